This design comes from an exercise in tuning for small area, a short achievable clock period and few clock cycles per item on the open sky130 flow, not from production work.
At most, simulation tests tie the RTL to the original design; equivalence was not proved.
Runs are listed by start time; runs that overlapped did not see each other's results, and the first one shown may already differ from the original design.
Not every run is shown, and edits may drop behaviour that the tests do not exercise.
The RTL of runs 1 to 4 was laid out without a check of its function.
Power is estimated from default activity; no workload was simulated.

==> flow/design.v <==
module xf_unit (
    input  wire [7:0]  op,
    input  wire [31:0] arg0,
    input  wire [31:0] arg1,
    input  wire [31:0] arg2,
    input  wire [31:0] arg3,
    output reg  [31:0] q0,
    output reg  [31:0] q1,
    output reg         bad_arg
);
    localparam OP_XF_I2W  = 8'h10;
    localparam OP_XF_W2I  = 8'h11;
    localparam OP_XF_W2S  = 8'h12;
    localparam OP_XF_EXP  = 8'h13;
    localparam OP_XF_NAR  = 8'h14;
    localparam OP_XF_WCOL = 8'h15;
    wire [15:0] a = arg0[15:0];
    wire [15:0] b = arg1[15:0];
    wire [15:0] w = arg2[15:0];
    wire [15:0] h = arg3[15:0];
    wire [15:0] i2w_x = a + 16'h8000;
    wire [15:0] i2w_y = 16'h8000 - b;
    wire [15:0] w2i_x = a - 16'h8000;
    wire [15:0] w2i_y = 16'h8000 - b;
    wire [31:0] sx = a * w;
    wire [31:0] sy = b * h;
    wire [15:0] exp8  = {arg0[7:0], arg0[7:0]};
    wire [15:0] nar16 = (a > 16'd255) ? {8'd0, a[15:8]} : a;
    wire [15:0] wexp  = (a > 16'd255) ? a : {a[7:0], a[7:0]};
    wire [15:0] wcol  = arg1[0] ? 16'd0 : wexp;
    always @(*) begin
        q0 = 32'd0;
        q1 = 32'd0;
        bad_arg = 1'b0;
        case (op)
            OP_XF_I2W: begin q0 = {16'd0, i2w_x}; q1 = {16'd0, i2w_y}; end
            OP_XF_W2I: begin q0 = {16'd0, w2i_x}; q1 = {16'd0, w2i_y}; end
            OP_XF_W2S: begin
                if (w == 16'd0 || h == 16'd0) begin
                    bad_arg = 1'b1;
                end else begin
                    q0 = {16'd0, sx[31:16]};
                    q1 = {16'd0, sy[31:16]};
                end
            end
            OP_XF_EXP:  q0 = {16'd0, exp8};
            OP_XF_NAR:  q0 = {16'd0, nar16};
            OP_XF_WCOL: q0 = {16'd0, wcol};
            default: ;
        endcase
    end
endmodule
module period_div (
    input  wire        clk,
    input  wire        rst,
    input  wire        start,
    input  wire [31:0] hz,
    output reg         done,
    output reg  [31:0] period
);
    localparam [19:0] DIVIDEND = 20'd1000000;
    reg [31:0] d;         
    reg [19:0] rem;       
    reg [19:0] quo;
    reg [4:0]  bitn;
    reg        busy;
    reg        fin;
    wire [20:0] trial = {rem, DIVIDEND[bitn]};
    wire        ge    = {11'd0, trial} >= d;
    wire [32:0] rem2  = {12'd0, rem, 1'b0};
    wire [20:0] q_rnd = (rem2 > {1'b0, d}) ? {1'b0, quo} + 21'd1 :
                        (rem2 < {1'b0, d}) ? {1'b0, quo} :
                                             {1'b0, quo} + {20'd0, quo[0]};
    always @(posedge clk) begin
        if (rst) begin
            busy   <= 1'b0;
            fin    <= 1'b0;
            done   <= 1'b0;
            period <= 32'd1;
            d      <= 32'd0;
            rem    <= 20'd0;
            quo    <= 20'd0;
            bitn   <= 5'd0;
        end else begin
            done <= 1'b0;
            fin  <= 1'b0;
            if (start) begin
                d    <= hz;
                rem  <= 20'd0;
                quo  <= 20'd0;
                bitn <= 5'd19;
                busy <= 1'b1;
            end else if (busy) begin
                if (ge) begin
                    rem <= trial[19:0] - d[19:0];
                    quo <= {quo[18:0], 1'b1};
                end else begin
                    rem <= trial[19:0];
                    quo <= {quo[18:0], 1'b0};
                end
                if (bitn == 5'd0) begin
                    busy <= 1'b0;
                    fin  <= 1'b1;
                end else begin
                    bitn <= bitn - 5'd1;
                end
            end else if (fin) begin
                done <= 1'b1;
                if (d == 32'd0 || q_rnd == 21'd0)
                    period <= 32'd1;
                else
                    period <= {11'd0, q_rnd};
            end
        end
    end
endmodule
module iwp_cmd_core (
    input  wire        clk,
    input  wire        rst,
    input  wire        cmd_valid,
    output wire        cmd_ready,
    input  wire [7:0]  cmd_op,
    input  wire [31:0] cmd_arg0,
    input  wire [31:0] cmd_arg1,
    input  wire [31:0] cmd_arg2,
    input  wire [31:0] cmd_arg3,
    input  wire [63:0] cmd_now,
    output reg         rsp_valid,
    output reg  [31:0] rsp_q0,
    output reg  [31:0] rsp_q1,
    output reg  [31:0] rsp_q2,
    output reg  [31:0] rsp_q3,
    output reg  [7:0]  rsp_status
);
    localparam OP_NOP          = 8'h00;
    localparam OP_TX_OPEN      = 8'h30;
    localparam OP_TX_SET_RATE  = 8'h31;
    localparam OP_TX_CLOSE     = 8'h33;
    localparam OP_TX_SET_MAXDG = 8'h34;
    localparam OP_SEQ_LOAD     = 8'h40;
    localparam OP_SEQ_PLAY     = 8'h41;
    localparam OP_SEQ_PAUSE    = 8'h42;
    localparam OP_SEQ_STOP     = 8'h43;
    localparam OP_SEQ_UPDATE   = 8'h44;
    localparam OP_SEQ_NEXT     = 8'h45;
    localparam OP_SEQ_PREV     = 8'h46;
    localparam OP_SEQ_SET_FPS  = 8'h47;
    localparam OP_SEQ_SET_SPD  = 8'h48;
    localparam OP_SEQ_SET_LOOP = 8'h49;
    localparam OP_SEQ_SNAPSHOT = 8'h4A;
    localparam OP_RD_REG       = 8'h50;
    localparam ST_OK      = 8'h00;
    localparam ST_BAD_ARG = 8'hE0;
    localparam ST_REFUSED = 8'hFF;
    localparam [1:0] STOPPED = 2'd0;
    localparam [1:0] PAUSED  = 2'd1;
    localparam [1:0] PLAYING = 2'd2;
    reg [1:0]  seq_state;
    reg [15:0] seq_index;
    reg [15:0] seq_n;
    reg        seq_loop;
    reg [19:0] seq_fps;      
    reg [13:0] seq_speed;    
    reg [63:0] seq_last;
    reg [15:0] tx_maxdg;
    reg [31:0] tx_scan_hz;
    reg        tx_session;
    reg [31:0] tx_ndgram;
    reg        busy;
    reg        busy_open;
    assign cmd_ready = !busy;
    wire accept = cmd_valid && cmd_ready;
    wire        div_done;
    wire [31:0] tx_period;
    period_div u_div (
        .clk    (clk),
        .rst    (rst),
        .start  (accept && (cmd_op == OP_TX_OPEN || cmd_op == OP_TX_SET_RATE)),
        .hz     (cmd_arg0),
        .done   (div_done),
        .period (tx_period)
    );
    wire [31:0] xf_q0, xf_q1;
    wire        xf_bad;
    xf_unit u_xf (
        .op      (cmd_op),
        .arg0    (cmd_arg0),
        .arg1    (cmd_arg1),
        .arg2    (cmd_arg2),
        .arg3    (cmd_arg3),
        .q0      (xf_q0),
        .q1      (xf_q1),
        .bad_arg (xf_bad)
    );
    wire [63:0] elapsed = (cmd_now >= seq_last) ? (cmd_now - seq_last) : 64'd0;
    wire [33:0] rate    = seq_fps * seq_speed;
    wire [97:0] prod    = elapsed * rate;
    wire        due     = prod >= 98'd1000000000000;
    wire [16:0] idx_p1    = {1'b0, seq_index} + 17'd1;
    wire        adv_in    = idx_p1 < {1'b0, seq_n};
    wire [15:0] adv_index = adv_in ? idx_p1[15:0] : (seq_loop ? 16'd0 : seq_n - 16'd1);
    wire [1:0]  adv_state = (!adv_in && !seq_loop && seq_state == PLAYING) ? PAUSED : seq_state;
    wire [15:0] prev_index = (seq_index == 16'd0) ? seq_n - 16'd1 : seq_index - 16'd1;
    wire [19:0] fps_clamped = (cmd_arg0 < 32'd100)     ? 20'd100 :
                              (cmd_arg0 > 32'd1000000) ? 20'd1000000 : cmd_arg0[19:0];
    wire [13:0] spd_clamped = (cmd_arg0 < 32'd100)     ? 14'd100 :
                              (cmd_arg0 > 32'd10000)   ? 14'd10000 : cmd_arg0[13:0];
    reg [31:0] rd_val;
    reg        rd_ok;
    always @(*) begin
        rd_ok  = 1'b1;
        rd_val = 32'd0;
        case (cmd_arg0[7:0])
            8'h00: rd_val = {24'd0, rsp_status};
            8'h01: rd_val = rsp_q0;
            8'h02: rd_val = rsp_q1;
            8'h03: rd_val = rsp_q2;
            8'h04: rd_val = rsp_q3;
            8'h08: rd_val = cmd_arg0;
            8'h09: rd_val = cmd_arg1;
            8'h0A: rd_val = cmd_arg2;
            8'h0B: rd_val = cmd_arg3;
            8'h20: rd_val = {30'd0, seq_state};
            8'h21: rd_val = {16'd0, seq_index};
            8'h22: rd_val = {31'd0, seq_loop};
            8'h23: rd_val = {12'd0, seq_fps};
            8'h24: rd_val = {18'd0, seq_speed};
            8'h25: rd_val = seq_last[31:0];
            8'h26: rd_val = seq_last[63:32];
            8'h27: rd_val = {16'd0, seq_n};
            8'h30: rd_val = {16'd0, tx_maxdg};
            8'h31: rd_val = tx_scan_hz;
            8'h32: rd_val = tx_period;
            8'h33: rd_val = {31'd0, tx_session};
            8'h34: rd_val = tx_ndgram;
            8'h10, 8'h11, 8'h12,
            8'h40, 8'h41, 8'h42,
            8'h48, 8'h49, 8'h4A, 8'h4B, 8'h4C, 8'h4D, 8'h4E, 8'h4F, 8'h50,
            8'h60: rd_val = 32'd0;
            default: rd_ok = 1'b0;
        endcase
    end
    always @(posedge clk) begin
        if (rst) begin
            seq_state  <= STOPPED;
            seq_index  <= 16'd0;
            seq_n      <= 16'd0;
            seq_loop   <= 1'b1;
            seq_fps    <= 20'd30000;
            seq_speed  <= 14'd1000;
            seq_last   <= 64'd0;
            tx_maxdg   <= 16'd1023;
            tx_scan_hz <= 32'd0;
            tx_session <= 1'b0;
            tx_ndgram  <= 32'd0;
            busy       <= 1'b0;
            busy_open  <= 1'b0;
            rsp_valid  <= 1'b0;
            rsp_q0     <= 32'd0;
            rsp_q1     <= 32'd0;
            rsp_q2     <= 32'd0;
            rsp_q3     <= 32'd0;
            rsp_status <= ST_OK;
        end else begin
            rsp_valid <= 1'b0;
            if (busy) begin
                if (div_done) begin
                    busy       <= 1'b0;
                    rsp_valid  <= 1'b1;
                    rsp_q0     <= tx_period;
                    rsp_status <= ST_OK;
                    if (busy_open || tx_session) begin
                        tx_ndgram  <= tx_ndgram + 32'd1;
                        tx_session <= 1'b1;
                    end
                end
            end else if (accept) begin
                rsp_valid  <= 1'b1;
                rsp_status <= ST_OK;
                case (cmd_op)
                    OP_NOP: ;
                    8'h10, 8'h11, 8'h12, 8'h13, 8'h14, 8'h15: begin
                        rsp_q0 <= xf_q0;
                        if (cmd_op == 8'h10 || cmd_op == 8'h11 || cmd_op == 8'h12)
                            rsp_q1 <= xf_q1;
                        if (xf_bad)
                            rsp_status <= ST_BAD_ARG;
                    end
                    OP_TX_OPEN, OP_TX_SET_RATE: begin
                        busy       <= 1'b1;
                        busy_open  <= (cmd_op == OP_TX_OPEN);
                        rsp_valid  <= 1'b0;
                        tx_scan_hz <= cmd_arg0;
                    end
                    OP_TX_CLOSE: begin
                        if (tx_session) begin
                            tx_session <= 1'b0;
                            tx_ndgram  <= tx_ndgram + 32'd1;
                            rsp_q0     <= 32'd1;
                        end else begin
                            rsp_q0     <= 32'd0;
                        end
                    end
                    OP_TX_SET_MAXDG: begin
                        if (cmd_arg0 >= 32'd11 && cmd_arg0 <= 32'd65535)
                            tx_maxdg <= cmd_arg0[15:0];
                        else
                            rsp_status <= ST_BAD_ARG;
                    end
                    OP_SEQ_LOAD: begin
                        seq_n     <= cmd_arg0[15:0];
                        seq_index <= 16'd0;
                        seq_state <= STOPPED;
                        rsp_q0    <= {16'd0, cmd_arg0[15:0]};
                    end
                    OP_SEQ_PLAY: begin
                        if (seq_state != PLAYING) begin
                            seq_state <= PLAYING;
                            seq_last  <= cmd_now;
                        end
                        rsp_q0 <= {30'd0, PLAYING};
                    end
                    OP_SEQ_PAUSE: begin
                        if (seq_state == PLAYING) begin
                            seq_state <= PAUSED;
                            rsp_q0    <= {30'd0, PAUSED};
                        end else begin
                            rsp_q0    <= {30'd0, seq_state};
                        end
                    end
                    OP_SEQ_STOP: begin
                        seq_state <= STOPPED;
                        seq_index <= 16'd0;
                        rsp_q0    <= {30'd0, STOPPED};
                    end
                    OP_SEQ_UPDATE: begin
                        if (seq_state == PLAYING && seq_n != 16'd0 && due) begin
                            seq_index <= adv_index;
                            seq_state <= adv_state;
                            seq_last  <= cmd_now;
                            rsp_q0    <= {31'd0, adv_index != seq_index};
                            rsp_q1    <= {16'd0, adv_index};
                        end else begin
                            rsp_q0    <= 32'd0;
                            rsp_q1    <= {16'd0, seq_index};
                        end
                    end
                    OP_SEQ_NEXT: begin
                        if (seq_n != 16'd0) begin
                            seq_index <= adv_index;
                            seq_state <= adv_state;
                            rsp_q0    <= {16'd0, adv_index};
                        end else begin
                            rsp_q0    <= {16'd0, seq_index};
                        end
                    end
                    OP_SEQ_PREV: begin
                        if (seq_n != 16'd0) begin
                            seq_index <= prev_index;
                            rsp_q0    <= {16'd0, prev_index};
                        end else begin
                            rsp_q0    <= {16'd0, seq_index};
                        end
                    end
                    OP_SEQ_SET_FPS: begin
                        seq_fps <= fps_clamped;
                        rsp_q0  <= {12'd0, fps_clamped};
                    end
                    OP_SEQ_SET_SPD: begin
                        seq_speed <= spd_clamped;
                        rsp_q0    <= {18'd0, spd_clamped};
                    end
                    OP_SEQ_SET_LOOP: begin
                        seq_loop <= cmd_arg0[0];
                        rsp_q0   <= {31'd0, cmd_arg0[0]};
                    end
                    OP_SEQ_SNAPSHOT: begin
                        rsp_q0 <= {16'd0, seq_index};
                        rsp_q1 <= {16'd0, seq_n};
                        rsp_q2 <= {30'd0, seq_state};
                    end
                    OP_RD_REG: begin
                        rsp_q0 <= rd_ok ? rd_val : 32'd0;
                        if (!rd_ok)
                            rsp_status <= ST_BAD_ARG;
                    end
                    default: rsp_status <= ST_REFUSED;
                endcase
            end
        end
    end
endmodule
==> flow/run.sh <==
#!/bin/bash
# synth_recipe.tcl (not shown) runs the flow's synth.tcl, then flattens the netlist and writes it again
# the make line also repeats each setting of config.mk as NAME=value (left out here)
make -C /OpenROAD-flow-scripts/flow DESIGN_CONFIG=/design/flow/config.mk WORK_HOME=/design/flow/orfs CLKGATE_MAP_FILE= SYNTH_SCRIPT=/design/flow/synth_recipe.tcl finish
==> flow/config.mk <==
export PLATFORM = sky130hd
export DESIGN_NAME = iwp_cmd_core
export DESIGN_NICKNAME = iwp_cmd_core
export VERILOG_FILES = /design/flow/design.v
export SDC_FILE = /design/flow/constraint.sdc
export NUM_CORES = 4
export LEC_CHECK = 0
export CAP_MARGIN = 20
export CORE_MARGIN = 2
export CORE_UTILIZATION = 40
export SLEW_MARGIN = 20
==> flow/constraint.sdc <==
create_clock -name core_clock -period 24.0 [get_ports {clk}]
set_input_delay 4.8000 -clock core_clock [delete_from_list [all_inputs] [get_ports {clk}]]
set_output_delay 4.8000 -clock core_clock [all_outputs]
set_load 0.01 [all_outputs]
==> results.txt, run 1 <==
* Result of the run: finished clean
* DRT antenna net count at 0
* Die outline area at about 0.3 sq mm
* # rows at slightly below 200
* Critical path data arrival time at approximately 22,000 ps
* Per-cell via count in the routed design at about 5.5
* Drt initial violations at 9,377
* Hold Crit Class: reg -> reg
* Max-cap violation count at 0
* CP endpoint kind: flop
* RSZ-0062 raised after global routing: no
* Placed insts at 17,700
* Slowest stage delay, CP at 890 ps
* Setup skew after layout at around 67 ps
* Prevailing post-synth register cell: sky130_fd_sc_hd__dfxtp_1
* Number of buffers added for setup after CTS at 0
* Vertical extent of the die at 547 um
* Reg clk slew, reported paths at ~60 ps
* Via count at roughly 99,000
* Worst-case clock buffer depth at 3
* Quantity of I/O buffers inserted on ports at approximately 260
* Die width at ~550 um
* Ratio of cells with drive above 1 in the final layout at 0.0375
* Slowest CP cell: sky130_fd_sc_hd__and2_1
* Count of unique library cells instantiated by Yosys at 94
* Post-synthesis sequential area ratio at 0.0628
* Top-level port count at ~340
* Total Nets Final at 17,300
* Final-report setup violation count at 0
* Slew of the pin with the lowest slew margin at around 1200 ps
* Hold bufs inserted after CTS at 0
* Routed length per placed instance at 24.1 um
* Number of antenna violations at the first check in global routing at 24
* Number of max-slew violations in the final report at 0
* Layout-stage area growth over the synthesis result at 6.74%
* Flip-flop and latch count after synthesis at 370
* Max frequency at around 47 MHz
* Fraction of registers with async set/reset at 0
* Post-Syn Instances at 14,100
* CTS tree: built
* GRT Overall Usage at 0.288
* Critical Path Start Type: primary input
* Number of failing hold endpoints at the final stage at 0
* Number of flops mapped to enable cells by yosys at 0
* First-pass GRT wire length at about 650 mm
* Warnings, synthesis at 3
* Routability congestion estimate from global placement at 1.03
* Worst slew slack as a fraction of its limit at 0.212
* Required @ worst endpoint at ~25,000 ps
* Global-route congestion overflow total at 0
* Cell Count, Final, Fillers Out at between 15,000 and 20,000
* Synthesized area per cell at roughly 8.3 sq um
* Detailed-routing iteration count for the pre-antenna-repair pass at 19
* Post-Syn Area at about 0.12 sq mm
* Cell at the root of the clock tree: sky130_fd_sc_hd__clkbuf_16
* Period minus WS final at 21,340 ps
* Highest fanout seen on the critical path at 41
* Largest net degree at the start of global routing at between 100 and 150
* Number of clock sinks seen by CTS at 370
* Deepest level of the CTS H-tree at 2
* Routed WL at roughly 430 mm
* Number of DRC violations after detailed routing at 0
* Initial core utilization at 0.402
* Crit Path Class: in -> reg
* Total negative setup slack at 0 ps
* Insertion delay of the later-clocked pin in the worst-skew pair at 630 ps
* Critical Path Most Common Cell: sky130_fd_sc_hd__fa_1
* Total of cells resized after clock tree synthesis at 0
* Ratio of final minimum period to clock period at 0.889
* Vias in the first global route at between 100k and 150k
* CTS Buf Count at 42
* Dpl hpwl at between 300 and 400 mm
* Area of the core region at approximately 0.3 sq mm
## sequential cells by signal (all words and copies together) (netlist names), 2 cells and up
name,cells
seq_speed,14
u_div.rem,20
rsp_q1,16
seq_fps,20
rsp_q0,32
u_div.bitn,5
tx_scan_hz,32
u_div.period,21
rsp_q2,2
seq_state,2
seq_index,16
rsp_status,2
seq_last,64
u_div.quo,20
seq_n,16
tx_maxdg,16
tx_ndgram,32
u_div.d,32
## final cells by class
type / count / area, sq um
multi-input combinational: 10100 / 97200
antenna: 11 / 27.5
sequential: 370 / 7410
fill: 29800 / 168000
timing repair buffer: 540 / 4780
tap: 3919 / 4900
clock inverter: 21 / 282
inverter: 2720 / 10200
clock buffer: 55 / 1190
## worst max-delay path, delay by kind of cell
family	cells	cell delay, ps
XOR/XNOR	1	150
buffers and inverters	9	1740
AO/OA/AOI/OAI	24	6510
AND/OR/NAND/NOR	8	3830
adder cells (fa/ha/maj)	11	4800
## metal layers
layer / part of all wire / up-vias / GRT usage
met3: 0.090 / 891 / 0.0514
met2: 0.45 / 4723 / 0.451
met4: 0.058 / 24 / 0.137
met5: 0.00040 / - / 0
met1: 0.41 / 50400 / 0.387
li1: - / 42500 / -
## synth_stat cells, types with 105 or more instances
master	number	share of area
sky130_fd_sc_hd__a21oi_1	484	0.021
sky130_fd_sc_hd__and2_1	506	0.027
sky130_fd_sc_hd__and3_1	156	0.0083
sky130_fd_sc_hd__clkbuf_1	824	0.026
sky130_fd_sc_hd__dfxtp_1	370	0.063
sky130_fd_sc_hd__fa_1	2581	0.44
sky130_fd_sc_hd__ha_1	725	0.077
sky130_fd_sc_hd__inv_1	2717	0.086
sky130_fd_sc_hd__nand2_1	2801	0.089
sky130_fd_sc_hd__nand3_1	144	0.0061
sky130_fd_sc_hd__nand4_1	105	0.0056
sky130_fd_sc_hd__nor2_1	569	0.018
sky130_fd_sc_hd__nor3_1	141	0.0060
sky130_fd_sc_hd__o21ai_0	282	0.012
sky130_fd_sc_hd__xnor2_1	205	0.015
sky130_fd_sc_hd__xor2_1	114	0.0085
## logic make-up after synthesis
| logic type | Yosys count | share of synthesized area |
|---|---|---|
| other cells | 1 | 0.0000318 |
| simple gates | 4748 | 0.178 |
| xor+xnor | 319 | 0.0237 |
| mux | 89 | 0.00915 |
| compound gates | 1597 | 0.0899 |
| fa+ha+maj | 3306 | 0.515 |
| buf+inv | 3703 | 0.121 |
| flops | 370 | 0.0628 |
## through the flow
| stage | hold slack [ps] | setup slack (ps) | area (sq um) | utilization |
|---|---|---|---|---|
| after floorplan | 431 | 6460 | 118000 | - |
| after global placement | 438 | 2320 | 124000 | 0.423 |
| after detailed placement | 445 | 2080 | 124000 | 0.423 |
| after CTS | 454 | 2690 | 126000 | 0.428 |
| after global routing | 468 | 2030 | 126000 | 0.429 |
| final | 454 | 2660 | 126000 | 0.429 |
## final timing paths
check	from	endpoint	slack, ps	cells after the start
min	tx_scan_hz[31]$_SDFFE_PP0P_	tx_scan_hz[31]$_SDFFE_PP0P_	450	2
max reg2reg	seq_fps[6]$_SDFFE_PP0P_	seq_last[3]$_SDFFE_PP0P_	2910	57
max	cmd_now[0]	seq_last[3]$_SDFFE_PP0P_	2660	53
min reg2reg	tx_scan_hz[31]$_SDFFE_PP0P_	tx_scan_hz[31]$_SDFFE_PP0P_	450	2
## cells in the final DEF (no fill, tap or decap), types with 42 or more instances in the layout
master | Yosys | final
sky130_fd_sc_hd__o21a_1 | 56 | 56
sky130_fd_sc_hd__nand2_1 | 2801 | 2801
sky130_fd_sc_hd__clkdlybuf4s50_1 | 0 | 259
sky130_fd_sc_hd__nor4_1 | 58 | 56
sky130_fd_sc_hd__xor2_1 | 114 | 106
sky130_fd_sc_hd__nor3_1 | 141 | 133
sky130_fd_sc_hd__conb_1 | 1 | 78
sky130_fd_sc_hd__nand2b_1 | 74 | 74
sky130_fd_sc_hd__nor2_1 | 569 | 544
sky130_fd_sc_hd__a21oi_1 | 484 | 484
sky130_fd_sc_hd__a22oi_1 | 73 | 73
sky130_fd_sc_hd__nand3_1 | 144 | 143
sky130_fd_sc_hd__a31oi_1 | 51 | 49
sky130_fd_sc_hd__and2_1 | 506 | 505
sky130_fd_sc_hd__nand4_1 | 105 | 105
sky130_fd_sc_hd__and3_1 | 156 | 156
sky130_fd_sc_hd__a21o_1 | 103 | 103
sky130_fd_sc_hd__fa_1 | 2581 | 2580
sky130_fd_sc_hd__dfxtp_1 | 370 | 369
sky130_fd_sc_hd__nor2b_1 | 67 | 67
sky130_fd_sc_hd__inv_1 | 2717 | 2716
sky130_fd_sc_hd__ha_1 | 725 | 723
sky130_fd_sc_hd__xnor2_1 | 205 | 178
sky130_fd_sc_hd__a211oi_1 | 65 | 65
sky130_fd_sc_hd__a221oi_1 | 81 | 81
sky130_fd_sc_hd__o21ai_0 | 282 | 282
sky130_fd_sc_hd__clkbuf_16 | 0 | 42
sky130_fd_sc_hd__a32o_1 | 65 | 65
sky130_fd_sc_hd__buf_4 | 84 | 275
sky130_fd_sc_hd__mux2i_1 | 49 | 49
Power of run 1 is left out: the tool's default activity adds up to more than one toggle a clock period on the data nets, which glitch-free logic cannot reach.
==> run 2, diff against run 1 <==
==> flow/design.v (replaced) <==
module iwp_cmd_core (
    input  wire        clk,
    input  wire        rst,
    input  wire        cmd_valid,
    output wire        cmd_ready,
    input  wire [7:0]  cmd_op,
    input  wire [31:0] cmd_arg0,
    input  wire [31:0] cmd_arg1,
    input  wire [31:0] cmd_arg2,
    input  wire [31:0] cmd_arg3,
    input  wire [63:0] cmd_now,
    output reg         rsp_valid,
    output reg  [31:0] rsp_q0,
    output wire [31:0] rsp_q1,
    output wire [31:0] rsp_q2,
    output wire [31:0] rsp_q3,
    output wire [7:0]  rsp_status
);
    localparam [1:0] STOPPED = 2'd0;
    localparam [1:0] PAUSED  = 2'd1;
    localparam [1:0] PLAYING = 2'd2;
    localparam integer K = 2;                
    reg  [15:0] q1;
    reg  [1:0]  q2;
    reg         st_nz, st_ref;
    assign rsp_q1     = {16'd0, q1};
    assign rsp_q2     = {30'd0, q2};
    assign rsp_q3     = 32'd0;
    assign rsp_status = {st_nz, st_nz, st_nz, st_ref, st_ref, st_ref, st_ref, st_ref};
    reg [1:0]  seq_state;
    reg [15:0] seq_index;
    reg [15:0] seq_n;
    reg        seq_loop;
    reg [19:0] seq_fps;
    reg [13:0] seq_speed;
    reg [63:0] seq_last;
    reg [15:0] tx_maxdg;
    reg [31:0] tx_scan_hz;
    reg        tx_session;
    reg [31:0] tx_ndgram;
    reg [19:0] tx_period;
    reg        ready_q;
    reg        s_v;
    reg [7:0]  s_op;
    reg [31:0] s_a0, s_a1, s_a2, s_a3;
    reg [63:0] s_now;
    assign cmd_ready = ready_q;
    wire op_w2s  = s_op == 8'h12;
    wire op_tx   = s_op == 8'h30 || s_op == 8'h31;
    wire op_upd  = s_op == 8'h44;
    wire op_set  = s_op == 8'h47 || s_op == 8'h48;
    reg         wph;             
    reg  [2:0]  tst;             
    localparam [2:0] T_IDLE = 3'd0, T_MUL1 = 3'd1, T_MUL2 = 3'd2, T_START = 3'd3, T_DIV = 3'd4;
    wire        w2s_act = s_v && op_w2s;
    reg  [15:0] ma, mb;
    always @(*) begin
        if (w2s_act) begin
            ma = wph ? s_a1[15:0] : s_a0[15:0];
            mb = wph ? s_a3[15:0] : s_a2[15:0];
        end else begin
            ma = {2'd0, seq_speed};
            mb = (tst == T_MUL1) ? seq_fps[15:0] : {12'd0, seq_fps[19:16]};
        end
    end
    wire [31:0] mp = ma * mb;
    localparam [39:0] NT = 40'd999999999999;
    localparam [19:0] NX = 20'd1000000;
    reg  [33:0] rmul;            
    reg  [26:0] tf;              
    reg  [33:0] rem;
    reg  [4:0]  pos;             
    reg         dmode;
    reg  [1:0]  txst;            
    wire [33:0] dd = dmode ? {14'd0, tx_scan_hz[19:0]} : rmul;
    function nbit(input md, input [4:0] p);
        nbit = md ? NX[p] : NT[p];
    endfunction
    wire        st1   = pos != 5'd0;
    wire        st2   = pos > 5'd1;
    wire [4:0]  p1    = pos - 5'd1;
    wire [4:0]  p2    = pos - 5'd2;
    wire [34:0] tr1   = {rem, nbit(dmode, p1)};
    wire [35:0] df1   = {1'b0, tr1} - {2'd0, dd};
    wire        ge1   = !df1[35];
    wire [33:0] r1    = ge1 ? df1[33:0] : tr1[33:0];
    wire [34:0] tr2   = {r1, nbit(dmode, p2)};
    wire [35:0] df2   = {1'b0, tr2} - {2'd0, dd};
    wire        ge2   = !df2[35];
    wire [33:0] r2    = ge2 ? df2[33:0] : tr2[33:0];
    wire [26:0] qset  = ({26'd0, ge1} << p1) | ({26'd0, ge2 & st2} << p2);
    wire [33:0] rem_n = st2 ? r2 : r1;
    wire [4:0]  pos_n = st2 ? pos - 5'd2 : 5'd0;
    wire        div_run = (tst == T_DIV) || (txst == 2'd1);
    reg  [5:0]  rb;              
    reg  [4:0]  hb;              
    integer i;
    always @(*) begin
        rb = 6'd0;
        for (i = 0; i < 34; i = i + 1) if (rmul[i]) rb = i + 1;
        hb = 5'd0;
        for (i = 0; i < 20; i = i + 1) if (s_a0[i]) hb = i + 1;
    end
    wire [4:0]  tnp   = 6'd41 - rb;               
    wire [33:0] tinit = NT >> tnp;
    wire [4:0]  xnp   = 5'd21 - hb;               
    wire [33:0] xinit = {14'd0, NX >> xnp};
    wire [35:0] rdf   = {1'b0, rem, 1'b0} - {2'd0, dd};
    wire        r_gt  = !rdf[35] && (rdf[34:0] != 35'd0);
    wire        r_eq  = rdf == 36'd0;
    wire [19:0] per_r = tx_period + {19'd0, r_gt || (r_eq && tx_period[0])};
    wire [64:0] ed    = {1'b0, s_now} - {1'b0, seq_last};
    wire        e_neg = ed[64];
    wire        e_big = |ed[63:27];
    wire [26:0] tmask = (dmode || tst == T_IDLE) ? 27'd0 : ~(27'h7ffffff << pos);
    wire [26:0] qhi   = tf | tmask;
    wire        d_yes = !e_neg && (e_big || ed[26:0] > qhi);
    wire        d_no  = e_neg || (!e_big && ed[26:0] <= tf);
    wire        playing = seq_state == PLAYING;
    wire        upd_go  = playing && seq_n != 16'd0;
    wire [16:0] idx_p1    = {1'b0, seq_index} + 17'd1;
    wire        adv_in    = idx_p1 < {1'b0, seq_n};
    wire [15:0] nm1       = seq_n - 16'd1;
    wire [15:0] adv_index = adv_in ? idx_p1[15:0] : (seq_loop ? 16'd0 : nm1);
    wire [1:0]  adv_state = (!adv_in && !seq_loop && playing) ? PAUSED : seq_state;
    wire [15:0] prev_index = (seq_index == 16'd0) ? nm1 : seq_index - 16'd1;
    wire [19:0] fps_c = (s_a0 < 32'd100) ? 20'd100 : (s_a0 > 32'd1000000) ? 20'd1000000 : s_a0[19:0];
    wire [13:0] spd_c = (s_a0 < 32'd100) ? 14'd100 : (s_a0 > 32'd10000) ? 14'd10000 : s_a0[13:0];
    wire [15:0] xa = s_a0[15:0];
    wire [15:0] xb = s_a1[15:0];
    wire        a_gt = xa > 16'd255;
    wire [15:0] y_neg = 16'h8000 - xb;
    reg [31:0] rd_val;
    reg        rd_ok;
    always @(*) begin
        rd_ok  = 1'b1;
        rd_val = 32'd0;
        case (s_a0[7:0])
            8'h00: rd_val = {24'd0, rsp_status};
            8'h01: rd_val = rsp_q0;
            8'h02: rd_val = {16'd0, q1};
            8'h03: rd_val = {30'd0, q2};
            8'h04: rd_val = 32'd0;
            8'h08: rd_val = s_a0;
            8'h09: rd_val = s_a1;
            8'h0A: rd_val = s_a2;
            8'h0B: rd_val = s_a3;
            8'h20: rd_val = {30'd0, seq_state};
            8'h21: rd_val = {16'd0, seq_index};
            8'h22: rd_val = {31'd0, seq_loop};
            8'h23: rd_val = {12'd0, seq_fps};
            8'h24: rd_val = {18'd0, seq_speed};
            8'h25: rd_val = seq_last[31:0];
            8'h26: rd_val = seq_last[63:32];
            8'h27: rd_val = {16'd0, seq_n};
            8'h30: rd_val = {16'd0, tx_maxdg};
            8'h31: rd_val = tx_scan_hz;
            8'h32: rd_val = {12'd0, tx_period};
            8'h33: rd_val = {31'd0, tx_session};
            8'h34: rd_val = tx_ndgram;
            8'h10, 8'h11, 8'h12,
            8'h40, 8'h41, 8'h42,
            8'h48, 8'h49, 8'h4A, 8'h4B, 8'h4C, 8'h4D, 8'h4E, 8'h4F, 8'h50,
            8'h60: rd_val = 32'd0;
            default: rd_ok = 1'b0;
        endcase
    end
    wire tx_triv = s_a0 == 32'd0 || s_a0 > 32'd1000000;
    reg  done;
    always @(*) begin
        if (op_w2s)      done = wph;
        else if (op_tx)  done = tx_triv || txst == 2'd2;
        else if (op_upd) done = !upd_go || d_yes || d_no;
        else             done = 1'b1;
    end
    wire fin = s_v && done;
    wire tpend_n = (s_v && op_set) || (tst != T_IDLE && !(tst == T_DIV && pos <= K));
    wire in_mc   = cmd_op == 8'h12 || cmd_op == 8'h30 || cmd_op == 8'h31 ||
                   (cmd_op == 8'h44 && tpend_n);
    wire will_fin = s_v && ((op_w2s && !wph) ||
                            (op_tx && txst == 2'd1 && pos <= K));
    always @(posedge clk) begin
        if (ready_q) begin
            s_op  <= cmd_op;
            s_a0  <= cmd_arg0;
            s_a1  <= cmd_arg1;
            s_a2  <= cmd_arg2;
            s_a3  <= cmd_arg3;
            s_now <= cmd_now;
        end
    end
    always @(posedge clk) begin
        if (rst) begin
            ready_q    <= 1'b1;
            s_v        <= 1'b0;
            wph        <= 1'b0;
            tst        <= T_IDLE;
            txst       <= 2'd0;
            dmode      <= 1'b0;
            pos        <= 5'd0;
            rem        <= 34'd0;
            rmul       <= 34'd30000000;
            tf         <= 27'd33333;
            seq_state  <= STOPPED;
            seq_index  <= 16'd0;
            seq_n      <= 16'd0;
            seq_loop   <= 1'b1;
            seq_fps    <= 20'd30000;
            seq_speed  <= 14'd1000;
            seq_last   <= 64'd0;
            tx_maxdg   <= 16'd1023;
            tx_scan_hz <= 32'd0;
            tx_session <= 1'b0;
            tx_ndgram  <= 32'd0;
            tx_period  <= 20'd1;
            rsp_valid  <= 1'b0;
            rsp_q0     <= 32'd0;
            q1         <= 16'd0;
            q2         <= 2'd0;
            st_nz      <= 1'b0;
            st_ref     <= 1'b0;
        end else begin
            if (ready_q) begin
                s_v     <= cmd_valid;
                ready_q <= !(cmd_valid && in_mc);
            end else if (fin) begin
                s_v     <= 1'b0;
                ready_q <= 1'b1;
            end else begin
                ready_q <= will_fin;
            end
            case (tst)
                T_MUL1: if (!w2s_act) begin
                    rmul <= {4'd0, mp[29:0]};
                    tst  <= T_MUL2;
                end
                T_MUL2: if (!w2s_act) begin
                    rmul[33:16] <= rmul[33:16] + mp[17:0];
                    tst  <= T_START;
                end
                T_START: begin
                    pos <= tnp;
                    rem <= tinit;
                    tst <= T_DIV;
                end
                default: ;
            endcase
            if (div_run) begin
                rem <= rem_n;
                pos <= pos_n;
                if (dmode) tx_period <= tx_period | qset[19:0];
                else       tf        <= tf | qset;
                if (pos <= K) begin
                    if (dmode) txst <= 2'd2;
                    else       tst  <= T_IDLE;
                end
            end
            rsp_valid <= fin;
            if (s_v) begin
                if (fin) begin
                    st_nz  <= 1'b0;
                    st_ref <= 1'b0;
                end
                case (s_op)
                    8'h00: ;
                    8'h10, 8'h11: begin
                        rsp_q0 <= {16'd0, (s_op[0] ? xa - 16'h8000 : xa + 16'h8000)};
                        q1     <= y_neg;
                    end
                    8'h12: begin
                        wph <= !wph;
                        if (!wph) rsp_q0 <= (s_a2[15:0] == 16'd0 || s_a3[15:0] == 16'd0) ? 32'd0 : {16'd0, mp[31:16]};
                        else begin
                            q1 <= (s_a2[15:0] == 16'd0 || s_a3[15:0] == 16'd0) ? 16'd0 : mp[31:16];
                            if (s_a2[15:0] == 16'd0 || s_a3[15:0] == 16'd0) st_nz <= 1'b1;
                        end
                    end
                    8'h13: rsp_q0 <= {16'd0, s_a0[7:0], s_a0[7:0]};
                    8'h14: rsp_q0 <= {16'd0, a_gt ? {8'd0, xa[15:8]} : xa};
                    8'h15: rsp_q0 <= {16'd0, s_a1[0] ? 16'd0 : a_gt ? xa : {xa[7:0], xa[7:0]}};
                    8'h30, 8'h31: begin
                        tx_scan_hz <= s_a0;
                        if (tx_triv) begin
                            tx_period <= 20'd1;
                            rsp_q0    <= 32'd1;
                        end else if (txst == 2'd0) begin
                            if (tst == T_IDLE) begin
                                dmode     <= 1'b1;
                                pos       <= xnp;
                                rem       <= xinit;
                                tx_period <= 20'd0;
                                txst      <= 2'd1;
                            end
                        end else if (txst == 2'd2) begin
                            tx_period <= per_r;
                            rsp_q0    <= {12'd0, per_r};
                            txst      <= 2'd0;
                        end
                        if (fin && (s_op == 8'h30 || tx_session)) begin
                            tx_ndgram  <= tx_ndgram + 32'd1;
                            tx_session <= 1'b1;
                        end
                    end
                    8'h33: begin
                        if (tx_session) begin
                            tx_session <= 1'b0;
                            tx_ndgram  <= tx_ndgram + 32'd1;
                        end
                        rsp_q0 <= {31'd0, tx_session};
                    end
                    8'h34: begin
                        if (s_a0 >= 32'd11 && s_a0 <= 32'd65535)
                            tx_maxdg <= s_a0[15:0];
                        else
                            st_nz <= 1'b1;
                    end
                    8'h40: begin
                        seq_n     <= s_a0[15:0];
                        seq_index <= 16'd0;
                        seq_state <= STOPPED;
                        rsp_q0    <= {16'd0, s_a0[15:0]};
                    end
                    8'h41: begin
                        if (!playing) begin
                            seq_state <= PLAYING;
                            seq_last  <= s_now;
                        end
                        rsp_q0 <= {30'd0, PLAYING};
                    end
                    8'h42: begin
                        if (playing) seq_state <= PAUSED;
                        rsp_q0 <= {30'd0, playing ? PAUSED : seq_state};
                    end
                    8'h43: begin
                        seq_state <= STOPPED;
                        seq_index <= 16'd0;
                        rsp_q0    <= 32'd0;
                    end
                    8'h44: if (fin) begin
                        if (upd_go && d_yes) begin
                            seq_index <= adv_index;
                            seq_state <= adv_state;
                            seq_last  <= s_now;
                            rsp_q0    <= {31'd0, adv_index != seq_index};
                            q1        <= adv_index;
                        end else begin
                            rsp_q0    <= 32'd0;
                            q1        <= seq_index;
                        end
                    end
                    8'h45: begin
                        if (seq_n != 16'd0) begin
                            seq_index <= adv_index;
                            seq_state <= adv_state;
                            rsp_q0    <= {16'd0, adv_index};
                        end else begin
                            rsp_q0    <= {16'd0, seq_index};
                        end
                    end
                    8'h46: begin
                        if (seq_n != 16'd0) begin
                            seq_index <= prev_index;
                            rsp_q0    <= {16'd0, prev_index};
                        end else begin
                            rsp_q0    <= {16'd0, seq_index};
                        end
                    end
                    8'h47: begin
                        seq_fps <= fps_c;
                        rsp_q0  <= {12'd0, fps_c};
                    end
                    8'h48: begin
                        seq_speed <= spd_c;
                        rsp_q0    <= {18'd0, spd_c};
                    end
                    8'h49: begin
                        seq_loop <= s_a0[0];
                        rsp_q0   <= {31'd0, s_a0[0]};
                    end
                    8'h4A: begin
                        rsp_q0 <= {16'd0, seq_index};
                        q1     <= seq_n;
                        q2     <= seq_state;
                    end
                    8'h50: begin
                        rsp_q0 <= rd_ok ? rd_val : 32'd0;
                        if (!rd_ok) st_nz <= 1'b1;
                    end
                    default: begin
                        st_nz  <= 1'b1;
                        st_ref <= 1'b1;
                    end
                endcase
                if (op_set) begin
                    tst   <= T_MUL1;
                    tf    <= 27'd0;
                    pos   <= 5'd27;
                    dmode <= 1'b0;
                end
            end
        end
    end
endmodule
==> results.txt, run 2 <==
* Result of the run: finished clean
* Number of DRC violations after detailed routing at 0 (unchanged)
* Worst-case clock buffer depth at 3 (unchanged)
* First-pass GRT wire length at 381 mm (-42%)
* Most instantiated cells after synthesis: sky130_fd_sc_hd__nand2_1 (844), sky130_fd_sc_hd__nor2_1 (615), sky130_fd_sc_hd__a21oi_1 (550), sky130_fd_sc_hd__inv_1 (458), sky130_fd_sc_hd__dfxtp_1 (396)
* Insertion delay of the later-clocked pin in the worst-skew pair at 750 ps (+120 ps)
* Area of the core region at 0.134 sq mm (-54%)
* Hold bufs inserted after CTS at 0 (unchanged)
* Dominant cell by count in the synthesized netlist: sky130_fd_sc_hd__nand2_1
* Ratio of final minimum period to clock period at 0.420 (-0.469)
* Cell types with the largest area share after synthesis: sky130_fd_sc_hd__dfxtp_1 (15%), sky130_fd_sc_hd__edfxtp_1 (11%), sky130_fd_sc_hd__ha_1 (8.2%), sky130_fd_sc_hd__fa_1 (7.3%), sky130_fd_sc_hd__nand2_1 (5.9%)
* Crit Path Class: reg -> reg
* Number of buffers added for setup after CTS at 0 (unchanged)
* Max-cap violation count at 0 (unchanged)
* Dpl hpwl at 216 mm (-36%)
* Vias in the first global route at 51,100 (-50%)
* Required @ worst endpoint at 24,580 ps (+30 ps)
* CTS Buf Count at 76 (+81%)
* Final-report setup violation count at 0 (unchanged)
* Total negative setup slack at 0 ps (unchanged)
* Number of antenna violations at the first check in global routing at 18 (-25%)
* Hold Crit Class: reg -> reg
* Deepest level of the CTS H-tree at 3 (+1)
* Number of flops mapped to enable cells by yosys at 200 (+200)
* Area after detailed placement at 0.0580 sq mm (-53%)
* Flip-flop and latch count after synthesis at 596 (+61%)
* Ratio of cells with drive above 1 in the final layout at 0.0805 (+0.0430)
* Top-level port count at 341 (unchanged)
* Die width at 372 um (-32%)
* Initial core utilization at 0.404 (+0.00214)
* Drt initial violations at 8,248 (-12%)
* CTS tree: built
* Highest fanout seen on the critical path at 36 (-12%)
* Origin of the critical flop-to-flop path: pos[1]$_SDFF_PP0_
* Largest net degree at the start of global routing at 157 (+14%)
* Largest registers ranked by flip-flop count: s_now: 64 flops, seq_last: 64 flops
* Worst hold path endpoint: seq_last[15]$_SDFFE_PP0P_
* Source of the worst hold timing path: seq_last[15]$_SDFFE_PP0P_
* Warnings, synthesis at 1 (-2)
* Per-cell via count in the routed design at 6.42 (+16%)
* # rows at 134 (-33%)
* Number of max-slew violations in the final report at 0 (unchanged)
* Worst R2R Path Depth at 37 (-35%)
* Number of clock sinks seen by CTS at 596 (+61%)
* DRT antenna net count at 0 (unchanged)
* R2r setup slk at 13,920 ps (+11,010 ps)
* Total Nets Final at 7,546 (-56%)
* Count of unique library cells instantiated by Yosys at 111 (+18%)
* Slew of the pin with the lowest slew margin at 1230 ps (+51.5 ps)
* Dominant delay contributor by cell family on the critical path: compound AO/OA/AOI/OAI gates
* Leading cell type in the layout, fill and taps excluded: sky130_fd_sc_hd__nand2_1
* Routability congestion estimate from global placement at 1.10 (+6.2%)
* Cell at the root of the clock tree: sky130_fd_sc_hd__clkbuf_16
* Post-synth top area cell: sky130_fd_sc_hd__dfxtp_1
* PnR Total Power at about 2.7 mW
* Routed length per placed instance at 31.7 um (+31%)
* Reg clk slew, reported paths at 60 ps (about the same)
* Critical Path Most Common Cell: sky130_fd_sc_hd__buf_4
* Quantity of I/O buffers inserted on ports at 262 (unchanged)
* Die outline area at 0.138 sq mm (-54%)
* Prevailing post-synth register cell: sky130_fd_sc_hd__dfxtp_1
* Worst IR drop on VDD at ~53 uV
* Placed insts at 8,479 (-52%)
* Number of failing hold endpoints at the final stage at 0 (unchanged)
* Cell Count, Final, Fillers Out at 8,642 (-51%)
* Vertical extent of the die at 372 um (-32%)
* Post-synthesis sequential area ratio at 0.258 (+0.195)
* GRT Overall Usage at 0.385 (+0.0970)
* CP endpoint kind: flop
* Period minus WS final at 10,080 ps (-11,260 ps)
* Post-synth top area share at 0.147 (-0.291)
* Post-Syn Area at 0.0540 sq mm (-54%)
* Via count at 55,500 (-44%)
* Detailed-routing iteration count for the pre-antenna-repair pass at 7 (-12)
* Fraction of registers with async set/reset at 0 (unchanged)
* Final standard cell area without fillers at 0.0608 sq mm (-52%)
* Fill cell total of the finished layout at 13,300 (-55%)
* Hold path depth at 2 (unchanged)
* Post-Syn Instances at 6,713 (-53%)
* RSZ-0062 raised after global routing: no
* Slowest stage delay, CP at 770 ps (-120 ps)
* Leakage at 23.6 nW
* Critical path data arrival time at 10,660 ps (-11,230 ps)
* Max frequency at 99.2 MHz (+110%)
* Setup skew after layout at 101 ps (+34.0 ps)
* Endpoint of the worst register-to-register path: tx_period[16]$_SDFF_PP0_
* Slowest CP cell: sky130_fd_sc_hd__nor3_1
* Global-route congestion overflow total at 0 (unchanged)
* Commonest non-fill, non-tap cells in the layout: sky130_fd_sc_hd__nand2_1 (842), sky130_fd_sc_hd__nor2_1 (605), sky130_fd_sc_hd__a21oi_1 (549)
* Routed WL at 274 mm (-36%)
* Min Hold Slack at 454 ps (-0.120 ps)
* Synthesized area per cell at 8.05 sq um (-3.6%)
* Buffering stage count on the worst path with inverters included at 6 (-3)
* Total of cells resized after clock tree synthesis at 0 (unchanged)
* Worst slew slack as a fraction of its limit at 0.176 (-0.0363)
* Layout-stage area growth over the synthesis result at 12.5%
* Power density of the placed cells at 44.2 mW/mm^2
* Critical Path Start Type: flop
==> run 2: cell types whose count changed in the layout (fill, tap and decap cells not counted), sizes merged, moves of 46 or more <==
| cell | before | now |
|---|---|---|
| and3 | 156 | 53 |
| buf | 280 | 147 |
| fa | 2581 | 198 |
| a21oi | 487 | 612 |
| mux2i | 49 | 95 |
| ha | 725 | 355 |
| edfxtp | 0 | 200 |
| a32o | 65 | 4 |
| nand2 | 2801 | 899 |
| nor2 | 569 | 615 |
| and2 | 513 | 49 |
| inv | 2720 | 467 |
==> run 2: through the flow <==
stage / setup slack [ps] / utilization
after floorplan: 14430 / -
after global placement: 14360 / 0.433
after detailed placement: 14310 / 0.434
after CTS: 14220 / 0.454
after global routing: 13530 / 0.454
final: 13920 / 0.454
==> run 2: layer usage <==
layer  routed length, um  global-route usage  up-vias  share of wire
met2              111000               0.545     3792           0.40
met4               16000               0.187       12          0.059
met5                 246                   0        -        0.00090
li1                    -                   -    24000              -
met1              110000               0.518    27000           0.40
met3               36700               0.134      700           0.13
==> run 2: logic make-up (layout without fill, tap and decap cells) <==
group | count (synthesis) | in the layout | share of synthesized area
buffers and inverters | 950 | 1014 | 0.0780
AOI/OAI and AO/OA | 1879 | 1879 | 0.235
other | 1 | 98 | 0.0000694
muxes | 134 | 134 | 0.0303
and+or+nand+nor | 2306 | 2306 | 0.195
adders and majority gates | 553 | 553 | 0.156
DFF | 596 | 596 | 0.258
xor gates and xnor gates | 294 | 294 | 0.0477
==> run 2: worst register-to-register path: cells and delay by family, from the launching register on <==
| kind | cells | cell delay, ps |
|---|---|---|
| buffers and inverters | 6 | 1550 |
| and+or+nand+nor | 8 | 2390 |
| adders and majority gates | 3 | 880 |
| xor gates and xnor gates | 1 | 480 |
| AOI/OAI and AO/OA | 19 | 4290 |
| DFF | 1 | 300 |
==> run 2: cell type report <==
class | instances | area [sq um] | share of cell area
Inverter | 464 | 1740 | 0.0287
Sequential cell | 596 | 13900 | 0.229
Clock inverter | 45 | 546 | 0.00898
Clock buffer | 97 | 2150 | 0.0355
Antenna cell | 20 | 50.0 | 0.000824
Multi-Input combinational cell | 5244 | 36400 | 0.599
Timing Repair Buffer | 408 | 3750 | 0.0618
Tap cell | 1768 | 2210 | 0.0364
==> run 2: how the worst max path moves through the flow <==
stage / from / slack [ps] / depth (start not counted) / end
after floorplan: ready_q$_SDFF_PP1_ / 14430 / 0 / cmd_ready
final: pos[1]$_SDFF_PP0_ / 13920 / 37 / tx_period[16]$_SDFF_PP0_
after global placement: pos[1]$_SDFF_PP0_ / 14360 / 37 / tx_period[19]$_SDFF_PP0_
after detailed placement: s_op[1]$_DFFE_PP_ / 14310 / 31 / rmul[33]$_SDFFE_PP0P_
after CTS: s_op[1]$_DFFE_PP_ / 14220 / 31 / rmul[33]$_SDFFE_PP0P_
after global routing: pos[1]$_SDFF_PP0_ / 13530 / 37 / tx_period[16]$_SDFF_PP0_
==> run 2: report_power, final <==
| part | switching [mW] | total [mW] | leakage (nW) | internal (mW) |
|---|---|---|---|---|
| Sequential | 0.0325 | 1.10 | 5.31 | 1.06 |
| Clock | 0.532 | 1.25 | 1.32 | 0.722 |
| Combinational | 0.213 | 0.334 | 17.0 | 0.121 |
| Total | 0.778 | 2.68 | 23.6 | 1.91 |
==> run 3, diff against run 2 <==
--- a/flow/design.v
+++ b/flow/design.v
@@ -61,10 +61,11 @@
         end else begin
             ma = {2'd0, seq_speed};
-            mb = (tst == T_MUL1) ? seq_fps[15:0] : {12'd0, seq_fps[19:16]};
+            mb = (tst == T_MUL1) ? {12'd0, seq_fps[19:16]} : seq_fps[15:0];
         end
     end
-    wire [31:0] mp = ma * mb;
+    wire [33:0] madd = (!w2s_act && tst == T_MUL2) ? {rmul[17:0], 16'd0} : 34'd0;
+    wire [33:0] mp = ma * mb + madd;
     localparam [39:0] NT = 40'd999999999999;
-    localparam [19:0] NX = 20'd1000000;
+    localparam [20:0] NX = 21'd2000000;
     reg  [33:0] rmul;            
     reg  [26:0] tf;              
@@ -104,10 +105,8 @@
     wire [4:0]  tnp   = 6'd41 - rb;               
     wire [33:0] tinit = NT >> tnp;
-    wire [4:0]  xnp   = 5'd21 - hb;               
-    wire [33:0] xinit = {14'd0, NX >> xnp};
-    wire [35:0] rdf   = {1'b0, rem, 1'b0} - {2'd0, dd};
-    wire        r_gt  = !rdf[35] && (rdf[34:0] != 35'd0);
-    wire        r_eq  = rdf == 36'd0;
-    wire [19:0] per_r = tx_period + {19'd0, r_gt || (r_eq && tx_period[0])};
+    wire [4:0]  xnp   = 5'd22 - hb;               
+    wire [33:0] xinit = {13'd0, NX >> xnp};
+    reg         xq0;
+    wire [19:0] per_r = tx_period + {19'd0, xq0 && (rem != 34'd0 || tx_period[0])};
     wire [64:0] ed    = {1'b0, s_now} - {1'b0, seq_last};
     wire        e_neg = ed[64];
@@ -176,6 +175,8 @@
     wire fin = s_v && done;
     wire tpend_n = (s_v && op_set) || (tst != T_IDLE && !(tst == T_DIV && pos <= K));
-    wire in_mc   = cmd_op == 8'h12 || cmd_op == 8'h30 || cmd_op == 8'h31 ||
-                   (cmd_op == 8'h44 && tpend_n);
+    wire play_n  = (playing || (s_v && s_op == 8'h41)) && (seq_n != 16'd0 || (s_v && s_op == 8'h40));
+    wire in_mc   = cmd_op == 8'h12 ||
+                   ((cmd_op == 8'h30 || cmd_op == 8'h31) && cmd_arg0[31:20] == 12'd0) ||
+                   (cmd_op == 8'h44 && tpend_n && play_n);
     wire will_fin = s_v && ((op_w2s && !wph) ||
                             (op_tx && txst == 2'd1 && pos <= K));
@@ -198,4 +199,5 @@
             txst       <= 2'd0;
             dmode      <= 1'b0;
+            xq0        <= 1'b0;
             pos        <= 5'd0;
             rem        <= 34'd0;
@@ -232,9 +234,9 @@
             case (tst)
                 T_MUL1: if (!w2s_act) begin
-                    rmul <= {4'd0, mp[29:0]};
+                    rmul <= mp;
                     tst  <= T_MUL2;
                 end
                 T_MUL2: if (!w2s_act) begin
-                    rmul[33:16] <= rmul[33:16] + mp[17:0];
+                    rmul <= mp;
                     tst  <= T_START;
                 end
@@ -249,5 +251,5 @@
                 rem <= rem_n;
                 pos <= pos_n;
-                if (dmode) tx_period <= tx_period | qset[19:0];
+                if (dmode) {tx_period, xq0} <= {tx_period, xq0} | qset[20:0];
                 else       tf        <= tf | qset;
                 if (pos <= K) begin
@@ -290,4 +292,5 @@
                                 rem       <= xinit;
                                 tx_period <= 20'd0;
+                                xq0       <= 1'b0;
                                 txst      <= 2'd1;
                             end
==> results.txt, run 3 <==
* Result of the run: finished clean
* Prevailing post-synth register cell: sky130_fd_sc_hd__dfxtp_1
* Per-cell via count in the routed design at 6.23 (-3.0%)
* Share of the core filled with cells at 0.454 (about the same)
* Worst R2R Path Depth at 36 (-2.7%)
* Final-report setup violation count at 0 (unchanged)
* Post-Syn Area at 0.0524 sq mm (-3.0%)
* Worst slew slack as a fraction of its limit at 0.114 (-0.0616)
* Fraction of registers with async set/reset at 0 (unchanged)
* Number of buffers added for setup after CTS at 0 (unchanged)
* Cell types with the largest area share after synthesis: sky130_fd_sc_hd__dfxtp_1 (15%), sky130_fd_sc_hd__edfxtp_1 (11%), sky130_fd_sc_hd__ha_1 (8.5%), sky130_fd_sc_hd__fa_1 (8.1%), sky130_fd_sc_hd__nand2_1 (5.6%)
* Last element of the critical path: rem[9]$_SDFF_PP0_
* CTS Buf Count at 74 (-2.6%)
* Layout-stage area growth over the synthesis result at 12.4% (about the same)
* Fill cell total of the finished layout at 13,100 (-1.7%)
* Cell at the root of the clock tree: sky130_fd_sc_hd__clkbuf_16
* Number of failing hold endpoints at the final stage at 0 (unchanged)
* Total negative setup slack at 0 ps (unchanged)
* Vertical extent of the die at 366 um (-1.5%)
* Area of the core region at 0.130 sq mm (-3.0%)
* Origin of the critical flop-to-flop path: pos[0]$_SDFF_PP0_
* Initial core utilization at 0.404 (about the same)
* Hold bufs inserted after CTS at 0 (unchanged)
* Setup skew after layout at 30.8 ps (-70.0 ps)
* Post-synth top area share at 0.152 (+0.00488)
* Commonest non-fill, non-tap cells in the layout: sky130_fd_sc_hd__nand2_1 (781), sky130_fd_sc_hd__nor2_1 (572), sky130_fd_sc_hd__a21oi_1 (559)
* CTS tree: built
* Slew of the pin with the lowest slew margin at 1320 ps (+87.5 ps)
* Largest registers ranked by flip-flop count: s_now: 64 flops, seq_last: 64 flops
* Power density of the placed cells at 44.0 mW/mm^2 (-0.43%)
* Leakage at 23.4 nW (-0.93%)
* R2r setup slk at 12,290 ps (-1630 ps)
* Flip-flop and latch count after synthesis at 597 (+0.17%)
* Via count at 52,100 (-6.1%)
* Top-level port count at 341 (unchanged)
* Hold Crit Class: reg -> reg
* Number of flops mapped to enable cells by yosys at 200 (unchanged)
* Total Nets Final at 7,331 (-2.8%)
* Insertion delay of the later-clocked pin in the worst-skew pair at 690 ps (-60 ps)
* GRT Overall Usage at 0.338 (-0.0472)
* Worst-case clock buffer depth at 3 (unchanged)
* Reg clk slew, reported paths at 60 ps (about the same)
* Total of cells resized after clock tree synthesis at 0 (unchanged)
* Number of max-slew violations in the final report at 0 (unchanged)
* Routed WL at 235 mm (-14%)
* Routed length per placed instance at 28.1 um (-11%)
* Post-synth top area cell: sky130_fd_sc_hd__dfxtp_1
* Most instantiated cells after synthesis: sky130_fd_sc_hd__nand2_1 (782), sky130_fd_sc_hd__nor2_1 (586), sky130_fd_sc_hd__a21oi_1 (560), sky130_fd_sc_hd__inv_1 (456), sky130_fd_sc_hd__dfxtp_1 (397)
* Ratio of final minimum period to clock period at 0.488 (+0.0679)
* Dominant cell by count in the synthesized netlist: sky130_fd_sc_hd__nand2_1
* Max-cap violation count at 0 (unchanged)
* Placed insts at 8,223 (-3.0%)
* Global-route congestion overflow total at 0 (unchanged)
* Number of DRC violations after detailed routing at 0 (unchanged)
* Detailed-routing iteration count for the pre-antenna-repair pass at 10 (+3)
* Warnings, synthesis at 1 (unchanged)
* Largest net degree at the start of global routing at 154 (-1.9%)
* PnR Total Power at 2.59 mW (-3.4%)
* Number of antenna violations at the first check in global routing at 11 (-7)
* Quantity of I/O buffers inserted on ports at 262 (unchanged)
* RSZ-0062 raised after global routing: no
* Period minus WS final at 11,710 ps (+1630 ps)
* Launch point of the worst path: pos[0]$_SDFF_PP0_
* Synthesized area per cell at 8.07 sq um (+0.25%)
* Count of unique library cells instantiated by Yosys at 91 (-18%)
* Vias in the first global route at 49,400 (-3.3%)
* Critical Path Start Type: flop
* Drt initial violations at 6,995 (-15%)
* # rows at 132 (-1.5%)
* First-pass GRT wire length at 339 mm (-11%)
* Max frequency at 85.4 MHz (-14%)
* Leading cell type in the layout, fill and taps excluded: sky130_fd_sc_hd__nand2_1
* Post-Syn Instances at 6,497 (-3.2%)
* Highest fanout seen on the critical path at 47 (+31%)
* Dpl hpwl at 181 mm (-16%)
* Hold path depth at 2 (unchanged)
* Ratio of cells with drive above 1 in the final layout at 0.0618 (-0.0187)
* Cell Count, Final, Fillers Out at 8,363 (-3.2%)
* Critical path data arrival time at 12,260 ps (+1600 ps)
* Post-synthesis sequential area ratio at 0.266 (+0.00829)
* Die width at 366 um (-1.5%)
* Critical Path Most Common Cell: sky130_fd_sc_hd__a21oi_1
* Deepest level of the CTS H-tree at 3 (unchanged)
* Worst IR drop on VDD at 61.4 uV (+17%)
* Routability congestion estimate from global placement at 1.03 (-5.9%)
* Number of clock sinks seen by CTS at 597 (+0.17%)
* Slowest stage delay, CP at 710 ps (-60 ps)
* CP endpoint kind: flop
* Endpoint of the worst register-to-register path: rem[9]$_SDFF_PP0_
* Die outline area at 0.134 sq mm (-2.9%)
* Slowest CP cell: sky130_fd_sc_hd__o311ai_0
* Required @ worst endpoint at 24,550 ps (-30 ps)
* Crit Path Class: reg -> reg
* DRT antenna net count at 0 (unchanged)
## run 3: cell count changes after synthesis, moves of 26 or more
| cell | before | now |
|---|---|---|
| sky130_fd_sc_hd__a21oi_2 | 62 | 1 |
| sky130_fd_sc_hd__nand2_2 | 55 | 0 |
| sky130_fd_sc_hd__nor2_1 | 615 | 586 |
| sky130_fd_sc_hd__xor2_1 | 106 | 79 |
| sky130_fd_sc_hd__xnor2_1 | 188 | 131 |
| sky130_fd_sc_hd__nor3_1 | 161 | 130 |
| sky130_fd_sc_hd__nand2_1 | 844 | 782 |
| sky130_fd_sc_hd__mux2_2 | 17 | 46 |
| sky130_fd_sc_hd__a22o_1 | 17 | 86 |
| sky130_fd_sc_hd__clkbuf_1 | 318 | 354 |
| sky130_fd_sc_hd__o21bai_1 | 45 | 19 |
## run 3: metal layers
metal | global-route usage | part of all wire | routed length [um] | up-vias
met5 | 0 | 0.00056 | 132 | -
met4 | 0.215 | 0.073 | 17300 | 18
met3 | 0.0706 | 0.094 | 22100 | 693
met2 | 0.529 | 0.44 | 104000 | 2891
met1 | 0.423 | 0.39 | 91500 | 25100
li1 | - | - | - | 23400
## run 3: cell families after synthesis
family	share of synthesized area
flip-flops	0.266
AO/OA/AOI/OAI	0.236
XOR/XNOR	0.0351
other	0.0000715
multiplexers	0.0331
AND/OR/NAND/NOR	0.188
adder cells (fa/ha/maj)	0.167
buffers and inverters	0.0752
## run 3: layout make-up
| cell class | instances | area [sq um] | area share |
|---|---|---|---|
| clock inverter | 43 | 445 | 0.00756 |
| clock buffer | 94 | 2020 | 0.0343 |
| antenna | 2 | 5.00 | 0.0000849 |
| sequential | 597 | 14000 | 0.237 |
| timing repair buffer | 394 | 3640 | 0.0618 |
| tap | 1742 | 2180 | 0.0370 |
| multi-input combinational | 5033 | 35000 | 0.593 |
| inverter | 458 | 1720 | 0.0292 |
## run 3: critical path: cells and delay by family (launching register included)
kind / cells / cell delay [ps]
compound gates: 21 / 6210
buf+inv: 5 / 1960
fa+ha+maj: 4 / 1390
simple gates: 5 / 1140
mux: 1 / 460
flops: 1 / 310
## run 3: worst min-delay path by stage
stage	from	end	slack (ps)
2_1_floorplan	tx_scan_hz[31]$_SDFFE_PP0P_	tx_scan_hz[31]$_SDFFE_PP0P_	440
3_3_place_gp	rsp_q0[4]$_SDFFE_PP0P_	rsp_q0[4]$_SDFFE_PP0P_	440
3_5_place_dp	rsp_q0[4]$_SDFFE_PP0P_	rsp_q0[4]$_SDFFE_PP0P_	450
4_1_cts	rsp_q0[4]$_SDFFE_PP0P_	rsp_q0[4]$_SDFFE_PP0P_	450
5_1_grt	tx_scan_hz[29]$_SDFFE_PP0P_	tx_scan_hz[29]$_SDFFE_PP0P_	480
6_report	rsp_q0[4]$_SDFFE_PP0P_	rsp_q0[4]$_SDFFE_PP0P_	450
## run 3: per-stage QoR
step           setup slack, ps  hold slack (ps)  cell area (sq um)
2_1_floorplan            14450              436              52700
6_report                 12290              450              58900
4_1_cts                  12460              454              58900
5_1_grt                  11160              479              58900
3_3_place_gp             12780              440              56400
3_5_place_dp             12540              446              56500
## run 3: power breakdown
group	internal, mW	switching (mW)
registers	1.06	0.0283
logic	0.124	0.214
clock network	0.660	0.503
total	1.85	0.745
==> run 4, diff against run 3 <==
--- a/flow/design.v
+++ b/flow/design.v
@@ -20,5 +20,4 @@
     localparam [1:0] PAUSED  = 2'd1;
     localparam [1:0] PLAYING = 2'd2;
-    localparam integer K = 2;                
     reg  [15:0] q1;
     reg  [1:0]  q2;
@@ -46,12 +45,9 @@
     reg [63:0] s_now;
     assign cmd_ready = ready_q;
-    wire op_w2s  = s_op == 8'h12;
-    wire op_tx   = s_op == 8'h30 || s_op == 8'h31;
-    wire op_upd  = s_op == 8'h44;
-    wire op_set  = s_op == 8'h47 || s_op == 8'h48;
+    reg  op_w2s, op_tx, op_upd, op_set;
+    reg  w2s_act;                
     reg         wph;             
     reg  [2:0]  tst;             
     localparam [2:0] T_IDLE = 3'd0, T_MUL1 = 3'd1, T_MUL2 = 3'd2, T_START = 3'd3, T_DIV = 3'd4;
-    wire        w2s_act = s_v && op_w2s;
     reg  [15:0] ma, mb;
     always @(*) begin
@@ -76,21 +72,14 @@
     wire [33:0] dd = dmode ? {14'd0, tx_scan_hz[19:0]} : rmul;
     function nbit(input md, input [4:0] p);
-        nbit = md ? NX[p] : NT[p];
+        nbit = md ? (p < 5'd21 && NX[p]) : NT[p];
     endfunction
-    wire        st1   = pos != 5'd0;
-    wire        st2   = pos > 5'd1;
+    reg         nb;              
     wire [4:0]  p1    = pos - 5'd1;
-    wire [4:0]  p2    = pos - 5'd2;
-    wire [34:0] tr1   = {rem, nbit(dmode, p1)};
+    wire [26:0] p1dec = 27'd1 << p1;
+    wire [34:0] tr1   = {rem, nb};
     wire [35:0] df1   = {1'b0, tr1} - {2'd0, dd};
     wire        ge1   = !df1[35];
-    wire [33:0] r1    = ge1 ? df1[33:0] : tr1[33:0];
-    wire [34:0] tr2   = {r1, nbit(dmode, p2)};
-    wire [35:0] df2   = {1'b0, tr2} - {2'd0, dd};
-    wire        ge2   = !df2[35];
-    wire [33:0] r2    = ge2 ? df2[33:0] : tr2[33:0];
-    wire [26:0] qset  = ({26'd0, ge1} << p1) | ({26'd0, ge2 & st2} << p2);
-    wire [33:0] rem_n = st2 ? r2 : r1;
-    wire [4:0]  pos_n = st2 ? pos - 5'd2 : 5'd0;
+    wire [33:0] rem_n = ge1 ? df1[33:0] : tr1[33:0];
+    wire [26:0] qset  = p1dec & {27{ge1}};
     wire        div_run = (tst == T_DIV) || (txst == 2'd1);
     reg  [5:0]  rb;              
@@ -174,5 +163,5 @@
     end
     wire fin = s_v && done;
-    wire tpend_n = (s_v && op_set) || (tst != T_IDLE && !(tst == T_DIV && pos <= K));
+    wire tpend_n = (s_v && op_set) || (tst != T_IDLE && !(tst == T_DIV && pos == 5'd1));
     wire play_n  = (playing || (s_v && s_op == 8'h41)) && (seq_n != 16'd0 || (s_v && s_op == 8'h40));
     wire in_mc   = cmd_op == 8'h12 ||
@@ -180,7 +169,11 @@
                    (cmd_op == 8'h44 && tpend_n && play_n);
     wire will_fin = s_v && ((op_w2s && !wph) ||
-                            (op_tx && txst == 2'd1 && pos <= K));
+                            (op_tx && txst == 2'd1 && pos == 5'd1));
     always @(posedge clk) begin
         if (ready_q) begin
+            op_w2s <= cmd_op == 8'h12;
+            op_tx  <= cmd_op == 8'h30 || cmd_op == 8'h31;
+            op_upd <= cmd_op == 8'h44;
+            op_set <= cmd_op == 8'h47 || cmd_op == 8'h48;
             s_op  <= cmd_op;
             s_a0  <= cmd_arg0;
@@ -195,4 +188,6 @@
             ready_q    <= 1'b1;
             s_v        <= 1'b0;
+            w2s_act    <= 1'b0;
+            nb         <= 1'b0;
             wph        <= 1'b0;
             tst        <= T_IDLE;
@@ -225,7 +220,9 @@
             if (ready_q) begin
                 s_v     <= cmd_valid;
+                w2s_act <= cmd_valid && cmd_op == 8'h12;
                 ready_q <= !(cmd_valid && in_mc);
             end else if (fin) begin
                 s_v     <= 1'b0;
+                w2s_act <= 1'b0;
                 ready_q <= 1'b1;
             end else begin
@@ -243,4 +240,5 @@
                 T_START: begin
                     pos <= tnp;
+                    nb  <= NT[tnp - 5'd1];
                     rem <= tinit;
                     tst <= T_DIV;
@@ -250,8 +248,9 @@
             if (div_run) begin
                 rem <= rem_n;
-                pos <= pos_n;
+                pos <= p1;
+                nb  <= nbit(dmode, pos - 5'd2);
                 if (dmode) {tx_period, xq0} <= {tx_period, xq0} | qset[20:0];
                 else       tf        <= tf | qset;
-                if (pos <= K) begin
+                if (pos == 5'd1) begin
                     if (dmode) txst <= 2'd2;
                     else       tst  <= T_IDLE;
@@ -290,4 +289,5 @@
                                 dmode     <= 1'b1;
                                 pos       <= xnp;
+                                nb        <= NX[xnp - 5'd1];
                                 rem       <= xinit;
                                 tx_period <= 20'd0;
==> results.txt, run 4 <==
* Part of the power in registers at 0.421 (about the same)
* Leading cell type in the layout, fill and taps excluded: sky130_fd_sc_hd__nand2_1
* Post-Syn Instances at 6,085 (-6.3%)
* Crit Path Class: reg -> reg
* Leakage at 22.9 nW (-2.1%)
* Number of DRC violations after detailed routing at 0 (unchanged)
* Detailed-route wire length on metal 1 at 89.9 mm (-1.8%)
* Internal at 1.87 mW (+1.5%)
* Cell at the root of the clock tree: sky130_fd_sc_hd__clkbuf_16
* # rows at 130 (-1.5%)
* Required @ worst endpoint at 24,610 ps (+60 ps)
* Worst hold path endpoint: rsp_q0[4]$_SDFFE_PP0P_
* Fraction of registers with async set/reset at 0 (unchanged)
* Worst IR drop on VDD at 55.5 uV (-9.7%)
* First-pass GRT wire length at 320 mm (-5.5%)
* Most instantiated cells after synthesis: sky130_fd_sc_hd__nand2_1 (696), sky130_fd_sc_hd__nor2_1 (582), sky130_fd_sc_hd__a21oi_1 (524), sky130_fd_sc_hd__inv_1 (435), sky130_fd_sc_hd__dfxtp_1 (399)
* Worst slew slack as a fraction of its limit at 0.220 (+0.106)
* Post-Syn Area at 0.0505 sq mm (-3.7%)
* Max-cap violation count at 0 (unchanged)
* Via count at 48,900 (-6.2%)
* Ratio of final minimum period to clock period at 0.416 (-0.0719)
* Die outline area at 0.129 sq mm (-3.7%)
* R2r setup slk at 14,020 ps (+1730 ps)
* Routability congestion estimate from global placement at 1.03 (about the same)
* Dominant cell by count in the synthesized netlist: sky130_fd_sc_hd__nand2_1
* Post-synth top area cell: sky130_fd_sc_hd__dfxtp_1
* Result of the run: finished clean
* Met3 wirelength from detailed routing at 21.5 mm (-2.8%)
* Wire length on met2 at 95.2 mm (-8.7%)
* Largest net degree at the start of global routing at 151 (-1.9%)
* Period minus WS final at 9980 ps (-1730 ps)
* Total negative setup slack at 0 ps (unchanged)
* Min Hold Slack at 459 ps (+9.03 ps)
* Total Nets Final at 6,916 (-5.7%)
* DRT antenna net count at 0 (unchanged)
* Drt initial violations at 6,741 (-3.6%)
* Source of the worst hold timing path: rsp_q0[4]$_SDFFE_PP0P_
* Clock share of power at 0.440 (-0.008)
* Number of antenna violations at the first check in global routing at 6 (-5)
* Share of the core filled with cells at 0.453 (-0.000608)
* CTS Buf Count at 72 (-2.7%)
* Routed WL at 222 mm (-5.8%)
* Count of unique library cells instantiated by Yosys at 105 (+15%)
* Ratio of cells with drive above 1 in the final layout at 0.0599 (-0.00187)
* Vertical extent of the die at 359 um (-1.9%)
* Sw Share at 0.284 (-0.00334)
* RSZ-0062 raised after global routing: no
* Area of the core region at 0.125 sq mm (-3.4%)
* Top-level port count at 341 (unchanged)
* Dominant delay contributor by cell family on the critical path: adder cells
* Prevailing post-synth register cell: sky130_fd_sc_hd__dfxtp_1
* Total of cells resized after clock tree synthesis at 0 (unchanged)
* Hold Crit Class: reg -> reg
* Worst R2R Path Depth at 29 (-19%)
* Max frequency at 100 MHz (+17%)
* Endpoint of the worst register-to-register path: rsp_q0[15]$_SDFFE_PP0P_
* Largest registers ranked by flip-flop count: s_now: 64 flops, seq_last: 64 flops
* Worst-case clock buffer depth at 3 (unchanged)
* Post-synth top area share at 0.158 (+0.00664)
* Dpl hpwl at 172 mm (-5.3%)
* Combinational cell fraction of total power at 0.139 (+0.009)
* GRT Overall Usage at 0.333 (-0.00493)
* Commonest non-fill, non-tap cells in the layout: sky130_fd_sc_hd__nand2_1 (696), sky130_fd_sc_hd__nor2_1 (577), sky130_fd_sc_hd__a21oi_1 (521)
* Number of clock sinks seen by CTS at 603 (+1.0%)
* Quantity of I/O buffers inserted on ports at 262 (unchanged)
* Detailed-routing iteration count for the pre-antenna-repair pass at 9 (-1)
* Power density of the placed cells at 46.0 mW/mm^2 (+4.7%)
* Cell types with the largest area share after synthesis: sky130_fd_sc_hd__dfxtp_1 (16%), sky130_fd_sc_hd__edfxtp_1 (12%), sky130_fd_sc_hd__fa_1 (8.4%), sky130_fd_sc_hd__ha_1 (7.9%), sky130_fd_sc_hd__a21oi_1 (5.2%)
* Flip-flop and latch count after synthesis at 603 (+1.0%)
* Number of flops mapped to enable cells by yosys at 204 (+2.0%)
* Hold path depth at 2 (unchanged)
* Slowest CP cell: sky130_fd_sc_hd__a211oi_1
* Critical Path Most Common Cell: sky130_fd_sc_hd__fa_1
* Deepest level of the CTS H-tree at 3 (unchanged)
* Highest fanout seen on the critical path at 17 (-64%)
* Highest metal layer with signal wires: met5
* Setup skew after layout at 34.3 ps (+3.47 ps)
* Critical Path Start Type: flop
* Critical path data arrival time at 10,600 ps (-1660 ps)
* Post-synthesis sequential area ratio at 0.280 (+0.0134)
* Initial core utilization at 0.402 (-0.00133)
* Insertion delay of the later-clocked pin in the worst-skew pair at 690 ps (about the same)
* Slowest stage delay, CP at 830 ps (+120 ps)
* CTS tree: built
* Reg clk slew, reported paths at 60 ps (about the same)
* Switching power summed over all nets at 744 uW (-0.18%)
* Buffering stage count on the worst path with inverters included at 3 (-2)
* Hold bufs inserted after CTS at 0 (unchanged)
* Per-cell via count in the routed design at 6.19 (-0.65%)
* Synthesized area per cell at 8.29 sq um (+2.8%)
* Warnings, synthesis at 1 (unchanged)
* Die width at 359 um (-1.9%)
* Routed length per placed instance at 28.1 um (-0.16%)
* Number of failing hold endpoints at the final stage at 0 (unchanged)
* Vias in the first global route at 45,900 (-7.1%)
* Global-route congestion overflow total at 0 (unchanged)
* Slew of the pin with the lowest slew margin at 1170 ps (-156 ps)
* Layout-stage area growth over the synthesis result at 12.7%
* Number of buffers added for setup after CTS at 0 (unchanged)
* Origin of the critical flop-to-flop path: tst[2]$_SDFF_PP0_
* Number of max-slew violations in the final report at 0 (unchanged)
* CP endpoint kind: flop
* Final-report setup violation count at 0 (unchanged)
==> run 4: cells by family after synthesis <==
logic type,share of synthesized area
xor gates and xnor gates,0.0368
DFF,0.280
AOI/OAI and AO/OA,0.211
adders and majority gates,0.163
muxes,0.0485
other,0.0000743
and+or+nand+nor,0.186
buffers and inverters,0.0755
==> run 4: power groups by stage <==
stage	logic (mW)	registers [mW]	clock network [mW]
after global routing	0.390	1.10	1.21
final	0.363	1.10	1.15
after global placement	0.348	1.12	0
after floorplan	0.219	1.11	0
after CTS	0.353	1.10	1.17
after detailed placement	0.351	1.12	0
==> run 4: routing by layer <==
| layer | vias up | track usage |
|---|---|---|
| met5 | - | 0 |
| met4 | 8 | 0.195 |
| met3 | 561 | 0.0702 |
| met2 | 2714 | 0.505 |
| met1 | 23800 | 0.437 |
| li1 | 21800 | - |
==> run 4: area by class of cell <==
class	count	area, sq um
well taps	1650	2060
multi-input cells	4668	32900
repair buffers	399	3670
clock buffers	93	1950
flip-flops and latches	603	14100
inverters	438	1640
clock inverters	40	472
diodes	4	10.0
fillers	12400	68500
==> run 4: worst max path at each step <==
stage	startpoint	to	slack, ps	cells after the start
4_1_cts	tst[0]$_SDFF_PP0_	rsp_q0[15]$_SDFFE_PP0P_	14150	29
5_1_grt	tst[0]$_SDFF_PP0_	rsp_q0[15]$_SDFFE_PP0P_	13420	29
3_5_place_dp	tst[0]$_SDFF_PP0_	rsp_q0[15]$_SDFFE_PP0P_	14230	29
6_report	tst[2]$_SDFF_PP0_	rsp_q0[15]$_SDFFE_PP0P_	14020	29
2_1_floorplan	ready_q$_SDFF_PP1_	cmd_ready	14320	0
3_3_place_gp	wph$_SDFFE_PP0P_	rsp_q0[15]$_SDFFE_PP0P_	14440	28
==> run 4: worst reg2reg max path, delay by kind of cell, from the launching register on <==
kind            cells  cell delay [ps]
mux                 3             1000
fa+ha+maj           7             3400
compound gates      8             2800
simple gates        7             1730
buf+inv             3              160
flops               1              560
xor+xnor            1              270
==> run 4: stage by stage <==
step	cell area, sq um	std cells	setup WS, ps	power [mW]
4_1_cts	56800	7890	14150	2.62
2_1_floorplan	50800	6162	14320	1.33
3_3_place_gp	54400	7757	14440	1.47
6_report	56900	7895	14020	2.62
3_5_place_dp	54400	7757	14230	1.47
5_1_grt	56900	7891	13420	2.70
==> run 5, diff against run 4 <==
==> flow/design.v (replaced) <==
module iwp_cmd_core (
    input  wire        clk,
    input  wire        rst,
    input  wire        cmd_valid,
    output wire        cmd_ready,
    input  wire [7:0]  cmd_op,
    input  wire [31:0] cmd_arg0,
    input  wire [31:0] cmd_arg1,
    input  wire [31:0] cmd_arg2,
    input  wire [31:0] cmd_arg3,
    input  wire [63:0] cmd_now,
    output reg         rsp_valid,
    output reg  [31:0] rsp_q0,
    output wire [31:0] rsp_q1,
    output wire [31:0] rsp_q2,
    output wire [31:0] rsp_q3,
    output wire [7:0]  rsp_status
);
    localparam [1:0] STOPPED = 2'd0;
    localparam [1:0] PAUSED  = 2'd1;
    localparam [1:0] PLAYING = 2'd2;
    localparam [39:0] NT = 40'd999999999999;    
    localparam [20:0] NX = 21'd2000000;         
    reg  [15:0] q1;
    reg  [1:0]  q2;
    reg         st_nz, st_ref;
    assign rsp_q1     = {16'd0, q1};
    assign rsp_q2     = {30'd0, q2};
    assign rsp_q3     = 32'd0;
    assign rsp_status = {st_nz, st_nz, st_nz, st_ref, st_ref, st_ref, st_ref, st_ref};
    reg [1:0]  seq_state;
    reg [15:0] seq_index;
    reg [15:0] seq_n;
    reg        n_nz;             
    reg        seq_loop;
    reg [19:0] seq_fps;
    reg [13:0] seq_speed;
    reg [63:0] seq_last;
    reg [15:0] tx_maxdg;
    reg [31:0] tx_scan_hz;
    reg        tx_session;
    reg [31:0] tx_ndgram;
    reg [19:0] tx_period;
    reg        ready_q;
    reg        s_v;
    reg [7:0]  s_op;
    reg [31:0] s_a0, s_a1, s_a2, s_a3;
    reg [63:0] s_now;
    reg        op_w2s, op_tx, op_upd, op_set;    
    reg        s_triv;                           
    assign cmd_ready = ready_q;
    reg         m_ph0, m_ph1;    
    reg         m_r;             
    reg         t_mul1, t_mul2, t_start, t_div;    
    reg  [33:0] rmul;            
    wire        r1 = m_r && t_mul1;
    wire        r2 = m_r && t_mul2;
    wire [15:0] ma = ({16{m_ph0}} & s_a0[15:0]) | ({16{m_ph1}} & s_a1[15:0]) |
                     ({16{m_r}} & {2'd0, seq_speed});
    wire [15:0] mb = ({16{m_ph0}} & s_a2[15:0]) | ({16{m_ph1}} & s_a3[15:0]) |
                     ({16{r1}} & {12'd0, seq_fps[19:16]}) | ({16{r2}} & seq_fps[15:0]);
    wire [33:0] madd = r2 ? {rmul[17:0], 16'd0} : 34'd0;
    wire [33:0] mp = ma * mb + madd;
    wire        w2s_bad = s_a2[15:0] == 16'd0 || s_a3[15:0] == 16'd0;
    wire [15:0] w2s_q   = w2s_bad ? 16'd0 : mp[31:16];
    reg  [26:0] tf;              
    reg  [33:0] rem;
    reg  [4:0]  pos;             
    reg         nb;              
    reg         dmode;
    reg  [1:0]  txst;            
    reg         xq0;             
    wire [33:0] dd = dmode ? {14'd0, tx_scan_hz[19:0]} : rmul;
    function nbit(input md, input [4:0] p);
        nbit = md ? (p < 5'd21 && NX[p]) : NT[p];
    endfunction
    wire [4:0]  p1    = pos - 5'd1;
    wire [26:0] p1dec = 27'd1 << p1;
    wire [34:0] tr1   = {rem, nb};
    wire [35:0] df1   = {1'b0, tr1} - {2'd0, dd};
    wire        ge1   = !df1[35];
    wire [33:0] rem_n = ge1 ? df1[33:0] : tr1[33:0];
    wire [26:0] qset  = p1dec & {27{ge1}};
    wire        div_run = t_div || txst == 2'd1;
    reg  [5:0]  rb;              
    reg  [4:0]  hb;              
    integer i;
    always @(*) begin
        rb = 6'd0;
        for (i = 0; i < 34; i = i + 1) if (rmul[i]) rb = i + 1;
        hb = 5'd0;
        for (i = 0; i < 20; i = i + 1) if (s_a0[i]) hb = i + 1;
    end
    wire [4:0]  tnp   = 6'd41 - rb;               
    wire [33:0] tinit = NT >> tnp;
    wire [4:0]  xnp   = 5'd22 - hb;               
    wire [33:0] xinit = {13'd0, NX >> xnp};
    wire [19:0] per_r = tx_period + {19'd0, xq0 && (rem != 34'd0 || tx_period[0])};
    wire [26:0] tmask = t_div ? ~(27'h7ffffff << pos) :
                        (t_mul1 || t_mul2 || t_start) ? 27'h7ffffff : 27'd0;
    wire [26:0] qhi   = tf | tmask;
    wire [65:0] ys    = {2'b00, s_now} + {2'b11, ~seq_last} + {39'h7fffffffff, ~qhi} + 66'd1;
    wire [65:0] ns    = {2'b00, s_now} + {2'b11, ~seq_last} + {39'h7fffffffff, ~tf} + 66'd1;
    wire        d_yes = !ys[65];
    wire        d_no  = ns[65];
    wire        playing = seq_state == PLAYING;
    wire        upd_go  = playing && n_nz;
    wire [16:0] idx_p1    = {1'b0, seq_index} + 17'd1;
    wire        adv_in    = idx_p1 < {1'b0, seq_n};
    wire [15:0] nm1       = seq_n - 16'd1;
    wire [15:0] adv_index = adv_in ? idx_p1[15:0] : (seq_loop ? 16'd0 : nm1);
    wire [1:0]  adv_state = (!adv_in && !seq_loop && playing) ? PAUSED : seq_state;
    wire        adv_chg   = adv_index != seq_index;
    wire [15:0] prev_index = (seq_index == 16'd0) ? nm1 : seq_index - 16'd1;
    wire [19:0] fps_c = (s_a0 < 32'd100) ? 20'd100 : (s_a0 > 32'd1000000) ? 20'd1000000 : s_a0[19:0];
    wire [13:0] spd_c = (s_a0 < 32'd100) ? 14'd100 : (s_a0 > 32'd10000) ? 14'd10000 : s_a0[13:0];
    wire [15:0] xa = s_a0[15:0];
    wire [15:0] xb = s_a1[15:0];
    wire        a_gt = xa > 16'd255;
    reg [31:0] rd_val;
    reg        rd_ok;
    always @(*) begin
        rd_ok  = 1'b1;
        rd_val = 32'd0;
        case (s_a0[7:0])
            8'h00: rd_val = {24'd0, rsp_status};
            8'h01: rd_val = rsp_q0;
            8'h02: rd_val = {16'd0, q1};
            8'h03: rd_val = {30'd0, q2};
            8'h04: rd_val = 32'd0;
            8'h08: rd_val = s_a0;
            8'h09: rd_val = s_a1;
            8'h0A: rd_val = s_a2;
            8'h0B: rd_val = s_a3;
            8'h20: rd_val = {30'd0, seq_state};
            8'h21: rd_val = {16'd0, seq_index};
            8'h22: rd_val = {31'd0, seq_loop};
            8'h23: rd_val = {12'd0, seq_fps};
            8'h24: rd_val = {18'd0, seq_speed};
            8'h25: rd_val = seq_last[31:0];
            8'h26: rd_val = seq_last[63:32];
            8'h27: rd_val = {16'd0, seq_n};
            8'h30: rd_val = {16'd0, tx_maxdg};
            8'h31: rd_val = tx_scan_hz;
            8'h32: rd_val = {12'd0, tx_period};
            8'h33: rd_val = {31'd0, tx_session};
            8'h34: rd_val = tx_ndgram;
            8'h10, 8'h11, 8'h12,
            8'h40, 8'h41, 8'h42,
            8'h48, 8'h49, 8'h4A, 8'h4B, 8'h4C, 8'h4D, 8'h4E, 8'h4F, 8'h50,
            8'h60: rd_val = 32'd0;
            default: rd_ok = 1'b0;
        endcase
    end
    wire tx_fin  = s_v && op_tx && (s_triv || txst == 2'd2);
    wire upd_fin = !upd_go || d_yes || d_no;
    wire fin     = s_v && (op_w2s ? m_ph1 : op_tx ? (s_triv || txst == 2'd2) :
                           op_upd ? upd_fin : 1'b1);
    wire upd_adv = s_v && op_upd && upd_go && d_yes;
    wire tpend_n = (s_v && op_set) || t_mul1 || t_mul2 || t_start || (t_div && pos != 5'd1);
    wire play_n  = (playing || (s_v && s_op == 8'h41)) && (n_nz || (s_v && s_op == 8'h40));
    wire in_w2s  = cmd_op == 8'h12;
    wire in_mc   = in_w2s ||
                   ((cmd_op == 8'h30 || cmd_op == 8'h31) && cmd_arg0[31:20] == 12'd0) ||
                   (cmd_op == 8'h44 && tpend_n && play_n);
    wire will_fin = s_v && (m_ph0 || (op_tx && txst == 2'd1 && pos == 5'd1));
    reg  n_ph0, n_ph1;
    always @(*) begin
        if (ready_q) begin
            n_ph0 = cmd_valid && in_w2s;
            n_ph1 = 1'b0;
        end else begin
            n_ph0 = 1'b0;
            n_ph1 = m_ph0;
        end
    end
    reg [31:0] q0_n;
    reg        q0_we;
    always @(*) begin
        q0_we = 1'b1;
        q0_n  = 32'd0;
        case (s_op)
            8'h10, 8'h11: q0_n = {16'd0, ~xa[15], xa[14:0]};
            8'h13: q0_n = {16'd0, s_a0[7:0], s_a0[7:0]};
            8'h14: q0_n = {16'd0, a_gt ? {8'd0, xa[15:8]} : xa};
            8'h15: q0_n = {16'd0, s_a1[0] ? 16'd0 : a_gt ? xa : {xa[7:0], xa[7:0]}};
            8'h30, 8'h31: q0_n = s_triv ? 32'd1 : {12'd0, per_r};
            8'h33: q0_n = {31'd0, tx_session};
            8'h40: q0_n = {16'd0, s_a0[15:0]};
            8'h41: q0_n = {30'd0, PLAYING};
            8'h42: q0_n = {30'd0, playing ? PAUSED : seq_state};
            8'h43: q0_n = 32'd0;
            8'h44: q0_n = {31'd0, upd_go && d_yes && adv_chg};
            8'h45: q0_n = {16'd0, n_nz ? adv_index : seq_index};
            8'h46: q0_n = {16'd0, n_nz ? prev_index : seq_index};
            8'h47: q0_n = {12'd0, fps_c};
            8'h48: q0_n = {18'd0, spd_c};
            8'h49: q0_n = {31'd0, s_a0[0]};
            8'h4A: q0_n = {16'd0, seq_index};
            8'h50: q0_n = rd_ok ? rd_val : 32'd0;
            default: q0_we = 1'b0;
        endcase
    end
    always @(posedge clk) begin
        if (ready_q) begin
            op_w2s <= in_w2s;
            op_tx  <= cmd_op == 8'h30 || cmd_op == 8'h31;
            op_upd <= cmd_op == 8'h44;
            op_set <= cmd_op == 8'h47 || cmd_op == 8'h48;
            s_triv <= cmd_arg0 == 32'd0 || cmd_arg0 > 32'd1000000;
            s_op   <= cmd_op;
            s_a0   <= cmd_arg0;
            s_a1   <= cmd_arg1;
            s_a2   <= cmd_arg2;
            s_a3   <= cmd_arg3;
            s_now  <= cmd_now;
        end
    end
    always @(posedge clk) begin
        if (rst) begin
            ready_q    <= 1'b1;
            s_v        <= 1'b0;
            m_ph0      <= 1'b0;
            m_ph1      <= 1'b0;
            m_r        <= 1'b1;
            t_mul1     <= 1'b0;
            t_mul2     <= 1'b0;
            t_start    <= 1'b0;
            t_div      <= 1'b0;
            txst       <= 2'd0;
            dmode      <= 1'b0;
            xq0        <= 1'b0;
            nb         <= 1'b0;
            pos        <= 5'd0;
            rem        <= 34'd0;
            rmul       <= 34'd30000000;
            tf         <= 27'd33333;
            seq_state  <= STOPPED;
            seq_index  <= 16'd0;
            seq_n      <= 16'd0;
            n_nz       <= 1'b0;
            seq_loop   <= 1'b1;
            seq_fps    <= 20'd30000;
            seq_speed  <= 14'd1000;
            seq_last   <= 64'd0;
            tx_maxdg   <= 16'd1023;
            tx_scan_hz <= 32'd0;
            tx_session <= 1'b0;
            tx_ndgram  <= 32'd0;
            tx_period  <= 20'd1;
            rsp_valid  <= 1'b0;
            rsp_q0     <= 32'd0;
            q1         <= 16'd0;
            q2         <= 2'd0;
            st_nz      <= 1'b0;
            st_ref     <= 1'b0;
        end else begin
            m_ph0 <= n_ph0;
            m_ph1 <= n_ph1;
            m_r   <= !(n_ph0 || n_ph1);
            if (ready_q) begin
                s_v     <= cmd_valid;
                ready_q <= !(cmd_valid && in_mc);
            end else if (fin) begin
                s_v     <= 1'b0;
                ready_q <= 1'b1;
            end else begin
                ready_q <= will_fin;
            end
            if (r1) begin
                rmul   <= mp;
                t_mul1 <= 1'b0;
                t_mul2 <= 1'b1;
            end
            if (r2) begin
                rmul    <= mp;
                t_mul2  <= 1'b0;
                t_start <= 1'b1;
            end
            if (t_start && txst == 2'd0) begin
                dmode   <= 1'b0;
                pos     <= tnp;
                nb      <= NT[tnp - 5'd1];
                rem     <= tinit;
                t_start <= 1'b0;
                t_div   <= 1'b1;
            end
            if (div_run) begin
                rem <= rem_n;
                pos <= p1;
                nb  <= nbit(dmode, pos - 5'd2);
                if (dmode) {tx_period, xq0} <= {tx_period, xq0} | qset[20:0];
                else       tf        <= tf | qset;
                if (pos == 5'd1) begin
                    if (dmode) txst  <= 2'd2;
                    else       t_div <= 1'b0;
                end
            end
            if (s_v && op_tx) begin
                tx_scan_hz <= s_a0;
                if (s_triv) begin
                    tx_period <= 20'd1;
                end else if (txst == 2'd0) begin
                    if (t_start || (t_div && pos != 5'd1)) begin
                        t_start <= 1'b1;
                        t_div   <= 1'b0;
                        tf      <= 27'd0;
                    end
                    dmode     <= 1'b1;
                    pos       <= xnp;
                    nb        <= NX[xnp - 5'd1];
                    rem       <= xinit;
                    tx_period <= 20'd0;
                    xq0       <= 1'b0;
                    txst      <= 2'd1;
                end else if (txst == 2'd2) begin
                    tx_period <= per_r;
                    txst      <= 2'd0;
                end
            end
            if (tx_fin && (s_op[0] == 1'b0 || tx_session)) begin
                tx_ndgram  <= tx_ndgram + 32'd1;
                tx_session <= 1'b1;
            end
            rsp_valid <= fin;
            if (m_ph0)
                rsp_q0 <= {16'd0, w2s_q};
            else if (s_v && q0_we && fin)
                rsp_q0 <= q0_n;
            if (m_ph1)
                q1 <= w2s_q;
            else if (s_v && (s_op == 8'h10 || s_op == 8'h11))
                q1 <= 16'h8000 - xb;
            else if (s_v && op_upd && fin)
                q1 <= upd_adv ? adv_index : seq_index;
            else if (s_v && s_op == 8'h4A)
                q1 <= seq_n;
            if (fin) begin
                st_nz  <= 1'b0;
                st_ref <= 1'b0;
            end
            if (s_v) begin
                case (s_op)
                    8'h12: if (m_ph1 && w2s_bad) st_nz <= 1'b1;
                    8'h33: if (tx_session) begin
                        tx_session <= 1'b0;
                        tx_ndgram  <= tx_ndgram + 32'd1;
                    end
                    8'h34: begin
                        if (s_a0 >= 32'd11 && s_a0 <= 32'd65535)
                            tx_maxdg <= s_a0[15:0];
                        else
                            st_nz <= 1'b1;
                    end
                    8'h40: begin
                        seq_n     <= s_a0[15:0];
                        n_nz      <= s_a0[15:0] != 16'd0;
                        seq_index <= 16'd0;
                        seq_state <= STOPPED;
                    end
                    8'h41: if (!playing) begin
                        seq_state <= PLAYING;
                        seq_last  <= s_now;
                    end
                    8'h42: if (playing) seq_state <= PAUSED;
                    8'h43: begin
                        seq_state <= STOPPED;
                        seq_index <= 16'd0;
                    end
                    8'h45: if (n_nz) begin
                        seq_index <= adv_index;
                        seq_state <= adv_state;
                    end
                    8'h46: if (n_nz) seq_index <= prev_index;
                    8'h47: seq_fps   <= fps_c;
                    8'h48: seq_speed <= spd_c;
                    8'h49: seq_loop  <= s_a0[0];
                    8'h4A: q2 <= seq_state;
                    8'h50: if (!rd_ok) st_nz <= 1'b1;
                    8'h00, 8'h10, 8'h11, 8'h13, 8'h14, 8'h15,
                    8'h30, 8'h31, 8'h44: ;
                    default: begin
                        st_nz  <= 1'b1;
                        st_ref <= 1'b1;
                    end
                endcase
                if (op_set) begin
                    t_mul1  <= 1'b1;
                    t_mul2  <= 1'b0;
                    t_start <= 1'b0;
                    t_div   <= 1'b0;
                    tf      <= 27'd0;
                end
            end
            if (upd_adv) begin
                seq_index <= adv_index;
                seq_state <= adv_state;
                seq_last  <= s_now;
            end
        end
    end
endmodule
==> flow/flow/run.sh (new file) <==
#!/bin/bash
# Layout flow: the standard ORFS flow (standard.sh, with its unchanged synthesis), changed
# only in how the layout is made:
#  - the port buffers are buf_4 cells instead of buffer_ports' default delay cell;
set -euo pipefail
export BUFFER_PORTS_ARGS="-buffer_cell sky130_fd_sc_hd__buf_4"
export SETUP_SLACK_MARGIN=17
bash standard.sh > standard.log 2>&1
==> flow/standard.sh (new file) <==
#!/bin/bash
# synth_recipe.tcl (not shown) runs the flow's synth.tcl, then flattens the netlist and writes it again
# the make line also repeats each setting of config.mk as NAME=value (left out here)
make -C /OpenROAD-flow-scripts/flow DESIGN_CONFIG=/design/flow/config.mk WORK_HOME=/design/flow/orfs CLKGATE_MAP_FILE= SYNTH_SCRIPT=/design/flow/synth_recipe.tcl "${@:-finish}"
removed: flow/run.sh
==> results.txt, run 5 <==
* Result of the run: finished clean
* Crit Path Class: reg -> reg
* Per-cell via count in the routed design at 6.16 (-0.51%)
* Highest fanout seen on the critical path at 14 (-3)
* Number of DRC violations after detailed routing at 0 (unchanged)
* Worst IR drop on VDD at 59.0 uV (+6.4%)
* Slew of the pin with the lowest slew margin at 1180 ps (+14.9 ps)
* Prevailing post-synth register cell: sky130_fd_sc_hd__dfxtp_1
* RSZ-0062 raised after global routing: yes
* Dominant delay contributor by cell family on the critical path: adder cells
* Total area of multi-input combinational cells at 0.0331 sq mm (+0.63%)
* Power density of the placed cells at 43.5 mW/mm^2 (-5.6%)
* Fraction of registers with async set/reset at 0 (unchanged)
* Synthesized area per cell at 8.07 sq um (-2.8%)
* Via count at 49,800 (+1.9%)
* GRT Overall Usage at 0.342 (+0.00863)
* Critical Path Start Type: flop
* Post-synthesis sequential area ratio at 0.286 (+0.00613)
* First-pass GRT wire length at 322 mm (+0.64%)
* Origin of the critical flop-to-flop path: s_a0[6]$_DFFE_PP_
* Critical path data arrival time at 7820 ps (-2780 ps)
* Flip-flop and latch count after synthesis at 607 (+0.66%)
* Initial core utilization at 0.403 (about the same)
* Top-level port count at 341 (unchanged)
* Sw Share at 0.275 (-0.00888)
* Mux share of post-synthesis cell area at 0.0213 (-0.0271)
* Total Nets Final at 7,114 (+2.9%)
* Clock share of power at 0.455 (+0.015)
* Endpoint of the worst register-to-register path: q1[6]$_SDFFE_PP0P_
* Last element of the critical path: q1[6]$_SDFFE_PP0P_
* Total negative setup slack at 0 ps (unchanged)
* CP endpoint kind: flop
* Adder and majority gate portion of the synthesized area at 0.166 (+0.00252)
* Die width at 357 um (-0.75%)
* Ratio of cells with drive above 1 in the final layout at 0.144 (+0.0843)
* Worst R2R Path Depth at 25 (-14%)
* Most instantiated cells after synthesis: sky130_fd_sc_hd__nand2_1 (872), sky130_fd_sc_hd__a21oi_1 (559), sky130_fd_sc_hd__nor2_1 (542), sky130_fd_sc_hd__inv_1 (452), sky130_fd_sc_hd__dfxtp_1 (402)
* Leakage at 23.1 nW (+0.72%)
* Internal at 1.82 mW (-2.7%)
* Ratio of final minimum period to clock period at 0.305 (-0.111)
* Deepest level of the CTS H-tree at 3 (unchanged)
* Count of unique library cells instantiated by Yosys at 99 (-5.7%)
* Dominant cell by count in the synthesized netlist: sky130_fd_sc_hd__nand2_1
* Switching power summed over all nets at 692 uW (-6.9%)
* Reg clk slew, reported paths at 60 ps (about the same)
* Layout-stage area growth over the synthesis result at 16.4%
* Insertion delay of the later-clocked pin in the worst-skew pair at 680 ps (about the same)
* Dpl hpwl at 169 mm (-1.3%)
* Vertical extent of the die at 357 um (-0.75%)
* Post-synth top area share at 0.162 (+0.00365)
* Placed insts at 7,785 (+0.36%)
* CTS Buf Count at 72 (unchanged)
* Simple logic cell fraction of the synthesized area at 0.192 (+0.00657)
* Drt initial violations at 7,038 (+4.4%)
* Storage cell area at 0.0142 sq mm (+0.72%)
* Hold Crit Class: reg -> reg
* Area of the core region at 0.123 sq mm (-1.5%)
* Number of max-slew violations in the final report at 0 (unchanged)
* Die outline area at 0.127 sq mm (-1.5%)
* Post-synth top area cell: sky130_fd_sc_hd__dfxtp_1
* Number of failing hold endpoints at the final stage at 0 (unchanged)
* Quantity of I/O buffers inserted on ports at 262 (unchanged)
* Buffering stage count on the worst path with inverters included at 5 (+2)
* Slowest CP cell: sky130_fd_sc_hd__xor2_1
* Part of the power in registers at 0.441 (+0.020)
* Main combinational cell family by area after synthesis: compound AO/OA/AOI/OAI gates
* Share of the synthesized area in compound gates (AO/OA/AOI/OAI) at 0.220 (+0.00952)
* Post-Syn Area at 0.0497 sq mm (-1.5%)
* Worst-case clock buffer depth at 3 (unchanged)
* Cell at the root of the clock tree: sky130_fd_sc_hd__clkbuf_16
* Synthesized-area fraction occupied by xor and xnor cells at 0.0375 (+0.000744)
* Global-route congestion overflow total at 0 (unchanged)
* Max frequency at 137 MHz (+37%)
* # rows at 129 (-0.77%)
* Leading cell type in the layout, fill and taps excluded: sky130_fd_sc_hd__nand2_1
* Number of clock sinks seen by CTS at 607 (+0.66%)
* Routed length per placed instance at 27.9 um (-0.78%)
* Vias in the first global route at 46,800 (+1.9%)
* Max-cap violation count at 0 (unchanged)
* Final-report setup violation count at 0 (unchanged)
* R2r setup slk at 16,690 ps (+2680 ps)
* Routability congestion estimate from global placement at 1.02 (-1.5%)
* CTS tree: built
* DRT antenna net count at 0 (unchanged)
* Combinational cell fraction of total power at 0.104 (-0.035)
* Warnings, synthesis at 1 (unchanged)
* Commonest non-fill, non-tap cells in the layout: sky130_fd_sc_hd__nand2_1 (829), sky130_fd_sc_hd__a21oi_1 (539), sky130_fd_sc_hd__nor2_1 (528)
* Period minus WS final at 7310 ps (-2680 ps)
* Largest net degree at the start of global routing at 97 (-36%)
* Largest registers ranked by flip-flop count: s_now: 64 flops, seq_last: 64 flops
* Cell Count, Final, Fillers Out at 8,084 (+2.4%)
* Routed WL at 225 mm (+1.6%)
* Fill cell total of the finished layout at 12,300 (-0.98%)
* Number of antenna violations at the first check in global routing at 13 (+7)
* Setup skew after layout at 31.3 ps (-2.99 ps)
* Worst slew slack as a fraction of its limit at 0.208 (-0.0118)
* Detailed-routing iteration count for the pre-antenna-repair pass at 8 (-1)
* Cell types with the largest area share after synthesis: sky130_fd_sc_hd__dfxtp_1 (16%), sky130_fd_sc_hd__edfxtp_1 (12%), sky130_fd_sc_hd__fa_1 (8.5%), sky130_fd_sc_hd__ha_1 (8.0%), sky130_fd_sc_hd__nand2_1 (6.6%)
* Post-Syn Instances at 6,162 (+1.3%)
* Slowest stage delay, CP at 560 ps (-270 ps)
* Number of flops mapped to enable cells by yosys at 205 (+0.49%)
* Launch point of the worst path: s_a0[6]$_DFFE_PP_
* Number of cells on the critical path at 25 (-14%)
* Required @ worst endpoint at 24,510 ps (-100 ps)
* Critical Path Most Common Cell: sky130_fd_sc_hd__fa_1
## run 5: cell types whose count changed in the layout (fill, tap and decap cells not counted), moves of 22 or more
cell and change:
sky130_fd_sc_hd__a222oi_1 -33, sky130_fd_sc_hd__a22oi_1 +69, sky130_fd_sc_hd__and2_1 -32, sky130_fd_sc_hd__and3_1 +23, sky130_fd_sc_hd__buf_4 +348, sky130_fd_sc_hd__clkdlybuf4s50_1 -261
sky130_fd_sc_hd__mux2i_1 -116, sky130_fd_sc_hd__nand2_1 +133, sky130_fd_sc_hd__nor2_1 -49, sky130_fd_sc_hd__nor2b_1 -22, sky130_fd_sc_hd__xnor2_1 -24
## run 5: power groups by stage
stage / clock network (mW) / registers (mW) / logic [mW]
after floorplan: 0 / 1.11 / 0.162
after global placement: 0 / 1.13 / 0.244
after detailed placement: 0 / 1.13 / 0.244
after CTS: 1.16 / 1.11 / 0.250
after global routing: 1.19 / 1.11 / 0.278
final: 1.15 / 1.11 / 0.261
## run 5: cell families (layout without fill, tap and decap cells)
group | Yosys count | count (layout)
adders and majority gates | 531 | 531
other | 1 | 85
muxes | 101 | 101
xor gates and xnor gates | 213 | 213
DFF | 607 | 607
and+or+nand+nor | 2131 | 2132
AOI/OAI and AO/OA | 1664 | 1665
buffers and inverters | 914 | 1113
## run 5: worst min-delay path by stage
stage                                    from                        end  slack, ps  cells past startpoint
floorplan            seq_last[0]$_SDFFE_PP0P_   seq_last[0]$_SDFFE_PP0P_        430                      2
global placement    seq_last[13]$_SDFFE_PP0P_  seq_last[13]$_SDFFE_PP0P_        440                      2
detailed placement   seq_last[6]$_SDFFE_PP0P_   seq_last[6]$_SDFFE_PP0P_        440                      2
CTS                  seq_last[6]$_SDFFE_PP0P_   seq_last[6]$_SDFFE_PP0P_        450                      2
global route          rsp_q0[23]$_SDFFE_PP0P_    rsp_q0[23]$_SDFFE_PP0P_        480                      2
finish               seq_last[4]$_SDFFE_PP0P_   seq_last[4]$_SDFFE_PP0P_        450                      2
## run 5: worst reg2reg max path: cells and delay by family (launching register included)
family	cells	cell delay (ps)
fa+ha+maj	7	3020
compound gates	9	1940
simple gates	3	630
buf+inv	5	610
xor+xnor	1	560
flops	1	410
## run 5: what timing repair did
| item | in CTS | in global routing |
|---|---|---|
| endpoints found under the setup margin | 151 | 146 |
| hold buffers | 0 | 0 |
| pin swaps | 84 | 96 |
| gates resized for setup | 166 | 122 |
| setup buffers | 90 | 57 |
| cloned | 7 | 4 |
## run 5: per-stage QoR
| stage | hold slack [ps] | util | setup slack [ps] | total power, mW | cell area (sq um) |
|---|---|---|---|---|---|
| 5_1_grt | 476 | 0.469 | 16500 | 2.58 | 57900 |
| 4_1_cts | 452 | 0.460 | 16800 | 2.51 | 56800 |
| 6_report | 451 | 0.469 | 16690 | 2.52 | 57900 |
| 3_3_place_gp | 439 | 0.428 | 15420 | 1.37 | 52900 |
| 3_5_place_dp | 444 | 0.428 | 15320 | 1.37 | 52900 |
| 2_1_floorplan | 432 | - | 17010 | 1.28 | 50200 |
## run 5: per-layer routing
layer | global-route usage | routed length [um] | up-vias
met5 | 0 | 62 | -
met2 | 0.502 | 95200 | 2887
met4 | 0.237 | 18200 | 10
li1 | - | - | 22200
met3 | 0.0694 | 22800 | 647
met1 | 0.449 | 89100 | 24100
## run 5: cell type report
| cell class | instances | area share |
|---|---|---|
| Sequential cell | 607 | 0.246 |
| Clock inverter | 37 | 0.00687 |
| Tap cell | 1637 | 0.0354 |
| Timing Repair Buffer | 526 | 0.0752 |
| Multi-Input combinational cell | 4720 | 0.573 |
| Clock buffer | 97 | 0.0345 |
| Antenna cell | 7 | 0.000303 |
| Inverter | 453 | 0.0294 |
Testbench counts for the RTL of run 5, summed over its fixed seeds: cycles 18,933, commands 16,000.
==> run 6, diff against run 5 <==
--- a/flow/design.v
+++ b/flow/design.v
@@ -1,2 +1,1388 @@
+module mul16 (
+    input  wire [15:0] a,
+    input  wire [15:0] b,
+    input  wire [33:0] c,
+    output wire [33:0] p
+);
+    wire t1;
+    wire t2;
+    wire t3;
+    wire t4;
+    wire t5;
+    wire t6;
+    wire t7;
+    wire t8;
+    wire t9;
+    wire t10;
+    wire t11;
+    wire t12;
+    wire t13;
+    wire t14;
+    wire t15;
+    wire t16;
+    wire t17;
+    wire t18;
+    wire t19;
+    wire t20;
+    wire t21;
+    wire t22;
+    wire t23;
+    wire t24;
+    wire t25;
+    wire t26;
+    wire t27;
+    wire t28;
+    wire t29;
+    wire t30;
+    wire t31;
+    wire t32;
+    wire t33;
+    wire t34;
+    wire t35;
+    wire t36;
+    wire t37;
+    wire t38;
+    wire t39;
+    wire t40;
+    wire t41;
+    wire t42;
+    wire t43;
+    wire t44;
+    wire t45;
+    wire t46;
+    wire t47;
+    wire t48;
+    wire t49;
+    wire t50;
+    wire t51;
+    wire t52;
+    wire t53;
+    wire t54;
+    wire t55;
+    wire t56;
+    wire t57;
+    wire t58;
+    wire t59;
+    wire t60;
+    wire t61;
+    wire t62;
+    wire t63;
+    wire t64;
+    wire t65;
+    wire t66;
+    wire t67;
+    wire t68;
+    wire t69;
+    wire t70;
+    wire t71;
+    wire t72;
+    wire t73;
+    wire t74;
+    wire t75;
+    wire t76;
+    wire t77;
+    wire t78;
+    wire t79;
+    wire t80;
+    wire t81;
+    wire t82;
+    wire t83;
+    wire t84;
+    wire t85;
+    wire t86;
+    wire t87;
+    wire t88;
+    wire t89;
+    wire t90;
+    wire t91;
+    wire t92;
+    wire t93;
+    wire t94;
+    wire t95;
+    wire t96;
+    wire t97;
+    wire t98;
+    wire t99;
+    wire t100;
+    wire t101;
+    wire t102;
+    wire t103;
+    wire t104;
+    wire t105;
+    wire t106;
+    wire t107;
+    wire t108;
+    wire t109;
+    wire t110;
+    wire t111;
+    wire t112;
+    wire t113;
+    wire t114;
+    wire t115;
+    wire t116;
+    wire t117;
+    wire t118;
+    wire t119;
+    wire t120;
+    wire t121;
+    wire t122;
+    wire t123;
+    wire t124;
+    wire t125;
+    wire t126;
+    wire t127;
+    wire t128;
+    wire t129;
+    wire t130;
+    wire t131;
+    wire t132;
+    wire t133;
+    wire t134;
+    wire t135;
+    wire t136;
+    wire t137;
+    wire t138;
+    wire t139;
+    wire t140;
+    wire t141;
+    wire t142;
+    wire t143;
+    wire t144;
+    wire t145;
+    wire t146;
+    wire t147;
+    wire t148;
+    wire t149;
+    wire t150;
+    wire t151;
+    wire t152;
+    wire t153;
+    wire t154;
+    wire t155;
+    wire t156;
+    wire t157;
+    wire t158;
+    wire t159;
+    wire t160;
+    wire t161;
+    wire t162;
+    wire t163;
+    wire t164;
+    wire t165;
+    wire t166;
+    wire t167;
+    wire t168;
+    wire t169;
+    wire t170;
+    wire t171;
+    wire t172;
+    wire t173;
+    wire t174;
+    wire t175;
+    wire t176;
+    wire t177;
+    wire t178;
+    wire t179;
+    wire t180;
+    wire t181;
+    wire t182;
+    wire t183;
+    wire t184;
+    wire t185;
+    wire t186;
+    wire t187;
+    wire t188;
+    wire t189;
+    wire t190;
+    wire t191;
+    wire t192;
+    wire t193;
+    wire t194;
+    wire t195;
+    wire t196;
+    wire t197;
+    wire t198;
+    wire t199;
+    wire t200;
+    wire t201;
+    wire t202;
+    wire t203;
+    wire t204;
+    wire t205;
+    wire t206;
+    wire t207;
+    wire t208;
+    wire t209;
+    wire t210;
+    wire t211;
+    wire t212;
+    wire t213;
+    wire t214;
+    wire t215;
+    wire t216;
+    wire t217;
+    wire t218;
+    wire t219;
+    wire t220;
+    wire t221;
+    wire t222;
+    wire t223;
+    wire t224;
+    wire t225;
+    wire t226;
+    wire t227;
+    wire t228;
+    wire t229;
+    wire t230;
+    wire t231;
+    wire t232;
+    wire t233;
+    wire t234;
+    wire t235;
+    wire t236;
+    wire t237;
+    wire t238;
+    wire t239;
+    wire t240;
+    wire t241;
+    wire t242;
+    wire t243;
+    wire t244;
+    wire t245;
+    wire t246;
+    wire t247;
+    wire t248;
+    wire t249;
+    wire t250;
+    wire t251;
+    wire t252;
+    wire t253;
+    wire t254;
+    wire t255;
+    wire t256;
+    wire t257;
+    wire t258;
+    wire t259;
+    wire t260;
+    wire t261;
+    wire t262;
+    wire t263;
+    wire t264;
+    wire t265;
+    wire t266;
+    wire t267;
+    wire t268;
+    wire t269;
+    wire t270;
+    wire t271;
+    wire t272;
+    wire t273;
+    wire t274;
+    wire t275;
+    wire t276;
+    wire t277;
+    wire t278;
+    wire t279;
+    wire t280;
+    wire t281;
+    wire t282;
+    wire t283;
+    wire t284;
+    wire t285;
+    wire t286;
+    wire t287;
+    wire t288;
+    wire t289;
+    wire t290;
+    wire t291;
+    wire t292;
+    wire t293;
+    wire t294;
+    wire t295;
+    wire t296;
+    wire t297;
+    wire t298;
+    wire t299;
+    wire t300;
+    wire t301;
+    wire t302;
+    wire t303;
+    wire t304;
+    wire t305;
+    wire t306;
+    wire t307;
+    wire t308;
+    wire t309;
+    wire t310;
+    wire t311;
+    wire t312;
+    wire t313;
+    wire t314;
+    wire t315;
+    wire t316;
+    wire t317;
+    wire t318;
+    wire t319;
+    wire t320;
+    wire t321;
+    wire t322;
+    wire t323;
+    wire t324;
+    wire t325;
+    wire t326;
+    wire t327;
+    wire t328;
+    wire t329;
+    wire t330;
+    wire t331;
+    wire t332;
+    wire t333;
+    wire t334;
+    wire t335;
+    wire t336;
+    wire t337;
+    wire t338;
+    wire t339;
+    wire t340;
+    wire t341;
+    wire t342;
+    wire t343;
+    wire t344;
+    wire t345;
+    wire t346;
+    wire t347;
+    wire t348;
+    wire t349;
+    wire t350;
+    wire t351;
+    wire t352;
+    wire t353;
+    wire t354;
+    wire t355;
+    wire t356;
+    wire t357;
+    wire t358;
+    wire t359;
+    wire t360;
+    wire t361;
+    wire t362;
+    wire t363;
+    wire t364;
+    wire t365;
+    wire t366;
+    wire t367;
+    wire t368;
+    wire t369;
+    wire t370;
+    wire t371;
+    wire t372;
+    wire t373;
+    wire t374;
+    wire t375;
+    wire t376;
+    wire t377;
+    wire t378;
+    wire t379;
+    wire t380;
+    wire t381;
+    wire t382;
+    wire t383;
+    wire t384;
+    wire t385;
+    wire t386;
+    wire t387;
+    wire t388;
+    wire t389;
+    wire t390;
+    wire t391;
+    wire t392;
+    wire t393;
+    wire t394;
+    wire t395;
+    wire t396;
+    wire t397;
+    wire t398;
+    wire t399;
+    wire t400;
+    wire t401;
+    wire t402;
+    wire t403;
+    wire t404;
+    wire t405;
+    wire t406;
+    wire t407;
+    wire t408;
+    wire t409;
+    wire t410;
+    wire t411;
+    wire t412;
+    wire t413;
+    wire t414;
+    wire t415;
+    wire t416;
+    wire t417;
+    wire t418;
+    wire t419;
+    wire t420;
+    wire t421;
+    wire t422;
+    wire t423;
+    wire t424;
+    wire t425;
+    wire t426;
+    wire t427;
+    wire t428;
+    wire t429;
+    wire t430;
+    wire t431;
+    wire t432;
+    wire t433;
+    wire t434;
+    wire t435;
+    wire t436;
+    wire t437;
+    wire t438;
+    wire t439;
+    wire t440;
+    wire t441;
+    wire t442;
+    wire t443;
+    wire t444;
+    wire t445;
+    wire t446;
+    wire t447;
+    wire t448;
+    wire t449;
+    wire t450;
+    wire t451;
+    wire t452;
+    wire t453;
+    wire t454;
+    wire t455;
+    wire t456;
+    wire t457;
+    wire t458;
+    wire t459;
+    wire t460;
+    wire t461;
+    wire t462;
+    wire t463;
+    wire t464;
+    wire t465;
+    wire t466;
+    wire t467;
+    wire t468;
+    wire t469;
+    wire t470;
+    wire t471;
+    wire t472;
+    wire t473;
+    wire t474;
+    wire t475;
+    wire t476;
+    wire t477;
+    wire t478;
+    wire t479;
+    wire t480;
+    assign t1 = (a[12] & b[0]) ^ (a[11] & b[1]);
+    assign t2 = (a[12] & b[0]) & (a[11] & b[1]);
+    assign t3 = (a[13] & b[0]) ^ (a[12] & b[1]) ^ (a[11] & b[2]);
+    assign t4 = ((a[13] & b[0]) & (a[12] & b[1])) | ((a[13] & b[0]) & (a[11] & b[2])) | ((a[12] & b[1]) & (a[11] & b[2]));
+    assign t5 = (a[10] & b[3]) ^ (a[9] & b[4]);
+    assign t6 = (a[10] & b[3]) & (a[9] & b[4]);
+    assign t7 = (a[14] & b[0]) ^ (a[13] & b[1]) ^ (a[12] & b[2]);
+    assign t8 = ((a[14] & b[0]) & (a[13] & b[1])) | ((a[14] & b[0]) & (a[12] & b[2])) | ((a[13] & b[1]) & (a[12] & b[2]));
+    assign t9 = (a[11] & b[3]) ^ (a[10] & b[4]) ^ (a[9] & b[5]);
+    assign t10 = ((a[11] & b[3]) & (a[10] & b[4])) | ((a[11] & b[3]) & (a[9] & b[5])) | ((a[10] & b[4]) & (a[9] & b[5]));
+    assign t11 = (a[8] & b[6]) ^ (a[7] & b[7]);
+    assign t12 = (a[8] & b[6]) & (a[7] & b[7]);
+    assign t13 = (a[15] & b[0]) ^ (a[14] & b[1]) ^ (a[13] & b[2]);
+    assign t14 = ((a[15] & b[0]) & (a[14] & b[1])) | ((a[15] & b[0]) & (a[13] & b[2])) | ((a[14] & b[1]) & (a[13] & b[2]));
+    assign t15 = (a[12] & b[3]) ^ (a[11] & b[4]) ^ (a[10] & b[5]);
+    assign t16 = ((a[12] & b[3]) & (a[11] & b[4])) | ((a[12] & b[3]) & (a[10] & b[5])) | ((a[11] & b[4]) & (a[10] & b[5]));
+    assign t17 = (a[9] & b[6]) ^ (a[8] & b[7]) ^ (a[7] & b[8]);
+    assign t18 = ((a[9] & b[6]) & (a[8] & b[7])) | ((a[9] & b[6]) & (a[7] & b[8])) | ((a[8] & b[7]) & (a[7] & b[8]));
+    assign t19 = (a[6] & b[9]) ^ (a[5] & b[10]);
+    assign t20 = (a[6] & b[9]) & (a[5] & b[10]);
+    assign t21 = (a[15] & b[1]) ^ (a[14] & b[2]) ^ (a[13] & b[3]);
+    assign t22 = ((a[15] & b[1]) & (a[14] & b[2])) | ((a[15] & b[1]) & (a[13] & b[3])) | ((a[14] & b[2]) & (a[13] & b[3]));
+    assign t23 = (a[12] & b[4]) ^ (a[11] & b[5]) ^ (a[10] & b[6]);
+    assign t24 = ((a[12] & b[4]) & (a[11] & b[5])) | ((a[12] & b[4]) & (a[10] & b[6])) | ((a[11] & b[5]) & (a[10] & b[6]));
+    assign t25 = (a[9] & b[7]) ^ (a[8] & b[8]) ^ (a[7] & b[9]);
+    assign t26 = ((a[9] & b[7]) & (a[8] & b[8])) | ((a[9] & b[7]) & (a[7] & b[9])) | ((a[8] & b[8]) & (a[7] & b[9]));
+    assign t27 = (a[6] & b[10]) ^ (a[5] & b[11]);
+    assign t28 = (a[6] & b[10]) & (a[5] & b[11]);
+    assign t29 = (a[15] & b[2]) ^ (a[14] & b[3]) ^ (a[13] & b[4]);
+    assign t30 = ((a[15] & b[2]) & (a[14] & b[3])) | ((a[15] & b[2]) & (a[13] & b[4])) | ((a[14] & b[3]) & (a[13] & b[4]));
+    assign t31 = (a[12] & b[5]) ^ (a[11] & b[6]) ^ (a[10] & b[7]);
+    assign t32 = ((a[12] & b[5]) & (a[11] & b[6])) | ((a[12] & b[5]) & (a[10] & b[7])) | ((a[11] & b[6]) & (a[10] & b[7]));
+    assign t33 = (a[9] & b[8]) ^ (a[8] & b[9]) ^ (a[7] & b[10]);
+    assign t34 = ((a[9] & b[8]) & (a[8] & b[9])) | ((a[9] & b[8]) & (a[7] & b[10])) | ((a[8] & b[9]) & (a[7] & b[10]));
+    assign t35 = (a[15] & b[3]) ^ (a[14] & b[4]) ^ (a[13] & b[5]);
+    assign t36 = ((a[15] & b[3]) & (a[14] & b[4])) | ((a[15] & b[3]) & (a[13] & b[5])) | ((a[14] & b[4]) & (a[13] & b[5]));
+    assign t37 = (a[12] & b[6]) ^ (a[11] & b[7]) ^ (a[10] & b[8]);
+    assign t38 = ((a[12] & b[6]) & (a[11] & b[7])) | ((a[12] & b[6]) & (a[10] & b[8])) | ((a[11] & b[7]) & (a[10] & b[8]));
+    assign t39 = (a[15] & b[4]) ^ (a[14] & b[5]) ^ (a[13] & b[6]);
+    assign t40 = ((a[15] & b[4]) & (a[14] & b[5])) | ((a[15] & b[4]) & (a[13] & b[6])) | ((a[14] & b[5]) & (a[13] & b[6]));
+    assign t41 = (a[8] & b[0]) ^ (a[7] & b[1]);
+    assign t42 = (a[8] & b[0]) & (a[7] & b[1]);
+    assign t43 = (a[9] & b[0]) ^ (a[8] & b[1]) ^ (a[7] & b[2]);
+    assign t44 = ((a[9] & b[0]) & (a[8] & b[1])) | ((a[9] & b[0]) & (a[7] & b[2])) | ((a[8] & b[1]) & (a[7] & b[2]));
+    assign t45 = (a[6] & b[3]) ^ (a[5] & b[4]);
+    assign t46 = (a[6] & b[3]) & (a[5] & b[4]);
+    assign t47 = (a[10] & b[0]) ^ (a[9] & b[1]) ^ (a[8] & b[2]);
+    assign t48 = ((a[10] & b[0]) & (a[9] & b[1])) | ((a[10] & b[0]) & (a[8] & b[2])) | ((a[9] & b[1]) & (a[8] & b[2]));
+    assign t49 = (a[7] & b[3]) ^ (a[6] & b[4]) ^ (a[5] & b[5]);
+    assign t50 = ((a[7] & b[3]) & (a[6] & b[4])) | ((a[7] & b[3]) & (a[5] & b[5])) | ((a[6] & b[4]) & (a[5] & b[5]));
+    assign t51 = (a[4] & b[6]) ^ (a[3] & b[7]);
+    assign t52 = (a[4] & b[6]) & (a[3] & b[7]);
+    assign t53 = (a[11] & b[0]) ^ (a[10] & b[1]) ^ (a[9] & b[2]);
+    assign t54 = ((a[11] & b[0]) & (a[10] & b[1])) | ((a[11] & b[0]) & (a[9] & b[2])) | ((a[10] & b[1]) & (a[9] & b[2]));
+    assign t55 = (a[8] & b[3]) ^ (a[7] & b[4]) ^ (a[6] & b[5]);
+    assign t56 = ((a[8] & b[3]) & (a[7] & b[4])) | ((a[8] & b[3]) & (a[6] & b[5])) | ((a[7] & b[4]) & (a[6] & b[5]));
+    assign t57 = (a[5] & b[6]) ^ (a[4] & b[7]) ^ (a[3] & b[8]);
+    assign t58 = ((a[5] & b[6]) & (a[4] & b[7])) | ((a[5] & b[6]) & (a[3] & b[8])) | ((a[4] & b[7]) & (a[3] & b[8]));
+    assign t59 = (a[2] & b[9]) ^ (a[1] & b[10]);
+    assign t60 = (a[2] & b[9]) & (a[1] & b[10]);
+    assign t61 = t1 ^ (a[10] & b[2]) ^ (a[9] & b[3]);
+    assign t62 = (t1 & (a[10] & b[2])) | (t1 & (a[9] & b[3])) | ((a[10] & b[2]) & (a[9] & b[3]));
+    assign t63 = (a[8] & b[4]) ^ (a[7] & b[5]) ^ (a[6] & b[6]);
+    assign t64 = ((a[8] & b[4]) & (a[7] & b[5])) | ((a[8] & b[4]) & (a[6] & b[6])) | ((a[7] & b[5]) & (a[6] & b[6]));
+    assign t65 = (a[5] & b[7]) ^ (a[4] & b[8]) ^ (a[3] & b[9]);
+    assign t66 = ((a[5] & b[7]) & (a[4] & b[8])) | ((a[5] & b[7]) & (a[3] & b[9])) | ((a[4] & b[8]) & (a[3] & b[9]));
+    assign t67 = (a[2] & b[10]) ^ (a[1] & b[11]) ^ (a[0] & b[12]);
+    assign t68 = ((a[2] & b[10]) & (a[1] & b[11])) | ((a[2] & b[10]) & (a[0] & b[12])) | ((a[1] & b[11]) & (a[0] & b[12]));
+    assign t69 = t3 ^ t5 ^ (a[8] & b[5]);
+    assign t70 = (t3 & t5) | (t3 & (a[8] & b[5])) | (t5 & (a[8] & b[5]));
+    assign t71 = (a[7] & b[6]) ^ (a[6] & b[7]) ^ (a[5] & b[8]);
+    assign t72 = ((a[7] & b[6]) & (a[6] & b[7])) | ((a[7] & b[6]) & (a[5] & b[8])) | ((a[6] & b[7]) & (a[5] & b[8]));
+    assign t73 = (a[4] & b[9]) ^ (a[3] & b[10]) ^ (a[2] & b[11]);
+    assign t74 = ((a[4] & b[9]) & (a[3] & b[10])) | ((a[4] & b[9]) & (a[2] & b[11])) | ((a[3] & b[10]) & (a[2] & b[11]));
+    assign t75 = (a[1] & b[12]) ^ (a[0] & b[13]) ^ c[13];
+    assign t76 = ((a[1] & b[12]) & (a[0] & b[13])) | ((a[1] & b[12]) & c[13]) | ((a[0] & b[13]) & c[13]);
+    assign t77 = t7 ^ t9 ^ t11;
+    assign t78 = (t7 & t9) | (t7 & t11) | (t9 & t11);
+    assign t79 = (a[6] & b[8]) ^ (a[5] & b[9]) ^ (a[4] & b[10]);
+    assign t80 = ((a[6] & b[8]) & (a[5] & b[9])) | ((a[6] & b[8]) & (a[4] & b[10])) | ((a[5] & b[9]) & (a[4] & b[10]));
+    assign t81 = (a[3] & b[11]) ^ (a[2] & b[12]) ^ (a[1] & b[13]);
+    assign t82 = ((a[3] & b[11]) & (a[2] & b[12])) | ((a[3] & b[11]) & (a[1] & b[13])) | ((a[2] & b[12]) & (a[1] & b[13]));
+    assign t83 = (a[0] & b[14]) ^ c[14] ^ t4;
+    assign t84 = ((a[0] & b[14]) & c[14]) | ((a[0] & b[14]) & t4) | (c[14] & t4);
+    assign t85 = t13 ^ t15 ^ t17;
+    assign t86 = (t13 & t15) | (t13 & t17) | (t15 & t17);
+    assign t87 = t19 ^ (a[4] & b[11]) ^ (a[3] & b[12]);
+    assign t88 = (t19 & (a[4] & b[11])) | (t19 & (a[3] & b[12])) | ((a[4] & b[11]) & (a[3] & b[12]));
+    assign t89 = (a[2] & b[13]) ^ (a[1] & b[14]) ^ (a[0] & b[15]);
+    assign t90 = ((a[2] & b[13]) & (a[1] & b[14])) | ((a[2] & b[13]) & (a[0] & b[15])) | ((a[1] & b[14]) & (a[0] & b[15]));
+    assign t91 = c[15] ^ t8 ^ t10;
+    assign t92 = (c[15] & t8) | (c[15] & t10) | (t8 & t10);
+    assign t93 = t21 ^ t23 ^ t25;
+    assign t94 = (t21 & t23) | (t21 & t25) | (t23 & t25);
+    assign t95 = t27 ^ (a[4] & b[12]) ^ (a[3] & b[13]);
+    assign t96 = (t27 & (a[4] & b[12])) | (t27 & (a[3] & b[13])) | ((a[4] & b[12]) & (a[3] & b[13]));
+    assign t97 = (a[2] & b[14]) ^ (a[1] & b[15]) ^ c[16];
+    assign t98 = ((a[2] & b[14]) & (a[1] & b[15])) | ((a[2] & b[14]) & c[16]) | ((a[1] & b[15]) & c[16]);
+    assign t99 = t14 ^ t16 ^ t18;
+    assign t100 = (t14 & t16) | (t14 & t18) | (t16 & t18);
+    assign t101 = t29 ^ t31 ^ t33;
+    assign t102 = (t29 & t31) | (t29 & t33) | (t31 & t33);
+    assign t103 = (a[6] & b[11]) ^ (a[5] & b[12]) ^ (a[4] & b[13]);
+    assign t104 = ((a[6] & b[11]) & (a[5] & b[12])) | ((a[6] & b[11]) & (a[4] & b[13])) | ((a[5] & b[12]) & (a[4] & b[13]));
+    assign t105 = (a[3] & b[14]) ^ (a[2] & b[15]) ^ c[17];
+    assign t106 = ((a[3] & b[14]) & (a[2] & b[15])) | ((a[3] & b[14]) & c[17]) | ((a[2] & b[15]) & c[17]);
+    assign t107 = t22 ^ t24 ^ t26;
+    assign t108 = (t22 & t24) | (t22 & t26) | (t24 & t26);
+    assign t109 = t35 ^ t37 ^ (a[9] & b[9]);
+    assign t110 = (t35 & t37) | (t35 & (a[9] & b[9])) | (t37 & (a[9] & b[9]));
+    assign t111 = (a[8] & b[10]) ^ (a[7] & b[11]) ^ (a[6] & b[12]);
+    assign t112 = ((a[8] & b[10]) & (a[7] & b[11])) | ((a[8] & b[10]) & (a[6] & b[12])) | ((a[7] & b[11]) & (a[6] & b[12]));
+    assign t113 = (a[5] & b[13]) ^ (a[4] & b[14]) ^ (a[3] & b[15]);
+    assign t114 = ((a[5] & b[13]) & (a[4] & b[14])) | ((a[5] & b[13]) & (a[3] & b[15])) | ((a[4] & b[14]) & (a[3] & b[15]));
+    assign t115 = c[18] ^ t30 ^ t32;
+    assign t116 = (c[18] & t30) | (c[18] & t32) | (t30 & t32);
+    assign t117 = t39 ^ (a[12] & b[7]) ^ (a[11] & b[8]);
+    assign t118 = (t39 & (a[12] & b[7])) | (t39 & (a[11] & b[8])) | ((a[12] & b[7]) & (a[11] & b[8]));
+    assign t119 = (a[10] & b[9]) ^ (a[9] & b[10]) ^ (a[8] & b[11]);
+    assign t120 = ((a[10] & b[9]) & (a[9] & b[10])) | ((a[10] & b[9]) & (a[8] & b[11])) | ((a[9] & b[10]) & (a[8] & b[11]));
+    assign t121 = (a[7] & b[12]) ^ (a[6] & b[13]) ^ (a[5] & b[14]);
+    assign t122 = ((a[7] & b[12]) & (a[6] & b[13])) | ((a[7] & b[12]) & (a[5] & b[14])) | ((a[6] & b[13]) & (a[5] & b[14]));
+    assign t123 = (a[4] & b[15]) ^ c[19] ^ t36;
+    assign t124 = ((a[4] & b[15]) & c[19]) | ((a[4] & b[15]) & t36) | (c[19] & t36);
+    assign t125 = (a[15] & b[5]) ^ (a[14] & b[6]) ^ (a[13] & b[7]);
+    assign t126 = ((a[15] & b[5]) & (a[14] & b[6])) | ((a[15] & b[5]) & (a[13] & b[7])) | ((a[14] & b[6]) & (a[13] & b[7]));
+    assign t127 = (a[12] & b[8]) ^ (a[11] & b[9]) ^ (a[10] & b[10]);
+    assign t128 = ((a[12] & b[8]) & (a[11] & b[9])) | ((a[12] & b[8]) & (a[10] & b[10])) | ((a[11] & b[9]) & (a[10] & b[10]));
+    assign t129 = (a[9] & b[11]) ^ (a[8] & b[12]) ^ (a[7] & b[13]);
+    assign t130 = ((a[9] & b[11]) & (a[8] & b[12])) | ((a[9] & b[11]) & (a[7] & b[13])) | ((a[8] & b[12]) & (a[7] & b[13]));
+    assign t131 = (a[6] & b[14]) ^ (a[5] & b[15]) ^ c[20];
+    assign t132 = ((a[6] & b[14]) & (a[5] & b[15])) | ((a[6] & b[14]) & c[20]) | ((a[5] & b[15]) & c[20]);
+    assign t133 = (a[15] & b[6]) ^ (a[14] & b[7]) ^ (a[13] & b[8]);
+    assign t134 = ((a[15] & b[6]) & (a[14] & b[7])) | ((a[15] & b[6]) & (a[13] & b[8])) | ((a[14] & b[7]) & (a[13] & b[8]));
+    assign t135 = (a[12] & b[9]) ^ (a[11] & b[10]) ^ (a[10] & b[11]);
+    assign t136 = ((a[12] & b[9]) & (a[11] & b[10])) | ((a[12] & b[9]) & (a[10] & b[11])) | ((a[11] & b[10]) & (a[10] & b[11]));
+    assign t137 = (a[9] & b[12]) ^ (a[8] & b[13]) ^ (a[7] & b[14]);
+    assign t138 = ((a[9] & b[12]) & (a[8] & b[13])) | ((a[9] & b[12]) & (a[7] & b[14])) | ((a[8] & b[13]) & (a[7] & b[14]));
+    assign t139 = (a[15] & b[7]) ^ (a[14] & b[8]) ^ (a[13] & b[9]);
+    assign t140 = ((a[15] & b[7]) & (a[14] & b[8])) | ((a[15] & b[7]) & (a[13] & b[9])) | ((a[14] & b[8]) & (a[13] & b[9]));
+    assign t141 = (a[12] & b[10]) ^ (a[11] & b[11]) ^ (a[10] & b[12]);
+    assign t142 = ((a[12] & b[10]) & (a[11] & b[11])) | ((a[12] & b[10]) & (a[10] & b[12])) | ((a[11] & b[11]) & (a[10] & b[12]));
+    assign t143 = (a[15] & b[8]) ^ (a[14] & b[9]) ^ (a[13] & b[10]);
+    assign t144 = ((a[15] & b[8]) & (a[14] & b[9])) | ((a[15] & b[8]) & (a[13] & b[10])) | ((a[14] & b[9]) & (a[13] & b[10]));
+    assign t145 = (a[5] & b[0]) ^ (a[4] & b[1]);
+    assign t146 = (a[5] & b[0]) & (a[4] & b[1]);
+    assign t147 = (a[6] & b[0]) ^ (a[5] & b[1]) ^ (a[4] & b[2]);
+    assign t148 = ((a[6] & b[0]) & (a[5] & b[1])) | ((a[6] & b[0]) & (a[4] & b[2])) | ((a[5] & b[1]) & (a[4] & b[2]));
+    assign t149 = (a[3] & b[3]) ^ (a[2] & b[4]);
+    assign t150 = (a[3] & b[3]) & (a[2] & b[4]);
+    assign t151 = (a[7] & b[0]) ^ (a[6] & b[1]) ^ (a[5] & b[2]);
+    assign t152 = ((a[7] & b[0]) & (a[6] & b[1])) | ((a[7] & b[0]) & (a[5] & b[2])) | ((a[6] & b[1]) & (a[5] & b[2]));
+    assign t153 = (a[4] & b[3]) ^ (a[3] & b[4]) ^ (a[2] & b[5]);
+    assign t154 = ((a[4] & b[3]) & (a[3] & b[4])) | ((a[4] & b[3]) & (a[2] & b[5])) | ((a[3] & b[4]) & (a[2] & b[5]));
+    assign t155 = (a[1] & b[6]) ^ (a[0] & b[7]);
+    assign t156 = (a[1] & b[6]) & (a[0] & b[7]);
+    assign t157 = t41 ^ (a[6] & b[2]) ^ (a[5] & b[3]);
+    assign t158 = (t41 & (a[6] & b[2])) | (t41 & (a[5] & b[3])) | ((a[6] & b[2]) & (a[5] & b[3]));
+    assign t159 = (a[4] & b[4]) ^ (a[3] & b[5]) ^ (a[2] & b[6]);
+    assign t160 = ((a[4] & b[4]) & (a[3] & b[5])) | ((a[4] & b[4]) & (a[2] & b[6])) | ((a[3] & b[5]) & (a[2] & b[6]));
+    assign t161 = (a[1] & b[7]) ^ (a[0] & b[8]) ^ c[8];
+    assign t162 = ((a[1] & b[7]) & (a[0] & b[8])) | ((a[1] & b[7]) & c[8]) | ((a[0] & b[8]) & c[8]);
+    assign t163 = t43 ^ t45 ^ (a[4] & b[5]);
+    assign t164 = (t43 & t45) | (t43 & (a[4] & b[5])) | (t45 & (a[4] & b[5]));
+    assign t165 = (a[3] & b[6]) ^ (a[2] & b[7]) ^ (a[1] & b[8]);
+    assign t166 = ((a[3] & b[6]) & (a[2] & b[7])) | ((a[3] & b[6]) & (a[1] & b[8])) | ((a[2] & b[7]) & (a[1] & b[8]));
+    assign t167 = (a[0] & b[9]) ^ c[9] ^ t42;
+    assign t168 = ((a[0] & b[9]) & c[9]) | ((a[0] & b[9]) & t42) | (c[9] & t42);
+    assign t169 = t47 ^ t49 ^ t51;
+    assign t170 = (t47 & t49) | (t47 & t51) | (t49 & t51);
+    assign t171 = (a[2] & b[8]) ^ (a[1] & b[9]) ^ (a[0] & b[10]);
+    assign t172 = ((a[2] & b[8]) & (a[1] & b[9])) | ((a[2] & b[8]) & (a[0] & b[10])) | ((a[1] & b[9]) & (a[0] & b[10]));
+    assign t173 = c[10] ^ t44 ^ t46;
+    assign t174 = (c[10] & t44) | (c[10] & t46) | (t44 & t46);
+    assign t175 = t53 ^ t55 ^ t57;
+    assign t176 = (t53 & t55) | (t53 & t57) | (t55 & t57);
+    assign t177 = t59 ^ (a[0] & b[11]) ^ c[11];
+    assign t178 = (t59 & (a[0] & b[11])) | (t59 & c[11]) | ((a[0] & b[11]) & c[11]);
+    assign t179 = t48 ^ t50 ^ t52;
+    assign t180 = (t48 & t50) | (t48 & t52) | (t50 & t52);
+    assign t181 = t61 ^ t63 ^ t65;
+    assign t182 = (t61 & t63) | (t61 & t65) | (t63 & t65);
+    assign t183 = t67 ^ c[12] ^ t54;
+    assign t184 = (t67 & c[12]) | (t67 & t54) | (c[12] & t54);
+    assign t185 = t56 ^ t58 ^ t60;
+    assign t186 = (t56 & t58) | (t56 & t60) | (t58 & t60);
+    assign t187 = t69 ^ t71 ^ t73;
+    assign t188 = (t69 & t71) | (t69 & t73) | (t71 & t73);
+    assign t189 = t75 ^ t2 ^ t62;
+    assign t190 = (t75 & t2) | (t75 & t62) | (t2 & t62);
+    assign t191 = t64 ^ t66 ^ t68;
+    assign t192 = (t64 & t66) | (t64 & t68) | (t66 & t68);
+    assign t193 = t77 ^ t79 ^ t81;
+    assign t194 = (t77 & t79) | (t77 & t81) | (t79 & t81);
+    assign t195 = t83 ^ t6 ^ t70;
+    assign t196 = (t83 & t6) | (t83 & t70) | (t6 & t70);
+    assign t197 = t72 ^ t74 ^ t76;
+    assign t198 = (t72 & t74) | (t72 & t76) | (t74 & t76);
+    assign t199 = t85 ^ t87 ^ t89;
+    assign t200 = (t85 & t87) | (t85 & t89) | (t87 & t89);
+    assign t201 = t91 ^ t12 ^ t78;
+    assign t202 = (t91 & t12) | (t91 & t78) | (t12 & t78);
+    assign t203 = t80 ^ t82 ^ t84;
+    assign t204 = (t80 & t82) | (t80 & t84) | (t82 & t84);
+    assign t205 = t93 ^ t95 ^ t97;
+    assign t206 = (t93 & t95) | (t93 & t97) | (t95 & t97);
+    assign t207 = t99 ^ t20 ^ t86;
+    assign t208 = (t99 & t20) | (t99 & t86) | (t20 & t86);
+    assign t209 = t88 ^ t90 ^ t92;
+    assign t210 = (t88 & t90) | (t88 & t92) | (t90 & t92);
+    assign t211 = t101 ^ t103 ^ t105;
+    assign t212 = (t101 & t103) | (t101 & t105) | (t103 & t105);
+    assign t213 = t107 ^ t28 ^ t94;
+    assign t214 = (t107 & t28) | (t107 & t94) | (t28 & t94);
+    assign t215 = t96 ^ t98 ^ t100;
+    assign t216 = (t96 & t98) | (t96 & t100) | (t98 & t100);
+    assign t217 = t109 ^ t111 ^ t113;
+    assign t218 = (t109 & t111) | (t109 & t113) | (t111 & t113);
+    assign t219 = t115 ^ t34 ^ t102;
+    assign t220 = (t115 & t34) | (t115 & t102) | (t34 & t102);
+    assign t221 = t104 ^ t106 ^ t108;
+    assign t222 = (t104 & t106) | (t104 & t108) | (t106 & t108);
+    assign t223 = t117 ^ t119 ^ t121;
+    assign t224 = (t117 & t119) | (t117 & t121) | (t119 & t121);
+    assign t225 = t123 ^ t38 ^ t110;
+    assign t226 = (t123 & t38) | (t123 & t110) | (t38 & t110);
+    assign t227 = t112 ^ t114 ^ t116;
+    assign t228 = (t112 & t114) | (t112 & t116) | (t114 & t116);
+    assign t229 = t125 ^ t127 ^ t129;
+    assign t230 = (t125 & t127) | (t125 & t129) | (t127 & t129);
+    assign t231 = t131 ^ t40 ^ t118;
+    assign t232 = (t131 & t40) | (t131 & t118) | (t40 & t118);
+    assign t233 = t120 ^ t122 ^ t124;
+    assign t234 = (t120 & t122) | (t120 & t124) | (t122 & t124);
+    assign t235 = t133 ^ t135 ^ t137;
+    assign t236 = (t133 & t135) | (t133 & t137) | (t135 & t137);
+    assign t237 = (a[6] & b[15]) ^ c[21] ^ t126;
+    assign t238 = ((a[6] & b[15]) & c[21]) | ((a[6] & b[15]) & t126) | (c[21] & t126);
+    assign t239 = t128 ^ t130 ^ t132;
+    assign t240 = (t128 & t130) | (t128 & t132) | (t130 & t132);
+    assign t241 = t139 ^ t141 ^ (a[9] & b[13]);
+    assign t242 = (t139 & t141) | (t139 & (a[9] & b[13])) | (t141 & (a[9] & b[13]));
+    assign t243 = (a[8] & b[14]) ^ (a[7] & b[15]) ^ c[22];
+    assign t244 = ((a[8] & b[14]) & (a[7] & b[15])) | ((a[8] & b[14]) & c[22]) | ((a[7] & b[15]) & c[22]);
+    assign t245 = t134 ^ t136 ^ t138;
+    assign t246 = (t134 & t136) | (t134 & t138) | (t136 & t138);
+    assign t247 = t143 ^ (a[12] & b[11]) ^ (a[11] & b[12]);
+    assign t248 = (t143 & (a[12] & b[11])) | (t143 & (a[11] & b[12])) | ((a[12] & b[11]) & (a[11] & b[12]));
+    assign t249 = (a[10] & b[13]) ^ (a[9] & b[14]) ^ (a[8] & b[15]);
+    assign t250 = ((a[10] & b[13]) & (a[9] & b[14])) | ((a[10] & b[13]) & (a[8] & b[15])) | ((a[9] & b[14]) & (a[8] & b[15]));
+    assign t251 = c[23] ^ t140 ^ t142;
+    assign t252 = (c[23] & t140) | (c[23] & t142) | (t140 & t142);
+    assign t253 = (a[15] & b[9]) ^ (a[14] & b[10]) ^ (a[13] & b[11]);
+    assign t254 = ((a[15] & b[9]) & (a[14] & b[10])) | ((a[15] & b[9]) & (a[13] & b[11])) | ((a[14] & b[10]) & (a[13] & b[11]));
+    assign t255 = (a[12] & b[12]) ^ (a[11] & b[13]) ^ (a[10] & b[14]);
+    assign t256 = ((a[12] & b[12]) & (a[11] & b[13])) | ((a[12] & b[12]) & (a[10] & b[14])) | ((a[11] & b[13]) & (a[10] & b[14]));
+    assign t257 = (a[9] & b[15]) ^ c[24] ^ t144;
+    assign t258 = ((a[9] & b[15]) & c[24]) | ((a[9] & b[15]) & t144) | (c[24] & t144);
+    assign t259 = (a[15] & b[10]) ^ (a[14] & b[11]) ^ (a[13] & b[12]);
+    assign t260 = ((a[15] & b[10]) & (a[14] & b[11])) | ((a[15] & b[10]) & (a[13] & b[12])) | ((a[14] & b[11]) & (a[13] & b[12]));
+    assign t261 = (a[12] & b[13]) ^ (a[11] & b[14]) ^ (a[10] & b[15]);
+    assign t262 = ((a[12] & b[13]) & (a[11] & b[14])) | ((a[12] & b[13]) & (a[10] & b[15])) | ((a[11] & b[14]) & (a[10] & b[15]));
+    assign t263 = (a[15] & b[11]) ^ (a[14] & b[12]) ^ (a[13] & b[13]);
+    assign t264 = ((a[15] & b[11]) & (a[14] & b[12])) | ((a[15] & b[11]) & (a[13] & b[13])) | ((a[14] & b[12]) & (a[13] & b[13]));
+    assign t265 = (a[3] & b[0]) ^ (a[2] & b[1]);
+    assign t266 = (a[3] & b[0]) & (a[2] & b[1]);
+    assign t267 = (a[4] & b[0]) ^ (a[3] & b[1]) ^ (a[2] & b[2]);
+    assign t268 = ((a[4] & b[0]) & (a[3] & b[1])) | ((a[4] & b[0]) & (a[2] & b[2])) | ((a[3] & b[1]) & (a[2] & b[2]));
+    assign t269 = (a[1] & b[3]) ^ (a[0] & b[4]);
+    assign t270 = (a[1] & b[3]) & (a[0] & b[4]);
+    assign t271 = t145 ^ (a[3] & b[2]) ^ (a[2] & b[3]);
+    assign t272 = (t145 & (a[3] & b[2])) | (t145 & (a[2] & b[3])) | ((a[3] & b[2]) & (a[2] & b[3]));
+    assign t273 = (a[1] & b[4]) ^ (a[0] & b[5]) ^ c[5];
+    assign t274 = ((a[1] & b[4]) & (a[0] & b[5])) | ((a[1] & b[4]) & c[5]) | ((a[0] & b[5]) & c[5]);
+    assign t275 = t147 ^ t149 ^ (a[1] & b[5]);
+    assign t276 = (t147 & t149) | (t147 & (a[1] & b[5])) | (t149 & (a[1] & b[5]));
+    assign t277 = (a[0] & b[6]) ^ c[6] ^ t146;
+    assign t278 = ((a[0] & b[6]) & c[6]) | ((a[0] & b[6]) & t146) | (c[6] & t146);
+    assign t279 = t151 ^ t153 ^ t155;
+    assign t280 = (t151 & t153) | (t151 & t155) | (t153 & t155);
+    assign t281 = c[7] ^ t148 ^ t150;
+    assign t282 = (c[7] & t148) | (c[7] & t150) | (t148 & t150);
+    assign t283 = t157 ^ t159 ^ t161;
+    assign t284 = (t157 & t159) | (t157 & t161) | (t159 & t161);
+    assign t285 = t152 ^ t154 ^ t156;
+    assign t286 = (t152 & t154) | (t152 & t156) | (t154 & t156);
+    assign t287 = t163 ^ t165 ^ t167;
+    assign t288 = (t163 & t165) | (t163 & t167) | (t165 & t167);
+    assign t289 = t158 ^ t160 ^ t162;
+    assign t290 = (t158 & t160) | (t158 & t162) | (t160 & t162);
+    assign t291 = t169 ^ t171 ^ t173;
+    assign t292 = (t169 & t171) | (t169 & t173) | (t171 & t173);
+    assign t293 = t164 ^ t166 ^ t168;
+    assign t294 = (t164 & t166) | (t164 & t168) | (t166 & t168);
+    assign t295 = t175 ^ t177 ^ t179;
+    assign t296 = (t175 & t177) | (t175 & t179) | (t177 & t179);
+    assign t297 = t170 ^ t172 ^ t174;
+    assign t298 = (t170 & t172) | (t170 & t174) | (t172 & t174);
+    assign t299 = t181 ^ t183 ^ t185;
+    assign t300 = (t181 & t183) | (t181 & t185) | (t183 & t185);
+    assign t301 = t176 ^ t178 ^ t180;
+    assign t302 = (t176 & t178) | (t176 & t180) | (t178 & t180);
+    assign t303 = t187 ^ t189 ^ t191;
+    assign t304 = (t187 & t189) | (t187 & t191) | (t189 & t191);
+    assign t305 = t182 ^ t184 ^ t186;
+    assign t306 = (t182 & t184) | (t182 & t186) | (t184 & t186);
+    assign t307 = t193 ^ t195 ^ t197;
+    assign t308 = (t193 & t195) | (t193 & t197) | (t195 & t197);
+    assign t309 = t188 ^ t190 ^ t192;
+    assign t310 = (t188 & t190) | (t188 & t192) | (t190 & t192);
+    assign t311 = t199 ^ t201 ^ t203;
+    assign t312 = (t199 & t201) | (t199 & t203) | (t201 & t203);
+    assign t313 = t194 ^ t196 ^ t198;
+    assign t314 = (t194 & t196) | (t194 & t198) | (t196 & t198);
+    assign t315 = t205 ^ t207 ^ t209;
+    assign t316 = (t205 & t207) | (t205 & t209) | (t207 & t209);
+    assign t317 = t200 ^ t202 ^ t204;
+    assign t318 = (t200 & t202) | (t200 & t204) | (t202 & t204);
+    assign t319 = t211 ^ t213 ^ t215;
+    assign t320 = (t211 & t213) | (t211 & t215) | (t213 & t215);
+    assign t321 = t206 ^ t208 ^ t210;
+    assign t322 = (t206 & t208) | (t206 & t210) | (t208 & t210);
+    assign t323 = t217 ^ t219 ^ t221;
+    assign t324 = (t217 & t219) | (t217 & t221) | (t219 & t221);
+    assign t325 = t212 ^ t214 ^ t216;
+    assign t326 = (t212 & t214) | (t212 & t216) | (t214 & t216);
+    assign t327 = t223 ^ t225 ^ t227;
+    assign t328 = (t223 & t225) | (t223 & t227) | (t225 & t227);
+    assign t329 = t218 ^ t220 ^ t222;
+    assign t330 = (t218 & t220) | (t218 & t222) | (t220 & t222);
+    assign t331 = t229 ^ t231 ^ t233;
+    assign t332 = (t229 & t231) | (t229 & t233) | (t231 & t233);
+    assign t333 = t224 ^ t226 ^ t228;
+    assign t334 = (t224 & t226) | (t224 & t228) | (t226 & t228);
+    assign t335 = t235 ^ t237 ^ t239;
+    assign t336 = (t235 & t237) | (t235 & t239) | (t237 & t239);
+    assign t337 = t230 ^ t232 ^ t234;
+    assign t338 = (t230 & t232) | (t230 & t234) | (t232 & t234);
+    assign t339 = t241 ^ t243 ^ t245;
+    assign t340 = (t241 & t243) | (t241 & t245) | (t243 & t245);
+    assign t341 = t236 ^ t238 ^ t240;
+    assign t342 = (t236 & t238) | (t236 & t240) | (t238 & t240);
+    assign t343 = t247 ^ t249 ^ t251;
+    assign t344 = (t247 & t249) | (t247 & t251) | (t249 & t251);
+    assign t345 = t242 ^ t244 ^ t246;
+    assign t346 = (t242 & t244) | (t242 & t246) | (t244 & t246);
+    assign t347 = t253 ^ t255 ^ t257;
+    assign t348 = (t253 & t255) | (t253 & t257) | (t255 & t257);
+    assign t349 = t248 ^ t250 ^ t252;
+    assign t350 = (t248 & t250) | (t248 & t252) | (t250 & t252);
+    assign t351 = t259 ^ t261 ^ c[25];
+    assign t352 = (t259 & t261) | (t259 & c[25]) | (t261 & c[25]);
+    assign t353 = t254 ^ t256 ^ t258;
+    assign t354 = (t254 & t256) | (t254 & t258) | (t256 & t258);
+    assign t355 = t263 ^ (a[12] & b[14]) ^ (a[11] & b[15]);
+    assign t356 = (t263 & (a[12] & b[14])) | (t263 & (a[11] & b[15])) | ((a[12] & b[14]) & (a[11] & b[15]));
+    assign t357 = c[26] ^ t260 ^ t262;
+    assign t358 = (c[26] & t260) | (c[26] & t262) | (t260 & t262);
+    assign t359 = (a[15] & b[12]) ^ (a[14] & b[13]) ^ (a[13] & b[14]);
+    assign t360 = ((a[15] & b[12]) & (a[14] & b[13])) | ((a[15] & b[12]) & (a[13] & b[14])) | ((a[14] & b[13]) & (a[13] & b[14]));
+    assign t361 = (a[12] & b[15]) ^ c[27] ^ t264;
+    assign t362 = ((a[12] & b[15]) & c[27]) | ((a[12] & b[15]) & t264) | (c[27] & t264);
+    assign t363 = (a[15] & b[13]) ^ (a[14] & b[14]) ^ (a[13] & b[15]);
+    assign t364 = ((a[15] & b[13]) & (a[14] & b[14])) | ((a[15] & b[13]) & (a[13] & b[15])) | ((a[14] & b[14]) & (a[13] & b[15]));
+    assign t365 = (a[2] & b[0]) ^ (a[1] & b[1]);
+    assign t366 = (a[2] & b[0]) & (a[1] & b[1]);
+    assign t367 = t265 ^ (a[1] & b[2]) ^ (a[0] & b[3]);
+    assign t368 = (t265 & (a[1] & b[2])) | (t265 & (a[0] & b[3])) | ((a[1] & b[2]) & (a[0] & b[3]));
+    assign t369 = t267 ^ t269 ^ c[4];
+    assign t370 = (t267 & t269) | (t267 & c[4]) | (t269 & c[4]);
+    assign t371 = t271 ^ t273 ^ t268;
+    assign t372 = (t271 & t273) | (t271 & t268) | (t273 & t268);
+    assign t373 = t275 ^ t277 ^ t272;
+    assign t374 = (t275 & t277) | (t275 & t272) | (t277 & t272);
+    assign t375 = t279 ^ t281 ^ t276;
+    assign t376 = (t279 & t281) | (t279 & t276) | (t281 & t276);
+    assign t377 = t283 ^ t285 ^ t280;
+    assign t378 = (t283 & t285) | (t283 & t280) | (t285 & t280);
+    assign t379 = t287 ^ t289 ^ t284;
+    assign t380 = (t287 & t289) | (t287 & t284) | (t289 & t284);
+    assign t381 = t291 ^ t293 ^ t288;
+    assign t382 = (t291 & t293) | (t291 & t288) | (t293 & t288);
+    assign t383 = t295 ^ t297 ^ t292;
+    assign t384 = (t295 & t297) | (t295 & t292) | (t297 & t292);
+    assign t385 = t299 ^ t301 ^ t296;
+    assign t386 = (t299 & t301) | (t299 & t296) | (t301 & t296);
+    assign t387 = t303 ^ t305 ^ t300;
+    assign t388 = (t303 & t305) | (t303 & t300) | (t305 & t300);
+    assign t389 = t307 ^ t309 ^ t304;
+    assign t390 = (t307 & t309) | (t307 & t304) | (t309 & t304);
+    assign t391 = t311 ^ t313 ^ t308;
+    assign t392 = (t311 & t313) | (t311 & t308) | (t313 & t308);
+    assign t393 = t315 ^ t317 ^ t312;
+    assign t394 = (t315 & t317) | (t315 & t312) | (t317 & t312);
+    assign t395 = t319 ^ t321 ^ t316;
+    assign t396 = (t319 & t321) | (t319 & t316) | (t321 & t316);
+    assign t397 = t323 ^ t325 ^ t320;
+    assign t398 = (t323 & t325) | (t323 & t320) | (t325 & t320);
+    assign t399 = t327 ^ t329 ^ t324;
+    assign t400 = (t327 & t329) | (t327 & t324) | (t329 & t324);
+    assign t401 = t331 ^ t333 ^ t328;
+    assign t402 = (t331 & t333) | (t331 & t328) | (t333 & t328);
+    assign t403 = t335 ^ t337 ^ t332;
+    assign t404 = (t335 & t337) | (t335 & t332) | (t337 & t332);
+    assign t405 = t339 ^ t341 ^ t336;
+    assign t406 = (t339 & t341) | (t339 & t336) | (t341 & t336);
+    assign t407 = t343 ^ t345 ^ t340;
+    assign t408 = (t343 & t345) | (t343 & t340) | (t345 & t340);
+    assign t409 = t347 ^ t349 ^ t344;
+    assign t410 = (t347 & t349) | (t347 & t344) | (t349 & t344);
+    assign t411 = t351 ^ t353 ^ t348;
+    assign t412 = (t351 & t353) | (t351 & t348) | (t353 & t348);
+    assign t413 = t355 ^ t357 ^ t352;
+    assign t414 = (t355 & t357) | (t355 & t352) | (t357 & t352);
+    assign t415 = t359 ^ t361 ^ t356;
+    assign t416 = (t359 & t361) | (t359 & t356) | (t361 & t356);
+    assign t417 = t363 ^ c[28] ^ t360;
+    assign t418 = (t363 & c[28]) | (t363 & t360) | (c[28] & t360);
+    assign t419 = (a[15] & b[14]) ^ (a[14] & b[15]) ^ c[29];
+    assign t420 = ((a[15] & b[14]) & (a[14] & b[15])) | ((a[15] & b[14]) & c[29]) | ((a[14] & b[15]) & c[29]);
+    assign t421 = (a[1] & b[0]) ^ (a[0] & b[1]);
+    assign t422 = (a[1] & b[0]) & (a[0] & b[1]);
+    assign t423 = t365 ^ (a[0] & b[2]) ^ c[2];
+    assign t424 = (t365 & (a[0] & b[2])) | (t365 & c[2]) | ((a[0] & b[2]) & c[2]);
+    assign t425 = t367 ^ c[3] ^ t366;
+    assign t426 = (t367 & c[3]) | (t367 & t366) | (c[3] & t366);
+    assign t427 = t369 ^ t266 ^ t368;
+    assign t428 = (t369 & t266) | (t369 & t368) | (t266 & t368);
+    assign t429 = t371 ^ t270 ^ t370;
+    assign t430 = (t371 & t270) | (t371 & t370) | (t270 & t370);
+    assign t431 = t373 ^ t274 ^ t372;
+    assign t432 = (t373 & t274) | (t373 & t372) | (t274 & t372);
+    assign t433 = t375 ^ t278 ^ t374;
+    assign t434 = (t375 & t278) | (t375 & t374) | (t278 & t374);
+    assign t435 = t377 ^ t282 ^ t376;
+    assign t436 = (t377 & t282) | (t377 & t376) | (t282 & t376);
+    assign t437 = t379 ^ t286 ^ t378;
+    assign t438 = (t379 & t286) | (t379 & t378) | (t286 & t378);
+    assign t439 = t381 ^ t290 ^ t380;
+    assign t440 = (t381 & t290) | (t381 & t380) | (t290 & t380);
+    assign t441 = t383 ^ t294 ^ t382;
+    assign t442 = (t383 & t294) | (t383 & t382) | (t294 & t382);
+    assign t443 = t385 ^ t298 ^ t384;
+    assign t444 = (t385 & t298) | (t385 & t384) | (t298 & t384);
+    assign t445 = t387 ^ t302 ^ t386;
+    assign t446 = (t387 & t302) | (t387 & t386) | (t302 & t386);
+    assign t447 = t389 ^ t306 ^ t388;
+    assign t448 = (t389 & t306) | (t389 & t388) | (t306 & t388);
+    assign t449 = t391 ^ t310 ^ t390;
+    assign t450 = (t391 & t310) | (t391 & t390) | (t310 & t390);
+    assign t451 = t393 ^ t314 ^ t392;
+    assign t452 = (t393 & t314) | (t393 & t392) | (t314 & t392);
+    assign t453 = t395 ^ t318 ^ t394;
+    assign t454 = (t395 & t318) | (t395 & t394) | (t318 & t394);
+    assign t455 = t397 ^ t322 ^ t396;
+    assign t456 = (t397 & t322) | (t397 & t396) | (t322 & t396);
+    assign t457 = t399 ^ t326 ^ t398;
+    assign t458 = (t399 & t326) | (t399 & t398) | (t326 & t398);
+    assign t459 = t401 ^ t330 ^ t400;
+    assign t460 = (t401 & t330) | (t401 & t400) | (t330 & t400);
+    assign t461 = t403 ^ t334 ^ t402;
+    assign t462 = (t403 & t334) | (t403 & t402) | (t334 & t402);
+    assign t463 = t405 ^ t338 ^ t404;
+    assign t464 = (t405 & t338) | (t405 & t404) | (t338 & t404);
+    assign t465 = t407 ^ t342 ^ t406;
+    assign t466 = (t407 & t342) | (t407 & t406) | (t342 & t406);
+    assign t467 = t409 ^ t346 ^ t408;
+    assign t468 = (t409 & t346) | (t409 & t408) | (t346 & t408);
+    assign t469 = t411 ^ t350 ^ t410;
+    assign t470 = (t411 & t350) | (t411 & t410) | (t350 & t410);
+    assign t471 = t413 ^ t354 ^ t412;
+    assign t472 = (t413 & t354) | (t413 & t412) | (t354 & t412);
+    assign t473 = t415 ^ t358 ^ t414;
+    assign t474 = (t415 & t358) | (t415 & t414) | (t358 & t414);
+    assign t475 = t417 ^ t362 ^ t416;
+    assign t476 = (t417 & t362) | (t417 & t416) | (t362 & t416);
+    assign t477 = t419 ^ t364 ^ t418;
+    assign t478 = (t419 & t364) | (t419 & t418) | (t364 & t418);
+    assign t479 = (a[15] & b[15]) ^ c[30] ^ t420;
+    assign t480 = ((a[15] & b[15]) & c[30]) | ((a[15] & b[15]) & t420) | (c[30] & t420);
+    wire [33:0] fx = {c[33], c[32], c[31], t479, t477, t475, t473, t471, t469, t467, t465, t463, t461, t459, t457, t455, t453, t451, t449, t447, t445, t443, t441, t439, t437, t435, t433, t431, t429, t427, t425, t423, t421, (a[0] & b[0])};
+    wire [33:0] fy = {1'b0, 1'b0, t480, t478, t476, t474, t472, t470, t468, t466, t464, t462, t460, t458, t456, t454, t452, t450, t448, t446, t444, t442, t440, t438, t436, t434, t432, t430, t428, t426, t424, t422, c[1], c[0]};
+    wire [33:0] g0 = fx & fy;
+    wire [33:0] p0 = fx ^ fy;
+    wire [33:0] g1, p1;
+    assign g1[0] = g0[0];
+    assign p1[0] = p0[0];
+    assign g1[1] = g0[1] | (p0[1] & g0[0]);
+    assign p1[1] = p0[1] & p0[0];
+    assign g1[2] = g0[2] | (p0[2] & g0[1]);
+    assign p1[2] = p0[2] & p0[1];
+    assign g1[3] = g0[3] | (p0[3] & g0[2]);
+    assign p1[3] = p0[3] & p0[2];
+    assign g1[4] = g0[4] | (p0[4] & g0[3]);
+    assign p1[4] = p0[4] & p0[3];
+    assign g1[5] = g0[5] | (p0[5] & g0[4]);
+    assign p1[5] = p0[5] & p0[4];
+    assign g1[6] = g0[6] | (p0[6] & g0[5]);
+    assign p1[6] = p0[6] & p0[5];
+    assign g1[7] = g0[7] | (p0[7] & g0[6]);
+    assign p1[7] = p0[7] & p0[6];
+    assign g1[8] = g0[8] | (p0[8] & g0[7]);
+    assign p1[8] = p0[8] & p0[7];
+    assign g1[9] = g0[9] | (p0[9] & g0[8]);
+    assign p1[9] = p0[9] & p0[8];
+    assign g1[10] = g0[10] | (p0[10] & g0[9]);
+    assign p1[10] = p0[10] & p0[9];
+    assign g1[11] = g0[11] | (p0[11] & g0[10]);
+    assign p1[11] = p0[11] & p0[10];
+    assign g1[12] = g0[12] | (p0[12] & g0[11]);
+    assign p1[12] = p0[12] & p0[11];
+    assign g1[13] = g0[13] | (p0[13] & g0[12]);
+    assign p1[13] = p0[13] & p0[12];
+    assign g1[14] = g0[14] | (p0[14] & g0[13]);
+    assign p1[14] = p0[14] & p0[13];
+    assign g1[15] = g0[15] | (p0[15] & g0[14]);
+    assign p1[15] = p0[15] & p0[14];
+    assign g1[16] = g0[16] | (p0[16] & g0[15]);
+    assign p1[16] = p0[16] & p0[15];
+    assign g1[17] = g0[17] | (p0[17] & g0[16]);
+    assign p1[17] = p0[17] & p0[16];
+    assign g1[18] = g0[18] | (p0[18] & g0[17]);
+    assign p1[18] = p0[18] & p0[17];
+    assign g1[19] = g0[19] | (p0[19] & g0[18]);
+    assign p1[19] = p0[19] & p0[18];
+    assign g1[20] = g0[20] | (p0[20] & g0[19]);
+    assign p1[20] = p0[20] & p0[19];
+    assign g1[21] = g0[21] | (p0[21] & g0[20]);
+    assign p1[21] = p0[21] & p0[20];
+    assign g1[22] = g0[22] | (p0[22] & g0[21]);
+    assign p1[22] = p0[22] & p0[21];
+    assign g1[23] = g0[23] | (p0[23] & g0[22]);
+    assign p1[23] = p0[23] & p0[22];
+    assign g1[24] = g0[24] | (p0[24] & g0[23]);
+    assign p1[24] = p0[24] & p0[23];
+    assign g1[25] = g0[25] | (p0[25] & g0[24]);
+    assign p1[25] = p0[25] & p0[24];
+    assign g1[26] = g0[26] | (p0[26] & g0[25]);
+    assign p1[26] = p0[26] & p0[25];
+    assign g1[27] = g0[27] | (p0[27] & g0[26]);
+    assign p1[27] = p0[27] & p0[26];
+    assign g1[28] = g0[28] | (p0[28] & g0[27]);
+    assign p1[28] = p0[28] & p0[27];
+    assign g1[29] = g0[29] | (p0[29] & g0[28]);
+    assign p1[29] = p0[29] & p0[28];
+    assign g1[30] = g0[30] | (p0[30] & g0[29]);
+    assign p1[30] = p0[30] & p0[29];
+    assign g1[31] = g0[31] | (p0[31] & g0[30]);
+    assign p1[31] = p0[31] & p0[30];
+    assign g1[32] = g0[32] | (p0[32] & g0[31]);
+    assign p1[32] = p0[32] & p0[31];
+    assign g1[33] = g0[33] | (p0[33] & g0[32]);
+    assign p1[33] = p0[33] & p0[32];
+    wire [33:0] g2, p2;
+    assign g2[0] = g1[0];
+    assign p2[0] = p1[0];
+    assign g2[1] = g1[1];
+    assign p2[1] = p1[1];
+    assign g2[2] = g1[2] | (p1[2] & g1[0]);
+    assign p2[2] = p1[2] & p1[0];
+    assign g2[3] = g1[3] | (p1[3] & g1[1]);
+    assign p2[3] = p1[3] & p1[1];
+    assign g2[4] = g1[4] | (p1[4] & g1[2]);
+    assign p2[4] = p1[4] & p1[2];
+    assign g2[5] = g1[5] | (p1[5] & g1[3]);
+    assign p2[5] = p1[5] & p1[3];
+    assign g2[6] = g1[6] | (p1[6] & g1[4]);
+    assign p2[6] = p1[6] & p1[4];
+    assign g2[7] = g1[7] | (p1[7] & g1[5]);
+    assign p2[7] = p1[7] & p1[5];
+    assign g2[8] = g1[8] | (p1[8] & g1[6]);
+    assign p2[8] = p1[8] & p1[6];
+    assign g2[9] = g1[9] | (p1[9] & g1[7]);
+    assign p2[9] = p1[9] & p1[7];
+    assign g2[10] = g1[10] | (p1[10] & g1[8]);
+    assign p2[10] = p1[10] & p1[8];
+    assign g2[11] = g1[11] | (p1[11] & g1[9]);
+    assign p2[11] = p1[11] & p1[9];
+    assign g2[12] = g1[12] | (p1[12] & g1[10]);
+    assign p2[12] = p1[12] & p1[10];
+    assign g2[13] = g1[13] | (p1[13] & g1[11]);
+    assign p2[13] = p1[13] & p1[11];
+    assign g2[14] = g1[14] | (p1[14] & g1[12]);
+    assign p2[14] = p1[14] & p1[12];
+    assign g2[15] = g1[15] | (p1[15] & g1[13]);
+    assign p2[15] = p1[15] & p1[13];
+    assign g2[16] = g1[16] | (p1[16] & g1[14]);
+    assign p2[16] = p1[16] & p1[14];
+    assign g2[17] = g1[17] | (p1[17] & g1[15]);
+    assign p2[17] = p1[17] & p1[15];
+    assign g2[18] = g1[18] | (p1[18] & g1[16]);
+    assign p2[18] = p1[18] & p1[16];
+    assign g2[19] = g1[19] | (p1[19] & g1[17]);
+    assign p2[19] = p1[19] & p1[17];
+    assign g2[20] = g1[20] | (p1[20] & g1[18]);
+    assign p2[20] = p1[20] & p1[18];
+    assign g2[21] = g1[21] | (p1[21] & g1[19]);
+    assign p2[21] = p1[21] & p1[19];
+    assign g2[22] = g1[22] | (p1[22] & g1[20]);
+    assign p2[22] = p1[22] & p1[20];
+    assign g2[23] = g1[23] | (p1[23] & g1[21]);
+    assign p2[23] = p1[23] & p1[21];
+    assign g2[24] = g1[24] | (p1[24] & g1[22]);
+    assign p2[24] = p1[24] & p1[22];
+    assign g2[25] = g1[25] | (p1[25] & g1[23]);
+    assign p2[25] = p1[25] & p1[23];
+    assign g2[26] = g1[26] | (p1[26] & g1[24]);
+    assign p2[26] = p1[26] & p1[24];
+    assign g2[27] = g1[27] | (p1[27] & g1[25]);
+    assign p2[27] = p1[27] & p1[25];
+    assign g2[28] = g1[28] | (p1[28] & g1[26]);
+    assign p2[28] = p1[28] & p1[26];
+    assign g2[29] = g1[29] | (p1[29] & g1[27]);
+    assign p2[29] = p1[29] & p1[27];
+    assign g2[30] = g1[30] | (p1[30] & g1[28]);
+    assign p2[30] = p1[30] & p1[28];
+    assign g2[31] = g1[31] | (p1[31] & g1[29]);
+    assign p2[31] = p1[31] & p1[29];
+    assign g2[32] = g1[32] | (p1[32] & g1[30]);
+    assign p2[32] = p1[32] & p1[30];
+    assign g2[33] = g1[33] | (p1[33] & g1[31]);
+    assign p2[33] = p1[33] & p1[31];
+    wire [33:0] g3, p3;
+    assign g3[0] = g2[0];
+    assign p3[0] = p2[0];
+    assign g3[1] = g2[1];
+    assign p3[1] = p2[1];
+    assign g3[2] = g2[2];
+    assign p3[2] = p2[2];
+    assign g3[3] = g2[3];
+    assign p3[3] = p2[3];
+    assign g3[4] = g2[4] | (p2[4] & g2[0]);
+    assign p3[4] = p2[4] & p2[0];
+    assign g3[5] = g2[5] | (p2[5] & g2[1]);
+    assign p3[5] = p2[5] & p2[1];
+    assign g3[6] = g2[6] | (p2[6] & g2[2]);
+    assign p3[6] = p2[6] & p2[2];
+    assign g3[7] = g2[7] | (p2[7] & g2[3]);
+    assign p3[7] = p2[7] & p2[3];
+    assign g3[8] = g2[8] | (p2[8] & g2[4]);
+    assign p3[8] = p2[8] & p2[4];
+    assign g3[9] = g2[9] | (p2[9] & g2[5]);
+    assign p3[9] = p2[9] & p2[5];
+    assign g3[10] = g2[10] | (p2[10] & g2[6]);
+    assign p3[10] = p2[10] & p2[6];
+    assign g3[11] = g2[11] | (p2[11] & g2[7]);
+    assign p3[11] = p2[11] & p2[7];
+    assign g3[12] = g2[12] | (p2[12] & g2[8]);
+    assign p3[12] = p2[12] & p2[8];
+    assign g3[13] = g2[13] | (p2[13] & g2[9]);
+    assign p3[13] = p2[13] & p2[9];
+    assign g3[14] = g2[14] | (p2[14] & g2[10]);
+    assign p3[14] = p2[14] & p2[10];
+    assign g3[15] = g2[15] | (p2[15] & g2[11]);
+    assign p3[15] = p2[15] & p2[11];
+    assign g3[16] = g2[16] | (p2[16] & g2[12]);
+    assign p3[16] = p2[16] & p2[12];
+    assign g3[17] = g2[17] | (p2[17] & g2[13]);
+    assign p3[17] = p2[17] & p2[13];
+    assign g3[18] = g2[18] | (p2[18] & g2[14]);
+    assign p3[18] = p2[18] & p2[14];
+    assign g3[19] = g2[19] | (p2[19] & g2[15]);
+    assign p3[19] = p2[19] & p2[15];
+    assign g3[20] = g2[20] | (p2[20] & g2[16]);
+    assign p3[20] = p2[20] & p2[16];
+    assign g3[21] = g2[21] | (p2[21] & g2[17]);
+    assign p3[21] = p2[21] & p2[17];
+    assign g3[22] = g2[22] | (p2[22] & g2[18]);
+    assign p3[22] = p2[22] & p2[18];
+    assign g3[23] = g2[23] | (p2[23] & g2[19]);
+    assign p3[23] = p2[23] & p2[19];
+    assign g3[24] = g2[24] | (p2[24] & g2[20]);
+    assign p3[24] = p2[24] & p2[20];
+    assign g3[25] = g2[25] | (p2[25] & g2[21]);
+    assign p3[25] = p2[25] & p2[21];
+    assign g3[26] = g2[26] | (p2[26] & g2[22]);
+    assign p3[26] = p2[26] & p2[22];
+    assign g3[27] = g2[27] | (p2[27] & g2[23]);
+    assign p3[27] = p2[27] & p2[23];
+    assign g3[28] = g2[28] | (p2[28] & g2[24]);
+    assign p3[28] = p2[28] & p2[24];
+    assign g3[29] = g2[29] | (p2[29] & g2[25]);
+    assign p3[29] = p2[29] & p2[25];
+    assign g3[30] = g2[30] | (p2[30] & g2[26]);
+    assign p3[30] = p2[30] & p2[26];
+    assign g3[31] = g2[31] | (p2[31] & g2[27]);
+    assign p3[31] = p2[31] & p2[27];
+    assign g3[32] = g2[32] | (p2[32] & g2[28]);
+    assign p3[32] = p2[32] & p2[28];
+    assign g3[33] = g2[33] | (p2[33] & g2[29]);
+    assign p3[33] = p2[33] & p2[29];
+    wire [33:0] g4, p4;
+    assign g4[0] = g3[0];
+    assign p4[0] = p3[0];
+    assign g4[1] = g3[1];
+    assign p4[1] = p3[1];
+    assign g4[2] = g3[2];
+    assign p4[2] = p3[2];
+    assign g4[3] = g3[3];
+    assign p4[3] = p3[3];
+    assign g4[4] = g3[4];
+    assign p4[4] = p3[4];
+    assign g4[5] = g3[5];
+    assign p4[5] = p3[5];
+    assign g4[6] = g3[6];
+    assign p4[6] = p3[6];
+    assign g4[7] = g3[7];
+    assign p4[7] = p3[7];
+    assign g4[8] = g3[8] | (p3[8] & g3[0]);
+    assign p4[8] = p3[8] & p3[0];
+    assign g4[9] = g3[9] | (p3[9] & g3[1]);
+    assign p4[9] = p3[9] & p3[1];
+    assign g4[10] = g3[10] | (p3[10] & g3[2]);
+    assign p4[10] = p3[10] & p3[2];
+    assign g4[11] = g3[11] | (p3[11] & g3[3]);
+    assign p4[11] = p3[11] & p3[3];
+    assign g4[12] = g3[12] | (p3[12] & g3[4]);
+    assign p4[12] = p3[12] & p3[4];
+    assign g4[13] = g3[13] | (p3[13] & g3[5]);
+    assign p4[13] = p3[13] & p3[5];
+    assign g4[14] = g3[14] | (p3[14] & g3[6]);
+    assign p4[14] = p3[14] & p3[6];
+    assign g4[15] = g3[15] | (p3[15] & g3[7]);
+    assign p4[15] = p3[15] & p3[7];
+    assign g4[16] = g3[16] | (p3[16] & g3[8]);
+    assign p4[16] = p3[16] & p3[8];
+    assign g4[17] = g3[17] | (p3[17] & g3[9]);
+    assign p4[17] = p3[17] & p3[9];
+    assign g4[18] = g3[18] | (p3[18] & g3[10]);
+    assign p4[18] = p3[18] & p3[10];
+    assign g4[19] = g3[19] | (p3[19] & g3[11]);
+    assign p4[19] = p3[19] & p3[11];
+    assign g4[20] = g3[20] | (p3[20] & g3[12]);
+    assign p4[20] = p3[20] & p3[12];
+    assign g4[21] = g3[21] | (p3[21] & g3[13]);
+    assign p4[21] = p3[21] & p3[13];
+    assign g4[22] = g3[22] | (p3[22] & g3[14]);
+    assign p4[22] = p3[22] & p3[14];
+    assign g4[23] = g3[23] | (p3[23] & g3[15]);
+    assign p4[23] = p3[23] & p3[15];
+    assign g4[24] = g3[24] | (p3[24] & g3[16]);
+    assign p4[24] = p3[24] & p3[16];
+    assign g4[25] = g3[25] | (p3[25] & g3[17]);
+    assign p4[25] = p3[25] & p3[17];
+    assign g4[26] = g3[26] | (p3[26] & g3[18]);
+    assign p4[26] = p3[26] & p3[18];
+    assign g4[27] = g3[27] | (p3[27] & g3[19]);
+    assign p4[27] = p3[27] & p3[19];
+    assign g4[28] = g3[28] | (p3[28] & g3[20]);
+    assign p4[28] = p3[28] & p3[20];
+    assign g4[29] = g3[29] | (p3[29] & g3[21]);
+    assign p4[29] = p3[29] & p3[21];
+    assign g4[30] = g3[30] | (p3[30] & g3[22]);
+    assign p4[30] = p3[30] & p3[22];
+    assign g4[31] = g3[31] | (p3[31] & g3[23]);
+    assign p4[31] = p3[31] & p3[23];
+    assign g4[32] = g3[32] | (p3[32] & g3[24]);
+    assign p4[32] = p3[32] & p3[24];
+    assign g4[33] = g3[33] | (p3[33] & g3[25]);
+    assign p4[33] = p3[33] & p3[25];
+    wire [33:0] g5, p5;
+    assign g5[0] = g4[0];
+    assign p5[0] = p4[0];
+    assign g5[1] = g4[1];
+    assign p5[1] = p4[1];
+    assign g5[2] = g4[2];
+    assign p5[2] = p4[2];
+    assign g5[3] = g4[3];
+    assign p5[3] = p4[3];
+    assign g5[4] = g4[4];
+    assign p5[4] = p4[4];
+    assign g5[5] = g4[5];
+    assign p5[5] = p4[5];
+    assign g5[6] = g4[6];
+    assign p5[6] = p4[6];
+    assign g5[7] = g4[7];
+    assign p5[7] = p4[7];
+    assign g5[8] = g4[8];
+    assign p5[8] = p4[8];
+    assign g5[9] = g4[9];
+    assign p5[9] = p4[9];
+    assign g5[10] = g4[10];
+    assign p5[10] = p4[10];
+    assign g5[11] = g4[11];
+    assign p5[11] = p4[11];
+    assign g5[12] = g4[12];
+    assign p5[12] = p4[12];
+    assign g5[13] = g4[13];
+    assign p5[13] = p4[13];
+    assign g5[14] = g4[14];
+    assign p5[14] = p4[14];
+    assign g5[15] = g4[15];
+    assign p5[15] = p4[15];
+    assign g5[16] = g4[16] | (p4[16] & g4[0]);
+    assign p5[16] = p4[16] & p4[0];
+    assign g5[17] = g4[17] | (p4[17] & g4[1]);
+    assign p5[17] = p4[17] & p4[1];
+    assign g5[18] = g4[18] | (p4[18] & g4[2]);
+    assign p5[18] = p4[18] & p4[2];
+    assign g5[19] = g4[19] | (p4[19] & g4[3]);
+    assign p5[19] = p4[19] & p4[3];
+    assign g5[20] = g4[20] | (p4[20] & g4[4]);
+    assign p5[20] = p4[20] & p4[4];
+    assign g5[21] = g4[21] | (p4[21] & g4[5]);
+    assign p5[21] = p4[21] & p4[5];
+    assign g5[22] = g4[22] | (p4[22] & g4[6]);
+    assign p5[22] = p4[22] & p4[6];
+    assign g5[23] = g4[23] | (p4[23] & g4[7]);
+    assign p5[23] = p4[23] & p4[7];
+    assign g5[24] = g4[24] | (p4[24] & g4[8]);
+    assign p5[24] = p4[24] & p4[8];
+    assign g5[25] = g4[25] | (p4[25] & g4[9]);
+    assign p5[25] = p4[25] & p4[9];
+    assign g5[26] = g4[26] | (p4[26] & g4[10]);
+    assign p5[26] = p4[26] & p4[10];
+    assign g5[27] = g4[27] | (p4[27] & g4[11]);
+    assign p5[27] = p4[27] & p4[11];
+    assign g5[28] = g4[28] | (p4[28] & g4[12]);
+    assign p5[28] = p4[28] & p4[12];
+    assign g5[29] = g4[29] | (p4[29] & g4[13]);
+    assign p5[29] = p4[29] & p4[13];
+    assign g5[30] = g4[30] | (p4[30] & g4[14]);
+    assign p5[30] = p4[30] & p4[14];
+    assign g5[31] = g4[31] | (p4[31] & g4[15]);
+    assign p5[31] = p4[31] & p4[15];
+    assign g5[32] = g4[32] | (p4[32] & g4[16]);
+    assign p5[32] = p4[32] & p4[16];
+    assign g5[33] = g4[33] | (p4[33] & g4[17]);
+    assign p5[33] = p4[33] & p4[17];
+    wire [33:0] g6, p6;
+    assign g6[0] = g5[0];
+    assign p6[0] = p5[0];
+    assign g6[1] = g5[1];
+    assign p6[1] = p5[1];
+    assign g6[2] = g5[2];
+    assign p6[2] = p5[2];
+    assign g6[3] = g5[3];
+    assign p6[3] = p5[3];
+    assign g6[4] = g5[4];
+    assign p6[4] = p5[4];
+    assign g6[5] = g5[5];
+    assign p6[5] = p5[5];
+    assign g6[6] = g5[6];
+    assign p6[6] = p5[6];
+    assign g6[7] = g5[7];
+    assign p6[7] = p5[7];
+    assign g6[8] = g5[8];
+    assign p6[8] = p5[8];
+    assign g6[9] = g5[9];
+    assign p6[9] = p5[9];
+    assign g6[10] = g5[10];
+    assign p6[10] = p5[10];
+    assign g6[11] = g5[11];
+    assign p6[11] = p5[11];
+    assign g6[12] = g5[12];
+    assign p6[12] = p5[12];
+    assign g6[13] = g5[13];
+    assign p6[13] = p5[13];
+    assign g6[14] = g5[14];
+    assign p6[14] = p5[14];
+    assign g6[15] = g5[15];
+    assign p6[15] = p5[15];
+    assign g6[16] = g5[16];
+    assign p6[16] = p5[16];
+    assign g6[17] = g5[17];
+    assign p6[17] = p5[17];
+    assign g6[18] = g5[18];
+    assign p6[18] = p5[18];
+    assign g6[19] = g5[19];
+    assign p6[19] = p5[19];
+    assign g6[20] = g5[20];
+    assign p6[20] = p5[20];
+    assign g6[21] = g5[21];
+    assign p6[21] = p5[21];
+    assign g6[22] = g5[22];
+    assign p6[22] = p5[22];
+    assign g6[23] = g5[23];
+    assign p6[23] = p5[23];
+    assign g6[24] = g5[24];
+    assign p6[24] = p5[24];
+    assign g6[25] = g5[25];
+    assign p6[25] = p5[25];
+    assign g6[26] = g5[26];
+    assign p6[26] = p5[26];
+    assign g6[27] = g5[27];
+    assign p6[27] = p5[27];
+    assign g6[28] = g5[28];
+    assign p6[28] = p5[28];
+    assign g6[29] = g5[29];
+    assign p6[29] = p5[29];
+    assign g6[30] = g5[30];
+    assign p6[30] = p5[30];
+    assign g6[31] = g5[31];
+    assign p6[31] = p5[31];
+    assign g6[32] = g5[32] | (p5[32] & g5[0]);
+    assign p6[32] = p5[32] & p5[0];
+    assign g6[33] = g5[33] | (p5[33] & g5[1]);
+    assign p6[33] = p5[33] & p5[1];
+    assign p = p0 ^ {g6[32:0], 1'b0};
+endmodule
 module iwp_cmd_core (
     input  wire        clk,
@@ -45,8 +1431,13 @@
     reg        s_v;
     reg [7:0]  s_op;
-    reg [31:0] s_a0, s_a1, s_a2, s_a3;
+    reg [31:0] s_a0;
+    reg [15:0] s_a1, s_a2, s_a3;
+    reg [15:0] s_rhi;            
     reg [63:0] s_now;
     reg        op_w2s, op_tx, op_upd, op_set;    
+    reg        s_one;                            
     reg        s_triv;                           
+    reg        s_open;                           
+    reg        w2s_bad;
     assign cmd_ready = ready_q;
     reg         m_ph0, m_ph1;    
@@ -56,12 +1447,11 @@
     wire        r1 = m_r && t_mul1;
     wire        r2 = m_r && t_mul2;
-    wire [15:0] ma = ({16{m_ph0}} & s_a0[15:0]) | ({16{m_ph1}} & s_a1[15:0]) |
-                     ({16{m_r}} & {2'd0, seq_speed});
-    wire [15:0] mb = ({16{m_ph0}} & s_a2[15:0]) | ({16{m_ph1}} & s_a3[15:0]) |
-                     ({16{r1}} & {12'd0, seq_fps[19:16]}) | ({16{r2}} & seq_fps[15:0]);
+    reg  [15:0] ma, mb;
     wire [33:0] madd = r2 ? {rmul[17:0], 16'd0} : 34'd0;
-    wire [33:0] mp = ma * mb + madd;
-    wire        w2s_bad = s_a2[15:0] == 16'd0 || s_a3[15:0] == 16'd0;
-    wire [15:0] w2s_q   = w2s_bad ? 16'd0 : mp[31:16];
+    wire [33:0] mp;
+    mul16 u_mul (.a(ma), .b(mb), .c(madd), .p(mp));
+    wire        w2s_bad0 = s_a2 == 16'd0 || s_a3 == 16'd0;
+    wire [15:0] w2s_q0   = w2s_bad0 ? 16'd0 : mp[31:16];
+    wire [15:0] w2s_q1   = w2s_bad  ? 16'd0 : mp[31:16];
     reg  [26:0] tf;              
     reg  [33:0] rem;
@@ -100,8 +1490,16 @@
                         (t_mul1 || t_mul2 || t_start) ? 27'h7ffffff : 27'd0;
     wire [26:0] qhi   = tf | tmask;
-    wire [65:0] ys    = {2'b00, s_now} + {2'b11, ~seq_last} + {39'h7fffffffff, ~qhi} + 66'd1;
-    wire [65:0] ns    = {2'b00, s_now} + {2'b11, ~seq_last} + {39'h7fffffffff, ~tf} + 66'd1;
-    wire        d_yes = !ys[65];
-    wire        d_no  = ns[65];
+    wire [36:0] nh    = s_now[63:27];
+    wire [36:0] lh    = seq_last[63:27];
+    wire        h_neg = nh < lh;
+    wire        h_eq0 = nh == lh;
+    wire [37:0] h_a   = {1'b0, nh};
+    wire [37:0] h_b   = {1'b1, ~lh};
+    wire        h_eq1 = (h_a ^ h_b) == {h_a[36:0] | h_b[36:0], 1'b0};    
+    wire        h_ge2 = !h_neg && !h_eq0 && !h_eq1;
+    wire [28:0] xy    = {2'b00, s_now[26:0]} + {2'b11, ~seq_last[26:0]} + {2'b11, ~qhi} + 29'd1;
+    wire [28:0] xn    = {2'b00, s_now[26:0]} + {2'b11, ~seq_last[26:0]} + {2'b11, ~tf} + 29'd1;
+    wire        d_yes = h_ge2 || (h_eq1 && !(xy[28] && !xy[27])) || (h_eq0 && !xy[28]);
+    wire        d_no  = h_neg || (h_eq1 && xn[28] && !xn[27]) || (h_eq0 && xn[28]);
     wire        playing = seq_state == PLAYING;
     wire        upd_go  = playing && n_nz;
@@ -116,5 +1514,5 @@
     wire [13:0] spd_c = (s_a0 < 32'd100) ? 14'd100 : (s_a0 > 32'd10000) ? 14'd10000 : s_a0[13:0];
     wire [15:0] xa = s_a0[15:0];
-    wire [15:0] xb = s_a1[15:0];
+    wire [15:0] xb = s_a1;
     wire        a_gt = xa > 16'd255;
     reg [31:0] rd_val;
@@ -130,7 +1528,7 @@
             8'h04: rd_val = 32'd0;
             8'h08: rd_val = s_a0;
-            8'h09: rd_val = s_a1;
-            8'h0A: rd_val = s_a2;
-            8'h0B: rd_val = s_a3;
+            8'h09: rd_val = {s_rhi, s_a1};
+            8'h0A: rd_val = {s_rhi, s_a2};
+            8'h0B: rd_val = {s_rhi, s_a3};
             8'h20: rd_val = {30'd0, seq_state};
             8'h21: rd_val = {16'd0, seq_index};
@@ -159,5 +1557,5 @@
     wire upd_adv = s_v && op_upd && upd_go && d_yes;
     wire tpend_n = (s_v && op_set) || t_mul1 || t_mul2 || t_start || (t_div && pos != 5'd1);
-    wire play_n  = (playing || (s_v && s_op == 8'h41)) && (n_nz || (s_v && s_op == 8'h40));
+    wire play_n  = (playing || (s_v && s_one && s_op == 8'h41)) && (n_nz || (s_v && s_one && s_op == 8'h40));
     wire in_w2s  = cmd_op == 8'h12;
     wire in_mc   = in_w2s ||
@@ -185,5 +1583,4 @@
             8'h14: q0_n = {16'd0, a_gt ? {8'd0, xa[15:8]} : xa};
             8'h15: q0_n = {16'd0, s_a1[0] ? 16'd0 : a_gt ? xa : {xa[7:0], xa[7:0]}};
-            8'h30, 8'h31: q0_n = s_triv ? 32'd1 : {12'd0, per_r};
             8'h33: q0_n = {31'd0, tx_session};
             8'h40: q0_n = {16'd0, s_a0[15:0]};
@@ -191,5 +1588,4 @@
             8'h42: q0_n = {30'd0, playing ? PAUSED : seq_state};
             8'h43: q0_n = 32'd0;
-            8'h44: q0_n = {31'd0, upd_go && d_yes && adv_chg};
             8'h45: q0_n = {16'd0, n_nz ? adv_index : seq_index};
             8'h46: q0_n = {16'd0, n_nz ? prev_index : seq_index};
@@ -202,5 +1598,30 @@
         endcase
     end
+    wire        t1_n  = (s_v && op_set) || (t_mul1 && !m_r);
+    wire [19:0] fps_n = (s_v && op_set &&  s_op[0]) ? fps_c : seq_fps;
+    wire [13:0] spd_n = (s_v && op_set && !s_op[0]) ? spd_c : seq_speed;
+    always @(posedge clk) begin
+        if (n_ph0) begin
+            ma <= cmd_arg0[15:0];
+            mb <= cmd_arg2[15:0];
+        end else if (n_ph1) begin
+            ma <= s_a1;
+            mb <= s_a3;
+        end else begin
+            ma <= {2'd0, spd_n};
+            mb <= t1_n ? {12'd0, fps_n[19:16]} : fps_n[15:0];
+        end
+    end
     always @(posedge clk) begin
+        s_op  <= cmd_op;
+        s_a0  <= cmd_arg0;
+        s_a1  <= cmd_arg1[15:0];
+        s_a2  <= cmd_arg2[15:0];
+        s_a3  <= cmd_arg3[15:0];
+        case (cmd_arg0[1:0])
+            2'd1:    s_rhi <= cmd_arg1[31:16];
+            2'd2:    s_rhi <= cmd_arg2[31:16];
+            default: s_rhi <= cmd_arg3[31:16];
+        endcase
         if (ready_q) begin
             op_w2s <= in_w2s;
@@ -208,12 +1629,10 @@
             op_upd <= cmd_op == 8'h44;
             op_set <= cmd_op == 8'h47 || cmd_op == 8'h48;
+            s_one  <= !(in_w2s || cmd_op == 8'h30 || cmd_op == 8'h31 || cmd_op == 8'h44);
+            s_open <= cmd_op == 8'h30;
             s_triv <= cmd_arg0 == 32'd0 || cmd_arg0 > 32'd1000000;
-            s_op   <= cmd_op;
-            s_a0   <= cmd_arg0;
-            s_a1   <= cmd_arg1;
-            s_a2   <= cmd_arg2;
-            s_a3   <= cmd_arg3;
             s_now  <= cmd_now;
         end
+        if (m_ph0) w2s_bad <= w2s_bad0;
     end
     always @(posedge clk) begin
@@ -298,5 +1717,5 @@
             end
             if (s_v && op_tx) begin
-                tx_scan_hz <= s_a0;
+                if (txst == 2'd0) tx_scan_hz <= s_a0;
                 if (s_triv) begin
                     tx_period <= 20'd1;
@@ -319,5 +1738,5 @@
                 end
             end
-            if (tx_fin && (s_op[0] == 1'b0 || tx_session)) begin
+            if (tx_fin && (s_open || tx_session)) begin
                 tx_ndgram  <= tx_ndgram + 32'd1;
                 tx_session <= 1'b1;
@@ -325,14 +1744,18 @@
             rsp_valid <= fin;
             if (m_ph0)
-                rsp_q0 <= {16'd0, w2s_q};
-            else if (s_v && q0_we && fin)
+                rsp_q0 <= {16'd0, w2s_q0};
+            else if (tx_fin)
+                rsp_q0 <= s_triv ? 32'd1 : {12'd0, per_r};
+            else if (s_v && op_upd && fin)
+                rsp_q0 <= {31'd0, upd_adv && adv_chg};
+            else if (s_v && s_one && q0_we)
                 rsp_q0 <= q0_n;
             if (m_ph1)
-                q1 <= w2s_q;
-            else if (s_v && (s_op == 8'h10 || s_op == 8'h11))
+                q1 <= w2s_q1;
+            else if (s_v && s_one && (s_op == 8'h10 || s_op == 8'h11))
                 q1 <= 16'h8000 - xb;
             else if (s_v && op_upd && fin)
                 q1 <= upd_adv ? adv_index : seq_index;
-            else if (s_v && s_op == 8'h4A)
+            else if (s_v && s_one && s_op == 8'h4A)
                 q1 <= seq_n;
             if (fin) begin
@@ -340,7 +1763,7 @@
                 st_ref <= 1'b0;
             end
-            if (s_v) begin
+            if (m_ph1 && w2s_bad) st_nz <= 1'b1;
+            if (s_v && s_one) begin
                 case (s_op)
-                    8'h12: if (m_ph1 && w2s_bad) st_nz <= 1'b1;
                     8'h33: if (tx_session) begin
                         tx_session <= 1'b0;
@@ -378,6 +1801,5 @@
                     8'h4A: q2 <= seq_state;
                     8'h50: if (!rd_ok) st_nz <= 1'b1;
-                    8'h00, 8'h10, 8'h11, 8'h13, 8'h14, 8'h15,
-                    8'h30, 8'h31, 8'h44: ;
+                    8'h00, 8'h10, 8'h11, 8'h13, 8'h14, 8'h15: ;
                     default: begin
                         st_nz  <= 1'b1;
@@ -385,5 +1807,7 @@
                     end
                 endcase
-                if (op_set) begin
+            end
+            begin
+                if (s_v && op_set) begin
                     t_mul1  <= 1'b1;
                     t_mul2  <= 1'b0;
==> results.txt, run 6 <==
* Result of the run: finished clean
* Initial core utilization at 0.403 (about the same)
* Hold bufs inserted after CTS at 0 (unchanged)
* Number of antenna violations at the first check in global routing at 9 (-4)
* Count of unique library cells instantiated by Yosys at 115 (+16%)
* Hold Crit Class: reg -> reg
* Post-synth top area share at 0.223 (+0.0613)
* GRT Overall Usage at 0.326 (-0.0152)
* Dominant cell by count in the synthesized netlist: sky130_fd_sc_hd__nand2_1
* Highest fanout seen on the critical path at 8 (-6)
* Via count at 47,000 (-5.6%)
* Slew of the pin with the lowest slew margin at 1230 ps (+49.9 ps)
* Quantity of I/O buffers inserted on ports at 262 (unchanged)
* Die outline area at 0.123 sq mm (-2.9%)
* Power density of the placed cells at 47.9 mW/mm^2 (+10%)
* Detailed-routing iteration count for the pre-antenna-repair pass at 10 (+2)
* Max frequency at 145 MHz (+5.9%)
* Global-route congestion overflow total at 0 (unchanged)
* Vias in the first global route at 44,200 (-5.4%)
* Number of DRC violations after detailed routing at 0 (unchanged)
* # rows at 127 (-1.6%)
* Worst hold path endpoint: seq_last[14]$_SDFFE_PP0P_
* Synthesized area per cell at 8.09 sq um (+0.29%)
* Deepest level of the CTS H-tree at 3 (unchanged)
* Ratio of final minimum period to clock period at 0.288 (-0.0170)
* Post-Syn Area at 0.0483 sq mm (-2.9%)
* Post-synthesis sequential area ratio at 0.268 (-0.0178)
* Min Hold Slack at 454 ps (+3.12 ps)
* Final standard cell area without fillers at 0.0543 sq mm (-6.2%)
* CTS tree: built
* Placement Setup Slack at 16,160 ps (+841 ps)
* Routed WL at 206 mm (-8.4%)
* Setup skew after layout at 50.7 ps (+19.5 ps)
* PnR worst setup slack at 17,100 ps (+407 ps)
* Origin of the critical flop-to-flop path: mb[2]$_DFF_P_
* Die width at 351 um (-1.5%)
* Number of clock sinks seen by CTS at 610 (+0.49%)
* Leakage at 21.8 nW (-5.6%)
* Endpoint of the worst register-to-register path: q1[13]$_SDFFE_PP0P_
* Largest net degree at the start of global routing at 89 (-8.2%)
* Flip-flop and latch count after synthesis at 610 (+0.49%)
* CP endpoint kind: flop
* Hold path depth at 2 (unchanged)
* Ratio of cells with drive above 1 in the final layout at 0.110 (-0.0347)
* Final-report setup violation count at 0 (unchanged)
* R2r setup slk at 17,100 ps (+410 ps)
* Post-synth top area cell: sky130_fd_sc_hd__dfxtp_1
* Cell types with the largest area share after synthesis: sky130_fd_sc_hd__dfxtp_1 (22%), sky130_fd_sc_hd__fa_1 (8.8%), sky130_fd_sc_hd__ha_1 (7.8%), sky130_fd_sc_hd__nand2_1 (5.3%), sky130_fd_sc_hd__a21oi_1 (5.1%)
* Worst R2R Path Depth at 23 (-8.0%)
* Worst-case clock buffer depth at 3 (unchanged)
* Cell at the root of the clock tree: sky130_fd_sc_hd__clkbuf_16
* Source of the worst hold timing path: seq_last[14]$_SDFFE_PP0P_
* Dpl hpwl at 158 mm (-6.5%)
* Leading cell type in the layout, fill and taps excluded: sky130_fd_sc_hd__nand2_1
* Prevailing post-synth register cell: sky130_fd_sc_hd__dfxtp_1
* PnR Total Power at 2.60 mW (+3.3%)
* Drt initial violations at 6,145 (-13%)
* Top-level port count at 341 (unchanged)
* Vertical extent of the die at 351 um (-1.5%)
* Per-cell via count in the routed design at 6.09 (-1.2%)
* Crit Path Class: reg -> reg
* DRT antenna net count at 0 (unchanged)
* Number of failing hold endpoints at the final stage at 0 (unchanged)
* Insertion delay of the later-clocked pin in the worst-skew pair at 710 ps (+30 ps)
* Routability congestion estimate from global placement at 1.05 (+3.7%)
* Post-Syn Instances at 5,965 (-3.2%)
* Critical Path Start Type: flop
* Worst IR drop on VDD at 59.0 uV (about the same)
* Total negative setup slack at 0 ps (unchanged)
* Routed length per placed instance at 26.8 um (-4.0%)
* Period minus WS final at 6900 ps (-407 ps)
* Most instantiated cells after synthesis: sky130_fd_sc_hd__nand2_1 (684), sky130_fd_sc_hd__dfxtp_1 (538), sky130_fd_sc_hd__nor2_1 (519), sky130_fd_sc_hd__a21oi_1 (492), sky130_fd_sc_hd__inv_1 (421)
* Required @ worst endpoint at 24,570 ps (+60 ps)
* Largest registers ranked by flip-flop count: s_now: 64 flops, seq_last: 64 flops
* Total Nets Final at 6,768 (-4.9%)
* Warnings, synthesis at 1 (unchanged)
* Area of the core region at 0.120 sq mm (-3.0%)
* Max-cap violation count at 0 (unchanged)
* Number of max-slew violations in the final report at 0 (unchanged)
* Number of flops mapped to enable cells by yosys at 72 (-65%)
* Reg clk slew, reported paths at 60 ps (about the same)
* Critical path data arrival time at 7470 ps (-350 ps)
* Layout-stage area growth over the synthesis result at 12.5%
* Fraction of registers with async set/reset at 0 (unchanged)
* Area after detailed placement at 0.0513 sq mm (-3.0%)
* First-pass GRT wire length at 299 mm (-7.3%)
* RSZ-0062 raised after global routing: yes
* Worst slew slack as a fraction of its limit at 0.159 (-0.0497)
* Launch point of the worst path: mb[2]$_DFF_P_
* CTS Buf Count at 71 (-1.4%)
* Commonest non-fill, non-tap cells in the layout: sky130_fd_sc_hd__nand2_1 (683), sky130_fd_sc_hd__nor2_1 (514), sky130_fd_sc_hd__dfxtp_1 (513)
[run 6: cell types whose count changed after synthesis, sizes merged, moves of 25 or more]
cell / change
nand2: -187
and2: +178
dfxtp: +136
edfxtp: -133
a21oi: -64
a22oi: -31
inv: -29
a221oi: -27
o211ai: +25
[run 6: worst max-delay path by stage]
stage,to,cells after the start
floorplan,cmd_ready,0
global placement,q1[13]$_SDFFE_PP0P_,22
detailed placement,q1[13]$_SDFFE_PP0P_,22
CTS,q1[11]$_SDFFE_PP0P_,24
global route,rsp_q0[4]$_SDFFE_PP0P_,30
finish,q1[13]$_SDFFE_PP0P_,23
[run 6: worst max-delay path, cell delays in order (launching register included)]
cell	delay [ps]
sky130_fd_sc_hd__dfxtp_4	380
sky130_fd_sc_hd__and2_1	190
sky130_fd_sc_hd__fa_1	520
sky130_fd_sc_hd__fa_1	560
sky130_fd_sc_hd__inv_1	60
sky130_fd_sc_hd__fa_1	530
sky130_fd_sc_hd__inv_1	50
sky130_fd_sc_hd__fa_1	530
sky130_fd_sc_hd__inv_1	60
sky130_fd_sc_hd__fa_1	510
sky130_fd_sc_hd__fa_1	550
sky130_fd_sc_hd__inv_1	60
sky130_fd_sc_hd__ha_4	280
sky130_fd_sc_hd__o21ai_0	80
sky130_fd_sc_hd__nand2b_1	130
sky130_fd_sc_hd__a21oi_4	90
sky130_fd_sc_hd__o311ai_4	510
sky130_fd_sc_hd__a31oi_4	210
sky130_fd_sc_hd__o31a_1	330
sky130_fd_sc_hd__buf_4	160
sky130_fd_sc_hd__nor2b_4	140
sky130_fd_sc_hd__xnor2_4	420
sky130_fd_sc_hd__a22oi_2	150
sky130_fd_sc_hd__a311oi_1	270
[run 6: repair_timing]
item                       in CTS  in global routing
setup buffers                   7                 14
setup endpoints to repair      32                124
gates resized for setup        38                 45
pin swaps                       4                 17
[run 6: layer usage]
metal | global-route usage | share of wire | vias to the layer above
li1 | - | - | 21100
met4 | 0.170 | 0.059 | 8
met5 | 0 | 0.00025 | -
met3 | 0.0835 | 0.11 | 528
met2 | 0.487 | 0.43 | 2622
met1 | 0.432 | 0.40 | 22800
[run 6: layout make-up]
| class | count | area, sq um |
|---|---|---|
| fill | 12100 | 65500 |
| multi-input combinational | 4559 | 32300 |
| sequential | 610 | 13000 |
| timing repair buffer | 383 | 2930 |
| clock buffer | 98 | 2020 |
| tap | 1612 | 2020 |
| inverter | 425 | 1600 |
| clock inverter | 31 | 385 |
| antenna | 1 | 2.50 |
[run 6: where the power goes]
group / internal [mW] / total (mW) / switching [mW] / leakage (nW)
sequential: 1.05 / 1.08 / 0.0287 / 5.15
clock: 0.661 / 1.15 / 0.489 / 1.18
combinational: 0.130 / 0.370 / 0.240 / 15.5
total: 1.84 / 2.60 / 0.758 / 21.8
[run 6: logic make-up after synthesis]
logic type / synth area share
AND/OR/NAND/NOR: 0.204
adder cells (fa/ha/maj): 0.167
other: 0.0000777
AO/OA/AOI/OAI: 0.219
multiplexers: 0.0238
flip-flops: 0.268
XOR/XNOR: 0.0414
buffers and inverters: 0.0771
[run 6: per-stage QoR]
step | util | cells
6_report | 0.453 | 7719
5_1_grt | 0.453 | 7718
4_1_cts | 0.450 | 7704
3_5_place_dp | 0.428 | 7568
3_3_place_gp | 0.428 | 7568
2_1_floorplan | - | 6042
Testbench counts for the RTL of run 6, summed over its fixed seeds: cycles 18,933, commands 16,000.
==> run 7, diff against run 6 <==
--- a/flow/design.v
+++ b/flow/design.v
@@ -1498,8 +1498,9 @@
     wire        h_eq1 = (h_a ^ h_b) == {h_a[36:0] | h_b[36:0], 1'b0};    
     wire        h_ge2 = !h_neg && !h_eq0 && !h_eq1;
-    wire [28:0] xy    = {2'b00, s_now[26:0]} + {2'b11, ~seq_last[26:0]} + {2'b11, ~qhi} + 29'd1;
-    wire [28:0] xn    = {2'b00, s_now[26:0]} + {2'b11, ~seq_last[26:0]} + {2'b11, ~tf} + 29'd1;
-    wire        d_yes = h_ge2 || (h_eq1 && !(xy[28] && !xy[27])) || (h_eq0 && !xy[28]);
-    wire        d_no  = h_neg || (h_eq1 && xn[28] && !xn[27]) || (h_eq0 && xn[28]);
+    wire        xy27, xy28, xn27, xn28;
+    sub3_top u_xy (.n(s_now[26:0]), .l(seq_last[26:0]), .q(qhi), .x27(xy27), .x28(xy28));
+    sub3_top u_xn (.n(s_now[26:0]), .l(seq_last[26:0]), .q(tf),  .x27(xn27), .x28(xn28));
+    wire        d_yes = h_ge2 || (h_eq1 && !(xy28 && !xy27)) || (h_eq0 && !xy28);
+    wire        d_no  = h_neg || (h_eq1 && xn28 && !xn27) || (h_eq0 && xn28);
     wire        playing = seq_state == PLAYING;
     wire        upd_go  = playing && n_nz;
@@ -1747,6 +1748,6 @@
             else if (tx_fin)
                 rsp_q0 <= s_triv ? 32'd1 : {12'd0, per_r};
-            else if (s_v && op_upd && fin)
-                rsp_q0 <= {31'd0, upd_adv && adv_chg};
+            else if (s_v && op_upd)
+                rsp_q0 <= {31'd0, upd_adv && adv_chg};    
             else if (s_v && s_one && q0_we)
                 rsp_q0 <= q0_n;
@@ -1755,5 +1756,5 @@
             else if (s_v && s_one && (s_op == 8'h10 || s_op == 8'h11))
                 q1 <= 16'h8000 - xb;
-            else if (s_v && op_upd && fin)
+            else if (s_v && op_upd)
                 q1 <= upd_adv ? adv_index : seq_index;
             else if (s_v && s_one && s_op == 8'h4A)
@@ -1825,2 +1826,36 @@
     end
 endmodule
+module sub3_top (
+    input  wire [26:0] n,
+    input  wire [26:0] l,
+    input  wire [26:0] q,
+    output wire        x27,
+    output wire        x28
+);
+    wire [28:0] a = {2'b00, n};
+    wire [28:0] b = {2'b11, ~l};
+    wire [28:0] c = {2'b11, ~q};
+    wire [28:0] sm = a ^ b ^ c;
+    wire [28:0] cy = (a & b) | (a & c) | (b & c);
+    wire [28:0] u  = sm;
+    wire [28:0] v  = {cy[27:0], 1'b1};
+    wire [27:0] g0 = u[27:0] & v[27:0];
+    wire [27:0] p0 = u[27:0] | v[27:0];
+    wire [27:0] g1, p1, g2, p2, g3, p3, g4, p4, g5;
+    genvar k;
+    generate
+        for (k = 0; k < 28; k = k + 1) begin : ks
+            assign g1[k] = (k >= 1)  ? g0[k] | (p0[k] & g0[k-1])  : g0[k];
+            assign p1[k] = (k >= 1)  ? p0[k] & p0[k-1]            : p0[k];
+            assign g2[k] = (k >= 2)  ? g1[k] | (p1[k] & g1[k-2])  : g1[k];
+            assign p2[k] = (k >= 2)  ? p1[k] & p1[k-2]            : p1[k];
+            assign g3[k] = (k >= 4)  ? g2[k] | (p2[k] & g2[k-4])  : g2[k];
+            assign p3[k] = (k >= 4)  ? p2[k] & p2[k-4]            : p2[k];
+            assign g4[k] = (k >= 8)  ? g3[k] | (p3[k] & g3[k-8])  : g3[k];
+            assign p4[k] = (k >= 8)  ? p3[k] & p3[k-8]            : p3[k];
+            assign g5[k] = (k >= 16) ? g4[k] | (p4[k] & g4[k-16]) : g4[k];
+        end
+    endgenerate
+    assign x27 = u[27] ^ v[27] ^ g5[26];
+    assign x28 = u[28] ^ v[28] ^ g5[27];
+endmodule
--- a/flow/flow/run.sh
+++ b/flow/flow/run.sh
@@ -5,4 +5,4 @@
 set -euo pipefail
 export BUFFER_PORTS_ARGS="-buffer_cell sky130_fd_sc_hd__buf_4"
-export SETUP_SLACK_MARGIN=17
+export SETUP_SLACK_MARGIN=17.5
 bash standard.sh > standard.log 2>&1
==> results.txt, run 7 <==
* Number of antenna violations at the first check in global routing at 9 (unchanged)
* Largest registers ranked by flip-flop count: s_now: 64 flops, seq_last: 64 flops
* PnR Total Power at 2.54 mW (-2.1%)
* Routed length per placed instance at 27.9 um (+4.3%)
* RSZ-0062 raised after global routing: yes
* Post-synth top area share at 0.225 (+0.00195)
* Slowest CP cell: sky130_fd_sc_hd__mux2i_1
* Setup skew after layout at 56.7 ps (+5.97 ps)
* Highest fanout seen on the critical path at 15 (+7)
* Deepest level of the CTS H-tree at 3 (unchanged)
* GRT Overall Usage at 0.341 (+0.0148)
* Total negative setup slack at 0 ps (unchanged)
* Commonest non-fill, non-tap cells in the layout: sky130_fd_sc_hd__nand2_1 (728), sky130_fd_sc_hd__dfxtp_1 (513), sky130_fd_sc_hd__a21oi_1 (474)
* Flip-flop and latch count after synthesis at 610 (unchanged)
* Vertical extent of the die at 350 um (-0.43%)
* Power density of the placed cells at 46.8 mW/mm^2 (-2.4%)
* Quantity of I/O buffers inserted on ports at 262 (unchanged)
* Slew of the pin with the lowest slew margin at 1280 ps (+53.3 ps)
* Leading cell type in the layout, fill and taps excluded: sky130_fd_sc_hd__nand2_1
* Cell types with the largest area share after synthesis: sky130_fd_sc_hd__dfxtp_1 (23%), sky130_fd_sc_hd__fa_1 (11%), sky130_fd_sc_hd__ha_1 (5.8%), sky130_fd_sc_hd__nand2_1 (5.7%), sky130_fd_sc_hd__a21oi_1 (5.0%)
* Post-synthesis sequential area ratio at 0.270 (+0.00234)
* Number of DRC violations after detailed routing at 0 (unchanged)
* Ratio of cells with drive above 1 in the final layout at 0.118 (+0.00837)
* Crit Path Class: reg -> reg
* # rows at 126 (-0.79%)
* Number of clock sinks seen by CTS at 610 (unchanged)
* Post-synth top area cell: sky130_fd_sc_hd__dfxtp_1
* Final-report setup violation count at 0 (unchanged)
* Hold bufs inserted after CTS at 0 (unchanged)
* Period minus WS final at 6480 ps (-421 ps)
* CTS tree: built
* Warnings, synthesis at 1 (unchanged)
* Leakage at 22.1 nW (+1.5%)
* Share of the core filled with cells at 0.460 (+0.00644)
* Buffering stage count on the worst path with inverters included at 0 (-5)
* Slowest stage delay, CP at 770 ps (+210 ps)
* Dominant delay contributor by cell family on the critical path: simple AND/OR/NAND/NOR gates
* Layout-stage area growth over the synthesis result at 13.7%
* First-pass GRT wire length at 309 mm (+3.6%)
* Area of the core region at 0.118 sq mm (-1.2%)
* Number of failing hold endpoints at the final stage at 0 (unchanged)
* Ratio of final minimum period to clock period at 0.270 (-0.0175)
* Cell at the root of the clock tree: sky130_fd_sc_hd__clkbuf_16
* Dpl hpwl at 164 mm (+3.8%)
* Synthesized area per cell at 8.12 sq um (+0.31%)
* Die width at 350 um (-0.43%)
* Via count at 47,300 (+0.79%)
* Post-Syn Area at 0.0478 sq mm (-0.87%)
* Critical Path Start Type: flop
* Dominant cell by count in the synthesized netlist: sky130_fd_sc_hd__nand2_1
* Detailed-routing iteration count for the pre-antenna-repair pass at 8 (-2)
* Vias in the first global route at 44,900 (+1.4%)
* Fraction of registers with async set/reset at 0 (unchanged)
* DRT antenna net count at 0 (unchanged)
* Post-Syn Instances at 5,895 (-1.2%)
* Number of flops mapped to enable cells by yosys at 72 (unchanged)
* Routability congestion estimate from global placement at 1.04 (-1.3%)
* Reg clk slew, reported paths at 60 ps (about the same)
* CP endpoint kind: flop
* Required @ worst endpoint at 24,530 ps (-40 ps)
* Worst-case clock buffer depth at 3 (unchanged)
* Worst IR drop on VDD at 53.6 uV (-9.2%)
* Most instantiated cells after synthesis: sky130_fd_sc_hd__nand2_1 (729), sky130_fd_sc_hd__dfxtp_1 (538), sky130_fd_sc_hd__nor2_1 (487), sky130_fd_sc_hd__a21oi_1 (480), sky130_fd_sc_hd__inv_1 (396)
* Routed WL at 215 mm (+4.0%)
* Result of the run: finished clean
* Prevailing post-synth register cell: sky130_fd_sc_hd__dfxtp_1
* Initial core utilization at 0.404 (+0.00129)
* Global-route congestion overflow total at 0 (unchanged)
* Max-cap violation count at 0 (unchanged)
* Critical path data arrival time at 7010 ps (-460 ps)
* Min Hold Slack at 456 ps (+1.88 ps)
* Number of max-slew violations in the final report at 0 (unchanged)
* CTS Buf Count at 73 (+2.8%)
* Count of unique library cells instantiated by Yosys at 99 (-14%)
* Worst slew slack as a fraction of its limit at 0.143 (-0.0155)
* Hold Crit Class: reg -> reg
* Largest net degree at the start of global routing at 139 (+56%)
* Top-level port count at 341 (unchanged)
* Critical path, cell by cell: and4_1, and4_1, nand3_1, nor2_1, xor2_1, ha_1, a21o_1, a211o_1, a211oi_1, nand2_1, mux2i_1, a2bb2o_1, nor4_1, a211oi_1, o2111a_1
* Per-cell via count in the routed design at 6.16 (+1.2%)
* Drt initial violations at 6,121 (-0.39%)
* Total Nets Final at 6,722 (-0.68%)
* Max frequency at 154 MHz (+6.5%)
* Die outline area at 0.122 sq mm (-0.86%)
* Insertion delay of the later-clocked pin in the worst-skew pair at 690 ps (-20 ps)
==> run 7: cell count changes in the layout (fill, tap and decap cells not counted), moves of 21 or more <==
cell / delta
sky130_fd_sc_hd__ha_1: -85
sky130_fd_sc_hd__a31oi_1: +21
sky130_fd_sc_hd__xnor2_1: -30
sky130_fd_sc_hd__nand3_1: +21
sky130_fd_sc_hd__nor2_1: -41
sky130_fd_sc_hd__nand2_1: +45
sky130_fd_sc_hd__fa_1: +48
sky130_fd_sc_hd__buf_4: +28
sky130_fd_sc_hd__a22oi_1: -25
sky130_fd_sc_hd__inv_1: -27
==> run 7: worst paths after layout <==
path         slack [ps]                     endpoint  depth (start not counted)                   startpoint
max reg2reg       17520       rsp_q0[0]$_SDFFE_PP0P_                         15    seq_index[5]$_SDFFE_PP0P_
max               17520       rsp_q0[0]$_SDFFE_PP0P_                         15    seq_index[5]$_SDFFE_PP0P_
min                 460  tx_scan_hz[23]$_SDFFE_PP0P_                          2  tx_scan_hz[23]$_SDFFE_PP0P_
min reg2reg         460  tx_scan_hz[23]$_SDFFE_PP0P_                          2  tx_scan_hz[23]$_SDFFE_PP0P_
==> run 7: cells by family after synthesis <==
logic type,count (synthesis),synth area share
AO/OA/AOI/OAI,1533,0.212
adder cells (fa/ha/maj),494,0.171
XOR/XNOR,202,0.0371
flip-flops,610,0.270
buffers and inverters,830,0.0724
other,1,0.0000784
AND/OR/NAND/NOR,2108,0.209
multiplexers,117,0.0277
==> run 7: where the power goes <==
group,leakage (nW),switching (mW),internal (mW)
Sequential,5.15,0.0282,1.05
Combinational,15.8,0.196,0.119
Clock,1.19,0.499,0.652
Total,22.1,0.724,1.82
==> run 7: layout make-up <==
| type | count | area, sq um |
|---|---|---|
| Clock buffer | 101 | 2090 |
| Sequential cell | 610 | 13000 |
| Fill cell | 11800 | 64000 |
| Inverter | 400 | 1500 |
| Tap cell | 1600 | 2000 |
| Clock inverter | 32 | 359 |
| Multi-Input combinational cell | 4532 | 32300 |
| Antenna cell | 2 | 5.00 |
| Timing Repair Buffer | 413 | 3150 |
==> run 7: worst reg2reg max path: stages (launching register included) <==
cell and delay (ps):
sky130_fd_sc_hd__dfxtp_1 710, sky130_fd_sc_hd__and4_1 490, sky130_fd_sc_hd__and4_1 260, sky130_fd_sc_hd__nand3_1 200, sky130_fd_sc_hd__nor2_1 180, sky130_fd_sc_hd__xor2_1 200, sky130_fd_sc_hd__ha_1 280, sky130_fd_sc_hd__a21o_1 160
sky130_fd_sc_hd__a211o_1 330, sky130_fd_sc_hd__a211oi_1 720, sky130_fd_sc_hd__nand2_1 660, sky130_fd_sc_hd__mux2i_1 770, sky130_fd_sc_hd__a2bb2o_1 340, sky130_fd_sc_hd__nor4_1 530, sky130_fd_sc_hd__a211oi_1 230, sky130_fd_sc_hd__o2111a_1 300
==> run 7: per-stage QoR <==
| stage | worst slack (ps) | area (sq um) | cells |
|---|---|---|---|
| 2_1_floorplan | 17510 | 48100 | 5972 |
| 3_3_place_gp | 16600 | 51100 | 7509 |
| 3_5_place_dp | 16480 | 51100 | 7509 |
| 4_1_cts | 17490 | 53900 | 7658 |
| 5_1_grt | 17450 | 54400 | 7688 |
| 6_report | 17520 | 54400 | 7690 |
==> run 7: metal layers <==
metal,global-route usage,vias up,wire length [um]
li1,-,21000,-
met1,0.452,23100,86300
met2,0.517,2701,92900
met3,0.0626,580,20200
met4,0.205,10,15200
met5,0,-,103
==> run 7: timing repair <==
item / CTS / global route
gates resized for setup: 69 / 66
setup buffers: 16 / 29
pin swaps: 17 / 66
setup endpoints to repair: 75 / 65
Testbench counts for the RTL of run 7, summed over its fixed seeds: cycles 18,933, commands 16,000.
==> run 8, diff against run 7 <==
--- a/flow/design.v
+++ b/flow/design.v
@@ -1,5 +1,5 @@
-module mul16 (
+module mul16b (
     input  wire [15:0] a,
-    input  wire [15:0] b,
+    input  wire [26:0] bd,
     input  wire [33:0] c,
     output wire [33:0] p
@@ -345,626 +345,346 @@
     wire t339;
     wire t340;
-    wire t341;
-    wire t342;
-    wire t343;
-    wire t344;
-    wire t345;
-    wire t346;
-    wire t347;
-    wire t348;
-    wire t349;
-    wire t350;
-    wire t351;
-    wire t352;
-    wire t353;
-    wire t354;
-    wire t355;
-    wire t356;
-    wire t357;
-    wire t358;
-    wire t359;
-    wire t360;
-    wire t361;
-    wire t362;
-    wire t363;
-    wire t364;
-    wire t365;
-    wire t366;
-    wire t367;
-    wire t368;
-    wire t369;
-    wire t370;
-    wire t371;
-    wire t372;
-    wire t373;
-    wire t374;
-    wire t375;
-    wire t376;
-    wire t377;
-    wire t378;
-    wire t379;
-    wire t380;
-    wire t381;
-    wire t382;
-    wire t383;
-    wire t384;
-    wire t385;
-    wire t386;
-    wire t387;
-    wire t388;
-    wire t389;
-    wire t390;
-    wire t391;
-    wire t392;
-    wire t393;
-    wire t394;
-    wire t395;
-    wire t396;
-    wire t397;
-    wire t398;
-    wire t399;
-    wire t400;
-    wire t401;
-    wire t402;
-    wire t403;
-    wire t404;
-    wire t405;
-    wire t406;
-    wire t407;
-    wire t408;
-    wire t409;
-    wire t410;
-    wire t411;
-    wire t412;
-    wire t413;
-    wire t414;
-    wire t415;
-    wire t416;
-    wire t417;
-    wire t418;
-    wire t419;
-    wire t420;
-    wire t421;
-    wire t422;
-    wire t423;
-    wire t424;
-    wire t425;
-    wire t426;
-    wire t427;
-    wire t428;
-    wire t429;
-    wire t430;
-    wire t431;
-    wire t432;
-    wire t433;
-    wire t434;
-    wire t435;
-    wire t436;
-    wire t437;
-    wire t438;
-    wire t439;
-    wire t440;
-    wire t441;
-    wire t442;
-    wire t443;
-    wire t444;
-    wire t445;
-    wire t446;
-    wire t447;
-    wire t448;
-    wire t449;
-    wire t450;
-    wire t451;
-    wire t452;
-    wire t453;
-    wire t454;
-    wire t455;
-    wire t456;
-    wire t457;
-    wire t458;
-    wire t459;
-    wire t460;
-    wire t461;
-    wire t462;
-    wire t463;
-    wire t464;
-    wire t465;
-    wire t466;
-    wire t467;
-    wire t468;
-    wire t469;
-    wire t470;
-    wire t471;
-    wire t472;
-    wire t473;
-    wire t474;
-    wire t475;
-    wire t476;
-    wire t477;
-    wire t478;
-    wire t479;
-    wire t480;
-    assign t1 = (a[12] & b[0]) ^ (a[11] & b[1]);
-    assign t2 = (a[12] & b[0]) & (a[11] & b[1]);
-    assign t3 = (a[13] & b[0]) ^ (a[12] & b[1]) ^ (a[11] & b[2]);
-    assign t4 = ((a[13] & b[0]) & (a[12] & b[1])) | ((a[13] & b[0]) & (a[11] & b[2])) | ((a[12] & b[1]) & (a[11] & b[2]));
-    assign t5 = (a[10] & b[3]) ^ (a[9] & b[4]);
-    assign t6 = (a[10] & b[3]) & (a[9] & b[4]);
-    assign t7 = (a[14] & b[0]) ^ (a[13] & b[1]) ^ (a[12] & b[2]);
-    assign t8 = ((a[14] & b[0]) & (a[13] & b[1])) | ((a[14] & b[0]) & (a[12] & b[2])) | ((a[13] & b[1]) & (a[12] & b[2]));
-    assign t9 = (a[11] & b[3]) ^ (a[10] & b[4]) ^ (a[9] & b[5]);
-    assign t10 = ((a[11] & b[3]) & (a[10] & b[4])) | ((a[11] & b[3]) & (a[9] & b[5])) | ((a[10] & b[4]) & (a[9] & b[5]));
-    assign t11 = (a[8] & b[6]) ^ (a[7] & b[7]);
-    assign t12 = (a[8] & b[6]) & (a[7] & b[7]);
-    assign t13 = (a[15] & b[0]) ^ (a[14] & b[1]) ^ (a[13] & b[2]);
-    assign t14 = ((a[15] & b[0]) & (a[14] & b[1])) | ((a[15] & b[0]) & (a[13] & b[2])) | ((a[14] & b[1]) & (a[13] & b[2]));
-    assign t15 = (a[12] & b[3]) ^ (a[11] & b[4]) ^ (a[10] & b[5]);
-    assign t16 = ((a[12] & b[3]) & (a[11] & b[4])) | ((a[12] & b[3]) & (a[10] & b[5])) | ((a[11] & b[4]) & (a[10] & b[5]));
-    assign t17 = (a[9] & b[6]) ^ (a[8] & b[7]) ^ (a[7] & b[8]);
-    assign t18 = ((a[9] & b[6]) & (a[8] & b[7])) | ((a[9] & b[6]) & (a[7] & b[8])) | ((a[8] & b[7]) & (a[7] & b[8]));
-    assign t19 = (a[6] & b[9]) ^ (a[5] & b[10]);
-    assign t20 = (a[6] & b[9]) & (a[5] & b[10]);
-    assign t21 = (a[15] & b[1]) ^ (a[14] & b[2]) ^ (a[13] & b[3]);
-    assign t22 = ((a[15] & b[1]) & (a[14] & b[2])) | ((a[15] & b[1]) & (a[13] & b[3])) | ((a[14] & b[2]) & (a[13] & b[3]));
-    assign t23 = (a[12] & b[4]) ^ (a[11] & b[5]) ^ (a[10] & b[6]);
-    assign t24 = ((a[12] & b[4]) & (a[11] & b[5])) | ((a[12] & b[4]) & (a[10] & b[6])) | ((a[11] & b[5]) & (a[10] & b[6]));
-    assign t25 = (a[9] & b[7]) ^ (a[8] & b[8]) ^ (a[7] & b[9]);
-    assign t26 = ((a[9] & b[7]) & (a[8] & b[8])) | ((a[9] & b[7]) & (a[7] & b[9])) | ((a[8] & b[8]) & (a[7] & b[9]));
-    assign t27 = (a[6] & b[10]) ^ (a[5] & b[11]);
-    assign t28 = (a[6] & b[10]) & (a[5] & b[11]);
-    assign t29 = (a[15] & b[2]) ^ (a[14] & b[3]) ^ (a[13] & b[4]);
-    assign t30 = ((a[15] & b[2]) & (a[14] & b[3])) | ((a[15] & b[2]) & (a[13] & b[4])) | ((a[14] & b[3]) & (a[13] & b[4]));
-    assign t31 = (a[12] & b[5]) ^ (a[11] & b[6]) ^ (a[10] & b[7]);
-    assign t32 = ((a[12] & b[5]) & (a[11] & b[6])) | ((a[12] & b[5]) & (a[10] & b[7])) | ((a[11] & b[6]) & (a[10] & b[7]));
-    assign t33 = (a[9] & b[8]) ^ (a[8] & b[9]) ^ (a[7] & b[10]);
-    assign t34 = ((a[9] & b[8]) & (a[8] & b[9])) | ((a[9] & b[8]) & (a[7] & b[10])) | ((a[8] & b[9]) & (a[7] & b[10]));
-    assign t35 = (a[15] & b[3]) ^ (a[14] & b[4]) ^ (a[13] & b[5]);
-    assign t36 = ((a[15] & b[3]) & (a[14] & b[4])) | ((a[15] & b[3]) & (a[13] & b[5])) | ((a[14] & b[4]) & (a[13] & b[5]));
-    assign t37 = (a[12] & b[6]) ^ (a[11] & b[7]) ^ (a[10] & b[8]);
-    assign t38 = ((a[12] & b[6]) & (a[11] & b[7])) | ((a[12] & b[6]) & (a[10] & b[8])) | ((a[11] & b[7]) & (a[10] & b[8]));
-    assign t39 = (a[15] & b[4]) ^ (a[14] & b[5]) ^ (a[13] & b[6]);
-    assign t40 = ((a[15] & b[4]) & (a[14] & b[5])) | ((a[15] & b[4]) & (a[13] & b[6])) | ((a[14] & b[5]) & (a[13] & b[6]));
-    assign t41 = (a[8] & b[0]) ^ (a[7] & b[1]);
-    assign t42 = (a[8] & b[0]) & (a[7] & b[1]);
-    assign t43 = (a[9] & b[0]) ^ (a[8] & b[1]) ^ (a[7] & b[2]);
-    assign t44 = ((a[9] & b[0]) & (a[8] & b[1])) | ((a[9] & b[0]) & (a[7] & b[2])) | ((a[8] & b[1]) & (a[7] & b[2]));
-    assign t45 = (a[6] & b[3]) ^ (a[5] & b[4]);
-    assign t46 = (a[6] & b[3]) & (a[5] & b[4]);
-    assign t47 = (a[10] & b[0]) ^ (a[9] & b[1]) ^ (a[8] & b[2]);
-    assign t48 = ((a[10] & b[0]) & (a[9] & b[1])) | ((a[10] & b[0]) & (a[8] & b[2])) | ((a[9] & b[1]) & (a[8] & b[2]));
-    assign t49 = (a[7] & b[3]) ^ (a[6] & b[4]) ^ (a[5] & b[5]);
-    assign t50 = ((a[7] & b[3]) & (a[6] & b[4])) | ((a[7] & b[3]) & (a[5] & b[5])) | ((a[6] & b[4]) & (a[5] & b[5]));
-    assign t51 = (a[4] & b[6]) ^ (a[3] & b[7]);
-    assign t52 = (a[4] & b[6]) & (a[3] & b[7]);
-    assign t53 = (a[11] & b[0]) ^ (a[10] & b[1]) ^ (a[9] & b[2]);
-    assign t54 = ((a[11] & b[0]) & (a[10] & b[1])) | ((a[11] & b[0]) & (a[9] & b[2])) | ((a[10] & b[1]) & (a[9] & b[2]));
-    assign t55 = (a[8] & b[3]) ^ (a[7] & b[4]) ^ (a[6] & b[5]);
-    assign t56 = ((a[8] & b[3]) & (a[7] & b[4])) | ((a[8] & b[3]) & (a[6] & b[5])) | ((a[7] & b[4]) & (a[6] & b[5]));
-    assign t57 = (a[5] & b[6]) ^ (a[4] & b[7]) ^ (a[3] & b[8]);
-    assign t58 = ((a[5] & b[6]) & (a[4] & b[7])) | ((a[5] & b[6]) & (a[3] & b[8])) | ((a[4] & b[7]) & (a[3] & b[8]));
-    assign t59 = (a[2] & b[9]) ^ (a[1] & b[10]);
-    assign t60 = (a[2] & b[9]) & (a[1] & b[10]);
-    assign t61 = t1 ^ (a[10] & b[2]) ^ (a[9] & b[3]);
-    assign t62 = (t1 & (a[10] & b[2])) | (t1 & (a[9] & b[3])) | ((a[10] & b[2]) & (a[9] & b[3]));
-    assign t63 = (a[8] & b[4]) ^ (a[7] & b[5]) ^ (a[6] & b[6]);
-    assign t64 = ((a[8] & b[4]) & (a[7] & b[5])) | ((a[8] & b[4]) & (a[6] & b[6])) | ((a[7] & b[5]) & (a[6] & b[6]));
-    assign t65 = (a[5] & b[7]) ^ (a[4] & b[8]) ^ (a[3] & b[9]);
-    assign t66 = ((a[5] & b[7]) & (a[4] & b[8])) | ((a[5] & b[7]) & (a[3] & b[9])) | ((a[4] & b[8]) & (a[3] & b[9]));
-    assign t67 = (a[2] & b[10]) ^ (a[1] & b[11]) ^ (a[0] & b[12]);
-    assign t68 = ((a[2] & b[10]) & (a[1] & b[11])) | ((a[2] & b[10]) & (a[0] & b[12])) | ((a[1] & b[11]) & (a[0] & b[12]));
-    assign t69 = t3 ^ t5 ^ (a[8] & b[5]);
-    assign t70 = (t3 & t5) | (t3 & (a[8] & b[5])) | (t5 & (a[8] & b[5]));
-    assign t71 = (a[7] & b[6]) ^ (a[6] & b[7]) ^ (a[5] & b[8]);
-    assign t72 = ((a[7] & b[6]) & (a[6] & b[7])) | ((a[7] & b[6]) & (a[5] & b[8])) | ((a[6] & b[7]) & (a[5] & b[8]));
-    assign t73 = (a[4] & b[9]) ^ (a[3] & b[10]) ^ (a[2] & b[11]);
-    assign t74 = ((a[4] & b[9]) & (a[3] & b[10])) | ((a[4] & b[9]) & (a[2] & b[11])) | ((a[3] & b[10]) & (a[2] & b[11]));
-    assign t75 = (a[1] & b[12]) ^ (a[0] & b[13]) ^ c[13];
-    assign t76 = ((a[1] & b[12]) & (a[0] & b[13])) | ((a[1] & b[12]) & c[13]) | ((a[0] & b[13]) & c[13]);
-    assign t77 = t7 ^ t9 ^ t11;
-    assign t78 = (t7 & t9) | (t7 & t11) | (t9 & t11);
-    assign t79 = (a[6] & b[8]) ^ (a[5] & b[9]) ^ (a[4] & b[10]);
-    assign t80 = ((a[6] & b[8]) & (a[5] & b[9])) | ((a[6] & b[8]) & (a[4] & b[10])) | ((a[5] & b[9]) & (a[4] & b[10]));
-    assign t81 = (a[3] & b[11]) ^ (a[2] & b[12]) ^ (a[1] & b[13]);
-    assign t82 = ((a[3] & b[11]) & (a[2] & b[12])) | ((a[3] & b[11]) & (a[1] & b[13])) | ((a[2] & b[12]) & (a[1] & b[13]));
-    assign t83 = (a[0] & b[14]) ^ c[14] ^ t4;
-    assign t84 = ((a[0] & b[14]) & c[14]) | ((a[0] & b[14]) & t4) | (c[14] & t4);
-    assign t85 = t13 ^ t15 ^ t17;
-    assign t86 = (t13 & t15) | (t13 & t17) | (t15 & t17);
-    assign t87 = t19 ^ (a[4] & b[11]) ^ (a[3] & b[12]);
-    assign t88 = (t19 & (a[4] & b[11])) | (t19 & (a[3] & b[12])) | ((a[4] & b[11]) & (a[3] & b[12]));
-    assign t89 = (a[2] & b[13]) ^ (a[1] & b[14]) ^ (a[0] & b[15]);
-    assign t90 = ((a[2] & b[13]) & (a[1] & b[14])) | ((a[2] & b[13]) & (a[0] & b[15])) | ((a[1] & b[14]) & (a[0] & b[15]));
-    assign t91 = c[15] ^ t8 ^ t10;
-    assign t92 = (c[15] & t8) | (c[15] & t10) | (t8 & t10);
-    assign t93 = t21 ^ t23 ^ t25;
-    assign t94 = (t21 & t23) | (t21 & t25) | (t23 & t25);
-    assign t95 = t27 ^ (a[4] & b[12]) ^ (a[3] & b[13]);
-    assign t96 = (t27 & (a[4] & b[12])) | (t27 & (a[3] & b[13])) | ((a[4] & b[12]) & (a[3] & b[13]));
-    assign t97 = (a[2] & b[14]) ^ (a[1] & b[15]) ^ c[16];
-    assign t98 = ((a[2] & b[14]) & (a[1] & b[15])) | ((a[2] & b[14]) & c[16]) | ((a[1] & b[15]) & c[16]);
-    assign t99 = t14 ^ t16 ^ t18;
-    assign t100 = (t14 & t16) | (t14 & t18) | (t16 & t18);
-    assign t101 = t29 ^ t31 ^ t33;
-    assign t102 = (t29 & t31) | (t29 & t33) | (t31 & t33);
-    assign t103 = (a[6] & b[11]) ^ (a[5] & b[12]) ^ (a[4] & b[13]);
-    assign t104 = ((a[6] & b[11]) & (a[5] & b[12])) | ((a[6] & b[11]) & (a[4] & b[13])) | ((a[5] & b[12]) & (a[4] & b[13]));
-    assign t105 = (a[3] & b[14]) ^ (a[2] & b[15]) ^ c[17];
-    assign t106 = ((a[3] & b[14]) & (a[2] & b[15])) | ((a[3] & b[14]) & c[17]) | ((a[2] & b[15]) & c[17]);
-    assign t107 = t22 ^ t24 ^ t26;
-    assign t108 = (t22 & t24) | (t22 & t26) | (t24 & t26);
-    assign t109 = t35 ^ t37 ^ (a[9] & b[9]);
-    assign t110 = (t35 & t37) | (t35 & (a[9] & b[9])) | (t37 & (a[9] & b[9]));
-    assign t111 = (a[8] & b[10]) ^ (a[7] & b[11]) ^ (a[6] & b[12]);
-    assign t112 = ((a[8] & b[10]) & (a[7] & b[11])) | ((a[8] & b[10]) & (a[6] & b[12])) | ((a[7] & b[11]) & (a[6] & b[12]));
-    assign t113 = (a[5] & b[13]) ^ (a[4] & b[14]) ^ (a[3] & b[15]);
-    assign t114 = ((a[5] & b[13]) & (a[4] & b[14])) | ((a[5] & b[13]) & (a[3] & b[15])) | ((a[4] & b[14]) & (a[3] & b[15]));
-    assign t115 = c[18] ^ t30 ^ t32;
-    assign t116 = (c[18] & t30) | (c[18] & t32) | (t30 & t32);
-    assign t117 = t39 ^ (a[12] & b[7]) ^ (a[11] & b[8]);
-    assign t118 = (t39 & (a[12] & b[7])) | (t39 & (a[11] & b[8])) | ((a[12] & b[7]) & (a[11] & b[8]));
-    assign t119 = (a[10] & b[9]) ^ (a[9] & b[10]) ^ (a[8] & b[11]);
-    assign t120 = ((a[10] & b[9]) & (a[9] & b[10])) | ((a[10] & b[9]) & (a[8] & b[11])) | ((a[9] & b[10]) & (a[8] & b[11]));
-    assign t121 = (a[7] & b[12]) ^ (a[6] & b[13]) ^ (a[5] & b[14]);
-    assign t122 = ((a[7] & b[12]) & (a[6] & b[13])) | ((a[7] & b[12]) & (a[5] & b[14])) | ((a[6] & b[13]) & (a[5] & b[14]));
-    assign t123 = (a[4] & b[15]) ^ c[19] ^ t36;
-    assign t124 = ((a[4] & b[15]) & c[19]) | ((a[4] & b[15]) & t36) | (c[19] & t36);
-    assign t125 = (a[15] & b[5]) ^ (a[14] & b[6]) ^ (a[13] & b[7]);
-    assign t126 = ((a[15] & b[5]) & (a[14] & b[6])) | ((a[15] & b[5]) & (a[13] & b[7])) | ((a[14] & b[6]) & (a[13] & b[7]));
-    assign t127 = (a[12] & b[8]) ^ (a[11] & b[9]) ^ (a[10] & b[10]);
-    assign t128 = ((a[12] & b[8]) & (a[11] & b[9])) | ((a[12] & b[8]) & (a[10] & b[10])) | ((a[11] & b[9]) & (a[10] & b[10]));
-    assign t129 = (a[9] & b[11]) ^ (a[8] & b[12]) ^ (a[7] & b[13]);
-    assign t130 = ((a[9] & b[11]) & (a[8] & b[12])) | ((a[9] & b[11]) & (a[7] & b[13])) | ((a[8] & b[12]) & (a[7] & b[13]));
-    assign t131 = (a[6] & b[14]) ^ (a[5] & b[15]) ^ c[20];
-    assign t132 = ((a[6] & b[14]) & (a[5] & b[15])) | ((a[6] & b[14]) & c[20]) | ((a[5] & b[15]) & c[20]);
-    assign t133 = (a[15] & b[6]) ^ (a[14] & b[7]) ^ (a[13] & b[8]);
-    assign t134 = ((a[15] & b[6]) & (a[14] & b[7])) | ((a[15] & b[6]) & (a[13] & b[8])) | ((a[14] & b[7]) & (a[13] & b[8]));
-    assign t135 = (a[12] & b[9]) ^ (a[11] & b[10]) ^ (a[10] & b[11]);
-    assign t136 = ((a[12] & b[9]) & (a[11] & b[10])) | ((a[12] & b[9]) & (a[10] & b[11])) | ((a[11] & b[10]) & (a[10] & b[11]));
-    assign t137 = (a[9] & b[12]) ^ (a[8] & b[13]) ^ (a[7] & b[14]);
-    assign t138 = ((a[9] & b[12]) & (a[8] & b[13])) | ((a[9] & b[12]) & (a[7] & b[14])) | ((a[8] & b[13]) & (a[7] & b[14]));
-    assign t139 = (a[15] & b[7]) ^ (a[14] & b[8]) ^ (a[13] & b[9]);
-    assign t140 = ((a[15] & b[7]) & (a[14] & b[8])) | ((a[15] & b[7]) & (a[13] & b[9])) | ((a[14] & b[8]) & (a[13] & b[9]));
-    assign t141 = (a[12] & b[10]) ^ (a[11] & b[11]) ^ (a[10] & b[12]);
-    assign t142 = ((a[12] & b[10]) & (a[11] & b[11])) | ((a[12] & b[10]) & (a[10] & b[12])) | ((a[11] & b[11]) & (a[10] & b[12]));
-    assign t143 = (a[15] & b[8]) ^ (a[14] & b[9]) ^ (a[13] & b[10]);
-    assign t144 = ((a[15] & b[8]) & (a[14] & b[9])) | ((a[15] & b[8]) & (a[13] & b[10])) | ((a[14] & b[9]) & (a[13] & b[10]));
-    assign t145 = (a[5] & b[0]) ^ (a[4] & b[1]);
-    assign t146 = (a[5] & b[0]) & (a[4] & b[1]);
-    assign t147 = (a[6] & b[0]) ^ (a[5] & b[1]) ^ (a[4] & b[2]);
-    assign t148 = ((a[6] & b[0]) & (a[5] & b[1])) | ((a[6] & b[0]) & (a[4] & b[2])) | ((a[5] & b[1]) & (a[4] & b[2]));
-    assign t149 = (a[3] & b[3]) ^ (a[2] & b[4]);
-    assign t150 = (a[3] & b[3]) & (a[2] & b[4]);
-    assign t151 = (a[7] & b[0]) ^ (a[6] & b[1]) ^ (a[5] & b[2]);
-    assign t152 = ((a[7] & b[0]) & (a[6] & b[1])) | ((a[7] & b[0]) & (a[5] & b[2])) | ((a[6] & b[1]) & (a[5] & b[2]));
-    assign t153 = (a[4] & b[3]) ^ (a[3] & b[4]) ^ (a[2] & b[5]);
-    assign t154 = ((a[4] & b[3]) & (a[3] & b[4])) | ((a[4] & b[3]) & (a[2] & b[5])) | ((a[3] & b[4]) & (a[2] & b[5]));
-    assign t155 = (a[1] & b[6]) ^ (a[0] & b[7]);
-    assign t156 = (a[1] & b[6]) & (a[0] & b[7]);
-    assign t157 = t41 ^ (a[6] & b[2]) ^ (a[5] & b[3]);
-    assign t158 = (t41 & (a[6] & b[2])) | (t41 & (a[5] & b[3])) | ((a[6] & b[2]) & (a[5] & b[3]));
-    assign t159 = (a[4] & b[4]) ^ (a[3] & b[5]) ^ (a[2] & b[6]);
-    assign t160 = ((a[4] & b[4]) & (a[3] & b[5])) | ((a[4] & b[4]) & (a[2] & b[6])) | ((a[3] & b[5]) & (a[2] & b[6]));
-    assign t161 = (a[1] & b[7]) ^ (a[0] & b[8]) ^ c[8];
-    assign t162 = ((a[1] & b[7]) & (a[0] & b[8])) | ((a[1] & b[7]) & c[8]) | ((a[0] & b[8]) & c[8]);
-    assign t163 = t43 ^ t45 ^ (a[4] & b[5]);
-    assign t164 = (t43 & t45) | (t43 & (a[4] & b[5])) | (t45 & (a[4] & b[5]));
-    assign t165 = (a[3] & b[6]) ^ (a[2] & b[7]) ^ (a[1] & b[8]);
-    assign t166 = ((a[3] & b[6]) & (a[2] & b[7])) | ((a[3] & b[6]) & (a[1] & b[8])) | ((a[2] & b[7]) & (a[1] & b[8]));
-    assign t167 = (a[0] & b[9]) ^ c[9] ^ t42;
-    assign t168 = ((a[0] & b[9]) & c[9]) | ((a[0] & b[9]) & t42) | (c[9] & t42);
-    assign t169 = t47 ^ t49 ^ t51;
-    assign t170 = (t47 & t49) | (t47 & t51) | (t49 & t51);
-    assign t171 = (a[2] & b[8]) ^ (a[1] & b[9]) ^ (a[0] & b[10]);
-    assign t172 = ((a[2] & b[8]) & (a[1] & b[9])) | ((a[2] & b[8]) & (a[0] & b[10])) | ((a[1] & b[9]) & (a[0] & b[10]));
-    assign t173 = c[10] ^ t44 ^ t46;
-    assign t174 = (c[10] & t44) | (c[10] & t46) | (t44 & t46);
-    assign t175 = t53 ^ t55 ^ t57;
-    assign t176 = (t53 & t55) | (t53 & t57) | (t55 & t57);
-    assign t177 = t59 ^ (a[0] & b[11]) ^ c[11];
-    assign t178 = (t59 & (a[0] & b[11])) | (t59 & c[11]) | ((a[0] & b[11]) & c[11]);
-    assign t179 = t48 ^ t50 ^ t52;
-    assign t180 = (t48 & t50) | (t48 & t52) | (t50 & t52);
-    assign t181 = t61 ^ t63 ^ t65;
-    assign t182 = (t61 & t63) | (t61 & t65) | (t63 & t65);
-    assign t183 = t67 ^ c[12] ^ t54;
-    assign t184 = (t67 & c[12]) | (t67 & t54) | (c[12] & t54);
-    assign t185 = t56 ^ t58 ^ t60;
-    assign t186 = (t56 & t58) | (t56 & t60) | (t58 & t60);
-    assign t187 = t69 ^ t71 ^ t73;
-    assign t188 = (t69 & t71) | (t69 & t73) | (t71 & t73);
-    assign t189 = t75 ^ t2 ^ t62;
-    assign t190 = (t75 & t2) | (t75 & t62) | (t2 & t62);
-    assign t191 = t64 ^ t66 ^ t68;
-    assign t192 = (t64 & t66) | (t64 & t68) | (t66 & t68);
-    assign t193 = t77 ^ t79 ^ t81;
-    assign t194 = (t77 & t79) | (t77 & t81) | (t79 & t81);
-    assign t195 = t83 ^ t6 ^ t70;
-    assign t196 = (t83 & t6) | (t83 & t70) | (t6 & t70);
-    assign t197 = t72 ^ t74 ^ t76;
-    assign t198 = (t72 & t74) | (t72 & t76) | (t74 & t76);
-    assign t199 = t85 ^ t87 ^ t89;
-    assign t200 = (t85 & t87) | (t85 & t89) | (t87 & t89);
-    assign t201 = t91 ^ t12 ^ t78;
-    assign t202 = (t91 & t12) | (t91 & t78) | (t12 & t78);
-    assign t203 = t80 ^ t82 ^ t84;
-    assign t204 = (t80 & t82) | (t80 & t84) | (t82 & t84);
-    assign t205 = t93 ^ t95 ^ t97;
-    assign t206 = (t93 & t95) | (t93 & t97) | (t95 & t97);
-    assign t207 = t99 ^ t20 ^ t86;
-    assign t208 = (t99 & t20) | (t99 & t86) | (t20 & t86);
-    assign t209 = t88 ^ t90 ^ t92;
-    assign t210 = (t88 & t90) | (t88 & t92) | (t90 & t92);
-    assign t211 = t101 ^ t103 ^ t105;
-    assign t212 = (t101 & t103) | (t101 & t105) | (t103 & t105);
-    assign t213 = t107 ^ t28 ^ t94;
-    assign t214 = (t107 & t28) | (t107 & t94) | (t28 & t94);
-    assign t215 = t96 ^ t98 ^ t100;
-    assign t216 = (t96 & t98) | (t96 & t100) | (t98 & t100);
-    assign t217 = t109 ^ t111 ^ t113;
-    assign t218 = (t109 & t111) | (t109 & t113) | (t111 & t113);
-    assign t219 = t115 ^ t34 ^ t102;
-    assign t220 = (t115 & t34) | (t115 & t102) | (t34 & t102);
-    assign t221 = t104 ^ t106 ^ t108;
-    assign t222 = (t104 & t106) | (t104 & t108) | (t106 & t108);
-    assign t223 = t117 ^ t119 ^ t121;
-    assign t224 = (t117 & t119) | (t117 & t121) | (t119 & t121);
-    assign t225 = t123 ^ t38 ^ t110;
-    assign t226 = (t123 & t38) | (t123 & t110) | (t38 & t110);
-    assign t227 = t112 ^ t114 ^ t116;
-    assign t228 = (t112 & t114) | (t112 & t116) | (t114 & t116);
-    assign t229 = t125 ^ t127 ^ t129;
-    assign t230 = (t125 & t127) | (t125 & t129) | (t127 & t129);
-    assign t231 = t131 ^ t40 ^ t118;
-    assign t232 = (t131 & t40) | (t131 & t118) | (t40 & t118);
-    assign t233 = t120 ^ t122 ^ t124;
-    assign t234 = (t120 & t122) | (t120 & t124) | (t122 & t124);
-    assign t235 = t133 ^ t135 ^ t137;
-    assign t236 = (t133 & t135) | (t133 & t137) | (t135 & t137);
-    assign t237 = (a[6] & b[15]) ^ c[21] ^ t126;
-    assign t238 = ((a[6] & b[15]) & c[21]) | ((a[6] & b[15]) & t126) | (c[21] & t126);
-    assign t239 = t128 ^ t130 ^ t132;
-    assign t240 = (t128 & t130) | (t128 & t132) | (t130 & t132);
-    assign t241 = t139 ^ t141 ^ (a[9] & b[13]);
-    assign t242 = (t139 & t141) | (t139 & (a[9] & b[13])) | (t141 & (a[9] & b[13]));
-    assign t243 = (a[8] & b[14]) ^ (a[7] & b[15]) ^ c[22];
-    assign t244 = ((a[8] & b[14]) & (a[7] & b[15])) | ((a[8] & b[14]) & c[22]) | ((a[7] & b[15]) & c[22]);
-    assign t245 = t134 ^ t136 ^ t138;
-    assign t246 = (t134 & t136) | (t134 & t138) | (t136 & t138);
-    assign t247 = t143 ^ (a[12] & b[11]) ^ (a[11] & b[12]);
-    assign t248 = (t143 & (a[12] & b[11])) | (t143 & (a[11] & b[12])) | ((a[12] & b[11]) & (a[11] & b[12]));
-    assign t249 = (a[10] & b[13]) ^ (a[9] & b[14]) ^ (a[8] & b[15]);
-    assign t250 = ((a[10] & b[13]) & (a[9] & b[14])) | ((a[10] & b[13]) & (a[8] & b[15])) | ((a[9] & b[14]) & (a[8] & b[15]));
-    assign t251 = c[23] ^ t140 ^ t142;
-    assign t252 = (c[23] & t140) | (c[23] & t142) | (t140 & t142);
-    assign t253 = (a[15] & b[9]) ^ (a[14] & b[10]) ^ (a[13] & b[11]);
-    assign t254 = ((a[15] & b[9]) & (a[14] & b[10])) | ((a[15] & b[9]) & (a[13] & b[11])) | ((a[14] & b[10]) & (a[13] & b[11]));
-    assign t255 = (a[12] & b[12]) ^ (a[11] & b[13]) ^ (a[10] & b[14]);
-    assign t256 = ((a[12] & b[12]) & (a[11] & b[13])) | ((a[12] & b[12]) & (a[10] & b[14])) | ((a[11] & b[13]) & (a[10] & b[14]));
-    assign t257 = (a[9] & b[15]) ^ c[24] ^ t144;
-    assign t258 = ((a[9] & b[15]) & c[24]) | ((a[9] & b[15]) & t144) | (c[24] & t144);
-    assign t259 = (a[15] & b[10]) ^ (a[14] & b[11]) ^ (a[13] & b[12]);
-    assign t260 = ((a[15] & b[10]) & (a[14] & b[11])) | ((a[15] & b[10]) & (a[13] & b[12])) | ((a[14] & b[11]) & (a[13] & b[12]));
-    assign t261 = (a[12] & b[13]) ^ (a[11] & b[14]) ^ (a[10] & b[15]);
-    assign t262 = ((a[12] & b[13]) & (a[11] & b[14])) | ((a[12] & b[13]) & (a[10] & b[15])) | ((a[11] & b[14]) & (a[10] & b[15]));
-    assign t263 = (a[15] & b[11]) ^ (a[14] & b[12]) ^ (a[13] & b[13]);
-    assign t264 = ((a[15] & b[11]) & (a[14] & b[12])) | ((a[15] & b[11]) & (a[13] & b[13])) | ((a[14] & b[12]) & (a[13] & b[13]));
-    assign t265 = (a[3] & b[0]) ^ (a[2] & b[1]);
-    assign t266 = (a[3] & b[0]) & (a[2] & b[1]);
-    assign t267 = (a[4] & b[0]) ^ (a[3] & b[1]) ^ (a[2] & b[2]);
-    assign t268 = ((a[4] & b[0]) & (a[3] & b[1])) | ((a[4] & b[0]) & (a[2] & b[2])) | ((a[3] & b[1]) & (a[2] & b[2]));
-    assign t269 = (a[1] & b[3]) ^ (a[0] & b[4]);
-    assign t270 = (a[1] & b[3]) & (a[0] & b[4]);
-    assign t271 = t145 ^ (a[3] & b[2]) ^ (a[2] & b[3]);
-    assign t272 = (t145 & (a[3] & b[2])) | (t145 & (a[2] & b[3])) | ((a[3] & b[2]) & (a[2] & b[3]));
-    assign t273 = (a[1] & b[4]) ^ (a[0] & b[5]) ^ c[5];
-    assign t274 = ((a[1] & b[4]) & (a[0] & b[5])) | ((a[1] & b[4]) & c[5]) | ((a[0] & b[5]) & c[5]);
-    assign t275 = t147 ^ t149 ^ (a[1] & b[5]);
-    assign t276 = (t147 & t149) | (t147 & (a[1] & b[5])) | (t149 & (a[1] & b[5]));
-    assign t277 = (a[0] & b[6]) ^ c[6] ^ t146;
-    assign t278 = ((a[0] & b[6]) & c[6]) | ((a[0] & b[6]) & t146) | (c[6] & t146);
-    assign t279 = t151 ^ t153 ^ t155;
-    assign t280 = (t151 & t153) | (t151 & t155) | (t153 & t155);
-    assign t281 = c[7] ^ t148 ^ t150;
-    assign t282 = (c[7] & t148) | (c[7] & t150) | (t148 & t150);
-    assign t283 = t157 ^ t159 ^ t161;
-    assign t284 = (t157 & t159) | (t157 & t161) | (t159 & t161);
-    assign t285 = t152 ^ t154 ^ t156;
-    assign t286 = (t152 & t154) | (t152 & t156) | (t154 & t156);
-    assign t287 = t163 ^ t165 ^ t167;
-    assign t288 = (t163 & t165) | (t163 & t167) | (t165 & t167);
-    assign t289 = t158 ^ t160 ^ t162;
-    assign t290 = (t158 & t160) | (t158 & t162) | (t160 & t162);
-    assign t291 = t169 ^ t171 ^ t173;
-    assign t292 = (t169 & t171) | (t169 & t173) | (t171 & t173);
-    assign t293 = t164 ^ t166 ^ t168;
-    assign t294 = (t164 & t166) | (t164 & t168) | (t166 & t168);
-    assign t295 = t175 ^ t177 ^ t179;
-    assign t296 = (t175 & t177) | (t175 & t179) | (t177 & t179);
-    assign t297 = t170 ^ t172 ^ t174;
-    assign t298 = (t170 & t172) | (t170 & t174) | (t172 & t174);
-    assign t299 = t181 ^ t183 ^ t185;
-    assign t300 = (t181 & t183) | (t181 & t185) | (t183 & t185);
-    assign t301 = t176 ^ t178 ^ t180;
-    assign t302 = (t176 & t178) | (t176 & t180) | (t178 & t180);
-    assign t303 = t187 ^ t189 ^ t191;
-    assign t304 = (t187 & t189) | (t187 & t191) | (t189 & t191);
-    assign t305 = t182 ^ t184 ^ t186;
-    assign t306 = (t182 & t184) | (t182 & t186) | (t184 & t186);
-    assign t307 = t193 ^ t195 ^ t197;
-    assign t308 = (t193 & t195) | (t193 & t197) | (t195 & t197);
-    assign t309 = t188 ^ t190 ^ t192;
-    assign t310 = (t188 & t190) | (t188 & t192) | (t190 & t192);
-    assign t311 = t199 ^ t201 ^ t203;
-    assign t312 = (t199 & t201) | (t199 & t203) | (t201 & t203);
-    assign t313 = t194 ^ t196 ^ t198;
-    assign t314 = (t194 & t196) | (t194 & t198) | (t196 & t198);
-    assign t315 = t205 ^ t207 ^ t209;
-    assign t316 = (t205 & t207) | (t205 & t209) | (t207 & t209);
-    assign t317 = t200 ^ t202 ^ t204;
-    assign t318 = (t200 & t202) | (t200 & t204) | (t202 & t204);
-    assign t319 = t211 ^ t213 ^ t215;
-    assign t320 = (t211 & t213) | (t211 & t215) | (t213 & t215);
-    assign t321 = t206 ^ t208 ^ t210;
-    assign t322 = (t206 & t208) | (t206 & t210) | (t208 & t210);
-    assign t323 = t217 ^ t219 ^ t221;
-    assign t324 = (t217 & t219) | (t217 & t221) | (t219 & t221);
-    assign t325 = t212 ^ t214 ^ t216;
-    assign t326 = (t212 & t214) | (t212 & t216) | (t214 & t216);
-    assign t327 = t223 ^ t225 ^ t227;
-    assign t328 = (t223 & t225) | (t223 & t227) | (t225 & t227);
-    assign t329 = t218 ^ t220 ^ t222;
-    assign t330 = (t218 & t220) | (t218 & t222) | (t220 & t222);
-    assign t331 = t229 ^ t231 ^ t233;
-    assign t332 = (t229 & t231) | (t229 & t233) | (t231 & t233);
-    assign t333 = t224 ^ t226 ^ t228;
-    assign t334 = (t224 & t226) | (t224 & t228) | (t226 & t228);
-    assign t335 = t235 ^ t237 ^ t239;
-    assign t336 = (t235 & t237) | (t235 & t239) | (t237 & t239);
-    assign t337 = t230 ^ t232 ^ t234;
-    assign t338 = (t230 & t232) | (t230 & t234) | (t232 & t234);
-    assign t339 = t241 ^ t243 ^ t245;
-    assign t340 = (t241 & t243) | (t241 & t245) | (t243 & t245);
-    assign t341 = t236 ^ t238 ^ t240;
-    assign t342 = (t236 & t238) | (t236 & t240) | (t238 & t240);
-    assign t343 = t247 ^ t249 ^ t251;
-    assign t344 = (t247 & t249) | (t247 & t251) | (t249 & t251);
-    assign t345 = t242 ^ t244 ^ t246;
-    assign t346 = (t242 & t244) | (t242 & t246) | (t244 & t246);
-    assign t347 = t253 ^ t255 ^ t257;
-    assign t348 = (t253 & t255) | (t253 & t257) | (t255 & t257);
-    assign t349 = t248 ^ t250 ^ t252;
-    assign t350 = (t248 & t250) | (t248 & t252) | (t250 & t252);
-    assign t351 = t259 ^ t261 ^ c[25];
-    assign t352 = (t259 & t261) | (t259 & c[25]) | (t261 & c[25]);
-    assign t353 = t254 ^ t256 ^ t258;
-    assign t354 = (t254 & t256) | (t254 & t258) | (t256 & t258);
-    assign t355 = t263 ^ (a[12] & b[14]) ^ (a[11] & b[15]);
-    assign t356 = (t263 & (a[12] & b[14])) | (t263 & (a[11] & b[15])) | ((a[12] & b[14]) & (a[11] & b[15]));
-    assign t357 = c[26] ^ t260 ^ t262;
-    assign t358 = (c[26] & t260) | (c[26] & t262) | (t260 & t262);
-    assign t359 = (a[15] & b[12]) ^ (a[14] & b[13]) ^ (a[13] & b[14]);
-    assign t360 = ((a[15] & b[12]) & (a[14] & b[13])) | ((a[15] & b[12]) & (a[13] & b[14])) | ((a[14] & b[13]) & (a[13] & b[14]));
-    assign t361 = (a[12] & b[15]) ^ c[27] ^ t264;
-    assign t362 = ((a[12] & b[15]) & c[27]) | ((a[12] & b[15]) & t264) | (c[27] & t264);
-    assign t363 = (a[15] & b[13]) ^ (a[14] & b[14]) ^ (a[13] & b[15]);
-    assign t364 = ((a[15] & b[13]) & (a[14] & b[14])) | ((a[15] & b[13]) & (a[13] & b[15])) | ((a[14] & b[14]) & (a[13] & b[15]));
-    assign t365 = (a[2] & b[0]) ^ (a[1] & b[1]);
-    assign t366 = (a[2] & b[0]) & (a[1] & b[1]);
-    assign t367 = t265 ^ (a[1] & b[2]) ^ (a[0] & b[3]);
-    assign t368 = (t265 & (a[1] & b[2])) | (t265 & (a[0] & b[3])) | ((a[1] & b[2]) & (a[0] & b[3]));
-    assign t369 = t267 ^ t269 ^ c[4];
-    assign t370 = (t267 & t269) | (t267 & c[4]) | (t269 & c[4]);
-    assign t371 = t271 ^ t273 ^ t268;
-    assign t372 = (t271 & t273) | (t271 & t268) | (t273 & t268);
-    assign t373 = t275 ^ t277 ^ t272;
-    assign t374 = (t275 & t277) | (t275 & t272) | (t277 & t272);
-    assign t375 = t279 ^ t281 ^ t276;
-    assign t376 = (t279 & t281) | (t279 & t276) | (t281 & t276);
-    assign t377 = t283 ^ t285 ^ t280;
-    assign t378 = (t283 & t285) | (t283 & t280) | (t285 & t280);
-    assign t379 = t287 ^ t289 ^ t284;
-    assign t380 = (t287 & t289) | (t287 & t284) | (t289 & t284);
-    assign t381 = t291 ^ t293 ^ t288;
-    assign t382 = (t291 & t293) | (t291 & t288) | (t293 & t288);
-    assign t383 = t295 ^ t297 ^ t292;
-    assign t384 = (t295 & t297) | (t295 & t292) | (t297 & t292);
-    assign t385 = t299 ^ t301 ^ t296;
-    assign t386 = (t299 & t301) | (t299 & t296) | (t301 & t296);
-    assign t387 = t303 ^ t305 ^ t300;
-    assign t388 = (t303 & t305) | (t303 & t300) | (t305 & t300);
-    assign t389 = t307 ^ t309 ^ t304;
-    assign t390 = (t307 & t309) | (t307 & t304) | (t309 & t304);
-    assign t391 = t311 ^ t313 ^ t308;
-    assign t392 = (t311 & t313) | (t311 & t308) | (t313 & t308);
-    assign t393 = t315 ^ t317 ^ t312;
-    assign t394 = (t315 & t317) | (t315 & t312) | (t317 & t312);
-    assign t395 = t319 ^ t321 ^ t316;
-    assign t396 = (t319 & t321) | (t319 & t316) | (t321 & t316);
-    assign t397 = t323 ^ t325 ^ t320;
-    assign t398 = (t323 & t325) | (t323 & t320) | (t325 & t320);
-    assign t399 = t327 ^ t329 ^ t324;
-    assign t400 = (t327 & t329) | (t327 & t324) | (t329 & t324);
-    assign t401 = t331 ^ t333 ^ t328;
-    assign t402 = (t331 & t333) | (t331 & t328) | (t333 & t328);
-    assign t403 = t335 ^ t337 ^ t332;
-    assign t404 = (t335 & t337) | (t335 & t332) | (t337 & t332);
-    assign t405 = t339 ^ t341 ^ t336;
-    assign t406 = (t339 & t341) | (t339 & t336) | (t341 & t336);
-    assign t407 = t343 ^ t345 ^ t340;
-    assign t408 = (t343 & t345) | (t343 & t340) | (t345 & t340);
-    assign t409 = t347 ^ t349 ^ t344;
-    assign t410 = (t347 & t349) | (t347 & t344) | (t349 & t344);
-    assign t411 = t351 ^ t353 ^ t348;
-    assign t412 = (t351 & t353) | (t351 & t348) | (t353 & t348);
-    assign t413 = t355 ^ t357 ^ t352;
-    assign t414 = (t355 & t357) | (t355 & t352) | (t357 & t352);
-    assign t415 = t359 ^ t361 ^ t356;
-    assign t416 = (t359 & t361) | (t359 & t356) | (t361 & t356);
-    assign t417 = t363 ^ c[28] ^ t360;
-    assign t418 = (t363 & c[28]) | (t363 & t360) | (c[28] & t360);
-    assign t419 = (a[15] & b[14]) ^ (a[14] & b[15]) ^ c[29];
-    assign t420 = ((a[15] & b[14]) & (a[14] & b[15])) | ((a[15] & b[14]) & c[29]) | ((a[14] & b[15]) & c[29]);
-    assign t421 = (a[1] & b[0]) ^ (a[0] & b[1]);
-    assign t422 = (a[1] & b[0]) & (a[0] & b[1]);
-    assign t423 = t365 ^ (a[0] & b[2]) ^ c[2];
-    assign t424 = (t365 & (a[0] & b[2])) | (t365 & c[2]) | ((a[0] & b[2]) & c[2]);
-    assign t425 = t367 ^ c[3] ^ t366;
-    assign t426 = (t367 & c[3]) | (t367 & t366) | (c[3] & t366);
-    assign t427 = t369 ^ t266 ^ t368;
-    assign t428 = (t369 & t266) | (t369 & t368) | (t266 & t368);
-    assign t429 = t371 ^ t270 ^ t370;
-    assign t430 = (t371 & t270) | (t371 & t370) | (t270 & t370);
-    assign t431 = t373 ^ t274 ^ t372;
-    assign t432 = (t373 & t274) | (t373 & t372) | (t274 & t372);
-    assign t433 = t375 ^ t278 ^ t374;
-    assign t434 = (t375 & t278) | (t375 & t374) | (t278 & t374);
-    assign t435 = t377 ^ t282 ^ t376;
-    assign t436 = (t377 & t282) | (t377 & t376) | (t282 & t376);
-    assign t437 = t379 ^ t286 ^ t378;
-    assign t438 = (t379 & t286) | (t379 & t378) | (t286 & t378);
-    assign t439 = t381 ^ t290 ^ t380;
-    assign t440 = (t381 & t290) | (t381 & t380) | (t290 & t380);
-    assign t441 = t383 ^ t294 ^ t382;
-    assign t442 = (t383 & t294) | (t383 & t382) | (t294 & t382);
-    assign t443 = t385 ^ t298 ^ t384;
-    assign t444 = (t385 & t298) | (t385 & t384) | (t298 & t384);
-    assign t445 = t387 ^ t302 ^ t386;
-    assign t446 = (t387 & t302) | (t387 & t386) | (t302 & t386);
-    assign t447 = t389 ^ t306 ^ t388;
-    assign t448 = (t389 & t306) | (t389 & t388) | (t306 & t388);
-    assign t449 = t391 ^ t310 ^ t390;
-    assign t450 = (t391 & t310) | (t391 & t390) | (t310 & t390);
-    assign t451 = t393 ^ t314 ^ t392;
-    assign t452 = (t393 & t314) | (t393 & t392) | (t314 & t392);
-    assign t453 = t395 ^ t318 ^ t394;
-    assign t454 = (t395 & t318) | (t395 & t394) | (t318 & t394);
-    assign t455 = t397 ^ t322 ^ t396;
-    assign t456 = (t397 & t322) | (t397 & t396) | (t322 & t396);
-    assign t457 = t399 ^ t326 ^ t398;
-    assign t458 = (t399 & t326) | (t399 & t398) | (t326 & t398);
-    assign t459 = t401 ^ t330 ^ t400;
-    assign t460 = (t401 & t330) | (t401 & t400) | (t330 & t400);
-    assign t461 = t403 ^ t334 ^ t402;
-    assign t462 = (t403 & t334) | (t403 & t402) | (t334 & t402);
-    assign t463 = t405 ^ t338 ^ t404;
-    assign t464 = (t405 & t338) | (t405 & t404) | (t338 & t404);
-    assign t465 = t407 ^ t342 ^ t406;
-    assign t466 = (t407 & t342) | (t407 & t406) | (t342 & t406);
-    assign t467 = t409 ^ t346 ^ t408;
-    assign t468 = (t409 & t346) | (t409 & t408) | (t346 & t408);
-    assign t469 = t411 ^ t350 ^ t410;
-    assign t470 = (t411 & t350) | (t411 & t410) | (t350 & t410);
-    assign t471 = t413 ^ t354 ^ t412;
-    assign t472 = (t413 & t354) | (t413 & t412) | (t354 & t412);
-    assign t473 = t415 ^ t358 ^ t414;
-    assign t474 = (t415 & t358) | (t415 & t414) | (t358 & t414);
-    assign t475 = t417 ^ t362 ^ t416;
-    assign t476 = (t417 & t362) | (t417 & t416) | (t362 & t416);
-    assign t477 = t419 ^ t364 ^ t418;
-    assign t478 = (t419 & t364) | (t419 & t418) | (t364 & t418);
-    assign t479 = (a[15] & b[15]) ^ c[30] ^ t420;
-    assign t480 = ((a[15] & b[15]) & c[30]) | ((a[15] & b[15]) & t420) | (c[30] & t420);
-    wire [33:0] fx = {c[33], c[32], c[31], t479, t477, t475, t473, t471, t469, t467, t465, t463, t461, t459, t457, t455, t453, t451, t449, t447, t445, t443, t441, t439, t437, t435, t433, t431, t429, t427, t425, t423, t421, (a[0] & b[0])};
-    wire [33:0] fy = {1'b0, 1'b0, t480, t478, t476, t474, t472, t470, t468, t466, t464, t462, t460, t458, t456, t454, t452, t450, t448, t446, t444, t442, t440, t438, t436, t434, t432, t430, t428, t426, t424, t422, c[1], c[0]};
+    assign t1 = (((bd[0] & a[14]) | (bd[1] & a[13])) ^ bd[2]) ^ (((bd[3] & a[12]) | (bd[4] & a[11])) ^ bd[5]);
+    assign t2 = (((bd[0] & a[14]) | (bd[1] & a[13])) ^ bd[2]) & (((bd[3] & a[12]) | (bd[4] & a[11])) ^ bd[5]);
+    assign t3 = (((bd[0] & a[15]) | (bd[1] & a[14])) ^ bd[2]) ^ (((bd[3] & a[13]) | (bd[4] & a[12])) ^ bd[5]);
+    assign t4 = (((bd[0] & a[15]) | (bd[1] & a[14])) ^ bd[2]) & (((bd[3] & a[13]) | (bd[4] & a[12])) ^ bd[5]);
+    assign t5 = (((bd[1] & a[15])) ^ bd[2]) ^ (((bd[3] & a[14]) | (bd[4] & a[13])) ^ bd[5]) ^ (((bd[6] & a[12]) | (bd[7] & a[11])) ^ bd[8]);
+    assign t6 = ((((bd[1] & a[15])) ^ bd[2]) & (((bd[3] & a[14]) | (bd[4] & a[13])) ^ bd[5])) | ((((bd[1] & a[15])) ^ bd[2]) & (((bd[6] & a[12]) | (bd[7] & a[11])) ^ bd[8])) | ((((bd[3] & a[14]) | (bd[4] & a[13])) ^ bd[5]) & (((bd[6] & a[12]) | (bd[7] & a[11])) ^ bd[8]));
+    assign t7 = (((bd[9] & a[10]) | (bd[10] & a[9])) ^ bd[11]) ^ (((bd[12] & a[8]) | (bd[13] & a[7])) ^ bd[14]);
+    assign t8 = (((bd[9] & a[10]) | (bd[10] & a[9])) ^ bd[11]) & (((bd[12] & a[8]) | (bd[13] & a[7])) ^ bd[14]);
+    assign t9 = ~bd[2] ^ (((bd[3] & a[15]) | (bd[4] & a[14])) ^ bd[5]) ^ (((bd[6] & a[13]) | (bd[7] & a[12])) ^ bd[8]);
+    assign t10 = (~bd[2] & (((bd[3] & a[15]) | (bd[4] & a[14])) ^ bd[5])) | (~bd[2] & (((bd[6] & a[13]) | (bd[7] & a[12])) ^ bd[8])) | ((((bd[3] & a[15]) | (bd[4] & a[14])) ^ bd[5]) & (((bd[6] & a[13]) | (bd[7] & a[12])) ^ bd[8]));
+    assign t11 = (((bd[9] & a[11]) | (bd[10] & a[10])) ^ bd[11]) ^ (((bd[12] & a[9]) | (bd[13] & a[8])) ^ bd[14]) ^ (((bd[15] & a[7]) | (bd[16] & a[6])) ^ bd[17]);
+    assign t12 = ((((bd[9] & a[11]) | (bd[10] & a[10])) ^ bd[11]) & (((bd[12] & a[9]) | (bd[13] & a[8])) ^ bd[14])) | ((((bd[9] & a[11]) | (bd[10] & a[10])) ^ bd[11]) & (((bd[15] & a[7]) | (bd[16] & a[6])) ^ bd[17])) | ((((bd[12] & a[9]) | (bd[13] & a[8])) ^ bd[14]) & (((bd[15] & a[7]) | (bd[16] & a[6])) ^ bd[17]));
+    assign t13 = (((bd[4] & a[15])) ^ bd[5]) ^ (((bd[6] & a[14]) | (bd[7] & a[13])) ^ bd[8]) ^ (((bd[9] & a[12]) | (bd[10] & a[11])) ^ bd[11]);
+    assign t14 = ((((bd[4] & a[15])) ^ bd[5]) & (((bd[6] & a[14]) | (bd[7] & a[13])) ^ bd[8])) | ((((bd[4] & a[15])) ^ bd[5]) & (((bd[9] & a[12]) | (bd[10] & a[11])) ^ bd[11])) | ((((bd[6] & a[14]) | (bd[7] & a[13])) ^ bd[8]) & (((bd[9] & a[12]) | (bd[10] & a[11])) ^ bd[11]));
+    assign t15 = (((bd[12] & a[10]) | (bd[13] & a[9])) ^ bd[14]) ^ (((bd[15] & a[8]) | (bd[16] & a[7])) ^ bd[17]);
+    assign t16 = (((bd[12] & a[10]) | (bd[13] & a[9])) ^ bd[14]) & (((bd[15] & a[8]) | (bd[16] & a[7])) ^ bd[17]);
+    assign t17 = ~bd[5] ^ (((bd[6] & a[15]) | (bd[7] & a[14])) ^ bd[8]) ^ (((bd[9] & a[13]) | (bd[10] & a[12])) ^ bd[11]);
+    assign t18 = (~bd[5] & (((bd[6] & a[15]) | (bd[7] & a[14])) ^ bd[8])) | (~bd[5] & (((bd[9] & a[13]) | (bd[10] & a[12])) ^ bd[11])) | ((((bd[6] & a[15]) | (bd[7] & a[14])) ^ bd[8]) & (((bd[9] & a[13]) | (bd[10] & a[12])) ^ bd[11]));
+    assign t19 = (((bd[7] & a[15])) ^ bd[8]) ^ (((bd[9] & a[14]) | (bd[10] & a[13])) ^ bd[11]);
+    assign t20 = (((bd[7] & a[15])) ^ bd[8]) & (((bd[9] & a[14]) | (bd[10] & a[13])) ^ bd[11]);
+    assign t21 = (((bd[0] & a[8]) | (bd[1] & a[7])) ^ bd[2]) ^ (((bd[3] & a[6]) | (bd[4] & a[5])) ^ bd[5]);
+    assign t22 = (((bd[0] & a[8]) | (bd[1] & a[7])) ^ bd[2]) & (((bd[3] & a[6]) | (bd[4] & a[5])) ^ bd[5]);
+    assign t23 = (((bd[0] & a[9]) | (bd[1] & a[8])) ^ bd[2]) ^ (((bd[3] & a[7]) | (bd[4] & a[6])) ^ bd[5]);
+    assign t24 = (((bd[0] & a[9]) | (bd[1] & a[8])) ^ bd[2]) & (((bd[3] & a[7]) | (bd[4] & a[6])) ^ bd[5]);
+    assign t25 = (((bd[0] & a[10]) | (bd[1] & a[9])) ^ bd[2]) ^ (((bd[3] & a[8]) | (bd[4] & a[7])) ^ bd[5]) ^ (((bd[6] & a[6]) | (bd[7] & a[5])) ^ bd[8]);
+    assign t26 = ((((bd[0] & a[10]) | (bd[1] & a[9])) ^ bd[2]) & (((bd[3] & a[8]) | (bd[4] & a[7])) ^ bd[5])) | ((((bd[0] & a[10]) | (bd[1] & a[9])) ^ bd[2]) & (((bd[6] & a[6]) | (bd[7] & a[5])) ^ bd[8])) | ((((bd[3] & a[8]) | (bd[4] & a[7])) ^ bd[5]) & (((bd[6] & a[6]) | (bd[7] & a[5])) ^ bd[8]));
+    assign t27 = (((bd[9] & a[4]) | (bd[10] & a[3])) ^ bd[11]) ^ (((bd[12] & a[2]) | (bd[13] & a[1])) ^ bd[14]);
+    assign t28 = (((bd[9] & a[4]) | (bd[10] & a[3])) ^ bd[11]) & (((bd[12] & a[2]) | (bd[13] & a[1])) ^ bd[14]);
+    assign t29 = (((bd[0] & a[11]) | (bd[1] & a[10])) ^ bd[2]) ^ (((bd[3] & a[9]) | (bd[4] & a[8])) ^ bd[5]) ^ (((bd[6] & a[7]) | (bd[7] & a[6])) ^ bd[8]);
+    assign t30 = ((((bd[0] & a[11]) | (bd[1] & a[10])) ^ bd[2]) & (((bd[3] & a[9]) | (bd[4] & a[8])) ^ bd[5])) | ((((bd[0] & a[11]) | (bd[1] & a[10])) ^ bd[2]) & (((bd[6] & a[7]) | (bd[7] & a[6])) ^ bd[8])) | ((((bd[3] & a[9]) | (bd[4] & a[8])) ^ bd[5]) & (((bd[6] & a[7]) | (bd[7] & a[6])) ^ bd[8]));
+    assign t31 = (((bd[9] & a[5]) | (bd[10] & a[4])) ^ bd[11]) ^ (((bd[12] & a[3]) | (bd[13] & a[2])) ^ bd[14]);
+    assign t32 = (((bd[9] & a[5]) | (bd[10] & a[4])) ^ bd[11]) & (((bd[12] & a[3]) | (bd[13] & a[2])) ^ bd[14]);
+    assign t33 = (((bd[0] & a[12]) | (bd[1] & a[11])) ^ bd[2]) ^ (((bd[3] & a[10]) | (bd[4] & a[9])) ^ bd[5]) ^ (((bd[6] & a[8]) | (bd[7] & a[7])) ^ bd[8]);
+    assign t34 = ((((bd[0] & a[12]) | (bd[1] & a[11])) ^ bd[2]) & (((bd[3] & a[10]) | (bd[4] & a[9])) ^ bd[5])) | ((((bd[0] & a[12]) | (bd[1] & a[11])) ^ bd[2]) & (((bd[6] & a[8]) | (bd[7] & a[7])) ^ bd[8])) | ((((bd[3] & a[10]) | (bd[4] & a[9])) ^ bd[5]) & (((bd[6] & a[8]) | (bd[7] & a[7])) ^ bd[8]));
+    assign t35 = (((bd[9] & a[6]) | (bd[10] & a[5])) ^ bd[11]) ^ (((bd[12] & a[4]) | (bd[13] & a[3])) ^ bd[14]) ^ (((bd[15] & a[2]) | (bd[16] & a[1])) ^ bd[17]);
+    assign t36 = ((((bd[9] & a[6]) | (bd[10] & a[5])) ^ bd[11]) & (((bd[12] & a[4]) | (bd[13] & a[3])) ^ bd[14])) | ((((bd[9] & a[6]) | (bd[10] & a[5])) ^ bd[11]) & (((bd[15] & a[2]) | (bd[16] & a[1])) ^ bd[17])) | ((((bd[12] & a[4]) | (bd[13] & a[3])) ^ bd[14]) & (((bd[15] & a[2]) | (bd[16] & a[1])) ^ bd[17]));
+    assign t37 = (((bd[18] & a[0])) ^ bd[20]) ^ bd[20];
+    assign t38 = (((bd[18] & a[0])) ^ bd[20]) & bd[20];
+    assign t39 = (((bd[0] & a[13]) | (bd[1] & a[12])) ^ bd[2]) ^ (((bd[3] & a[11]) | (bd[4] & a[10])) ^ bd[5]) ^ (((bd[6] & a[9]) | (bd[7] & a[8])) ^ bd[8]);
+    assign t40 = ((((bd[0] & a[13]) | (bd[1] & a[12])) ^ bd[2]) & (((bd[3] & a[11]) | (bd[4] & a[10])) ^ bd[5])) | ((((bd[0] & a[13]) | (bd[1] & a[12])) ^ bd[2]) & (((bd[6] & a[9]) | (bd[7] & a[8])) ^ bd[8])) | ((((bd[3] & a[11]) | (bd[4] & a[10])) ^ bd[5]) & (((bd[6] & a[9]) | (bd[7] & a[8])) ^ bd[8]));
+    assign t41 = (((bd[9] & a[7]) | (bd[10] & a[6])) ^ bd[11]) ^ (((bd[12] & a[5]) | (bd[13] & a[4])) ^ bd[14]) ^ (((bd[15] & a[3]) | (bd[16] & a[2])) ^ bd[17]);
+    assign t42 = ((((bd[9] & a[7]) | (bd[10] & a[6])) ^ bd[11]) & (((bd[12] & a[5]) | (bd[13] & a[4])) ^ bd[14])) | ((((bd[9] & a[7]) | (bd[10] & a[6])) ^ bd[11]) & (((bd[15] & a[3]) | (bd[16] & a[2])) ^ bd[17])) | ((((bd[12] & a[5]) | (bd[13] & a[4])) ^ bd[14]) & (((bd[15] & a[3]) | (bd[16] & a[2])) ^ bd[17]));
+    assign t43 = (((bd[18] & a[1]) | (bd[19] & a[0])) ^ bd[20]) ^ c[13];
+    assign t44 = (((bd[18] & a[1]) | (bd[19] & a[0])) ^ bd[20]) & c[13];
+    assign t45 = t1 ^ (((bd[6] & a[10]) | (bd[7] & a[9])) ^ bd[8]) ^ (((bd[9] & a[8]) | (bd[10] & a[7])) ^ bd[11]);
+    assign t46 = (t1 & (((bd[6] & a[10]) | (bd[7] & a[9])) ^ bd[8])) | (t1 & (((bd[9] & a[8]) | (bd[10] & a[7])) ^ bd[11])) | ((((bd[6] & a[10]) | (bd[7] & a[9])) ^ bd[8]) & (((bd[9] & a[8]) | (bd[10] & a[7])) ^ bd[11]));
+    assign t47 = (((bd[12] & a[6]) | (bd[13] & a[5])) ^ bd[14]) ^ (((bd[15] & a[4]) | (bd[16] & a[3])) ^ bd[17]) ^ (((bd[18] & a[2]) | (bd[19] & a[1])) ^ bd[20]);
+    assign t48 = ((((bd[12] & a[6]) | (bd[13] & a[5])) ^ bd[14]) & (((bd[15] & a[4]) | (bd[16] & a[3])) ^ bd[17])) | ((((bd[12] & a[6]) | (bd[13] & a[5])) ^ bd[14]) & (((bd[18] & a[2]) | (bd[19] & a[1])) ^ bd[20])) | ((((bd[15] & a[4]) | (bd[16] & a[3])) ^ bd[17]) & (((bd[18] & a[2]) | (bd[19] & a[1])) ^ bd[20]));
+    assign t49 = (((bd[21] & a[0])) ^ bd[23]) ^ bd[23] ^ c[14];
+    assign t50 = ((((bd[21] & a[0])) ^ bd[23]) & bd[23]) | ((((bd[21] & a[0])) ^ bd[23]) & c[14]) | (bd[23] & c[14]);
+    assign t51 = t3 ^ (((bd[6] & a[11]) | (bd[7] & a[10])) ^ bd[8]) ^ (((bd[9] & a[9]) | (bd[10] & a[8])) ^ bd[11]);
+    assign t52 = (t3 & (((bd[6] & a[11]) | (bd[7] & a[10])) ^ bd[8])) | (t3 & (((bd[9] & a[9]) | (bd[10] & a[8])) ^ bd[11])) | ((((bd[6] & a[11]) | (bd[7] & a[10])) ^ bd[8]) & (((bd[9] & a[9]) | (bd[10] & a[8])) ^ bd[11]));
+    assign t53 = (((bd[12] & a[7]) | (bd[13] & a[6])) ^ bd[14]) ^ (((bd[15] & a[5]) | (bd[16] & a[4])) ^ bd[17]) ^ (((bd[18] & a[3]) | (bd[19] & a[2])) ^ bd[20]);
+    assign t54 = ((((bd[12] & a[7]) | (bd[13] & a[6])) ^ bd[14]) & (((bd[15] & a[5]) | (bd[16] & a[4])) ^ bd[17])) | ((((bd[12] & a[7]) | (bd[13] & a[6])) ^ bd[14]) & (((bd[18] & a[3]) | (bd[19] & a[2])) ^ bd[20])) | ((((bd[15] & a[5]) | (bd[16] & a[4])) ^ bd[17]) & (((bd[18] & a[3]) | (bd[19] & a[2])) ^ bd[20]));
+    assign t55 = (((bd[21] & a[1]) | (bd[22] & a[0])) ^ bd[23]) ^ c[15] ^ t2;
+    assign t56 = ((((bd[21] & a[1]) | (bd[22] & a[0])) ^ bd[23]) & c[15]) | ((((bd[21] & a[1]) | (bd[22] & a[0])) ^ bd[23]) & t2) | (c[15] & t2);
+    assign t57 = t5 ^ t7 ^ (((bd[15] & a[6]) | (bd[16] & a[5])) ^ bd[17]);
+    assign t58 = (t5 & t7) | (t5 & (((bd[15] & a[6]) | (bd[16] & a[5])) ^ bd[17])) | (t7 & (((bd[15] & a[6]) | (bd[16] & a[5])) ^ bd[17]));
+    assign t59 = (((bd[18] & a[4]) | (bd[19] & a[3])) ^ bd[20]) ^ (((bd[21] & a[2]) | (bd[22] & a[1])) ^ bd[23]) ^ (((bd[24] & a[0])) ^ bd[26]);
+    assign t60 = ((((bd[18] & a[4]) | (bd[19] & a[3])) ^ bd[20]) & (((bd[21] & a[2]) | (bd[22] & a[1])) ^ bd[23])) | ((((bd[18] & a[4]) | (bd[19] & a[3])) ^ bd[20]) & (((bd[24] & a[0])) ^ bd[26])) | ((((bd[21] & a[2]) | (bd[22] & a[1])) ^ bd[23]) & (((bd[24] & a[0])) ^ bd[26]));
+    assign t61 = bd[26] ^ c[16] ^ t4;
+    assign t62 = (bd[26] & c[16]) | (bd[26] & t4) | (c[16] & t4);
+    assign t63 = t9 ^ t11 ^ (((bd[18] & a[5]) | (bd[19] & a[4])) ^ bd[20]);
+    assign t64 = (t9 & t11) | (t9 & (((bd[18] & a[5]) | (bd[19] & a[4])) ^ bd[20])) | (t11 & (((bd[18] & a[5]) | (bd[19] & a[4])) ^ bd[20]));
+    assign t65 = (((bd[21] & a[3]) | (bd[22] & a[2])) ^ bd[23]) ^ (((bd[24] & a[1]) | (bd[25] & a[0])) ^ bd[26]) ^ 1'b1;
+    assign t66 = ((((bd[21] & a[3]) | (bd[22] & a[2])) ^ bd[23]) & (((bd[24] & a[1]) | (bd[25] & a[0])) ^ bd[26])) | ((((bd[21] & a[3]) | (bd[22] & a[2])) ^ bd[23]) & 1'b1) | ((((bd[24] & a[1]) | (bd[25] & a[0])) ^ bd[26]) & 1'b1);
+    assign t67 = c[17] ^ t6 ^ t8;
+    assign t68 = (c[17] & t6) | (c[17] & t8) | (t6 & t8);
+    assign t69 = t13 ^ t15 ^ (((bd[18] & a[6]) | (bd[19] & a[5])) ^ bd[20]);
+    assign t70 = (t13 & t15) | (t13 & (((bd[18] & a[6]) | (bd[19] & a[5])) ^ bd[20])) | (t15 & (((bd[18] & a[6]) | (bd[19] & a[5])) ^ bd[20]));
+    assign t71 = (((bd[21] & a[4]) | (bd[22] & a[3])) ^ bd[23]) ^ (((bd[24] & a[2]) | (bd[25] & a[1])) ^ bd[26]) ^ 1'b1;
+    assign t72 = ((((bd[21] & a[4]) | (bd[22] & a[3])) ^ bd[23]) & (((bd[24] & a[2]) | (bd[25] & a[1])) ^ bd[26])) | ((((bd[21] & a[4]) | (bd[22] & a[3])) ^ bd[23]) & 1'b1) | ((((bd[24] & a[2]) | (bd[25] & a[1])) ^ bd[26]) & 1'b1);
+    assign t73 = c[18] ^ t10 ^ t12;
+    assign t74 = (c[18] & t10) | (c[18] & t12) | (t10 & t12);
+    assign t75 = t17 ^ (((bd[12] & a[11]) | (bd[13] & a[10])) ^ bd[14]) ^ (((bd[15] & a[9]) | (bd[16] & a[8])) ^ bd[17]);
+    assign t76 = (t17 & (((bd[12] & a[11]) | (bd[13] & a[10])) ^ bd[14])) | (t17 & (((bd[15] & a[9]) | (bd[16] & a[8])) ^ bd[17])) | ((((bd[12] & a[11]) | (bd[13] & a[10])) ^ bd[14]) & (((bd[15] & a[9]) | (bd[16] & a[8])) ^ bd[17]));
+    assign t77 = (((bd[18] & a[7]) | (bd[19] & a[6])) ^ bd[20]) ^ (((bd[21] & a[5]) | (bd[22] & a[4])) ^ bd[23]) ^ (((bd[24] & a[3]) | (bd[25] & a[2])) ^ bd[26]);
+    assign t78 = ((((bd[18] & a[7]) | (bd[19] & a[6])) ^ bd[20]) & (((bd[21] & a[5]) | (bd[22] & a[4])) ^ bd[23])) | ((((bd[18] & a[7]) | (bd[19] & a[6])) ^ bd[20]) & (((bd[24] & a[3]) | (bd[25] & a[2])) ^ bd[26])) | ((((bd[21] & a[5]) | (bd[22] & a[4])) ^ bd[23]) & (((bd[24] & a[3]) | (bd[25] & a[2])) ^ bd[26]));
+    assign t79 = c[19] ^ t14 ^ t16;
+    assign t80 = (c[19] & t14) | (c[19] & t16) | (t14 & t16);
+    assign t81 = t19 ^ (((bd[12] & a[12]) | (bd[13] & a[11])) ^ bd[14]) ^ (((bd[15] & a[10]) | (bd[16] & a[9])) ^ bd[17]);
+    assign t82 = (t19 & (((bd[12] & a[12]) | (bd[13] & a[11])) ^ bd[14])) | (t19 & (((bd[15] & a[10]) | (bd[16] & a[9])) ^ bd[17])) | ((((bd[12] & a[12]) | (bd[13] & a[11])) ^ bd[14]) & (((bd[15] & a[10]) | (bd[16] & a[9])) ^ bd[17]));
+    assign t83 = (((bd[18] & a[8]) | (bd[19] & a[7])) ^ bd[20]) ^ (((bd[21] & a[6]) | (bd[22] & a[5])) ^ bd[23]) ^ (((bd[24] & a[4]) | (bd[25] & a[3])) ^ bd[26]);
+    assign t84 = ((((bd[18] & a[8]) | (bd[19] & a[7])) ^ bd[20]) & (((bd[21] & a[6]) | (bd[22] & a[5])) ^ bd[23])) | ((((bd[18] & a[8]) | (bd[19] & a[7])) ^ bd[20]) & (((bd[24] & a[4]) | (bd[25] & a[3])) ^ bd[26])) | ((((bd[21] & a[6]) | (bd[22] & a[5])) ^ bd[23]) & (((bd[24] & a[4]) | (bd[25] & a[3])) ^ bd[26]));
+    assign t85 = 1'b1 ^ c[20] ^ t18;
+    assign t86 = (1'b1 & c[20]) | (1'b1 & t18) | (c[20] & t18);
+    assign t87 = ~bd[8] ^ (((bd[9] & a[15]) | (bd[10] & a[14])) ^ bd[11]) ^ (((bd[12] & a[13]) | (bd[13] & a[12])) ^ bd[14]);
+    assign t88 = (~bd[8] & (((bd[9] & a[15]) | (bd[10] & a[14])) ^ bd[11])) | (~bd[8] & (((bd[12] & a[13]) | (bd[13] & a[12])) ^ bd[14])) | ((((bd[9] & a[15]) | (bd[10] & a[14])) ^ bd[11]) & (((bd[12] & a[13]) | (bd[13] & a[12])) ^ bd[14]));
+    assign t89 = (((bd[15] & a[11]) | (bd[16] & a[10])) ^ bd[17]) ^ (((bd[18] & a[9]) | (bd[19] & a[8])) ^ bd[20]) ^ (((bd[21] & a[7]) | (bd[22] & a[6])) ^ bd[23]);
+    assign t90 = ((((bd[15] & a[11]) | (bd[16] & a[10])) ^ bd[17]) & (((bd[18] & a[9]) | (bd[19] & a[8])) ^ bd[20])) | ((((bd[15] & a[11]) | (bd[16] & a[10])) ^ bd[17]) & (((bd[21] & a[7]) | (bd[22] & a[6])) ^ bd[23])) | ((((bd[18] & a[9]) | (bd[19] & a[8])) ^ bd[20]) & (((bd[21] & a[7]) | (bd[22] & a[6])) ^ bd[23]));
+    assign t91 = (((bd[24] & a[5]) | (bd[25] & a[4])) ^ bd[26]) ^ c[21] ^ t20;
+    assign t92 = ((((bd[24] & a[5]) | (bd[25] & a[4])) ^ bd[26]) & c[21]) | ((((bd[24] & a[5]) | (bd[25] & a[4])) ^ bd[26]) & t20) | (c[21] & t20);
+    assign t93 = (((bd[10] & a[15])) ^ bd[11]) ^ (((bd[12] & a[14]) | (bd[13] & a[13])) ^ bd[14]) ^ (((bd[15] & a[12]) | (bd[16] & a[11])) ^ bd[17]);
+    assign t94 = ((((bd[10] & a[15])) ^ bd[11]) & (((bd[12] & a[14]) | (bd[13] & a[13])) ^ bd[14])) | ((((bd[10] & a[15])) ^ bd[11]) & (((bd[15] & a[12]) | (bd[16] & a[11])) ^ bd[17])) | ((((bd[12] & a[14]) | (bd[13] & a[13])) ^ bd[14]) & (((bd[15] & a[12]) | (bd[16] & a[11])) ^ bd[17]));
+    assign t95 = (((bd[18] & a[10]) | (bd[19] & a[9])) ^ bd[20]) ^ (((bd[21] & a[8]) | (bd[22] & a[7])) ^ bd[23]) ^ (((bd[24] & a[6]) | (bd[25] & a[5])) ^ bd[26]);
+    assign t96 = ((((bd[18] & a[10]) | (bd[19] & a[9])) ^ bd[20]) & (((bd[21] & a[8]) | (bd[22] & a[7])) ^ bd[23])) | ((((bd[18] & a[10]) | (bd[19] & a[9])) ^ bd[20]) & (((bd[24] & a[6]) | (bd[25] & a[5])) ^ bd[26])) | ((((bd[21] & a[8]) | (bd[22] & a[7])) ^ bd[23]) & (((bd[24] & a[6]) | (bd[25] & a[5])) ^ bd[26]));
+    assign t97 = 1'b1 ^ c[22];
+    assign t98 = 1'b1 & c[22];
+    assign t99 = ~bd[11] ^ (((bd[12] & a[15]) | (bd[13] & a[14])) ^ bd[14]) ^ (((bd[15] & a[13]) | (bd[16] & a[12])) ^ bd[17]);
+    assign t100 = (~bd[11] & (((bd[12] & a[15]) | (bd[13] & a[14])) ^ bd[14])) | (~bd[11] & (((bd[15] & a[13]) | (bd[16] & a[12])) ^ bd[17])) | ((((bd[12] & a[15]) | (bd[13] & a[14])) ^ bd[14]) & (((bd[15] & a[13]) | (bd[16] & a[12])) ^ bd[17]));
+    assign t101 = (((bd[18] & a[11]) | (bd[19] & a[10])) ^ bd[20]) ^ (((bd[21] & a[9]) | (bd[22] & a[8])) ^ bd[23]) ^ (((bd[24] & a[7]) | (bd[25] & a[6])) ^ bd[26]);
+    assign t102 = ((((bd[18] & a[11]) | (bd[19] & a[10])) ^ bd[20]) & (((bd[21] & a[9]) | (bd[22] & a[8])) ^ bd[23])) | ((((bd[18] & a[11]) | (bd[19] & a[10])) ^ bd[20]) & (((bd[24] & a[7]) | (bd[25] & a[6])) ^ bd[26])) | ((((bd[21] & a[9]) | (bd[22] & a[8])) ^ bd[23]) & (((bd[24] & a[7]) | (bd[25] & a[6])) ^ bd[26]));
+    assign t103 = (((bd[13] & a[15])) ^ bd[14]) ^ (((bd[15] & a[14]) | (bd[16] & a[13])) ^ bd[17]) ^ (((bd[18] & a[12]) | (bd[19] & a[11])) ^ bd[20]);
+    assign t104 = ((((bd[13] & a[15])) ^ bd[14]) & (((bd[15] & a[14]) | (bd[16] & a[13])) ^ bd[17])) | ((((bd[13] & a[15])) ^ bd[14]) & (((bd[18] & a[12]) | (bd[19] & a[11])) ^ bd[20])) | ((((bd[15] & a[14]) | (bd[16] & a[13])) ^ bd[17]) & (((bd[18] & a[12]) | (bd[19] & a[11])) ^ bd[20]));
+    assign t105 = (((bd[21] & a[10]) | (bd[22] & a[9])) ^ bd[23]) ^ (((bd[24] & a[8]) | (bd[25] & a[7])) ^ bd[26]);
+    assign t106 = (((bd[21] & a[10]) | (bd[22] & a[9])) ^ bd[23]) & (((bd[24] & a[8]) | (bd[25] & a[7])) ^ bd[26]);
+    assign t107 = ~bd[14] ^ (((bd[15] & a[15]) | (bd[16] & a[14])) ^ bd[17]) ^ (((bd[18] & a[13]) | (bd[19] & a[12])) ^ bd[20]);
+    assign t108 = (~bd[14] & (((bd[15] & a[15]) | (bd[16] & a[14])) ^ bd[17])) | (~bd[14] & (((bd[18] & a[13]) | (bd[19] & a[12])) ^ bd[20])) | ((((bd[15] & a[15]) | (bd[16] & a[14])) ^ bd[17]) & (((bd[18] & a[13]) | (bd[19] & a[12])) ^ bd[20]));
+    assign t109 = (((bd[16] & a[15])) ^ bd[17]) ^ (((bd[18] & a[14]) | (bd[19] & a[13])) ^ bd[20]);
+    assign t110 = (((bd[16] & a[15])) ^ bd[17]) & (((bd[18] & a[14]) | (bd[19] & a[13])) ^ bd[20]);
+    assign t111 = (((bd[0] & a[4]) | (bd[1] & a[3])) ^ bd[2]) ^ (((bd[3] & a[2]) | (bd[4] & a[1])) ^ bd[5]);
+    assign t112 = (((bd[0] & a[4]) | (bd[1] & a[3])) ^ bd[2]) & (((bd[3] & a[2]) | (bd[4] & a[1])) ^ bd[5]);
+    assign t113 = (((bd[0] & a[5]) | (bd[1] & a[4])) ^ bd[2]) ^ (((bd[3] & a[3]) | (bd[4] & a[2])) ^ bd[5]);
+    assign t114 = (((bd[0] & a[5]) | (bd[1] & a[4])) ^ bd[2]) & (((bd[3] & a[3]) | (bd[4] & a[2])) ^ bd[5]);
+    assign t115 = (((bd[0] & a[6]) | (bd[1] & a[5])) ^ bd[2]) ^ (((bd[3] & a[4]) | (bd[4] & a[3])) ^ bd[5]) ^ (((bd[6] & a[2]) | (bd[7] & a[1])) ^ bd[8]);
+    assign t116 = ((((bd[0] & a[6]) | (bd[1] & a[5])) ^ bd[2]) & (((bd[3] & a[4]) | (bd[4] & a[3])) ^ bd[5])) | ((((bd[0] & a[6]) | (bd[1] & a[5])) ^ bd[2]) & (((bd[6] & a[2]) | (bd[7] & a[1])) ^ bd[8])) | ((((bd[3] & a[4]) | (bd[4] & a[3])) ^ bd[5]) & (((bd[6] & a[2]) | (bd[7] & a[1])) ^ bd[8]));
+    assign t117 = (((bd[9] & a[0])) ^ bd[11]) ^ bd[11];
+    assign t118 = (((bd[9] & a[0])) ^ bd[11]) & bd[11];
+    assign t119 = (((bd[0] & a[7]) | (bd[1] & a[6])) ^ bd[2]) ^ (((bd[3] & a[5]) | (bd[4] & a[4])) ^ bd[5]) ^ (((bd[6] & a[3]) | (bd[7] & a[2])) ^ bd[8]);
+    assign t120 = ((((bd[0] & a[7]) | (bd[1] & a[6])) ^ bd[2]) & (((bd[3] & a[5]) | (bd[4] & a[4])) ^ bd[5])) | ((((bd[0] & a[7]) | (bd[1] & a[6])) ^ bd[2]) & (((bd[6] & a[3]) | (bd[7] & a[2])) ^ bd[8])) | ((((bd[3] & a[5]) | (bd[4] & a[4])) ^ bd[5]) & (((bd[6] & a[3]) | (bd[7] & a[2])) ^ bd[8]));
+    assign t121 = (((bd[9] & a[1]) | (bd[10] & a[0])) ^ bd[11]) ^ c[7];
+    assign t122 = (((bd[9] & a[1]) | (bd[10] & a[0])) ^ bd[11]) & c[7];
+    assign t123 = t21 ^ (((bd[6] & a[4]) | (bd[7] & a[3])) ^ bd[8]) ^ (((bd[9] & a[2]) | (bd[10] & a[1])) ^ bd[11]);
+    assign t124 = (t21 & (((bd[6] & a[4]) | (bd[7] & a[3])) ^ bd[8])) | (t21 & (((bd[9] & a[2]) | (bd[10] & a[1])) ^ bd[11])) | ((((bd[6] & a[4]) | (bd[7] & a[3])) ^ bd[8]) & (((bd[9] & a[2]) | (bd[10] & a[1])) ^ bd[11]));
+    assign t125 = (((bd[12] & a[0])) ^ bd[14]) ^ bd[14] ^ c[8];
+    assign t126 = ((((bd[12] & a[0])) ^ bd[14]) & bd[14]) | ((((bd[12] & a[0])) ^ bd[14]) & c[8]) | (bd[14] & c[8]);
+    assign t127 = t23 ^ (((bd[6] & a[5]) | (bd[7] & a[4])) ^ bd[8]) ^ (((bd[9] & a[3]) | (bd[10] & a[2])) ^ bd[11]);
+    assign t128 = (t23 & (((bd[6] & a[5]) | (bd[7] & a[4])) ^ bd[8])) | (t23 & (((bd[9] & a[3]) | (bd[10] & a[2])) ^ bd[11])) | ((((bd[6] & a[5]) | (bd[7] & a[4])) ^ bd[8]) & (((bd[9] & a[3]) | (bd[10] & a[2])) ^ bd[11]));
+    assign t129 = (((bd[12] & a[1]) | (bd[13] & a[0])) ^ bd[14]) ^ c[9] ^ t22;
+    assign t130 = ((((bd[12] & a[1]) | (bd[13] & a[0])) ^ bd[14]) & c[9]) | ((((bd[12] & a[1]) | (bd[13] & a[0])) ^ bd[14]) & t22) | (c[9] & t22);
+    assign t131 = t25 ^ t27 ^ (((bd[15] & a[0])) ^ bd[17]);
+    assign t132 = (t25 & t27) | (t25 & (((bd[15] & a[0])) ^ bd[17])) | (t27 & (((bd[15] & a[0])) ^ bd[17]));
+    assign t133 = bd[17] ^ c[10] ^ t24;
+    assign t134 = (bd[17] & c[10]) | (bd[17] & t24) | (c[10] & t24);
+    assign t135 = t29 ^ t31 ^ (((bd[15] & a[1]) | (bd[16] & a[0])) ^ bd[17]);
+    assign t136 = (t29 & t31) | (t29 & (((bd[15] & a[1]) | (bd[16] & a[0])) ^ bd[17])) | (t31 & (((bd[15] & a[1]) | (bd[16] & a[0])) ^ bd[17]));
+    assign t137 = c[11] ^ t26 ^ t28;
+    assign t138 = (c[11] & t26) | (c[11] & t28) | (t26 & t28);
+    assign t139 = t33 ^ t35 ^ t37;
+    assign t140 = (t33 & t35) | (t33 & t37) | (t35 & t37);
+    assign t141 = c[12] ^ t30 ^ t32;
+    assign t142 = (c[12] & t30) | (c[12] & t32) | (t30 & t32);
+    assign t143 = t39 ^ t41 ^ t43;
+    assign t144 = (t39 & t41) | (t39 & t43) | (t41 & t43);
+    assign t145 = t34 ^ t36 ^ t38;
+    assign t146 = (t34 & t36) | (t34 & t38) | (t36 & t38);
+    assign t147 = t45 ^ t47 ^ t49;
+    assign t148 = (t45 & t47) | (t45 & t49) | (t47 & t49);
+    assign t149 = t40 ^ t42 ^ t44;
+    assign t150 = (t40 & t42) | (t40 & t44) | (t42 & t44);
+    assign t151 = t51 ^ t53 ^ t55;
+    assign t152 = (t51 & t53) | (t51 & t55) | (t53 & t55);
+    assign t153 = t46 ^ t48 ^ t50;
+    assign t154 = (t46 & t48) | (t46 & t50) | (t48 & t50);
+    assign t155 = t57 ^ t59 ^ t61;
+    assign t156 = (t57 & t59) | (t57 & t61) | (t59 & t61);
+    assign t157 = t52 ^ t54 ^ t56;
+    assign t158 = (t52 & t54) | (t52 & t56) | (t54 & t56);
+    assign t159 = t63 ^ t65 ^ t67;
+    assign t160 = (t63 & t65) | (t63 & t67) | (t65 & t67);
+    assign t161 = t58 ^ t60 ^ t62;
+    assign t162 = (t58 & t60) | (t58 & t62) | (t60 & t62);
+    assign t163 = t69 ^ t71 ^ t73;
+    assign t164 = (t69 & t71) | (t69 & t73) | (t71 & t73);
+    assign t165 = t64 ^ t66 ^ t68;
+    assign t166 = (t64 & t66) | (t64 & t68) | (t66 & t68);
+    assign t167 = t75 ^ t77 ^ t79;
+    assign t168 = (t75 & t77) | (t75 & t79) | (t77 & t79);
+    assign t169 = t70 ^ t72 ^ t74;
+    assign t170 = (t70 & t72) | (t70 & t74) | (t72 & t74);
+    assign t171 = t81 ^ t83 ^ t85;
+    assign t172 = (t81 & t83) | (t81 & t85) | (t83 & t85);
+    assign t173 = t76 ^ t78 ^ t80;
+    assign t174 = (t76 & t78) | (t76 & t80) | (t78 & t80);
+    assign t175 = t87 ^ t89 ^ t91;
+    assign t176 = (t87 & t89) | (t87 & t91) | (t89 & t91);
+    assign t177 = t82 ^ t84 ^ t86;
+    assign t178 = (t82 & t84) | (t82 & t86) | (t84 & t86);
+    assign t179 = t93 ^ t95 ^ t97;
+    assign t180 = (t93 & t95) | (t93 & t97) | (t95 & t97);
+    assign t181 = t88 ^ t90 ^ t92;
+    assign t182 = (t88 & t90) | (t88 & t92) | (t90 & t92);
+    assign t183 = t99 ^ t101 ^ c[23];
+    assign t184 = (t99 & t101) | (t99 & c[23]) | (t101 & c[23]);
+    assign t185 = t94 ^ t96 ^ t98;
+    assign t186 = (t94 & t96) | (t94 & t98) | (t96 & t98);
+    assign t187 = t103 ^ t105 ^ 1'b1;
+    assign t188 = (t103 & t105) | (t103 & 1'b1) | (t105 & 1'b1);
+    assign t189 = c[24] ^ t100 ^ t102;
+    assign t190 = (c[24] & t100) | (c[24] & t102) | (t100 & t102);
+    assign t191 = t107 ^ (((bd[21] & a[11]) | (bd[22] & a[10])) ^ bd[23]) ^ (((bd[24] & a[9]) | (bd[25] & a[8])) ^ bd[26]);
+    assign t192 = (t107 & (((bd[21] & a[11]) | (bd[22] & a[10])) ^ bd[23])) | (t107 & (((bd[24] & a[9]) | (bd[25] & a[8])) ^ bd[26])) | ((((bd[21] & a[11]) | (bd[22] & a[10])) ^ bd[23]) & (((bd[24] & a[9]) | (bd[25] & a[8])) ^ bd[26]));
+    assign t193 = c[25] ^ t104 ^ t106;
+    assign t194 = (c[25] & t104) | (c[25] & t106) | (t104 & t106);
+    assign t195 = t109 ^ (((bd[21] & a[12]) | (bd[22] & a[11])) ^ bd[23]) ^ (((bd[24] & a[10]) | (bd[25] & a[9])) ^ bd[26]);
+    assign t196 = (t109 & (((bd[21] & a[12]) | (bd[22] & a[11])) ^ bd[23])) | (t109 & (((bd[24] & a[10]) | (bd[25] & a[9])) ^ bd[26])) | ((((bd[21] & a[12]) | (bd[22] & a[11])) ^ bd[23]) & (((bd[24] & a[10]) | (bd[25] & a[9])) ^ bd[26]));
+    assign t197 = 1'b1 ^ c[26] ^ t108;
+    assign t198 = (1'b1 & c[26]) | (1'b1 & t108) | (c[26] & t108);
+    assign t199 = ~bd[17] ^ (((bd[18] & a[15]) | (bd[19] & a[14])) ^ bd[20]) ^ (((bd[21] & a[13]) | (bd[22] & a[12])) ^ bd[23]);
+    assign t200 = (~bd[17] & (((bd[18] & a[15]) | (bd[19] & a[14])) ^ bd[20])) | (~bd[17] & (((bd[21] & a[13]) | (bd[22] & a[12])) ^ bd[23])) | ((((bd[18] & a[15]) | (bd[19] & a[14])) ^ bd[20]) & (((bd[21] & a[13]) | (bd[22] & a[12])) ^ bd[23]));
+    assign t201 = (((bd[24] & a[11]) | (bd[25] & a[10])) ^ bd[26]) ^ c[27] ^ t110;
+    assign t202 = ((((bd[24] & a[11]) | (bd[25] & a[10])) ^ bd[26]) & c[27]) | ((((bd[24] & a[11]) | (bd[25] & a[10])) ^ bd[26]) & t110) | (c[27] & t110);
+    assign t203 = (((bd[19] & a[15])) ^ bd[20]) ^ (((bd[21] & a[14]) | (bd[22] & a[13])) ^ bd[23]) ^ (((bd[24] & a[12]) | (bd[25] & a[11])) ^ bd[26]);
+    assign t204 = ((((bd[19] & a[15])) ^ bd[20]) & (((bd[21] & a[14]) | (bd[22] & a[13])) ^ bd[23])) | ((((bd[19] & a[15])) ^ bd[20]) & (((bd[24] & a[12]) | (bd[25] & a[11])) ^ bd[26])) | ((((bd[21] & a[14]) | (bd[22] & a[13])) ^ bd[23]) & (((bd[24] & a[12]) | (bd[25] & a[11])) ^ bd[26]));
+    assign t205 = 1'b1 ^ c[28];
+    assign t206 = 1'b1 & c[28];
+    assign t207 = ~bd[20] ^ (((bd[21] & a[15]) | (bd[22] & a[14])) ^ bd[23]) ^ (((bd[24] & a[13]) | (bd[25] & a[12])) ^ bd[26]);
+    assign t208 = (~bd[20] & (((bd[21] & a[15]) | (bd[22] & a[14])) ^ bd[23])) | (~bd[20] & (((bd[24] & a[13]) | (bd[25] & a[12])) ^ bd[26])) | ((((bd[21] & a[15]) | (bd[22] & a[14])) ^ bd[23]) & (((bd[24] & a[13]) | (bd[25] & a[12])) ^ bd[26]));
+    assign t209 = (((bd[22] & a[15])) ^ bd[23]) ^ (((bd[24] & a[14]) | (bd[25] & a[13])) ^ bd[26]);
+    assign t210 = (((bd[22] & a[15])) ^ bd[23]) & (((bd[24] & a[14]) | (bd[25] & a[13])) ^ bd[26]);
+    assign t211 = (((bd[0] & a[2]) | (bd[1] & a[1])) ^ bd[2]) ^ (((bd[3] & a[0])) ^ bd[5]);
+    assign t212 = (((bd[0] & a[2]) | (bd[1] & a[1])) ^ bd[2]) & (((bd[3] & a[0])) ^ bd[5]);
+    assign t213 = (((bd[0] & a[3]) | (bd[1] & a[2])) ^ bd[2]) ^ (((bd[3] & a[1]) | (bd[4] & a[0])) ^ bd[5]);
+    assign t214 = (((bd[0] & a[3]) | (bd[1] & a[2])) ^ bd[2]) & (((bd[3] & a[1]) | (bd[4] & a[0])) ^ bd[5]);
+    assign t215 = t111 ^ (((bd[6] & a[0])) ^ bd[8]) ^ bd[8];
+    assign t216 = (t111 & (((bd[6] & a[0])) ^ bd[8])) | (t111 & bd[8]) | ((((bd[6] & a[0])) ^ bd[8]) & bd[8]);
+    assign t217 = t113 ^ (((bd[6] & a[1]) | (bd[7] & a[0])) ^ bd[8]) ^ c[5];
+    assign t218 = (t113 & (((bd[6] & a[1]) | (bd[7] & a[0])) ^ bd[8])) | (t113 & c[5]) | ((((bd[6] & a[1]) | (bd[7] & a[0])) ^ bd[8]) & c[5]);
+    assign t219 = t115 ^ t117 ^ c[6];
+    assign t220 = (t115 & t117) | (t115 & c[6]) | (t117 & c[6]);
+    assign t221 = t119 ^ t121 ^ t116;
+    assign t222 = (t119 & t121) | (t119 & t116) | (t121 & t116);
+    assign t223 = t123 ^ t125 ^ t120;
+    assign t224 = (t123 & t125) | (t123 & t120) | (t125 & t120);
+    assign t225 = t127 ^ t129 ^ t124;
+    assign t226 = (t127 & t129) | (t127 & t124) | (t129 & t124);
+    assign t227 = t131 ^ t133 ^ t128;
+    assign t228 = (t131 & t133) | (t131 & t128) | (t133 & t128);
+    assign t229 = t135 ^ t137 ^ t132;
+    assign t230 = (t135 & t137) | (t135 & t132) | (t137 & t132);
+    assign t231 = t139 ^ t141 ^ t136;
+    assign t232 = (t139 & t141) | (t139 & t136) | (t141 & t136);
+    assign t233 = t143 ^ t145 ^ t140;
+    assign t234 = (t143 & t145) | (t143 & t140) | (t145 & t140);
+    assign t235 = t147 ^ t149 ^ t144;
+    assign t236 = (t147 & t149) | (t147 & t144) | (t149 & t144);
+    assign t237 = t151 ^ t153 ^ t148;
+    assign t238 = (t151 & t153) | (t151 & t148) | (t153 & t148);
+    assign t239 = t155 ^ t157 ^ t152;
+    assign t240 = (t155 & t157) | (t155 & t152) | (t157 & t152);
+    assign t241 = t159 ^ t161 ^ t156;
+    assign t242 = (t159 & t161) | (t159 & t156) | (t161 & t156);
+    assign t243 = t163 ^ t165 ^ t160;
+    assign t244 = (t163 & t165) | (t163 & t160) | (t165 & t160);
+    assign t245 = t167 ^ t169 ^ t164;
+    assign t246 = (t167 & t169) | (t167 & t164) | (t169 & t164);
+    assign t247 = t171 ^ t173 ^ t168;
+    assign t248 = (t171 & t173) | (t171 & t168) | (t173 & t168);
+    assign t249 = t175 ^ t177 ^ t172;
+    assign t250 = (t175 & t177) | (t175 & t172) | (t177 & t172);
+    assign t251 = t179 ^ t181 ^ t176;
+    assign t252 = (t179 & t181) | (t179 & t176) | (t181 & t176);
+    assign t253 = t183 ^ t185 ^ t180;
+    assign t254 = (t183 & t185) | (t183 & t180) | (t185 & t180);
+    assign t255 = t187 ^ t189 ^ t184;
+    assign t256 = (t187 & t189) | (t187 & t184) | (t189 & t184);
+    assign t257 = t191 ^ t193 ^ t188;
+    assign t258 = (t191 & t193) | (t191 & t188) | (t193 & t188);
+    assign t259 = t195 ^ t197 ^ t192;
+    assign t260 = (t195 & t197) | (t195 & t192) | (t197 & t192);
+    assign t261 = t199 ^ t201 ^ t196;
+    assign t262 = (t199 & t201) | (t199 & t196) | (t201 & t196);
+    assign t263 = t203 ^ t205 ^ t200;
+    assign t264 = (t203 & t205) | (t203 & t200) | (t205 & t200);
+    assign t265 = t207 ^ c[29] ^ t204;
+    assign t266 = (t207 & c[29]) | (t207 & t204) | (c[29] & t204);
+    assign t267 = t209 ^ 1'b1 ^ c[30];
+    assign t268 = (t209 & 1'b1) | (t209 & c[30]) | (1'b1 & c[30]);
+    assign t269 = ~bd[23] ^ (((bd[24] & a[15]) | (bd[25] & a[14])) ^ bd[26]) ^ c[31];
+    assign t270 = (~bd[23] & (((bd[24] & a[15]) | (bd[25] & a[14])) ^ bd[26])) | (~bd[23] & c[31]) | ((((bd[24] & a[15]) | (bd[25] & a[14])) ^ bd[26]) & c[31]);
+    assign t271 = (((bd[25] & a[15])) ^ bd[26]) ^ 1'b1;
+    assign t272 = (((bd[25] & a[15])) ^ bd[26]) & 1'b1;
+    assign t273 = (((bd[0] & a[0])) ^ bd[2]) ^ bd[2];
+    assign t274 = (((bd[0] & a[0])) ^ bd[2]) & bd[2];
+    assign t275 = (((bd[0] & a[1]) | (bd[1] & a[0])) ^ bd[2]) ^ c[1];
+    assign t276 = (((bd[0] & a[1]) | (bd[1] & a[0])) ^ bd[2]) & c[1];
+    assign t277 = t211 ^ bd[5] ^ c[2];
+    assign t278 = (t211 & bd[5]) | (t211 & c[2]) | (bd[5] & c[2]);
+    assign t279 = t213 ^ c[3] ^ t212;
+    assign t280 = (t213 & c[3]) | (t213 & t212) | (c[3] & t212);
+    assign t281 = t215 ^ c[4] ^ t214;
+    assign t282 = (t215 & c[4]) | (t215 & t214) | (c[4] & t214);
+    assign t283 = t217 ^ t112 ^ t216;
+    assign t284 = (t217 & t112) | (t217 & t216) | (t112 & t216);
+    assign t285 = t219 ^ t114 ^ t218;
+    assign t286 = (t219 & t114) | (t219 & t218) | (t114 & t218);
+    assign t287 = t221 ^ t118 ^ t220;
+    assign t288 = (t221 & t118) | (t221 & t220) | (t118 & t220);
+    assign t289 = t223 ^ t122 ^ t222;
+    assign t290 = (t223 & t122) | (t223 & t222) | (t122 & t222);
+    assign t291 = t225 ^ t126 ^ t224;
+    assign t292 = (t225 & t126) | (t225 & t224) | (t126 & t224);
+    assign t293 = t227 ^ t130 ^ t226;
+    assign t294 = (t227 & t130) | (t227 & t226) | (t130 & t226);
+    assign t295 = t229 ^ t134 ^ t228;
+    assign t296 = (t229 & t134) | (t229 & t228) | (t134 & t228);
+    assign t297 = t231 ^ t138 ^ t230;
+    assign t298 = (t231 & t138) | (t231 & t230) | (t138 & t230);
+    assign t299 = t233 ^ t142 ^ t232;
+    assign t300 = (t233 & t142) | (t233 & t232) | (t142 & t232);
+    assign t301 = t235 ^ t146 ^ t234;
+    assign t302 = (t235 & t146) | (t235 & t234) | (t146 & t234);
+    assign t303 = t237 ^ t150 ^ t236;
+    assign t304 = (t237 & t150) | (t237 & t236) | (t150 & t236);
+    assign t305 = t239 ^ t154 ^ t238;
+    assign t306 = (t239 & t154) | (t239 & t238) | (t154 & t238);
+    assign t307 = t241 ^ t158 ^ t240;
+    assign t308 = (t241 & t158) | (t241 & t240) | (t158 & t240);
+    assign t309 = t243 ^ t162 ^ t242;
+    assign t310 = (t243 & t162) | (t243 & t242) | (t162 & t242);
+    assign t311 = t245 ^ t166 ^ t244;
+    assign t312 = (t245 & t166) | (t245 & t244) | (t166 & t244);
+    assign t313 = t247 ^ t170 ^ t246;
+    assign t314 = (t247 & t170) | (t247 & t246) | (t170 & t246);
+    assign t315 = t249 ^ t174 ^ t248;
+    assign t316 = (t249 & t174) | (t249 & t248) | (t174 & t248);
+    assign t317 = t251 ^ t178 ^ t250;
+    assign t318 = (t251 & t178) | (t251 & t250) | (t178 & t250);
+    assign t319 = t253 ^ t182 ^ t252;
+    assign t320 = (t253 & t182) | (t253 & t252) | (t182 & t252);
+    assign t321 = t255 ^ t186 ^ t254;
+    assign t322 = (t255 & t186) | (t255 & t254) | (t186 & t254);
+    assign t323 = t257 ^ t190 ^ t256;
+    assign t324 = (t257 & t190) | (t257 & t256) | (t190 & t256);
+    assign t325 = t259 ^ t194 ^ t258;
+    assign t326 = (t259 & t194) | (t259 & t258) | (t194 & t258);
+    assign t327 = t261 ^ t198 ^ t260;
+    assign t328 = (t261 & t198) | (t261 & t260) | (t198 & t260);
+    assign t329 = t263 ^ t202 ^ t262;
+    assign t330 = (t263 & t202) | (t263 & t262) | (t202 & t262);
+    assign t331 = t265 ^ t206 ^ t264;
+    assign t332 = (t265 & t206) | (t265 & t264) | (t206 & t264);
+    assign t333 = t267 ^ t208 ^ t266;
+    assign t334 = (t267 & t208) | (t267 & t266) | (t208 & t266);
+    assign t335 = t269 ^ t210 ^ t268;
+    assign t336 = (t269 & t210) | (t269 & t268) | (t210 & t268);
+    assign t337 = t271 ^ c[32] ^ t270;
+    assign t338 = (t271 & c[32]) | (t271 & t270) | (c[32] & t270);
+    assign t339 = ~bd[26] ^ c[33] ^ t272;
+    assign t340 = (~bd[26] & c[33]) | (~bd[26] & t272) | (c[33] & t272);
+    wire [33:0] fx = {t339, t337, t335, t333, t331, t329, t327, t325, t323, t321, t319, t317, t315, t313, t311, t309, t307, t305, t303, t301, t299, t297, t295, t293, t291, t289, t287, t285, t283, t281, t279, t277, t275, t273};
+    wire [33:0] fy = {t338, t336, t334, t332, t330, t328, t326, t324, t322, t320, t318, t316, t314, t312, t310, t308, t306, t304, t302, t300, t298, t296, t294, t292, t290, t288, t286, t284, t282, t280, t278, t276, t274, c[0]};
     wire [33:0] g0 = fx & fy;
     wire [33:0] p0 = fx ^ fy;
@@ -1447,8 +1167,21 @@
     wire        r1 = m_r && t_mul1;
     wire        r2 = m_r && t_mul2;
-    reg  [15:0] ma, mb;
+    reg  [15:0] ma;
+    reg  [26:0] mbd;             
+    function [26:0] booth(input [15:0] x);
+        integer k;
+        reg [18:0] e;
+        begin
+            e = {2'b00, x, 1'b0};
+            for (k = 0; k < 9; k = k + 1) begin
+                booth[3*k]   = e[2*k+1] ^ e[2*k];
+                booth[3*k+1] = (e[2*k+2] & !e[2*k+1] & !e[2*k]) | (!e[2*k+2] & e[2*k+1] & e[2*k]);
+                booth[3*k+2] = e[2*k+2] & !(e[2*k+1] & e[2*k]);
+            end
+        end
+    endfunction
     wire [33:0] madd = r2 ? {rmul[17:0], 16'd0} : 34'd0;
     wire [33:0] mp;
-    mul16 u_mul (.a(ma), .b(mb), .c(madd), .p(mp));
+    mul16b u_mul (.a(ma), .bd(mbd), .c(madd), .p(mp));
     wire        w2s_bad0 = s_a2 == 16'd0 || s_a3 == 16'd0;
     wire [15:0] w2s_q0   = w2s_bad0 ? 16'd0 : mp[31:16];
@@ -1505,10 +1238,10 @@
     wire        playing = seq_state == PLAYING;
     wire        upd_go  = playing && n_nz;
-    wire [16:0] idx_p1    = {1'b0, seq_index} + 17'd1;
-    wire        adv_in    = idx_p1 < {1'b0, seq_n};
+    wire [15:0] idx_p1    = seq_index + 16'd1;
     wire [15:0] nm1       = seq_n - 16'd1;
-    wire [15:0] adv_index = adv_in ? idx_p1[15:0] : (seq_loop ? 16'd0 : nm1);
+    wire        adv_in    = seq_index != nm1;
+    wire [15:0] adv_index = adv_in ? idx_p1 : (seq_loop ? 16'd0 : nm1);
     wire [1:0]  adv_state = (!adv_in && !seq_loop && playing) ? PAUSED : seq_state;
-    wire        adv_chg   = adv_index != seq_index;
+    wire        adv_chg   = adv_in || (seq_loop && seq_n != 16'd1);
     wire [15:0] prev_index = (seq_index == 16'd0) ? nm1 : seq_index - 16'd1;
     wire [19:0] fps_c = (s_a0 < 32'd100) ? 20'd100 : (s_a0 > 32'd1000000) ? 20'd1000000 : s_a0[19:0];
@@ -1557,5 +1290,6 @@
                            op_upd ? upd_fin : 1'b1);
     wire upd_adv = s_v && op_upd && upd_go && d_yes;
-    wire tpend_n = (s_v && op_set) || t_mul1 || t_mul2 || t_start || (t_div && pos != 5'd1);
+    wire set_new = s_v && op_set && (s_op[0] ? fps_c != seq_fps : spd_c != seq_speed);
+    wire tpend_n = set_new || t_mul1 || t_mul2 || t_start || (t_div && pos != 5'd1);
     wire play_n  = (playing || (s_v && s_one && s_op == 8'h41)) && (n_nz || (s_v && s_one && s_op == 8'h40));
     wire in_w2s  = cmd_op == 8'h12;
@@ -1599,17 +1333,17 @@
         endcase
     end
-    wire        t1_n  = (s_v && op_set) || (t_mul1 && !m_r);
+    wire        t1_n  = set_new || (t_mul1 && !m_r);
     wire [19:0] fps_n = (s_v && op_set &&  s_op[0]) ? fps_c : seq_fps;
     wire [13:0] spd_n = (s_v && op_set && !s_op[0]) ? spd_c : seq_speed;
     always @(posedge clk) begin
         if (n_ph0) begin
-            ma <= cmd_arg0[15:0];
-            mb <= cmd_arg2[15:0];
+            ma  <= cmd_arg0[15:0];
+            mbd <= booth(cmd_arg2[15:0]);
         end else if (n_ph1) begin
-            ma <= s_a1;
-            mb <= s_a3;
+            ma  <= s_a1;
+            mbd <= booth(s_a3);
         end else begin
-            ma <= {2'd0, spd_n};
-            mb <= t1_n ? {12'd0, fps_n[19:16]} : fps_n[15:0];
+            ma  <= {2'd0, spd_n};
+            mbd <= booth(t1_n ? {12'd0, fps_n[19:16]} : fps_n[15:0]);
         end
     end
@@ -1649,10 +1383,4 @@
             t_div      <= 1'b0;
             txst       <= 2'd0;
-            dmode      <= 1'b0;
-            xq0        <= 1'b0;
-            nb         <= 1'b0;
-            pos        <= 5'd0;
-            rem        <= 34'd0;
-            rmul       <= 34'd30000000;
             tf         <= 27'd33333;
             seq_state  <= STOPPED;
@@ -1810,5 +1538,5 @@
             end
             begin
-                if (s_v && op_set) begin
+                if (set_new) begin
                     t_mul1  <= 1'b1;
                     t_mul2  <= 1'b0;
==> flow/flow/run.sh (replaced) <==
#!/bin/bash
# Layout flow: the standard ORFS flow (standard.sh, with its unchanged synthesis), changed
# only in how the layout is made:
#  - the port buffers are buf_2 cells instead of buffer_ports' default delay cell;
set -euo pipefail
export BUFFER_PORTS_ARGS="-buffer_cell sky130_fd_sc_hd__buf_2"
export SETUP_SLACK_MARGIN=17.5
bash standard.sh > standard.log 2>&1
==> results.txt, run 8 <==
* Cell Count, Final, Fillers Out at 7,763 (+0.95%)
* Hold bufs inserted after CTS at 0 (unchanged)
* Period minus WS final at 6400 ps (-78.7 ps)
* Max frequency at 156 MHz (+1.2%)
* Worst IR drop on VDD at 57.5 uV (+7.3%)
* Grt met3 use at 0.0712 (+0.00855)
* Worst hold path endpoint: tx_scan_hz[31]$_SDFFE_PP0P_
* First-pass GRT wire length at 314 mm (+1.5%)
* Warnings, synthesis at 1 (unchanged)
* Prevailing post-synth register cell: sky130_fd_sc_hd__dfxtp_1
* Worst-case clock buffer depth at 3 (unchanged)
* Source of the worst hold timing path: tx_scan_hz[31]$_SDFFE_PP0P_
* Global-route congestion overflow total at 0 (unchanged)
* Cell at the root of the clock tree: sky130_fd_sc_hd__clkbuf_16
* Largest net degree at the start of global routing at 164 (+18%)
* R2r setup slk at 17,730 ps (+210 ps)
* Min Hold Slack at 458 ps (+1.43 ps)
* Die width at 353 um (+0.99%)
* Synthesized area per cell at 8.10 sq um (-0.25%)
* Insertion delay of the later-clocked pin in the worst-skew pair at 710 ps (+20 ps)
* Post-synthesis sequential area ratio at 0.284 (+0.0139)
* CP endpoint kind: flop
* Layout-stage area growth over the synthesis result at 10.7%
* Largest registers ranked by flip-flop count: s_now: 64 flops, seq_last: 64 flops
* Number of clock sinks seen by CTS at 619 (+1.5%)
* Ratio of final minimum period to clock period at 0.267 (-0.00328)
* Dpl hpwl at 171 mm (+3.8%)
* Hold path depth at 2 (unchanged)
* Dominant cell by count in the synthesized netlist: sky130_fd_sc_hd__nand2_1
* Slew of the pin with the lowest slew margin at 1200 ps (-87.0 ps)
* Worst R2R Path Depth at 21 (+6)
* Area of the core region at 0.121 sq mm (+2.5%)
* Origin of the critical flop-to-flop path: ma[3]$_DFF_P_
* Initial core utilization at 0.402 (-0.00202)
* Commonest non-fill, non-tap cells in the layout: sky130_fd_sc_hd__nand2_1 (659), sky130_fd_sc_hd__nor2_1 (521), sky130_fd_sc_hd__a21oi_1 (462)
* Deepest level of the CTS H-tree at 3 (unchanged)
* Cell types with the largest area share after synthesis: sky130_fd_sc_hd__dfxtp_1 (19%), sky130_fd_sc_hd__edfxtp_1 (9.1%), sky130_fd_sc_hd__fa_1 (7.2%), sky130_fd_sc_hd__ha_1 (6.1%), sky130_fd_sc_hd__nand2_1 (5.1%)
* Final-report setup violation count at 0 (unchanged)
* Top-level port count at 341 (unchanged)
* Via count at 48,600 (+2.6%)
* Number of max-slew violations in the final report at 0 (unchanged)
* Per-cell via count in the routed design at 6.26 (+1.6%)
* Result of the run: finished clean
* Total negative setup slack at 0 ps (unchanged)
* Max-cap violation count at 0 (unchanged)
* Crit Path Class: in -> reg
* Grt met2 use at 0.515 (-0.00229)
* Hold Crit Class: reg -> reg
* Post-Syn Instances at 6,029 (+2.3%)
* Critical path data arrival time at 7020 ps (about the same)
* Post-synth top area cell: sky130_fd_sc_hd__dfxtp_1
* Routability congestion estimate from global placement at 1.05 (+1.3%)
* Die outline area at 0.125 sq mm (+2.0%)
* Fraction of registers with async set/reset at 0 (unchanged)
* Worst slew slack as a fraction of its limit at 0.202 (+0.0592)
* Leading cell type in the layout, fill and taps excluded: sky130_fd_sc_hd__nand2_1
* DRT antenna net count at 0 (unchanged)
* Number of antenna violations at the first check in global routing at 15 (+6)
* Number of DRC violations after detailed routing at 0 (unchanged)
* Flip-flop and latch count after synthesis at 619 (+1.5%)
* Highest fanout seen on the critical path at 77 (+62)
* Setup skew after layout at 57.6 ps (+0.903 ps)
* RSZ-0062 raised after global routing: no
* Most instantiated cells after synthesis: sky130_fd_sc_hd__nand2_1 (660), sky130_fd_sc_hd__nor2_1 (531), sky130_fd_sc_hd__dfxtp_1 (471), sky130_fd_sc_hd__a21oi_1 (464), sky130_fd_sc_hd__inv_1 (389)
* Vertical extent of the die at 353 um (+0.99%)
* Post-synth top area share at 0.193 (-0.0319)
* CTS tree: built
* Leakage at 21.7 nW (-2.1%)
* Ratio of cells with drive above 1 in the final layout at 0.108 (-0.0104)
* Number of flops mapped to enable cells by yosys at 148 (+110%)
* Vias in the first global route at 44,400 (-1.1%)
* Endpoint of the worst register-to-register path: q1[9]$_SDFFE_PP0P_
* Power density of the placed cells at 50.5 mW/mm^2 (+8.0%)
* Detailed-routing iteration count for the pre-antenna-repair pass at 7 (-1)
* Most congested layer reported by global routing: met2
* Reg clk slew, reported paths at 60 ps (about the same)
* CTS Buf Count at 74 (+1.4%)
* # rows at 128 (+1.6%)
* Routed length per placed instance at 28.5 um (+2.1%)
* Placed insts at 7,613 (+1.4%)
* PnR worst setup slack at 17,600 ps (+78.7 ps)
* Post-Syn Area at 0.0488 sq mm (+2.0%)
* Critical Path Start Type: primary input
* Quantity of I/O buffers inserted on ports at 262 (unchanged)
* Total Nets Final at 6,689 (-0.49%)
* Routed WL at 221 mm (+3.0%)
* GR Util met1 at 0.450 (-0.00170)
* Placement Setup Slack at 16,840 ps (+355 ps)
* Required @ worst endpoint at 24,610 ps (+80 ps)
* Number of failing hold endpoints at the final stage at 0 (unchanged)
* GRT Overall Usage at 0.340 (-0.00122)
* Count of unique library cells instantiated by Yosys at 103 (+4.0%)
* Drt initial violations at 6,884 (+12%)
[run 8: changes by cell type in the layout (fill, tap and decap cells not counted), sizes merged, moves of 22 or more]
cell,before,now
xnor2,111,201
nand2,729,660
o211ai,73,43
edfxtp,72,148
mux2i,92,70
o21ai,246,281
buf,411,383
fa,266,176
a22oi,65,222
xor2,91,145
nor3,125,148
dfxtp,538,471
nor2,487,531
and2,224,44
[run 8: cell families (layout without fill, tap and decap cells)]
logic type | after synthesis | after routing | synth area share
adders and majority gates | 419 | 419 | 0.134
and+or+nand+nor | 1964 | 1964 | 0.188
other | 1 | 86 | 0.0000768
xor gates and xnor gates | 354 | 354 | 0.0658
DFF | 619 | 619 | 0.284
muxes | 94 | 94 | 0.0206
buffers and inverters | 891 | 915 | 0.0760
AOI/OAI and AO/OA | 1687 | 1687 | 0.231
[run 8: layer usage]
layer  share of wire  wire length (um)
met1            0.40             89200
met2            0.43             95700
met3            0.10             22100
met4           0.064             14200
met5         0.00024                52
[run 8: per-stage QoR]
step	utilization	total power, mW	cell area (sq um)
after floorplan	-	1.38	49100
after global placement	0.422	1.52	51300
after detailed placement	0.422	1.52	51300
after CTS	0.444	2.73	53900
after global routing	0.445	2.80	54000
final	0.445	2.73	54000
[run 8: how the worst max path moves through the flow]
stage | startpoint | to | slack [ps] | depth (start not counted)
after detailed placement | rst | q1[14]$_SDFFE_PP0P_ | 16840 | 7
after global routing | mbd[4]$_DFF_P_ | rmul[32]$_DFFE_PP_ | 17500 | 21
after global placement | rst | q1[14]$_SDFFE_PP0P_ | 16810 | 7
after floorplan | rst | rmul[0]$_DFFE_PP_ | 17440 | 4
after CTS | ma[15]$_DFF_P_ | rmul[32]$_DFFE_PP_ | 17520 | 21
final | rst | q1[14]$_SDFFE_PP0P_ | 17600 | 7
[run 8: cell type report]
cell class,instances,area [sq um]
Multi-Input combinational cell,4596,31700
Inverter,394,1490
Sequential cell,619,13900
Tap cell,1625,2030
Antenna cell,8,20.0
Timing Repair Buffer,387,2270
Clock inverter,38,465
Fill cell,12300,67400
Clock buffer,96,2080
[run 8: timing repair]
action,4_1_cts,5_1_grt
setup buffers,0,5
gates resized for setup,25,22
setup endpoints to repair,12,23
gates cloned,0,0
endpoints found under the hold margin,0,0
[run 8: report_power, final]
group / leakage, nW / switching, mW / internal [mW] / total, mW
logic: 15.1 / 0.247 / 0.133 / 0.380
clock network: 1.24 / 0.503 / 0.712 / 1.22
registers: 5.33 / 0.0366 / 1.10 / 1.13
[run 8: worst max-delay path, stage by stage]
cell and delay (ps):
sky130_fd_sc_hd__clkbuf_8 290, sky130_fd_sc_hd__inv_4 400, sky130_fd_sc_hd__buf_4 850, sky130_fd_sc_hd__o21ai_0 280, sky130_fd_sc_hd__inv_1 110, sky130_fd_sc_hd__nand3_1 80
sky130_fd_sc_hd__o21ai_0 90
Testbench counts for the RTL of run 8, summed over its fixed seeds: cycles 18,809, commands 16,000.
==> run 9, diff against run 8 <==
--- a/flow/flow/run.sh
+++ b/flow/flow/run.sh
@@ -5,4 +5,4 @@
 set -euo pipefail
 export BUFFER_PORTS_ARGS="-buffer_cell sky130_fd_sc_hd__buf_2"
-export SETUP_SLACK_MARGIN=17.5
+export SETUP_SLACK_MARGIN=17.8
 bash standard.sh > standard.log 2>&1
==> results.txt, run 9 <==
* Result of the run: finished clean
* CTS tree: built
* Ratio of final minimum period to clock period at 0.258 (-0.00895)
* Drt initial violations at 6,197 (-10%)
* Ratio of cells with drive above 1 in the final layout at 0.118 (+0.0108)
* Critical Path Start Type: flop
* Global-route congestion overflow total at 0 (unchanged)
* Per-cell via count in the routed design at 6.21 (-0.72%)
* # rows at 128 (unchanged)
* Count of unique library cells instantiated by Yosys at 103 (unchanged)
* CP endpoint kind: primary output
* Post-synth top area share at 0.193 (unchanged)
* Layout-stage area growth over the synthesis result at 11.6%
* Slowest stage delay, CP at 510 ps (-340 ps)
* Leading cell type in the layout, fill and taps excluded: sky130_fd_sc_hd__nand2_1
* Flip-flop and latch count after synthesis at 619 (unchanged)
* Deepest level of the CTS H-tree at 3 (unchanged)
* Post-Syn Instances at 6,029 (unchanged)
* Number of failing hold endpoints at the final stage at 0 (unchanged)
* Cell types with the largest area share after synthesis: sky130_fd_sc_hd__dfxtp_1 (19%), sky130_fd_sc_hd__edfxtp_1 (9.1%), sky130_fd_sc_hd__fa_1 (7.2%), sky130_fd_sc_hd__ha_1 (6.1%), sky130_fd_sc_hd__nand2_1 (5.1%)
* Number of cells on the critical path at 1 (-6)
* Cell at the root of the clock tree: sky130_fd_sc_hd__clkbuf_16
* Number of antenna violations at the first check in global routing at 16 (+1)
* Last element of the critical path: rsp_q1[7]
* Worst-case clock buffer depth at 3 (unchanged)
* Largest registers ranked by flip-flop count: s_now: 64 flops, seq_last: 64 flops
* Crit Path Class: reg -> out
* Area of the core region at 0.121 sq mm (unchanged)
* Prevailing post-synth register cell: sky130_fd_sc_hd__dfxtp_1
* Buffering stage count on the worst path with inverters included at 1 (-3)
* Period minus WS final at 6190 ps (-215 ps)
* R2r setup slk at 17,980 ps (+250 ps)
* Max-cap violation count at 0 (unchanged)
* Quantity of I/O buffers inserted on ports at 262 (unchanged)
* Total Nets Final at 6,707 (+0.27%)
* Routed WL at 219 mm (-1.0%)
* Reg clk slew, reported paths at 70 ps (about the same)
* First-pass GRT wire length at 312 mm (-0.73%)
* Slew of the pin with the lowest slew margin at 1220 ps (+20.3 ps)
* Dpl hpwl at 169 mm (-0.71%)
* Vertical extent of the die at 353 um (unchanged)
* Placed insts at 7,610 (-0.039%)
* Leakage at 21.9 nW (+0.97%)
* Hold bufs inserted after CTS at 0 (unchanged)
* Routed length per placed instance at 28.1 um (-1.3%)
* Total negative setup slack at 0 ps (unchanged)
* Top-level port count at 341 (unchanged)
* Number of clock sinks seen by CTS at 619 (unchanged)
* Max frequency at 162 MHz (+3.5%)
* Post-synthesis sequential area ratio at 0.284 (unchanged)
* Highest fanout seen on the critical path at 3 (-96%)
* Largest net degree at the start of global routing at 142 (-13%)
* RSZ-0062 raised after global routing: yes
* Critical path data arrival time at 1390 ps (-5630 ps)
* Number of max-slew violations in the final report at 0 (unchanged)
* Worst R2R Path Depth at 21 (unchanged)
* Detailed-routing iteration count for the pre-antenna-repair pass at 8 (+1)
* Synthesized area per cell at 8.10 sq um (unchanged)
* Setup skew after layout at 37.0 ps (-20.6 ps)
* Required @ worst endpoint at 19,200 ps (-5410 ps)
* Critical path, cell by cell: buf_2
* Worst slew slack as a fraction of its limit at 0.189 (-0.0136)
* Die outline area at 0.125 sq mm (unchanged)
* Insertion delay of the later-clocked pin in the worst-skew pair at 690 ps (-20 ps)
* Commonest non-fill, non-tap cells in the layout: sky130_fd_sc_hd__nand2_1 (658), sky130_fd_sc_hd__nor2_1 (521), sky130_fd_sc_hd__a21oi_1 (460)
* Endpoint of the worst register-to-register path: rsp_q0[15]$_SDFFE_PP0P_
* Slowest CP cell: sky130_fd_sc_hd__dfxtp_2
* GRT Overall Usage at 0.337 (-0.00272)
* CTS Buf Count at 75 (+1.4%)
* Via count at 48,300 (-0.48%)
* Routability congestion estimate from global placement at 1.05 (-0.11%)
* Share of the core filled with cells at 0.449 (+0.00384)
* Cell Count, Final, Fillers Out at 7,782 (+0.24%)
* Number of DRC violations after detailed routing at 0 (unchanged)
* Origin of the critical flop-to-flop path: ma[5]$_DFF_P_
* Post-synth top area cell: sky130_fd_sc_hd__dfxtp_1
* Die width at 353 um (unchanged)
* Dominant delay contributor by cell family on the critical path: flip-flops
* Vias in the first global route at 44,700 (+0.69%)
* Worst IR drop on VDD at 49.7 uV (-14%)
* Dominant cell by count in the synthesized netlist: sky130_fd_sc_hd__nand2_1
* DRT antenna net count at 0 (unchanged)
* Power density of the placed cells at 50.9 mW/mm^2 (+0.78%)
* Launch point of the worst path: q1[7]$_SDFFE_PP0P_
* Fraction of registers with async set/reset at 0 (unchanged)
* Warnings, synthesis at 1 (unchanged)
* Most instantiated cells after synthesis: sky130_fd_sc_hd__nand2_1 (660), sky130_fd_sc_hd__nor2_1 (531), sky130_fd_sc_hd__dfxtp_1 (471), sky130_fd_sc_hd__a21oi_1 (464), sky130_fd_sc_hd__inv_1 (389)
* Final-report setup violation count at 0 (unchanged)
* Initial core utilization at 0.402 (unchanged)
* Post-Syn Area at 0.0488 sq mm (unchanged)
* Number of flops mapped to enable cells by yosys at 148 (unchanged)
* Hold Crit Class: reg -> reg
run 9: cell counts after synthesis:
No cell type changed its count.
run 9: cell type report:
class,count,area (sq um)
timing repair buffer,404,2430
antenna,4,10.0
clock inverter,44,589
inverter,394,1490
tap,1625,2030
multi-input combinational,4596,31800
sequential,619,14000
fill,12200,66900
clock buffer,96,2090
run 9: power by group:
| group | switching (mW) | internal (mW) | leakage (nW) |
|---|---|---|---|
| Clock | 0.512 | 0.745 | 1.31 |
| Sequential | 0.0362 | 1.09 | 5.35 |
| Combinational | 0.246 | 0.139 | 15.2 |
| Total | 0.794 | 1.98 | 21.9 |
run 9: per-layer routing:
metal / GRT usage / vias to the layer above / part of all wire
li1: - / 21500 / -
met1: 0.439 / 23500 / 0.40
met3: 0.0843 / 557 / 0.10
met2: 0.504 / 2767 / 0.43
met4: 0.200 / 18 / 0.068
met5: 0.000755 / - / 0.00055
run 9: worst min-delay path by stage:
stage	endpoint	startpoint	slack (ps)	cells after the start
2_1_floorplan	w2s_bad$_DFFE_PP_	m_ph0$_SDFF_PP0_	430	0
3_3_place_gp	tx_scan_hz[24]$_SDFFE_PP0P_	tx_scan_hz[24]$_SDFFE_PP0P_	450	2
3_5_place_dp	tx_scan_hz[24]$_SDFFE_PP0P_	tx_scan_hz[24]$_SDFFE_PP0P_	450	2
4_1_cts	tx_scan_hz[26]$_SDFFE_PP0P_	tx_scan_hz[26]$_SDFFE_PP0P_	460	2
5_1_grt	tx_scan_hz[28]$_SDFFE_PP0P_	tx_scan_hz[28]$_SDFFE_PP0P_	480	2
6_report	tx_scan_hz[22]$_SDFFE_PP0P_	tx_scan_hz[22]$_SDFFE_PP0P_	460	2
run 9: cells by family after synthesis:
kind of cell	after synthesis	synth area share
mux	94	0.0206
compound gates	1687	0.231
flops	619	0.284
other cells	1	0.0000768
simple gates	1964	0.188
fa+ha+maj	419	0.134
xor+xnor	354	0.0658
buf+inv	891	0.0760
run 9: worst reg2reg max path, stage by stage (launching register included):
cell and delay, ps:
sky130_fd_sc_hd__dfxtp_2 630, sky130_fd_sc_hd__a22oi_1 210, sky130_fd_sc_hd__xnor2_1 170, sky130_fd_sc_hd__fa_1 490, sky130_fd_sc_hd__inv_1 60, sky130_fd_sc_hd__fa_1 530
sky130_fd_sc_hd__inv_1 50, sky130_fd_sc_hd__fa_1 520, sky130_fd_sc_hd__inv_1 50, sky130_fd_sc_hd__fa_1 490, sky130_fd_sc_hd__ha_1 390, sky130_fd_sc_hd__a21o_1 180
sky130_fd_sc_hd__a21oi_1 200, sky130_fd_sc_hd__nand3b_1 130, sky130_fd_sc_hd__a21oi_2 250, sky130_fd_sc_hd__o211ai_1 200, sky130_fd_sc_hd__a21oi_1 280, sky130_fd_sc_hd__nor2_1 120
sky130_fd_sc_hd__a21oi_1 230, sky130_fd_sc_hd__xnor2_1 310, sky130_fd_sc_hd__nand2_1 100, sky130_fd_sc_hd__a311oi_1 290
run 9: through the flow:
| stage | hold slack, ps | instance area (sq um) | total power, mW | setup WS, ps |
|---|---|---|---|---|
| 2_1_floorplan | 432 | 49200 | 1.38 | 17440 |
| 5_1_grt | 484 | 54500 | 2.86 | 17730 |
| 3_5_place_dp | 451 | 51300 | 1.52 | 16720 |
| 4_1_cts | 460 | 54200 | 2.77 | 17800 |
| 3_3_place_gp | 447 | 51300 | 1.52 | 16700 |
| 6_report | 457 | 54500 | 2.77 | 17810 |
run 9: timing repair:
| item | 4_1_cts | 5_1_grt |
|---|---|---|
| endpoints found under the hold margin | 0 | 0 |
| pin swaps | 0 | 14 |
| setup buffers | 8 | 18 |
| setup endpoints to repair | 153 | 33 |
| resized for setup | 71 | 37 |
==> run 10, diff against run 9 <==
--- a/flow/flow/run.sh
+++ b/flow/flow/run.sh
@@ -5,4 +5,4 @@
 set -euo pipefail
 export BUFFER_PORTS_ARGS="-buffer_cell sky130_fd_sc_hd__buf_2"
-export SETUP_SLACK_MARGIN=17.8
+export SETUP_SLACK_MARGIN=18.0
 bash standard.sh > standard.log 2>&1
==> results.txt, run 10 <==
* Vertical extent of the die at 353 um (unchanged)
* Post-Syn Area at 0.0488 sq mm (unchanged)
* Share of the synthesized area in compound gates (AO/OA/AOI/OAI) at 0.231 (unchanged)
* Drt initial violations at 6,571 (+6.0%)
* Vias in the first global route at 45,000 (+0.77%)
* PnR worst setup slack at 17,940 ps (+131 ps)
* Simple logic cell fraction of the synthesized area at 0.188 (unchanged)
* Number of DRC violations after detailed routing at 0 (unchanged)
* Max-cap violation count at 0 (unchanged)
* Routability congestion estimate from global placement at 1.06 (+0.47%)
* Buffering stage count on the worst path with inverters included at 1 (unchanged)
* Largest registers ranked by flip-flop count: s_now: 64 flops, seq_last: 64 flops
* Final standard cell area without fillers at 0.0550 sq mm (+1.0%)
* Mux share of post-synthesis cell area at 0.0206 (unchanged)
* Slowest stage delay, CP at 430 ps (-80 ps)
* Critical path data arrival time at 1260 ps (-130 ps)
* Adder and majority gate portion of the synthesized area at 0.134 (unchanged)
* Layout-stage area growth over the synthesis result at 12.8%
* Total Nets Final at 6,727 (+0.30%)
* Number of clock sinks seen by CTS at 619 (unchanged)
* Via count at 48,700 (+0.65%)
* Dpl hpwl at 168 mm (-0.79%)
* Post-synth top area cell: sky130_fd_sc_hd__dfxtp_1
* Routed length per placed instance at 28.1 um (about the same)
* Cell at the root of the clock tree: sky130_fd_sc_hd__clkbuf_16
* Flip-flop and latch count after synthesis at 619 (unchanged)
* CP endpoint kind: primary output
* Global-route congestion overflow total at 0 (unchanged)
* CTS Buf Count at 74 (-1.3%)
* Worst IR drop on VDD at 53.1 uV (+6.8%)
* Most instantiated cells after synthesis: sky130_fd_sc_hd__nand2_1 (660), sky130_fd_sc_hd__nor2_1 (531), sky130_fd_sc_hd__dfxtp_1 (471), sky130_fd_sc_hd__a21oi_1 (464), sky130_fd_sc_hd__inv_1 (389)
* Main combinational cell family by area after synthesis: compound AO/OA/AOI/OAI gates
* RSZ-0062 raised after global routing: yes
* Deepest level of the CTS H-tree at 3 (unchanged)
* Highest fanout seen on the critical path at 2 (-1)
* Die width at 353 um (unchanged)
* Post-Syn Instances at 6,029 (unchanged)
* Power density of the placed cells at 48.8 mW/mm^2 (-4.1%)
* Dominant delay contributor by cell family on the critical path: flip-flops
* Placement Setup Slack at 16,890 ps (+173 ps)
* Area of the core region at 0.121 sq mm (unchanged)
* Worst-case clock buffer depth at 3 (unchanged)
* Setup skew after layout at 47.5 ps (+10.5 ps)
* Ratio of cells with drive above 1 in the final layout at 0.127 (+0.00883)
* First-pass GRT wire length at 312 mm (+0.13%)
* Synthesized-area fraction occupied by xor and xnor cells at 0.0658 (unchanged)
* Critical path, cell by cell: buf_6
* Reg clk slew, reported paths at 60 ps (about the same)
* Crit Path Class: reg -> out
* Required @ worst endpoint at 19,200 ps (about the same)
* GRT Overall Usage at 0.337 (about the same)
* Leading cell type in the layout, fill and taps excluded: sky130_fd_sc_hd__nand2_1
* Area after detailed placement at 0.0513 sq mm (about the same)
* Die outline area at 0.125 sq mm (unchanged)
* Slowest CP cell: sky130_fd_sc_hd__dfxtp_4
* Post-synth top area share at 0.193 (unchanged)
* Per-cell via count in the routed design at 6.24 (+0.46%)
* # rows at 128 (unchanged)
* Detailed-routing iteration count for the pre-antenna-repair pass at 9 (+1)
* Critical Path Start Type: flop
* Insertion delay of the later-clocked pin in the worst-skew pair at 710 ps (+20 ps)
* Number of antenna violations at the first check in global routing at 12 (-4)
* Worst slew slack as a fraction of its limit at 0.171 (-0.0176)
* Cell types with the largest area share after synthesis: sky130_fd_sc_hd__dfxtp_1 (19%), sky130_fd_sc_hd__edfxtp_1 (9.1%), sky130_fd_sc_hd__fa_1 (7.2%), sky130_fd_sc_hd__ha_1 (6.1%), sky130_fd_sc_hd__nand2_1 (5.1%)
* Share of the core filled with cells at 0.453 (+0.00455)
* DRT antenna net count at 0 (unchanged)
* Prevailing post-synth register cell: sky130_fd_sc_hd__dfxtp_1
* Synthesized area per cell at 8.10 sq um (unchanged)
* Number of max-slew violations in the final report at 0 (unchanged)
* Period minus WS final at 6060 ps (-131 ps)
* Largest net degree at the start of global routing at 96 (-32%)
* Quantity of I/O buffers inserted on ports at 262 (unchanged)
* Slew of the pin with the lowest slew margin at 1240 ps (+26.4 ps)
* Final-report setup violation count at 0 (unchanged)
* Ratio of final minimum period to clock period at 0.252 (-0.00545)
* Top-level port count at 341 (unchanged)
* Warnings, synthesis at 1 (unchanged)
* Hold Crit Class: reg -> reg
* Routed WL at 219 mm (+0.12%)
* Number of flops mapped to enable cells by yosys at 148 (unchanged)
* Max frequency at 165 MHz (+2.2%)
* Count of unique library cells instantiated by Yosys at 103 (unchanged)
* CTS tree: built
* Fraction of registers with async set/reset at 0 (unchanged)
* Post-synthesis sequential area ratio at 0.284 (unchanged)
* Initial core utilization at 0.402 (unchanged)
* PnR Total Power at 2.68 mW (-3.2%)
* Total negative setup slack at 0 ps (unchanged)
* Dominant cell by count in the synthesized netlist: sky130_fd_sc_hd__nand2_1
* Number of failing hold endpoints at the final stage at 0 (unchanged)
* Commonest non-fill, non-tap cells in the layout: sky130_fd_sc_hd__nand2_1 (660), sky130_fd_sc_hd__nor2_1 (522), sky130_fd_sc_hd__a21oi_1 (453)
* Leakage at 22.0 nW (+0.43%)
* Result of the run: finished clean
[run 10: changes by cell type in the layout (fill, tap and decap cells not counted), sizes merged, moves of 2 or more]
cell      change
clkinvlp      -2
diode         +2
clkbuf        +9
buf          +20
clkinv        -6
inv           -2
bufinv        -8
[run 10: cells by family (layout without fill, tap and decap cells)]
group | Yosys count | count (layout)
adders and majority gates | 419 | 419
DFF | 619 | 619
other | 1 | 84
AOI/OAI and AO/OA | 1687 | 1687
xor gates and xnor gates | 354 | 354
muxes | 94 | 94
buffers and inverters | 891 | 949
and+or+nand+nor | 1964 | 1966
[run 10: final cells by class]
cell class                 count  area [sq um]
fill                       12100         66400
multi-input combinational   4598         32100
sequential                   619         14100
timing repair buffer         423          2870
clock buffer                 106          2200
tap                         1625          2030
inverter                     394          1490
clock inverter                26           239
antenna                        6          15.0
[run 10: repair_timing]
item                                    4_1_cts  5_1_grt
endpoints found under the setup margin      247       90
hold buffers                                  0        0
gates cloned                                  1        1
gates resized for setup                     181       74
setup buffers                                24       26
pin swaps                                     3       34
[run 10: through the flow]
step,hold slack (ps),std cells
2_1_floorplan,432,6106
3_3_place_gp,442,7606
3_5_place_dp,450,7607
4_1_cts,458,7764
5_1_grt,474,7792
6_report,455,7797
[run 10: where the power goes]
part | switching (mW) | internal [mW] | total (mW)
logic | 0.246 | 0.145 | 0.391
registers | 0.0387 | 1.09 | 1.13
clock network | 0.492 | 0.674 | 1.17
total | 0.776 | 1.91 | 2.68
[run 10: final timing paths]
path | startpoint | to | slack [ps] | depth (start not counted)
setup / recovery | q1[4]$_SDFFE_PP0P_ | rsp_q1[4] | 17940 | 1
hold / removal | tx_scan_hz[27]$_SDFFE_PP0P_ | tx_scan_hz[27]$_SDFFE_PP0P_ | 460 | 2
setup reg to reg | ma[14]$_DFF_P_ | q1[2]$_SDFFE_PP0P_ | 18150 | 23
hold reg to reg | tx_scan_hz[27]$_SDFFE_PP0P_ | tx_scan_hz[27]$_SDFFE_PP0P_ | 460 | 2
[run 10: per-layer routing]
layer  vias to the layer above  wire length (um)  GRT usage
met1                     23500             85900      0.434
met5                         -                83          0
met2                      2932             93700      0.509
met4                        14             16300      0.207
met3                       659             23300     0.0809
li1                      21600                 -          -

afterwards: timing with drivers on the ports:
How much do the figures lean on ideal ports? The routed layouts below were timed once more, with nothing changed but the port constraints.
Step 1 (the two cells are an assumption about what drives the block):
set clk [get_ports {clk}]
set_driving_cell -lib_cell sky130_fd_sc_hd__clkbuf_16 $clk
set_driving_cell -lib_cell sky130_fd_sc_hd__buf_2 [delete_from_list [all_inputs] $clk]
Step 2, shift: input delay + t, output delay - t, t = (earliest + latest rising clock arrival at the registers) / 2. This alone moves slack from input paths to output paths.
Slacks: ideal ports / drivers / drivers and shift; pairs: ideal ports / drivers.
run | shift t [ns] | slack for setup (ns) | latest minus earliest clock arrival (ns)
run 1 | 0.657 | 2.659 / 2.694 / 2.037 | 0.068 / 0.068
run 2 | 0.784 | 13.920 / 13.920 / 13.920 | 0.101 / 0.101
run 3 | 0.756 | 12.290 / 12.290 / 12.290 | 0.030 / 0.031
run 4 | 0.749 | 14.016 / 14.016 / 14.016 | 0.034 / 0.034
run 5 | 0.747 | 16.692 / 16.692 / 16.578 | 0.032 / 0.032
run 6 | 0.760 | 17.099 / 17.099 / 16.422 | 0.051 / 0.051
run 7 | 0.741 | 17.520 / 17.520 / 16.841 | 0.058 / 0.058
run 8 | 0.758 | 17.599 / 17.572 / 16.835 | 0.057 / 0.057
run 9 | 0.758 | 17.814 / 17.730 / 17.250 | 0.039 / 0.039
run 10 | 0.769 | 17.944 / 17.864 / 17.242 | 0.047 / 0.048
After both steps every run listed still meets setup and hold. The setup slack of run 8, which loses most, moves by -0.027 ns with the drivers and by -0.764 ns with both steps.
